Background: an optimization exercise with open tools, aiming at small area, a short achievable clock period and few clock cycles per item. Do not read the settings as production practice.
RTL that was checked went through simulation tests only; none was proved equivalent to the original.
The runs stand in the order in which they began. Some may have run side by side, so a run need not build on the results above it, and the first need not be the original design.
Not every run is shown, and edits may drop behaviour that the tests do not exercise.
For runs 5 to 17, 21 to 32, 35 to 37, 39, 42 and 45, only the layout was checked, not whether the RTL still works.
Power and IR drop assume default switching activity.

==> flow/design.v <==
module gsm7_septet (
    input  wire        clk,
    input  wire        rst,           
    input  wire        cmd_valid,
    output wire        cmd_ready,
    input  wire [2:0]  cmd_op,
    input  wire [15:0] cmd_len,
    input  wire [7:0]  cmd_hdr_len,
    input  wire        in_valid,
    output wire        in_ready,
    input  wire [31:0] in_data,
    output reg         out_valid,
    input  wire        out_ready,
    output reg  [7:0]  out_data,
    output reg         res_valid,
    input  wire        res_ready,
    output reg  [7:0]  res_err,
    output reg  [7:0]  res_count
);
    localparam [2:0] OP_PACK       = 3'd0,
                     OP_PACK_HDR   = 3'd1,
                     OP_UNPACK_HEX = 3'd2,
                     OP_UNPACK_RAW = 3'd3,
                     OP_UNPACK_INT = 3'd4,
                     OP_UNPACK_OTH = 3'd5;
    localparam [7:0] ERR_OK                = 8'h00,
                     ERR_UNSUPPORTED_INPUT = 8'h03,
                     ERR_BAD_OPCODE        = 8'h10,
                     ERR_IN_LEN            = 8'h12,
                     ERR_INPUT_RANGE       = 8'h13,
                     ERR_BAD_HEX           = 8'h15,
                     ERR_ODD_HEX           = 8'h16,
                     ERR_HEADER_LEN        = 8'h17,
                     ERR_SYMBOL_RANGE      = 8'h18,
                     ERR_LEN_OVERFLOW      = 8'h19;
    localparam [15:0] IN_CAP     = 16'd1024;
    localparam [7:0]  UNPACK_CAP = 8'd160;
    localparam [2:0] S_IDLE   = 3'd0,
                     S_PACK   = 3'd1,    
                     S_UNPACK = 3'd2,
                     S_DRAIN  = 3'd3,    
                     S_RESULT = 3'd4;    
    function automatic [7:0] hex_char(input [3:0] d);
        hex_char = (d <= 4'd9) ? (8'h30 + {4'd0, d}) : (8'h37 + {4'd0, d});
    endfunction
    function automatic is_hex(input [31:0] c);
        is_hex = (c >= 32'h30 && c <= 32'h39) ||
                 (c >= 32'h41 && c <= 32'h46) ||
                 (c >= 32'h61 && c <= 32'h66);
    endfunction
    function automatic [3:0] hex_val(input [7:0] c);
        if (c <= 8'h39)      hex_val = c[3:0];
        else                 hex_val = c[3:0] + 4'd9;    
    endfunction
    reg  [2:0]  state;
    reg  [2:0]  op;
    reg  [15:0] remaining;    
    reg  [7:0]  count;        
    reg         pend;         
    reg  [7:0]  pend_data;
    reg  [2:0]  hdr_left;     
    reg  [2:0]  zero_left;    
    reg  [13:0] acc;          
    reg  [3:0]  nbits;
    reg  [2:0]  ucount;       
    reg  [6:0]  carry;
    reg         have_hi;      
    reg  [3:0]  hi_nib;
    wire out_free = !out_valid || out_ready;
    wire [7:0] hdr_total = cmd_len[7:0] + 8'd7;    
    wire is_hex_op = (op == OP_UNPACK_HEX);
    wire [20:0] pk_new   = {7'd0, acc} | ({14'd0, in_data[6:0]} << nbits);
    wire        pk_octet = (nbits != 4'd0);           
    wire [7:0]  up_octet = is_hex_op ? {hi_nib, hex_val(in_data[7:0])} : in_data[7:0];
    wire [6:0]  up_mask  = 7'h7F >> ucount;
    wire [6:0]  up_sym   = ((up_octet[6:0] & up_mask) << ucount) | carry;
    wire [7:0]  up_carry = up_octet >> (3'd7 - ucount);    
    wire pack_wants_input = (hdr_left != 3'd0) ||
                            (zero_left == 3'd0 && remaining != 16'd0);
    assign cmd_ready = (state == S_IDLE);
    assign in_ready  = (state == S_DRAIN) ||
                       (state == S_PACK && !pend && out_free && pack_wants_input) ||
                       (state == S_UNPACK && !pend && out_free);
    wire in_fire = in_valid && in_ready;
    always @(posedge clk) begin
        if (rst) begin
            state     <= S_IDLE;
            op        <= 3'd0;
            remaining <= 16'd0;
            count     <= 8'd0;
            pend      <= 1'b0;
            pend_data <= 8'd0;
            hdr_left  <= 3'd0;
            zero_left <= 3'd0;
            acc       <= 14'd0;
            nbits     <= 4'd0;
            ucount    <= 3'd0;
            carry     <= 7'd0;
            have_hi   <= 1'b0;
            hi_nib    <= 4'd0;
            out_valid <= 1'b0;
            out_data  <= 8'd0;
            res_valid <= 1'b0;
            res_err   <= ERR_OK;
            res_count <= 8'd0;
        end else begin
            if (out_valid && out_ready)
                out_valid <= 1'b0;
            case (state)
                S_IDLE: begin
                    if (cmd_valid) begin
                        op        <= cmd_op;
                        remaining <= cmd_len;
                        count     <= 8'd0;
                        pend      <= 1'b0;
                        hdr_left  <= 3'd0;
                        zero_left <= 3'd0;
                        acc       <= 14'd0;
                        nbits     <= 4'd0;
                        ucount    <= 3'd0;
                        carry     <= 7'd0;
                        have_hi   <= 1'b0;
                        res_err   <= ERR_OK;
                        state     <= S_RESULT;
                        if (cmd_op > OP_UNPACK_OTH)
                            res_err <= ERR_BAD_OPCODE;
                        else if (cmd_len > IN_CAP)
                            res_err <= ERR_IN_LEN;
                        else if (cmd_op == OP_UNPACK_OTH)
                            res_err <= ERR_UNSUPPORTED_INPUT;
                        else if (cmd_op == OP_PACK) begin
                            if (cmd_len > 16'd255)
                                res_err <= ERR_LEN_OVERFLOW;
                            else begin
                                count     <= cmd_len[7:0];
                                out_valid <= 1'b1;
                                out_data  <= hex_char(cmd_len[7:4]);
                                pend      <= 1'b1;
                                pend_data <= hex_char(cmd_len[3:0]);
                                state     <= S_PACK;
                            end
                        end else if (cmd_op == OP_PACK_HDR) begin
                            if (cmd_hdr_len > 8'd6)
                                res_err <= ERR_HEADER_LEN;
                            else if (cmd_len > 16'd248)
                                res_err <= ERR_LEN_OVERFLOW;
                            else begin
                                count     <= hdr_total;
                                out_valid <= 1'b1;
                                out_data  <= hex_char(hdr_total[7:4]);
                                pend      <= 1'b1;
                                pend_data <= hex_char(hdr_total[3:0]);
                                hdr_left  <= cmd_hdr_len[2:0];
                                zero_left <= 3'd6 - cmd_hdr_len[2:0];
                                nbits     <= 4'd1;       
                                state     <= S_PACK;
                            end
                        end else if (cmd_len != 16'd0) begin
                            state <= S_UNPACK;
                        end
                    end
                end
                S_PACK: begin
                    if (pend) begin
                        if (out_free) begin
                            out_valid <= 1'b1;
                            out_data  <= pend_data;
                            pend      <= 1'b0;
                        end
                    end else if (out_free) begin
                        if (hdr_left != 3'd0) begin
                            if (in_valid) begin
                                if (in_data > 32'hFF) begin
                                    res_err   <= ERR_INPUT_RANGE;
                                    remaining <= remaining + {13'd0, hdr_left} - 16'd1;
                                    state     <= (remaining + {13'd0, hdr_left} == 16'd1) ? S_RESULT : S_DRAIN;
                                end else begin
                                    out_valid <= 1'b1;
                                    out_data  <= hex_char(in_data[7:4]);
                                    pend      <= 1'b1;
                                    pend_data <= hex_char(in_data[3:0]);
                                    hdr_left  <= hdr_left - 3'd1;
                                end
                            end
                        end else if (zero_left != 3'd0) begin
                            out_valid <= 1'b1;
                            out_data  <= 8'h30;
                            pend      <= 1'b1;
                            pend_data <= 8'h30;
                            zero_left <= zero_left - 3'd1;
                        end else if (remaining != 16'd0) begin
                            if (in_valid) begin
                                if (in_data > 32'h7F) begin
                                    res_err   <= ERR_SYMBOL_RANGE;
                                    remaining <= remaining - 16'd1;
                                    state     <= (remaining == 16'd1) ? S_RESULT : S_DRAIN;
                                end else begin
                                    remaining <= remaining - 16'd1;
                                    if (pk_octet) begin
                                        out_valid <= 1'b1;
                                        out_data  <= hex_char(pk_new[7:4]);
                                        pend      <= 1'b1;
                                        pend_data <= hex_char(pk_new[3:0]);
                                        acc       <= {1'b0, pk_new[20:8]};
                                        nbits     <= nbits - 4'd1;
                                    end else begin
                                        acc       <= pk_new[13:0];
                                        nbits     <= 4'd7;
                                    end
                                end
                            end
                        end else if (nbits != 4'd0) begin
                            out_valid <= 1'b1;
                            out_data  <= hex_char(acc[7:4]);
                            pend      <= 1'b1;
                            pend_data <= hex_char(acc[3:0]);
                            nbits     <= 4'd0;
                        end else begin
                            state <= S_RESULT;
                        end
                    end
                end
                S_UNPACK: begin
                    if (pend) begin
                        if (out_free) begin
                            out_valid <= 1'b1;
                            out_data  <= pend_data;
                            pend      <= 1'b0;
                            if (remaining == 16'd0)
                                state <= S_RESULT;
                            else if (count == UNPACK_CAP)
                                state <= S_DRAIN;
                        end
                    end else if (in_fire) begin
                        remaining <= remaining - 16'd1;
                        if (is_hex_op && !have_hi) begin
                            if (!is_hex(in_data)) begin
                                res_err <= ERR_BAD_HEX;
                                state   <= (remaining == 16'd1) ? S_RESULT : S_DRAIN;
                            end else if (remaining == 16'd1) begin
                                res_err <= ERR_ODD_HEX;
                                state   <= S_RESULT;
                            end else begin
                                hi_nib  <= hex_val(in_data[7:0]);
                                have_hi <= 1'b1;
                            end
                        end else if (is_hex_op ? !is_hex(in_data) : (in_data > 32'hFF)) begin
                            res_err <= is_hex_op ? ERR_BAD_HEX : ERR_INPUT_RANGE;
                            state   <= (remaining == 16'd1) ? S_RESULT : S_DRAIN;
                        end else begin
                            have_hi   <= 1'b0;
                            out_valid <= 1'b1;
                            out_data  <= {1'b0, up_sym};
                            count     <= count + 8'd1;
                            if (ucount == 3'd6) begin
                                pend      <= 1'b1;
                                pend_data <= {1'b0, up_carry[6:0]};
                                count     <= count + 8'd2;
                                carry     <= 7'd0;
                                ucount    <= 3'd0;
                            end else begin
                                carry     <= up_carry[6:0];
                                ucount    <= ucount + 3'd1;
                                if (remaining == 16'd1)
                                    state <= S_RESULT;
                                else if (count + 8'd1 == UNPACK_CAP)
                                    state <= S_DRAIN;
                            end
                        end
                    end
                end
                S_DRAIN: begin
                    if (in_fire) begin
                        remaining <= remaining - 16'd1;
                        if (remaining == 16'd1)
                            state <= S_RESULT;
                    end
                end
                S_RESULT: begin
                    if (!res_valid && !(out_valid && !out_ready)) begin
                        res_valid <= 1'b1;
                        res_count <= (res_err != ERR_OK) ? 8'd0 : count;
                    end
                    if (res_valid && res_ready) begin
                        res_valid <= 1'b0;
                        state     <= S_IDLE;
                    end
                end
                default: state <= S_IDLE;
            endcase
        end
    end
endmodule
==> flow/run.sh <==
#!/bin/bash
# synth_recipe.tcl (not shown) runs the flow's synth.tcl, then flattens the netlist and writes it again
# the make line also repeats each setting of config.mk as NAME=value (left out here)
make -C /OpenROAD-flow-scripts/flow DESIGN_CONFIG=/design/flow/config.mk WORK_HOME=/design/flow/orfs CLKGATE_MAP_FILE= SYNTH_SCRIPT=/design/flow/synth_recipe.tcl finish
==> flow/config.mk <==
export PLATFORM = sky130hd
export DESIGN_NAME = gsm7_septet
export DESIGN_NICKNAME = gsm7_septet
export VERILOG_FILES = /design/flow/design.v
export SDC_FILE = /design/flow/constraint.sdc
export NUM_CORES = 4
export LEC_CHECK = 0
export CAP_MARGIN = 20
export CORE_MARGIN = 2
export CORE_UTILIZATION = 40
export SLEW_MARGIN = 20
==> flow/constraint.sdc <==
create_clock -name core_clock -period 7.0 [get_ports {clk}]
set_input_delay 1.4000 -clock core_clock [delete_from_list [all_inputs] [get_ports {clk}]]
set_output_delay 1.4000 -clock core_clock [all_outputs]
set_load 0.01 [all_outputs]
==> results of run 1 <==
critical path: stages:
cell	delay, ns
clkdlybuf4s50_1	0.47
nor2b_1	0.05
buf_4	0.19
nor2_1	0.37
nand2_1	0.10
o221ai_1	0.32
nor2b_1	0.26
clkdlybuf4s50_1	0.58
kinds of logic after synthesis:
logic type	share of synthesized area [%]
simple gates	28.0
compound gates	30.5
buf+inv	6.76
flops	19.5
fa+ha+maj	6.13
xor+xnor	4.09
mux	5.01
other cells	0.0365
flip-flops by register name, indices dropped and copies added (netlist names), 5 cells and up:
signal	cells
remaining	16
pend_data	7
out_data	8
acc	14
res_count	8
count	8
res_err	5
carry	7
cell usage after synthesis, types with 18 or more instances:
cell / count / area [um2]
a31oi_1: 22 / 138
xnor2_1: 30 / 263
nor2b_1: 21 / 131
a21oi_1: 114 / 571
o21ai_0: 88 / 440
buf_2: 28 / 140
inv_1: 59 / 221
mux2i_1: 32 / 320
nand2_1: 142 / 533
clkbuf_1: 69 / 259
a22oi_1: 23 / 173
dfxtp_1: 100 / 2000
nor3_1: 47 / 235
ha_1: 48 / 601
nand3_1: 53 / 265
nor2_1: 145 / 544
xor2_1: 18 / 158
a211oi_1: 32 / 240
power by group through the flow:
stage | sequential [mW] | combinational (mW) | clock, mW
after floorplan | 0.789 | 2.02 | 0
after global placement | 0.922 | 2.55 | 0
after detailed placement | 0.922 | 2.58 | 0
after CTS | 0.909 | 2.59 | 0.562
after global routing | 0.940 | 2.90 | 0.584
final | 0.914 | 2.64 | 0.558
worst min path at each step:
stage,start,to,slack (ns)
2_1_floorplan,acc[12],acc[12],0.42
3_3_place_gp,pend_data[3],pend_data[3],0.44
3_5_place_dp,acc[9],acc[9],0.45
4_1_cts,acc[9],acc[9],0.46
5_1_grt,pend_data[5],pend_data[5],0.48
6_report,acc[9],acc[9],0.46
layout make-up:
cell class | count | area share (%)
multi-input cells | 1169 | 65.9
clock inverters | 6 | 0.781
repair buffers | 101 | 8.48
clock buffers | 9 | 1.95
inverters | 61 | 1.98
flip-flops and latches | 100 | 17.3
well taps | 330 | 3.58
metrics by stage:
| step | std cells | hold WS [ns] | total power, mW | setup WS (ns) | utilization (%) |
|---|---|---|---|---|---|
| 3_5_place_dp | 1761 | 0.447 | 3.50 | 1.75 | 44.6 |
| 3_3_place_gp | 1761 | 0.438 | 3.48 | 1.74 | 44.6 |
| 6_report | 1776 | 0.461 | 4.11 | 1.86 | 45.8 |
| 2_1_floorplan | 1439 | 0.421 | 2.81 | 2.99 | - |
| 5_1_grt | 1776 | 0.476 | 4.42 | 1.55 | 45.8 |
| 4_1_cts | 1776 | 0.464 | 4.06 | 1.80 | 45.8 |
layer usage:
metal	part of all wire [%]	vias to the layer above	track usage [%]	wire [um]
li1	-	5339	-	-
met1	44	5341	36.5	15700
met2	45	504	42.7	16300
met3	8.6	59	3.84	3110
met4	2.7	0	8.22	988
met5	0	-	0	0
==> results by group, run 1 <==
Routing
  – DRT Pass-1 Iters: 6
  – Drt total wl: between 30 and 40 mm
  – Via count: 11,200
  – Final ANT Viol Nets: 0
  – Vias/cell: 6.33
  – Iter 0 DRT Violations: 1,319
  – Wire per inst: roughly 20 um
  – Post-route DRC violation count: 0

Die
  – Core Region: roughly 25,000 um2
  – Die Area: 27,000 um2
  – # rows: 58
  – Initial core utilization: between 40% and 50%
  – Die X-Extent: ~160 um
  – Die Ht: about 160 um
  – I/O Pins: 93

Critical path
  – End point of the critical path: in_ready
  – R2R Path Start: state[0]
  – Max Fanout on Critical Path: 14
  – Setup crit start: out_ready
  – Worst r2r dst: acc[7]
  – Crit. End Element: primary output
  – Worst path required time: 5.60 ns
  – Register-to-Register Path Depth: 6
  – Critical setup path kind: in2out
  – CP startpoint kind: input pin
  – FF-to-FF setup slack: between 3 and 4 ns
  – Arrival time worst endpoint: approximately 3.7 ns

Final layout
  – Syn-to-layout area delta: 12.2%
  – N_diodes: 0
  – Fillers: 2,565
  – Most common cell after layout, fill and taps aside: nor2_1
  – Most frequent cells in the layout: nor2_1, nand2_1, a21oi_1, dfxtp_1
  – Fin area: approximately 12,000 um2
  – Multi-input logic area: between 7000 and 8000 um2
  – Final nets: ~1,600
  – Register Area: about 2000 um2
  – Layout cell share with drive strength beyond 1: under 10%

Status
  – Status: no timing/DRC/antenna violations

Timing
  – Hold Fails Final Rpt: 0
  – Max-Slew Margin vs Limit: between 20% and 30%
  – Clk_skew: about 0.013 ns
  – Slew Viols, Final: 0
  – Worst Tran Pin Value: approximately 1.1 ns
  – Max Clk Rate: about 200 MHz
  – Final period util: 73.5%
  – Tmin final: 5.14 ns
  – Final setup fails: 0
  – RSZ-0062 raised after global routing: false
  – Setup TNS: 0 ns

Power and ir drop
  – Leak: 4.11 nW
  – Internal power: 2.00 mW
  – Sw power: approximately 2.1 mW
  – Switching Fraction: 51.3%
  – Combinational share of power: between 60 and 70%
  – PD cells: around 360 nW/um2
  – Flop pwr share: 22.3%
  – Clock share of power: a little over an eighth
  – IR drop worst, VDD: approximately 0.18 mV

Synth
  – EDFF count, synth: 0
  – Sequential cell area fraction in the yosys report: 19.5%
  – Primary FF master, synth: dfxtp_1
  – Syn_area_per_cell: 7.16 um2
  – Seq cells post-synth: 100
  – Synthesized area: just over 10,000 um2
  – Synth cell types: ~100
  – Synth async-reset ratio: 0%
  – Warnings, synthesis: 1
  – Cells after Synth: between 1,000 and 1,500

Placed design
  – Area post-placement: around 11,000 um2
  – Final Wtd Congestion: ~0.97
  – PortBufs: between 80 and 90
  – Post-DP HPWL: ~27 mm

Min path
  – Hold depth: 2
  – Min-delay worst type: reg2reg

Global route
  – Largest net degree at the start of global routing: 70
  – First-pass GRT wire length: roughly 57 mm
  – Gr ovfl total: 0
  – Vias in the first global route: between 10,000 and 15,000
  – GRT Total Usage: between 20% and 30%
  – Initial antenna violation count: 0

Clock tree
  – Clock tree buffer depth: 2
  – Setup Buffers After CTS: 0
  – # hold bufs at CTS: 0
  – CTS Buf Count: 9
  – Root buffer cell: clkbuf_16
  – H-tree depth: 3
  – # resized after CTS: 0
  – Clock sinks: 100
  – Clk Latency, worst-skew pair: 0.37 ns
  – TritonCTS clock tree: done
  – CTS clk-pin slew, worst paths: approximately 0.07 ns

Flow run
  – Max-cap violations: 0
Testbench counts, summed over its fixed seeds: cycles 42,298, items 28,162.
==> run 2: changes to the inputs <==
==> flow/design.v (replaced) <==
module gsm7_septet (
    input  wire        clk,
    input  wire        rst,           
    input  wire        cmd_valid,
    output wire        cmd_ready,
    input  wire [2:0]  cmd_op,
    input  wire [15:0] cmd_len,
    input  wire [7:0]  cmd_hdr_len,
    input  wire        in_valid,
    output wire        in_ready,
    input  wire [31:0] in_data,
    output wire        out_valid,
    input  wire        out_ready,
    output wire [7:0]  out_data,
    output wire        res_valid,
    input  wire        res_ready,
    output wire [7:0]  res_err,
    output wire [7:0]  res_count
);
    reg         busy;        
    reg         rv;          
    reg         m_pack;      
    reg         m_hdr;       
    reg         m_hex;       
    reg  [10:0] rem;         
    reg  [7:0]  cnt;         
    reg  [2:0]  hl;          
    reg  [14:0] acc;         
    reg  [3:0]  k;           
    reg         hexhi;       
    reg         skip;        
    reg  [4:0]  err;
    reg  [7:0]  ob;          
    reg         ov;          
    reg         olo;         
    wire len_big = (|cmd_len[15:11]) | (cmd_len[10] & (|cmd_len[9:0]));
    wire op_pack = (cmd_op == 3'd0);
    wire op_hdr  = (cmd_op == 3'd1);
    reg  [4:0] pf;
    always @* begin
        if (cmd_op[2] & cmd_op[1])                     pf = 5'h10;
        else if (len_big)                              pf = 5'h12;
        else if (cmd_op == 3'd5)                       pf = 5'h03;
        else if (op_pack & (|cmd_len[10:8]))           pf = 5'h19;
        else if (op_hdr & (cmd_hdr_len > 8'd6))        pf = 5'h17;
        else if (op_hdr & (cmd_len[10:0] > 11'd248))   pf = 5'h19;
        else                                           pf = 5'h00;
    end
    wire pf_any = |pf;
    wire [7:0] len_byte = cmd_len[7:0] + {5'd0, op_hdr, op_hdr, op_hdr};
    wire fault   = |err;
    wire pre     = m_hdr & (cnt < 8'd7);
    wire pre_hdr = pre & (cnt[2:0] < hl);
    wire pre_bit = pre & (cnt[2:0] == 3'd6);
    wire pre_zero = pre & ~pre_hdr & ~pre_bit;
    wire more    = |rem;
    wire en_el   = ~pre & more;
    wire space   = ~k[3];
    wire done_in = ~pre & ~more;
    assign in_ready = busy & (pre_hdr | en_el) & (skip | space | hexhi);
    wire fire = in_valid & in_ready;
    wire hi24 = |in_data[31:8];
    wire c_dig = (in_data[7:0] >= 8'h30) & (in_data[7:0] <= 8'h39);
    wire c_let = ((in_data[7:0] & 8'hDF) >= 8'h41) & ((in_data[7:0] & 8'hDF) <= 8'h46);
    wire c_hex = ~hi24 & (c_dig | c_let);
    wire [3:0] hv = in_data[6] ? (in_data[3:0] + 4'd9) : in_data[3:0];
    reg        st_on;       
    reg  [7:0] sx;          
    reg  [1:0] sw;          
    reg        st_fault;
    reg  [4:0] st_err;
    reg        st_commit;   
    always @* begin
        st_on = 1'b0; sx = 8'd0; sw = 2'd0; st_fault = 1'b0; st_err = 5'h13; st_commit = 1'b0;
        if (pre_hdr) begin
            st_on = fire;
            sx = in_data[7:0]; sw = 2'd3;
            st_fault = hi24;
        end else if (pre_zero) begin
            st_on = skip | space;
            sw = 2'd3;
        end else if (pre_bit) begin
            st_on = skip | space;
            sw = 2'd1;
        end else if (m_pack) begin
            st_on = fire;
            sx = {1'b0, in_data[6:0]}; sw = 2'd2;
            st_fault = hi24 | in_data[7];
            st_err = 5'h18;
        end else if (m_hex) begin
            st_on = fire;
            st_err = 5'h15;
            if (!hexhi) begin
                sx = {hv, 4'd0}; sw = 2'd0;
                if (!c_hex) st_fault = 1'b1;
                else if (rem == 11'd1) begin st_fault = 1'b1; st_err = 5'h16; end
            end else begin
                sx = {4'd0, hv}; sw = 2'd3;
                st_fault = ~c_hex;
                st_commit = 1'b1;
            end
        end else begin
            st_on = fire;
            sx = in_data[7:0]; sw = 2'd3;
            st_fault = hi24;
            st_commit = 1'b1;
        end
    end
    wire st_data = st_on & ~skip & ~st_fault;       
    wire [14:0] ins = {7'd0, sx} << k[2:0];
    wire [14:0] tot = acc | (st_data ? ins : 15'd0);
    wire [3:0]  kt  = k + ((st_data) ? ((sw == 2'd3) ? 4'd8 : (sw == 2'd2) ? 4'd7 : {3'd0, sw[0]}) : 4'd0);
    wire ofree = ~ov | (out_ready & (olo | ~m_pack));
    wire avail = m_pack ? (kt[3] | (done_in & (|k))) : (kt >= 4'd7);
    wire load  = busy & ofree & avail;
    wire left  = m_pack ? (|k) : (k >= 4'd7);       
    function automatic [7:0] hex_char(input [3:0] d);
        hex_char = (d <= 4'd9) ? {4'h3, d} : {4'h4, d - 4'd9};
    endfunction
    assign out_valid = ov;
    assign out_data  = m_pack ? hex_char(olo ? ob[3:0] : ob[7:4]) : {1'b0, ob[6:0]};
    assign res_valid = rv;
    assign res_err   = {3'd0, err};
    assign res_count = fault ? 8'd0 : cnt;
    assign cmd_ready = ~busy;
    always @(posedge clk) begin
        if (rst) begin
            busy <= 1'b0;
            rv   <= 1'b0;
            ov   <= 1'b0;
        end else begin
            if (!busy) begin
                if (cmd_valid) begin
                    busy   <= 1'b1;
                    m_pack <= (op_pack | op_hdr) & ~pf_any;
                    m_hdr  <= op_hdr & ~pf_any;
                    m_hex  <= (cmd_op == 3'd2);
                    rem    <= pf_any ? 11'd0 : cmd_len[10:0];
                    cnt    <= 8'd0;
                    hl     <= cmd_hdr_len[2:0];
                    acc    <= 15'd0;
                    k      <= 4'd0;
                    hexhi  <= 1'b0;
                    skip   <= pf_any;
                    err    <= pf;
                    ob     <= len_byte;
                    ov     <= (op_pack | op_hdr) & ~pf_any;
                    olo    <= 1'b0;
                end
            end else begin
                if (fire & ~pre) rem <= rem - 11'd1;
                if (st_on & ~skip & st_fault) begin
                    skip <= 1'b1;
                    err  <= st_err;
                end
                if (m_hex & fire & ~pre) hexhi <= ~hexhi;
                if (pre ? st_on : (st_data & (m_pack | st_commit)))
                    cnt <= cnt + ((~m_pack & (cnt[2:0] == 3'd6)) ? 8'd2 : 8'd1);
                if (st_data & st_commit & (cnt == 8'd158))
                    skip <= 1'b1;                           
                if (ov & out_ready) begin
                    if (m_pack & ~olo) olo <= 1'b1;
                    else               ov  <= 1'b0;
                end
                if (load) begin
                    ob  <= m_pack ? tot[7:0] : {1'b0, tot[6:0]};
                    ov  <= 1'b1;
                    olo <= 1'b0;
                    if (m_pack) begin
                        acc <= {8'd0, tot[14:8]};
                        k   <= kt[3] ? {1'b0, kt[2:0]} : 4'd0;
                    end else begin
                        acc <= {7'd0, tot[14:7]};
                        k   <= kt - 4'd7;
                    end
                end else begin
                    acc <= tot;
                    k   <= kt;
                end
                if (!rv && done_in && !left && ofree)
                    rv <= 1'b1;
                if (rv && res_ready) begin
                    rv   <= 1'b0;
                    busy <= 1'b0;
                end
            end
        end
    end
endmodule
==> run 2 against run 1 <==
  * Register-to-register slack got worse by 1.3 ns
  * Routed wire length fell by 61%
  * Critical endpoint is now ob[2]
  * Combinational power fell by 92%
  * Worst setup slack got worse by 1.3 ns
  * Global-route usage fell by 4.9 points
  * Still clean
==> results by group, run 2 <==
Routing
  – Wire per inst: 17.2 um (-15%)
  – Final ANT Viol Nets: 0 (unchanged)
  – Via count: 4,653 (-59%)
  – DRT Pass-1 Iters: 5 (-1)
  – Iter 0 DRT Violations: 323 (-76%)
  – Post-route DRC violation count: 0 (unchanged)
  – Drt total wl: 14.1 mm (-61%)
  – Vias/cell: 5.67 (-10%)

Power and ir drop
  – Leak: 2.28 nW (-45%)
  – IR drop worst, VDD: 0.114 mV (-36%)
  – PD cells: 176 nW/um2 (-51%)

Placed design
  – Final Wtd Congestion: 0.903 (-6.7%)
  – Dpl ws: 0.245 ns (-1.50 ns)
  – PortBufs: 88 (-1.1%)
  – Post-DP HPWL: 10.8 mm (-60%)

Synth
  – Largest cells by area after synthesis: edfxtp_1, ha_1, nand2_1
  – Primary FF master, synth: edfxtp_1
  – Synth cell types: 66 (-35%)
  – Cell with the most instances after synthesis: nand2_1
  – Warnings, synthesis: 1 (unchanged)
  – Syn_area_per_cell: 8.73 um2 (+22%)
  – Sequential cell area fraction in the yosys report: 37.2% (+18 points)
  – Post-synth top area cell: edfxtp_1
  – Post-synth top cells: nand2_1, edfxtp_1, nor2_1
  – Seq cells post-synth: 63 (-37%)
  – EDFF count, synth: 60 (+60)
  – Synthesized area: 5000 um2 (-51%)
  – Synth top area share: 36.0% (+17 points)
  – Cells after Synth: 573 (-60%)
  – Synth async-reset ratio: 0% (unchanged)

Final layout
  – Most common cell after layout, fill and taps aside: clkdlybuf4s50_1
  – Largest Register: acc
  – Biggest regs: acc (15), rem (11)
  – Final nets: 738 (-53%)
  – Largest register FFs: 15 (-1)
  – Syn-to-layout area delta: 25.8%
  – N_diodes: 0 (unchanged)
  – Layout cell share with drive strength beyond 1: 5.51% (-0.37 points)
  – Fillers: 1,195 (-53%)
  – Most frequent cells in the layout: clkdlybuf4s50_1, nand2_1, edfxtp_1, nor2_1, a21oi_1

Die
  – # rows: 40 (-31%)
  – I/O Pins: 93 (unchanged)
  – Die Area: 13,400 um2 (-50%)
  – Core Region: 12,100 um2 (-52%)
  – Initial core utilization: 41.3% (+0.45 points)
  – Die X-Extent: 116 um (-30%)
  – Die Ht: 116 um (-30%)

Timing
  – Slew Viols, Final: 0 (unchanged)
  – Max-Slew Margin vs Limit: 35.1% (+5.7 points)
  – Setup TNS: 0 ns (unchanged)
  – Worst Tran Pin Value: 0.964 ns (-0.0931 ns)
  – Fin Hold WS: 0.522 ns (+0.0605 ns)
  – Tmin final: 6.41 ns (+1.27 ns)
  – Hold Fails Final Rpt: 0 (unchanged)
  – RSZ-0062 raised after global routing: false
  – Fin worst setup slack: 0.586 ns (-1.27 ns)
  – Final setup fails: 0 (unchanged)
  – Clk_skew: 0.00535 ns (-0.00756 ns)
  – Max Clk Rate: 156 MHz (-20%)
  – Final period util: 91.6% (+18 points)

Critical path
  – CP max-delay cell: a2111oi_0
  – Setup crit start: in_data[0]
  – CP startpoint kind: input pin
  – Sequence of cells on the critical path: clkdlybuf4s50_1 -> inv_1 -> ha_1 -> nand3b_1 -> a21oi_1 -> a2111oi_0 -> a21oi_1 -> nor3_1 -> nand2_1 -> inv_1 -> ha_1 -> a21o_1 -> a21oi_1 -> xnor2_1 -> or4_4 -> a31o_4 -> nand2_1 -> inv_1 -> nor2_1
  – CP bufs+invs: 4 (+1)
  – Arrival time worst endpoint: 6.38 ns (+2.64 ns)
  – CP top delay family: compound AO/OA/AOI/OAI gates
  – CP peak stage delay: 0.74 ns (+0.16 ns)
  – Max Fanout on Critical Path: 16 (+2)
  – Crit. End Element: register
  – Critical setup path kind: in2reg
  – R2R Path Start: cnt[7]
  – Worst path required time: 6.96 ns (+1.36 ns)

Min path
  – Min-delay worst type: reg2reg
  – Beginning of the worst hold path: rv

Global route
  – Vias in the first global route: 4,418 (-57%)
  – Initial antenna violation count: 0 (unchanged)
  – First-pass GRT wire length: 22.5 mm (-60%)
  – Gr ovfl total: 0 (unchanged)
  – Largest net degree at the start of global routing: 34 (-51%)
  – GRT Total Usage: 21.6% (-4.9 points)

Clock tree
  – Clock sinks: 63 (-37%)
  – CTS Buf Count: 9 (unchanged)
  – Root buffer cell: clkbuf_16
  – H-tree depth: 3 (unchanged)
  – # hold bufs at CTS: 0 (unchanged)
  – # resized after CTS: 0 (unchanged)
  – Clk Latency, worst-skew pair: 0.33 ns (-0.04 ns)
  – TritonCTS clock tree: done
  – Clock tree buffer depth: 2 (unchanged)
  – CTS clk-pin slew, worst paths: 0.05 ns (-0.02 ns)
  – Setup Buffers After CTS: 0 (unchanged)

Status
  – Status: no timing/DRC/antenna violations

Flow run
  – Max-cap violations: 0 (unchanged)
[run 2: per-stage QoR]
| step | cell area [um2] | power [mW] | utilization (%) | std cells |
|---|---|---|---|---|
| 2_1_floorplan | 5010 | 0.591 | - | 576 |
| 3_3_place_gp | 6000 | 0.682 | 49.6 | 805 |
| 3_5_place_dp | 6010 | 0.685 | 49.6 | 805 |
| 4_1_cts | 6290 | 1.11 | 51.9 | 821 |
| 5_1_grt | 6290 | 1.15 | 52.0 | 821 |
| 6_report | 6290 | 1.11 | 52.0 | 821 |
[run 2: layer usage]
layer	part of all wire, %	up-vias	wire length [um]	track usage, %
met1	47	2202	6620	29.5
li1	-	2288	-	-
met5	0	-	0	0
met2	47	139	6590	35.5
met4	2.1	0	290	7.22
met3	4.3	24	611	2.82
[run 2: path summary, 6_finish.rpt]
| check | to | slack [ns] | depth (start not counted) |
|---|---|---|---|
| max | ob[2] | 0.59 | 19 |
| min | rv | 0.52 | 2 |
| max reg2reg | ob[2] | 1.94 | 15 |
| min reg2reg | rv | 0.52 | 2 |
[run 2: final cells by class]
class	count	area [um2]	share of cell area (%)
repair buffers	93	918	14.6
clock inverters	6	51.3	0.815
well taps	168	210	3.34
multi-input cells	450	2910	46.2
clock buffers	10	229	3.64
flip-flops and latches	63	1860	29.6
inverters	31	116	1.85
[run 2: where the power goes]
| group | leakage [nW] | internal [mW] | switching, mW |
|---|---|---|---|
| clock | 0.139 | 0.270 | 0.156 |
| combinational | 1.54 | 0.100 | 0.118 |
| sequential | 0.600 | 0.441 | 0.0212 |
[run 2: worst reg2reg max path: cells and delay by family, from the launching register on]
kind,cells,cell delay [ns]
DFF,1,0.49
and+or+nand+nor,7,2.66
adders and majority gates,1,0.22
buffers and inverters,2,0.18
AOI/OAI and AO/OA,4,1.04
xor gates and xnor gates,1,0.10
[run 2: kinds of logic (layout without fill, tap and decap cells)]
logic type | after synthesis | after routing | share of synthesized area (%)
AO/OA/AOI/OAI | 159 | 159 | 21.5
XOR/XNOR | 23 | 23 | 4.03
adder cells (fa/ha/maj) | 25 | 25 | 6.70
buffers and inverters | 63 | 140 | 5.10
flip-flops | 63 | 63 | 37.2
multiplexers | 11 | 11 | 2.30
other | 1 | 4 | 0.0750
AND/OR/NAND/NOR | 228 | 228 | 23.1
Testbench counts for the RTL of run 2, summed over its fixed seeds: cycles 39,832, items 28,162.
==> run 3: changes to the inputs <==
--- a/flow/config.mk
+++ b/flow/config.mk
@@ -8,4 +8,5 @@
 export CAP_MARGIN = 20
 export CORE_MARGIN = 2
 export CORE_UTILIZATION = 40
+export SETUP_SLACK_MARGIN = 4.5
 export SLEW_MARGIN = 20
==> run 3 against run 2 <==
  * Combinational power is 56% higher
  * Synthesized area unchanged
  * Sequential share of layout area shrank 7.2 points
  * Hold slack better by 0.011 ns
  * Sequential cell count unchanged
  * Total power up 14%
  * Via count increased by 17%
  * Largest power group unchanged
  * Highest routed layer unchanged
==> results by group, run 3 <==
Critical path
  – Max Fanout on Critical Path: 7 (-9)
  – CP bufs+invs: 5 (+1)
  – CP startpoint kind: input pin
  – FF-to-FF setup slack: 2.58 ns (+0.64 ns)
  – Crit. End Element: register
  – Worst path depth: 19 (unchanged)
  – Sequence of cells on the critical path: buf_12 -> inv_8 -> ha_4 -> nand3b_1 -> a21oi_4 -> a2111oi_4 -> a21oi_4 -> nor4_2 -> ha_2 -> inv_2 -> fa_1 -> inv_2 -> ha_4 -> and3_4 -> a31oi_4 -> a31o_4 -> buf_8 -> a31oi_4 -> a22o_1
  – R2R Path Start: cnt[2]
  – Worst path required time: 7.09 ns (+0.13 ns)
  – CP peak stage delay: 0.57 ns (-0.17 ns)
  – Worst r2r dst: acc[0]
  – CP max-delay cell: fa_1
  – Setup crit start: in_data[0]
  – Critical setup path kind: in2reg
  – Arrival time worst endpoint: 4.73 ns (-1.65 ns)
  – CP top delay family: compound AO/OA/AOI/OAI gates
  – Register-to-Register Path Depth: 18 (+3)

Timing
  – RSZ-0062 raised after global routing: true
  – Worst Tran Pin Value: 0.866 ns (-0.0988 ns)
  – Max Clk Rate: 216 MHz (+38%)
  – Final setup fails: 0 (unchanged)
  – Setup TNS: 0 ns (unchanged)
  – Tmin final: 4.64 ns (-1.78 ns)
  – Slew Viols, Final: 0 (unchanged)
  – Hold Fails Final Rpt: 0 (unchanged)
  – Final period util: 66.2% (-25 points)
  – Max-Slew Margin vs Limit: 42.3% (+7.2 points)
  – Clk_skew: 0.00946 ns (+0.00411 ns)

Clock tree
  – H-tree depth: 3 (unchanged)
  – CTS Buf Count: 9 (unchanged)
  – Clock sinks: 63 (unchanged)
  – Clk Latency, worst-skew pair: 0.34 ns (about the same)
  – TritonCTS clock tree: done
  – Clock tree buffer depth: 2 (unchanged)
  – Root buffer cell: clkbuf_16
  – CTS clk-pin slew, worst paths: 0.05 ns (about the same)

Placed design
  – Post-DP HPWL: 11.7 mm (+7.7%)
  – PortBufs: 88 (unchanged)
  – Final Wtd Congestion: 0.837 (-7.3%)

Status
  – Status: no timing/DRC/antenna violations

Synth
  – Synth top area share: 36.0% (unchanged)
  – Synth cell types: 66 (unchanged)
  – Post-synth top cells: nand2_1, edfxtp_1, nor2_1
  – Synth async-reset ratio: 0% (unchanged)
  – Cell with the most instances after synthesis: nand2_1
  – Syn_area_per_cell: 8.73 um2 (unchanged)
  – Primary FF master, synth: edfxtp_1
  – Seq cells post-synth: 63 (unchanged)
  – Warnings, synthesis: 1 (unchanged)
  – Sequential cell area fraction in the yosys report: 37.2% (unchanged)
  – Largest cells by area after synthesis: edfxtp_1, ha_1, nand2_1
  – Cells after Synth: 573 (unchanged)
  – Post-synth top area cell: edfxtp_1
  – EDFF count, synth: 60 (unchanged)
  – Synthesized area: 5000 um2 (unchanged)

Final layout
  – Fillers: 949 (-21%)
  – Syn-to-layout area delta: 66.8%
  – Layout cell share with drive strength beyond 1: 45.4% (+40 points)
  – Final nets: 851 (+15%)
  – Final core occ: 68.9% (+17 points)
  – Biggest regs: acc (15), rem (11)
  – Register Area: 1870 um2 (+0.27%)
  – Most common cell after layout, fill and taps aside: buf_4
  – N_diodes: 0 (unchanged)
  – Multi-input logic area: 3850 um2 (+33%)
  – Most frequent cells in the layout: buf_4, edfxtp_1, nand2_1, buf_6, nor2_1
  – Largest register FFs: 15 (unchanged)
  – Largest Register: acc

Routing
  – Final ANT Viol Nets: 0 (unchanged)
  – Iter 0 DRT Violations: 420 (+30%)
  – Drt total wl: 18.7 mm (+32%)
  – DRT Pass-1 Iters: 5 (unchanged)
  – Wire per inst: 20.0 um (+16%)
  – Vias/cell: 5.85 (+3.2%)
  – Post-route DRC violation count: 0 (unchanged)
  – Via count: 5,461 (+17%)

Die
  – Core Region: 12,100 um2 (unchanged)
  – Die X-Extent: 116 um (unchanged)
  – Die Ht: 116 um (unchanged)
  – I/O Pins: 93 (unchanged)
  – Die Area: 13,400 um2 (unchanged)
  – Initial core utilization: 41.3% (unchanged)
  – # rows: 40 (unchanged)

Global route
  – Initial antenna violation count: 0 (unchanged)
  – Gr ovfl total: 0 (unchanged)
  – Vias in the first global route: 5,395 (+22%)
  – Largest net degree at the start of global routing: 23 (-32%)
  – First-pass GRT wire length: 28.2 mm (+26%)
  – GRT Total Usage: 27.3% (+5.8 points)

Power and ir drop
  – IR drop worst, VDD: 0.131 mV (+15%)
  – Leak: 3.27 nW (+44%)
  – PD cells: 151 nW/um2 (-14%)

Min path
  – Min-delay worst type: reg2reg
  – Hold depth: 1 (-1)
  – Hold path endpoint: busy
  – Beginning of the worst hold path: rv

Flow run
  – Max-cap violations: 0 (unchanged)
-- run 3: cell families (layout without fill, tap and decap cells) --
logic type                 count (synthesis)  after routing  synth area share, %
muxes                                     11             11                 2.30
and+or+nand+nor                          228            229                 23.1
buffers and inverters                     63            252                 5.10
adders and majority gates                 25             25                 6.70
AOI/OAI and AO/OA                        159            159                 21.5
DFF                                       63             63                 37.2
xor gates and xnor gates                  23             23                 4.03
other                                      1              4               0.0750
-- run 3: routing by layer --
metal | up-vias | global-route usage [%] | part of all wire, %
met5 | - | 0 | 0
met4 | 0 | 11.9 | 3.6
met3 | 58 | 5.28 | 6.3
met2 | 225 | 45.5 | 49
met1 | 2662 | 34.7 | 41
li1 | 2516 | - | -
-- run 3: how the worst max path moves through the flow --
stage | to | slack, ns
after global routing | acc[0] | 2.25
after CTS | acc[0] | 2.46
after floorplan | k[3] | 2.38
after detailed placement | ob[1] | 0.95
after global placement | ob[5] | 1.12
final | acc[0] | 2.36
-- run 3: timing repair --
item	CTS	global route
setup buffers	81	28
pin swaps	72	46
endpoints found under the setup margin	137	105
cloned	6	0
endpoints found under the hold margin	0	0
gates resized for setup	375	76
hold buffers	0	0
-- run 3: area by class of cell --
type	count	share of cell area [%]
timing repair inverter	1	0.0900
inverter	31	1.89
tap	168	2.52
multi-input combinational	451	46.1
clock inverter	3	0.510
clock buffer	13	3.12
timing repair buffer	204	23.4
sequential	63	22.4
-- run 3: where the power goes --
group	internal (mW)	total (mW)	leakage (nW)	switching (mW)
Sequential	0.441	0.464	0.601	0.0231
Clock	0.295	0.459	0.146	0.164
Combinational	0.165	0.340	2.52	0.176
Total	0.900	1.26	3.27	0.363
-- run 3: metrics by stage --
| stage | cell area [um2] | hold WS, ns | power, mW | worst slack (ns) | cells |
|---|---|---|---|---|---|
| floorplan | 5470 | 0.493 | 0.616 | 2.38 | 576 |
| global placement | 6370 | 0.511 | 0.707 | 1.12 | 803 |
| detailed placement | 6370 | 0.508 | 0.710 | 0.948 | 803 |
| CTS | 7840 | 0.519 | 1.23 | 2.46 | 906 |
| global route | 8340 | 0.561 | 1.31 | 2.25 | 934 |
| finish | 8340 | 0.533 | 1.26 | 2.36 | 934 |
==> run 4: changes to the inputs <==
--- a/flow/config.mk
+++ b/flow/config.mk
@@ -8,5 +8,5 @@
 export CAP_MARGIN = 20
 export CORE_MARGIN = 2
 export CORE_UTILIZATION = 40
-export SETUP_SLACK_MARGIN = 4.5
+export SETUP_SLACK_MARGIN = 3
 export SLEW_MARGIN = 20
==> run 4 against run 3 <==
  * Still clean
  * Count of clock-buffer cells in the layout decreased by 3
  * Die area unchanged
  * Total power decreased by 5.8%
  * Largest power group unchanged
  * Largest cell class unchanged
  * Synthesized area unchanged
  * Utilization decreased by 9.7 points
  * Critical endpoint is now acc[4]
==> results by group, run 4 <==
Status
  – Status: no timing/DRC/antenna violations

Synth
  – Cells after Synth: 573 (unchanged)
  – Largest cells by area after synthesis: edfxtp_1, ha_1, nand2_1
  – EDFF count, synth: 60 (unchanged)
  – Synth top area share: 36.0% (unchanged)
  – Post-synth top area cell: edfxtp_1
  – Seq cells post-synth: 63 (unchanged)
  – Warnings, synthesis: 1 (unchanged)
  – Synth async-reset ratio: 0% (unchanged)
  – Synth cell types: 66 (unchanged)
  – Sequential cell area fraction in the yosys report: 37.2% (unchanged)
  – Cell with the most instances after synthesis: nand2_1
  – Post-synth top cells: nand2_1, edfxtp_1, nor2_1
  – Synthesized area: 5000 um2 (unchanged)
  – Primary FF master, synth: edfxtp_1
  – Syn_area_per_cell: 8.73 um2 (unchanged)

Timing
  – Final setup fails: 0 (unchanged)
  – Slew Viols, Final: 0 (unchanged)
  – Max-Slew Margin vs Limit: 36.7% (-5.6 points)
  – Final period util: 65.4% (-0.81 points)
  – Tmin final: 4.58 ns (-0.0570 ns)
  – Max Clk Rate: 218 MHz (+1.2%)
  – Worst Tran Pin Value: 0.947 ns (+0.0818 ns)
  – Clk_skew: 0.00616 ns (-0.00330 ns)
  – Setup TNS: 0 ns (unchanged)
  – Hold Fails Final Rpt: 0 (unchanged)
  – RSZ-0062 raised after global routing: true

Min path
  – Hold path endpoint: rv
  – Min-delay worst type: reg2reg
  – Beginning of the worst hold path: rv
  – Hold depth: 2 (+1)

Global route
  – Initial antenna violation count: 0 (unchanged)
  – Met1 Track Usage GR: 31.9% (-2.9 points)
  – Met3 global-route usage: 4.29% (-0.99 points)
  – Vias in the first global route: 4,701 (-13%)
  – First-pass GRT wire length: 24.6 mm (-13%)
  – Gr ovfl total: 0 (unchanged)
  – GRT Total Usage: 23.8% (-3.6 points)
  – Most used routing layer: met2
  – Largest net degree at the start of global routing: 34 (+48%)
  – Met2 global-route usage: 39.2% (-6.3 points)

Final layout
  – N_diodes: 0 (unchanged)
  – Most frequent cells in the layout: nand2_1, edfxtp_1, buf_4, clkdlybuf4s50_1, nor2_1
  – Register Area: 1860 um2 (-0.27%)
  – Syn-to-layout area delta: 43.3%
  – Fin area: 7170 um2 (-14%)
  – Final nets: 792 (-6.9%)
  – Biggest regs: acc (15), rem (11)
  – Fillers: 1,104 (+16%)
  – Multi-input logic area: 3340 um2 (-13%)
  – Layout cell share with drive strength beyond 1: 24.4% (-21 points)
  – Largest Register: acc
  – Largest register FFs: 15 (unchanged)

Flow run
  – Max-cap violations: 0 (unchanged)

Die
  – I/O Pins: 93 (unchanged)
  – Die X-Extent: 116 um (unchanged)
  – Core Region: 12,100 um2 (unchanged)
  – Initial core utilization: 41.3% (unchanged)
  – # rows: 40 (unchanged)
  – Die Ht: 116 um (unchanged)
  – Die Area: 13,400 um2 (unchanged)

Clock tree
  – H-tree depth: 3 (unchanged)
  – Root buffer cell: clkbuf_16
  – # hold bufs at CTS: 0 (unchanged)
  – Clock tree buffer depth: 2 (unchanged)
  – Clk Latency, worst-skew pair: 0.33 ns (about the same)
  – Clock sinks: 63 (unchanged)
  – CTS clk-pin slew, worst paths: 0.05 ns (about the same)
  – TritonCTS clock tree: done
  – CTS Buf Count: 9 (unchanged)

Routing
  – DRT Pass-1 Iters: 5 (unchanged)
  – Vias/cell: 5.73 (-2.1%)
  – Final ANT Viol Nets: 0 (unchanged)
  – DRT met1 WL: 6.97 mm (-8.3%)
  – Wire per inst: 18.1 um (-9.3%)
  – Max Used Layer: met4
  – Via count: 5,004 (-8.4%)
  – Routed wl met3: 815 um (-31%)
  – Routed wl met2: 7.76 mm (-16%)
  – Post-route DRC violation count: 0 (unchanged)
  – Iter 0 DRT Violations: 358 (-15%)
  – Drt total wl: 15.8 mm (-15%)

Placed design
  – Post-DP HPWL: 11.2 mm (-3.9%)
  – PortBufs: 88 (unchanged)
  – Final Wtd Congestion: 0.910 (+8.8%)
  – Area post-placement: 6170 um2 (-3.2%)

Critical path
  – Worst r2r dst: acc[4]
  – Arrival time worst endpoint: 4.75 ns (+0.02 ns)
  – R2R Path Start: cnt[2]
  – CP startpoint kind: input pin
  – Critical setup path kind: in2reg
  – Worst path required time: 7.18 ns (+0.09 ns)
  – Crit. End Element: register
  – Max Fanout on Critical Path: 5 (-2)
  – FF-to-FF setup slack: 2.55 ns (-0.03 ns)
  – Register-to-Register Path Depth: 20 (+2)

Power and ir drop
  – PD cells: 166 nW/um2 (+9.6%)
  – IR drop worst, VDD: 0.101 mV (-23%)
  – Leak: 2.67 nW (-18%)
==> run 4: power breakdown <==
part	internal (mW)	switching (mW)	leakage (nW)
logic	0.123	0.142	1.92
registers	0.441	0.0215	0.600
clock network	0.307	0.155	0.150
==> run 4: cell families (layout without fill, tap and decap cells) <==
family	count (synthesis)	after routing	share of synthesized area, %
adder cells (fa/ha/maj)	25	25	6.70
AND/OR/NAND/NOR	228	228	23.1
AO/OA/AOI/OAI	159	160	21.5
XOR/XNOR	23	23	4.03
buffers and inverters	63	192	5.10
multiplexers	11	11	2.30
flip-flops	63	63	37.2
other	1	4	0.0750
==> run 4: what timing repair did <==
action | in CTS | in global routing
gates resized for setup | 139 | 39
setup endpoints to repair | 49 | 37
endpoints found under the hold margin | 0 | 0
pin swaps | 33 | 30
gates cloned | 1 | 0
setup buffers | 32 | 22
==> run 4: critical path, cell delays in order <==
cell	delay (ns)
buf_2	0.10
nor4_1	0.26
nand4_1	0.23
o22ai_4	0.23
o21ai_4	0.12
nor3_4	0.20
nand2_4	0.08
inv_4	0.07
ha_4	0.18
a21o_1	0.17
a21oi_2	0.19
xnor2_2	0.10
or4_4	0.53
buf_4	0.15
buf_6	0.11
a31o_4	0.24
buf_6	0.14
a21oi_2	0.11
o2bb2ai_1	0.14
==> run 4: layout make-up <==
type | instances | share of cell area [%]
Inverter | 31 | 2.13
Multi-Input combinational cell | 451 | 46.5
Timing Repair Buffer | 146 | 18.2
Clock inverter | 5 | 1.03
Tap cell | 168 | 2.93
Clock buffer | 10 | 3.19
Sequential cell | 63 | 26.0
==> run 4: stage by stage <==
stage | setup slack (ns) | util (%) | instances | hold slack (ns) | power [mW]
6_report | 2.42 | 59.2 | 874 | 0.514 | 1.19
5_1_grt | 2.27 | 59.2 | 874 | 0.540 | 1.24
4_1_cts | 2.39 | 56.7 | 852 | 0.509 | 1.17
3_5_place_dp | 0.959 | 50.9 | 804 | 0.500 | 0.695
3_3_place_gp | 1.11 | 50.9 | 804 | 0.506 | 0.691
2_1_floorplan | 2.38 | - | 576 | 0.493 | 0.600
==> run 4: how the worst max path moves through the flow <==
stage	cells after the start	slack [ns]	end	from
final	19	2.42	acc[4]	in_data[25]
after global routing	18	2.27	ob[1]	in_data[8]
after CTS	18	2.39	k[3]	in_data[1]
after detailed placement	19	0.96	ob[4]	in_data[0]
after global placement	19	1.11	ob[5]	in_data[0]
after floorplan	18	2.38	k[3]	in_data[1]
==> run 5: changes to the inputs <==
--- a/flow/design.v
+++ b/flow/design.v
@@ -64,56 +64,48 @@
     wire c_let = ((in_data[7:0] & 8'hDF) >= 8'h41) & ((in_data[7:0] & 8'hDF) <= 8'h46);
     wire c_hex = ~hi24 & (c_dig | c_let);
     wire [3:0] hv = in_data[6] ? (in_data[3:0] + 4'd9) : in_data[3:0];
-    reg        st_on;       
+    wire auto_st = pre_zero | pre_bit;              
+    wire [3:0] w = pre_bit ? 4'd1 :
+                   (m_pack & ~pre) ? 4'd7 :
+                   (m_hex & ~pre & ~hexhi) ? 4'd0 : 4'd8;
+    wire st_on = auto_st ? (skip | space) : fire;
+    wire go    = st_on & ~skip;                      
     reg  [7:0] sx;          
-    reg  [1:0] sw;          
     reg        st_fault;
     reg  [4:0] st_err;
     reg        st_commit;   
     always @* begin
-        st_on = 1'b0; sx = 8'd0; sw = 2'd0; st_fault = 1'b0; st_err = 5'h13; st_commit = 1'b0;
-        if (pre_hdr) begin
-            st_on = fire;
-            sx = in_data[7:0]; sw = 2'd3;
-            st_fault = hi24;
-        end else if (pre_zero) begin
-            st_on = skip | space;
-            sw = 2'd3;
-        end else if (pre_bit) begin
-            st_on = skip | space;
-            sw = 2'd1;
+        sx = in_data[7:0]; st_fault = hi24; st_err = 5'h13; st_commit = 1'b0;
+        if (pre) begin
+            if (auto_st) sx = 8'd0;
         end else if (m_pack) begin
-            st_on = fire;
-            sx = {1'b0, in_data[6:0]}; sw = 2'd2;
+            sx = {1'b0, in_data[6:0]};
             st_fault = hi24 | in_data[7];
             st_err = 5'h18;
         end else if (m_hex) begin
-            st_on = fire;
             st_err = 5'h15;
+            st_fault = ~c_hex;
             if (!hexhi) begin
-                sx = {hv, 4'd0}; sw = 2'd0;
-                if (!c_hex) st_fault = 1'b1;
-                else if (rem == 11'd1) begin st_fault = 1'b1; st_err = 5'h16; end
+                sx = {hv, 4'd0};
+                if (c_hex & (rem == 11'd1)) begin st_fault = 1'b1; st_err = 5'h16; end
             end else begin
-                sx = {4'd0, hv}; sw = 2'd3;
-                st_fault = ~c_hex;
+                sx = {4'd0, hv};
                 st_commit = 1'b1;
             end
         end else begin
-            st_on = fire;
-            sx = in_data[7:0]; sw = 2'd3;
-            st_fault = hi24;
             st_commit = 1'b1;
         end
     end
-    wire st_data = st_on & ~skip & ~st_fault;       
     wire [14:0] ins = {7'd0, sx} << k[2:0];
-    wire [14:0] tot = acc | (st_data ? ins : 15'd0);
-    wire [3:0]  kt  = k + ((st_data) ? ((sw == 2'd3) ? 4'd8 : (sw == 2'd2) ? 4'd7 : {3'd0, sw[0]}) : 4'd0);
-    wire ofree = ~ov | (out_ready & (olo | ~m_pack));
-    wire avail = m_pack ? (kt[3] | (done_in & (|k))) : (kt >= 4'd7);
-    wire load  = busy & ofree & avail;
-    wire left  = m_pack ? (|k) : (k >= 4'd7);       
+    wire [14:0] tot = acc | (go ? ins : 15'd0);
+    wire [3:0]  kw  = k + w;
+    wire [3:0]  kt  = go ? kw : k;
+    wire ofree  = ~ov | (out_ready & (olo | ~m_pack));
+    wire av_go  = m_pack ? kw[3] : (kw[3] | (&kw[2:0]));
+    wire av_no  = m_pack ? (k[3] | (done_in & (|k))) : (k[3] | (&k[2:0]));
+    wire avail  = go ? av_go : av_no;
+    wire load   = busy & ofree & avail;
+    wire left   = m_pack ? (|k) : (k[3] | (&k[2:0]));    
     function automatic [7:0] hex_char(input [3:0] d);
         hex_char = (d <= 4'd9) ? {4'h3, d} : {4'h4, d - 4'd9};
     endfunction
@@ -149,14 +141,14 @@
                 end
             end else begin
                 if (fire & ~pre) rem <= rem - 11'd1;
-                if (st_on & ~skip & st_fault) begin
+                if (fire & ~skip & st_fault) begin
                     skip <= 1'b1;
                     err  <= st_err;
                 end
                 if (m_hex & fire & ~pre) hexhi <= ~hexhi;
-                if (pre ? st_on : (st_data & (m_pack | st_commit)))
+                if (pre ? st_on : (go & (m_pack | st_commit)))
                     cnt <= cnt + ((~m_pack & (cnt[2:0] == 3'd6)) ? 8'd2 : 8'd1);
-                if (st_data & st_commit & (cnt == 8'd158))
+                if (go & st_commit & (cnt == 8'd158))
                     skip <= 1'b1;                           
                 if (ov & out_ready) begin
                     if (m_pack & ~olo) olo <= 1'b1;
--- a/flow/config.mk
+++ b/flow/config.mk
@@ -8,5 +8,5 @@
 export CAP_MARGIN = 20
 export CORE_MARGIN = 2
 export CORE_UTILIZATION = 40
-export SETUP_SLACK_MARGIN = 3
+export SETUP_SLACK_MARGIN = 2
 export SLEW_MARGIN = 20
==> run 5 against run 4 <==
  * Still clean
  * First-iteration DRC count rose by 28%
  * Count of clock-buffer cells in the layout fell by 1
  * Sequential share of layout area is 2.5 points higher
  * Sequential cell count stayed put
  * Critical path type is now reg2reg
==> results by group, run 5 <==
Final layout
  – Most frequent cells in the layout: clkdlybuf4s50_1, edfxtp_1, nand2_1, nor2_1, o21ai_0
  – Final core occ: 51.3% (-7.8 points)
  – Layout cell share with drive strength beyond 1: 6.63% (-18 points)
  – Syn-to-layout area delta: 24.6%
  – Largest register FFs: 15 (unchanged)
  – Most common cell after layout, fill and taps aside: clkdlybuf4s50_1
  – Largest Register: acc
  – Biggest regs: acc (15), rem (11)
  – Final nets: 759 (-4.2%)
  – N_diodes: 0 (unchanged)
  – Fillers: 1,246 (+13%)

Critical path
  – CP peak stage delay: 0.74 ns (+0.21 ns)
  – FF-to-FF setup slack: 2.60 ns (+0.05 ns)
  – Sequence of cells on the critical path: or4b_1 -> o31ai_2 -> nand2_1 -> ha_1 -> a2111oi_0 -> o32a_1 -> xor2_1 -> nor3_2 -> o21ai_4 -> inv_1 -> nor2_2
  – Crit. End Element: register
  – Register-to-Register Path Depth: 11 (-45%)
  – Critical setup path kind: reg2reg
  – Max Fanout on Critical Path: 15 (+10)
  – R2R Path Start: cnt[4]
  – CP max-delay cell: or4b_1
  – Worst path required time: 6.99 ns (-0.19 ns)
  – CP startpoint kind: register
  – Worst r2r dst: ob[1]
  – Arrival time worst endpoint: 4.40 ns (-0.35 ns)

Timing
  – RSZ-0062 raised after global routing: false
  – Max Clk Rate: 227 MHz (+4.0%)
  – Hold Fails Final Rpt: 0 (unchanged)
  – Max-Slew Margin vs Limit: 29.5% (-7.3 points)
  – Final setup fails: 0 (unchanged)
  – Clk_skew: 0.00382 ns (-0.00234 ns)
  – Worst Tran Pin Value: 1.06 ns (+0.111 ns)
  – Setup TNS: 0 ns (unchanged)
  – Final period util: 62.9% (-2.5 points)
  – Tmin final: 4.40 ns (-0.174 ns)
  – Fin worst setup slack: 2.60 ns (+0.174 ns)
  – Slew Viols, Final: 0 (unchanged)

Synth
  – Cells after Synth: 606 (+5.8%)
  – Syn_area_per_cell: 8.65 um2 (-0.88%)
  – Cell with the most instances after synthesis: edfxtp_1
  – EDFF count, synth: 60 (unchanged)
  – Synth cell types: 82 (+24%)
  – Largest cells by area after synthesis: edfxtp_1, ha_1, nand2_1
  – Sequential cell area fraction in the yosys report: 35.5% (-1.7 points)
  – Post-synth top area cell: edfxtp_1
  – Seq cells post-synth: 63 (unchanged)
  – Synthesized area: 5240 um2 (+4.8%)
  – Warnings, synthesis: 1 (unchanged)
  – Synth async-reset ratio: 0% (unchanged)
  – Primary FF master, synth: edfxtp_1
  – Post-synth top cells: edfxtp_1, nand2_1, nor2_1
  – Synth top area share: 34.4% (-1.7 points)

Clock tree
  – Clock tree buffer depth: 2 (unchanged)
  – CTS clk-pin slew, worst paths: 0.06 ns (about the same)
  – TritonCTS clock tree: done
  – Clk Latency, worst-skew pair: 0.33 ns (about the same)
  – Root buffer cell: clkbuf_16
  – # resized after CTS: 0 (-100%)
  – H-tree depth: 3 (unchanged)
  – # hold bufs at CTS: 0 (unchanged)
  – Setup Buffers After CTS: 0 (-100%)
  – CTS Buf Count: 9 (unchanged)
  – Clock sinks: 63 (unchanged)

Die
  – Die Ht: 118 um (+2.3%)
  – Die X-Extent: 118 um (+2.3%)
  – Initial core utilization: 41.2% (-0.084 points)
  – # rows: 41 (+2.5%)
  – Core Region: 12,700 um2 (+5.0%)
  – I/O Pins: 93 (unchanged)
  – Die Area: 14,000 um2 (+4.7%)

Placed design
  – Final Wtd Congestion: 0.918 (+0.80%)
  – Dpl ws: 2.28 ns (+1.32 ns)
  – PortBufs: 88 (unchanged)
  – Post-DP HPWL: 11.7 mm (+4.3%)

Power and ir drop
  – IR drop worst, VDD: 0.0921 mV (-8.4%)
  – Switching Fraction: 27.6% (+0.83 points)
  – Internal power: 0.861 mW (-1.2%)
  – Sw power: 0.328 mW (+3.0%)
  – Combinational share of power: 19.6% (-2.7 points)
  – Flop pwr share: 39.5% (+0.6 points)
  – PD cells: 182 nW/um2 (+9.7%)
  – Leak: 2.37 nW (-11%)
  – Clock share of power: 41.0% (+2.2 points)

Global route
  – Vias in the first global route: 4,750 (+1.0%)
  – Initial antenna violation count: 0 (unchanged)
  – Largest net degree at the start of global routing: 34 (unchanged)
  – GRT Total Usage: 21.7% (-2.0 points)
  – Gr ovfl total: 0 (unchanged)
  – First-pass GRT wire length: 24.4 mm (-0.65%)

Routing
  – DRT Pass-1 Iters: 5 (unchanged)
  – Wire per inst: 17.9 um (-1.4%)
  – Drt total wl: 15.2 mm (-3.9%)
  – Vias/cell: 5.85 (+2.2%)
  – Final ANT Viol Nets: 0 (unchanged)
  – Post-route DRC violation count: 0 (unchanged)
  – Via count: 4,978 (-0.52%)
  – Iter 0 DRT Violations: 459 (+28%)

Flow run
  – Max-cap violations: 0 (unchanged)

Min path
  – Hold path endpoint: busy
  – Hold depth: 1 (-1)
  – Beginning of the worst hold path: rv
  – Min-delay worst type: reg2reg

Status
  – Status: no timing/DRC/antenna violations
run 5: cells by family after synthesis:
family                   count (synthesis)  share of synthesized area [%]
AND/OR/NAND/NOR                        249                           24.3
AO/OA/AOI/OAI                          158                           21.2
buffers and inverters                   70                           5.75
flip-flops                              63                           35.5
XOR/XNOR                                27                           4.51
adder cells (fa/ha/maj)                 20                           4.92
multiplexers                            18                           3.77
other                                    1                         0.0715
run 5: area by class of cell:
type | count | area, um2 | area share [%]
Timing Repair Buffer | 91 | 903 | 13.8
Tap cell | 172 | 215 | 3.30
Clock inverter | 7 | 96.3 | 1.48
Inverter | 33 | 124 | 1.90
Multi-Input combinational cell | 476 | 3110 | 47.5
Clock buffer | 9 | 225 | 3.45
Sequential cell | 63 | 1860 | 28.5
run 5: critical path: cells and delay by family, from the launching register on:
kind	cells	cell delay (ns)
AO/OA/AOI/OAI	4	1.64
XOR/XNOR	1	0.23
adder cells (fa/ha/maj)	1	0.25
buffers and inverters	1	0.15
flip-flops	1	0.48
AND/OR/NAND/NOR	4	1.31
run 5: power groups by stage:
stage          logic, mW  registers, mW  clock network (mW)
5_1_grt            0.254          0.472               0.509
4_1_cts            0.231          0.469               0.493
2_1_floorplan      0.148          0.461                   0
3_3_place_gp       0.225          0.476                   0
3_5_place_dp       0.230          0.477                   0
6_report           0.233          0.469               0.487
run 5: worst max-delay path by stage:
| stage | startpoint | to | slack [ns] | cells after the start |
|---|---|---|---|---|
| after floorplan | cnt[4] | ob[0] | 3.25 | 12 |
| after global placement | in_data[0] | acc[0] | 2.48 | 11 |
| after detailed placement | cnt[4] | ob[4] | 2.28 | 11 |
| after CTS | cnt[4] | ob[2] | 2.27 | 11 |
| after global routing | cnt[4] | ob[7] | 2.20 | 11 |
| final | cnt[4] | ob[1] | 2.60 | 11 |
run 5: layer usage:
layer	track usage, %	share of wire, %
met1	30.0	45
met2	34.4	46
met4	6.70	1.8
met5	0	0
met3	4.15	6.9
run 5: through the flow:
step           hold WS [ns]  cell area [um2]  cells  power (mW)
6_report              0.509             6530    851        1.19
5_1_grt               0.525             6530    851        1.24
4_1_cts               0.499             6520    851        1.19
3_5_place_dp          0.483             6200    835       0.706
3_3_place_gp          0.490             6200    835       0.701
2_1_floorplan         0.493             5260    609       0.608
==> run 6: changes to the inputs <==
--- a/flow/config.mk
+++ b/flow/config.mk
@@ -8,5 +8,5 @@
 export CAP_MARGIN = 20
 export CORE_MARGIN = 2
 export CORE_UTILIZATION = 40
-export SETUP_SLACK_MARGIN = 2
+export SETUP_SLACK_MARGIN = 3.5
 export SLEW_MARGIN = 20
==> run 6 against run 5 <==
  * Still clean
  * Clock skew is 0.0041 ns higher
  * Total power is 2.8% higher
  * Sequential power hardly changed
  * Largest cell class unchanged
  * Largest power group is now registers
  * Highest routed layer unchanged
==> results by group, run 6 <==
Routing
  – Via count: 5,318 (+6.8%)
  – Post-route DRC violation count: 0 (unchanged)
  – Vias/cell: 5.89 (+0.68%)
  – Final ANT Viol Nets: 0 (unchanged)
  – Drt total wl: 16.9 mm (+11%)
  – Iter 0 DRT Violations: 448 (-2.4%)
  – Wire per inst: 18.7 um (+4.6%)
  – DRT Pass-1 Iters: 5 (unchanged)

Power and ir drop
  – Final Power: 1.22 mW (+2.8%)
  – IR drop worst, VDD: 0.108 mV (+17%)
  – Leak: 2.81 nW (+18%)
  – PD cells: 166 nW/um2 (-9.0%)

Die
  – Die X-Extent: 118 um (unchanged)
  – Initial core utilization: 41.2% (unchanged)
  – Die Ht: 118 um (unchanged)
  – # rows: 41 (unchanged)
  – I/O Pins: 93 (unchanged)
  – Core Region: 12,700 um2 (unchanged)
  – Die Area: 14,000 um2 (unchanged)

Final layout
  – Largest register FFs: 15 (unchanged)
  – Layout cell share with drive strength beyond 1: 22.7% (+16 points)
  – Syn-to-layout area delta: 40.7%
  – Most frequent cells in the layout: clkdlybuf4s50_1, edfxtp_1, nand2_1, nor2_1, buf_4
  – N_diodes: 0 (unchanged)
  – Most common cell after layout, fill and taps aside: clkdlybuf4s50_1
  – Largest Register: acc
  – Biggest regs: acc (15), rem (11)
  – Non-Filler Instances: 903 (+6.1%)
  – Final nets: 811 (+6.9%)

Global route
  – Initial antenna violation count: 0 (unchanged)
  – Largest net degree at the start of global routing: 37 (+8.8%)
  – GRT Total Usage: 23.5% (+1.8 points)
  – Vias in the first global route: 5,160 (+8.6%)
  – Gr ovfl total: 0 (unchanged)
  – First-pass GRT wire length: 26.3 mm (+7.5%)

Critical path
  – CP max-delay cell: edfxtp_1
  – Max Fanout on Critical Path: 3 (-12)
  – Crit. End Element: primary output
  – Register-to-Register Path Depth: 12 (+1)
  – CP startpoint kind: register
  – CP peak stage delay: 0.48 ns (-0.26 ns)
  – Sequence of cells on the critical path: buf_6 -> mux2i_4 -> ha_2 -> nor2_4 -> nor2_2 -> nor2_2 -> buf_6 -> xnor2_2 -> mux2_4 -> buf_6
  – FF-to-FF setup slack: 3.54 ns (+0.94 ns)
  – Worst path required time: 5.60 ns (-1.39 ns)
  – Critical setup path kind: reg2out
  – CP most frequent cell: buf_6
  – CP top delay family: multiplexers
  – Worst path depth: 10 (-1)
  – CP bufs+invs: 3 (+2)
  – Arrival time worst endpoint: 2.30 ns (-2.10 ns)

Synth
  – Cell with the most instances after synthesis: edfxtp_1
  – Sequential cell area fraction in the yosys report: 35.5% (unchanged)
  – Synth async-reset ratio: 0% (unchanged)
  – Cells after Synth: 606 (unchanged)
  – EDFF count, synth: 60 (unchanged)
  – Syn_area_per_cell: 8.65 um2 (unchanged)
  – Synth top area share: 34.4% (unchanged)
  – Post-synth top cells: edfxtp_1, nand2_1, nor2_1
  – Largest cells by area after synthesis: edfxtp_1, ha_1, nand2_1
  – Seq cells post-synth: 63 (unchanged)
  – Warnings, synthesis: 1 (unchanged)
  – Synth cell types: 82 (unchanged)
  – Synthesized area: 5240 um2 (unchanged)
  – Primary FF master, synth: edfxtp_1
  – Post-synth top area cell: edfxtp_1

Placed design
  – Post-DP HPWL: 11.6 mm (-0.53%)
  – # placed instances: 835 (unchanged)
  – Final Wtd Congestion: 0.893 (-2.6%)
  – PortBufs: 88 (unchanged)

Timing
  – RSZ-0062 raised after global routing: true
  – Final period util: 52.8% (-10 points)
  – Final setup fails: 0 (unchanged)
  – Clk_skew: 0.00797 ns (+0.00415 ns)
  – Max-Slew Margin vs Limit: 32.2% (+2.8 points)
  – Worst Tran Pin Value: 1.01 ns (-0.0435 ns)
  – Slew Viols, Final: 0 (unchanged)
  – Max Clk Rate: 271 MHz (+19%)
  – Hold Fails Final Rpt: 0 (unchanged)
  – Tmin final: 3.70 ns (-0.709 ns)
  – Setup TNS: 0 ns (unchanged)

Min path
  – Hold depth: 1 (unchanged)
  – Min-delay worst type: reg2reg

Flow run
  – Max-cap violations: 0 (unchanged)

Clock tree
  – # hold bufs at CTS: 0 (unchanged)
  – Clock sinks: 63 (unchanged)
  – Root buffer cell: clkbuf_16
  – TritonCTS clock tree: done
  – Clk Latency, worst-skew pair: 0.34 ns (about the same)
  – CTS clk-pin slew, worst paths: 0.06 ns (about the same)
  – H-tree depth: 3 (unchanged)
  – Clock tree buffer depth: 2 (unchanged)
  – CTS Buf Count: 9 (unchanged)

Status
  – Status: no timing/DRC/antenna violations
==> run 6: cell counts after synthesis <==
Identical to the previous run, type by type.
==> run 6: stage by stage <==
step	instance area, um2	hold slack, ns	setup WS [ns]	utilization (%)
floorplan	5280	0.493	3.51	-
global placement	6220	0.504	2.60	48.9
detailed placement	6220	0.502	2.54	48.9
CTS	7090	0.518	3.36	55.7
global route	7380	0.583	3.24	58.0
finish	7380	0.532	3.30	58.0
==> run 6: metal layers <==
layer  global-route usage (%)  routed length (um)  vias up
li1                         -                   -     2506
met1                     31.2                7380     2544
met2                     38.5                7990      237
met3                     4.39                1170       31
met4                     7.66                 340        0
met5                        0                   0        -
==> run 6: final timing paths <==
check              from          end
setup / recovery    olo  out_data[0]
hold / removal       rv         busy
setup reg to reg  m_hdr         k[2]
hold reg to reg      rv         busy
==> run 6: area by class of cell <==
cell class	instances	area, um2
clock buffers	13	260
inverters	33	133
clock inverters	3	42.5
repair buffers	143	1300
fillers	1163	5340
flip-flops and latches	63	1860
well taps	172	215
multi-input cells	476	3570
==> run 6: timing repair <==
item	in CTS	in global routing
setup buffers	39	13
resized for setup	110	50
pin swaps	22	19
endpoints found under the setup margin	82	62
==> run 6: cells by family after synthesis <==
| kind of cell | after synthesis | share of synthesized area, % |
|---|---|---|
| flops | 63 | 35.5 |
| mux | 18 | 3.77 |
| fa+ha+maj | 20 | 4.92 |
| compound gates | 158 | 21.2 |
| simple gates | 249 | 24.3 |
| xor+xnor | 27 | 4.51 |
| other cells | 1 | 0.0715 |
| buf+inv | 70 | 5.75 |
==> run 6: where the power goes <==
part,internal (mW),total [mW],switching (mW)
Combinational,0.140,0.293,0.154
Sequential,0.442,0.470,0.0281
Clock,0.294,0.459,0.165
Total,0.876,1.22,0.346
==> run 7: changes to the inputs <==
==> flow/flow/run.sh (new file) <==
#!/bin/bash
# Standard layout, with plain buffers (not delay cells) on the ports.
set -euo pipefail
export BUFFER_PORTS_ARGS="-buffer_cell sky130_fd_sc_hd__buf_1"
bash standard.sh > standard.log 2>&1
==> flow/standard.sh (new file) <==
#!/bin/bash
# synth_recipe.tcl (not shown) runs the flow's synth.tcl, then flattens the netlist and writes it again
# the make line also repeats each setting of config.mk as NAME=value (left out here)
make -C /OpenROAD-flow-scripts/flow DESIGN_CONFIG=/design/flow/config.mk WORK_HOME=/design/flow/orfs CLKGATE_MAP_FILE= SYNTH_SCRIPT=/design/flow/synth_recipe.tcl "${@:-finish}"
removed: flow/run.sh
==> run 7 against run 6 <==
  * Still clean
  * Clock power down 14%
  * Routed wire length fell by 7.4%
  * Sequential share of layout area grew 2.9 points
  * Cell area shrank 10%
  * Maximum frequency up 4.1%
  * Combinational power shrank 14%
  * Register-to-register slack hardly changed
  * Synthesized cell count stayed put
  * Largest cell class unchanged
==> results by group, run 7 <==
Flow run
  – Max-cap violations: 0 (unchanged)

Timing
  – Setup TNS: 0 ns (unchanged)
  – Hold Fails Final Rpt: 0 (unchanged)
  – Clk_skew: 0.00883 ns (+0.000867 ns)
  – Max Clk Rate: 282 MHz (+4.1%)
  – Max-Slew Margin vs Limit: 35.1% (+2.9 points)
  – Final setup fails: 0 (unchanged)
  – Slew Viols, Final: 0 (unchanged)
  – Tmin final: 3.55 ns (-0.145 ns)
  – Worst Tran Pin Value: 0.971 ns (-0.0441 ns)
  – RSZ-0062 raised after global routing: true
  – Final period util: 50.7% (-2.1 points)

Routing
  – Vias/cell: 5.89 (about the same)
  – DRT Pass-1 Iters: 5 (unchanged)
  – Drt total wl: 15.6 mm (-7.4%)
  – Iter 0 DRT Violations: 502 (+12%)
  – Wire per inst: 17.5 um (-6.5%)
  – Post-route DRC violation count: 0 (unchanged)
  – Via count: 5,263 (-1.0%)
  – Final ANT Viol Nets: 0 (unchanged)

Clock tree
  – CTS clk-pin slew, worst paths: 0.05 ns (about the same)
  – Root buffer cell: clkbuf_16
  – Clk Latency, worst-skew pair: 0.34 ns (about the same)
  – # hold bufs at CTS: 0 (unchanged)
  – H-tree depth: 3 (unchanged)
  – Clock sinks: 63 (unchanged)
  – Clock tree buffer depth: 2 (unchanged)
  – TritonCTS clock tree: done
  – CTS Buf Count: 9 (unchanged)

Synth
  – Syn_area_per_cell: 8.65 um2 (unchanged)
  – Primary FF master, synth: edfxtp_1
  – Post-synth top cells: edfxtp_1, nand2_1, nor2_1
  – Synth top area share: 34.4% (unchanged)
  – Sequential cell area fraction in the yosys report: 35.5% (unchanged)
  – Synth async-reset ratio: 0% (unchanged)
  – Seq cells post-synth: 63 (unchanged)
  – Largest cells by area after synthesis: edfxtp_1, ha_1, nand2_1
  – Synthesized area: 5240 um2 (unchanged)
  – Post-synth top area cell: edfxtp_1
  – Warnings, synthesis: 1 (unchanged)
  – Synth cell types: 82 (unchanged)
  – Cell with the most instances after synthesis: edfxtp_1
  – Cells after Synth: 606 (unchanged)
  – EDFF count, synth: 60 (unchanged)

Placed design
  – PortBufs: 88 (unchanged)
  – Area post-placement: 5680 um2 (-8.7%)
  – Final Wtd Congestion: 0.867 (-2.9%)
  – Post-DP HPWL: 11.2 mm (-3.7%)

Die
  – # rows: 41 (unchanged)
  – I/O Pins: 93 (unchanged)
  – Initial core utilization: 41.2% (unchanged)
  – Die X-Extent: 118 um (unchanged)
  – Die Ht: 118 um (unchanged)
  – Die Area: 14,000 um2 (unchanged)
  – Core Region: 12,700 um2 (unchanged)

Final layout
  – Fillers: 1,202 (+3.4%)
  – Biggest regs: acc (15), rem (11)
  – Fin area: 6620 um2 (-10%)
  – Multi-input logic area: 3410 um2 (-4.5%)
  – N_diodes: 0 (unchanged)
  – Final nets: 803 (-0.99%)
  – Most frequent cells in the layout: buf_1, edfxtp_1, nand2_1, nor2_1, buf_4
  – Most common cell after layout, fill and taps aside: buf_1
  – Layout cell share with drive strength beyond 1: 18.4% (-4.3 points)
  – Syn-to-layout area delta: 26.2%
  – Largest register FFs: 15 (unchanged)
  – Largest Register: acc
  – Register Area: 1860 um2 (unchanged)

Critical path
  – Max Fanout on Critical Path: 3 (unchanged)
  – Critical setup path kind: reg2out
  – Setup crit start: olo
  – CP startpoint kind: register
  – CP max-delay cell: edfxtp_1
  – Crit. End Element: primary output
  – Worst path required time: 5.60 ns (about the same)
  – Sequence of cells on the critical path: buf_6 -> mux2i_4 -> ha_4 -> nor2_4 -> nor2_4 -> nor2_4 -> mux2i_1 -> mux2_4 -> buf_6
  – Worst r2r dst: k[2]
  – R2R Path Start: cnt[3]
  – End point of the critical path: out_data[1]
  – CP most frequent cell: nor2_4
  – CP peak stage delay: 0.47 ns (about the same)
  – Register-to-Register Path Depth: 11 (-1)
  – FF-to-FF setup slack: 3.53 ns (about the same)
  – Arrival time worst endpoint: 2.15 ns (-0.15 ns)

Status
  – Status: no timing/DRC/antenna violations

Global route
  – First-pass GRT wire length: 24.7 mm (-5.9%)
  – Largest net degree at the start of global routing: 43 (+16%)
  – Initial antenna violation count: 0 (unchanged)
  – Vias in the first global route: 4,862 (-5.8%)
  – Gr ovfl total: 0 (unchanged)
  – GRT Total Usage: 21.9% (-1.5 points)

Min path
  – Min-delay worst type: reg2reg
  – Beginning of the worst hold path: rv

Power and ir drop
  – Leak: 2.41 nW (-14%)
  – IR drop worst, VDD: 0.114 mV (+5.2%)
  – PD cells: 168 nW/um2 (+1.4%)
## run 7: cell counts after synthesis
Identical to the previous run, type by type.
## run 7: per-layer routing
layer  up-vias  share of wire [%]  track usage, %
met2       221                 48            35.1
met4         0                1.8            7.81
met5         -                  0               0
li1       2487                  -               -
met1      2529                 44            30.0
met3        26                6.8            3.67
## run 7: per-stage QoR
stage	util (%)	power (mW)	std cells	setup WS [ns]	hold slack, ns
floorplan	-	0.610	609	3.51	0.493
global placement	44.6	0.670	836	2.86	0.492
detailed placement	44.6	0.675	836	2.48	0.507
CTS	49.7	1.09	877	3.40	0.516
global route	52.0	1.16	894	3.35	0.564
finish	52.0	1.11	894	3.45	0.512
## run 7: worst min path at each step
stage,to,cells past startpoint
2_1_floorplan,busy,1
3_3_place_gp,busy,1
3_5_place_dp,rv,2
4_1_cts,rv,2
5_1_grt,busy,1
6_report,rv,2
## run 7: logic make-up after synthesis
group           share of synthesized area, %
simple gates                            24.3
compound gates                          21.2
buf+inv                                 5.75
flops                                   35.5
xor+xnor                                4.51
fa+ha+maj                               4.92
mux                                     3.77
other cells                           0.0715
## run 7: area by class of cell
| cell class | instances | share of cell area (%) |
|---|---|---|
| tap | 172 | 3.25 |
| sequential | 63 | 28.1 |
| clock inverter | 6 | 0.435 |
| timing repair buffer | 135 | 11.1 |
| multi-input combinational | 476 | 51.6 |
| clock buffer | 9 | 3.40 |
| inverter | 33 | 2.08 |
## run 7: critical path, delay by kind of cell, from the launching register on
family                   cells  cell delay (ns)
buffers and inverters        2             0.29
flip-flops                   1             0.47
multiplexers                 3             0.55
AND/OR/NAND/NOR              3             0.33
adder cells (fa/ha/maj)      1             0.18
## run 7: repair_timing
action / 4_1_cts / 5_1_grt
setup endpoints to repair: 58 / 47
pin swaps: 14 / 25
setup buffers: 26 / 17
resized for setup: 43 / 43
## run 7: report_power, final
part	total, mW	internal, mW	switching, mW	leakage [nW]
clock network	0.394	0.232	0.162	0.124
registers	0.467	0.442	0.0250	0.601
logic	0.251	0.104	0.147	1.68
==> run 8: changes to the inputs <==
==> flow/flow/run.sh (replaced) <==
#!/bin/bash
# Standard layout, with plain buffers (not delay cells) on the ports.
set -euo pipefail
export BUFFER_PORTS_ARGS="-buffer_cell sky130_fd_sc_hd__buf_2"
bash standard.sh > standard.log 2>&1
==> run 8 against run 7 <==
  * First-iteration DRC count shrank 26%
  * Hold slack lost 0.010 ns
  * Via count shrank 1.4%
  * Synthesized area is the same
  * Total power grew 7.6%
  * Critical path type unchanged
  * Critical endpoint is now out_data[0]
==> results by group, run 8 <==
Clock tree
  – Root buffer cell: clkbuf_16
  – CTS Buf Count: 9 (unchanged)
  – H-tree depth: 3 (unchanged)
  – TritonCTS clock tree: done
  – # hold bufs at CTS: 0 (unchanged)
  – Clock tree buffer depth: 2 (unchanged)
  – Clk Latency, worst-skew pair: 0.34 ns (about the same)
  – Clock sinks: 63 (unchanged)
  – CTS clk-pin slew, worst paths: 0.05 ns (about the same)

Final layout
  – Most frequent cells in the layout: buf_2, edfxtp_1, nand2_1, nor2_1, buf_4
  – Most common cell after layout, fill and taps aside: buf_2
  – Register Area: 1860 um2 (unchanged)
  – N_diodes: 0 (unchanged)
  – Multi-input logic area: 3410 um2 (about the same)
  – Largest Register: acc
  – Layout cell share with drive strength beyond 1: 29.0% (+11 points)
  – Biggest regs: acc (15), rem (11)
  – Syn-to-layout area delta: 27.3%
  – Fillers: 1,195 (-0.58%)
  – Largest register FFs: 15 (unchanged)
  – Final nets: 794 (-1.1%)

Timing
  – RSZ-0062 raised after global routing: true
  – Clk_skew: 0.0109 ns (+0.00204 ns)
  – Max Clk Rate: 280 MHz (-0.54%)
  – Worst Tran Pin Value: 0.925 ns (-0.0459 ns)
  – Final setup fails: 0 (unchanged)
  – Hold Fails Final Rpt: 0 (unchanged)
  – Tmin final: 3.57 ns (+0.0191 ns)
  – Setup TNS: 0 ns (unchanged)
  – Slew Viols, Final: 0 (unchanged)
  – Final period util: 51.0% (+0.27 points)
  – Max-Slew Margin vs Limit: 38.1% (+2.9 points)

Synth
  – Seq cells post-synth: 63 (unchanged)
  – Syn_area_per_cell: 8.65 um2 (unchanged)
  – Warnings, synthesis: 1 (unchanged)
  – Sequential cell area fraction in the yosys report: 35.5% (unchanged)
  – Cell with the most instances after synthesis: edfxtp_1
  – Synthesized area: 5240 um2 (unchanged)
  – Cells after Synth: 606 (unchanged)
  – EDFF count, synth: 60 (unchanged)
  – Largest cells by area after synthesis: edfxtp_1, ha_1, nand2_1
  – Synth cell types: 82 (unchanged)
  – Post-synth top area cell: edfxtp_1
  – Synth top area share: 34.4% (unchanged)
  – Post-synth top cells: edfxtp_1, nand2_1, nor2_1
  – Primary FF master, synth: edfxtp_1
  – Synth async-reset ratio: 0% (unchanged)

Critical path
  – CP peak stage delay: 0.50 ns (+0.03 ns)
  – CP max-delay cell: edfxtp_1
  – Arrival time worst endpoint: 2.17 ns (+0.02 ns)
  – Worst path required time: 5.60 ns (about the same)
  – CP startpoint kind: register
  – Max Fanout on Critical Path: 3 (unchanged)
  – CP most frequent cell: nor2_2
  – Sequence of cells on the critical path: mux2i_2 -> buf_4 -> ha_4 -> nor2_2 -> nor2_1 -> nor2_2 -> xnor2_1 -> mux2_4 -> buf_6
  – Crit. End Element: primary output
  – Critical setup path kind: reg2out

Power and ir drop
  – IR drop worst, VDD: 0.127 mV (+12%)
  – PD cells: 179 nW/um2 (+6.6%)
  – Final Power: 1.20 mW (+7.6%)
  – Leak: 2.63 nW (+9.3%)

Status
  – Status: no timing/DRC/antenna violations

Flow run
  – Max-cap violations: 0 (unchanged)

Die
  – Die X-Extent: 118 um (unchanged)
  – Initial core utilization: 41.2% (unchanged)
  – Die Ht: 118 um (unchanged)
  – I/O Pins: 93 (unchanged)
  – # rows: 41 (unchanged)
  – Die Area: 14,000 um2 (unchanged)
  – Core Region: 12,700 um2 (unchanged)

Global route
  – First-pass GRT wire length: 25.2 mm (+2.0%)
  – Met3 global-route usage: 4.44% (+0.77 points)
  – Met2 global-route usage: 36.8% (+1.7 points)
  – Initial antenna violation count: 0 (unchanged)
  – GRT Total Usage: 22.3% (+0.39 points)
  – Vias in the first global route: 4,975 (+2.3%)
  – Most used routing layer: met2
  – Gr ovfl total: 0 (unchanged)
  – Met1 Track Usage GR: 29.7% (-0.25 points)
  – Largest net degree at the start of global routing: 43 (unchanged)

Routing
  – Wire per inst: 17.9 um (+2.3%)
  – Final ANT Viol Nets: 0 (unchanged)
  – Drt total wl: 15.8 mm (+1.3%)
  – Vias/cell: 5.86 (-0.48%)
  – DRT Pass-1 Iters: 5 (unchanged)
  – Iter 0 DRT Violations: 372 (-26%)
  – Via count: 5,191 (-1.4%)
  – Post-route DRC violation count: 0 (unchanged)

Placed design
  – Final Wtd Congestion: 0.888 (+2.4%)
  – PortBufs: 88 (unchanged)
  – Post-DP HPWL: 11.6 mm (+3.5%)

Min path
  – Min-delay worst type: reg2reg
[run 8: cell counts after synthesis]
No cell type changed its count.
[run 8: routing by layer]
layer | part of all wire, % | wire length (um) | vias to the layer above
li1 | - | - | 2467
met1 | 43 | 6780 | 2461
met2 | 48 | 7670 | 242
met3 | 7.2 | 1150 | 21
met4 | 1.6 | 250 | 0
met5 | 0 | 0 | -
[run 8: layout make-up]
| cell class | count | area share [%] |
|---|---|---|
| Clock buffer | 10 | 3.43 |
| Clock inverter | 6 | 1.26 |
| Inverter | 33 | 1.99 |
| Multi-Input combinational cell | 476 | 51.0 |
| Sequential cell | 63 | 27.9 |
| Tap cell | 172 | 3.22 |
| Timing Repair Buffer | 126 | 11.2 |
[run 8: final timing paths]
| path | startpoint | endpoint | slack [ns] | cells past startpoint |
|---|---|---|---|---|
| setup / recovery | olo | out_data[0] | 3.43 | 9 |
| hold / removal | rv | rv | 0.50 | 2 |
| setup reg to reg | cnt[7] | k[2] | 3.56 | 11 |
| hold reg to reg | rv | rv | 0.50 | 2 |
[run 8: kinds of logic after synthesis]
logic type                 after synthesis  share of synthesized area [%]
AOI/OAI and AO/OA                      158                           21.2
xor gates and xnor gates                27                           4.51
adders and majority gates               20                           4.92
buffers and inverters                   70                           5.75
DFF                                     63                           35.5
muxes                                   18                           3.77
other                                    1                         0.0715
and+or+nand+nor                        249                           24.3
[run 8: report_power, final]
group          total (mW)  internal [mW]  switching (mW)  leakage, nW
Sequential          0.468          0.442          0.0265        0.601
Combinational       0.251          0.107           0.145         1.87
Clock               0.476          0.311           0.165        0.157
[run 8: critical path: cells and delay by family (launching register included)]
kind,cells,cell delay [ns]
adders and majority gates,1,0.16
muxes,2,0.48
and+or+nand+nor,3,0.31
xor gates and xnor gates,1,0.10
buffers and inverters,2,0.29
DFF,1,0.50
[run 8: per-stage QoR]
| step | hold WS [ns] | setup slack, ns | instance area, um2 | cells | util [%] |
|---|---|---|---|---|---|
| after floorplan | 0.493 | 3.51 | 5280 | 609 | - |
| after global placement | 0.497 | 2.83 | 5780 | 835 | 45.4 |
| after detailed placement | 0.489 | 2.65 | 5780 | 835 | 45.4 |
| after CTS | 0.501 | 3.46 | 6440 | 874 | 50.6 |
| after global routing | 0.550 | 3.32 | 6680 | 886 | 52.5 |
| final | 0.502 | 3.43 | 6680 | 886 | 52.5 |
[run 8: repair_timing]
| action | in CTS | in global routing |
|---|---|---|
| cloned | 0 | 0 |
| pin swaps | 16 | 17 |
| setup buffers | 23 | 12 |
| resized for setup | 32 | 34 |
| endpoints found under the setup margin | 57 | 43 |
==> run 9: changes to the inputs <==
--- a/flow/design.v
+++ b/flow/design.v
@@ -19,6 +19,8 @@
 );
     reg         busy;        
     reg         rv;          
+    reg         crdy;        
+    reg         flt;         
     reg         m_pack;      
     reg         m_hdr;       
     reg         m_hex;       
@@ -48,7 +50,7 @@
     end
     wire pf_any = |pf;
     wire [7:0] len_byte = cmd_len[7:0] + {5'd0, op_hdr, op_hdr, op_hdr};
-    wire fault   = |err;
+    wire fault   = flt;
     wire pre     = m_hdr & (cnt < 8'd7);
     wire pre_hdr = pre & (cnt[2:0] < hl);
     wire pre_bit = pre & (cnt[2:0] == 3'd6);
@@ -114,16 +116,19 @@
     assign res_valid = rv;
     assign res_err   = {3'd0, err};
     assign res_count = fault ? 8'd0 : cnt;
-    assign cmd_ready = ~busy;
+    assign cmd_ready = crdy;
     always @(posedge clk) begin
         if (rst) begin
             busy <= 1'b0;
+            crdy <= 1'b1;
             rv   <= 1'b0;
             ov   <= 1'b0;
         end else begin
             if (!busy) begin
                 if (cmd_valid) begin
                     busy   <= 1'b1;
+                    crdy   <= 1'b0;
+                    flt    <= pf_any;
                     m_pack <= (op_pack | op_hdr) & ~pf_any;
                     m_hdr  <= op_hdr & ~pf_any;
                     m_hex  <= (cmd_op == 3'd2);
@@ -143,6 +148,7 @@
                 if (fire & ~pre) rem <= rem - 11'd1;
                 if (fire & ~skip & st_fault) begin
                     skip <= 1'b1;
+                    flt  <= 1'b1;
                     err  <= st_err;
                 end
                 if (m_hex & fire & ~pre) hexhi <= ~hexhi;
@@ -174,6 +180,7 @@
                 if (rv && res_ready) begin
                     rv   <= 1'b0;
                     busy <= 1'b0;
+                    crdy <= 1'b1;
                 end
             end
         end
==> flow/flow/run.sh (replaced) <==
#!/bin/bash
# Standard layout, with plain buffers (not delay cells) on the ports.
set -euo pipefail
export BUFFER_PORTS_ARGS="-buffer_cell sky130_fd_sc_hd__buf_1"
bash standard.sh > standard.log 2>&1
--- a/flow/config.mk
+++ b/flow/config.mk
@@ -8,5 +8,5 @@
 export CAP_MARGIN = 20
 export CORE_MARGIN = 2
 export CORE_UTILIZATION = 40
-export SETUP_SLACK_MARGIN = 3.5
+export SETUP_SLACK_MARGIN = 4.5
 export SLEW_MARGIN = 20
==> run 9 against run 8 <==
  * Count of clock-buffer cells in the layout increased by 1
  * Utilization increased by 11 points
  * Global-route usage increased by 2.8 points
  * Sequential share of layout area decreased by 5.0 points
  * Worst setup slack got worse by 0.018 ns
==> results by group, run 9 <==
Timing
  – RSZ-0062 raised after global routing: true
  – Worst Tran Pin Value: 0.747 ns (-0.177 ns)
  – Slew Viols, Final: 0 (unchanged)
  – Max Clk Rate: 279 MHz (-0.51%)
  – Final period util: 51.3% (+0.26 points)
  – Final setup fails: 0 (unchanged)
  – Tmin final: 3.59 ns (+0.0184 ns)
  – Hold Fails Final Rpt: 0 (unchanged)
  – Fin worst setup slack: 3.41 ns (-0.0184 ns)
  – Max-Slew Margin vs Limit: 50.2% (+12 points)
  – Clk_skew: 0.00853 ns (-0.00234 ns)
  – Setup TNS: 0 ns (unchanged)

Synth
  – Post-synth top area cell: edfxtp_1
  – Synth top area share: 34.6% (+0.22 points)
  – Post-synthesis compound-gate area fraction: 22.9% (+1.7 points)
  – Largest family of logic cells by synthesized area: simple AND/OR/NAND/NOR gates
  – Synth cell types: 80 (-2.4%)
  – XOR/XNOR Fraction of Synth Area: 4.30% (-0.21 points)
  – Synthesized area: 5300 um2 (+1.0%)
  – Primary FF master, synth: edfxtp_1
  – Synth async-reset ratio: 0% (unchanged)
  – Syn_area_per_cell: 8.80 um2 (+1.7%)
  – Seq cells post-synth: 65 (+3.2%)
  – Post-synthesis mux area share: 2.91% (-0.86 points)
  – EDFF count, synth: 61 (+1.7%)
  – Cells after Synth: 602 (-0.66%)
  – Warnings, synthesis: 1 (unchanged)
  – Sequential cell area fraction in the yosys report: 36.1% (+0.58 points)
  – Simple-gate area share of the yosys netlist: 23.2% (-1.1 points)
  – Post-synth top cells: edfxtp_1, nand2_1, nor2_1
  – Adder-Cell Fraction of Synth Area: 5.24% (+0.33 points)
  – Largest cells by area after synthesis: edfxtp_1, ha_1, nand2_1

Routing
  – Post-route DRC violation count: 0 (unchanged)
  – Iter 0 DRT Violations: 555 (+49%)
  – Wire per inst: 19.8 um (+11%)
  – Routed wl met2: 9.52 mm (+24%)
  – Via count: 5,784 (+11%)
  – Vias/cell: 5.99 (+2.3%)
  – Routed wl met3: 1.24 mm (+7.7%)
  – Max Used Layer: met4
  – Final ANT Viol Nets: 0 (unchanged)
  – DRT met1 WL: 7.84 mm (+16%)
  – DRT Pass-1 Iters: 5 (unchanged)
  – Drt total wl: 19.1 mm (+21%)

Flow run
  – Max-cap violations: 0 (unchanged)

Clock tree
  – Root buffer cell: clkbuf_16
  – Clock tree buffer depth: 2 (unchanged)
  – TritonCTS clock tree: done
  – H-tree depth: 3 (unchanged)
  – Clk Latency, worst-skew pair: 0.33 ns (about the same)
  – Clock sinks: 65 (+3.2%)
  – # hold bufs at CTS: 0 (unchanged)
  – CTS Buf Count: 9 (unchanged)
  – CTS clk-pin slew, worst paths: 0.05 ns (about the same)

Final layout
  – Multi-input logic area: 4270 um2 (+25%)
  – Most common cell after layout, fill and taps aside: buf_4
  – Largest Register: acc
  – Largest register FFs: 15 (unchanged)
  – N_diodes: 0 (unchanged)
  – Final nets: 871 (+9.7%)
  – Most frequent cells in the layout: buf_4, buf_1, edfxtp_1, nand2_1, buf_6
  – Fillers: 1,005 (-16%)
  – Layout cell share with drive strength beyond 1: 43.2% (+14 points)
  – Syn-to-layout area delta: 57.5%
  – Register Area: 1910 um2 (+2.7%)
  – Biggest regs: acc (15), rem (11)

Power and ir drop
  – Leak: 3.09 nW (+18%)
  – Clock share of power: 34.0% (-5.8 points)
  – Internal power: 0.889 mW (+3.5%)
  – PD cells: 152 nW/um2 (-15%)
  – Flop pwr share: 38.0% (-1.2 points)
  – IR drop worst, VDD: 0.120 mV (-5.8%)
  – Switching Fraction: 29.8% (+1.7 points)
  – Sw power: 0.378 mW (+12%)
  – Combinational share of power: 28.0% (+7.0 points)

Placed design
  – Post-DP HPWL: 11.5 mm (-0.76%)
  – Final Wtd Congestion: 0.851 (-4.1%)
  – PortBufs: 88 (unchanged)
  – Dpl ws: 2.72 ns (+0.0730 ns)

Die
  – Die X-Extent: 119 um (+0.49%)
  – Die Area: 14,200 um2 (+0.99%)
  – # rows: 42 (+2.4%)
  – I/O Pins: 93 (unchanged)
  – Die Ht: 119 um (+0.49%)
  – Initial core utilization: 40.5% (-0.73 points)
  – Core Region: 13,100 um2 (+2.9%)

Critical path
  – CP max-delay cell: edfxtp_1
  – CP peak stage delay: 0.51 ns (about the same)
  – CP most frequent cell: nor2_4
  – Sequence of cells on the critical path: mux2i_4 -> ha_2 -> nor2_4 -> nor2_4 -> nor2_4 -> mux2i_1 -> mux2_4 -> buf_6
  – Critical setup path kind: reg2out
  – Worst path required time: 5.60 ns (about the same)
  – Crit. End Element: primary output
  – Max Fanout on Critical Path: 4 (+1)
  – Arrival time worst endpoint: 2.19 ns (+0.02 ns)
  – CP startpoint kind: register

Global route
  – Vias in the first global route: 5,293 (+6.4%)
  – Largest net degree at the start of global routing: 55 (+28%)
  – Initial antenna violation count: 0 (unchanged)
  – Gr ovfl total: 0 (unchanged)
  – First-pass GRT wire length: 28.3 mm (+12%)
  – GRT Total Usage: 25.1% (+2.8 points)

Status
  – Status: no timing/DRC/antenna violations

Min path
  – Min-delay worst type: reg2reg
run 9: timing repair:
| item | in CTS | in global routing |
|---|---|---|
| setup buffers | 76 | 34 |
| endpoints found under the setup margin | 118 | 104 |
| pin swaps | 59 | 63 |
| resized for setup | 151 | 128 |
| cloned | 3 | 0 |
run 9: layout make-up:
type / instances / area share [%]
Clock buffer: 11 / 2.79
Clock inverter: 4 / 0.540
Inverter: 31 / 1.78
Multi-Input combinational cell: 475 / 51.1
Sequential cell: 65 / 22.9
Tap cell: 176 / 2.64
Timing Repair Buffer: 203 / 18.2
run 9: routing by layer:
metal	GRT usage [%]	up-vias
met5	0	-
met4	7.89	0
met3	4.93	52
met2	41.1	278
met1	33.4	2823
li1	-	2631
run 9: cell families after synthesis:
| logic type | count (synthesis) |
|---|---|
| simple gates | 234 |
| compound gates | 174 |
| buf+inv | 66 |
| flops | 65 |
| xor+xnor | 26 |
| fa+ha+maj | 21 |
| mux | 15 |
| other cells | 1 |
run 9: final timing paths:
| check | startpoint | end | slack (ns) | cells past startpoint |
|---|---|---|---|---|
| setup / recovery | olo | out_data[1] | 3.41 | 8 |
| hold / removal | crdy | crdy | 0.52 | 2 |
| setup reg to reg | cnt[7] | ob[6] | 3.63 | 15 |
| hold reg to reg | crdy | crdy | 0.52 | 2 |
run 9: metrics by stage:
stage	total power, mW	cell area [um2]	util, %	instances	hold WS [ns]
final	1.27	8340	63.8	965	0.520
after global routing	1.31	8340	63.8	965	0.578
after CTS	1.20	7530	57.5	931	0.524
after detailed placement	0.699	5940	45.4	837	0.504
after global placement	0.696	5940	45.4	837	0.494
after floorplan	0.634	5590	-	605	0.506
run 9: worst max-delay path, delay by kind of cell, from the launching register on:
family	cells	cell delay (ns)
multiplexers	3	0.75
flip-flops	1	0.51
adder cells (fa/ha/maj)	1	0.26
AND/OR/NAND/NOR	3	0.22
buffers and inverters	1	0.12
run 9: power groups by stage:
| stage | registers (mW) | clock network, mW | logic [mW] |
|---|---|---|---|
| finish | 0.482 | 0.430 | 0.355 |
| detailed placement | 0.487 | 0 | 0.212 |
| floorplan | 0.475 | 0 | 0.159 |
| CTS | 0.480 | 0.431 | 0.293 |
| global route | 0.484 | 0.451 | 0.378 |
| global placement | 0.487 | 0 | 0.209 |
==> run 10: changes to the inputs <==
--- a/flow/config.mk
+++ b/flow/config.mk
@@ -8,5 +8,5 @@
 export CAP_MARGIN = 20
 export CORE_MARGIN = 2
 export CORE_UTILIZATION = 40
-export SETUP_SLACK_MARGIN = 4.5
+export SETUP_SLACK_MARGIN = 4
 export SLEW_MARGIN = 20
==> run 10 against run 9 <==
  * Still clean on timing, DRC and antenna
  * Utilization fell by 3.4 points
  * Cell count is 2.7% lower
  * Combinational power down 9.3%
  * Critical endpoint unchanged
  * Highest routed layer unchanged
==> results by group, run 10 <==
Status
  – Status: no timing/DRC/antenna violations

Final layout
  – Layout cell share with drive strength beyond 1: 35.9% (-7.3 points)
  – Syn-to-layout area delta: 49.2%
  – N_diodes: 0 (unchanged)
  – Final nets: 844 (-3.1%)
  – Multi-input logic area: 4070 um2 (-4.6%)
  – Register Area: 1910 um2 (about the same)
  – Most frequent cells in the layout: buf_1, buf_4, edfxtp_1, nand2_1, nor2_1
  – Biggest regs: acc (15), rem (11)
  – Largest Register: acc
  – Largest register FFs: 15 (unchanged)
  – Final core occ: 60.4% (-3.4 points)
  – Fillers: 1,048 (+4.3%)
  – Most common cell after layout, fill and taps aside: buf_1

Clock tree
  – H-tree depth: 3 (unchanged)
  – TritonCTS clock tree: done
  – Clock sinks: 65 (unchanged)
  – Clock tree buffer depth: 2 (unchanged)
  – CTS clk-pin slew, worst paths: 0.06 ns (about the same)
  – Root buffer cell: clkbuf_16
  – # hold bufs at CTS: 0 (unchanged)
  – CTS Buf Count: 9 (unchanged)
  – Clk Latency, worst-skew pair: 0.34 ns (about the same)

Critical path
  – Critical setup path kind: reg2out
  – CP startpoint kind: register
  – Max Fanout on Critical Path: 3 (-1)
  – Crit. End Element: primary output
  – CP most frequent cell: nor2_4
  – CP bufs+invs: 2 (+1)
  – CP top delay family: multiplexers
  – CP max-delay cell: edfxtp_1
  – Sequence of cells on the critical path: buf_6 -> mux2i_4 -> ha_4 -> nor2_4 -> nor2_4 -> nor2_4 -> mux2i_1 -> mux2_4 -> buf_6
  – Arrival time worst endpoint: 2.23 ns (+0.04 ns)
  – Worst path required time: 5.60 ns (about the same)
  – CP peak stage delay: 0.48 ns (-0.03 ns)

Global route
  – Vias in the first global route: 5,188 (-2.0%)
  – Initial antenna violation count: 0 (unchanged)
  – GRT Total Usage: 23.9% (-1.2 points)
  – Gr ovfl total: 0 (unchanged)
  – Largest net degree at the start of global routing: 35 (-36%)
  – First-pass GRT wire length: 27.1 mm (-4.1%)

Timing
  – Slew Viols, Final: 0 (unchanged)
  – Clk_skew: 0.00801 ns (-0.000524 ns)
  – RSZ-0062 raised after global routing: true
  – Final period util: 51.9% (+0.65 points)
  – Hold Fails Final Rpt: 0 (unchanged)
  – Worst Tran Pin Value: 0.997 ns (+0.249 ns)
  – Max Clk Rate: 275 MHz (-1.3%)
  – Final setup fails: 0 (unchanged)
  – Max-Slew Margin vs Limit: 33.1% (-17 points)
  – Fin Hold WS: 0.520 ns (-0.000757 ns)
  – Setup TNS: 0 ns (unchanged)
  – Tmin final: 3.63 ns (+0.0456 ns)

Routing
  – Drt total wl: 17.9 mm (-6.2%)
  – Vias/cell: 5.94 (-0.93%)
  – Iter 0 DRT Violations: 381 (-31%)
  – DRT Pass-1 Iters: 5 (unchanged)
  – Wire per inst: 19.1 um (-3.6%)
  – Via count: 5,576 (-3.6%)
  – Final ANT Viol Nets: 0 (unchanged)
  – Post-route DRC violation count: 0 (unchanged)

Synth
  – Synth top area share: 34.6% (unchanged)
  – Post-synthesis compound-gate area fraction: 22.9% (unchanged)
  – Post-synthesis mux area share: 2.91% (unchanged)
  – Sequential cell area fraction in the yosys report: 36.1% (unchanged)
  – Synth cell types: 80 (unchanged)
  – Simple-gate area share of the yosys netlist: 23.2% (unchanged)
  – Post-synth top cells: edfxtp_1, nand2_1, nor2_1
  – Largest family of logic cells by synthesized area: simple AND/OR/NAND/NOR gates
  – Primary FF master, synth: edfxtp_1
  – EDFF count, synth: 61 (unchanged)
  – Adder-Cell Fraction of Synth Area: 5.24% (unchanged)
  – Synth async-reset ratio: 0% (unchanged)
  – Post-synth top area cell: edfxtp_1
  – Seq cells post-synth: 65 (unchanged)
  – Warnings, synthesis: 1 (unchanged)
  – Syn_area_per_cell: 8.80 um2 (unchanged)
  – Cells after Synth: 602 (unchanged)
  – XOR/XNOR Fraction of Synth Area: 4.30% (unchanged)
  – Largest cells by area after synthesis: edfxtp_1, ha_1, nand2_1
  – Synthesized area: 5300 um2 (unchanged)

Die
  – Core Region: 13,100 um2 (unchanged)
  – Die Area: 14,200 um2 (unchanged)
  – I/O Pins: 93 (unchanged)
  – Initial core utilization: 40.5% (unchanged)
  – Die Ht: 119 um (unchanged)
  – Die X-Extent: 119 um (unchanged)
  – # rows: 42 (unchanged)

Placed design
  – Final Wtd Congestion: 0.865 (+1.6%)
  – PortBufs: 88 (unchanged)
  – Post-DP HPWL: 11.3 mm (-1.4%)

Power and ir drop
  – Leak: 2.83 nW (-8.6%)
  – IR drop worst, VDD: 0.144 mV (+20%)
  – PD cells: 168 nW/um2 (+10%)

Min path
  – Min-delay worst type: reg2reg

Flow run
  – Max-cap violations: 0 (unchanged)
[run 10: worst min-delay path: stages, from the launching register on]
cell and delay (ns):
dfxtp_1 0.33, a31oi_1 0.04, o21bai_1 0.12
[run 10: repair_timing]
item | 4_1_cts | 5_1_grt
cloned | 0 | 0
setup endpoints to repair | 90 | 82
gates resized for setup | 123 | 114
pin swaps | 44 | 64
setup buffers | 61 | 26
[run 10: worst paths after layout]
kind | slack [ns] | cells after the start | start | endpoint
max | 3.37 | 9 | olo | out_data[1]
min | 0.52 | 2 | crdy | crdy
max reg2reg | 3.66 | 11 | cnt[7] | ob[0]
min reg2reg | 0.52 | 2 | crdy | crdy
[run 10: logic make-up (layout without fill, tap and decap cells)]
| logic type | count (synthesis) | count (layout) |
|---|---|---|
| AOI/OAI and AO/OA | 174 | 174 |
| xor gates and xnor gates | 26 | 26 |
| adders and majority gates | 21 | 21 |
| buffers and inverters | 66 | 224 |
| DFF | 65 | 65 |
| muxes | 15 | 15 |
| other | 1 | 4 |
| and+or+nand+nor | 234 | 234 |
[run 10: per-layer routing]
metal | share of wire, % | global-route usage (%) | up-vias | wire [um]
met1 | 42 | 31.8 | 2670 | 7490
met4 | 2.6 | 8.71 | 0 | 469
met3 | 7.2 | 3.74 | 42 | 1290
met5 | 0 | 0 | - | 0
li1 | - | - | 2568 | -
met2 | 48 | 39.4 | 296 | 8680
[run 10: through the flow]
stage	total power, mW	area, um2	std cells	worst slack (ns)
6_report	1.32	7900	939	3.37
5_1_grt	1.37	7900	939	3.32
4_1_cts	1.27	7190	913	3.40
3_5_place_dp	0.692	5840	836	2.81
3_3_place_gp	0.688	5840	836	2.91
2_1_floorplan	0.628	5480	605	3.63
[run 10: area by class of cell]
| type | count | share of cell area (%) |
|---|---|---|
| timing repair buffer | 177 | 15.4 |
| clock buffer | 10 | 2.90 |
| multi-input combinational | 474 | 51.5 |
| clock inverter | 6 | 1.35 |
| tap | 176 | 2.79 |
| inverter | 31 | 1.90 |
| sequential | 65 | 24.2 |
[run 10: power breakdown]
group / switching [mW] / leakage, nW / internal, mW / total, mW
sequential: 0.0293 / 0.619 / 0.455 / 0.484
clock: 0.172 / 0.160 / 0.346 / 0.518
combinational: 0.177 / 2.05 / 0.145 / 0.322
==> run 11: changes to the inputs <==
--- a/flow/design.v
+++ b/flow/design.v
@@ -18,12 +18,13 @@
     output wire [7:0]  res_count
 );
     reg         busy;        
+    reg         crdy;        
     reg         rv;          
-    reg         crdy;        
     reg         flt;         
     reg         m_pack;      
-    reg         m_hdr;       
     reg         m_hex;       
+    reg         pre;         
+    reg         more;        
     reg  [10:0] rem;         
     reg  [7:0]  cnt;         
     reg  [2:0]  hl;          
@@ -50,28 +51,25 @@
     end
     wire pf_any = |pf;
     wire [7:0] len_byte = cmd_len[7:0] + {5'd0, op_hdr, op_hdr, op_hdr};
-    wire fault   = flt;
-    wire pre     = m_hdr & (cnt < 8'd7);
-    wire pre_hdr = pre & (cnt[2:0] < hl);
-    wire pre_bit = pre & (cnt[2:0] == 3'd6);
-    wire pre_zero = pre & ~pre_hdr & ~pre_bit;
-    wire more    = |rem;
-    wire en_el   = ~pre & more;
+    wire hl_nz   = |hl;
+    wire pre_hdr = pre & hl_nz;
+    wire auto_st = pre & ~hl_nz;                     
+    wire pre_bit = pre & cnt[2] & cnt[1];            
     wire space   = ~k[3];
     wire done_in = ~pre & ~more;
-    assign in_ready = busy & (pre_hdr | en_el) & (skip | space | hexhi);
-    wire fire = in_valid & in_ready;
+    assign in_ready = (pre ? hl_nz : more) & (skip | space | hexhi);
+    wire fire  = in_valid & in_ready;
+    wire st_on = auto_st ? (skip | space) : fire;
+    wire go    = st_on & ~skip;                      
     wire hi24 = |in_data[31:8];
-    wire c_dig = (in_data[7:0] >= 8'h30) & (in_data[7:0] <= 8'h39);
-    wire c_let = ((in_data[7:0] & 8'hDF) >= 8'h41) & ((in_data[7:0] & 8'hDF) <= 8'h46);
+    wire c_dig = (in_data[7:4] == 4'h3) & (in_data[3:0] <= 4'h9);
+    wire c_let = ~in_data[7] & in_data[6] & (in_data[4:3] == 2'b00) &
+                 (in_data[2:0] != 3'd0) & (in_data[2:0] != 3'd7);
     wire c_hex = ~hi24 & (c_dig | c_let);
     wire [3:0] hv = in_data[6] ? (in_data[3:0] + 4'd9) : in_data[3:0];
-    wire auto_st = pre_zero | pre_bit;              
-    wire [3:0] w = pre_bit ? 4'd1 :
-                   (m_pack & ~pre) ? 4'd7 :
-                   (m_hex & ~pre & ~hexhi) ? 4'd0 : 4'd8;
-    wire st_on = auto_st ? (skip | space) : fire;
-    wire go    = st_on & ~skip;                      
+    wire w8 = pre ? ~pre_bit : ~m_pack & (~m_hex | hexhi);
+    wire w7 = ~pre & m_pack;
+    wire w1 = pre_bit;
     reg  [7:0] sx;          
     reg        st_fault;
     reg  [4:0] st_err;
@@ -100,22 +98,27 @@
     end
     wire [14:0] ins = {7'd0, sx} << k[2:0];
     wire [14:0] tot = acc | (go ? ins : 15'd0);
-    wire [3:0]  kw  = k + w;
+    wire [3:0]  kw  = w8 ? {1'b1, k[2:0]} : w7 ? ({1'b0, k[2:0]} + 4'd7) :
+                      w1 ? ({1'b0, k[2:0]} + 4'd1) : {1'b0, k[2:0]};
     wire [3:0]  kt  = go ? kw : k;
+    wire k7     = &k[2:0];
     wire ofree  = ~ov | (out_ready & (olo | ~m_pack));
-    wire av_go  = m_pack ? kw[3] : (kw[3] | (&kw[2:0]));
-    wire av_no  = m_pack ? (k[3] | (done_in & (|k))) : (k[3] | (&k[2:0]));
+    wire av_go  = w8 | (w7 & (|k[2:0])) | ((w1 | ~m_pack) & k7);
+    wire av_no  = k[3] | (m_pack ? (done_in & (|k[2:0])) : k7);
     wire avail  = go ? av_go : av_no;
-    wire load   = busy & ofree & avail;
-    wire left   = m_pack ? (|k) : (k[3] | (&k[2:0]));    
-    function automatic [7:0] hex_char(input [3:0] d);
-        hex_char = (d <= 4'd9) ? {4'h3, d} : {4'h4, d - 4'd9};
-    endfunction
+    wire load   = ofree & avail;
+    wire left   = k[3] | (m_pack ? (|k[2:0]) : k7);      
+    wire       h_a  = ob[3] & (ob[2] | ob[1]);            
+    wire [7:0] hexc = {1'b0, h_a, ~h_a, ~h_a,
+                       ~h_a & ob[3],
+                       h_a ? (ob[2] & (ob[1] | ob[0])) : ob[2],
+                       h_a ? ~(ob[1] ^ ob[0]) : ob[1],
+                       ob[0] ^ h_a};
     assign out_valid = ov;
-    assign out_data  = m_pack ? hex_char(olo ? ob[3:0] : ob[7:4]) : {1'b0, ob[6:0]};
+    assign out_data  = m_pack ? hexc : {1'b0, ob[6:0]};
     assign res_valid = rv;
     assign res_err   = {3'd0, err};
-    assign res_count = fault ? 8'd0 : cnt;
+    assign res_count = flt ? 8'd0 : cnt;
     assign cmd_ready = crdy;
     always @(posedge clk) begin
         if (rst) begin
@@ -123,6 +126,8 @@
             crdy <= 1'b1;
             rv   <= 1'b0;
             ov   <= 1'b0;
+            pre  <= 1'b0;
+            more <= 1'b0;
         end else begin
             if (!busy) begin
                 if (cmd_valid) begin
@@ -130,9 +135,10 @@
                     crdy   <= 1'b0;
                     flt    <= pf_any;
                     m_pack <= (op_pack | op_hdr) & ~pf_any;
-                    m_hdr  <= op_hdr & ~pf_any;
                     m_hex  <= (cmd_op == 3'd2);
-                    rem    <= pf_any ? 11'd0 : cmd_len[10:0];
+                    pre    <= op_hdr & ~pf_any;
+                    more   <= ~pf_any & (|cmd_len[10:0]);
+                    rem    <= cmd_len[10:0];
                     cnt    <= 8'd0;
                     hl     <= cmd_hdr_len[2:0];
                     acc    <= 15'd0;
@@ -140,28 +146,36 @@
                     hexhi  <= 1'b0;
                     skip   <= pf_any;
                     err    <= pf;
-                    ob     <= len_byte;
+                    ob     <= {len_byte[3:0], len_byte[7:4]};
                     ov     <= (op_pack | op_hdr) & ~pf_any;
                     olo    <= 1'b0;
                 end
             end else begin
-                if (fire & ~pre) rem <= rem - 11'd1;
+                if (fire & ~pre) begin
+                    rem  <= rem - 11'd1;
+                    more <= (rem != 11'd1);
+                end
+                if (fire & pre) hl <= hl - 3'd1;
+                if (pre_bit & st_on) pre <= 1'b0;
                 if (fire & ~skip & st_fault) begin
                     skip <= 1'b1;
                     flt  <= 1'b1;
                     err  <= st_err;
                 end
-                if (m_hex & fire & ~pre) hexhi <= ~hexhi;
+                if (m_hex & fire) hexhi <= ~hexhi;
                 if (pre ? st_on : (go & (m_pack | st_commit)))
                     cnt <= cnt + ((~m_pack & (cnt[2:0] == 3'd6)) ? 8'd2 : 8'd1);
                 if (go & st_commit & (cnt == 8'd158))
                     skip <= 1'b1;                           
                 if (ov & out_ready) begin
-                    if (m_pack & ~olo) olo <= 1'b1;
-                    else               ov  <= 1'b0;
+                    if (m_pack & ~olo) begin
+                        olo     <= 1'b1;
+                        ob[3:0] <= ob[7:4];
+                    end else
+                        ov  <= 1'b0;
                 end
                 if (load) begin
-                    ob  <= m_pack ? tot[7:0] : {1'b0, tot[6:0]};
+                    ob  <= m_pack ? {tot[3:0], tot[7:4]} : {1'b0, tot[6:0]};
                     ov  <= 1'b1;
                     olo <= 1'b0;
                     if (m_pack) begin
--- a/flow/config.mk
+++ b/flow/config.mk
@@ -8,5 +8,5 @@
 export CAP_MARGIN = 20
 export CORE_MARGIN = 2
 export CORE_UTILIZATION = 40
-export SETUP_SLACK_MARGIN = 4
+export SETUP_SLACK_MARGIN = 3
 export SLEW_MARGIN = 20
==> run 11 against run 10 <==
  * Largest cell class unchanged
  * Largest power group is now registers
  * Maximum frequency fell by 1.1%
  * Register-to-register slack worse by 0.32 ns
  * Sequential cell count up 1
  * Critical path depth did not move
  * Still clean on timing, DRC and antenna
  * Non-clock buffer count decreased by 87
  * Total power shrank 13%
  * Clock skew up 0.00071 ns
==> results by group, run 11 <==
Status
  – Status: no timing/DRC/antenna violations

Final layout
  – Syn-to-layout area delta: 13.4%
  – Fin area: 6050 um2 (-23%)
  – Fillers: 1,327 (+27%)
  – Largest register FFs: 15 (unchanged)
  – Final core occ: 46.1% (-14 points)
  – Layout cell share with drive strength beyond 1: 7.41% (-29 points)
  – Final nets: 757 (-10%)
  – Largest Register: acc
  – Register Area: 1920 um2 (+0.59%)
  – Multi-input logic area: 3150 um2 (-22%)
  – N_diodes: 0 (unchanged)
  – Most frequent cells in the layout: buf_1, edfxtp_1, nor2_1, nand2_1, a21oi_1
  – Biggest regs: acc (15), rem (11)
  – Most common cell after layout, fill and taps aside: buf_1

Min path
  – Min-delay worst type: reg2reg

Clock tree
  – TritonCTS clock tree: done
  – Setup Buffers After CTS: 0 (-100%)
  – H-tree depth: 3 (unchanged)
  – Clk Latency, worst-skew pair: 0.34 ns (about the same)
  – Clock tree buffer depth: 2 (unchanged)
  – CTS clk-pin slew, worst paths: 0.06 ns (about the same)
  – Root buffer cell: clkbuf_16
  – CTS Buf Count: 9 (unchanged)
  – Clock sinks: 66 (+1.5%)

Synth
  – Post-synth top cells: edfxtp_1, nor2_1, nand2_1
  – Primary FF master, synth: edfxtp_1
  – Cells after Synth: 594 (-1.3%)
  – EDFF count, synth: 60 (-1.6%)
  – Synth cell types: 87 (+8.8%)
  – Synth async-reset ratio: 0% (unchanged)
  – Synthesized area: 5340 um2 (+0.76%)
  – Cell with the most instances after synthesis: edfxtp_1
  – Sequential cell area fraction in the yosys report: 36.0% (-0.083 points)
  – Synth top area share: 33.8% (-0.82 points)
  – Post-synth top area cell: edfxtp_1
  – Seq cells post-synth: 66 (+1.5%)
  – Syn_area_per_cell: 8.99 um2 (+2.1%)
  – Largest cells by area after synthesis: edfxtp_1, ha_1, a21oi_1
  – Warnings, synthesis: 1 (unchanged)

Global route
  – Largest net degree at the start of global routing: 54 (+54%)
  – First-pass GRT wire length: 24.4 mm (-10%)
  – Vias in the first global route: 4,763 (-8.2%)
  – GRT Total Usage: 21.2% (-2.7 points)
  – Initial antenna violation count: 0 (unchanged)
  – Gr ovfl total: 0 (unchanged)

Placed design
  – PortBufs: 88 (unchanged)
  – Final Wtd Congestion: 0.868 (+0.34%)
  – Dpl ws: 3.02 ns (+0.206 ns)
  – Area post-placement: 5760 um2 (-1.5%)
  – Post-DP HPWL: 11.4 mm (+0.90%)

Timing
  – Setup TNS: 0 ns (unchanged)
  – Final setup fails: 0 (unchanged)
  – Final period util: 52.5% (+0.55 points)
  – Tmin final: 3.67 ns (+0.0386 ns)
  – RSZ-0062 raised after global routing: false
  – Hold Fails Final Rpt: 0 (unchanged)
  – Fin worst setup slack: 3.33 ns (-0.0386 ns)
  – Max-Slew Margin vs Limit: 37.4% (+4.2 points)
  – Clk_skew: 0.00871 ns (+0.000706 ns)
  – Slew Viols, Final: 0 (unchanged)
  – Worst Tran Pin Value: 0.935 ns (-0.0617 ns)
  – Max Clk Rate: 272 MHz (-1.1%)

Power and ir drop
  – Internal power: 0.819 mW (-13%)
  – Switching Fraction: 29.2% (+0.57 points)
  – Sw power: 0.337 mW (-11%)
  – Combinational share of power: 18.8% (-5.5 points)
  – Final Power: 1.16 mW (-13%)
  – Leak: 2.12 nW (-25%)
  – Flop pwr share: 42.2% (+5.7 points)
  – IR drop worst, VDD: 0.146 mV (+1.4%)
  – Clock share of power: 39.1% (about the same)
  – PD cells: 191 nW/um2 (+14%)

Die
  – Die Ht: 120 um (+0.37%)
  – Initial core utilization: 40.6% (+0.14 points)
  – I/O Pins: 93 (unchanged)
  – Die X-Extent: 120 um (+0.37%)
  – # rows: 42 (unchanged)
  – Core Region: 13,100 um2 (+0.40%)
  – Die Area: 14,300 um2 (+0.73%)

Critical path
  – CP startpoint kind: input pin
  – Max Fanout on Critical Path: 8 (+5)
  – Worst path required time: 7.10 ns (+1.50 ns)
  – CP max-delay cell: a221oi_1
  – CP peak stage delay: 0.49 ns (about the same)
  – CP top delay family: compound AO/OA/AOI/OAI gates
  – Sequence of cells on the critical path: buf_1 -> inv_1 -> ha_1 -> a2111o_1 -> a221oi_1 -> a21oi_1 -> o21bai_1 -> a21oi_1 -> o21bai_1
  – CP bufs+invs: 2 (unchanged)
  – Arrival time worst endpoint: 3.77 ns (+1.54 ns)
  – Critical setup path kind: in2reg
  – Crit. End Element: register

Routing
  – Routed wl met3: 721 um (-44%)
  – Wire per inst: 17.6 um (-7.6%)
  – Post-route DRC violation count: 0 (unchanged)
  – Iter 0 DRT Violations: 388 (+1.8%)
  – DRT Pass-1 Iters: 5 (unchanged)
  – Max Used Layer: met4
  – Routed wl met2: 6.97 mm (-20%)
  – Via count: 4,900 (-12%)
  – Drt total wl: 15.0 mm (-16%)
  – Final ANT Viol Nets: 0 (unchanged)
  – DRT met1 WL: 7.11 mm (-5.0%)
  – Vias/cell: 5.76 (-3.0%)

Flow run
  – Max-cap violations: 0 (unchanged)
-- run 11: cell count changes after synthesis, moves of 6 or more --
cell and delta:
a21oi_1 +17, and2_1 +12, buf_4 +6, clkbuf_1 -12, mux2i_1 -6, nand2_1 -17, nand2b_1 +7, nand3_1 -8
nor3_1 -8, o21ai_0 -18
-- run 11: routing by layer --
metal  vias up  track usage [%]
met1      2350             29.6
met4         0             6.54
met5         -                0
met2       148             33.4
met3        17             4.18
li1       2385                -
-- run 11: power by group through the flow --
stage | Clock (mW) | Sequential (mW) | Combinational [mW]
finish | 0.452 | 0.488 | 0.217
global route | 0.475 | 0.491 | 0.241
CTS | 0.456 | 0.488 | 0.216
detailed placement | 0 | 0.496 | 0.214
global placement | 0 | 0.495 | 0.210
floorplan | 0 | 0.483 | 0.157
-- run 11: cells by family (layout without fill, tap and decap cells) --
group	Yosys count	after routing	synth area share [%]
AND/OR/NAND/NOR	247	247	25.7
XOR/XNOR	24	24	3.94
buffers and inverters	59	137	5.18
flip-flops	66	66	36.0
multiplexers	10	10	1.97
AO/OA/AOI/OAI	165	165	21.7
adder cells (fa/ha/maj)	22	22	5.44
other	1	4	0.0703
-- run 11: repair_timing --
item,in CTS,in global routing
setup endpoints to repair,0,5
resized for setup,0,1
hold buffers,0,0
-- run 11: final cells by class --
class / count / share of cell area [%]
Sequential cell: 66 / 31.8
Multi-Input combinational cell: 472 / 52.1
Inverter: 31 / 1.92
Tap cell: 176 / 3.64
Clock inverter: 7 / 1.14
Timing Repair Buffer: 90 / 5.70
Clock buffer: 9 / 3.72
-- run 11: stage by stage --
stage,instances,hold slack [ns]
6_report,851,0.538
3_5_place_dp,835,0.522
3_3_place_gp,835,0.509
2_1_floorplan,597,0.504
5_1_grt,851,0.540
4_1_cts,851,0.537
-- run 11: final timing paths --
path	cells after the start	end	slack [ns]	startpoint
setup / recovery	9	skip	3.33	in_data[0]
hold / removal	1	busy	0.54	rv
setup reg to reg	9	ob[1]	3.34	k[1]
hold reg to reg	1	busy	0.54	rv
==> run 12: changes to the inputs <==
--- a/flow/config.mk
+++ b/flow/config.mk
@@ -8,5 +8,5 @@
 export CAP_MARGIN = 20
 export CORE_MARGIN = 2
 export CORE_UTILIZATION = 40
-export SETUP_SLACK_MARGIN = 3
+export SETUP_SLACK_MARGIN = 3.5
 export SLEW_MARGIN = 20
==> run 12 against run 11 <==
  * Maximum frequency grew 9.3%
  * Routed wire length rose by 0.27%
  * Global-route usage about the same
  * Non-clock buffer count grew 6
  * Critical path depth rose by 1
  * Hold slack barely moved
  * Total power rose by 0.64%
  * Sequential share of layout area decreased by 0.51 points
  * First-iteration DRC count decreased by 10%
  * Largest cell class unchanged
  * Die area did not move
  * Still clean on timing, DRC and antenna
  * Synthesized area unchanged
  * Combinational power is 3% higher
  * Critical path type unchanged
==> results by group, run 12 <==
Die
  – Core Region: 13,100 um2 (unchanged)
  – Initial core utilization: 40.6% (unchanged)
  – I/O Pins: 93 (unchanged)
  – Die Ht: 120 um (unchanged)
  – # rows: 42 (unchanged)
  – Die X-Extent: 120 um (unchanged)
  – Die Area: 14,300 um2 (unchanged)

Final layout
  – Non-Filler Instances: 857 (+0.71%)
  – N_diodes: 0 (unchanged)
  – Register Area: 1920 um2 (unchanged)
  – Fin area: 6150 um2 (+1.6%)
  – Largest register FFs: 15 (unchanged)
  – Biggest regs: acc (15), rem (11)
  – Syn-to-layout area delta: 15.3%
  – Multi-input logic area: 3190 um2 (+1.2%)
  – Final nets: 763 (+0.79%)
  – Largest Register: acc
  – Most common cell after layout, fill and taps aside: buf_1
  – Most frequent cells in the layout: buf_1, edfxtp_1, nor2_1, nand2_1, a21oi_1
  – Fillers: 1,322 (-0.38%)
  – Layout cell share with drive strength beyond 1: 10.6% (+3.2 points)

Synth
  – Sequential cell area fraction in the yosys report: 36.0% (unchanged)
  – Syn_area_per_cell: 8.99 um2 (unchanged)
  – Synthesized area: 5340 um2 (unchanged)
  – Post-synth top cells: edfxtp_1, nor2_1, nand2_1
  – EDFF count, synth: 60 (unchanged)
  – Primary FF master, synth: edfxtp_1
  – Synth async-reset ratio: 0% (unchanged)
  – Largest cells by area after synthesis: edfxtp_1, ha_1, a21oi_1
  – Warnings, synthesis: 1 (unchanged)
  – Cells after Synth: 594 (unchanged)
  – Seq cells post-synth: 66 (unchanged)
  – Cell with the most instances after synthesis: edfxtp_1
  – Synth cell types: 87 (unchanged)
  – Post-synth top area cell: edfxtp_1
  – Synth top area share: 33.8% (unchanged)

Routing
  – Final ANT Viol Nets: 0 (unchanged)
  – Via count: 4,951 (+1.0%)
  – Post-route DRC violation count: 0 (unchanged)
  – Vias/cell: 5.78 (+0.33%)
  – Drt total wl: 15.1 mm (+0.27%)
  – DRT Pass-1 Iters: 5 (unchanged)
  – Iter 0 DRT Violations: 348 (-10%)
  – Wire per inst: 17.6 um (-0.43%)

Critical path
  – Critical setup path kind: in2reg
  – R2R Path Start: k[0]
  – Max Fanout on Critical Path: 8 (unchanged)
  – Worst path required time: 7.09 ns (about the same)
  – CP startpoint kind: input pin
  – FF-to-FF setup slack: 3.71 ns (+0.37 ns)
  – Arrival time worst endpoint: 3.45 ns (-0.32 ns)
  – Register-to-Register Path Depth: 9 (unchanged)
  – Worst r2r dst: ob[0]
  – Crit. End Element: register

Min path
  – Hold path endpoint: busy
  – Beginning of the worst hold path: rv
  – Hold depth: 1 (unchanged)
  – Min-delay worst type: reg2reg

Clock tree
  – Clock tree buffer depth: 2 (unchanged)
  – H-tree depth: 3 (unchanged)
  – Clk Latency, worst-skew pair: 0.35 ns (about the same)
  – CTS clk-pin slew, worst paths: 0.06 ns (about the same)
  – # hold bufs at CTS: 0 (unchanged)
  – TritonCTS clock tree: done
  – Setup Buffers After CTS: 0 (unchanged)
  – CTS Buf Count: 9 (unchanged)
  – # resized after CTS: 6 (+6)
  – Clock sinks: 66 (unchanged)
  – Root buffer cell: clkbuf_16

Global route
  – Vias in the first global route: 4,774 (+0.23%)
  – Initial antenna violation count: 0 (unchanged)
  – GRT Total Usage: 21.3% (about the same)
  – Gr ovfl total: 0 (unchanged)
  – Largest net degree at the start of global routing: 54 (unchanged)
  – First-pass GRT wire length: 24.4 mm (about the same)

Flow run
  – Max-cap violations: 0 (unchanged)

Timing
  – Fin Hold WS: 0.538 ns (-0.000230 ns)
  – Max Clk Rate: 298 MHz (+9.3%)
  – RSZ-0062 raised after global routing: false
  – Tmin final: 3.36 ns (-0.311 ns)
  – Hold Fails Final Rpt: 0 (unchanged)
  – Slew Viols, Final: 0 (unchanged)
  – Final setup fails: 0 (unchanged)
  – Clk_skew: 0.00925 ns (+0.000536 ns)
  – Setup TNS: 0 ns (unchanged)
  – Final period util: 48.0% (-4.4 points)
  – Worst Tran Pin Value: 0.957 ns (+0.0220 ns)
  – Max-Slew Margin vs Limit: 35.8% (-1.6 points)

Placed design
  – Post-DP HPWL: 11.4 mm (unchanged)
  – PortBufs: 88 (unchanged)
  – # placed instances: 835 (unchanged)
  – Final Wtd Congestion: 0.868 (unchanged)
  – Area post-placement: 5760 um2 (unchanged)

Power and ir drop
  – Leak: 2.16 nW (+1.9%)
  – PD cells: 189 nW/um2 (-0.98%)
  – Final Power: 1.16 mW (+0.64%)
  – IR drop worst, VDD: 0.146 mV (-0.29%)

Status
  – Status: no timing/DRC/antenna violations
==> run 12: cell count changes in the layout (fill, tap and decap cells not counted), moves of 2 or more <==
| cell | change |
|---|---|
| nor2_1 | -2 |
| nor2_2 | +2 |
| buf_1 | -5 |
| a21oi_2 | +3 |
| buf_4 | +6 |
| clkbuf_2 | +4 |
| a21oi_1 | -3 |
==> run 12: per-stage QoR <==
stage	setup slack (ns)	util (%)
2_1_floorplan	3.66	-
3_5_place_dp	3.02	43.8
4_1_cts	3.52	46.2
6_report	3.64	46.8
5_1_grt	3.50	46.8
3_3_place_gp	3.10	43.8
==> run 12: metal layers <==
metal | GRT usage, % | up-vias | share of wire [%]
li1 | - | 2393 | -
met1 | 29.6 | 2385 | 46
met2 | 33.4 | 152 | 47
met3 | 4.18 | 21 | 5.6
met4 | 6.54 | 0 | 1.6
met5 | 0 | - | 0
==> run 12: layout make-up <==
type | instances | area share, %
Multi-Input combinational cell | 472 | 51.9
Sequential cell | 66 | 31.3
Timing Repair Buffer | 96 | 6.49
Clock buffer | 9 | 3.66
Tap cell | 176 | 3.58
Inverter | 31 | 1.99
Clock inverter | 7 | 1.12
==> run 12: report_power, final <==
group | internal, mW | switching [mW] | total (mW)
registers | 0.462 | 0.0248 | 0.487
logic | 0.0859 | 0.137 | 0.223
clock network | 0.275 | 0.180 | 0.455
==> run 12: worst max-delay path by stage <==
stage               start  endpoint  depth (start not counted)
2_1_floorplan   cmd_op[1]     ob[2]                         13
3_3_place_gp    cmd_op[1]     ob[2]                         14
3_5_place_dp   in_data[0]      skip                          9
4_1_cts        in_data[1]     ob[1]                         10
5_1_grt          in_valid     ob[1]                          8
6_report       in_data[0]     ob[1]                         10
==> run 12: logic make-up (layout without fill, tap and decap cells) <==
group | after synthesis | after routing | synth area share (%)
flip-flops | 66 | 66 | 36.0
other | 1 | 4 | 0.0703
buffers and inverters | 59 | 143 | 5.18
adder cells (fa/ha/maj) | 22 | 22 | 5.44
XOR/XNOR | 24 | 24 | 3.94
AND/OR/NAND/NOR | 247 | 247 | 25.7
multiplexers | 10 | 10 | 1.97
AO/OA/AOI/OAI | 165 | 165 | 21.7
==> run 12: critical path, cell delays in order <==
cell and delay [ns]:
clkbuf_4 0.16, ha_1 0.21, ha_1 0.29, nand3_1 0.10, o32ai_2 0.11, o22ai_1 0.15
o22ai_1 0.15, a221oi_2 0.39, mux2i_1 0.13, a221o_1 0.36
==> run 13: changes to the inputs <==
--- a/flow/config.mk
+++ b/flow/config.mk
@@ -8,5 +8,5 @@
 export CAP_MARGIN = 20
 export CORE_MARGIN = 2
 export CORE_UTILIZATION = 40
-export SETUP_SLACK_MARGIN = 3.5
+export SETUP_SLACK_MARGIN = 4
 export SLEW_MARGIN = 20
==> run 13 against run 12 <==
  * Non-clock buffer count rose by 59
  * Clock power barely moved
  * Cell count rose by 6.9%
  * Still clean
  * Sequential cell count did not move
  * Count of clock-buffer cells in the layout did not move
  * Worst setup slack improved by 0.19 ns
  * Sequential power barely moved
  * Largest power group unchanged
  * Critical path depth did not move
  * Synthesized cell count did not move
  * Register-to-register slack improved by 0.32 ns
  * Global-route usage rose by 0.96 points
==> results by group, run 13 <==
Timing
  – Worst Tran Pin Value: 0.931 ns (-0.0264 ns)
  – Slew Viols, Final: 0 (unchanged)
  – Tmin final: 3.17 ns (-0.191 ns)
  – Max Clk Rate: 315 MHz (+6.0%)
  – Final setup fails: 0 (unchanged)
  – Hold Fails Final Rpt: 0 (unchanged)

Final layout
  – Syn-to-layout area delta: 36.8%
  – Largest register FFs: 15 (unchanged)
  – Layout cell share with drive strength beyond 1: 28.2% (+18 points)
  – Multi-input logic area: 3750 um2 (+17%)
  – Fillers: 1,206 (-8.8%)
  – Most frequent cells in the layout: buf_1, buf_4, edfxtp_1, nor2_1, nand2_1
  – N_diodes: 0 (unchanged)
  – Largest Register: acc

Synth
  – Cell with the most instances after synthesis: edfxtp_1
  – Synth top area share: 33.8% (unchanged)
  – Primary FF master, synth: edfxtp_1
  – Seq cells post-synth: 66 (unchanged)
  – Synth cell types: 87 (unchanged)
  – Adder-Cell Fraction of Synth Area: 5.44% (unchanged)
  – Simple-gate area share of the yosys netlist: 25.7% (unchanged)
  – Synth async-reset ratio: 0% (unchanged)
  – Warnings, synthesis: 1 (unchanged)
  – Sequential cell area fraction in the yosys report: 36.0% (unchanged)
  – Synthesized area: 5340 um2 (unchanged)
  – Largest cells by area after synthesis: edfxtp_1, ha_1, a21oi_1
  – XOR/XNOR Fraction of Synth Area: 3.94% (unchanged)

Placed design
  – PortBufs: 88 (unchanged)

Status
  – Status: no timing/DRC/antenna violations

Global route
  – Initial antenna violation count: 0 (unchanged)
  – Most used routing layer: met2
  – Met2 global-route usage: 36.6% (+3.2 points)
  – Gr ovfl total: 0 (unchanged)
  – Met3 global-route usage: 3.90% (-0.29 points)
  – Largest net degree at the start of global routing: 43 (-20%)

Power and ir drop
  – Final Power: 1.25 mW (+7.3%)
  – Switching Fraction: 30.3% (+0.93 points)
  – Combinational share of power: 24.3% (+5.2 points)
  – Internal power: 0.871 mW (+5.9%)
  – Clock share of power: 36.7% (-2.4 points)
  – Leak: 2.62 nW (+21%)
  – Flop pwr share: 39.0% (-2.8 points)
  – IR drop worst, VDD: 0.126 mV (-14%)
  – PD cells: 171 nW/um2 (-9.6%)
  – Sw power: 0.378 mW (+11%)

Critical path
  – R2R Path Start: m_hex
  – CP startpoint kind: input pin
  – Critical setup path kind: in2reg
  – FF-to-FF setup slack: 4.03 ns (+0.32 ns)
  – Worst path required time: 7.20 ns (+0.11 ns)

Routing
  – Routed wl met3: 874 um (+3.7%)
  – Via count: 5,293 (+6.9%)
  – Post-route DRC violation count: 0 (unchanged)
  – Iter 0 DRT Violations: 381 (+9.5%)
  – Drt total wl: 16.8 mm (+11%)
  – Routed wl met2: 8.51 mm (+21%)
  – Wire per inst: 18.3 um (+4.2%)

Clock tree
  – CTS clk-pin slew, worst paths: 0.06 ns (about the same)
  – H-tree depth: 3 (unchanged)
  – TritonCTS clock tree: done
  – Clk Latency, worst-skew pair: 0.35 ns (about the same)
  – CTS Buf Count: 9 (unchanged)
  – Clock tree buffer depth: 2 (unchanged)

Min path
  – Hold depth: 2 (+1)
  – Beginning of the worst hold path: crdy

Die
  – I/O Pins: 93 (unchanged)
  – Initial core utilization: 40.6% (unchanged)
  – Core Region: 13,100 um2 (unchanged)
  – # rows: 42 (unchanged)
  – Die X-Extent: 120 um (unchanged)

Flow run
  – Max-cap violations: 0 (unchanged)
-- run 13: changes by cell type in the layout (fill, tap and decap cells not counted), sizes merged --
cell / before / now
clkinv: 5 / 6
buf: 91 / 148
inv: 30 / 28
clkinvlp: 2 / 3
clkbuf: 14 / 16
-- run 13: how the worst max path moves through the flow --
| stage | slack [ns] | endpoint | start | cells after the start |
|---|---|---|---|---|
| final | 3.83 | ob[0] | in_data[0] | 10 |
| after detailed placement | 3.18 | skip | in_data[0] | 9 |
| after global routing | 3.78 | ob[0] | in_data[0] | 10 |
| after global placement | 3.24 | ob[1] | in_data[0] | 10 |
| after floorplan | 3.81 | ob[2] | cmd_op[1] | 13 |
| after CTS | 3.81 | in_ready | pre | 3 |
-- run 13: critical path, stage by stage --
cell and delay [ns]:
buf_12 0.12, ha_4 0.16, ha_4 0.29, nand3_4 0.08, o32ai_4 0.17, or2_4 0.18, nand4_1 0.15, o31a_1 0.40
mux2_4 0.30, o21ai_2 0.13
-- run 13: final cells by class --
cell class              count  area share, %
clock buffers               9           3.08
clock inverters             7          0.959
inverters                  31           1.80
multi-input cells         472           51.3
flip-flops and latches     66           26.3
well taps                 176           3.01
repair buffers            155           13.5
-- run 13: power groups by stage --
| stage | Combinational, mW | Clock [mW] | Sequential, mW |
|---|---|---|---|
| 2_1_floorplan | 0.167 | 0 | 0.483 |
| 3_3_place_gp | 0.220 | 0 | 0.497 |
| 3_5_place_dp | 0.224 | 0 | 0.497 |
| 4_1_cts | 0.247 | 0.460 | 0.486 |
| 5_1_grt | 0.330 | 0.475 | 0.491 |
| 6_report | 0.304 | 0.458 | 0.487 |
-- run 13: kinds of logic after synthesis --
group                      after synthesis
buffers and inverters                   59
AOI/OAI and AO/OA                      165
xor gates and xnor gates                24
muxes                                   10
DFF                                     66
and+or+nand+nor                        247
adders and majority gates               22
other                                    1
-- run 13: repair_timing --
item,CTS,global route
gates cloned,0,2
setup buffers,18,45
gates resized for setup,44,89
pin swaps,19,56
setup endpoints to repair,62,62
hold buffers,0,0
-- run 13: per-stage QoR --
stage / std cells / hold WS, ns / setup slack [ns] / cell area [um2] / util [%]
2_1_floorplan: 597 / 0.504 / 3.81 / 5530 / -
3_3_place_gp: 835 / 0.530 / 3.24 / 5930 / 45.2
3_5_place_dp: 835 / 0.568 / 3.18 / 5940 / 45.2
4_1_cts: 869 / 0.582 / 3.81 / 6520 / 49.7
5_1_grt: 916 / 0.619 / 3.78 / 7300 / 55.6
6_report: 916 / 0.580 / 3.83 / 7300 / 55.6
==> run 14: changes to the inputs <==
==> flow/design.v (replaced) <==
module gsm7_septet (
    input  wire        clk,
    input  wire        rst,           
    input  wire        cmd_valid,
    output wire        cmd_ready,
    input  wire [2:0]  cmd_op,
    input  wire [15:0] cmd_len,
    input  wire [7:0]  cmd_hdr_len,
    input  wire        in_valid,
    output wire        in_ready,
    input  wire [31:0] in_data,
    output wire        out_valid,
    input  wire        out_ready,
    output wire [7:0]  out_data,
    output wire        res_valid,
    input  wire        res_ready,
    output wire [7:0]  res_err,
    output wire [7:0]  res_count
);
    reg         busy;        
    reg         crdy;        
    reg         rv;          
    reg         flt;         
    reg         m_pack;      
    reg         m_hex;       
    reg         pre;         
    reg         more;        
    reg  [10:0] rem;         
    reg  [7:0]  cnt;         
    reg  [2:0]  hl;          
    reg         hexhi;       
    reg         skip;        
    reg  [4:0]  err;
    reg         sv;          
    reg  [7:0]  sq;          
    reg  [1:0]  sc;          
    reg  [14:0] acc;         
    reg  [3:0]  k;           
    reg  [7:0]  od;          
    reg  [3:0]  lo;          
    reg         ov;          
    reg         olo;         
    function automatic [7:0] hexc(input [3:0] d);
        reg g;
        begin
            g = d[3] & (d[2] | d[1]);                    
            hexc = {1'b0, g, ~g, ~g, ~g & d[3],
                    g ? (d[2] & (d[1] | d[0])) : d[2],
                    g ? ~(d[1] ^ d[0]) : d[1],
                    d[0] ^ g};
        end
    endfunction
    wire len_big = (|cmd_len[15:11]) | (cmd_len[10] & (|cmd_len[9:0]));
    wire op_pack = (cmd_op == 3'd0);
    wire op_hdr  = (cmd_op == 3'd1);
    reg  [4:0] pf;
    always @* begin
        if (cmd_op[2] & cmd_op[1])                     pf = 5'h10;
        else if (len_big)                              pf = 5'h12;
        else if (cmd_op == 3'd5)                       pf = 5'h03;
        else if (op_pack & (|cmd_len[10:8]))           pf = 5'h19;
        else if (op_hdr & (cmd_hdr_len > 8'd6))        pf = 5'h17;
        else if (op_hdr & (cmd_len[10:0] > 11'd248))   pf = 5'h19;
        else                                           pf = 5'h00;
    end
    wire pf_any = |pf;
    wire c_pack = (op_pack | op_hdr) & ~pf_any;
    wire [7:0] len_byte = cmd_len[7:0] + {5'd0, op_hdr, op_hdr, op_hdr};
    wire hl_nz   = |hl;
    wire auto_st = pre & ~hl_nz;                     
    wire pre_bit = pre & cnt[2] & cnt[1];            
    wire s_lo    = m_hex & (sc == 2'd0);             
    wire move    = sv & (~k[3] | s_lo);              
    wire sfree   = ~sv | move;
    wire done_in = ~pre & ~more & ~sv;
    assign in_ready = (pre ? hl_nz : more) & (skip | sfree);
    wire fire  = in_valid & in_ready;
    wire st1   = auto_st ? (skip | sfree) : fire;    
    wire sload = st1 & ~skip;                        
    wire hi24 = |in_data[31:8];
    wire c_dig = (in_data[7:4] == 4'h3) & (in_data[3:0] <= 4'h9);
    wire c_let = ~in_data[7] & in_data[6] & (in_data[4:3] == 2'b00) &
                 (in_data[2:0] != 3'd0) & (in_data[2:0] != 3'd7);
    wire c_hex = ~hi24 & (c_dig | c_let);
    wire [3:0] hv = {in_data[3] | in_data[6],
                     in_data[2] ^ (in_data[6] & in_data[1] & in_data[0]),
                     in_data[1] ^ (in_data[6] & in_data[0]),
                     in_data[0] ^ in_data[6]};
    reg  [7:0] sx;
    reg  [1:0] sw;
    reg        st_fault;
    reg  [4:0] st_err;
    reg        st_commit;   
    always @* begin
        sx = in_data[7:0]; sw = 2'd0; st_fault = hi24; st_err = 5'h13; st_commit = 1'b0;
        if (pre) begin
            if (auto_st) begin
                sx = 8'd0;
                if (pre_bit) sw = 2'd2;
            end
        end else if (m_pack) begin
            sx = {1'b0, in_data[6:0]};
            sw = 2'd1;
            st_fault = hi24 | in_data[7];
            st_err = 5'h18;
        end else if (m_hex) begin
            st_err = 5'h15;
            st_fault = ~c_hex;
            if (!hexhi) begin
                sx = {hv, 4'd0};
                sw = 2'd3;
                if (c_hex & (rem == 11'd1)) begin st_fault = 1'b1; st_err = 5'h16; end
            end else begin
                sx = {4'd0, hv};
                st_commit = 1'b1;
            end
        end else begin
            st_commit = 1'b1;
        end
    end
    wire        k7  = &k[2:0];
    wire [14:0] ins = {7'd0, sq} << k[2:0];
    wire [14:0] tot = acc | (move ? ins : 15'd0);
    wire [3:0]  kw  = (sc == 2'd0) ? {1'b1, k[2:0]} :
                      (sc == 2'd1) ? ({1'b0, k[2:0]} + 4'd7) :
                      (sc == 2'd2) ? ({1'b0, k[2:0]} + 4'd1) : {1'b0, k[2:0]};
    wire [3:0]  kt  = move ? kw : k;
    wire ofree  = ~ov | (out_ready & (olo | ~m_pack));
    wire av_go  = (sc == 2'd0) | ((sc == 2'd1) & (|k[2:0])) | (((sc == 2'd2) | ~m_pack) & k7);
    wire av_no  = k[3] | (m_pack ? (done_in & (|k[2:0])) : k7);
    wire avail  = move ? av_go : av_no;
    wire load   = ofree & avail;
    wire left   = k[3] | (m_pack ? (|k[2:0]) : k7);      
    assign out_valid = ov;
    assign out_data  = od;
    assign res_valid = rv;
    assign res_err   = {3'd0, err};
    assign res_count = flt ? 8'd0 : cnt;
    assign cmd_ready = crdy;
    always @(posedge clk) begin
        if (rst) begin
            busy <= 1'b0;
            crdy <= 1'b1;
            rv   <= 1'b0;
            ov   <= 1'b0;
            pre  <= 1'b0;
            more <= 1'b0;
            sv   <= 1'b0;
        end else begin
            if (!busy) begin
                if (cmd_valid) begin
                    busy   <= 1'b1;
                    crdy   <= 1'b0;
                    flt    <= pf_any;
                    m_pack <= c_pack;
                    m_hex  <= (cmd_op == 3'd2);
                    pre    <= op_hdr & ~pf_any;
                    more   <= ~pf_any & (|cmd_len[10:0]);
                    rem    <= cmd_len[10:0];
                    cnt    <= 8'd0;
                    hl     <= cmd_hdr_len[2:0];
                    hexhi  <= 1'b0;
                    skip   <= pf_any;
                    err    <= pf;
                    acc    <= {7'd0, len_byte & {8{c_pack}}};
                    k      <= {c_pack, 3'd0};
                end
            end else begin
                if (fire & ~pre) begin
                    rem  <= rem - 11'd1;
                    more <= (rem != 11'd1);
                end
                if (fire & pre) hl <= hl - 3'd1;
                if (pre_bit & st1) pre <= 1'b0;
                if (fire & ~skip & st_fault) begin
                    skip <= 1'b1;
                    flt  <= 1'b1;
                    err  <= st_err;
                end
                if (m_hex & fire) hexhi <= ~hexhi;
                if (pre ? st1 : (sload & (m_pack | st_commit)))
                    cnt <= cnt + ((~m_pack & (cnt[2:0] == 3'd6)) ? 8'd2 : 8'd1);
                if (sload & st_commit & (cnt == 8'd158))
                    skip <= 1'b1;                           
                if (sload) begin
                    sv <= 1'b1;
                    sq <= sx;
                    sc <= sw;
                end else if (move)
                    sv <= 1'b0;
                if (ov & out_ready) begin
                    if (m_pack & ~olo) begin
                        olo <= 1'b1;
                        od  <= hexc(lo);
                    end else
                        ov  <= 1'b0;
                end
                if (load) begin
                    od  <= m_pack ? hexc(tot[7:4]) : {1'b0, tot[6:0]};
                    lo  <= tot[3:0];
                    ov  <= 1'b1;
                    olo <= 1'b0;
                    if (m_pack) begin
                        acc <= {8'd0, tot[14:8]};
                        k   <= kt[3] ? {1'b0, kt[2:0]} : 4'd0;
                    end else begin
                        acc <= {7'd0, tot[14:7]};
                        k   <= kt - 4'd7;
                    end
                end else begin
                    acc <= tot;
                    k   <= kt;
                end
                if (!rv && done_in && !left && ofree)
                    rv <= 1'b1;
                if (rv && res_ready) begin
                    rv   <= 1'b0;
                    busy <= 1'b0;
                    crdy <= 1'b1;
                end
            end
        end
    end
endmodule
==> run 14 against run 13 <==
  * Critical path depth is 3 lower
  * Clock skew is 0.0016 ns higher
  * Largest cell class unchanged
  * Cell area is 8.5% lower
==> results by group, run 14 <==
Critical path
  – Max Fanout on Critical Path: 5
  – Register-to-Register Path Depth: 9
  – Worst path required time: 7.09 ns (-0.11 ns)
  – CP bufs+invs: 1 (unchanged)
  – CP max-delay cell: or4_1
  – Sequence of cells on the critical path: buf_1 -> or4_1 -> a311o_1 -> o21ai_4 -> a21oi_1 -> o22ai_1 -> nand2_1
  – FF-to-FF setup slack: 4.22 ns (+0.19 ns)
  – CP top delay family: compound AO/OA/AOI/OAI gates
  – Crit. End Element: register
  – Setup crit start: cmd_hdr_len[7]
  – CP startpoint kind: input pin
  – R2R Path Start: sc[1]
  – Worst r2r dst: od[1]
  – Critical setup path kind: in2reg
  – Arrival time worst endpoint: 3.10 ns
  – CP peak stage delay: 0.52 ns (+0.12 ns)

Power and ir drop
  – PD cells: 190 nW/um2 (+11%)
  – Final Power: 1.27 mW (+1.6%)
  – IR drop worst, VDD: 0.107 mV (-15%)
  – Leak: 2.37 nW (-9.6%)

Synth
  – Warnings, synthesis: 1 (unchanged)
  – Post-synth top cells: edfxtp_1, nor2_1, a21oi_1, nand2_1
  – Synthesized area: 5650 um2 (+5.9%)
  – Largest cells by area after synthesis: edfxtp_1, nor2_1, ha_1
  – Seq cells post-synth: 80 (+21%)
  – Cells after Synth: 606
  – Primary FF master, synth: edfxtp_1
  – Cell with the most instances after synthesis: edfxtp_1
  – Sequential cell area fraction in the yosys report: 41.3% (+5.3 points)
  – EDFF count, synth: 73
  – Synth cell types: 75 (-14%)
  – Synth top area share: 38.8% (+5.0 points)
  – Post-synth top area cell: edfxtp_1
  – Syn_area_per_cell: 9.33 um2
  – Synth async-reset ratio: 0% (unchanged)

Timing
  – RSZ-0062 raised after global routing: true
  – Hold Fails Final Rpt: 0 (unchanged)
  – Clk_skew: between 0.01 and 0.015 ns
  – Max-Slew Margin vs Limit: 38.0%
  – Final setup fails: 0 (unchanged)
  – Max Clk Rate: 332 MHz (+5.3%)
  – Setup TNS: 0 ns
  – Tmin final: 3.01 ns (-0.161 ns)
  – Fin Hold WS: 0.518 ns (-0.0622 ns)
  – Slew Viols, Final: 0 (unchanged)
  – Final period util: between 40 and 50%
  – Worst Tran Pin Value: 0.930 ns (-0.00125 ns)

Final layout
  – Fillers: 1,310 (+8.6%)
  – Syn-to-layout area delta: 18.3%
  – Non-Filler Instances: 876 (-4.4%)
  – Register Area: 2330 um2
  – Final nets: ~780
  – Largest register FFs: 15 (unchanged)
  – Multi-input logic area: 3220 um2 (-14%)
  – Layout cell share with drive strength beyond 1: 12.4% (-16 points)
  – Most common cell after layout, fill and taps aside: buf_1
  – Biggest regs: acc (15), rem (11)
  – Most frequent cells in the layout: buf_1, edfxtp_1, nor2_1, nand2_1, a21oi_1
  – Largest Register: acc
  – Fin area: 6680 um2 (-8.5%)
  – N_diodes: 0 (unchanged)

Placed design
  – PortBufs: 88 (unchanged)
  – Final Wtd Congestion: 0.910
  – Area post-placement: 6110 um2 (+2.9%)
  – # placed instances: 840 (+0.60%)
  – Post-DP HPWL: roughly 11 mm

Min path
  – Hold depth: 2 (unchanged)
  – Hold path endpoint: crdy
  – Beginning of the worst hold path: crdy
  – Min-delay worst type: reg2reg

Routing
  – Iter 0 DRT Violations: 447 (+17%)
  – Vias/cell: 5.93
  – Post-route DRC violation count: 0 (unchanged)
  – Wire per inst: 18.2 um (-0.81%)
  – Via count: 5,199 (-1.8%)
  – DRT Pass-1 Iters: 5
  – Final ANT Viol Nets: 0
  – Drt total wl: 15.9 mm (-5.1%)

Clock tree
  – H-tree depth: 3 (unchanged)
  – Clock sinks: 80
  – Clock tree buffer depth: 2 (unchanged)
  – Clk Latency, worst-skew pair: 0.36 ns (about the same)
  – CTS Buf Count: 9 (unchanged)
  – Root buffer cell: clkbuf_16
  – CTS clk-pin slew, worst paths: 0.06 ns (about the same)
  – TritonCTS clock tree: done

Die
  – Initial core utilization: 40.9% (+0.25 points)
  – I/O Pins: 93 (unchanged)
  – Die X-Extent: 123 um (+2.8%)
  – Die Ht: between 100 and 150 um
  – Die Area: roughly 15,000 um2
  – # rows: 43 (+2.4%)
  – Core Region: 13,800 um2 (+5.2%)

Global route
  – Largest net degree at the start of global routing: 54 (+26%)
  – Gr ovfl total: 0 (unchanged)
  – GRT Total Usage: between 20 and 25%
  – Initial antenna violation count: 0 (unchanged)
  – First-pass GRT wire length: approximately 25 mm
  – Vias in the first global route: a little under 5,000

Status
  – Status: no timing/DRC/antenna violations

Flow run
  – Max-cap violations: 0 (unchanged)
run 14: cell types whose count changed after synthesis, moves of 6 or more:
cell      previous run  this run
nor2b_1             20        14
nor3_1               9        16
mux2i_1              6        18
inv_1               29        22
a31oi_1             13         6
and2_1              19         6
edfxtp_1            60        73
o21ai_1              4        14
o22ai_1             10         3
clkbuf_1            11        22
nor2_1              54        67
run 14: worst reg2reg max path, stage by stage, from the launching register on:
cell,delay [ns]
edfxtp_1,0.41
buf_4,0.15
buf_4,0.15
nand4bb_1,0.23
a21oi_1,0.56
a221oi_2,0.22
ha_1,0.31
and3_1,0.16
a311o_1,0.30
a21oi_1,0.14
run 14: per-stage QoR:
step                      worst slack (ns)  utilization (%)
final                                 3.99             48.3
after global routing                  3.98             48.3
after CTS                             4.01             47.0
after detailed placement              3.42             44.2
after global placement                3.53             44.2
after floorplan                       3.89                -
run 14: layout make-up:
class / count / area share (%)
Inverter: 27 / 1.52
Timing Repair Buffer: 110 / 7.66
Clock buffer: 13 / 4.06
Clock inverter: 3 / 0.356
Multi-Input combinational cell: 463 / 48.1
Tap cell: 180 / 3.37
Sequential cell: 80 / 34.9
run 14: report_power, final:
part | total (mW) | internal, mW | switching, mW
combinational | 0.230 | 0.0874 | 0.143
clock | 0.466 | 0.272 | 0.193
sequential | 0.573 | 0.554 | 0.0197
run 14: worst max path at each step:
stage	endpoint	slack (ns)	depth (start not counted)
after global routing	in_ready	3.98	4
after global placement	od[4]	3.53	6
final	skip	3.99	7
after CTS	in_ready	4.01	4
after floorplan	acc[4]	3.89	10
after detailed placement	od[3]	3.42	6
run 14: per-layer routing:
layer  up-vias  GRT usage (%)  wire length, um
met2       217           35.2             7550
met3        33           3.02             1090
met1      2509           28.3             6830
li1       2440              -                -
met5         -              0                0
met4         0           9.41              442
run 14: cell families after synthesis:
| group | Yosys count | share of synthesized area (%) |
|---|---|---|
| xor gates and xnor gates | 23 | 3.56 |
| and+or+nand+nor | 236 | 21.5 |
| AOI/OAI and AO/OA | 156 | 18.8 |
| buffers and inverters | 67 | 5.16 |
| other | 1 | 0.0664 |
| muxes | 24 | 5.18 |
| DFF | 80 | 41.3 |
| adders and majority gates | 19 | 4.47 |
run 14: repair_timing:
| item | 4_1_cts | 5_1_grt |
|---|---|---|
| setup buffers | 10 | 9 |
| cloned | 0 | 1 |
| setup endpoints to repair | 53 | 51 |
| pin swaps | 0 | 11 |
| gates resized for setup | 11 | 23 |
| hold buffers | 0 | 0 |
==> run 15: changes to the inputs <==
--- a/flow/config.mk
+++ b/flow/config.mk
@@ -8,5 +8,5 @@
 export CAP_MARGIN = 20
 export CORE_MARGIN = 2
 export CORE_UTILIZATION = 40
-export SETUP_SLACK_MARGIN = 4
+export SETUP_SLACK_MARGIN = 4.5
 export SLEW_MARGIN = 20
==> run 15 against run 14 <==
  * Still clean on timing, DRC and antenna
  * Clock skew shrank 0.0069 ns
  * Synthesized cell count unchanged
  * Combinational power rose by 23%
  * Critical endpoint is now acc[5]
==> results by group, run 15 <==
Timing
  – Slew Viols, Final: 0 (unchanged)
  – Worst Tran Pin Value: 0.876 ns (-0.0539 ns)
  – RSZ-0062 raised after global routing: true
  – Setup TNS: 0 ns (unchanged)
  – Hold Fails Final Rpt: 0 (unchanged)
  – Clk_skew: 0.00348 ns (-0.00693 ns)
  – Final setup fails: 0 (unchanged)
  – Max-Slew Margin vs Limit: 41.6% (+3.6 points)
  – Final period util: 42.0% (-0.98 points)
  – Tmin final: 2.94 ns (-0.0688 ns)
  – Max Clk Rate: 340 MHz (+2.3%)

Clock tree
  – Clock sinks: 80 (unchanged)
  – Clk Latency, worst-skew pair: 0.34 ns (-0.02 ns)
  – Root buffer cell: clkbuf_16
  – # hold bufs at CTS: 0 (unchanged)
  – Clock tree buffer depth: 2 (unchanged)
  – H-tree depth: 3 (unchanged)
  – TritonCTS clock tree: done
  – CTS clk-pin slew, worst paths: 0.06 ns (about the same)
  – CTS Buf Count: 9 (unchanged)

Final layout
  – Syn-to-layout area delta: 33.6%
  – Final nets: 816 (+5.3%)
  – Most frequent cells in the layout: edfxtp_1, nor2_1, buf_1, buf_4, nand2_1
  – Layout cell share with drive strength beyond 1: 27.6% (+15 points)
  – Fillers: 1,201 (-8.3%)
  – Largest Register: acc
  – Register Area: 2330 um2 (about the same)
  – Largest register FFs: 15 (unchanged)
  – N_diodes: 0 (unchanged)
  – Biggest regs: acc (15), rem (11)
  – Multi-input logic area: 3580 um2 (+11%)
  – Most common cell after layout, fill and taps aside: edfxtp_1

Synth
  – Cells after Synth: 606 (unchanged)
  – Post-synthesis compound-gate area fraction: 18.8% (unchanged)
  – Seq cells post-synth: 80 (unchanged)
  – Synth async-reset ratio: 0% (unchanged)
  – Synth cell types: 75 (unchanged)
  – Cell with the most instances after synthesis: edfxtp_1
  – Simple-gate area share of the yosys netlist: 21.5% (unchanged)
  – Adder-Cell Fraction of Synth Area: 4.47% (unchanged)
  – XOR/XNOR Fraction of Synth Area: 3.56% (unchanged)
  – Warnings, synthesis: 1 (unchanged)
  – Syn_area_per_cell: 9.33 um2 (unchanged)
  – Post-synth top area cell: edfxtp_1
  – Primary FF master, synth: edfxtp_1
  – Synthesized area: 5650 um2 (unchanged)
  – EDFF count, synth: 73 (unchanged)
  – Largest family of logic cells by synthesized area: simple AND/OR/NAND/NOR gates
  – Largest cells by area after synthesis: edfxtp_1, nor2_1, ha_1
  – Synth top area share: 38.8% (unchanged)
  – Post-synth top cells: edfxtp_1, nor2_1, a21oi_1, nand2_1
  – Sequential cell area fraction in the yosys report: 41.3% (unchanged)
  – Post-synthesis mux area share: 5.18% (unchanged)

Critical path
  – Critical setup path kind: in2reg
  – Arrival time worst endpoint: 3.10 ns (about the same)
  – FF-to-FF setup slack: 4.20 ns (-0.02 ns)
  – Worst path required time: 7.16 ns (+0.07 ns)
  – Max Fanout on Critical Path: 5 (unchanged)
  – R2R Path Start: rem[5]
  – Crit. End Element: register
  – CP startpoint kind: input pin
  – Register-to-Register Path Depth: 5 (-4)
  – Worst r2r dst: err[0]

Die
  – Die X-Extent: 123 um (unchanged)
  – Die Ht: 123 um (unchanged)
  – Initial core utilization: 40.9% (unchanged)
  – Die Area: 15,100 um2 (unchanged)
  – Core Region: 13,800 um2 (unchanged)
  – # rows: 43 (unchanged)
  – I/O Pins: 93 (unchanged)

Global route
  – First-pass GRT wire length: 25.8 mm (+3.0%)
  – Largest net degree at the start of global routing: 41 (-24%)
  – GRT Total Usage: 22.0% (+0.51 points)
  – Vias in the first global route: 5,019 (+1.2%)
  – Gr ovfl total: 0 (unchanged)
  – Initial antenna violation count: 0 (unchanged)

Power and ir drop
  – PD cells: 185 nW/um2 (-2.6%)
  – Internal power: 1.02 mW (+12%)
  – IR drop worst, VDD: 0.134 mV (+25%)
  – Flop pwr share: 41.0% (-4.2 points)
  – Clock share of power: 38.7% (+2.0 points)
  – Switching Fraction: 27.0% (-1.1 points)
  – Final Power: 1.40 mW (+10%)
  – Combinational share of power: 20.3% (+2.2 points)
  – Sw power: 0.377 mW (+5.9%)
  – Leak: 2.77 nW (+17%)

Min path
  – Hold depth: 2 (unchanged)
  – Min-delay worst type: reg2reg
  – Beginning of the worst hold path: crdy
  – Hold path endpoint: crdy

Routing
  – Post-route DRC violation count: 0 (unchanged)
  – Vias/cell: 5.83 (-1.7%)
  – Iter 0 DRT Violations: 398 (-11%)
  – DRT Pass-1 Iters: 6 (+1)
  – Wire per inst: 18.5 um (+1.9%)
  – Via count: 5,344 (+2.8%)
  – Drt total wl: 17.0 mm (+6.6%)
  – Final ANT Viol Nets: 0 (unchanged)

Placed design
  – Post-DP HPWL: 11.3 mm (-1.9%)
  – Final Wtd Congestion: 0.851 (-6.4%)
  – PortBufs: 88 (unchanged)

Status
  – Status: no timing/DRC/antenna violations

Flow run
  – Max-cap violations: 0 (unchanged)
## run 15: cell counts after synthesis
Identical to the previous run, type by type.
## run 15: how the worst max path moves through the flow
stage / from / to / cells after the start
finish: cmd_hdr_len[7] / acc[5] / 7
global route: cmd_hdr_len[7] / acc[0] / 7
CTS: sc[1] / in_ready / 4
detailed placement: cmd_len[6] / acc[3] / 7
global placement: cmd_op[2] / acc[6] / 10
floorplan: cmd_op[2] / acc[4] / 10
## run 15: per-layer routing
| metal | share of wire (%) | wire (um) | global-route usage (%) |
|---|---|---|---|
| met5 | 0 | 0 | 0 |
| met4 | 2.2 | 374 | 8.69 |
| met3 | 4.9 | 835 | 3.16 |
| met2 | 50 | 8450 | 35.9 |
| met1 | 43 | 7300 | 29.5 |
## run 15: area by class of cell
type | count | share of cell area, %
inverters | 27 | 1.49
flip-flops and latches | 80 | 30.9
clock inverters | 6 | 1.44
multi-input cells | 463 | 47.4
repair buffers | 151 | 12.7
well taps | 180 | 2.98
clock buffers | 9 | 2.98
## run 15: timing repair
item                                    in CTS  in global routing
endpoints found under the setup margin     117                 83
pin swaps                                   26                 34
gates cloned                                 1                  1
setup buffers                               41                 19
resized for setup                           62                 59
## run 15: logic make-up (layout without fill, tap and decap cells)
logic type / count (synthesis) / count (layout)
other cells: 1 / 4
fa+ha+maj: 19 / 19
buf+inv: 67 / 193
flops: 80 / 80
mux: 24 / 24
xor+xnor: 23 / 23
simple gates: 236 / 237
compound gates: 156 / 156
## run 15: stage by stage
step           area (um2)  std cells  utilization, %  hold WS (ns)  setup WS, ns
2_1_floorplan        5960        609               -         0.494          3.89
3_3_place_gp         6230        839            45.1         0.491          3.55
3_5_place_dp         6230        839            45.1         0.516          3.50
4_1_cts              7110        896            51.5         0.530          4.08
5_1_grt              7550        916            54.6         0.592          3.99
6_report             7550        916            54.6         0.526          4.06
## run 15: power groups by stage
stage | Clock [mW] | Combinational (mW) | Sequential, mW
final | 0.541 | 0.283 | 0.573
after global placement | 0 | 0.207 | 0.591
after global routing | 0.562 | 0.308 | 0.575
after detailed placement | 0 | 0.211 | 0.591
after floorplan | 0 | 0.170 | 0.577
after CTS | 0.542 | 0.258 | 0.572
## run 15: critical path, cell delays in order
cell and delay (ns):
buf_1 0.07, or4_1 0.50, a311o_1 0.37, o21ai_4 0.25, and4_4 0.33, a32oi_1 0.08, o31ai_1 0.10
==> run 16: changes to the inputs <==
--- a/flow/design.v
+++ b/flow/design.v
@@ -34,6 +34,7 @@
     reg         sv;          
     reg  [7:0]  sq;          
     reg  [1:0]  sc;          
+    reg         slo;         
     reg  [14:0] acc;         
     reg  [3:0]  k;           
     reg  [7:0]  od;          
@@ -64,13 +65,12 @@
         else                                           pf = 5'h00;
     end
     wire pf_any = |pf;
-    wire c_pack = (op_pack | op_hdr) & ~pf_any;
+    wire c_pack = op_pack | op_hdr;
     wire [7:0] len_byte = cmd_len[7:0] + {5'd0, op_hdr, op_hdr, op_hdr};
     wire hl_nz   = |hl;
     wire auto_st = pre & ~hl_nz;                     
     wire pre_bit = pre & cnt[2] & cnt[1];            
-    wire s_lo    = m_hex & (sc == 2'd0);             
-    wire move    = sv & (~k[3] | s_lo);              
+    wire move    = sv & (~k[3] | slo);               
     wire sfree   = ~sv | move;
     wire done_in = ~pre & ~more & ~sv;
     assign in_ready = (pre ? hl_nz : more) & (skip | sfree);
@@ -137,6 +137,7 @@
     assign res_err   = {3'd0, err};
     assign res_count = flt ? 8'd0 : cnt;
     assign cmd_ready = crdy;
+    wire take = ~busy & cmd_valid;
     always @(posedge clk) begin
         if (rst) begin
             busy <= 1'b0;
@@ -146,78 +147,84 @@
             pre  <= 1'b0;
             more <= 1'b0;
             sv   <= 1'b0;
+        end else if (take) begin
+            busy <= 1'b1;
+            crdy <= 1'b0;
+            pre  <= op_hdr & ~pf_any;
+            more <= ~pf_any & (|cmd_len[10:0]);
+            sv   <= 1'b0;
+        end else if (busy) begin
+            if (fire & ~pre)
+                more <= (rem != 11'd1);
+            if (pre_bit & st1)
+                pre <= 1'b0;
+            if (sload)
+                sv <= 1'b1;
+            else if (move)
+                sv <= 1'b0;
+            if (ov & out_ready & ~(m_pack & ~olo))
+                ov <= 1'b0;
+            if (load)
+                ov <= 1'b1;
+            if (!rv && done_in && !left && ofree)
+                rv <= 1'b1;
+            if (rv && res_ready) begin
+                rv   <= 1'b0;
+                busy <= 1'b0;
+                crdy <= 1'b1;
+            end
+        end
+    end
+    always @(posedge clk) begin
+        if (take) begin
+            flt    <= pf_any;
+            m_pack <= c_pack;
+            m_hex  <= (cmd_op == 3'd2);
+            rem    <= cmd_len[10:0];
+            cnt    <= 8'd0;
+            hl     <= cmd_hdr_len[2:0];
+            hexhi  <= 1'b0;
+            skip   <= pf_any;
+            err    <= pf;
+            acc    <= {7'd0, len_byte & {8{c_pack}}};
+            k      <= {c_pack, 3'd0};
         end else begin
-            if (!busy) begin
-                if (cmd_valid) begin
-                    busy   <= 1'b1;
-                    crdy   <= 1'b0;
-                    flt    <= pf_any;
-                    m_pack <= c_pack;
-                    m_hex  <= (cmd_op == 3'd2);
-                    pre    <= op_hdr & ~pf_any;
-                    more   <= ~pf_any & (|cmd_len[10:0]);
-                    rem    <= cmd_len[10:0];
-                    cnt    <= 8'd0;
-                    hl     <= cmd_hdr_len[2:0];
-                    hexhi  <= 1'b0;
-                    skip   <= pf_any;
-                    err    <= pf;
-                    acc    <= {7'd0, len_byte & {8{c_pack}}};
-                    k      <= {c_pack, 3'd0};
+            if (fire & ~pre)
+                rem <= rem - 11'd1;
+            if (fire & pre) hl <= hl - 3'd1;
+            if (fire & ~skip & st_fault) begin
+                skip <= 1'b1;
+                flt  <= 1'b1;
+                err  <= st_err;
+            end
+            if (m_hex & fire) hexhi <= ~hexhi;
+            if (pre ? st1 : (sload & (m_pack | st_commit)))
+                cnt <= cnt + ((~m_pack & (cnt[2:0] == 3'd6)) ? 8'd2 : 8'd1);
+            if (sload & st_commit & (cnt == 8'd158))
+                skip <= 1'b1;                           
+            if (sload) begin
+                sq  <= sx;
+                sc  <= sw;
+                slo <= m_hex & hexhi;
+            end
+            if (ov & out_ready & m_pack & ~olo) begin
+                olo <= 1'b1;
+                od  <= hexc(lo);
+            end
+            if (load) begin
+                od  <= m_pack ? hexc(tot[7:4]) : {1'b0, tot[6:0]};
+                lo  <= tot[3:0];
+                olo <= 1'b0;
+                if (m_pack) begin
+                    acc <= {8'd0, tot[14:8]};
+                    k   <= kt[3] ? {1'b0, kt[2:0]} : 4'd0;
+                end else begin
+                    acc <= {7'd0, tot[14:7]};
+                    k   <= kt - 4'd7;
                 end
             end else begin
-                if (fire & ~pre) begin
-                    rem  <= rem - 11'd1;
-                    more <= (rem != 11'd1);
-                end
-                if (fire & pre) hl <= hl - 3'd1;
-                if (pre_bit & st1) pre <= 1'b0;
-                if (fire & ~skip & st_fault) begin
-                    skip <= 1'b1;
-                    flt  <= 1'b1;
-                    err  <= st_err;
-                end
-                if (m_hex & fire) hexhi <= ~hexhi;
-                if (pre ? st1 : (sload & (m_pack | st_commit)))
-                    cnt <= cnt + ((~m_pack & (cnt[2:0] == 3'd6)) ? 8'd2 : 8'd1);
-                if (sload & st_commit & (cnt == 8'd158))
-                    skip <= 1'b1;                           
-                if (sload) begin
-                    sv <= 1'b1;
-                    sq <= sx;
-                    sc <= sw;
-                end else if (move)
-                    sv <= 1'b0;
-                if (ov & out_ready) begin
-                    if (m_pack & ~olo) begin
-                        olo <= 1'b1;
-                        od  <= hexc(lo);
-                    end else
-                        ov  <= 1'b0;
-                end
-                if (load) begin
-                    od  <= m_pack ? hexc(tot[7:4]) : {1'b0, tot[6:0]};
-                    lo  <= tot[3:0];
-                    ov  <= 1'b1;
-                    olo <= 1'b0;
-                    if (m_pack) begin
-                        acc <= {8'd0, tot[14:8]};
-                        k   <= kt[3] ? {1'b0, kt[2:0]} : 4'd0;
-                    end else begin
-                        acc <= {7'd0, tot[14:7]};
-                        k   <= kt - 4'd7;
-                    end
-                end else begin
-                    acc <= tot;
-                    k   <= kt;
-                end
-                if (!rv && done_in && !left && ofree)
-                    rv <= 1'b1;
-                if (rv && res_ready) begin
-                    rv   <= 1'b0;
-                    busy <= 1'b0;
-                    crdy <= 1'b1;
-                end
+                acc <= tot;
+                k   <= kt;
             end
         end
     end
--- a/flow/config.mk
+++ b/flow/config.mk
@@ -8,5 +8,5 @@
 export CAP_MARGIN = 20
 export CORE_MARGIN = 2
 export CORE_UTILIZATION = 40
-export SETUP_SLACK_MARGIN = 4.5
+export SETUP_SLACK_MARGIN = 4.3
 export SLEW_MARGIN = 20
==> run 16 against run 15 <==
  * Count of clock-buffer cells in the layout increased by 2
  * Utilization decreased by 3.7 points
  * Sequential share of layout area up 0.27 points
  * Routed wire length down 9.0%
  * Total power is 14% higher
  * Die area down 4.4%
  * Combinational power up 56%
  * Maximum frequency grew 2.4%
  * Clock skew grew 0.0071 ns
  * Cell area down 11%
  * Worst setup slack improved by 0.068 ns
  * Largest power group unchanged
  * Highest routed layer unchanged
==> results by group, run 16 <==
Status
  – Status: no timing/DRC/antenna violations

Critical path
  – Critical setup path kind: reg2out
  – CP bufs+invs: 2 (+1)
  – Max Fanout on Critical Path: 2 (-3)
  – CP max-delay cell: edfxtp_1
  – CP peak stage delay: 0.36 ns (-0.14 ns)
  – Sequence of cells on the critical path: inv_2 -> ha_2 -> and3b_2 -> nor3_2 -> buf_2
  – Arrival time worst endpoint: 1.47 ns (-1.63 ns)
  – Crit. End Element: primary output
  – CP top delay family: simple AND/OR/NAND/NOR gates
  – Worst path required time: 5.60 ns (-1.56 ns)
  – CP startpoint kind: register

Routing
  – Iter 0 DRT Violations: 397 (-0.25%)
  – DRT Pass-1 Iters: 5 (-1)
  – Via count: 5,135 (-3.9%)
  – Drt total wl: 15.4 mm (-9.0%)
  – Vias/cell: 5.77 (-1.1%)
  – Post-route DRC violation count: 0 (unchanged)
  – Max Used Layer: met4
  – Routed wl met3: 891 um (+6.7%)
  – Routed wl met2: 7.27 mm (-14%)
  – DRT met1 WL: 6.90 mm (-5.5%)
  – Final ANT Viol Nets: 0 (unchanged)
  – Wire per inst: 17.3 um (-6.4%)

Synth
  – Synth cell types: 78 (+4.0%)
  – Largest cells by area after synthesis: edfxtp_1, dfxtp_1, nor2_1
  – Seq cells post-synth: 81 (+1.3%)
  – Synthesized area: 5400 um2 (-4.5%)
  – EDFF count, synth: 46 (-37%)
  – Post-synth top area cell: edfxtp_1
  – Cell with the most instances after synthesis: nor2_1
  – Post-synth top cells: nor2_1, nand2_1, edfxtp_1
  – Sequential cell area fraction in the yosys report: 38.6% (-2.7 points)
  – Syn_area_per_cell: 8.83 um2 (-5.3%)
  – Primary FF master, synth: edfxtp_1
  – Warnings, synthesis: 1 (unchanged)
  – Synth top area share: 25.6% (-13 points)
  – Synth async-reset ratio: 0% (unchanged)
  – Cells after Synth: 611 (+0.83%)

Timing
  – Slew Viols, Final: 0 (unchanged)
  – Final setup fails: 0 (unchanged)
  – Clk_skew: 0.0106 ns (+0.00707 ns)
  – RSZ-0062 raised after global routing: true
  – Tmin final: 2.87 ns (-0.0678 ns)
  – Hold Fails Final Rpt: 0 (unchanged)
  – Max-Slew Margin vs Limit: 40.6% (-0.94 points)
  – Max Clk Rate: 348 MHz (+2.4%)
  – Final period util: 41.0% (-0.97 points)
  – Worst Tran Pin Value: 0.868 ns (-0.00736 ns)
  – Setup TNS: 0 ns (unchanged)
  – Fin Hold WS: 0.501 ns (-0.0258 ns)

Die
  – I/O Pins: 93 (unchanged)
  – # rows: 42 (-2.3%)
  – Die X-Extent: 120 um (-2.2%)
  – Initial core utilization: 40.9% (about the same)
  – Die Ht: 120 um (-2.2%)
  – Core Region: 13,200 um2 (-4.6%)
  – Die Area: 14,400 um2 (-4.4%)

Global route
  – Gr ovfl total: 0 (unchanged)
  – Largest net degree at the start of global routing: 43 (+4.9%)
  – GRT Total Usage: 21.7% (-0.29 points)
  – Vias in the first global route: 4,820 (-4.0%)
  – Most used routing layer: met2
  – Met1 Track Usage GR: 30.1% (+0.57 points)
  – First-pass GRT wire length: 24.9 mm (-3.3%)
  – Met2 global-route usage: 34.2% (-1.7 points)
  – Met3 global-route usage: 2.57% (-0.59 points)
  – Initial antenna violation count: 0 (unchanged)

Min path
  – Min-delay worst type: reg2reg

Power and ir drop
  – Leak: 2.42 nW (-12%)
  – PD cells: 237 nW/um2 (+28%)
  – IR drop worst, VDD: 0.147 mV (+9.4%)
  – Final Power: 1.59 mW (+14%)
  – Flop pwr share: 37.7% (-3.3 points)
  – Sw power: 0.488 mW (+30%)
  – Clock share of power: 34.6% (-4.1 points)
  – Combinational share of power: 27.7% (+7.4 points)
  – Switching Fraction: 30.6% (+3.7 points)
  – Internal power: 1.11 mW (+8.3%)

Final layout
  – Largest Register: acc
  – Biggest regs: acc (15), rem (11)
  – Largest register FFs: 15 (unchanged)
  – N_diodes: 0 (unchanged)
  – Layout cell share with drive strength beyond 1: 19.0% (-8.5 points)
  – Most common cell after layout, fill and taps aside: buf_1
  – Final nets: 793 (-2.8%)
  – Most frequent cells in the layout: buf_1, nor2_1, nand2_1, edfxtp_1, a21oi_1
  – Syn-to-layout area delta: 24.4%
  – Fin area: 6710 um2 (-11%)

Clock tree
  – TritonCTS clock tree: done
  – CTS clk-pin slew, worst paths: 0.06 ns (about the same)
  – Clk Latency, worst-skew pair: 0.34 ns (about the same)
  – H-tree depth: 3 (unchanged)
  – Root buffer cell: clkbuf_16
  – CTS Buf Count: 9 (unchanged)
  – Clock tree buffer depth: 2 (unchanged)
  – Clock sinks: 81 (+1.3%)

Placed design
  – Area post-placement: 5920 um2 (-5.1%)
  – Final Wtd Congestion: 0.931 (+9.4%)
  – PortBufs: 88 (unchanged)
  – Post-DP HPWL: 11.3 mm (about the same)

Flow run
  – Max-cap violations: 0 (unchanged)
## run 16: changes by cell type in the layout (fill, tap and decap cells not counted), moves of 6 or more
cell      previous run  this run
buf_1               63        73
buf_2               14         3
dfxtp_1              5        30
nand2_1             36        52
edfxtp_1            73        46
o21ai_0             16        26
a21oi_1             31        40
nand3_1             13        19
nor2_1              64        57
buf_4               57        27
o21ai_1             13         3
## run 16: what timing repair did
item / 4_1_cts / 5_1_grt
pin swaps: 10 / 25
endpoints found under the setup margin: 69 / 53
cloned: 0 / 1
gates resized for setup: 38 / 42
setup buffers: 12 / 13
hold buffers: 0 / 0
## run 16: layout make-up
cell class | instances | area (um2)
multi-input cells | 473 | 3310
inverters | 27 | 110
well taps | 176 | 220
fillers | 1234 | 6480
flip-flops and latches | 81 | 2090
repair buffers | 116 | 629
clock buffers | 11 | 243
repair inverters | 1 | 5.00
clock inverters | 5 | 103
## run 16: per-stage QoR
| stage | instances | util [%] | setup slack [ns] |
|---|---|---|---|
| 2_1_floorplan | 614 | - | 4.07 |
| 3_3_place_gp | 848 | 44.9 | 3.70 |
| 3_5_place_dp | 848 | 44.9 | 3.69 |
| 4_1_cts | 876 | 49.0 | 4.15 |
| 5_1_grt | 890 | 50.9 | 4.10 |
| 6_report | 890 | 50.9 | 4.13 |
## run 16: power groups by stage
stage,logic [mW],registers (mW),clock network [mW]
6_report,0.442,0.601,0.551
5_1_grt,0.486,0.606,0.575
4_1_cts,0.403,0.601,0.555
3_5_place_dp,0.367,0.621,0
3_3_place_gp,0.364,0.620,0
2_1_floorplan,0.283,0.602,0
## run 16: logic make-up (layout without fill, tap and decap cells)
| logic type | count (synthesis) | after routing | share of synthesized area [%] |
|---|---|---|---|
| simple gates | 253 | 253 | 24.0 |
| compound gates | 151 | 151 | 19.0 |
| flops | 81 | 81 | 38.6 |
| buf+inv | 60 | 160 | 4.78 |
| xor+xnor | 24 | 24 | 3.90 |
| mux | 22 | 22 | 4.99 |
| fa+ha+maj | 19 | 19 | 4.68 |
| other cells | 1 | 4 | 0.0695 |
## run 16: worst paths after layout
check                           startpoint  endpoint  slack (ns)  depth (start not counted)
worst max-delay path                 hl[0]  in_ready        4.13                          5
worst min-delay path                cnt[7]    cnt[7]        0.50                          2
worst max register to register         slo     od[1]        4.39                          8
worst min register to register      cnt[7]    cnt[7]        0.50                          2
==> run 17: changes to the inputs <==
--- a/flow/config.mk
+++ b/flow/config.mk
@@ -8,5 +8,5 @@
 export CAP_MARGIN = 20
 export CORE_MARGIN = 2
 export CORE_UTILIZATION = 40
-export SETUP_SLACK_MARGIN = 4.3
+export SETUP_SLACK_MARGIN = 4
 export SLEW_MARGIN = 20
==> run 17 against run 16 <==
  * Worst setup slack worse by 0.081 ns
  * Utilization fell by 3.6 points
  * Register-to-register slack got worse by 0.15 ns
  * Hold slack lost 0.027 ns
  * Sequential share of layout area increased by 2.3 points
  * Sequential power is 2% higher
  * Cell count is 2.2% lower
  * Die area unchanged
  * Critical endpoint unchanged
  * Largest power group unchanged
  * Highest routed layer unchanged
==> results by group, run 17 <==
Final layout
  – Final nets: 773 (-2.5%)
  – Non-Filler Instances: 870 (-2.2%)
  – Biggest regs: acc (15), rem (11)
  – Most common cell after layout, fill and taps aside: buf_1
  – Largest Register: acc
  – Largest register FFs: 15 (unchanged)
  – Fin area: 6230 um2 (-7.1%)
  – N_diodes: 0 (unchanged)
  – Most frequent cells in the layout: buf_1, nor2_1, nand2_1, edfxtp_1, a21oi_1
  – Layout cell share with drive strength beyond 1: 10.5% (-8.5 points)
  – Syn-to-layout area delta: 15.6%
  – Final core occ: 47.3% (-3.6 points)

Global route
  – Gr ovfl total: 0 (unchanged)
  – GRT Total Usage: 20.7% (-1.0 points)
  – Met3 global-route usage: 2.28% (-0.29 points)
  – Met2 global-route usage: 33.1% (-1.1 points)
  – Most used routing layer: met2
  – First-pass GRT wire length: 23.9 mm (-4.0%)
  – Largest net degree at the start of global routing: 39 (-9.3%)
  – Met1 Track Usage GR: 29.3% (-0.77 points)
  – Vias in the first global route: 4,563 (-5.3%)
  – Initial antenna violation count: 0 (unchanged)

Power and ir drop
  – Internal power: 0.957 mW (-13%)
  – IR drop worst, VDD: 0.107 mV (-27%)
  – Combinational share of power: 26.4% (-1.3 points)
  – Clock share of power: 30.5% (-4.1 points)
  – Flop pwr share: 43.1% (+5.4 points)
  – Leak: 2.21 nW (-8.8%)
  – Switching Fraction: 32.6% (+2.0 points)
  – PD cells: 228 nW/um2 (-4.0%)
  – Sw power: 0.463 mW (-5.0%)
  – Final Power: 1.42 mW (-11%)

Die
  – I/O Pins: 93 (unchanged)
  – Die X-Extent: 120 um (unchanged)
  – Die Area: 14,400 um2 (unchanged)
  – Initial core utilization: 40.9% (unchanged)
  – # rows: 42 (unchanged)
  – Core Region: 13,200 um2 (unchanged)
  – Die Ht: 120 um (unchanged)

Timing
  – Fin Hold WS: 0.474 ns (-0.0266 ns)
  – Clk_skew: 0.00746 ns (-0.00310 ns)
  – Fin worst setup slack: 4.05 ns (-0.0805 ns)
  – Final setup fails: 0 (unchanged)
  – Slew Viols, Final: 0 (unchanged)
  – Max Clk Rate: 339 MHz (-2.7%)
  – Tmin final: 2.95 ns (+0.0805 ns)
  – Hold Fails Final Rpt: 0 (unchanged)
  – Setup TNS: 0 ns (unchanged)
  – Final period util: 42.2% (+1.2 points)
  – Worst Tran Pin Value: 0.649 ns (-0.219 ns)
  – RSZ-0062 raised after global routing: false
  – Max-Slew Margin vs Limit: 55.5% (+15 points)

Synth
  – Post-synth top area cell: edfxtp_1
  – Largest cells by area after synthesis: edfxtp_1, dfxtp_1, nor2_1
  – Synth cell types: 78 (unchanged)
  – Post-synth top cells: nor2_1, nand2_1, edfxtp_1
  – Warnings, synthesis: 1 (unchanged)
  – Synth async-reset ratio: 0% (unchanged)
  – Primary FF master, synth: edfxtp_1
  – EDFF count, synth: 46 (unchanged)
  – Synthesized area: 5400 um2 (unchanged)
  – Synth top area share: 25.6% (unchanged)
  – Syn_area_per_cell: 8.83 um2 (unchanged)
  – Cells after Synth: 611 (unchanged)
  – Seq cells post-synth: 81 (unchanged)
  – Sequential cell area fraction in the yosys report: 38.6% (unchanged)
  – Cell with the most instances after synthesis: nor2_1

Placed design
  – Final Wtd Congestion: 0.889 (-4.6%)
  – Post-DP HPWL: 11.1 mm (-1.5%)
  – Dpl ws: 3.11 ns (-0.576 ns)
  – PortBufs: 88 (unchanged)
  – # placed instances: 848 (unchanged)
  – Area post-placement: 5850 um2 (-1.2%)

Routing
  – Iter 0 DRT Violations: 327 (-18%)
  – Post-route DRC violation count: 0 (unchanged)
  – Drt total wl: 14.8 mm (-4.4%)
  – DRT Pass-1 Iters: 5 (unchanged)
  – Final ANT Viol Nets: 0 (unchanged)
  – Via count: 4,991 (-2.8%)
  – Wire per inst: 17.0 um (-2.2%)
  – Vias/cell: 5.74 (-0.57%)

Clock tree
  – CTS Buf Count: 9 (unchanged)
  – # hold bufs at CTS: 0 (unchanged)
  – Clock sinks: 81 (unchanged)
  – CTS clk-pin slew, worst paths: 0.06 ns (about the same)
  – H-tree depth: 3 (unchanged)
  – Clk Latency, worst-skew pair: 0.33 ns (about the same)
  – Root buffer cell: clkbuf_16
  – Clock tree buffer depth: 2 (unchanged)
  – TritonCTS clock tree: done

Flow run
  – Max-cap violations: 0 (unchanged)

Critical path
  – Critical setup path kind: reg2out
  – Worst path required time: 5.60 ns (about the same)
  – CP startpoint kind: register
  – Arrival time worst endpoint: 1.55 ns (+0.08 ns)
  – Setup crit start: sv
  – Max Fanout on Critical Path: 14 (+12)
  – Register-to-Register Path Depth: 8 (unchanged)
  – R2R Path Start: k[0]
  – Crit. End Element: primary output

Min path
  – Hold depth: 2 (unchanged)
  – Min-delay worst type: reg2reg
  – Beginning of the worst hold path: acc[12]

Status
  – Status: no timing/DRC/antenna violations
[run 17: cell types whose count changed in the layout (fill, tap and decap cells not counted), moves of 3 or more]
cell	delta
bufinv_16	-3
nand2_2	-3
nand2_1	+3
o21ai_0	+3
nand3_1	+5
buf_1	+11
buf_4	-19
buf_6	-5
nand3_2	-5
[run 17: final timing paths]
| path | to | slack (ns) |
|---|---|---|
| worst max-delay path | in_ready | 4.05 |
| worst min-delay path | acc[12] | 0.47 |
| worst max register to register | od[1] | 4.24 |
| worst min register to register | acc[12] | 0.47 |
[run 17: cell type report]
| cell class | count | area (um2) |
|---|---|---|
| multi-input combinational | 473 | 3140 |
| clock buffer | 10 | 239 |
| inverter | 27 | 108 |
| sequential | 81 | 2090 |
| timing repair buffer | 97 | 407 |
| fill | 1295 | 6960 |
| tap | 176 | 220 |
| clock inverter | 6 | 33.8 |
[run 17: worst max-delay path, cell delays in order, from the launching register on]
cell	delay, ns
dfxtp_2	0.50
nor4bb_4	0.50
nor3_2	0.07
buf_2	0.16
[run 17: timing repair]
item | in CTS | in global routing
pin swaps | 1 | 1
setup buffers | 2 | 4
setup endpoints to repair | 41 | 47
gates resized for setup | 16 | 7
[run 17: cells by family after synthesis]
logic type      Yosys count  share of synthesized area [%]
other cells               1                         0.0695
compound gates          151                           19.0
simple gates            253                           24.0
buf+inv                  60                           4.78
fa+ha+maj                19                           4.68
flops                    81                           38.6
mux                      22                           4.99
xor+xnor                 24                           3.90
[run 17: layer usage]
metal	part of all wire [%]	vias up
met2	47	178
met4	1.7	0
li1	-	2409
met3	5.7	20
met5	0	-
met1	45	2384
[run 17: power groups by stage]
| stage | Sequential (mW) | Combinational, mW | Clock (mW) |
|---|---|---|---|
| floorplan | 0.602 | 0.273 | 0 |
| global placement | 0.618 | 0.351 | 0 |
| detailed placement | 0.620 | 0.357 | 0 |
| CTS | 0.611 | 0.366 | 0.443 |
| global route | 0.618 | 0.412 | 0.462 |
| finish | 0.612 | 0.374 | 0.434 |
==> run 18: changes to the inputs <==
--- a/flow/design.v
+++ b/flow/design.v
@@ -207,12 +207,11 @@
                 sc  <= sw;
                 slo <= m_hex & hexhi;
             end
-            if (ov & out_ready & m_pack & ~olo) begin
+            if (ov & out_ready & m_pack & ~olo)
                 olo <= 1'b1;
-                od  <= hexc(lo);
-            end
+            if (load | (ov & out_ready & m_pack & ~olo))
+                od  <= m_pack ? hexc(load ? tot[7:4] : lo) : {1'b0, tot[6:0]};
             if (load) begin
-                od  <= m_pack ? hexc(tot[7:4]) : {1'b0, tot[6:0]};
                 lo  <= tot[3:0];
                 olo <= 1'b0;
                 if (m_pack) begin
==> run 18 against run 17 <==
  * Synthesized cell count is 2.0% lower
  * Routed wire length is 4.8% lower
  * Register-to-register slack worse by 0.04 ns
  * Global-route usage is 0.73 points lower
  * Clock power is 24% higher
  * Non-clock buffer count is 2 higher
  * Sequential cell count stayed put
  * Synthesized area is 3.4% lower
==> results by group, run 18 <==
Critical path
  – Critical setup path kind: in2reg
  – CP top delay family: simple AND/OR/NAND/NOR gates
  – End point of the critical path: more
  – CP startpoint kind: input pin
  – CP max-delay cell: or4_4
  – Register-to-Register Path Depth: 8 (unchanged)
  – Max Fanout on Critical Path: 4 (-10)
  – Worst r2r dst: od[2]
  – Worst path required time: 7.29 ns (+1.69 ns)
  – Crit. End Element: register
  – Sequence of cells on the critical path: buf_8 -> or4_4 -> o41ai_2 -> nand3_1 -> a211o_1 -> or3_4 -> a21oi_2 -> o21a_1
  – R2R Path Start: sv

Global route
  – Gr ovfl total: 0 (unchanged)
  – Vias in the first global route: 4,433 (-2.8%)
  – First-pass GRT wire length: 22.5 mm (-5.8%)
  – Largest net degree at the start of global routing: 30 (-23%)
  – Initial antenna violation count: 0 (unchanged)
  – GRT Total Usage: 20.0% (-0.73 points)

Timing
  – Final setup fails: 0 (unchanged)
  – Clk_skew: 0.00901 ns (+0.00155 ns)
  – RSZ-0062 raised after global routing: true
  – Setup TNS: 0 ns (unchanged)
  – Max Clk Rate: 327 MHz (-3.6%)
  – Final period util: 43.7% (+1.6 points)
  – Tmin final: 3.06 ns (+0.109 ns)

Final layout
  – Biggest regs: acc (15), rem (11)
  – Multi-input logic area: 3000 um2 (-4.3%)
  – Syn-to-layout area delta: 18.6%
  – Final nets: 764 (-1.2%)
  – N_diodes: 0 (unchanged)
  – Most frequent cells in the layout: buf_1, nor2_1, nand2_1, edfxtp_1, a21oi_1
  – Largest register FFs: 15 (unchanged)

Synth
  – Synth top area share: 26.5% (+0.90 points)
  – Synth async-reset ratio: 0% (unchanged)
  – Synthesized area: 5210 um2 (-3.4%)
  – Cell with the most instances after synthesis: nor2_1
  – Post-synth top area cell: edfxtp_1
  – Seq cells post-synth: 81 (unchanged)
  – XOR/XNOR Fraction of Synth Area: 4.54% (+0.64 points)
  – Largest family of logic cells by synthesized area: simple AND/OR/NAND/NOR gates
  – Post-synthesis mux area share: 5.09% (+0.10 points)
  – Synth cell types: 67 (-14%)
  – Adder-Cell Fraction of Synth Area: 4.61% (-0.075 points)
  – EDFF count, synth: 46 (unchanged)
  – Sequential cell area fraction in the yosys report: 40.0% (+1.4 points)

Die
  – Die X-Extent: 118 um (-1.7%)
  – Die Area: 14,000 um2 (-3.3%)
  – I/O Pins: 93 (unchanged)
  – Initial core utilization: 41.1% (+0.22 points)

Routing
  – Wire per inst: 16.4 um (-3.4%)
  – Iter 0 DRT Violations: 441 (+35%)
  – Routed wl met2: 6.49 mm (-7.1%)
  – Vias/cell: 5.57 (-2.9%)
  – Final ANT Viol Nets: 0 (unchanged)
  – Via count: 4,781 (-4.2%)
  – DRT Pass-1 Iters: 8 (+3)

Clock tree
  – Clock sinks: 81 (unchanged)
  – Clk Latency, worst-skew pair: 0.34 ns (about the same)
  – CTS Buf Count: 9 (unchanged)
  – TritonCTS clock tree: done
  – CTS clk-pin slew, worst paths: 0.06 ns (about the same)
  – Root buffer cell: clkbuf_16
  – H-tree depth: 3 (unchanged)

Placed design
  – PortBufs: 88 (unchanged)
  – Post-DP HPWL: 10.7 mm (-3.3%)
  – Final Wtd Congestion: 0.885 (-0.44%)

Flow run
  – Max-cap violations: 0 (unchanged)

Min path
  – Min-delay worst type: reg2reg

Status
  – Status: no timing/DRC/antenna violations

Power and ir drop
  – IR drop worst, VDD: 0.141 mV (+32%)
  – Leak: 2.23 nW (+0.67%)
==> run 18: cell count changes after synthesis, sizes merged, moves of 4 or more <==
| cell | before | now |
|---|---|---|
| o21ai | 32 | 42 |
| o221ai | 6 | 0 |
| a2111oi | 5 | 0 |
| inv | 26 | 21 |
| nand2b | 7 | 11 |
| nand3 | 24 | 20 |
| nor2 | 63 | 67 |
==> run 18: how the worst min path moves through the flow <==
| stage | startpoint | endpoint | slack (ns) | cells past startpoint |
|---|---|---|---|---|
| 6_report | acc[9] | acc[9] | 0.47 | 2 |
| 5_1_grt | acc[9] | acc[9] | 0.51 | 2 |
| 4_1_cts | acc[9] | acc[9] | 0.48 | 2 |
| 3_5_place_dp | acc[9] | acc[9] | 0.46 | 2 |
| 3_3_place_gp | acc[9] | acc[9] | 0.46 | 2 |
| 2_1_floorplan | acc[10] | acc[10] | 0.43 | 2 |
==> run 18: stage by stage <==
step / setup WS (ns) / power [mW] / area [um2] / std cells / util (%)
floorplan: 3.81 / 0.884 / 5230 / 602 / -
global placement: 3.56 / 0.984 / 5670 / 834 / 44.7
detailed placement: 3.50 / 0.993 / 5670 / 834 / 44.7
CTS: 3.93 / 1.53 / 6070 / 853 / 47.9
global route: 3.86 / 1.63 / 6180 / 858 / 48.8
finish: 3.94 / 1.55 / 6180 / 858 / 48.8
==> run 18: repair_timing <==
item | 4_1_cts | 5_1_grt
endpoints found under the setup margin | 27 | 54
resized for setup | 17 | 22
endpoints found under the hold margin | 0 | 0
pin swaps | 2 | 3
gates cloned | 0 | 1
setup buffers | 3 | 4
==> run 18: layout make-up <==
| type | count | share of cell area [%] |
|---|---|---|
| Inverter | 22 | 1.46 |
| Sequential cell | 81 | 33.8 |
| Tap cell | 172 | 3.48 |
| Timing Repair inverter | 1 | 0.0810 |
| Timing Repair Buffer | 99 | 7.21 |
| Clock inverter | 5 | 1.68 |
| Multi-Input combinational cell | 467 | 48.6 |
| Clock buffer | 11 | 3.76 |
==> run 18: cells by family after synthesis <==
family                     count (synthesis)
AOI/OAI and AO/OA                        153
muxes                                     23
DFF                                       81
adders and majority gates                 18
xor gates and xnor gates                  27
and+or+nand+nor                          242
buffers and inverters                     54
other                                      1
==> run 18: where the power goes <==
group	internal (mW)	switching (mW)
Combinational	0.157	0.231
Sequential	0.568	0.0532
Clock	0.349	0.190
==> run 18: per-layer routing <==
layer	track usage (%)	vias up
li1	-	2339
met4	7.00	0
met3	2.99	17
met5	0	-
met2	31.0	148
met1	28.4	2277
Testbench counts for the RTL of run 18, summed over its fixed seeds: cycles 40,152, items 28,162.
==> run 19: changes to the inputs <==
--- a/flow/config.mk
+++ b/flow/config.mk
@@ -7,6 +7,7 @@
 export LEC_CHECK = 0
 export CAP_MARGIN = 20
 export CORE_MARGIN = 2
-export CORE_UTILIZATION = 40
+export CORE_UTILIZATION = 60
+export CTS_BUF_LIST = sky130_fd_sc_hd__clkbuf_8
 export SETUP_SLACK_MARGIN = 4
 export SLEW_MARGIN = 20
==> run 19 against run 18 <==
  * Still clean
  * Register-to-register slack lost 0.04 ns
  * Clock power fell by 42%
  * Combinational power shrank 3%
  * Synthesized cell count is the same
  * Clock skew rose by 0.0036 ns
  * Die area shrank 32%
  * Cell area shrank 4.5%
  * Sequential share of layout area is 1.6 points higher
  * Total power is 15% lower
  * Sequential power hardly changed
  * Routed wire length decreased by 2.8%
  * Highest routed layer unchanged
==> results by group, run 19 <==
Power and ir drop
  – Seq power: 0.621 mW (about the same)
  – Flop pwr share: 47.3% (+7.2 points)
  – Clock group total power: 0.314 mW (-42%)
  – Switching Fraction: 35.2% (+4.6 points)
  – Internal power: 0.850 mW (-21%)
  – Combinational share of power: 28.8% (+3.7 points)
  – Combinational power: 0.378 mW (-3%)
  – PD cells: roughly 220 nW/um2
  – IR drop worst, VDD: 0.125 mV (-11%)
  – Top Consumer: registers
  – Clock share of power: 23.9% (-11 points)
  – Leak: 2.14 nW (-3.7%)
  – Sw power: 0.462 mW (-2.5%)

Final layout
  – Syn-to-layout area delta: 13.3%
  – Most frequent cells in the layout: buf_1, nor2_1, nand2_1, edfxtp_1, a21oi_1
  – Most common cell after layout, fill and taps aside: buf_1
  – Final nets: 759 (-0.65%)
  – Layout cell share with drive strength beyond 1: 11.0%
  – Largest Register: acc
  – N_diodes: 0 (unchanged)
  – Final core occ: 71.2% (+22 points)
  – Biggest regs: acc (15), rem (11)
  – Largest register FFs: 15 (unchanged)
  – Fillers: roughly 670

Clock tree
  – # hold bufs at CTS: 0
  – CTS Buf Count: 9 (unchanged)
  – H-tree depth: 3 (unchanged)
  – CTS clk-pin slew, worst paths: 0.09 ns (+0.03 ns)
  – Clk Latency, worst-skew pair: 0.36 ns (+0.02 ns)
  – Root buffer cell: clkbuf_8
  – Clock sinks: 81 (unchanged)
  – TritonCTS clock tree: done
  – Clock tree buffer depth: 2

Placed design
  – Post-DP HPWL: 9.94 mm (-7.5%)
  – Final Wtd Congestion: 0.928 (+4.9%)
  – PortBufs: 88 (unchanged)

Timing
  – Worst Tran Pin Value: between 0.6 and 0.7 ns
  – Final setup fails: 0 (unchanged)
  – Max Clk Rate: 336 MHz (+3.0%)
  – Tmin final: 2.97 ns (-0.0895 ns)
  – Final period util: 42.5% (-1.3 points)
  – Max-Slew Margin vs Limit: between 50 and 60%
  – Clk_skew: 0.0126 ns (+0.00360 ns)
  – Slew Viols, Final: 0
  – RSZ-0062 raised after global routing: true
  – Setup TNS: 0 ns (unchanged)
  – Hold Fails Final Rpt: 0

Synth
  – Synthesized area: 5210 um2 (unchanged)
  – Primary FF master, synth: edfxtp_1
  – Sequential cell area fraction in the yosys report: 40.0% (unchanged)
  – EDFF count, synth: 46 (unchanged)
  – Synth top area share: 26.5% (unchanged)
  – Cells after Synth: 599
  – Synth async-reset ratio: 0% (unchanged)
  – Syn_area_per_cell: 8.70 um2
  – Seq cells post-synth: 81 (unchanged)
  – Cell with the most instances after synthesis: nor2_1
  – Warnings, synthesis: 1
  – Post-synth top cells: nor2_1, nand2_1, a21oi_1, edfxtp_1, o21ai_0
  – Post-synth top area cell: edfxtp_1
  – Largest cells by area after synthesis: edfxtp_1, dfxtp_1, nor2_1
  – Synth cell types: 67 (unchanged)

Critical path
  – Crit. End Element: register
  – CP max-delay cell: or4_4
  – Max Fanout on Critical Path: 4 (unchanged)
  – FF-to-FF setup slack: approximately 4.2 ns
  – R2R Path Start: k[0]
  – Worst r2r dst: od[1]
  – CP top delay family: simple AND/OR/NAND/NOR gates
  – Sequence of cells on the critical path: buf_8 -> or4_4 -> o41ai_4 -> nand3_1 -> a211o_1 -> or3_4 -> a21oi_2 -> o21a_1
  – Worst path required time: 7.30 ns (about the same)
  – Register-to-Register Path Depth: 11 (+3)
  – Arrival time worst endpoint: ~3.3 ns
  – CP bufs+invs: 1
  – CP startpoint kind: input pin
  – CP peak stage delay: between 0.5 and 0.6 ns
  – Critical setup path kind: in2reg

Global route
  – Initial antenna violation count: 0 (unchanged)
  – Gr ovfl total: 0 (unchanged)
  – Largest net degree at the start of global routing: 50 (+67%)
  – Vias in the first global route: 4,469 (+0.81%)
  – GRT Total Usage: 28.6% (+8.6 points)
  – First-pass GRT wire length: 22.0 mm (-2.1%)

Routing
  – Vias/cell: 6.18 (+11%)
  – Drt total wl: roughly 14 mm
  – Wire per inst: 17.4 um (+6.1%)
  – DRT Pass-1 Iters: 6 (-2)
  – Via count: 4,859 (+1.6%)
  – Iter 0 DRT Violations: 347 (-21%)
  – Post-route DRC violation count: 0
  – Final ANT Viol Nets: 0 (unchanged)

Min path
  – Hold path endpoint: acc[10]
  – Beginning of the worst hold path: acc[10]
  – Hold depth: 2 (unchanged)
  – Min-delay worst type: reg2reg

Flow run
  – Max-cap violations: 0 (unchanged)

Die
  – Die X-Extent: 97.2 um (-18%)
  – # rows: 33
  – Die Area: 9450 um2 (-32%)
  – I/O Pins: 93 (unchanged)
  – Initial core utilization: 62.8% (+22 points)
  – Core Region: 8300 um2
  – Die Ht: approximately 100 um

Status
  – Status: no timing/DRC/antenna violations
==> run 19: cell types whose count changed in the layout (fill, tap and decap cells not counted), moves of 3 or more <==
cell / before / now
buf_4: 11 / 7
bufinv_16: 3 / 0
clkbuf_16: 9 / 0
clkbuf_8: 0 / 9
==> run 19: worst max path at each step <==
| stage | slack (ns) | cells after the start | start | end |
|---|---|---|---|---|
| 6_report | 4.03 | 8 | cmd_len[6] | more |
| 5_1_grt | 3.90 | 8 | in_data[6] | skip |
| 4_1_cts | 3.86 | 9 | sv | od[1] |
| 3_5_place_dp | 3.43 | 5 | cmd_valid | od[1] |
| 3_3_place_gp | 3.48 | 5 | cmd_valid | od[3] |
| 2_1_floorplan | 3.81 | 5 | cmd_len[6] | flt |
==> run 19: repair_timing <==
item | in CTS | in global routing
setup buffers | 3 | 1
resized for setup | 17 | 24
pin swaps | 2 | 3
endpoints found under the setup margin | 48 | 33
==> run 19: final cells by class <==
| class | count | area, um2 | share of cell area (%) |
|---|---|---|---|
| clock buffers | 9 | 124 | 2.10 |
| clock inverters | 7 | 53.8 | 0.911 |
| inverters | 22 | 86.3 | 1.46 |
| multi-input cells | 467 | 3010 | 50.9 |
| flip-flops and latches | 81 | 2090 | 35.4 |
| well taps | 105 | 131 | 2.22 |
| repair buffers | 95 | 415 | 7.03 |
==> run 19: metrics by stage <==
step           power [mW]  setup WS [ns]  hold WS (ns)  instances  cell area [um2]
6_report             1.31           4.03         0.476        786             5910
2_1_floorplan       0.884           3.81         0.431        602             5230
3_3_place_gp        0.976           3.48         0.448        766             5580
4_1_cts              1.30           3.86         0.479        785             5820
5_1_grt              1.39           3.90         0.528        786             5910
3_5_place_dp        0.987           3.43         0.457        766             5580
==> run 19: routing by layer <==
metal  vias to the layer above  GRT usage, %  wire length [um]  share of wire, %
li1                       2318             -                 -                 -
met1                      2260          41.4              5970                44
met2                       248          43.3              6160                45
met3                        33          3.60              1140               8.3
met4                         0          12.2               399               2.9
met5                         -             0                 0                 0
==> run 19: cell families (layout without fill, tap and decap cells) <==
| family | after synthesis | count (layout) | share of synthesized area (%) |
|---|---|---|---|
| other | 1 | 4 | 0.0720 |
| muxes | 23 | 23 | 5.09 |
| DFF | 81 | 81 | 40.0 |
| and+or+nand+nor | 242 | 242 | 23.1 |
| buffers and inverters | 54 | 133 | 4.32 |
| xor gates and xnor gates | 27 | 27 | 4.54 |
| AOI/OAI and AO/OA | 153 | 153 | 18.3 |
| adders and majority gates | 18 | 18 | 4.61 |
==> run 20: changes to the inputs <==
--- a/flow/config.mk
+++ b/flow/config.mk
@@ -7,7 +7,7 @@
 export LEC_CHECK = 0
 export CAP_MARGIN = 20
 export CORE_MARGIN = 2
-export CORE_UTILIZATION = 60
+export CORE_UTILIZATION = 75
 export CTS_BUF_LIST = sky130_fd_sc_hd__clkbuf_8
 export SETUP_SLACK_MARGIN = 4
 export SLEW_MARGIN = 20
==> run 20 against run 19 <==
  * Count of clock-buffer cells in the layout unchanged
  * Worst setup slack lost 0.062 ns
  * Sequential share of layout area up 0.20 points
  * Register-to-register slack got worse by 0.05 ns
  * Critical path type unchanged
  * Cell count is 2.5% lower
  * Total power rose by 0.33%
  * Routed wire length increased by 3.5%
  * Maximum frequency fell by 2.0%
  * Critical endpoint unchanged
==> results by group, run 20 <==
Power and ir drop
  – PD cells: 224 nW/um2 (+0.78%)
  – IR drop worst, VDD: 0.144 mV (+15%)
  – Leak: 2.15 nW (+0.34%)

Placed design
  – Post-DP HPWL: 9.96 mm (+0.28%)
  – Area post-placement: 5550 um2 (-0.43%)
  – # placed instances: 742 (-3.1%)
  – PortBufs: 88 (unchanged)
  – Final Wtd Congestion: 0.945 (+1.8%)

Final layout
  – N_diodes: 0 (unchanged)
  – Biggest regs: acc (15), rem (11)
  – Final nets: 764 (+0.66%)
  – Register Area: 2090 um2 (+0.12%)
  – Fin area: 5880 um2 (-0.44%)
  – Fillers: 372 (-44%)
  – Syn-to-layout area delta: 12.8%
  – Most frequent cells in the layout: buf_1, nor2_1, nand2_1, edfxtp_1, a21oi_1
  – Layout cell share with drive strength beyond 1: 10.6% (-0.37 points)
  – Multi-input logic area: 2980 um2 (-0.87%)
  – Most common cell after layout, fill and taps aside: buf_1
  – Largest Register: acc
  – Largest register FFs: 15 (unchanged)
  – Final core occ: 87.0% (+16 points)
  – Non-Filler Instances: 766 (-2.5%)

Timing
  – Worst Tran Pin Value: 0.627 ns (+0.0130 ns)
  – Hold Fails Final Rpt: 0 (unchanged)
  – Max-Slew Margin vs Limit: 58.0% (-0.72 points)
  – Max Clk Rate: 329 MHz (-2.0%)
  – Slew Viols, Final: 0 (unchanged)
  – Tmin final: 3.04 ns (+0.0622 ns)
  – Final period util: 43.4% (+0.89 points)
  – Clk_skew: 0.00685 ns (-0.00576 ns)
  – Setup TNS: 0 ns (unchanged)
  – Final setup fails: 0 (unchanged)
  – RSZ-0062 raised after global routing: true
  – Fin Hold WS: 0.484 ns (+0.00842 ns)

Global route
  – Most used routing layer: met2
  – First-pass GRT wire length: 22.2 mm (+0.84%)
  – Vias in the first global route: 4,731 (+5.9%)
  – Met3 global-route usage: 6.73% (+3.1 points)
  – Met2 global-route usage: 61.6% (+18 points)
  – GRT Total Usage: 37.5% (+8.9 points)
  – Gr ovfl total: 0 (unchanged)
  – Met1 Track Usage GR: 49.4% (+8.0 points)
  – Initial antenna violation count: 0 (unchanged)
  – Largest net degree at the start of global routing: 38 (-24%)

Critical path
  – Worst r2r dst: od[1]
  – Worst path required time: 7.30 ns (about the same)
  – R2R Path Start: k[3]
  – Crit. End Element: register
  – Arrival time worst endpoint: 3.34 ns (+0.07 ns)
  – Max Fanout on Critical Path: 4 (unchanged)
  – Setup crit start: cmd_len[4]
  – CP startpoint kind: input pin
  – FF-to-FF setup slack: 4.11 ns (-0.05 ns)
  – Register-to-Register Path Depth: 10 (-1)
  – Critical setup path kind: in2reg

Routing
  – Via count: 5,128 (+5.5%)
  – Final ANT Viol Nets: 0 (unchanged)
  – Iter 0 DRT Violations: 587 (+69%)
  – Wire per inst: 18.5 um (+6.2%)
  – Vias/cell: 6.69 (+8.3%)
  – Post-route DRC violation count: 0 (unchanged)
  – Drt total wl: 14.1 mm (+3.5%)
  – DRT Pass-1 Iters: 5 (-1)

Synth
  – Largest cells by area after synthesis: edfxtp_1, dfxtp_1, nor2_1
  – Warnings, synthesis: 1 (unchanged)
  – Synth cell types: 67 (unchanged)
  – Syn_area_per_cell: 8.70 um2 (unchanged)
  – Synth async-reset ratio: 0% (unchanged)
  – EDFF count, synth: 46 (unchanged)
  – Synth top area share: 26.5% (unchanged)
  – Synthesized area: 5210 um2 (unchanged)
  – Sequential cell area fraction in the yosys report: 40.0% (unchanged)
  – Cell with the most instances after synthesis: nor2_1
  – Cells after Synth: 599 (unchanged)
  – Post-synth top cells: nor2_1, nand2_1, a21oi_1, edfxtp_1, o21ai_0
  – Seq cells post-synth: 81 (unchanged)
  – Post-synth top area cell: edfxtp_1
  – Primary FF master, synth: edfxtp_1

Clock tree
  – H-tree depth: 3 (unchanged)
  – Root buffer cell: clkbuf_8
  – TritonCTS clock tree: done
  – Clk Latency, worst-skew pair: 0.36 ns (about the same)
  – # hold bufs at CTS: 0 (unchanged)
  – CTS clk-pin slew, worst paths: 0.08 ns (about the same)
  – Clock sinks: 81 (unchanged)
  – Clock tree buffer depth: 2 (unchanged)
  – CTS Buf Count: 9 (unchanged)

Min path
  – Hold depth: 2 (unchanged)
  – Hold path endpoint: acc[9]
  – Min-delay worst type: reg2reg
  – Beginning of the worst hold path: acc[9]

Die
  – Die X-Extent: 87.4 um (-10%)
  – Initial core utilization: 77.1% (+14 points)
  – Die Ht: 87.4 um (-10%)
  – Die Area: 7630 um2 (-19%)
  – Core Region: 6760 um2 (-19%)
  – # rows: 30 (-9.1%)
  – I/O Pins: 93 (unchanged)

Flow run
  – Max-cap violations: 0 (unchanged)

Status
  – Status: no timing/DRC/antenna violations
-- run 20: changes by cell type in the layout (fill, tap and decap cells not counted), sizes merged --
cell	previous run	this run
buf	90	96
clkinv	3	5
inv	22	21
clkinvlp	4	3
clkbuf	14	13
-- run 20: worst max-delay path by stage --
stage / to / slack (ns) / cells past startpoint
floorplan: flt / 3.81 / 5
global placement: skip / 3.59 / 6
detailed placement: more / 3.50 / 8
CTS: more / 3.90 / 8
global route: more / 3.91 / 8
finish: more / 3.96 / 8
-- run 20: repair_timing --
| action | CTS | global route |
|---|---|---|
| pin swaps | 4 | 3 |
| setup buffers | 3 | 5 |
| cloned | 0 | 0 |
| endpoints found under the hold margin | 0 | 0 |
| endpoints found under the setup margin | 14 | 36 |
| resized for setup | 13 | 23 |
-- run 20: cell families after synthesis --
family                     count (synthesis)  share of synthesized area (%)
AOI/OAI and AO/OA                        153                           18.3
and+or+nand+nor                          242                           23.1
DFF                                       81                           40.0
buffers and inverters                     54                           4.32
xor gates and xnor gates                  27                           4.54
other                                      1                         0.0720
muxes                                     23                           5.09
adders and majority gates                 18                           4.61
-- run 20: critical path, cell delays in order --
cell and delay, ns:
buf_8 0.10, or4_4 0.54, o41ai_2 0.23, nand3_1 0.17
a211o_1 0.27, or3_4 0.39, a21oi_2 0.12, o21a_1 0.12
-- run 20: final cells by class --
class,instances,area share (%)
clock inverter,7,0.787
tap,80,1.70
timing repair buffer,100,7.68
clock buffer,9,2.11
sequential,81,35.6
multi-input combinational,467,50.7
inverter,22,1.47
-- run 20: metrics by stage --
step / total power [mW] / setup slack (ns)
floorplan: 0.884 / 3.81
global placement: 0.973 / 3.59
detailed placement: 0.989 / 3.50
CTS: 1.29 / 3.90
global route: 1.38 / 3.91
finish: 1.32 / 3.96
-- run 20: routing by layer --
metal	up-vias	part of all wire, %
li1	2329	-
met1	2375	38
met2	370	48
met3	54	11
met4	0	3.1
met5	-	0
-- run 20: power breakdown --
group / leakage (nW) / internal, mW / switching [mW] / total, mW
combinational: 1.35 / 0.157 / 0.234 / 0.391
clock: 0.0830 / 0.128 / 0.177 / 0.305
sequential: 0.719 / 0.567 / 0.0535 / 0.621
total: 2.15 / 0.852 / 0.465 / 1.32
==> run 21: changes to the inputs <==
--- a/flow/design.v
+++ b/flow/design.v
@@ -176,7 +176,7 @@
         end
     end
     always @(posedge clk) begin
-        if (take) begin
+        if (!busy) begin
             flt    <= pf_any;
             m_pack <= c_pack;
             m_hex  <= (cmd_op == 3'd2);
--- a/flow/config.mk
+++ b/flow/config.mk
@@ -7,7 +7,7 @@
 export LEC_CHECK = 0
 export CAP_MARGIN = 20
 export CORE_MARGIN = 2
-export CORE_UTILIZATION = 75
+export CORE_UTILIZATION = 60
 export CTS_BUF_LIST = sky130_fd_sc_hd__clkbuf_8
-export SETUP_SLACK_MARGIN = 4
+export SETUP_SLACK_MARGIN = 3.8
 export SLEW_MARGIN = 20
==> run 21 against run 20 <==
  * Cell count is 2.5% higher
  * Highest routed layer unchanged
  * Worst setup slack got worse by 0.097 ns
  * Synthesized cell count is 0.50% lower
==> results by group, run 21 <==
Status
  – Status: no timing/DRC/antenna violations

Routing
  – Iter 0 DRT Violations: 298 (-49%)
  – Final ANT Viol Nets: 0 (unchanged)
  – Drt total wl: 13.5 mm (-4.5%)
  – Post-route DRC violation count: 0 (unchanged)
  – Wire per inst: 17.2 um (-6.8%)
  – Via count: 4,906 (-4.3%)
  – DRT Pass-1 Iters: 7 (+2)
  – Vias/cell: 6.25 (-6.6%)

Power and ir drop
  – IR drop worst, VDD: 0.117 mV (-19%)
  – Final Power: 1.12 mW (-15%)
  – PD cells: 192 nW/um2 (-14%)
  – Leak: 2.10 nW (-2.4%)

Final layout
  – Biggest regs: acc (15), rem (11)
  – Most frequent cells in the layout: buf_1, nor2_1, nand2_1, a21oi_1, edfxtp_1
  – Largest register FFs: 15 (unchanged)
  – Largest Register: acc
  – Fin area: 5830 um2 (-0.91%)
  – N_diodes: 0 (unchanged)
  – Final nets: 755 (-1.2%)
  – Non-Filler Instances: 785 (+2.5%)
  – Layout cell share with drive strength beyond 1: 7.39% (-3.3 points)
  – Syn-to-layout area delta: 11.4%
  – Most common cell after layout, fill and taps aside: buf_1

Timing
  – Tmin final: 3.13 ns (+0.0971 ns)
  – Final setup fails: 0 (unchanged)
  – Hold Fails Final Rpt: 0 (unchanged)
  – Final period util: 44.7% (+1.4 points)
  – Max-Slew Margin vs Limit: 46.6% (-11 points)
  – Clk_skew: 0.0109 ns (+0.00404 ns)
  – Slew Viols, Final: 0 (unchanged)
  – Worst Tran Pin Value: 0.790 ns (+0.163 ns)
  – Max Clk Rate: 319 MHz (-3.1%)
  – RSZ-0062 raised after global routing: false
  – Setup TNS: 0 ns (unchanged)

Die
  – Core Region: 8590 um2 (+27%)
  – Die X-Extent: 97.4 um (+11%)
  – Initial core utilization: 60.9% (-16 points)
  – Die Area: 9480 um2 (+24%)
  – Die Ht: 97.4 um (+11%)
  – # rows: 34 (+13%)
  – I/O Pins: 93 (unchanged)

Synth
  – Warnings, synthesis: 1 (unchanged)
  – Synth cell types: 80 (+19%)
  – EDFF count, synth: 46 (unchanged)
  – Syn_area_per_cell: 8.78 um2 (+0.87%)
  – Cell with the most instances after synthesis: nor2_1
  – Synthesized area: 5230 um2 (+0.36%)
  – Sequential cell area fraction in the yosys report: 39.8% (-0.14 points)
  – Synth top area share: 26.4% (-0.095 points)
  – Synth async-reset ratio: 0% (unchanged)
  – Largest cells by area after synthesis: edfxtp_1, dfxtp_1, nor2_1
  – Post-synth top area cell: edfxtp_1
  – Primary FF master, synth: edfxtp_1
  – Seq cells post-synth: 81 (unchanged)
  – Post-synth top cells: nor2_1, nand2_1, a21oi_1
  – Cells after Synth: 596 (-0.50%)

Placed design
  – Post-DP HPWL: 9.94 mm (-0.27%)
  – PortBufs: 88 (unchanged)
  – # placed instances: 766 (+3.2%)
  – Area post-placement: 5560 um2 (about the same)
  – Final Wtd Congestion: 0.899 (-4.8%)

Critical path
  – CP startpoint kind: register
  – Crit. End Element: primary output
  – Max Fanout on Critical Path: 10 (+6)
  – Arrival time worst endpoint: 1.73 ns (-1.61 ns)
  – Worst path required time: 5.60 ns (-1.70 ns)
  – Critical setup path kind: reg2out

Clock tree
  – Clock tree buffer depth: 2 (unchanged)
  – Clock sinks: 81 (unchanged)
  – H-tree depth: 3 (unchanged)
  – Root buffer cell: clkbuf_8
  – Clk Latency, worst-skew pair: 0.37 ns (about the same)
  – CTS Buf Count: 9 (unchanged)
  – CTS clk-pin slew, worst paths: 0.09 ns (about the same)
  – TritonCTS clock tree: done

Global route
  – Largest net degree at the start of global routing: 56 (+47%)
  – Met2 global-route usage: 47.2% (-14 points)
  – Vias in the first global route: 4,497 (-4.9%)
  – First-pass GRT wire length: 22.1 mm (-0.59%)
  – Initial antenna violation count: 0 (unchanged)
  – Met3 global-route usage: 4.10% (-2.6 points)
  – Most used routing layer: met2
  – GRT Total Usage: 28.7% (-8.8 points)
  – Met1 Track Usage GR: 39.3% (-10 points)
  – Gr ovfl total: 0 (unchanged)

Flow run
  – Max-cap violations: 0 (unchanged)

Min path
  – Min-delay worst type: reg2reg
## run 21: cell families after synthesis
family / share of synthesized area [%]
flip-flops: 39.8
XOR/XNOR: 3.85
multiplexers: 3.42
buffers and inverters: 5.12
AND/OR/NAND/NOR: 24.2
adder cells (fa/ha/maj): 4.59
other: 0.0717
AO/OA/AOI/OAI: 18.9
## run 21: area by class of cell
cell class                 count  area [um2]
clock buffer                   9         124
clock inverter                 7        78.8
fill                         711        2770
inverter                      25        95.1
multi-input combinational    461        2930
sequential                    81        2080
tap                          108         135
timing repair buffer          94         375
## run 21: worst paths after layout
check	from	to	slack [ns]	cells after the start
worst min register to register	cnt[7]	cnt[7]	0.51	2
worst max register to register	k[1]	od[1]	3.92	11
worst min-delay path	cnt[7]	cnt[7]	0.51	2
worst max-delay path	sv	in_ready	3.87	4
## run 21: routing by layer
metal,vias up,share of wire (%),routed length (um)
met5,-,0,0
met4,0,1.8,243
met3,24,7.3,987
met2,237,48,6470
met1,2308,43,5800
li1,2337,-,-
## run 21: timing repair
| item | CTS | global route |
|---|---|---|
| pin swaps | 1 | 1 |
| hold buffers | 0 | 0 |
| setup buffers | 3 | 0 |
| setup endpoints to repair | 13 | 8 |
| resized for setup | 9 | 3 |
## run 21: critical path, stage by stage, from the launching register on
cell     delay [ns]
dfxtp_1        0.56
inv_2          0.17
nor3_4         0.39
nor3_4         0.10
buf_1          0.14
## run 21: power breakdown
group,switching (mW),internal (mW),leakage [nW],total [mW]
Clock,0.188,0.168,0.104,0.356
Sequential,0.0215,0.536,0.722,0.558
Combinational,0.130,0.0753,1.27,0.205
## run 21: per-stage QoR
stage | hold WS [ns] | utilization (%) | setup WS [ns]
floorplan | 0.449 | - | 3.80
global placement | 0.474 | 64.6 | 3.30
detailed placement | 0.485 | 64.6 | 3.13
CTS | 0.510 | 67.7 | 3.81
global route | 0.540 | 67.8 | 3.80
finish | 0.506 | 67.8 | 3.87
==> run 22: changes to the inputs <==
--- a/flow/config.mk
+++ b/flow/config.mk
@@ -9,5 +9,5 @@
 export CORE_MARGIN = 2
 export CORE_UTILIZATION = 60
 export CTS_BUF_LIST = sky130_fd_sc_hd__clkbuf_8
-export SETUP_SLACK_MARGIN = 3.8
+export SETUP_SLACK_MARGIN = 4
 export SLEW_MARGIN = 20
==> run 22 against run 21 <==
  * Die area did not move
  * Cell area rose by 1.7%
  * Hold slack got worse by 0.0039 ns
  * Non-clock buffer count rose by 5
  * Sequential cell count did not move
  * Combinational power rose by 3%
  * First-iteration DRC count fell by 8.4%
  * Routed wire length rose by 1.3%
  * Sequential share of layout area fell by 0.55 points
  * Sequential power barely moved
  * Clock skew rose by 0.0083 ns
  * Cell count rose by 0.64%
  * Critical path type unchanged
==> results by group, run 22 <==
Timing
  – Final setup fails: 0 (unchanged)
  – Max-Slew Margin vs Limit: 48.5% (+1.9 points)
  – Clk_skew: 0.0192 ns (+0.00829 ns)
  – Final period util: 42.5% (-2.3 points)
  – RSZ-0062 raised after global routing: true
  – Worst Tran Pin Value: 0.772 ns (-0.0179 ns)
  – Slew Viols, Final: 0 (unchanged)
  – Hold Fails Final Rpt: 0 (unchanged)
  – Setup TNS: 0 ns (unchanged)
  – Tmin final: 2.97 ns (-0.158 ns)
  – Max Clk Rate: 336 MHz (+5.3%)

Global route
  – Gr ovfl total: 0 (unchanged)
  – Vias in the first global route: 4,586 (+2.0%)
  – First-pass GRT wire length: 22.0 mm (-0.50%)
  – Initial antenna violation count: 0 (unchanged)
  – Largest net degree at the start of global routing: 56 (unchanged)
  – GRT Total Usage: 28.7% (unchanged)

Power and ir drop
  – Final Power: 1.13 mW (+0.79%)
  – Leak: 2.15 nW (+2.3%)
  – PD cells: 190 nW/um2 (-0.94%)
  – IR drop worst, VDD: 0.103 mV (-12%)

Critical path
  – Sequence of cells on the critical path: inv_2 -> ha_4 -> and3b_2 -> nor3_4 -> buf_2
  – CP peak stage delay: 0.37 ns (-0.19 ns)
  – Max Fanout on Critical Path: 2 (-8)
  – CP max-delay cell: edfxtp_1
  – Critical setup path kind: reg2out
  – CP startpoint kind: register
  – Worst path required time: 5.60 ns (about the same)
  – Arrival time worst endpoint: 1.57 ns (-0.16 ns)
  – Crit. End Element: primary output

Clock tree
  – Clock sinks: 81 (unchanged)
  – Clock tree buffer depth: 2 (unchanged)
  – Root buffer cell: clkbuf_8
  – Clk Latency, worst-skew pair: 0.37 ns (about the same)
  – H-tree depth: 3 (unchanged)
  – CTS Buf Count: 9 (unchanged)
  – CTS clk-pin slew, worst paths: 0.09 ns (about the same)
  – # hold bufs at CTS: 0 (unchanged)
  – TritonCTS clock tree: done

Routing
  – Vias/cell: 6.15 (-1.6%)
  – Iter 0 DRT Violations: 273 (-8.4%)
  – Via count: 4,856 (-1.0%)
  – DRT Pass-1 Iters: 4 (-3)
  – Wire per inst: 17.3 um (+0.67%)
  – Final ANT Viol Nets: 0 (unchanged)
  – Post-route DRC violation count: 0 (unchanged)
  – Drt total wl: 13.7 mm (+1.3%)

Synth
  – Cells after Synth: 596 (unchanged)
  – Seq cells post-synth: 81 (unchanged)
  – Synthesized area: 5230 um2 (unchanged)
  – Synth cell types: 80 (unchanged)
  – Cell with the most instances after synthesis: nor2_1
  – Warnings, synthesis: 1 (unchanged)
  – Synth top area share: 26.4% (unchanged)
  – Post-synth top area cell: edfxtp_1
  – Primary FF master, synth: edfxtp_1
  – Largest cells by area after synthesis: edfxtp_1, dfxtp_1, nor2_1
  – Synth async-reset ratio: 0% (unchanged)
  – Post-synth top cells: nor2_1, nand2_1, a21oi_1
  – Sequential cell area fraction in the yosys report: 39.8% (unchanged)
  – EDFF count, synth: 46 (unchanged)
  – Syn_area_per_cell: 8.78 um2 (unchanged)

Final layout
  – Most frequent cells in the layout: buf_1, nor2_1, nand2_1, a21oi_1, edfxtp_1
  – Largest Register: acc
  – N_diodes: 0 (unchanged)
  – Syn-to-layout area delta: 13.3%
  – Biggest regs: acc (15), rem (11)
  – Layout cell share with drive strength beyond 1: 10.6% (+3.2 points)
  – Non-Filler Instances: 790 (+0.64%)
  – Fillers: 740 (+4.1%)
  – Largest register FFs: 15 (unchanged)
  – Most common cell after layout, fill and taps aside: buf_1
  – Final nets: 760 (+0.66%)
  – Final core occ: 69.0% (+1.2 points)

Min path
  – Min-delay worst type: reg2reg

Placed design
  – PortBufs: 88 (unchanged)
  – # placed instances: 766 (unchanged)
  – Post-DP HPWL: 9.94 mm (about the same)
  – Final Wtd Congestion: 0.921 (+2.4%)

Die
  – Core Region: 8590 um2 (unchanged)
  – Die X-Extent: 97.4 um (unchanged)
  – Die Area: 9480 um2 (unchanged)
  – # rows: 34 (unchanged)
  – Die Ht: 97.4 um (unchanged)
  – Initial core utilization: 60.9% (unchanged)
  – I/O Pins: 93 (unchanged)

Flow run
  – Max-cap violations: 0 (unchanged)

Status
  – Status: no timing/DRC/antenna violations
==> run 22: worst max-delay path, delay by kind of cell (launching register included) <==
kind | cells | cell delay, ns
fa+ha+maj | 1 | 0.15
flops | 1 | 0.37
simple gates | 2 | 0.46
buf+inv | 2 | 0.24
==> run 22: power by group <==
group          switching, mW  internal (mW)
logic                  0.132         0.0796
registers             0.0228          0.536
clock network          0.189          0.168
total                  0.344          0.784
==> run 22: final timing paths <==
kind,cells past startpoint,to,startpoint,slack [ns]
max,5,in_ready,hl[0],4.03
min,2,acc[11],acc[11],0.50
max reg2reg,11,od[1],k[1],4.15
min reg2reg,2,acc[11],acc[11],0.50
==> run 22: cell type report <==
class	count	area (um2)	area share [%]
Clock inverter	7	77.6	1.31
Clock buffer	9	124	2.09
Tap cell	108	135	2.28
Inverter	25	97.6	1.65
Sequential cell	81	2090	35.2
Timing Repair Buffer	99	420	7.09
Multi-Input combinational cell	461	2990	50.4
==> run 22: stage by stage <==
step           setup slack (ns)  instance area, um2  hold WS [ns]
2_1_floorplan              3.90                5260         0.449
4_1_cts                    4.01                5860         0.503
6_report                   4.03                5930         0.502
3_5_place_dp               3.35                5570         0.481
5_1_grt                    3.98                5930         0.536
3_3_place_gp               3.39                5570         0.476
==> run 22: timing repair <==
item	4_1_cts	5_1_grt
resized for setup	14	19
pin swaps	3	4
setup buffers	6	2
endpoints found under the setup margin	21	9
hold endpoints to repair	0	0
==> run 22: cell families after synthesis <==
kind of cell,count (synthesis),share of synthesized area [%]
other,1,0.0717
AO/OA/AOI/OAI,153,18.9
flip-flops,81,39.8
AND/OR/NAND/NOR,246,24.2
adder cells (fa/ha/maj),18,4.59
multiplexers,17,3.42
XOR/XNOR,23,3.85
buffers and inverters,57,5.12
==> run 22: layer usage <==
metal	global-route usage, %	wire [um]	up-vias
met2	46.7	6390	216
met3	6.04	956	38
met1	37.7	5980	2252
li1	-	-	2350
met5	0	0	-
met4	11.0	345	0
==> run 23: changes to the inputs <==
--- a/flow/config.mk
+++ b/flow/config.mk
@@ -5,6 +5,7 @@
 export SDC_FILE = /design/flow/constraint.sdc
 export NUM_CORES = 4
 export LEC_CHECK = 0
+export ABC_CLOCK_PERIOD_IN_PS = 2500
 export CAP_MARGIN = 20
 export CORE_MARGIN = 2
 export CORE_UTILIZATION = 60
==> run 23 against run 22 <==
  * Critical path depth stayed put
  * Hold slack is the same
  * Clock power about the same
  * Worst setup slack is the same
  * Still clean on timing, DRC and antenna
  * Count of clock-buffer cells in the layout stayed put
==> results by group, run 23 <==
Min path
  – Hold path endpoint: acc[11]
  – Hold depth: 2 (unchanged)
  – Beginning of the worst hold path: acc[11]
  – Min-delay worst type: reg2reg

Power and ir drop
  – PD cells: 190 nW/um2 (unchanged)
  – Internal power: 0.784 mW (unchanged)
  – Leak: 2.15 nW (unchanged)
  – IR drop worst, VDD: 0.103 mV (unchanged)
  – Switching Fraction: 30.5% (unchanged)
  – Flop pwr share: 49.6% (about the same)
  – Combinational share of power: 18.8% (about the same)
  – Sw power: 0.344 mW (unchanged)
  – Clock share of power: 31.7% (about the same)
  – Final Power: 1.13 mW (unchanged)

Final layout
  – Biggest regs: acc (15), rem (11)
  – N_diodes: 0 (unchanged)
  – Largest Register: acc
  – Final core occ: 69.0% (unchanged)
  – Final nets: 760 (unchanged)
  – Most frequent cells in the layout: buf_1, nor2_1, nand2_1, a21oi_1, edfxtp_1
  – Layout cell share with drive strength beyond 1: 10.6% (unchanged)
  – Register Area: 2090 um2 (unchanged)
  – Syn-to-layout area delta: 13.3% (unchanged)
  – Multi-input logic area: 2990 um2 (unchanged)
  – Fillers: 740 (unchanged)
  – Non-Filler Instances: 790 (unchanged)
  – Fin area: 5930 um2 (unchanged)
  – Largest register FFs: 15 (unchanged)
  – Most common cell after layout, fill and taps aside: buf_1

Global route
  – Initial antenna violation count: 0 (unchanged)
  – Vias in the first global route: 4,586 (unchanged)
  – Largest net degree at the start of global routing: 56 (unchanged)
  – Gr ovfl total: 0 (unchanged)
  – GRT Total Usage: 28.7% (unchanged)
  – First-pass GRT wire length: 22.0 mm (unchanged)

Critical path
  – CP bufs+invs: 2 (unchanged)
  – FF-to-FF setup slack: 4.15 ns (about the same)
  – Worst path required time: 5.60 ns (about the same)
  – Crit. End Element: primary output
  – Arrival time worst endpoint: 1.57 ns (about the same)
  – Max Fanout on Critical Path: 2 (unchanged)
  – CP max-delay cell: edfxtp_1
  – CP startpoint kind: register
  – Register-to-Register Path Depth: 11 (unchanged)
  – Critical setup path kind: reg2out
  – CP peak stage delay: 0.37 ns (about the same)
  – Worst path depth: 5 (unchanged)
  – R2R Path Start: k[1]
  – Sequence of cells on the critical path: inv_2 -> ha_4 -> and3b_2 -> nor3_4 -> buf_2
  – CP top delay family: simple AND/OR/NAND/NOR gates
  – Worst r2r dst: od[1]

Status
  – Status: no timing/DRC/antenna violations

Synth
  – Largest cells by area after synthesis: edfxtp_1, dfxtp_1, nor2_1
  – Primary FF master, synth: edfxtp_1
  – Cell with the most instances after synthesis: nor2_1
  – Synthesized area: 5230 um2 (unchanged)
  – Synth cell types: 80 (unchanged)
  – Sequential cell area fraction in the yosys report: 39.8% (unchanged)
  – Post-synth top cells: nor2_1, nand2_1, a21oi_1
  – Syn_area_per_cell: 8.78 um2 (unchanged)
  – Synth top area share: 26.4% (unchanged)
  – Synth async-reset ratio: 0% (unchanged)
  – EDFF count, synth: 46 (unchanged)
  – Warnings, synthesis: 1 (unchanged)
  – Seq cells post-synth: 81 (unchanged)
  – Post-synth top area cell: edfxtp_1
  – Cells after Synth: 596 (unchanged)

Placed design
  – Final Wtd Congestion: 0.921 (unchanged)
  – # placed instances: 766 (unchanged)
  – Dpl ws: 3.35 ns (unchanged)
  – PortBufs: 88 (unchanged)
  – Post-DP HPWL: 9.94 mm (unchanged)
  – Area post-placement: 5570 um2 (unchanged)

Routing
  – Iter 0 DRT Violations: 273 (unchanged)
  – DRT Pass-1 Iters: 4 (unchanged)
  – Drt total wl: 13.7 mm (unchanged)
  – Vias/cell: 6.15 (unchanged)
  – Final ANT Viol Nets: 0 (unchanged)
  – Via count: 4,856 (unchanged)
  – Post-route DRC violation count: 0 (unchanged)
  – Wire per inst: 17.3 um (unchanged)

Clock tree
  – Clock tree buffer depth: 2 (unchanged)
  – # hold bufs at CTS: 0 (unchanged)
  – CTS Buf Count: 9 (unchanged)
  – Clock sinks: 81 (unchanged)
  – H-tree depth: 3 (unchanged)
  – CTS clk-pin slew, worst paths: 0.09 ns (about the same)
  – Clk Latency, worst-skew pair: 0.37 ns (about the same)
  – Root buffer cell: clkbuf_8
  – TritonCTS clock tree: done

Timing
  – RSZ-0062 raised after global routing: true
  – Hold Fails Final Rpt: 0 (unchanged)
  – Slew Viols, Final: 0 (unchanged)
  – Final setup fails: 0 (unchanged)
  – Worst Tran Pin Value: 0.772 ns (unchanged)
  – Max-Slew Margin vs Limit: 48.5% (unchanged)
  – Max Clk Rate: 336 MHz (unchanged)
  – Tmin final: 2.97 ns (unchanged)
  – Setup TNS: 0 ns (unchanged)
  – Final period util: 42.5% (unchanged)
  – Fin Hold WS: 0.502 ns (unchanged)
  – Fin worst setup slack: 4.03 ns (unchanged)
  – Clk_skew: 0.0192 ns (unchanged)

Die
  – Initial core utilization: 60.9% (unchanged)
  – Die Ht: 97.4 um (unchanged)
  – Die Area: 9480 um2 (unchanged)
  – Die X-Extent: 97.4 um (unchanged)
  – Core Region: 8590 um2 (unchanged)
  – I/O Pins: 93 (unchanged)
  – # rows: 34 (unchanged)

Flow run
  – Max-cap violations: 0 (unchanged)
==> run 23: cell counts after synthesis <==
No cell type changed its count.
==> run 23: power by group through the flow <==
stage / Clock (mW) / Sequential [mW] / Combinational [mW]
2_1_floorplan: 0 / 0.563 / 0.141
3_3_place_gp: 0 / 0.571 / 0.188
3_5_place_dp: 0 / 0.572 / 0.192
4_1_cts: 0.361 / 0.558 / 0.202
5_1_grt: 0.377 / 0.562 / 0.237
6_report: 0.357 / 0.559 / 0.212
==> run 23: logic make-up after synthesis <==
group	count (synthesis)	synth area share, %
and+or+nand+nor	246	24.2
AOI/OAI and AO/OA	153	18.9
DFF	81	39.8
buffers and inverters	57	5.12
xor gates and xnor gates	23	3.85
adders and majority gates	18	4.59
muxes	17	3.42
other	1	0.0717
==> run 23: worst reg2reg max path: stages (launching register included) <==
cell and delay, ns:
dfxtp_2 0.44, inv_1 0.21, ha_1 0.21, nand3b_1 0.09, a2111o_1 0.45, o211a_4 0.17
inv_4 0.18, a21oi_1 0.11, ha_1 0.29, o21ai_0 0.10, a221oi_1 0.28, mux2i_1 0.10
==> run 23: area by class of cell <==
cell class | instances | share of cell area, %
multi-input combinational | 461 | 50.4
sequential | 81 | 35.2
timing repair buffer | 99 | 7.09
tap | 108 | 2.28
clock buffer | 9 | 2.09
inverter | 25 | 1.65
clock inverter | 7 | 1.31
==> run 23: metal layers <==
layer	track usage [%]	vias up	part of all wire, %
met4	11.0	0	2.5
met5	0	-	0
met3	6.04	38	7.0
met2	46.7	216	47
li1	-	2350	-
met1	37.7	2252	44
==> run 23: worst max-delay path by stage <==
| stage | startpoint | end |
|---|---|---|
| after CTS | out_ready | od[1] |
| after detailed placement | m_pack | od[1] |
| after floorplan | out_ready | od[1] |
| after global placement | m_pack | od[1] |
| after global routing | cmd_op[2] | acc[4] |
| final | hl[0] | in_ready |
==> run 23: repair_timing <==
| item | 4_1_cts | 5_1_grt |
|---|---|---|
| setup buffers | 6 | 2 |
| endpoints found under the hold margin | 0 | 0 |
| gates resized for setup | 14 | 19 |
| pin swaps | 3 | 4 |
| cloned | 0 | 0 |
| endpoints found under the setup margin | 21 | 9 |
==> run 24: changes to the inputs <==
==> flow/design.v (replaced) <==
module gsm7_septet (
    input  wire        clk,
    input  wire        rst,           
    input  wire        cmd_valid,
    output wire        cmd_ready,
    input  wire [2:0]  cmd_op,
    input  wire [15:0] cmd_len,
    input  wire [7:0]  cmd_hdr_len,
    input  wire        in_valid,
    output wire        in_ready,
    input  wire [31:0] in_data,
    output wire        out_valid,
    input  wire        out_ready,
    output wire [7:0]  out_data,
    output wire        res_valid,
    input  wire        res_ready,
    output wire [7:0]  res_err,
    output wire [7:0]  res_count
);
    reg         busy;        
    reg         crdy;        
    reg         rv;          
    reg         flt;         
    reg         m_pack;      
    reg         m_hex;       
    reg         pre;         
    reg         more;        
    reg         need;        
    reg  [10:0] rem;         
    reg  [7:0]  cnt;         
    reg  [2:0]  hl;          
    reg         hexhi;       
    reg         skip;        
    reg  [4:0]  err;
    reg         sv;          
    reg  [7:0]  sq;          
    reg         sh;          
    reg  [1:0]  sc;          
    reg         slo;         
    reg  [14:0] acc;         
    reg  [3:0]  k;           
    reg  [7:0]  od;          
    reg  [3:0]  lo;          
    reg         ov;          
    reg         olo;         
    function automatic [7:0] hexc(input [3:0] d);
        reg g;
        begin
            g = d[3] & (d[2] | d[1]);                    
            hexc = {1'b0, g, ~g, ~g, ~g & d[3],
                    g ? (d[2] & (d[1] | d[0])) : d[2],
                    g ? ~(d[1] ^ d[0]) : d[1],
                    d[0] ^ g};
        end
    endfunction
    wire len_big = (|cmd_len[15:11]) | (cmd_len[10] & (|cmd_len[9:0]));
    wire op_pack = (cmd_op == 3'd0);
    wire op_hdr  = (cmd_op == 3'd1);
    wire hl_big  = (|cmd_hdr_len[7:3]) | (&cmd_hdr_len[2:0]);
    wire n_255   = |cmd_len[10:8];
    wire n_248   = n_255 | ((&cmd_len[7:3]) & (|cmd_len[2:0]));
    reg  [4:0] pf;
    always @* begin
        if (cmd_op[2] & cmd_op[1])                     pf = 5'h10;
        else if (len_big)                              pf = 5'h12;
        else if (cmd_op == 3'd5)                       pf = 5'h03;
        else if (op_pack & n_255)                      pf = 5'h19;
        else if (op_hdr & hl_big)                      pf = 5'h17;
        else if (op_hdr & n_248)                       pf = 5'h19;
        else                                           pf = 5'h00;
    end
    wire pf_any  = (cmd_op[2] & cmd_op[1]) | len_big | (cmd_op == 3'd5) |
                   (op_pack & n_255) | (op_hdr & (hl_big | n_248));
    wire c_pre   = op_hdr & ~len_big & ~hl_big & ~n_248;
    wire c_more  = ~pf_any & (|cmd_len[10:0]);
    wire c_pack  = op_pack | op_hdr;
    wire [7:0] len7     = cmd_len[7:0] + 8'd7;
    wire [7:0] len_byte = op_hdr ? len7 : cmd_len[7:0];
    wire hl_nz   = |hl;
    wire auto_st = pre & ~hl_nz;                     
    wire pre_bit = pre & cnt[2] & cnt[1];            
    wire move    = sv & (~k[3] | slo);               
    wire sfree   = ~sv | move;
    wire done_in = ~pre & ~more & ~sv;
    assign in_ready = need & (skip | sfree);
    wire fire  = in_valid & in_ready;
    wire st1   = auto_st ? (skip | sfree) : fire;    
    wire sload = st1 & ~skip;                        
    wire commit = ~pre & ~m_pack & (~m_hex | hexhi);  
    wire [1:0] sw = pre ? {pre_bit, 1'b0} :
                    m_pack ? 2'd1 :
                    (m_hex & ~hexhi) ? 2'd3 : 2'd0;
    wire s_dig = (sq[7:4] == 4'h3) & (sq[3:0] <= 4'h9);
    wire s_let = ~sq[7] & sq[6] & (sq[4:3] == 2'b00) & (sq[2:0] != 3'd0) & (sq[2:0] != 3'd7);
    wire s_hex = ~sh & (s_dig | s_let);
    wire [3:0] hv = {sq[3] | sq[6],
                     sq[2] ^ (sq[6] & sq[1] & sq[0]),
                     sq[1] ^ (sq[6] & sq[0]),
                     sq[0] ^ sq[6]};
    reg  [7:0] sx;
    reg        s_fault;
    reg  [4:0] s_err;
    always @* begin
        sx = sq; s_fault = sh; s_err = 5'h13;
        if (m_pack) begin
            if (sc == 2'd1) begin
                s_fault = sh | sq[7];
                s_err = 5'h18;
            end
        end else if (m_hex) begin
            s_err = 5'h15;
            s_fault = ~s_hex;
            if (sc == 2'd3) begin
                sx = {hv, 4'd0};
                if (s_hex & ~more) begin s_fault = 1'b1; s_err = 5'h16; end
            end else
                sx = {4'd0, hv};
        end
    end
    wire        k7  = &k[2:0];
    wire [14:0] ins = {7'd0, sx} << k[2:0];
    wire [14:0] tot = acc | (move ? ins : 15'd0);
    wire [3:0]  kw  = (sc == 2'd0) ? {1'b1, k[2:0]} :
                      (sc == 2'd1) ? ({1'b0, k[2:0]} + 4'd7) :
                      (sc == 2'd2) ? ({1'b0, k[2:0]} + 4'd1) : {1'b0, k[2:0]};
    wire [3:0]  kt  = move ? kw : k;
    wire hi_on  = ov & m_pack & ~olo;                
    wire ofree  = ~ov | (out_ready & ~hi_on);
    wire av_go  = (sc == 2'd0) | ((sc == 2'd1) & (|k[2:0])) | (((sc == 2'd2) | ~m_pack) & k7);
    wire av_no  = k[3] | (m_pack ? (done_in & (|k[2:0])) : k7);
    wire avail  = move ? av_go : av_no;
    wire load   = ofree & avail;
    wire left   = k[3] | (m_pack ? (|k[2:0]) : k7);      
    assign out_valid = ov;
    assign out_data  = od;
    assign res_valid = rv;
    assign res_err   = {3'd0, err};
    assign res_count = cnt;                           
    assign cmd_ready = crdy;
    wire take = ~busy & cmd_valid;
    wire pre_n  = pre & ~((pre_bit & st1) | (auto_st & skip));
    wire more_n = (fire & ~pre) ? (rem != 11'd1) : more;
    wire hlnz_n = (fire & pre) ? (hl != 3'd1) : hl_nz;
    always @(posedge clk) begin
        if (rst) begin
            busy <= 1'b0;
            crdy <= 1'b1;
            rv   <= 1'b0;
            ov   <= 1'b0;
            pre  <= 1'b0;
            more <= 1'b0;
            need <= 1'b0;
            sv   <= 1'b0;
        end else if (take) begin
            busy <= 1'b1;
            crdy <= 1'b0;
            pre  <= c_pre;
            more <= c_more;
            need <= c_pre ? (|cmd_hdr_len[2:0]) : c_more;
            sv   <= 1'b0;
        end else if (busy) begin
            more <= more_n;
            pre  <= pre_n;
            need <= pre_n ? hlnz_n : more_n;
            if (sload)
                sv <= 1'b1;
            else if (move)
                sv <= 1'b0;
            if (ov & out_ready & ~hi_on)
                ov <= 1'b0;
            if (load)
                ov <= 1'b1;
            if (!rv && done_in && !left && ofree)
                rv <= 1'b1;
            if (rv && res_ready) begin
                rv   <= 1'b0;
                busy <= 1'b0;
                crdy <= 1'b1;
            end
        end
    end
    always @(posedge clk) begin
        if (!busy) begin
            flt    <= pf_any;
            m_pack <= c_pack;
            m_hex  <= (cmd_op == 3'd2);
            rem    <= cmd_len[10:0];
            cnt    <= 8'd0;
            hl     <= cmd_hdr_len[2:0];
            hexhi  <= 1'b0;
            skip   <= pf_any;
            err    <= pf;
            acc    <= {7'd0, len_byte & {8{c_pack}}};
            k      <= {c_pack, 3'd0};
        end else begin
            if (fire & ~pre)
                rem <= rem - 11'd1;
            if (fire & pre) hl <= hl - 3'd1;
            if (m_hex & fire) hexhi <= ~hexhi;
            if (flt)
                cnt <= 8'd0;
            else if (pre ? (st1 & ~skip) : (sload & (m_pack | commit)))
                cnt <= cnt + ((~m_pack & (cnt[2:0] == 3'd6)) ? 8'd2 : 8'd1);
            if (sload & commit & (cnt == 8'd158))
                skip <= 1'b1;                           
            if (sload) begin
                sq  <= in_data[7:0] & {8{~auto_st}};
                sh  <= ~auto_st & (|in_data[31:8]);
                sc  <= sw;
                slo <= m_hex & hexhi;
            end
            if (move & ~flt & s_fault) begin            
                skip <= 1'b1;
                flt  <= 1'b1;
                err  <= s_err;
            end
            if (ov & out_ready & hi_on)
                olo <= 1'b1;
            if (load | (out_ready & hi_on))
                od  <= m_pack ? hexc(hi_on ? lo : tot[7:4]) : {1'b0, tot[6:0]};
            if (load) begin
                lo  <= tot[3:0];
                olo <= 1'b0;
                if (m_pack) begin
                    acc <= {8'd0, tot[14:8]};
                    k   <= kt[3] ? {1'b0, kt[2:0]} : 4'd0;
                end else begin
                    acc <= {7'd0, tot[14:7]};
                    k   <= kt - 4'd7;
                end
            end else begin
                acc <= tot;
                k   <= kt;
            end
        end
    end
endmodule
--- a/flow/config.mk
+++ b/flow/config.mk
@@ -5,7 +5,6 @@
 export SDC_FILE = /design/flow/constraint.sdc
 export NUM_CORES = 4
 export LEC_CHECK = 0
-export ABC_CLOCK_PERIOD_IN_PS = 2500
 export CAP_MARGIN = 20
 export CORE_MARGIN = 2
 export CORE_UTILIZATION = 60
==> run 24 against run 23 <==
  * Largest power group unchanged
  * Critical path type is now reg2reg
  * Total power increased by 3.1%
  * Routed wire length increased by 4.6%
  * Maximum frequency increased by 0.93%
  * Non-clock buffer count increased by 12
  * Largest cell class unchanged
  * Via count increased by 6.4%
  * Sequential power increased by 1%
  * Die area increased by 1.5%
  * Count of clock-buffer cells in the layout unchanged
  * Critical path depth increased by 4
  * Worst setup slack improved by 0.027 ns
  * Clock skew increased by 0.0013 ns
  * Sequential cell count increased by 2
==> results by group, run 24 <==
Timing
  – RSZ-0062 raised after global routing: true
  – Tmin final: 2.95 ns (-0.0275 ns)
  – Hold Fails Final Rpt: 0 (unchanged)
  – Fin Hold WS: 0.477 ns (-0.0258 ns)
  – Fin worst setup slack: 4.05 ns (+0.0275 ns)
  – Setup TNS: 0 ns (unchanged)
  – Slew Viols, Final: 0 (unchanged)
  – Final period util: 42.1% (-0.39 points)
  – Clk_skew: 0.0205 ns (+0.00129 ns)
  – Max-Slew Margin vs Limit: 48.2% (-0.30 points)
  – Max Clk Rate: 339 MHz (+0.93%)
  – Worst Tran Pin Value: 0.772 ns (-0.000123 ns)
  – Final setup fails: 0 (unchanged)

Power and ir drop
  – Leak: 2.19 nW (+2.0%)
  – PD cells: 188 nW/um2 (-0.99%)
  – Final Power: 1.16 mW (+3.1%)
  – IR drop worst, VDD: 0.156 mV (+51%)

Critical path
  – Register-to-Register Path Depth: 9 (-2)
  – CP peak stage delay: 0.54 ns (+0.17 ns)
  – Sequence of cells on the critical path: buf_4 -> and4b_2 -> or4_1 -> o311ai_2 -> o21ai_2 -> a41o_1 -> o21a_2 -> or2_1 -> mux2_4
  – End point of the critical path: od[5]
  – Critical setup path kind: reg2reg
  – Worst r2r dst: od[5]
  – FF-to-FF setup slack: 4.05 ns (-0.10 ns)
  – Setup crit start: m_hex
  – Worst path required time: 7.14 ns (+1.54 ns)
  – CP startpoint kind: register
  – Crit. End Element: register
  – Max Fanout on Critical Path: 7 (+5)
  – Arrival time worst endpoint: 3.08 ns (+1.51 ns)
  – R2R Path Start: m_hex
  – CP max-delay cell: or4_1

Die
  – I/O Pins: 93 (unchanged)
  – Die Area: 9620 um2 (+1.5%)
  – Initial core utilization: 61.5% (+0.64 points)
  – Die X-Extent: 98.1 um (+0.74%)
  – # rows: 34 (unchanged)
  – Die Ht: 98.1 um (+0.74%)
  – Core Region: 8640 um2 (+0.50%)

Synth
  – Cell with the most instances after synthesis: nor2_1
  – Largest cells by area after synthesis: edfxtp_1, dfxtp_1, nor2_1
  – Synth cell types: 79 (-1.3%)
  – Synth top area share: 26.6% (+0.16 points)
  – Cells after Synth: 623 (+4.5%)
  – EDFF count, synth: 47 (+2.2%)
  – Synthesized area: 5310 um2 (+1.6%)
  – Warnings, synthesis: 1 (unchanged)
  – Post-synth top cells: nor2_1, nand2_1, edfxtp_1
  – Post-synth top area cell: edfxtp_1
  – Seq cells post-synth: 83 (+2.5%)
  – Synth async-reset ratio: 0% (unchanged)
  – Primary FF master, synth: edfxtp_1
  – Sequential cell area fraction in the yosys report: 40.1% (+0.33 points)
  – Syn_area_per_cell: 8.53 um2 (-2.8%)

Global route
  – Gr ovfl total: 0 (unchanged)
  – GRT Total Usage: 29.0% (+0.33 points)
  – Largest net degree at the start of global routing: 38 (-32%)
  – First-pass GRT wire length: 22.7 mm (+3.3%)
  – Initial antenna violation count: 0 (unchanged)
  – Vias in the first global route: 4,655 (+1.5%)

Routing
  – Via count: 5,166 (+6.4%)
  – Vias/cell: 6.25 (+1.7%)
  – Drt total wl: 14.3 mm (+4.6%)
  – Wire per inst: 17.3 um (about the same)
  – Post-route DRC violation count: 0 (unchanged)
  – Iter 0 DRT Violations: 400 (+47%)
  – Final ANT Viol Nets: 0 (unchanged)
  – DRT Pass-1 Iters: 5 (+1)

Clock tree
  – CTS Buf Count: 9 (unchanged)
  – CTS clk-pin slew, worst paths: 0.11 ns (+0.02 ns)
  – # hold bufs at CTS: 0 (unchanged)
  – Root buffer cell: clkbuf_8
  – Clock tree buffer depth: 2 (unchanged)
  – Clk Latency, worst-skew pair: 0.37 ns (about the same)
  – TritonCTS clock tree: done
  – Clock sinks: 83 (+2.5%)
  – H-tree depth: 3 (unchanged)

Final layout
  – Syn-to-layout area delta: 16.3%
  – Largest Register: acc
  – Largest register FFs: 15 (unchanged)
  – Layout cell share with drive strength beyond 1: 10.2% (-0.39 points)
  – N_diodes: 0 (unchanged)
  – Final nets: 795 (+4.6%)
  – Most frequent cells in the layout: buf_1, nor2_1, nand2_1, edfxtp_1, a21oi_1
  – Most common cell after layout, fill and taps aside: buf_1
  – Final core occ: 71.5% (+2.5 points)
  – Biggest regs: acc (15), rem (11)

Placed design
  – Final Wtd Congestion: 0.880 (-4.4%)
  – Dpl ws: 3.20 ns (-0.152 ns)
  – PortBufs: 88 (unchanged)
  – Post-DP HPWL: 10.1 mm (+1.4%)

Status
  – Status: no timing/DRC/antenna violations

Min path
  – Beginning of the worst hold path: acc[14]
  – Min-delay worst type: reg2reg

Flow run
  – Max-cap violations: 0 (unchanged)
-- run 24: cell count changes in the layout (fill, tap and decap cells not counted), moves of 7 or more --
| cell | change |
|---|---|
| a21oi_1 | -8 |
| a31oi_1 | -7 |
| and2_1 | +7 |
| buf_4 | +11 |
| inv_1 | +13 |
| nor2_1 | +10 |
| nor2b_1 | -7 |
| o21ai_0 | -8 |
-- run 24: timing repair --
item | CTS | global route
pin swaps | 0 | 3
setup buffers | 8 | 13
resized for setup | 8 | 27
setup endpoints to repair | 33 | 26
-- run 24: power breakdown --
part	total, mW	internal, mW	switching, mW
Combinational	0.183	0.0701	0.113
Sequential	0.565	0.544	0.0209
Clock	0.415	0.208	0.207
Total	1.16	0.822	0.341
-- run 24: critical path: cells and delay by family, from the launching register on --
family	cells	cell delay, ns
and+or+nand+nor	3	1.11
AOI/OAI and AO/OA	4	0.67
DFF	1	0.49
muxes	1	0.26
buffers and inverters	1	0.18
-- run 24: cell type report --
class,count,area [um2]
Clock buffer,9,124
Fill cell,675,2460
Multi-Input combinational cell,474,3040
Timing Repair Buffer,111,507
Clock inverter,7,105
Inverter,34,131
Sequential cell,83,2140
Tap cell,108,135
-- run 24: cell families after synthesis --
family	Yosys count	share of synthesized area, %
adder cells (fa/ha/maj)	17	4.15
flip-flops	83	40.1
AND/OR/NAND/NOR	260	24.1
buffers and inverters	69	5.42
XOR/XNOR	27	4.45
AO/OA/AOI/OAI	155	19.5
other	1	0.0706
multiplexers	11	2.19
-- run 24: worst min-delay path by stage --
stage / depth (start not counted) / slack [ns] / endpoint
final: 2 / 0.48 / acc[14]
after global routing: 2 / 0.49 / acc[14]
after CTS: 2 / 0.48 / acc[14]
after detailed placement: 2 / 0.45 / acc[14]
after global placement: 2 / 0.45 / acc[11]
after floorplan: 2 / 0.43 / acc[14]
-- run 24: routing by layer --
metal  GRT usage, %  wire length, um
met5              0                0
met4           10.9              281
met3           5.01              977
met1           39.6             6240
met2           46.6             6810
-- run 24: through the flow --
stage	cells	cell area, um2
after CTS	813	5950
after global routing	826	6180
after global placement	789	5640
after floorplan	626	5320
after detailed placement	789	5640
final	826	6180
==> run 25: changes to the inputs <==
--- a/flow/config.mk
+++ b/flow/config.mk
@@ -9,5 +9,5 @@
 export CORE_MARGIN = 2
 export CORE_UTILIZATION = 60
 export CTS_BUF_LIST = sky130_fd_sc_hd__clkbuf_8
-export SETUP_SLACK_MARGIN = 4
+export SETUP_SLACK_MARGIN = 4.4
 export SLEW_MARGIN = 20
==> run 25 against run 24 <==
  * Highest routed layer unchanged
  * Still clean
  * Clock skew shrank 0.0037 ns
  * Non-clock buffer count grew 57
  * Worst setup slack gained 0.046 ns
  * Critical endpoint is now od[0]
  * First-iteration DRC count shrank 13%
  * Largest power group unchanged
  * Cell count increased by 6.9%
==> results by group, run 25 <==
Critical path
  – CP bufs+invs: 1 (unchanged)
  – CP top delay family: compound AO/OA/AOI/OAI gates
  – Sequence of cells on the critical path: ha_4 -> nor4bb_4 -> o21ai_2 -> a21oi_1 -> or3_4 -> o311ai_4 -> a31oi_2 -> buf_4 -> o21a_1 -> o31a_1
  – Worst r2r dst: od[0]
  – Arrival time worst endpoint: 3.03 ns (-0.05 ns)
  – Critical setup path kind: reg2reg
  – CP peak stage delay: 0.52 ns (-0.02 ns)
  – Worst path required time: 7.13 ns (about the same)
  – Max Fanout on Critical Path: 5 (-2)
  – CP startpoint kind: register
  – CP max-delay cell: edfxtp_1
  – Crit. End Element: register
  – Register-to-Register Path Depth: 10 (+1)
  – R2R Path Start: sq[6]
  – FF-to-FF setup slack: 4.10 ns (+0.05 ns)

Power and ir drop
  – Clock share of power: 31.8% (-3.9 points)
  – Leak: 2.53 nW (+15%)
  – Flop pwr share: 48.6% (about the same)
  – Switching Fraction: 30.5% (+1.1 points)
  – Combinational share of power: 19.6% (+3.9 points)
  – Sw power: 0.354 mW (+3.7%)
  – PD cells: 166 nW/um2 (-12%)
  – Internal power: 0.808 mW (-1.8%)
  – IR drop worst, VDD: 0.118 mV (-24%)

Clock tree
  – Clock tree buffer depth: 2 (unchanged)
  – Clock sinks: 83 (unchanged)
  – Root buffer cell: clkbuf_8
  – CTS Buf Count: 9 (unchanged)
  – CTS clk-pin slew, worst paths: 0.10 ns (about the same)
  – # hold bufs at CTS: 0 (unchanged)
  – TritonCTS clock tree: done
  – Clk Latency, worst-skew pair: 0.37 ns (about the same)
  – H-tree depth: 3 (unchanged)

Synth
  – Synth async-reset ratio: 0% (unchanged)
  – Synth top area share: 26.6% (unchanged)
  – Post-synth top cells: nor2_1, nand2_1, edfxtp_1
  – Cells after Synth: 623 (unchanged)
  – Syn_area_per_cell: 8.53 um2 (unchanged)
  – EDFF count, synth: 47 (unchanged)
  – Synth cell types: 79 (unchanged)
  – Synthesized area: 5310 um2 (unchanged)
  – Cell with the most instances after synthesis: nor2_1
  – Largest cells by area after synthesis: edfxtp_1, dfxtp_1, nor2_1
  – Sequential cell area fraction in the yosys report: 40.1% (unchanged)
  – Seq cells post-synth: 83 (unchanged)
  – Post-synth top area cell: edfxtp_1
  – Warnings, synthesis: 1 (unchanged)
  – Primary FF master, synth: edfxtp_1

Routing
  – Drt total wl: 17.0 mm (+19%)
  – Vias/cell: 6.38 (+1.9%)
  – Via count: 5,630 (+9.0%)
  – Final ANT Viol Nets: 0 (unchanged)
  – Iter 0 DRT Violations: 348 (-13%)
  – DRT Pass-1 Iters: 6 (+1)
  – Wire per inst: 19.3 um (+11%)
  – Post-route DRC violation count: 0 (unchanged)

Timing
  – Final setup fails: 0 (unchanged)
  – Final period util: 41.4% (-0.65 points)
  – Worst Tran Pin Value: 0.690 ns (-0.0817 ns)
  – Max Clk Rate: 345 MHz (+1.6%)
  – RSZ-0062 raised after global routing: true
  – Max-Slew Margin vs Limit: 53.9% (+5.7 points)
  – Hold Fails Final Rpt: 0 (unchanged)
  – Tmin final: 2.90 ns (-0.0455 ns)
  – Slew Viols, Final: 0 (unchanged)
  – Setup TNS: 0 ns (unchanged)
  – Clk_skew: 0.0168 ns (-0.00367 ns)
  – Fin worst setup slack: 4.10 ns (+0.0455 ns)

Global route
  – Vias in the first global route: 5,178 (+11%)
  – Initial antenna violation count: 0 (unchanged)
  – Met3 global-route usage: 5.37% (+0.36 points)
  – Met1 Track Usage GR: 43.2% (+3.6 points)
  – First-pass GRT wire length: 25.1 mm (+10%)
  – Most used routing layer: met2
  – Largest net degree at the start of global routing: 35 (-7.9%)
  – GRT Total Usage: 32.0% (+3.0 points)
  – Met2 global-route usage: 51.7% (+5.1 points)
  – Gr ovfl total: 0 (unchanged)

Placed design
  – Dpl ws: 3.55 ns (+0.358 ns)
  – Post-DP HPWL: 10.0 mm (-0.76%)
  – Final Wtd Congestion: 0.960 (+9.0%)
  – PortBufs: 88 (unchanged)

Die
  – # rows: 34 (unchanged)
  – Initial core utilization: 61.5% (unchanged)
  – Core Region: 8640 um2 (unchanged)
  – I/O Pins: 93 (unchanged)
  – Die Ht: 98.1 um (unchanged)
  – Die Area: 9620 um2 (unchanged)
  – Die X-Extent: 98.1 um (unchanged)

Min path
  – Min-delay worst type: reg2reg
  – Beginning of the worst hold path: acc[14]
  – Hold path endpoint: acc[14]
  – Hold depth: 2 (unchanged)

Final layout
  – N_diodes: 0 (unchanged)
  – Largest register FFs: 15 (unchanged)
  – Syn-to-layout area delta: 32.0%
  – Largest Register: acc
  – Layout cell share with drive strength beyond 1: 24.6% (+14 points)
  – Most frequent cells in the layout: buf_1, nor2_1, buf_4, nand2_1, edfxtp_1
  – Final nets: 852 (+7.2%)
  – Most common cell after layout, fill and taps aside: buf_1
  – Biggest regs: acc (15), rem (11)

Flow run
  – Max-cap violations: 0 (unchanged)

Status
  – Status: no timing/DRC/antenna violations
-- run 25: cell counts after synthesis --
Identical to the previous run, type by type.
-- run 25: per-layer routing --
| layer | vias to the layer above | share of wire, % |
|---|---|---|
| met1 | 2666 | 39 |
| met2 | 325 | 48 |
| met4 | 0 | 3.7 |
| li1 | 2570 | - |
| met5 | - | 0 |
| met3 | 69 | 8.4 |
-- run 25: how the worst max path moves through the flow --
| stage | start | to | depth (start not counted) |
|---|---|---|---|
| after floorplan | cmd_hdr_len[4] | need | 8 |
| after global placement | m_pack | od[1] | 11 |
| after global routing | sq[6] | od[5] | 10 |
| final | sq[6] | od[0] | 10 |
| after detailed placement | m_pack | od[1] | 11 |
| after CTS | cmd_hdr_len[4] | pre | 8 |
-- run 25: layout make-up --
type	count	area (um2)
clock buffers	9	124
well taps	108	135
repair buffers	168	980
flip-flops and latches	83	2140
fillers	571	1630
multi-input cells	474	3410
inverters	34	141
clock inverters	7	80.1
-- run 25: metrics by stage --
step	hold WS [ns]	power [mW]	utilization (%)	cells	cell area, um2
after floorplan	0.430	0.691	-	626	5400
after global placement	0.450	0.739	66.1	788	5710
after detailed placement	0.452	0.744	66.1	788	5710
after CTS	0.474	1.12	75.1	847	6490
after global routing	0.505	1.20	81.2	883	7010
final	0.472	1.16	81.2	883	7010
-- run 25: what timing repair did --
item                                    CTS  global route
pin swaps                                20            31
setup buffers                            43            35
endpoints found under the setup margin   58            52
gates resized for setup                  57            61
-- run 25: cells by family (layout without fill, tap and decap cells) --
kind of cell	after synthesis	in the layout	share of synthesized area, %
AOI/OAI and AO/OA	155	155	19.5
DFF	83	83	40.1
buffers and inverters	69	218	5.42
muxes	11	11	2.19
xor gates and xnor gates	27	27	4.45
and+or+nand+nor	260	260	24.1
adders and majority gates	17	17	4.15
other	1	4	0.0706
-- run 25: power groups by stage --
stage | clock [mW] | combinational [mW] | sequential (mW)
after floorplan | 0 | 0.121 | 0.571
after global placement | 0 | 0.161 | 0.578
after detailed placement | 0 | 0.164 | 0.580
after CTS | 0.365 | 0.194 | 0.566
after global routing | 0.388 | 0.247 | 0.568
final | 0.370 | 0.227 | 0.565
-- run 25: worst min-delay path, delay by kind of cell, from the launching register on --
kind,cells,cell delay [ns]
flops,1,0.32
simple gates,1,0.07
compound gates,1,0.05
==> run 26: changes to the inputs <==
--- a/flow/design.v
+++ b/flow/design.v
@@ -34,7 +34,7 @@
     reg  [4:0]  err;
     reg         sv;          
     reg  [7:0]  sq;          
-    reg         sh;          
+    reg         sbad;        
     reg  [1:0]  sc;          
     reg         slo;         
     reg  [14:0] acc;         
@@ -82,43 +82,39 @@
     wire move    = sv & (~k[3] | slo);               
     wire sfree   = ~sv | move;
     wire done_in = ~pre & ~more & ~sv;
-    assign in_ready = need & (skip | sfree);
+    assign in_ready = ~crdy & need & (skip | sfree);
     wire fire  = in_valid & in_ready;
     wire st1   = auto_st ? (skip | sfree) : fire;    
     wire sload = st1 & ~skip;                        
     wire commit = ~pre & ~m_pack & (~m_hex | hexhi);  
+    wire hi24  = |in_data[31:8];
+    wire c_dig = (in_data[7:4] == 4'h3) & (in_data[3:0] <= 4'h9);
+    wire c_let = ~in_data[7] & in_data[6] & (in_data[4:3] == 2'b00) &
+                 (in_data[2:0] != 3'd0) & (in_data[2:0] != 3'd7);
+    wire [3:0] hv = {in_data[3] | in_data[6],
+                     in_data[2] ^ (in_data[6] & in_data[1] & in_data[0]),
+                     in_data[1] ^ (in_data[6] & in_data[0]),
+                     in_data[0] ^ in_data[6]};
+    wire [7:0] sx = auto_st ? 8'd0 :
+                    (~pre & m_hex) ? (hexhi ? {4'd0, hv} : {hv, 4'd0}) : in_data[7:0];
+    wire bad = (~pre & m_hex) ? ~(~hi24 & (c_dig | c_let)) :
+               (hi24 | (~pre & m_pack & in_data[7]));
     wire [1:0] sw = pre ? {pre_bit, 1'b0} :
                     m_pack ? 2'd1 :
                     (m_hex & ~hexhi) ? 2'd3 : 2'd0;
-    wire s_dig = (sq[7:4] == 4'h3) & (sq[3:0] <= 4'h9);
-    wire s_let = ~sq[7] & sq[6] & (sq[4:3] == 2'b00) & (sq[2:0] != 3'd0) & (sq[2:0] != 3'd7);
-    wire s_hex = ~sh & (s_dig | s_let);
-    wire [3:0] hv = {sq[3] | sq[6],
-                     sq[2] ^ (sq[6] & sq[1] & sq[0]),
-                     sq[1] ^ (sq[6] & sq[0]),
-                     sq[0] ^ sq[6]};
-    reg  [7:0] sx;
     reg        s_fault;
     reg  [4:0] s_err;
     always @* begin
-        sx = sq; s_fault = sh; s_err = 5'h13;
+        s_fault = sbad; s_err = 5'h13;
         if (m_pack) begin
-            if (sc == 2'd1) begin
-                s_fault = sh | sq[7];
-                s_err = 5'h18;
-            end
+            if (sc == 2'd1) s_err = 5'h18;
         end else if (m_hex) begin
             s_err = 5'h15;
-            s_fault = ~s_hex;
-            if (sc == 2'd3) begin
-                sx = {hv, 4'd0};
-                if (s_hex & ~more) begin s_fault = 1'b1; s_err = 5'h16; end
-            end else
-                sx = {4'd0, hv};
+            if ((sc == 2'd3) & ~sbad & ~more) begin s_fault = 1'b1; s_err = 5'h16; end
         end
     end
     wire        k7  = &k[2:0];
-    wire [14:0] ins = {7'd0, sx} << k[2:0];
+    wire [14:0] ins = {7'd0, sq} << k[2:0];
     wire [14:0] tot = acc | (move ? ins : 15'd0);
     wire [3:0]  kw  = (sc == 2'd0) ? {1'b1, k[2:0]} :
                       (sc == 2'd1) ? ({1'b0, k[2:0]} + 4'd7) :
@@ -147,25 +143,10 @@
             crdy <= 1'b1;
             rv   <= 1'b0;
             ov   <= 1'b0;
-            pre  <= 1'b0;
-            more <= 1'b0;
-            need <= 1'b0;
-            sv   <= 1'b0;
         end else if (take) begin
             busy <= 1'b1;
             crdy <= 1'b0;
-            pre  <= c_pre;
-            more <= c_more;
-            need <= c_pre ? (|cmd_hdr_len[2:0]) : c_more;
-            sv   <= 1'b0;
         end else if (busy) begin
-            more <= more_n;
-            pre  <= pre_n;
-            need <= pre_n ? hlnz_n : more_n;
-            if (sload)
-                sv <= 1'b1;
-            else if (move)
-                sv <= 1'b0;
             if (ov & out_ready & ~hi_on)
                 ov <= 1'b0;
             if (load)
@@ -181,6 +162,10 @@
     end
     always @(posedge clk) begin
         if (!busy) begin
+            pre    <= c_pre;
+            more   <= c_more;
+            need   <= c_pre ? (|cmd_hdr_len[2:0]) : c_more;
+            sv     <= 1'b0;
             flt    <= pf_any;
             m_pack <= c_pack;
             m_hex  <= (cmd_op == 3'd2);
@@ -193,6 +178,13 @@
             acc    <= {7'd0, len_byte & {8{c_pack}}};
             k      <= {c_pack, 3'd0};
         end else begin
+            more <= more_n;
+            pre  <= pre_n;
+            need <= pre_n ? hlnz_n : more_n;
+            if (sload)
+                sv <= 1'b1;
+            else if (move)
+                sv <= 1'b0;
             if (fire & ~pre)
                 rem <= rem - 11'd1;
             if (fire & pre) hl <= hl - 3'd1;
@@ -204,8 +196,8 @@
             if (sload & commit & (cnt == 8'd158))
                 skip <= 1'b1;                           
             if (sload) begin
-                sq  <= in_data[7:0] & {8{~auto_st}};
-                sh  <= ~auto_st & (|in_data[31:8]);
+                sq   <= sx;
+                sbad <= ~auto_st & bad;
                 sc  <= sw;
                 slo <= m_hex & hexhi;
             end
--- a/flow/config.mk
+++ b/flow/config.mk
@@ -9,5 +9,5 @@
 export CORE_MARGIN = 2
 export CORE_UTILIZATION = 60
 export CTS_BUF_LIST = sky130_fd_sc_hd__clkbuf_8
-export SETUP_SLACK_MARGIN = 4.4
+export SETUP_SLACK_MARGIN = 4.3
 export SLEW_MARGIN = 20
==> run 26 against run 25 <==
  * Critical path depth decreased by 7
  * Clock power decreased by 12%
  * Die area increased by 0.68%
  * Maximum frequency increased by 6.4%
  * Total power decreased by 7.8%
  * Global-route usage decreased by 5.2 points
  * Synthesized cell count decreased by 5.6%
==> results by group, run 26 <==
Global route
  – Met2 global-route usage: 43.1% (-8.6 points)
  – Initial antenna violation count: 0 (unchanged)
  – Met1 Track Usage GR: 37.3% (-5.9 points)
  – Gr ovfl total: 0 (unchanged)
  – Met3 global-route usage: 4.75% (-0.62 points)
  – Largest net degree at the start of global routing: 43 (+23%)
  – Most used routing layer: met2
  – Vias in the first global route: 4,375 (-16%)
  – First-pass GRT wire length: 21.1 mm (-16%)
  – GRT Total Usage: 26.8% (-5.2 points)

Critical path
  – Worst r2r dst: od[0]
  – Crit. End Element: primary output
  – CP startpoint kind: register
  – Worst path required time: 5.60 ns (-1.53 ns)
  – Critical setup path kind: reg2out
  – Max Fanout on Critical Path: 3 (-2)
  – R2R Path Start: k[3]
  – Setup crit start: slo
  – FF-to-FF setup slack: 4.45 ns (+0.35 ns)
  – Arrival time worst endpoint: 1.33 ns (-1.70 ns)
  – Register-to-Register Path Depth: 6 (-4)

Timing
  – Final period util: 38.9% (-2.5 points)
  – Clk_skew: 0.0115 ns (-0.00535 ns)
  – RSZ-0062 raised after global routing: true
  – Slew Viols, Final: 0 (unchanged)
  – Hold Fails Final Rpt: 0 (unchanged)
  – Tmin final: 2.73 ns (-0.174 ns)
  – Fin Hold WS: 0.503 ns (+0.0311 ns)
  – Max Clk Rate: 367 MHz (+6.4%)
  – Setup TNS: 0 ns (unchanged)
  – Max-Slew Margin vs Limit: 36.6% (-17 points)
  – Worst Tran Pin Value: 0.950 ns (+0.260 ns)
  – Final setup fails: 0 (unchanged)

Routing
  – Drt total wl: 12.9 mm (-24%)
  – Via count: 4,773 (-15%)
  – Vias/cell: 6.09 (-4.5%)
  – Iter 0 DRT Violations: 233 (-33%)
  – Final ANT Viol Nets: 0 (unchanged)
  – Post-route DRC violation count: 0 (unchanged)
  – DRT Pass-1 Iters: 5 (-1)
  – Wire per inst: 16.5 um (-14%)

Die
  – Initial core utilization: 61.6% (+0.13 points)
  – Die Ht: 98.4 um (+0.34%)
  – Die Area: 9690 um2 (+0.68%)
  – Die X-Extent: 98.4 um (+0.34%)
  – Core Region: 8680 um2 (+0.49%)
  – I/O Pins: 93 (unchanged)
  – # rows: 34 (unchanged)

Power and ir drop
  – Leak: 2.08 nW (-18%)
  – IR drop worst, VDD: 0.107 mV (-8.8%)
  – PD cells: 177 nW/um2 (+7.1%)

Synth
  – Post-synth top area cell: edfxtp_1
  – Largest cells by area after synthesis: edfxtp_1, dfxtp_1, nor2_1
  – Synth top area share: 26.4% (-0.19 points)
  – Sequential cell area fraction in the yosys report: 39.9% (-0.28 points)
  – Seq cells post-synth: 83 (unchanged)
  – Syn_area_per_cell: 9.10 um2 (+6.7%)
  – Warnings, synthesis: 1 (unchanged)
  – EDFF count, synth: 47 (unchanged)
  – Cell with the most instances after synthesis: nor2_1
  – Primary FF master, synth: edfxtp_1
  – Synth async-reset ratio: 0% (unchanged)
  – Post-synth top cells: nor2_1, nand2_1, edfxtp_1
  – Cells after Synth: 588 (-5.6%)
  – Synth cell types: 79 (unchanged)
  – Synthesized area: 5350 um2 (+0.71%)

Clock tree
  – Clock sinks: 83 (unchanged)
  – Clock tree buffer depth: 2 (unchanged)
  – Clk Latency, worst-skew pair: 0.36 ns (about the same)
  – CTS Buf Count: 9 (unchanged)
  – Root buffer cell: clkbuf_8
  – H-tree depth: 3 (unchanged)
  – TritonCTS clock tree: done
  – CTS clk-pin slew, worst paths: 0.08 ns (-0.02 ns)

Placed design
  – Post-DP HPWL: 9.81 mm (-1.9%)
  – PortBufs: 88 (unchanged)
  – Final Wtd Congestion: 0.930 (-3.1%)
  – Area post-placement: 5710 um2 (+0.11%)

Min path
  – Min-delay worst type: reg2reg
  – Beginning of the worst hold path: acc[9]
  – Hold depth: 2 (unchanged)
  – Hold path endpoint: acc[9]

Final layout
  – Final nets: 753 (-12%)
  – Final core occ: 69.5% (-12 points)
  – Largest Register: acc
  – Fin area: 6030 um2 (-14%)
  – Biggest regs: acc (15), rem (11)
  – Fillers: 712 (+25%)
  – Layout cell share with drive strength beyond 1: 10.9% (-14 points)
  – Most frequent cells in the layout: buf_1, nor2_1, nand2_1, edfxtp_1, a21oi_1
  – Multi-input logic area: 3050 um2 (-11%)
  – Largest register FFs: 15 (unchanged)
  – Register Area: 2140 um2 (-0.12%)
  – N_diodes: 0 (unchanged)
  – Syn-to-layout area delta: 12.8%
  – Most common cell after layout, fill and taps aside: buf_1

Flow run
  – Max-cap violations: 0 (unchanged)

Status
  – Status: no timing/DRC/antenna violations
==> run 26: logic make-up after synthesis <==
group | count (synthesis) | share of synthesized area, %
AND/OR/NAND/NOR | 245 | 23.6
buffers and inverters | 58 | 4.94
multiplexers | 25 | 5.36
other | 1 | 0.0701
XOR/XNOR | 25 | 4.09
AO/OA/AOI/OAI | 134 | 17.9
flip-flops | 83 | 39.9
adder cells (fa/ha/maj) | 17 | 4.12
==> run 26: worst max-delay path by stage <==
stage,endpoint,slack [ns],depth (start not counted)
global route,need,4.24,7
finish,in_ready,4.27,3
CTS,in_ready,4.23,3
global placement,need,3.91,7
floorplan,err[0],4.04,6
detailed placement,need,3.87,7
==> run 26: what timing repair did <==
action                     4_1_cts  5_1_grt
pin swaps                        6        4
hold buffers                     0        0
setup buffers                    6        4
setup endpoints to repair       39       57
gates resized for setup          6        9
==> run 26: worst max-delay path, cell delays in order (launching register included) <==
cell	delay, ns
edfxtp_1	0.44
and4bb_4	0.35
nor3b_2	0.05
buf_2	0.14
==> run 26: metal layers <==
metal	up-vias	part of all wire, %
met1	2292	46
met4	0	1.5
met3	15	5.6
met2	156	47
met5	-	0
li1	2310	-
==> run 26: final cells by class <==
class | count | area share, %
clock buffer | 10 | 2.28
clock inverter | 6 | 0.809
inverter | 27 | 1.74
multi-input combinational | 450 | 50.5
sequential | 83 | 35.4
tap | 108 | 2.24
timing repair buffer | 100 | 6.99
==> run 26: per-stage QoR <==
step | cells | power (mW) | worst slack, ns
2_1_floorplan | 591 | 0.695 | 4.04
3_3_place_gp | 758 | 0.741 | 3.91
3_5_place_dp | 758 | 0.746 | 3.87
4_1_cts | 780 | 1.07 | 4.23
6_report | 784 | 1.07 | 4.27
5_1_grt | 784 | 1.12 | 4.24
==> run 26: where the power goes <==
part | internal (mW) | leakage [nW] | switching (mW)
clock network | 0.141 | 0.0855 | 0.183
logic | 0.0728 | 1.26 | 0.108
registers | 0.545 | 0.739 | 0.0204
==> run 27: changes to the inputs <==
--- a/flow/config.mk
+++ b/flow/config.mk
@@ -9,5 +9,5 @@
 export CORE_MARGIN = 2
 export CORE_UTILIZATION = 60
 export CTS_BUF_LIST = sky130_fd_sc_hd__clkbuf_8
-export SETUP_SLACK_MARGIN = 4.3
+export SETUP_SLACK_MARGIN = 4
 export SLEW_MARGIN = 20
==> run 27 against run 26 <==
  * Still clean
  * Worst setup slack got worse by 0.16 ns
  * Cell count decreased by 1.1%
  * Synthesized cell count unchanged
  * Sequential share of layout area up 0.80 points
  * Via count decreased by 2.2%
  * Combinational power fell by 4%
  * Total power is 0.47% higher
  * Routed wire length is 0.18% higher
  * Highest routed layer unchanged
==> results by group, run 27 <==
Status
  – Status: no timing/DRC/antenna violations

Timing
  – Slew Viols, Final: 0 (unchanged)
  – Hold Fails Final Rpt: 0 (unchanged)
  – Max Clk Rate: 346 MHz (-5.6%)
  – RSZ-0062 raised after global routing: false
  – Tmin final: 2.89 ns (+0.160 ns)
  – Worst Tran Pin Value: 0.912 ns (-0.0380 ns)
  – Max-Slew Margin vs Limit: 39.1% (+2.5 points)
  – Clk_skew: 0.0134 ns (+0.00199 ns)
  – Setup TNS: 0 ns (unchanged)
  – Final period util: 41.2% (+2.3 points)
  – Final setup fails: 0 (unchanged)
  – Fin worst setup slack: 4.11 ns (-0.160 ns)

Synth
  – Synthesized area: 5350 um2 (unchanged)
  – Synth async-reset ratio: 0% (unchanged)
  – Synth cell types: 79 (unchanged)
  – Cell with the most instances after synthesis: nor2_1
  – Sequential cell area fraction in the yosys report: 39.9% (unchanged)
  – Synth top area share: 26.4% (unchanged)
  – Primary FF master, synth: edfxtp_1
  – Syn_area_per_cell: 9.10 um2 (unchanged)
  – Warnings, synthesis: 1 (unchanged)
  – Seq cells post-synth: 83 (unchanged)
  – EDFF count, synth: 47 (unchanged)
  – Post-synth top cells: nor2_1, nand2_1, edfxtp_1
  – Post-synth top area cell: edfxtp_1
  – Largest cells by area after synthesis: edfxtp_1, dfxtp_1, nor2_1
  – Cells after Synth: 588 (unchanged)

Clock tree
  – Setup Buffers After CTS: 0 (-6)
  – # resized after CTS: 2 (-4)
  – H-tree depth: 3 (unchanged)
  – Clock tree buffer depth: 2 (unchanged)
  – # hold bufs at CTS: 0 (unchanged)
  – Clock sinks: 83 (unchanged)
  – CTS Buf Count: 9 (unchanged)
  – Root buffer cell: clkbuf_8
  – Clk Latency, worst-skew pair: 0.37 ns (about the same)
  – TritonCTS clock tree: done
  – CTS clk-pin slew, worst paths: 0.09 ns (about the same)

Final layout
  – Syn-to-layout area delta: 10.1%
  – Largest Register: acc
  – Layout cell share with drive strength beyond 1: 8.40% (-2.6 points)
  – Most frequent cells in the layout: buf_1, nor2_1, nand2_1, edfxtp_1
  – Biggest regs: acc (15), rem (11)
  – Final nets: 744 (-1.2%)
  – N_diodes: 0 (unchanged)
  – Largest register FFs: 15 (unchanged)
  – Most common cell after layout, fill and taps aside: buf_1

Placed design
  – Final Wtd Congestion: 0.909 (-2.2%)
  – Dpl ws: 3.65 ns (-0.222 ns)
  – Post-DP HPWL: 9.88 mm (+0.69%)
  – PortBufs: 88 (unchanged)

Critical path
  – CP max-delay cell: edfxtp_1
  – CP peak stage delay: 0.42 ns (-0.02 ns)
  – CP startpoint kind: register
  – Critical setup path kind: reg2out
  – R2R Path Start: k[1]
  – Worst r2r dst: acc[3]
  – CP bufs+invs: 1 (unchanged)
  – CP top delay family: simple AND/OR/NAND/NOR gates
  – Sequence of cells on the critical path: and4bb_2 -> nor3b_1 -> buf_1
  – Crit. End Element: primary output
  – Worst path required time: 5.60 ns (about the same)
  – Arrival time worst endpoint: 1.49 ns (+0.16 ns)
  – Max Fanout on Critical Path: 6 (+3)
  – FF-to-FF setup slack: 4.27 ns (-0.18 ns)
  – Register-to-Register Path Depth: 7 (+1)

Power and ir drop
  – PD cells: 183 nW/um2 (+2.9%)
  – Leak: 2.02 nW (-3.1%)
  – Final Power: 1.08 mW (+0.47%)
  – IR drop worst, VDD: 0.0972 mV (-9.5%)

Min path
  – Min-delay worst type: reg2reg
  – Hold path endpoint: acc[13]
  – Hold depth: 2 (unchanged)
  – Beginning of the worst hold path: acc[13]

Die
  – Initial core utilization: 61.6% (unchanged)
  – Die Ht: 98.4 um (unchanged)
  – # rows: 34 (unchanged)
  – Die Area: 9690 um2 (unchanged)
  – Core Region: 8680 um2 (unchanged)
  – I/O Pins: 93 (unchanged)
  – Die X-Extent: 98.4 um (unchanged)

Routing
  – DRT Pass-1 Iters: 5 (unchanged)
  – Post-route DRC violation count: 0 (unchanged)
  – Iter 0 DRT Violations: 247 (+6.0%)
  – Via count: 4,669 (-2.2%)
  – Wire per inst: 16.7 um (+1.3%)
  – Vias/cell: 6.02 (-1.0%)
  – Drt total wl: 13.0 mm (+0.18%)
  – Final ANT Viol Nets: 0 (unchanged)

Global route
  – Largest net degree at the start of global routing: 43 (unchanged)
  – First-pass GRT wire length: 21.5 mm (+2.0%)
  – Gr ovfl total: 0 (unchanged)
  – GRT Total Usage: 27.5% (+0.65 points)
  – Vias in the first global route: 4,433 (+1.3%)
  – Initial antenna violation count: 0 (unchanged)

Flow run
  – Max-cap violations: 0 (unchanged)
run 27: where the power goes:
part	internal, mW	leakage, nW	switching, mW
Sequential	0.545	0.738	0.0197
Clock	0.136	0.0936	0.201
Combinational	0.0676	1.19	0.106
Total	0.748	2.02	0.327
run 27: area by class of cell:
type,count,area (um2)
multi-input combinational,450,2980
fill,740,2790
sequential,83,2130
timing repair buffer,91,350
tap,108,135
clock buffer,9,124
inverter,27,101
clock inverter,7,61.3
run 27: worst max path at each step:
| stage | startpoint | to | slack (ns) | cells past startpoint |
|---|---|---|---|---|
| CTS | skip | in_ready | 4.10 | 3 |
| global route | skip | in_ready | 4.03 | 3 |
| global placement | out_ready | od[3] | 3.72 | 5 |
| floorplan | cmd_hdr_len[3] | need | 4.02 | 6 |
| finish | skip | in_ready | 4.11 | 3 |
| detailed placement | out_ready | od[2] | 3.65 | 5 |
run 27: logic make-up after synthesis:
| logic type | share of synthesized area [%] |
|---|---|
| and+or+nand+nor | 23.6 |
| AOI/OAI and AO/OA | 17.9 |
| DFF | 39.9 |
| buffers and inverters | 4.94 |
| xor gates and xnor gates | 4.09 |
| muxes | 5.36 |
| adders and majority gates | 4.12 |
| other | 0.0701 |
run 27: metal layers:
metal / up-vias / global-route usage (%) / wire (um)
met2: 133 / 44.3 / 6130
met3: 23 / 4.54 / 682
met1: 2217 / 38.0 / 5900
met5: - / 0 / 0
li1: 2296 / - / -
met4: 0 / 9.17 / 250
run 27: tightest hold or removal path, stage by stage, from the launching register on:
cell and delay (ns):
dfxtp_1 0.32, a21oi_1 0.06, nor2_1 0.09
run 27: stage by stage:
stage	area (um2)	hold WS, ns	util, %	cells
after global placement	5690	0.457	65.5	758
after CTS	5880	0.489	67.7	774
after detailed placement	5690	0.466	65.5	758
final	5890	0.494	67.9	775
after floorplan	5370	0.430	-	591
after global routing	5890	0.529	67.9	775
==> run 28: changes to the inputs <==
--- a/flow/config.mk
+++ b/flow/config.mk
@@ -9,5 +9,5 @@
 export CORE_MARGIN = 2
 export CORE_UTILIZATION = 60
 export CTS_BUF_LIST = sky130_fd_sc_hd__clkbuf_8
-export SETUP_SLACK_MARGIN = 4
+export SETUP_SLACK_MARGIN = 5
 export SLEW_MARGIN = 20
==> run 28 against run 27 <==
  * Sequential cell count unchanged
  * Critical path depth up 4
  * Sequential share of layout area down 7.1 points
  * Clock skew up 0.0044 ns
  * Routed wire length up 30%
  * Non-clock buffer count up 75
  * Global-route usage up 4.3 points
  * Total power up 6.7%
  * Via count up 14%
  * Clock power down 2%
  * Sequential power about the same
  * First-iteration DRC count up 81%
==> results by group, run 28 <==
Critical path
  – Arrival time worst endpoint: 3.03 ns (+1.54 ns)
  – CP startpoint kind: input pin
  – Max Fanout on Critical Path: 3 (-3)
  – Crit. End Element: register
  – Worst path required time: 7.29 ns (+1.69 ns)
  – Critical setup path kind: in2reg

Timing
  – Max Clk Rate: 366 MHz (+5.6%)
  – Slew Viols, Final: 0 (unchanged)
  – Max-Slew Margin vs Limit: 30.2% (-8.9 points)
  – Setup TNS: 0 ns (unchanged)
  – Clk_skew: 0.0179 ns (+0.00443 ns)
  – Fin worst setup slack: 4.27 ns (+0.153 ns)
  – Final period util: 39.1% (-2.2 points)
  – Tmin final: 2.73 ns (-0.153 ns)
  – RSZ-0062 raised after global routing: true
  – Worst Tran Pin Value: 1.05 ns (+0.134 ns)
  – Fin Hold WS: 0.505 ns (+0.0113 ns)
  – Final setup fails: 0 (unchanged)
  – Hold Fails Final Rpt: 0 (unchanged)

Die
  – Die Ht: 98.4 um (unchanged)
  – I/O Pins: 93 (unchanged)
  – Core Region: 8680 um2 (unchanged)
  – Initial core utilization: 61.6% (unchanged)
  – Die X-Extent: 98.4 um (unchanged)
  – # rows: 34 (unchanged)
  – Die Area: 9690 um2 (unchanged)

Global route
  – Initial antenna violation count: 0 (unchanged)
  – Most used routing layer: met2
  – Largest net degree at the start of global routing: 45 (+4.7%)
  – Met3 global-route usage: 3.83% (-0.71 points)
  – GRT Total Usage: 31.8% (+4.3 points)
  – Gr ovfl total: 0 (unchanged)
  – Vias in the first global route: 5,000 (+13%)
  – Met1 Track Usage GR: 42.4% (+4.3 points)
  – First-pass GRT wire length: 24.7 mm (+15%)
  – Met2 global-route usage: 53.4% (+9.1 points)

Synth
  – Sequential cell area fraction in the yosys report: 39.9% (unchanged)
  – Cell with the most instances after synthesis: nor2_1
  – Cells after Synth: 588 (unchanged)
  – Syn_area_per_cell: 9.10 um2 (unchanged)
  – Synthesized area: 5350 um2 (unchanged)
  – Synth async-reset ratio: 0% (unchanged)
  – EDFF count, synth: 47 (unchanged)
  – Post-synth top area cell: edfxtp_1
  – Seq cells post-synth: 83 (unchanged)
  – Warnings, synthesis: 1 (unchanged)
  – Post-synth top cells: nor2_1, nand2_1, edfxtp_1
  – Largest cells by area after synthesis: edfxtp_1, dfxtp_1, nor2_1
  – Primary FF master, synth: edfxtp_1
  – Synth cell types: 79 (unchanged)
  – Synth top area share: 26.4% (unchanged)

Placed design
  – Dpl ws: 3.88 ns (+0.234 ns)
  – Post-DP HPWL: 9.93 mm (+0.49%)
  – Final Wtd Congestion: 0.947 (+4.1%)
  – Area post-placement: 5910 um2 (+3.9%)
  – # placed instances: 758 (unchanged)
  – PortBufs: 88 (unchanged)

Routing
  – Drt total wl: 16.9 mm (+30%)
  – DRT Pass-1 Iters: 5 (unchanged)
  – Final ANT Viol Nets: 0 (unchanged)
  – Vias/cell: 6.27 (+4.1%)
  – Post-route DRC violation count: 0 (unchanged)
  – Iter 0 DRT Violations: 446 (+81%)
  – Via count: 5,345 (+14%)
  – Wire per inst: 19.8 um (+19%)

Final layout
  – Final nets: 821 (+10%)
  – Biggest regs: acc (15), rem (11)
  – Layout cell share with drive strength beyond 1: 36.8% (+28 points)
  – Syn-to-layout area delta: 39.5%
  – Most frequent cells in the layout: nor2_1, buf_4, buf_1, edfxtp_1, nand2_1
  – Non-Filler Instances: 852 (+9.9%)
  – N_diodes: 0 (unchanged)
  – Fillers: 453 (-39%)
  – Largest Register: acc
  – Fin area: 7460 um2 (+27%)
  – Most common cell after layout, fill and taps aside: nor2_1
  – Largest register FFs: 15 (unchanged)
  – Final core occ: 86.0% (+18 points)

Power and ir drop
  – Switching Fraction: 31.2% (+0.82 points)
  – Internal power: 0.789 mW (+5.4%)
  – Final Power: 1.15 mW (+6.7%)
  – Flop pwr share: 49.2% (-3.3 points)
  – IR drop worst, VDD: 0.150 mV (+54%)
  – Leak: 2.72 nW (+35%)
  – PD cells: 154 nW/um2 (-16%)
  – Combinational share of power: 22.1% (+5.9 points)
  – Clock share of power: 28.7% (-2.6 points)
  – Sw power: 0.359 mW (+9.5%)

Clock tree
  – Clock sinks: 83 (unchanged)
  – CTS Buf Count: 9 (unchanged)
  – TritonCTS clock tree: done
  – Clock tree buffer depth: 2 (unchanged)
  – CTS clk-pin slew, worst paths: 0.09 ns (about the same)
  – Clk Latency, worst-skew pair: 0.38 ns (about the same)
  – Root buffer cell: clkbuf_8
  – H-tree depth: 3 (unchanged)

Min path
  – Min-delay worst type: reg2reg

Status
  – Status: no timing/DRC/antenna violations

Flow run
  – Max-cap violations: 0 (unchanged)
==> run 28: cell counts after synthesis <==
No cell type changed its count.
==> run 28: cells by family after synthesis <==
group	after synthesis	synth area share [%]
simple gates	245	23.6
mux	25	5.36
xor+xnor	25	4.09
buf+inv	58	4.94
fa+ha+maj	17	4.12
compound gates	134	17.9
other cells	1	0.0701
flops	83	39.9
==> run 28: final cells by class <==
type	count	area (um2)	share of cell area (%)
Inverter	27	128	1.71
Sequential cell	83	2170	29.1
Timing Repair Buffer	166	1170	15.7
Clock buffer	9	124	1.66
Clock inverter	7	52.6	0.704
Tap cell	108	135	1.81
Multi-Input combinational cell	452	3680	49.3
==> run 28: repair_timing <==
| item | 4_1_cts | 5_1_grt |
|---|---|---|
| setup buffers | 41 | 35 |
| resized for setup | 125 | 82 |
| pin swaps | 40 | 44 |
| setup endpoints to repair | 124 | 124 |
| hold buffers | 0 | 0 |
| cloned | 2 | 0 |
==> run 28: worst paths after layout <==
path	slack, ns	start	cells after the start	endpoint
worst max-delay path	4.27	cmd_hdr_len[3]	7	need
worst min-delay path	0.51	acc[9]	2	acc[9]
worst max register to register	4.67	k[1]	10	k[2]
worst min register to register	0.51	acc[9]	2	acc[9]
==> run 28: power groups by stage <==
stage | combinational [mW] | sequential (mW) | clock, mW
2_1_floorplan | 0.135 | 0.572 | 0
3_3_place_gp | 0.178 | 0.575 | 0
3_5_place_dp | 0.183 | 0.576 | 0
4_1_cts | 0.224 | 0.562 | 0.325
5_1_grt | 0.272 | 0.567 | 0.347
6_report | 0.254 | 0.564 | 0.329
==> run 28: layer usage <==
metal	up-vias	part of all wire, %
li1	2456	-
met1	2535	40
met2	309	50
met3	45	8.1
met4	0	2.5
met5	-	0
==> run 28: worst max-delay path, cell delays in order <==
cell and delay [ns]:
buf_1 0.06, or4_1 0.51, a311o_1 0.32, nand2b_4 0.19, a211oi_2 0.26, nor2_1 0.08, o31ai_1 0.21
==> run 29: changes to the inputs <==
--- a/flow/config.mk
+++ b/flow/config.mk
@@ -9,5 +9,5 @@
 export CORE_MARGIN = 2
 export CORE_UTILIZATION = 60
 export CTS_BUF_LIST = sky130_fd_sc_hd__clkbuf_8
-export SETUP_SLACK_MARGIN = 5
+export SETUP_SLACK_MARGIN = 4.6
 export SLEW_MARGIN = 20
==> run 29 against run 28 <==
  * Sequential cell count is the same
  * Total power increased by 0.52%
  * Global-route usage is 4.1 points lower
  * Critical path depth fell by 4
==> results by group, run 29 <==
Critical path
  – Max Fanout on Critical Path: 3 (unchanged)
  – CP bufs+invs: 1 (unchanged)
  – CP peak stage delay: 0.45 ns (-0.06 ns)
  – Worst path required time: 5.60 ns (-1.69 ns)
  – CP max-delay cell: edfxtp_1
  – Arrival time worst endpoint: 1.34 ns (-1.69 ns)
  – Crit. End Element: primary output
  – Worst r2r dst: acc[7]
  – CP top delay family: flip-flops
  – CP startpoint kind: register
  – R2R Path Start: k[1]
  – FF-to-FF setup slack: 4.70 ns (+0.03 ns)
  – Critical setup path kind: reg2out
  – Register-to-Register Path Depth: 9 (-1)
  – Sequence of cells on the critical path: and4bb_4 -> nor3b_2 -> buf_2

Synth
  – Synthesized area: 5350 um2 (unchanged)
  – Post-synthesis mux area share: 5.36% (unchanged)
  – Sequential cell area fraction in the yosys report: 39.9% (unchanged)
  – Simple-gate area share of the yosys netlist: 23.6% (unchanged)
  – Largest cells by area after synthesis: edfxtp_1, dfxtp_1, nor2_1
  – Primary FF master, synth: edfxtp_1
  – Largest family of logic cells by synthesized area: simple AND/OR/NAND/NOR gates
  – Post-synth top cells: nor2_1, nand2_1, edfxtp_1
  – Cell with the most instances after synthesis: nor2_1
  – Post-synthesis compound-gate area fraction: 17.9% (unchanged)
  – Cells after Synth: 588 (unchanged)
  – Synth cell types: 79 (unchanged)
  – Synth top area share: 26.4% (unchanged)
  – Warnings, synthesis: 1 (unchanged)
  – Adder-Cell Fraction of Synth Area: 4.12% (unchanged)
  – Seq cells post-synth: 83 (unchanged)
  – XOR/XNOR Fraction of Synth Area: 4.09% (unchanged)
  – Syn_area_per_cell: 9.10 um2 (unchanged)
  – EDFF count, synth: 47 (unchanged)
  – Synth async-reset ratio: 0% (unchanged)
  – Post-synth top area cell: edfxtp_1

Die
  – Die Area: 9690 um2 (unchanged)
  – Initial core utilization: 61.6% (unchanged)
  – Core Region: 8680 um2 (unchanged)
  – Die X-Extent: 98.4 um (unchanged)
  – # rows: 34 (unchanged)
  – I/O Pins: 93 (unchanged)
  – Die Ht: 98.4 um (unchanged)

Power and ir drop
  – IR drop worst, VDD: 0.0917 mV (-39%)
  – Final Power: 1.15 mW (+0.52%)
  – Leak: 2.20 nW (-19%)
  – PD cells: 183 nW/um2 (+19%)

Routing
  – Vias/cell: 6.09 (-2.9%)
  – Via count: 4,839 (-9.5%)
  – Iter 0 DRT Violations: 317 (-29%)
  – DRT Pass-1 Iters: 5 (unchanged)
  – Final ANT Viol Nets: 0 (unchanged)
  – Wire per inst: 17.3 um (-13%)
  – Drt total wl: 13.7 mm (-19%)
  – Post-route DRC violation count: 0 (unchanged)

Timing
  – Max Clk Rate: 365 MHz (-0.22%)
  – Clk_skew: 0.00949 ns (-0.00839 ns)
  – Slew Viols, Final: 0 (unchanged)
  – Worst Tran Pin Value: 1.00 ns (-0.0413 ns)
  – Fin worst setup slack: 4.26 ns (-0.00612 ns)
  – Final period util: 39.1% (+0.087 points)
  – Final setup fails: 0 (unchanged)
  – Tmin final: 2.74 ns (+0.00612 ns)
  – RSZ-0062 raised after global routing: true
  – Max-Slew Margin vs Limit: 32.9% (+2.8 points)
  – Hold Fails Final Rpt: 0 (unchanged)
  – Setup TNS: 0 ns (unchanged)

Placed design
  – PortBufs: 88 (unchanged)
  – Area post-placement: 5760 um2 (-2.5%)
  – Dpl ws: 3.90 ns (+0.0115 ns)
  – Final Wtd Congestion: 0.964 (+1.8%)
  – Post-DP HPWL: 9.90 mm (-0.28%)

Clock tree
  – H-tree depth: 3 (unchanged)
  – CTS clk-pin slew, worst paths: 0.09 ns (about the same)
  – Clk Latency, worst-skew pair: 0.35 ns (-0.03 ns)
  – Root buffer cell: clkbuf_8
  – Clock sinks: 83 (unchanged)
  – # hold bufs at CTS: 0 (unchanged)
  – Clock tree buffer depth: 2 (unchanged)
  – TritonCTS clock tree: done
  – CTS Buf Count: 9 (unchanged)

Final layout
  – Fin area: 6310 um2 (-15%)
  – Syn-to-layout area delta: 18.0%
  – Most frequent cells in the layout: buf_1, nor2_1, nand2_1, edfxtp_1, a21oi_1
  – Biggest regs: acc (15), rem (11)
  – Final nets: 763 (-7.1%)
  – Largest register FFs: 15 (unchanged)
  – Largest Register: acc
  – N_diodes: 0 (unchanged)
  – Most common cell after layout, fill and taps aside: buf_1
  – Layout cell share with drive strength beyond 1: 17.1% (-20 points)

Status
  – Status: no timing/DRC/antenna violations

Global route
  – Initial antenna violation count: 0 (unchanged)
  – Vias in the first global route: 4,590 (-8.2%)
  – Gr ovfl total: 0 (unchanged)
  – First-pass GRT wire length: 21.8 mm (-12%)
  – GRT Total Usage: 27.6% (-4.1 points)
  – Largest net degree at the start of global routing: 43 (-4.4%)

Min path
  – Hold path endpoint: acc[13]
  – Min-delay worst type: reg2reg
  – Hold depth: 2 (unchanged)
  – Beginning of the worst hold path: acc[13]

Flow run
  – Max-cap violations: 0 (unchanged)
-- run 29: metrics by stage --
step / hold slack (ns) / instances / utilization, %
after CTS: 0.490 / 784 / 70.9
after floorplan: 0.430 / 591 / -
after global placement: 0.463 / 758 / 66.4
after global routing: 0.538 / 794 / 72.8
after detailed placement: 0.470 / 758 / 66.4
final: 0.501 / 794 / 72.8
-- run 29: layout make-up --
cell class                 count  area (um2)
fill                         707        2360
tap                          108         135
sequential                    83        2150
clock inverter                 7         101
inverter                      27         110
clock buffer                   9         124
timing repair buffer         110         514
multi-input combinational    450        3180
-- run 29: tightest hold or removal path, delay by kind of cell, from the launching register on --
kind | cells | cell delay, ns
simple gates | 1 | 0.09
compound gates | 1 | 0.06
flops | 1 | 0.32
-- run 29: how the worst max path moves through the flow --
stage | start | endpoint | cells after the start
after floorplan | cmd_hdr_len[3] | err[0] | 6
after global placement | cmd_hdr_len[3] | need | 7
after detailed placement | cmd_hdr_len[3] | err[0] | 7
after CTS | slo | in_ready | 3
after global routing | cmd_hdr_len[5] | err[0] | 7
final | slo | in_ready | 3
-- run 29: cells by family (layout without fill, tap and decap cells) --
logic type	after synthesis	in the layout
AO/OA/AOI/OAI	134	134
XOR/XNOR	25	25
adder cells (fa/ha/maj)	17	17
buffers and inverters	58	153
flip-flops	83	83
multiplexers	25	25
other	1	4
AND/OR/NAND/NOR	245	245
-- run 29: timing repair --
action                                  CTS  global route
gates resized for setup                  26            23
pin swaps                                11            14
setup buffers                            10            10
endpoints found under the setup margin   74            72
-- run 29: routing by layer --
metal  GRT usage, %  vias to the layer above  routed length [um]
met2           46.0                      179                6810
met3           3.19                       21                 817
met1           38.4                     2313                5870
li1               -                     2326                   -
met4           8.11                        0                 217
met5              0                        -                   0
-- run 29: report_power, final --
group          total [mW]  internal (mW)  switching [mW]
clock network       0.391          0.204           0.187
registers           0.565          0.545          0.0202
logic               0.198         0.0815           0.116
==> run 30: changes to the inputs <==
--- a/flow/design.v
+++ b/flow/design.v
@@ -20,12 +20,11 @@
     reg         busy;        
     reg         crdy;        
     reg         rv;          
-    reg         flt;         
+    reg         irdy;        
     reg         m_pack;      
     reg         m_hex;       
     reg         pre;         
     reg         more;        
-    reg         need;        
     reg  [10:0] rem;         
     reg  [7:0]  cnt;         
     reg  [2:0]  hl;          
@@ -82,8 +81,9 @@
     wire move    = sv & (~k[3] | slo);               
     wire sfree   = ~sv | move;
     wire done_in = ~pre & ~more & ~sv;
-    assign in_ready = ~crdy & need & (skip | sfree);
-    wire fire  = in_valid & in_ready;
+    wire flt   = |err;                               
+    assign in_ready = irdy;
+    wire fire  = in_valid & irdy;
     wire st1   = auto_st ? (skip | sfree) : fire;    
     wire sload = st1 & ~skip;                        
     wire commit = ~pre & ~m_pack & (~m_hex | hexhi);  
@@ -137,16 +137,26 @@
     wire pre_n  = pre & ~((pre_bit & st1) | (auto_st & skip));
     wire more_n = (fire & ~pre) ? (rem != 11'd1) : more;
     wire hlnz_n = (fire & pre) ? (hl != 3'd1) : hl_nz;
+    wire cap_n  = sload & commit & (cnt == 8'd158);
+    wire skip_n = skip | cap_n | (move & ~flt & s_fault);
+    wire sv_n   = sload | (sv & ~move);
+    wire slo_n  = sload ? (m_hex & hexhi) : slo;
+    wire k3_n   = load ? (~m_pack & (&kt)) : kt[3];
+    wire room_n = skip_n | ~sv_n | ~k3_n | slo_n;
+    wire need_n = pre_n ? hlnz_n : more_n;
     always @(posedge clk) begin
         if (rst) begin
             busy <= 1'b0;
             crdy <= 1'b1;
             rv   <= 1'b0;
             ov   <= 1'b0;
+            irdy <= 1'b0;
         end else if (take) begin
             busy <= 1'b1;
             crdy <= 1'b0;
+            irdy <= c_pre ? (|cmd_hdr_len[2:0]) : c_more;
         end else if (busy) begin
+            irdy <= need_n & room_n;
             if (ov & out_ready & ~hi_on)
                 ov <= 1'b0;
             if (load)
@@ -157,6 +167,7 @@
                 rv   <= 1'b0;
                 busy <= 1'b0;
                 crdy <= 1'b1;
+                irdy <= 1'b0;
             end
         end
     end
@@ -164,9 +175,7 @@
         if (!busy) begin
             pre    <= c_pre;
             more   <= c_more;
-            need   <= c_pre ? (|cmd_hdr_len[2:0]) : c_more;
             sv     <= 1'b0;
-            flt    <= pf_any;
             m_pack <= c_pack;
             m_hex  <= (cmd_op == 3'd2);
             rem    <= cmd_len[10:0];
@@ -180,7 +189,6 @@
         end else begin
             more <= more_n;
             pre  <= pre_n;
-            need <= pre_n ? hlnz_n : more_n;
             if (sload)
                 sv <= 1'b1;
             else if (move)
@@ -193,7 +201,7 @@
                 cnt <= 8'd0;
             else if (pre ? (st1 & ~skip) : (sload & (m_pack | commit)))
                 cnt <= cnt + ((~m_pack & (cnt[2:0] == 3'd6)) ? 8'd2 : 8'd1);
-            if (sload & commit & (cnt == 8'd158))
+            if (cap_n)
                 skip <= 1'b1;                           
             if (sload) begin
                 sq   <= sx;
@@ -203,7 +211,6 @@
             end
             if (move & ~flt & s_fault) begin            
                 skip <= 1'b1;
-                flt  <= 1'b1;
                 err  <= s_err;
             end
             if (ov & out_ready & hi_on)
--- a/flow/config.mk
+++ b/flow/config.mk
@@ -9,5 +9,5 @@
 export CORE_MARGIN = 2
 export CORE_UTILIZATION = 60
 export CTS_BUF_LIST = sky130_fd_sc_hd__clkbuf_8
-export SETUP_SLACK_MARGIN = 4.6
+export SETUP_SLACK_MARGIN = 4.3
 export SLEW_MARGIN = 20
==> run 30 against run 29 <==
  * Utilization is 0.99 points lower
  * Sequential cell count is 1 lower
  * First-iteration DRC count is 7.9% lower
  * Combinational power is 11% lower
  * Worst setup slack worse by 0.50 ns
  * Critical path depth is 5 higher
  * Die area is 2.6% lower
  * Synthesized area is 2.7% lower
  * Maximum frequency is 15% lower
==> results by group, run 30 <==
Critical path
  – CP peak stage delay: 0.53 ns (+0.08 ns)
  – CP startpoint kind: input pin
  – Critical setup path kind: in2reg
  – FF-to-FF setup slack: 4.43 ns (-0.27 ns)
  – Arrival time worst endpoint: 3.52 ns (+2.18 ns)
  – Register-to-Register Path Depth: 7 (-2)
  – R2R Path Start: k[0]
  – Crit. End Element: register
  – End point of the critical path: irdy
  – CP max-delay cell: or4_4
  – Sequence of cells on the critical path: buf_8 -> or4_4 -> or4_4 -> a2111oi_4 -> buf_4 -> a31oi_1 -> a2bb2oi_2 -> o32ai_2
  – Max Fanout on Critical Path: 3 (unchanged)
  – CP most frequent cell: or4_4
  – Worst r2r dst: od[6]
  – Worst path required time: 7.28 ns (+1.68 ns)
  – Setup crit start: cmd_len[6]

Synth
  – Cells after Synth: 589 (+0.17%)
  – Cell with the most instances after synthesis: nor2_1
  – Sequential cell area fraction in the yosys report: 40.4% (+0.53 points)
  – Syn_area_per_cell: 8.83 um2 (-2.9%)
  – Largest cells by area after synthesis: edfxtp_1, dfxtp_1, nor2_1
  – EDFF count, synth: 46 (-2.1%)
  – Synth top area share: 26.5% (+0.16 points)
  – Synth async-reset ratio: 0% (unchanged)
  – Post-synth top area cell: edfxtp_1
  – Synthesized area: 5200 um2 (-2.7%)
  – Synth cell types: 70 (-11%)
  – Primary FF master, synth: edfxtp_1
  – Warnings, synthesis: 1 (unchanged)
  – Seq cells post-synth: 82 (-1.2%)
  – Post-synth top cells: nor2_1, nand2_1, edfxtp_1

Placed design
  – PortBufs: 88 (unchanged)
  – Final Wtd Congestion: 0.862 (-11%)
  – Area post-placement: 5590 um2 (-3.1%)
  – Post-DP HPWL: 9.78 mm (-1.2%)
  – Dpl ws: 3.20 ns (-0.699 ns)

Clock tree
  – Clock sinks: 82 (-1.2%)
  – TritonCTS clock tree: done
  – H-tree depth: 3 (unchanged)
  – Root buffer cell: clkbuf_8
  – Clk Latency, worst-skew pair: 0.37 ns (+0.02 ns)
  – CTS Buf Count: 9 (unchanged)
  – CTS clk-pin slew, worst paths: 0.08 ns (about the same)
  – Clock tree buffer depth: 2 (unchanged)

Timing
  – Fin worst setup slack: 3.76 ns (-0.498 ns)
  – Hold Fails Final Rpt: 0 (unchanged)
  – Fin Hold WS: 0.491 ns (-0.0101 ns)
  – RSZ-0062 raised after global routing: true
  – Tmin final: 3.24 ns (+0.498 ns)
  – Slew Viols, Final: 0 (unchanged)
  – Worst Tran Pin Value: 0.783 ns (-0.222 ns)
  – Clk_skew: 0.0154 ns (+0.00587 ns)
  – Max Clk Rate: 309 MHz (-15%)
  – Final period util: 46.3% (+7.1 points)
  – Final setup fails: 0 (unchanged)
  – Max-Slew Margin vs Limit: 46.4% (+13 points)
  – Setup TNS: 0 ns (unchanged)

Routing
  – Final ANT Viol Nets: 0 (unchanged)
  – Via count: 4,803 (-0.74%)
  – DRT Pass-1 Iters: 5 (unchanged)
  – Post-route DRC violation count: 0 (unchanged)
  – Iter 0 DRT Violations: 292 (-7.9%)
  – Drt total wl: 13.3 mm (-3.0%)
  – Vias/cell: 6.16 (+1.0%)
  – Wire per inst: 17.1 um (-1.2%)

Global route
  – Vias in the first global route: 4,513 (-1.7%)
  – Gr ovfl total: 0 (unchanged)
  – GRT Total Usage: 28.5% (+0.85 points)
  – First-pass GRT wire length: 22.0 mm (+0.60%)
  – Initial antenna violation count: 0 (unchanged)
  – Largest net degree at the start of global routing: 51 (+19%)

Final layout
  – Fillers: 645 (-8.8%)
  – N_diodes: 0 (unchanged)
  – Multi-input logic area: 2970 um2 (-6.5%)
  – Biggest regs: acc (15), rem (11)
  – Register Area: 2110 um2 (-1.7%)
  – Largest Register: acc
  – Fin area: 5960 um2 (-5.7%)
  – Syn-to-layout area delta: 14.5%
  – Final core occ: 71.8% (-0.99 points)
  – Largest register FFs: 15 (unchanged)
  – Layout cell share with drive strength beyond 1: 9.93% (-7.1 points)
  – Most common cell after layout, fill and taps aside: buf_1
  – Most frequent cells in the layout: buf_1, nor2_1, nand2_1, edfxtp_1, a21oi_1
  – Final nets: 752 (-1.4%)

Die
  – I/O Pins: 93 (unchanged)
  – Core Region: 8300 um2 (-4.4%)
  – Die Ht: 97.1 um (-1.3%)
  – Initial core utilization: 62.7% (+1.1 points)
  – Die Area: 9430 um2 (-2.6%)
  – # rows: 33 (-2.9%)
  – Die X-Extent: 97.1 um (-1.3%)

Min path
  – Min-delay worst type: reg2reg

Power and ir drop
  – Leak: 2.10 nW (-4.8%)
  – PD cells: 184 nW/um2 (+0.67%)
  – IR drop worst, VDD: 0.0967 mV (+5.4%)

Status
  – Status: no timing/DRC/antenna violations

Flow run
  – Max-cap violations: 0 (unchanged)
-- run 30: changes by cell type after synthesis, sizes merged, moves of 6 or more --
cell    before  now
clkbuf      11   23
buf         20    9
a21oi       36   45
nand3       14   22
o21ai       16   24
or3          0    6
-- run 30: worst min path at each step --
stage                  from      end  slack [ns]  cells after the start
floorplan           acc[13]  acc[13]        0.43                      2
global placement    acc[12]  acc[12]        0.45                      2
detailed placement     crdy     crdy        0.47                      2
CTS                  acc[9]   acc[9]        0.49                      2
global route         acc[9]   acc[9]        0.51                      2
finish               acc[9]   acc[9]        0.49                      2
-- run 30: cells by family after synthesis --
group                    synth area share (%)
flip-flops                               40.4
multiplexers                             5.91
XOR/XNOR                                 4.38
other                                  0.0721
adder cells (fa/ha/maj)                  4.23
AO/OA/AOI/OAI                            17.3
AND/OR/NAND/NOR                          23.2
buffers and inverters                    4.54
-- run 30: per-stage QoR --
stage	power, mW	instances
2_1_floorplan	0.680	592
3_3_place_gp	0.730	756
3_5_place_dp	0.735	756
4_1_cts	1.09	778
5_1_grt	1.14	780
6_report	1.10	780
-- run 30: timing repair --
item | CTS | global route
pin swaps | 8 | 4
resized for setup | 22 | 9
setup buffers | 6 | 2
cloned | 0 | 0
setup endpoints to repair | 48 | 37
hold buffers | 0 | 0
-- run 30: area by class of cell --
class,count,area share (%)
clock buffers,9,2.08
clock inverters,7,1.26
inverters,27,1.70
multi-input cells,451,49.9
flip-flops and latches,82,35.4
well taps,105,2.21
repair buffers,99,7.39
-- run 30: routing by layer --
| layer | track usage (%) | up-vias | share of wire [%] |
|---|---|---|---|
| li1 | - | 2308 | - |
| met1 | 39.4 | 2282 | 42 |
| met2 | 46.7 | 193 | 49 |
| met3 | 4.60 | 20 | 7.4 |
| met4 | 8.02 | 0 | 1.6 |
| met5 | 0 | - | 0 |
-- run 30: power by group --
group | switching [mW] | total (mW) | internal (mW)
clock | 0.193 | 0.361 | 0.168
sequential | 0.0197 | 0.558 | 0.538
combinational | 0.109 | 0.176 | 0.0671
-- run 30: critical path: cells and delay by family --
kind            cells  cell delay (ns)
compound gates      4             0.86
buf+inv             2             0.28
simple gates        2             0.97
==> run 31: changes to the inputs <==
--- a/flow/config.mk
+++ b/flow/config.mk
@@ -9,5 +9,5 @@
 export CORE_MARGIN = 2
 export CORE_UTILIZATION = 60
 export CTS_BUF_LIST = sky130_fd_sc_hd__clkbuf_8
-export SETUP_SLACK_MARGIN = 4.3
+export SETUP_SLACK_MARGIN = 4.1
 export SLEW_MARGIN = 20
==> run 31 against run 30 <==
  * Sequential power barely moved
  * Still clean on timing, DRC and antenna
  * Highest routed layer unchanged
  * Utilization decreased by 0.27 points
  * Routed wire length is 1.4% higher
  * Largest cell class unchanged
==> results by group, run 31 <==
Synth
  – Warnings, synthesis: 1 (unchanged)
  – EDFF count, synth: 46 (unchanged)
  – Sequential cell area fraction in the yosys report: 40.4% (unchanged)
  – Synth top area share: 26.5% (unchanged)
  – Post-synth top area cell: edfxtp_1
  – Primary FF master, synth: edfxtp_1
  – Synth async-reset ratio: 0% (unchanged)
  – Cell with the most instances after synthesis: nor2_1
  – Cells after Synth: 589 (unchanged)
  – Synthesized area: 5200 um2 (unchanged)
  – Syn_area_per_cell: 8.83 um2 (unchanged)
  – Post-synth top cells: nor2_1, nand2_1, edfxtp_1
  – Largest cells by area after synthesis: edfxtp_1, dfxtp_1, nor2_1
  – Synth cell types: 70 (unchanged)
  – Seq cells post-synth: 82 (unchanged)

Die
  – I/O Pins: 93 (unchanged)
  – Core Region: 8300 um2 (unchanged)
  – # rows: 33 (unchanged)
  – Die X-Extent: 97.1 um (unchanged)
  – Initial core utilization: 62.7% (unchanged)
  – Die Area: 9430 um2 (unchanged)
  – Die Ht: 97.1 um (unchanged)

Clock tree
  – CTS Buf Count: 9 (unchanged)
  – TritonCTS clock tree: done
  – H-tree depth: 3 (unchanged)
  – Clock tree buffer depth: 2 (unchanged)
  – Clk Latency, worst-skew pair: 0.37 ns (about the same)
  – CTS clk-pin slew, worst paths: 0.09 ns (about the same)
  – Clock sinks: 82 (unchanged)
  – Root buffer cell: clkbuf_8

Final layout
  – Layout cell share with drive strength beyond 1: 9.81% (-0.12 points)
  – Final core occ: 71.5% (-0.27 points)
  – Fin area: 5930 um2 (-0.38%)
  – Biggest regs: acc (15), rem (11)
  – Most frequent cells in the layout: buf_1, nor2_1, nand2_1, edfxtp_1, a21oi_1
  – N_diodes: 0 (unchanged)
  – Final nets: 750 (-0.27%)
  – Non-Filler Instances: 778 (-0.26%)
  – Largest Register: acc
  – Largest register FFs: 15 (unchanged)
  – Syn-to-layout area delta: 14.0%
  – Most common cell after layout, fill and taps aside: buf_1

Timing
  – Hold Fails Final Rpt: 0 (unchanged)
  – Max-Slew Margin vs Limit: 33.3% (-13 points)
  – Clk_skew: 0.0160 ns (+0.000662 ns)
  – Worst Tran Pin Value: 0.976 ns (+0.193 ns)
  – Tmin final: 3.26 ns (+0.0202 ns)
  – Final setup fails: 0 (unchanged)
  – RSZ-0062 raised after global routing: true
  – Setup TNS: 0 ns (unchanged)
  – Slew Viols, Final: 0 (unchanged)
  – Final period util: 46.6% (+0.29 points)
  – Max Clk Rate: 307 MHz (-0.62%)

Placed design
  – # placed instances: 756 (unchanged)
  – Final Wtd Congestion: 0.882 (+2.3%)
  – Area post-placement: 5570 um2 (-0.31%)
  – Post-DP HPWL: 9.79 mm (about the same)
  – PortBufs: 88 (unchanged)

Routing
  – Wire per inst: 17.3 um (+1.6%)
  – Via count: 4,823 (+0.42%)
  – Drt total wl: 13.5 mm (+1.4%)
  – Iter 0 DRT Violations: 285 (-2.4%)
  – Post-route DRC violation count: 0 (unchanged)
  – Final ANT Viol Nets: 0 (unchanged)
  – Vias/cell: 6.20 (+0.67%)
  – DRT Pass-1 Iters: 6 (+1)

Critical path
  – Sequence of cells on the critical path: buf_8 -> or4_4 -> or4_4 -> a2111oi_4 -> and3_4 -> a31oi_1 -> a2bb2oi_2 -> o32ai_2
  – CP peak stage delay: 0.53 ns (about the same)
  – Max Fanout on Critical Path: 5 (+2)
  – Crit. End Element: register
  – CP max-delay cell: or4_4
  – Critical setup path kind: in2reg
  – CP most frequent cell: or4_4
  – CP startpoint kind: input pin
  – Worst path required time: 7.28 ns (about the same)
  – Arrival time worst endpoint: 3.54 ns (+0.02 ns)

Status
  – Status: no timing/DRC/antenna violations

Power and ir drop
  – PD cells: 192 nW/um2 (+4.5%)
  – IR drop worst, VDD: 0.0885 mV (-8.5%)
  – Leak: 2.09 nW (-0.18%)

Flow run
  – Max-cap violations: 0 (unchanged)

Global route
  – Vias in the first global route: 4,598 (+1.9%)
  – First-pass GRT wire length: 22.2 mm (+0.97%)
  – Initial antenna violation count: 0 (unchanged)
  – GRT Total Usage: 28.6% (+0.12 points)
  – Gr ovfl total: 0 (unchanged)
  – Largest net degree at the start of global routing: 51 (unchanged)

Min path
  – Min-delay worst type: reg2reg
[run 31: cell counts after synthesis]
No cell type changed its count.
[run 31: final timing paths]
check                  start  endpoint  slack [ns]  depth (start not counted)
setup / recovery  cmd_len[6]      irdy        3.74                          8
hold / removal          crdy      crdy        0.50                          2
setup reg to reg        k[1]      irdy        4.13                          8
hold reg to reg         crdy      crdy        0.50                          2
[run 31: repair_timing]
action / in CTS / in global routing
pin swaps: 8 / 4
setup endpoints to repair: 38 / 48
setup buffers: 5 / 1
hold buffers: 0 / 0
gates resized for setup: 17 / 10
hold endpoints to repair: 0 / 0
[run 31: worst max-delay path, delay by kind of cell]
family                 cells  cell delay, ns
AND/OR/NAND/NOR            3            1.23
AO/OA/AOI/OAI              4            0.81
buffers and inverters      1            0.09
[run 31: routing by layer]
layer / vias to the layer above / global-route usage [%] / routed length (um) / part of all wire [%]
li1: 2311 / - / - / -
met1: 2292 / 38.9 / 5710 / 42
met2: 195 / 46.5 / 6660 / 49
met3: 25 / 4.10 / 875 / 6.5
met4: 0 / 10.3 / 241 / 1.8
met5: - / 3.85 / 0 / 0
[run 31: layout make-up]
class                           instances  area, um2
Clock buffer                            9        124
Clock inverter                          7        105
Multi-Input combinational cell        451       2950
Inverter                               27        101
Fill cell                             646       2370
Sequential cell                        82       2100
Tap cell                              105        131
Timing Repair Buffer                   97        418
[run 31: logic make-up (layout without fill, tap and decap cells)]
kind of cell    after synthesis  in the layout  share of synthesized area, %
simple gates                245            245                          23.2
compound gates              135            135                          17.3
flops                        82             82                          40.4
buf+inv                      59            140                          4.54
xor+xnor                     26             26                          4.38
mux                          24             24                          5.91
fa+ha+maj                    17             17                          4.23
other cells                   1              4                        0.0721
[run 31: power breakdown]
part | internal (mW) | total [mW] | leakage (nW) | switching (mW)
registers | 0.539 | 0.559 | 0.732 | 0.0199
logic | 0.0659 | 0.175 | 1.25 | 0.109
clock network | 0.207 | 0.406 | 0.113 | 0.199
total | 0.812 | 1.14 | 2.09 | 0.328
[run 31: per-stage QoR]
step | power [mW] | setup slack (ns) | hold slack [ns]
2_1_floorplan | 0.679 | 3.51 | 0.434
6_report | 1.14 | 3.74 | 0.496
3_5_place_dp | 0.735 | 3.17 | 0.467
5_1_grt | 1.18 | 3.68 | 0.516
3_3_place_gp | 0.728 | 3.26 | 0.453
4_1_cts | 1.13 | 3.69 | 0.488
==> run 32: changes to the inputs <==
--- a/flow/design.v
+++ b/flow/design.v
@@ -154,7 +154,7 @@
         end else if (take) begin
             busy <= 1'b1;
             crdy <= 1'b0;
-            irdy <= c_pre ? (|cmd_hdr_len[2:0]) : c_more;
+            irdy <= op_hdr ? (|cmd_hdr_len[2:0]) : (|cmd_len[10:0]);
         end else if (busy) begin
             irdy <= need_n & room_n;
             if (ov & out_ready & ~hi_on)
--- a/flow/config.mk
+++ b/flow/config.mk
@@ -9,5 +9,5 @@
 export CORE_MARGIN = 2
 export CORE_UTILIZATION = 60
 export CTS_BUF_LIST = sky130_fd_sc_hd__clkbuf_8
-export SETUP_SLACK_MARGIN = 4.1
+export SETUP_SLACK_MARGIN = 4.3
 export SLEW_MARGIN = 20
==> run 32 against run 31 <==
  * First-iteration DRC count up 21%
  * Critical endpoint is now err[0]
  * Synthesized area up 0.82%
  * Still clean
  * Routed wire length up 2.0%
  * Register-to-register slack better by 0.27 ns
  * Synthesized cell count up 1.5%
  * Largest power group unchanged
  * Clock skew down 0.0015 ns
==> results by group, run 32 <==
Power and ir drop
  – IR drop worst, VDD: 0.145 mV (+64%)
  – Sw power: 0.342 mW (+4.2%)
  – PD cells: 187 nW/um2 (-2.7%)
  – Leak: 2.10 nW (+0.20%)
  – Flop pwr share: 49.9% (+0.9 points)
  – Final Power: 1.13 mW (-0.82%)
  – Internal power: 0.789 mW (-2.9%)
  – Combinational share of power: 17.7% (+2.4 points)
  – Switching Fraction: 30.3% (+1.5 points)
  – Clock share of power: 32.4% (-3.3 points)

Synth
  – Synth top area share: 26.3% (-0.22 points)
  – Post-synth top cells: nor2_1, nand2_1, a21oi_1
  – Cell with the most instances after synthesis: nor2_1
  – Seq cells post-synth: 82 (unchanged)
  – Cells after Synth: 598 (+1.5%)
  – Synthesized area: 5250 um2 (+0.82%)
  – EDFF count, synth: 46 (unchanged)
  – Largest cells by area after synthesis: edfxtp_1, dfxtp_1, nor2_1
  – Syn_area_per_cell: 8.77 um2 (-0.70%)
  – Synth async-reset ratio: 0% (unchanged)
  – Warnings, synthesis: 1 (unchanged)
  – Sequential cell area fraction in the yosys report: 40.1% (-0.33 points)
  – Post-synth top area cell: edfxtp_1
  – Synth cell types: 68 (-2.9%)
  – Primary FF master, synth: edfxtp_1

Critical path
  – CP startpoint kind: input pin
  – Crit. End Element: register
  – Worst path required time: 7.11 ns (-0.17 ns)
  – CP bufs+invs: 1 (unchanged)
  – Critical setup path kind: in2reg
  – FF-to-FF setup slack: 4.40 ns (+0.27 ns)
  – Max Fanout on Critical Path: 4 (-1)
  – CP max-delay cell: or4_1
  – CP peak stage delay: 0.51 ns (-0.02 ns)
  – Sequence of cells on the critical path: buf_1 -> or4_1 -> a311o_1 -> o21ai_2 -> o21ai_1 -> nand2b_1 -> o22ai_1
  – Arrival time worst endpoint: 2.87 ns (-0.67 ns)
  – CP top delay family: compound AO/OA/AOI/OAI gates

Timing
  – Worst Tran Pin Value: 0.714 ns (-0.262 ns)
  – Tmin final: 2.76 ns (-0.499 ns)
  – Setup TNS: 0 ns (unchanged)
  – Clk_skew: 0.0145 ns (-0.00155 ns)
  – Max-Slew Margin vs Limit: 52.0% (+19 points)
  – Hold Fails Final Rpt: 0 (unchanged)
  – Final setup fails: 0 (unchanged)
  – Max Clk Rate: 362 MHz (+18%)
  – Fin Hold WS: 0.499 ns (+0.00276 ns)
  – RSZ-0062 raised after global routing: true
  – Slew Viols, Final: 0 (unchanged)
  – Final period util: 39.4% (-7.1 points)

Final layout
  – Most common cell after layout, fill and taps aside: buf_1
  – Largest Register: acc
  – Largest register FFs: 15 (unchanged)
  – Final core occ: 70.4% (-1.1 points)
  – N_diodes: 0 (unchanged)
  – Final nets: 761 (+1.5%)
  – Non-Filler Instances: 792 (+1.8%)
  – Multi-input logic area: 3050 um2 (+3.6%)
  – Register Area: 2110 um2 (+0.30%)
  – Most frequent cells in the layout: buf_1, nor2_1, nand2_1, a21oi_1, edfxtp_1
  – Layout cell share with drive strength beyond 1: 12.6% (+2.8 points)
  – Syn-to-layout area delta: 15.3%
  – Fillers: 684 (+5.9%)
  – Biggest regs: acc (15), rem (11)

Status
  – Status: no timing/DRC/antenna violations

Clock tree
  – TritonCTS clock tree: done
  – Root buffer cell: clkbuf_8
  – H-tree depth: 3 (unchanged)
  – Clock sinks: 82 (unchanged)
  – CTS clk-pin slew, worst paths: 0.09 ns (about the same)
  – Clock tree buffer depth: 2 (unchanged)
  – CTS Buf Count: 9 (unchanged)
  – # hold bufs at CTS: 0 (unchanged)
  – Clk Latency, worst-skew pair: 0.37 ns (about the same)

Die
  – Die X-Extent: 97.5 um (+0.39%)
  – Die Ht: 97.5 um (+0.39%)
  – Die Area: 9510 um2 (+0.78%)
  – Core Region: 8590 um2 (+3.5%)
  – Initial core utilization: 61.1% (-1.7 points)
  – # rows: 34 (+3.0%)
  – I/O Pins: 93 (unchanged)

Placed design
  – PortBufs: 88 (unchanged)
  – # placed instances: 766 (+1.3%)
  – Post-DP HPWL: 10.1 mm (+2.9%)
  – Final Wtd Congestion: 0.863 (-2.2%)

Routing
  – Final ANT Viol Nets: 0 (unchanged)
  – Post-route DRC violation count: 0 (unchanged)
  – DRT Pass-1 Iters: 5 (-1)
  – Iter 0 DRT Violations: 344 (+21%)
  – Via count: 4,841 (+0.37%)
  – Wire per inst: 17.4 um (+0.16%)
  – Drt total wl: 13.7 mm (+2.0%)
  – Vias/cell: 6.11 (-1.4%)

Global route
  – Initial antenna violation count: 0 (unchanged)
  – First-pass GRT wire length: 22.1 mm (-0.53%)
  – Gr ovfl total: 0 (unchanged)
  – Largest net degree at the start of global routing: 52 (+2.0%)
  – Vias in the first global route: 4,524 (-1.6%)
  – GRT Total Usage: 28.5% (-0.11 points)

Flow run
  – Max-cap violations: 0 (unchanged)

Min path
  – Min-delay worst type: reg2reg
## run 32: cell count changes after synthesis, sizes merged, moves of 5 or more
cell,previous run,this run
buf,9,15
nor3,19,24
or3,6,1
nor2b,10,15
clkbuf,23,18
## run 32: final timing paths
path | cells past startpoint | to | from
max reg2reg | 9 | od[1] | k[0]
min | 2 | acc[12] | acc[12]
min reg2reg | 2 | acc[12] | acc[12]
max | 7 | err[0] | cmd_hdr_len[4]
## run 32: timing repair
item,in CTS,in global routing
endpoints found under the setup margin,56,30
hold endpoints to repair,0,0
gates resized for setup,19,15
setup buffers,1,9
pin swaps,3,6
## run 32: area by class of cell
| type | count | area share, % |
|---|---|---|
| clock buffer | 9 | 2.05 |
| clock inverter | 7 | 1.45 |
| inverter | 24 | 1.82 |
| multi-input combinational | 462 | 50.5 |
| sequential | 82 | 34.9 |
| tap | 108 | 2.23 |
| timing repair buffer | 100 | 7.07 |
## run 32: per-layer routing
metal | GRT usage, % | part of all wire [%]
met1 | 38.2 | 43
met2 | 47.5 | 49
met3 | 5.47 | 6.3
met4 | 7.69 | 1.2
met5 | 0 | 0
## run 32: cell families after synthesis
family	share of synthesized area, %
buffers and inverters	4.75
adders and majority gates	4.20
and+or+nand+nor	23.8
other	0.0715
AOI/OAI and AO/OA	17.7
xor gates and xnor gates	4.34
muxes	5.01
DFF	40.1
## run 32: metrics by stage
| stage | area [um2] | worst slack (ns) |
|---|---|---|
| 6_report | 6050 | 4.24 |
| 5_1_grt | 6050 | 4.21 |
| 4_1_cts | 5930 | 4.30 |
| 3_5_place_dp | 5640 | 3.30 |
| 3_3_place_gp | 5640 | 3.48 |
| 2_1_floorplan | 5320 | 4.12 |
## run 32: worst min-delay path: stages, from the launching register on
cell and delay, ns:
dfxtp_1 0.32, a21oi_1 0.07, nor2_1 0.08
## run 32: power groups by stage
| stage | Clock (mW) | Sequential (mW) | Combinational (mW) |
|---|---|---|---|
| 2_1_floorplan | 0 | 0.568 | 0.128 |
| 3_3_place_gp | 0 | 0.574 | 0.174 |
| 3_5_place_dp | 0 | 0.575 | 0.181 |
| 4_1_cts | 0.369 | 0.564 | 0.186 |
| 5_1_grt | 0.388 | 0.567 | 0.223 |
| 6_report | 0.366 | 0.564 | 0.200 |
==> run 33: changes to the inputs <==
--- a/flow/design.v
+++ b/flow/design.v
@@ -21,6 +21,8 @@
     reg         crdy;        
     reg         rv;          
     reg         irdy;        
+    reg         fst;         
+    reg         hbig;        
     reg         m_pack;      
     reg         m_hex;       
     reg         pre;         
@@ -56,22 +58,14 @@
     wire op_pack = (cmd_op == 3'd0);
     wire op_hdr  = (cmd_op == 3'd1);
     wire hl_big  = (|cmd_hdr_len[7:3]) | (&cmd_hdr_len[2:0]);
-    wire n_255   = |cmd_len[10:8];
-    wire n_248   = n_255 | ((&cmd_len[7:3]) & (|cmd_len[2:0]));
-    reg  [4:0] pf;
-    always @* begin
-        if (cmd_op[2] & cmd_op[1])                     pf = 5'h10;
-        else if (len_big)                              pf = 5'h12;
-        else if (cmd_op == 3'd5)                       pf = 5'h03;
-        else if (op_pack & n_255)                      pf = 5'h19;
-        else if (op_hdr & hl_big)                      pf = 5'h17;
-        else if (op_hdr & n_248)                       pf = 5'h19;
-        else                                           pf = 5'h00;
-    end
-    wire pf_any  = (cmd_op[2] & cmd_op[1]) | len_big | (cmd_op == 3'd5) |
-                   (op_pack & n_255) | (op_hdr & (hl_big | n_248));
-    wire c_pre   = op_hdr & ~len_big & ~hl_big & ~n_248;
-    wire c_more  = ~pf_any & (|cmd_len[10:0]);
+    wire f1      = (cmd_op[2] & cmd_op[1]) | len_big | (cmd_op == 3'd5);
+    wire [4:0] e1 = (cmd_op[2] & cmd_op[1]) ? 5'h10 : len_big ? 5'h12 :
+                    (cmd_op == 3'd5) ? 5'h03 : 5'h00;
+    wire c_pre   = op_hdr & ~f1;
+    wire c_more  = ~f1 & (|cmd_len[10:0]);
+    wire r_248   = (|rem[10:8]) | ((&rem[7:3]) & (|rem[2:0]));
+    wire p2      = fst & ~skip & (pre ? (hbig | r_248) : (m_pack & (|rem[10:8])));
+    wire [4:0] e2 = (pre & hbig) ? 5'h17 : 5'h19;
     wire c_pack  = op_pack | op_hdr;
     wire [7:0] len7     = cmd_len[7:0] + 8'd7;
     wire [7:0] len_byte = op_hdr ? len7 : cmd_len[7:0];
@@ -134,11 +128,11 @@
     assign res_count = cnt;                           
     assign cmd_ready = crdy;
     wire take = ~busy & cmd_valid;
-    wire pre_n  = pre & ~((pre_bit & st1) | (auto_st & skip));
-    wire more_n = (fire & ~pre) ? (rem != 11'd1) : more;
+    wire pre_n  = pre & ~((pre_bit & st1) | (auto_st & skip)) & ~p2;
+    wire more_n = ((fire & ~pre) ? (rem != 11'd1) : more) & ~p2;
     wire hlnz_n = (fire & pre) ? (hl != 3'd1) : hl_nz;
     wire cap_n  = sload & commit & (cnt == 8'd158);
-    wire skip_n = skip | cap_n | (move & ~flt & s_fault);
+    wire skip_n = skip | cap_n | (move & ~flt & s_fault) | p2;
     wire sv_n   = sload | (sv & ~move);
     wire slo_n  = sload ? (m_hex & hexhi) : slo;
     wire k3_n   = load ? (~m_pack & (&kt)) : kt[3];
@@ -176,17 +170,24 @@
             pre    <= c_pre;
             more   <= c_more;
             sv     <= 1'b0;
+            fst    <= 1'b1;
+            hbig   <= hl_big;
             m_pack <= c_pack;
             m_hex  <= (cmd_op == 3'd2);
             rem    <= cmd_len[10:0];
             cnt    <= 8'd0;
             hl     <= cmd_hdr_len[2:0];
             hexhi  <= 1'b0;
-            skip   <= pf_any;
-            err    <= pf;
+            skip   <= f1;
+            err    <= e1;
             acc    <= {7'd0, len_byte & {8{c_pack}}};
             k      <= {c_pack, 3'd0};
         end else begin
+            fst  <= 1'b0;
+            if (p2) begin
+                skip <= 1'b1;
+                err  <= e2;
+            end
             more <= more_n;
             pre  <= pre_n;
             if (sload)
@@ -203,7 +204,7 @@
                 cnt <= cnt + ((~m_pack & (cnt[2:0] == 3'd6)) ? 8'd2 : 8'd1);
             if (cap_n)
                 skip <= 1'b1;                           
-            if (sload) begin
+            if (sfree) begin                            
                 sq   <= sx;
                 sbad <= ~auto_st & bad;
                 sc  <= sw;
--- a/flow/config.mk
+++ b/flow/config.mk
@@ -9,5 +9,5 @@
 export CORE_MARGIN = 2
 export CORE_UTILIZATION = 60
 export CTS_BUF_LIST = sky130_fd_sc_hd__clkbuf_8
-export SETUP_SLACK_MARGIN = 4.3
+export SETUP_SLACK_MARGIN = 4.5
 export SLEW_MARGIN = 20
==> run 33 against run 32 <==
  * Still clean on timing, DRC and antenna
  * Global-route usage is 0.90 points lower
  * Register-to-register slack better by 0.22 ns
  * Critical path depth did not move
  * Utilization rose by 1.6 points
  * Sequential share of layout area down 0.44 points
  * First-iteration DRC count fell by 37%
  * Count of clock-buffer cells in the layout unchanged
  * Worst setup slack better by 0.20 ns
  * Clock skew down 0.0048 ns
  * Clock power is 9.8% lower
  * Critical endpoint is now err[1]
  * Largest cell class unchanged
  * Highest routed layer unchanged
==> results by group, run 33 <==
Status
  – Status: no timing/DRC/antenna violations

Die
  – Core Region: 8720 um2 (+1.5%)
  – Initial core utilization: 62.1% (+1.0 points)
  – I/O Pins: 93 (unchanged)
  – Die X-Extent: 99.0 um (+1.5%)
  – # rows: 34 (unchanged)
  – Die Ht: 99.0 um (+1.5%)
  – Die Area: 9800 um2 (+3.1%)

Clock tree
  – # hold bufs at CTS: 0 (unchanged)
  – CTS clk-pin slew, worst paths: 0.10 ns (about the same)
  – TritonCTS clock tree: done
  – Root buffer cell: clkbuf_8
  – Clk Latency, worst-skew pair: 0.36 ns (about the same)
  – H-tree depth: 3 (unchanged)
  – Clock tree buffer depth: 2 (unchanged)
  – Clock sinks: 84 (+2.4%)
  – CTS Buf Count: 9 (unchanged)

Placed design
  – Post-DP HPWL: 10.0 mm (-0.74%)
  – Area post-placement: 5810 um2 (+3.0%)
  – Final Wtd Congestion: 0.867 (+0.51%)
  – PortBufs: 88 (unchanged)

Power and ir drop
  – Leak: 2.23 nW (+6.1%)
  – PD cells: 182 nW/um2 (-2.5%)
  – Flop pwr share: 51.4% (+1.5 points)
  – Final Power: 1.14 mW (+1.2%)
  – Internal power: 0.787 mW (-0.22%)
  – Clock share of power: 28.8% (-3.6 points)
  – Combinational share of power: 19.8% (+2.1 points)
  – Switching Fraction: 31.3% (+1.0 points)
  – Sw power: 0.358 mW (+4.6%)
  – IR drop worst, VDD: 0.104 mV (-28%)

Synth
  – Synth top area share: 26.1% (-0.26 points)
  – Warnings, synthesis: 1 (unchanged)
  – Post-synth top cells: nor2_1, nand2_1, edfxtp_1
  – Synthesized area: 5410 um2 (+3.2%)
  – Cell with the most instances after synthesis: nor2_1
  – Sequential cell area fraction in the yosys report: 39.8% (-0.32 points)
  – Post-synth top area cell: edfxtp_1
  – EDFF count, synth: 47 (+2.2%)
  – Largest cells by area after synthesis: edfxtp_1, dfxtp_1, nor2_1
  – Synth async-reset ratio: 0% (unchanged)
  – Synth cell types: 83 (+22%)
  – Cells after Synth: 597 (-0.17%)
  – Syn_area_per_cell: 9.07 um2 (+3.4%)
  – Primary FF master, synth: edfxtp_1
  – Seq cells post-synth: 84 (+2.4%)

Final layout
  – Largest Register: acc
  – Most common cell after layout, fill and taps aside: buf_1
  – Final nets: 769 (+1.1%)
  – Fin area: 6280 um2 (+3.8%)
  – Syn-to-layout area delta: 16.0%
  – N_diodes: 0 (unchanged)
  – Biggest regs: acc (15), rem (11)
  – Fillers: 708 (+3.5%)
  – Largest register FFs: 15 (unchanged)
  – Most frequent cells in the layout: buf_1, nor2_1, nand2_1, edfxtp_1, a21oi_1
  – Layout cell share with drive strength beyond 1: 15.9% (+3.3 points)

Critical path
  – Setup crit start: cmd_len[3]
  – Arrival time worst endpoint: 2.66 ns (-0.21 ns)
  – FF-to-FF setup slack: 4.62 ns (+0.22 ns)
  – Worst path required time: 7.10 ns (about the same)
  – Critical setup path kind: in2reg
  – R2R Path Start: sc[0]
  – Worst r2r dst: irdy
  – CP startpoint kind: input pin
  – Register-to-Register Path Depth: 8 (-1)
  – End point of the critical path: err[1]
  – Max Fanout on Critical Path: 6 (+2)
  – Crit. End Element: register

Timing
  – Final period util: 36.6% (-2.9 points)
  – Setup TNS: 0 ns (unchanged)
  – Max-Slew Margin vs Limit: 38.3% (-14 points)
  – RSZ-0062 raised after global routing: true
  – Hold Fails Final Rpt: 0 (unchanged)
  – Slew Viols, Final: 0 (unchanged)
  – Clk_skew: 0.00963 ns (-0.00485 ns)
  – Final setup fails: 0 (unchanged)
  – Worst Tran Pin Value: 0.919 ns (+0.205 ns)
  – Tmin final: 2.56 ns (-0.201 ns)
  – Max Clk Rate: 391 MHz (+7.8%)

Flow run
  – Max-cap violations: 0 (unchanged)

Global route
  – First-pass GRT wire length: 21.7 mm (-1.5%)
  – Vias in the first global route: 4,500 (-0.53%)
  – GRT Total Usage: 27.6% (-0.90 points)
  – Gr ovfl total: 0 (unchanged)
  – Largest net degree at the start of global routing: 49 (-5.8%)
  – Initial antenna violation count: 0 (unchanged)

Routing
  – Via count: 4,852 (+0.23%)
  – Final ANT Viol Nets: 0 (unchanged)
  – Wire per inst: 17.1 um (-1.5%)
  – Drt total wl: 13.7 mm (-0.48%)
  – Vias/cell: 6.07 (-0.78%)
  – Post-route DRC violation count: 0 (unchanged)
  – Iter 0 DRT Violations: 217 (-37%)
  – DRT Pass-1 Iters: 5 (unchanged)

Min path
  – Min-delay worst type: reg2reg
[run 33: worst min path at each step]
stage / start / endpoint / slack, ns / cells after the start
2_1_floorplan: acc[11] / acc[11] / 0.43 / 2
3_3_place_gp: acc[10] / acc[10] / 0.46 / 2
3_5_place_dp: acc[10] / acc[10] / 0.47 / 2
4_1_cts: acc[10] / acc[10] / 0.49 / 2
5_1_grt: acc[10] / acc[10] / 0.52 / 2
6_report: acc[10] / acc[10] / 0.49 / 2
[run 33: power by group through the flow]
stage / registers (mW) / clock network (mW) / logic, mW
detailed placement: 0.601 / 0 / 0.201
CTS: 0.589 / 0.330 / 0.205
global placement: 0.600 / 0 / 0.196
floorplan: 0.592 / 0 / 0.148
finish: 0.588 / 0.330 / 0.227
global route: 0.593 / 0.351 / 0.250
[run 33: cell type report]
class | instances | area, um2 | area share, %
clock buffer | 9 | 124 | 1.97
clock inverter | 7 | 57.6 | 0.917
multi-input combinational | 456 | 3180 | 50.6
tap | 108 | 135 | 2.15
inverter | 28 | 110 | 1.75
sequential | 84 | 2160 | 34.4
timing repair buffer | 108 | 512 | 8.15
[run 33: stage by stage]
step	setup WS [ns]	hold WS, ns	util (%)	cells
floorplan	4.25	0.434	-	600
global placement	3.96	0.461	66.6	767
detailed placement	3.94	0.469	66.6	767
CTS	4.48	0.493	69.3	786
global route	4.39	0.521	72.0	800
finish	4.44	0.491	72.0	800
[run 33: timing repair]
action	4_1_cts	5_1_grt
endpoints found under the setup margin	43	49
resized for setup	11	39
setup buffers	3	14
gates cloned	0	0
pin swaps	4	7
[run 33: cell families (layout without fill, tap and decap cells)]
group           count (synthesis)  after routing  share of synthesized area (%)
xor+xnor                       26             26                           4.34
simple gates                  248            248                           23.4
other cells                     1              4                         0.0693
buf+inv                        60            152                           5.15
mux                            24             24                           5.45
compound gates                137            137                           17.8
fa+ha+maj                      17             17                           4.07
flops                          84             84                           39.8
[run 33: critical path, cell delays in order]
cell and delay, ns:
buf_6 0.11, nor4_4 0.29, nand3_2 0.14, a211o_1 0.37
nand2b_4 0.16, a21oi_2 0.14, a21oi_2 0.04
[run 33: per-layer routing]
metal | routed length [um] | global-route usage (%) | vias to the layer above
met1 | 6070 | 38.0 | 2288
met3 | 794 | 4.40 | 22
met2 | 6590 | 45.4 | 169
li1 | - | - | 2373
met4 | 230 | 7.59 | 0
met5 | 0 | 0 | -
Testbench counts for the RTL of run 33, summed over its fixed seeds: cycles 40,152, items 28,162.
==> run 34: changes to the inputs <==
--- a/flow/config.mk
+++ b/flow/config.mk
@@ -9,5 +9,5 @@
 export CORE_MARGIN = 2
 export CORE_UTILIZATION = 60
 export CTS_BUF_LIST = sky130_fd_sc_hd__clkbuf_8
-export SETUP_SLACK_MARGIN = 4.5
+export SETUP_SLACK_MARGIN = 4.3
 export SLEW_MARGIN = 20
==> run 34 against run 33 <==
  * Still clean
  * Total power is 0.69% higher
  * Highest routed layer unchanged
  * Via count is 1.3% lower
  * Largest cell class unchanged
  * Critical path depth is 2 higher
  * Die area stayed put
==> results by group, run 34 <==
Final layout
  – Fin area: 6020 um2 (-4.2%)
  – Most common cell after layout, fill and taps aside: buf_1
  – Non-Filler Instances: 785 (-1.9%)
  – Layout cell share with drive strength beyond 1: 9.75% (-6.1 points)
  – Final nets: 754 (-2.0%)
  – N_diodes: 0 (unchanged)
  – Syn-to-layout area delta: 11.1%
  – Biggest regs: acc (15), rem (11)
  – Most frequent cells in the layout: buf_1, nor2_1, nand2_1, edfxtp_1, a21oi_1
  – Largest Register: acc
  – Largest register FFs: 15 (unchanged)

Timing
  – Max Clk Rate: 382 MHz (-2.3%)
  – Setup TNS: 0 ns (unchanged)
  – Slew Viols, Final: 0 (unchanged)
  – RSZ-0062 raised after global routing: false
  – Clk_skew: 0.0163 ns (+0.00667 ns)
  – Worst Tran Pin Value: 0.966 ns (+0.0474 ns)
  – Tmin final: 2.62 ns (+0.0603 ns)
  – Max-Slew Margin vs Limit: 35.2% (-3.1 points)
  – Hold Fails Final Rpt: 0 (unchanged)
  – Fin Hold WS: 0.491 ns (-0.000203 ns)
  – Final period util: 37.4% (+0.86 points)
  – Final setup fails: 0 (unchanged)

Synth
  – Seq cells post-synth: 84 (unchanged)
  – EDFF count, synth: 47 (unchanged)
  – Sequential cell area fraction in the yosys report: 39.8% (unchanged)
  – Synth async-reset ratio: 0% (unchanged)
  – Post-synth top area cell: edfxtp_1
  – Warnings, synthesis: 1 (unchanged)
  – Syn_area_per_cell: 9.07 um2 (unchanged)
  – Synth cell types: 83 (unchanged)
  – Synthesized area: 5410 um2 (unchanged)
  – Cells after Synth: 597 (unchanged)
  – Primary FF master, synth: edfxtp_1
  – Largest cells by area after synthesis: edfxtp_1, dfxtp_1, nor2_1
  – Synth top area share: 26.1% (unchanged)
  – Cell with the most instances after synthesis: nor2_1
  – Post-synth top cells: nor2_1, nand2_1, edfxtp_1

Clock tree
  – Clk Latency, worst-skew pair: 0.36 ns (about the same)
  – Clock sinks: 84 (unchanged)
  – CTS clk-pin slew, worst paths: 0.09 ns (about the same)
  – H-tree depth: 3 (unchanged)
  – CTS Buf Count: 9 (unchanged)
  – TritonCTS clock tree: done
  – Clock tree buffer depth: 2 (unchanged)
  – Root buffer cell: clkbuf_8

Die
  – I/O Pins: 93 (unchanged)
  – Die Ht: 99.0 um (unchanged)
  – Die Area: 9800 um2 (unchanged)
  – Die X-Extent: 99.0 um (unchanged)
  – # rows: 34 (unchanged)
  – Initial core utilization: 62.1% (unchanged)
  – Core Region: 8720 um2 (unchanged)

Routing
  – DRT Pass-1 Iters: 5 (unchanged)
  – Wire per inst: 16.9 um (-1.3%)
  – Via count: 4,791 (-1.3%)
  – Post-route DRC violation count: 0 (unchanged)
  – Drt total wl: 13.2 mm (-3.2%)
  – Final ANT Viol Nets: 0 (unchanged)
  – Vias/cell: 6.10 (+0.63%)
  – Max Used Layer: met4
  – Iter 0 DRT Violations: 334 (+54%)
  – Routed wl met2: 6.30 mm (-4.3%)
  – DRT met1 WL: 5.73 mm (-5.6%)
  – Routed wl met3: 861 um (+8.4%)

Critical path
  – R2R Path Start: m_pack
  – Setup crit start: cmd_len[0]
  – Worst r2r dst: acc[3]
  – End point of the critical path: err[1]
  – CP startpoint kind: input pin
  – Critical setup path kind: in2reg
  – Max Fanout on Critical Path: 3 (-3)
  – Arrival time worst endpoint: 2.70 ns (+0.04 ns)
  – Crit. End Element: register
  – FF-to-FF setup slack: 4.46 ns (-0.16 ns)
  – Worst path required time: 7.08 ns (-0.02 ns)
  – Register-to-Register Path Depth: 7 (-1)

Placed design
  – # placed instances: 767 (unchanged)
  – Area post-placement: 5750 um2 (-0.95%)
  – PortBufs: 88 (unchanged)
  – Final Wtd Congestion: 0.887 (+2.3%)
  – Post-DP HPWL: 9.91 mm (-0.92%)

Min path
  – Min-delay worst type: reg2reg

Global route
  – GRT Total Usage: 27.1% (-0.52 points)
  – First-pass GRT wire length: 21.3 mm (-1.8%)
  – Vias in the first global route: 4,341 (-3.5%)
  – Largest net degree at the start of global routing: 49 (unchanged)
  – Gr ovfl total: 0 (unchanged)
  – Initial antenna violation count: 0 (unchanged)

Power and ir drop
  – Leak: 2.09 nW (-6.0%)
  – PD cells: 192 nW/um2 (+5.1%)
  – IR drop worst, VDD: 0.122 mV (+17%)
  – Final Power: 1.15 mW (+0.69%)

Flow run
  – Max-cap violations: 0 (unchanged)

Status
  – Status: no timing/DRC/antenna violations
run 34: cell count changes in the layout (fill, tap and decap cells not counted), moves of 3 or more:
cell,previous run,this run
nand2_1,53,56
buf_6,4,0
nand2_2,3,0
nor4_4,3,0
clkbuf_2,6,0
buf_1,79,88
buf_4,18,5
run 34: worst min path at each step:
stage,from,to,slack (ns),cells past startpoint
6_report,acc[10],acc[10],0.49,2
2_1_floorplan,acc[11],acc[11],0.43,2
5_1_grt,acc[10],acc[10],0.54,2
4_1_cts,acc[13],acc[13],0.49,2
3_3_place_gp,acc[10],acc[10],0.46,2
3_5_place_dp,acc[13],acc[13],0.47,2
run 34: area by class of cell:
type                            count  area [um2]
Timing Repair Buffer               93         368
Multi-Input combinational cell    456        3050
Inverter                           28         106
Sequential cell                    84        2160
Clock inverter                      7        73.8
Clock buffer                        9         124
Tap cell                          108         135
Fill cell                         726        2700
run 34: critical path: stages:
cell and delay (ns):
buf_1 0.10, inv_2 0.08, ha_1 0.15, nor2b_2 0.20, nand3_2 0.11, a211o_1 0.31, nand2b_1 0.15, a21oi_1 0.14
a21oi_1 0.06
run 34: per-stage QoR:
stage	setup slack, ns	util, %
after floorplan	4.23	-
after global placement	4.02	65.9
after detailed placement	3.94	65.9
after CTS	4.30	68.2
after global routing	4.31	69.0
final	4.38	69.0
run 34: layer usage:
layer	vias up	GRT usage, %
met5	-	0
met4	0	10.1
met3	26	4.40
met2	181	43.6
met1	2249	36.9
li1	2335	-
run 34: timing repair:
action                     CTS  global route
pin swaps                    0             2
setup buffers                0             2
gates resized for setup      3            13
cloned                       0             0
setup endpoints to repair   33            35
hold buffers                 0             0
run 34: cells by family (layout without fill, tap and decap cells):
group           count (synthesis)  count (layout)  synth area share [%]
simple gates                  248             248                  23.4
xor+xnor                       26              26                  4.34
fa+ha+maj                      17              17                  4.07
flops                          84              84                  39.8
buf+inv                        60             137                  5.15
compound gates                137             137                  17.8
mux                            24              24                  5.45
other cells                     1               4                0.0693
run 34: power by group:
group          internal, mW  switching [mW]  total [mW]
clock                 0.167           0.190       0.357
combinational        0.0812           0.124       0.205
sequential            0.559          0.0306       0.590
total                 0.807           0.345        1.15
==> run 35: changes to the inputs <==
--- a/flow/design.v
+++ b/flow/design.v
@@ -23,6 +23,9 @@
     reg         irdy;        
     reg         fst;         
     reg         hbig;        
+    reg         fbad;        
+    reg         foth;        
+    reg         lbig;        
     reg         m_pack;      
     reg         m_hex;       
     reg         pre;         
@@ -58,14 +61,11 @@
     wire op_pack = (cmd_op == 3'd0);
     wire op_hdr  = (cmd_op == 3'd1);
     wire hl_big  = (|cmd_hdr_len[7:3]) | (&cmd_hdr_len[2:0]);
-    wire f1      = (cmd_op[2] & cmd_op[1]) | len_big | (cmd_op == 3'd5);
-    wire [4:0] e1 = (cmd_op[2] & cmd_op[1]) ? 5'h10 : len_big ? 5'h12 :
-                    (cmd_op == 3'd5) ? 5'h03 : 5'h00;
-    wire c_pre   = op_hdr & ~f1;
-    wire c_more  = ~f1 & (|cmd_len[10:0]);
+    wire f1      = fbad | lbig | foth;
     wire r_248   = (|rem[10:8]) | ((&rem[7:3]) & (|rem[2:0]));
-    wire p2      = fst & ~skip & (pre ? (hbig | r_248) : (m_pack & (|rem[10:8])));
-    wire [4:0] e2 = (pre & hbig) ? 5'h17 : 5'h19;
+    wire p2      = fst & (f1 | (pre ? (hbig | r_248) : (m_pack & (|rem[10:8]))));
+    wire [4:0] e2 = fbad ? 5'h10 : lbig ? 5'h12 : foth ? 5'h03 :
+                    (pre & hbig) ? 5'h17 : 5'h19;
     wire c_pack  = op_pack | op_hdr;
     wire [7:0] len7     = cmd_len[7:0] + 8'd7;
     wire [7:0] len_byte = op_hdr ? len7 : cmd_len[7:0];
@@ -167,19 +167,22 @@
     end
     always @(posedge clk) begin
         if (!busy) begin
-            pre    <= c_pre;
-            more   <= c_more;
+            pre    <= op_hdr;
+            more   <= |cmd_len[10:0];
             sv     <= 1'b0;
             fst    <= 1'b1;
             hbig   <= hl_big;
+            fbad   <= cmd_op[2] & cmd_op[1];
+            foth   <= (cmd_op == 3'd5);
+            lbig   <= len_big;
             m_pack <= c_pack;
             m_hex  <= (cmd_op == 3'd2);
             rem    <= cmd_len[10:0];
             cnt    <= 8'd0;
             hl     <= cmd_hdr_len[2:0];
             hexhi  <= 1'b0;
-            skip   <= f1;
-            err    <= e1;
+            skip   <= 1'b0;
+            err    <= 5'h00;
             acc    <= {7'd0, len_byte & {8{c_pack}}};
             k      <= {c_pack, 3'd0};
         end else begin
--- a/flow/config.mk
+++ b/flow/config.mk
@@ -9,5 +9,5 @@
 export CORE_MARGIN = 2
 export CORE_UTILIZATION = 60
 export CTS_BUF_LIST = sky130_fd_sc_hd__clkbuf_8
-export SETUP_SLACK_MARGIN = 4.3
+export SETUP_SLACK_MARGIN = 4.5
 export SLEW_MARGIN = 20
==> run 35 against run 34 <==
  * Sequential cell count grew 3
  * Synthesized area up 2.6%
  * Clock skew increased by 0.0013 ns
  * Clock power increased by 13%
  * Cell area grew 6.2%
  * Critical path depth fell by 1
  * Sequential power grew 3%
  * Global-route usage is 1.1 points higher
  * First-iteration DRC count is the same
  * Cell count is 4.2% higher
  * Critical endpoint is now acc[2]
==> results by group, run 35 <==
Clock tree
  – Clock tree buffer depth: 2 (unchanged)
  – Root buffer cell: clkbuf_8
  – CTS Buf Count: 9 (unchanged)
  – # hold bufs at CTS: 0 (unchanged)
  – Clk Latency, worst-skew pair: 0.36 ns (about the same)
  – Clock sinks: 87 (+3.6%)
  – TritonCTS clock tree: done
  – CTS clk-pin slew, worst paths: 0.09 ns (about the same)
  – H-tree depth: 3 (unchanged)

Global route
  – Initial antenna violation count: 0 (unchanged)
  – Gr ovfl total: 0 (unchanged)
  – Vias in the first global route: 4,536 (+4.5%)
  – GRT Total Usage: 28.2% (+1.1 points)
  – First-pass GRT wire length: 22.5 mm (+5.5%)
  – Largest net degree at the start of global routing: 44 (-10%)

Placed design
  – PortBufs: 88 (unchanged)
  – Dpl ws: 3.63 ns (-0.307 ns)
  – # placed instances: 789 (+2.9%)
  – Final Wtd Congestion: 0.922 (+3.9%)
  – Post-DP HPWL: 10.2 mm (+2.6%)
  – Area post-placement: 5920 um2 (+3.0%)

Critical path
  – End point of the critical path: acc[2]
  – Worst r2r dst: k[2]
  – Critical setup path kind: in2reg
  – CP startpoint kind: input pin
  – Register-to-Register Path Depth: 10 (+3)
  – R2R Path Start: k[1]
  – Setup crit start: out_ready
  – Crit. End Element: register
  – FF-to-FF setup slack: 4.54 ns (+0.08 ns)
  – Worst path required time: 7.25 ns (+0.17 ns)
  – Arrival time worst endpoint: 2.77 ns (+0.07 ns)
  – Max Fanout on Critical Path: 13 (+10)

Synth
  – Largest cells by area after synthesis: edfxtp_1, dfxtp_1, nor2_1
  – Primary FF master, synth: edfxtp_1
  – Synth cell types: 83 (unchanged)
  – Syn_area_per_cell: 8.95 um2 (-1.4%)
  – Post-synth top cells: nor2_1, a21oi_1, nand2_1
  – Cells after Synth: 621 (+4.0%)
  – Synth async-reset ratio: 0% (unchanged)
  – EDFF count, synth: 44 (-6.4%)
  – Synth top area share: 23.8% (-2.3 points)
  – Synthesized area: 5560 um2 (+2.6%)
  – Post-synth top area cell: edfxtp_1
  – Sequential cell area fraction in the yosys report: 39.3% (-0.47 points)
  – Cell with the most instances after synthesis: nor2_1
  – Seq cells post-synth: 87 (+3.6%)
  – Warnings, synthesis: 1 (unchanged)

Die
  – Die Ht: 100 um (+1.2%)
  – Die Area: 10,000 um2 (+2.5%)
  – Core Region: 9110 um2 (+4.4%)
  – Die X-Extent: 100 um (+1.2%)
  – Initial core utilization: 61.0% (-1.1 points)
  – # rows: 35 (+2.9%)
  – I/O Pins: 93 (unchanged)

Timing
  – Hold Fails Final Rpt: 0 (unchanged)
  – Max-Slew Margin vs Limit: 54.9% (+20 points)
  – Fin Hold WS: 0.481 ns (-0.00950 ns)
  – Max Clk Rate: 398 MHz (+4.4%)
  – Clk_skew: 0.0176 ns (+0.00131 ns)
  – Slew Viols, Final: 0 (unchanged)
  – RSZ-0062 raised after global routing: true
  – Setup TNS: 0 ns (unchanged)
  – Final period util: 35.9% (-1.6 points)
  – Worst Tran Pin Value: 0.677 ns (-0.289 ns)
  – Final setup fails: 0 (unchanged)
  – Tmin final: 2.51 ns (-0.109 ns)
  – Fin worst setup slack: 4.49 ns (+0.109 ns)

Final layout
  – Most frequent cells in the layout: buf_1, nor2_1, a21oi_1, nand2_1, edfxtp_1
  – Fillers: 758 (+4.4%)
  – Non-Filler Instances: 818 (+4.2%)
  – Biggest regs: acc (15), rem (11)
  – Largest register FFs: 15 (unchanged)
  – Multi-input logic area: 3250 um2 (+6.7%)
  – Final nets: 784 (+4.0%)
  – Syn-to-layout area delta: 15.0%
  – Register Area: 2190 um2 (+1.4%)
  – Layout cell share with drive strength beyond 1: 12.9% (+3.1 points)
  – Final core occ: 70.1% (+1.1 points)
  – Fin area: 6390 um2 (+6.2%)
  – Largest Register: acc
  – N_diodes: 0 (unchanged)
  – Most common cell after layout, fill and taps aside: buf_1

Power and ir drop
  – Flop pwr share: 48.1% (-3.1 points)
  – Final Power: 1.27 mW (+10%)
  – PD cells: 199 nW/um2 (+3.6%)
  – Leak: 2.28 nW (+9.1%)
  – Switching Fraction: 30.4% (+0.42 points)
  – IR drop worst, VDD: 0.119 mV (-2.6%)
  – Sw power: 0.385 mW (+12%)
  – Internal power: 0.883 mW (+9.4%)
  – Clock share of power: 31.9% (+0.9 points)
  – Combinational share of power: 20.1% (+2.3 points)

Routing
  – Post-route DRC violation count: 0 (unchanged)
  – Iter 0 DRT Violations: 334 (unchanged)
  – Drt total wl: 14.2 mm (+6.8%)
  – Final ANT Viol Nets: 0 (unchanged)
  – Vias/cell: 6.14 (+0.67%)
  – Via count: 5,026 (+4.9%)
  – Wire per inst: 17.3 um (+2.5%)
  – DRT Pass-1 Iters: 7 (+2)

Flow run
  – Max-cap violations: 0 (unchanged)

Min path
  – Min-delay worst type: reg2reg

Status
  – Status: no timing/DRC/antenna violations
==> run 35: changes by cell type after synthesis, moves of 4 or more <==
cell / change
nand3_1: +4
nor4_1: +4
nand2_1: -10
nor2_1: +6
clkbuf_1: +5
dfxtp_1: +6
o21ai_0: +6
xnor2_1: +5
xor2_1: -6
a21oi_1: +7
==> run 35: final cells by class <==
type	count	share of cell area [%]
Clock buffer	9	1.94
Clock inverter	7	1.59
Inverter	27	1.92
Multi-Input combinational cell	474	50.9
Sequential cell	87	34.3
Tap cell	111	2.17
Timing Repair Buffer	102	7.05
Timing Repair inverter	1	0.0979
==> run 35: power groups by stage <==
stage | sequential, mW | clock, mW | combinational [mW]
finish | 0.610 | 0.404 | 0.254
CTS | 0.610 | 0.408 | 0.233
global placement | 0.620 | 0 | 0.220
global route | 0.615 | 0.426 | 0.280
detailed placement | 0.622 | 0 | 0.225
floorplan | 0.609 | 0 | 0.175
==> run 35: cell families (layout without fill, tap and decap cells) <==
| family | Yosys count | count (layout) | synth area share [%] |
|---|---|---|---|
| and+or+nand+nor | 250 | 251 | 23.4 |
| AOI/OAI and AO/OA | 154 | 154 | 18.9 |
| DFF | 87 | 87 | 39.3 |
| buffers and inverters | 64 | 146 | 5.47 |
| xor gates and xnor gates | 24 | 24 | 3.78 |
| muxes | 24 | 24 | 5.13 |
| adders and majority gates | 17 | 17 | 3.96 |
| other | 1 | 4 | 0.0675 |
==> run 35: worst min path at each step <==
stage	from	end	slack, ns	cells past startpoint
final	acc[14]	acc[14]	0.48	2
after global routing	acc[13]	acc[13]	0.52	2
after CTS	acc[14]	acc[14]	0.48	2
after detailed placement	acc[14]	acc[14]	0.46	2
after global placement	acc[12]	acc[12]	0.45	2
after floorplan	acc[12]	acc[12]	0.43	2
==> run 35: per-layer routing <==
metal | share of wire, % | up-vias | GRT usage (%)
li1 | - | 2445 | -
met1 | 44 | 2372 | 38.8
met2 | 49 | 180 | 45.6
met3 | 5.3 | 29 | 4.60
met4 | 1.9 | 0 | 8.96
met5 | 0 | - | 0
==> run 35: worst max-delay path: stages <==
cell      delay [ns]
buf_8           0.09
inv_8           0.03
o21a_4          0.20
a311oi_4        0.34
clkinv_4        0.15
nand2_4         0.17
o22ai_1         0.11
a311o_1         0.27
==> run 35: what timing repair did <==
action,CTS,global route
setup buffers,3,8
gates cloned,0,2
gates resized for setup,14,23
endpoints found under the setup margin,56,34
pin swaps,2,5
==> run 36: changes to the inputs <==
--- a/flow/config.mk
+++ b/flow/config.mk
@@ -9,5 +9,5 @@
 export CORE_MARGIN = 2
 export CORE_UTILIZATION = 60
 export CTS_BUF_LIST = sky130_fd_sc_hd__clkbuf_8
-export SETUP_SLACK_MARGIN = 4.5
+export SETUP_SLACK_MARGIN = 4.7
 export SLEW_MARGIN = 20
==> run 36 against run 35 <==
  * Critical path type unchanged
  * First-iteration DRC count shrank 22%
  * Largest power group unchanged
  * Highest routed layer unchanged
  * Critical path depth grew 1
  * Sequential cell count is the same
  * Hold slack lost 0.014 ns
==> results by group, run 36 <==
Routing
  – Via count: 5,182 (+3.1%)
  – Vias/cell: 6.09 (-0.89%)
  – Routed wl met3: 763 um (+2.1%)
  – Iter 0 DRT Violations: 261 (-22%)
  – DRT Pass-1 Iters: 5 (-2)
  – DRT met1 WL: 6.51 mm (+4.0%)
  – Final ANT Viol Nets: 0 (unchanged)
  – Routed wl met2: 7.09 mm (+3.2%)
  – Post-route DRC violation count: 0 (unchanged)
  – Max Used Layer: met4
  – Drt total wl: 14.7 mm (+3.6%)
  – Wire per inst: 17.2 um (-0.45%)

Die
  – Initial core utilization: 61.0% (unchanged)
  – Die Area: 10,000 um2 (unchanged)
  – I/O Pins: 93 (unchanged)
  – Die Ht: 100 um (unchanged)
  – Core Region: 9110 um2 (unchanged)
  – Die X-Extent: 100 um (unchanged)
  – # rows: 35 (unchanged)

Final layout
  – Syn-to-layout area delta: 24.0%
  – Layout cell share with drive strength beyond 1: 25.9% (+13 points)
  – Largest Register: acc
  – Fillers: 709 (-6.5%)
  – Most frequent cells in the layout: nor2_1, buf_1, a21oi_1, edfxtp_1, nand2_1
  – Final nets: 817 (+4.2%)
  – Largest register FFs: 15 (unchanged)
  – Final core occ: 75.6% (+5.5 points)
  – Most common cell after layout, fill and taps aside: nor2_1
  – N_diodes: 0 (unchanged)
  – Biggest regs: acc (15), rem (11)

Critical path
  – FF-to-FF setup slack: 4.67 ns (+0.13 ns)
  – CP max-delay cell: a311oi_4
  – CP peak stage delay: 0.27 ns (-0.07 ns)
  – Sequence of cells on the critical path: buf_8 -> inv_8 -> o21a_4 -> a311oi_4 -> clkinv_4 -> buf_12 -> nor2_8 -> o21ai_1 -> o221ai_1
  – CP top delay family: compound AO/OA/AOI/OAI gates
  – Max Fanout on Critical Path: 7 (-6)
  – CP bufs+invs: 4 (+1)
  – Critical setup path kind: in2reg
  – Worst r2r dst: acc[1]
  – R2R Path Start: k[0]
  – Setup crit start: out_ready
  – Register-to-Register Path Depth: 10 (unchanged)
  – Arrival time worst endpoint: 2.75 ns (-0.02 ns)
  – Crit. End Element: register
  – Worst path required time: 7.29 ns (+0.04 ns)
  – CP startpoint kind: input pin

Placed design
  – Post-DP HPWL: 10.1 mm (-0.54%)
  – PortBufs: 88 (unchanged)
  – Final Wtd Congestion: 0.956 (+3.6%)

Power and ir drop
  – Leak: 2.60 nW (+14%)
  – PD cells: 189 nW/um2 (-4.8%)
  – IR drop worst, VDD: 0.127 mV (+6.4%)

Timing
  – RSZ-0062 raised after global routing: true
  – Slew Viols, Final: 0 (unchanged)
  – Worst Tran Pin Value: 0.653 ns (-0.0242 ns)
  – Final period util: 35.1% (-0.74 points)
  – Max Clk Rate: 407 MHz (+2.1%)
  – Clk_skew: 0.0160 ns (-0.00161 ns)
  – Max-Slew Margin vs Limit: 56.5% (+1.6 points)
  – Final setup fails: 0 (unchanged)
  – Hold Fails Final Rpt: 0 (unchanged)
  – Tmin final: 2.46 ns (-0.0515 ns)
  – Setup TNS: 0 ns (unchanged)

Synth
  – Seq cells post-synth: 87 (unchanged)
  – Synth async-reset ratio: 0% (unchanged)
  – Primary FF master, synth: edfxtp_1
  – Largest cells by area after synthesis: edfxtp_1, dfxtp_1, nor2_1
  – Warnings, synthesis: 1 (unchanged)
  – Post-synth top area cell: edfxtp_1
  – EDFF count, synth: 44 (unchanged)
  – Synth top area share: 23.8% (unchanged)
  – Sequential cell area fraction in the yosys report: 39.3% (unchanged)
  – Syn_area_per_cell: 8.95 um2 (unchanged)
  – Synthesized area: 5560 um2 (unchanged)
  – Synth cell types: 83 (unchanged)
  – Post-synth top cells: nor2_1, a21oi_1, nand2_1
  – Cells after Synth: 621 (unchanged)
  – Cell with the most instances after synthesis: nor2_1

Global route
  – Gr ovfl total: 0 (unchanged)
  – Largest net degree at the start of global routing: 44 (unchanged)
  – First-pass GRT wire length: 23.2 mm (+3.3%)
  – Vias in the first global route: 4,752 (+4.8%)
  – GRT Total Usage: 29.1% (+0.91 points)
  – Initial antenna violation count: 0 (unchanged)

Clock tree
  – Clock sinks: 87 (unchanged)
  – Clk Latency, worst-skew pair: 0.37 ns (about the same)
  – TritonCTS clock tree: done
  – CTS clk-pin slew, worst paths: 0.10 ns (about the same)
  – CTS Buf Count: 9 (unchanged)
  – Clock tree buffer depth: 2 (unchanged)
  – Root buffer cell: clkbuf_8
  – # hold bufs at CTS: 0 (unchanged)
  – H-tree depth: 3 (unchanged)

Min path
  – Hold depth: 1 (-1)
  – Hold path endpoint: busy
  – Min-delay worst type: reg2reg
  – Beginning of the worst hold path: rv

Flow run
  – Max-cap violations: 0 (unchanged)

Status
  – Status: no timing/DRC/antenna violations
run 36: routing by layer:
layer,track usage [%],vias up
met5,0,-
met4,9.91,0
met3,5.15,31
met2,47.2,173
met1,39.4,2469
li1,-,2509
run 36: worst max-delay path by stage:
| stage | to | slack, ns | depth (start not counted) |
|---|---|---|---|
| global route | acc[3] | 4.47 | 9 |
| finish | acc[1] | 4.54 | 9 |
| floorplan | od[0] | 4.35 | 6 |
| global placement | acc[2] | 3.70 | 8 |
| detailed placement | acc[2] | 3.65 | 8 |
| CTS | k[2] | 4.55 | 8 |
run 36: area by class of cell:
type	count	area (um2)	share of cell area [%]
Multi-Input combinational cell	474	3390	49.2
Sequential cell	87	2230	32.4
Clock buffer	9	124	1.80
Clock inverter	7	104	1.51
Timing Repair inverter	1	7.51	0.109
Tap cell	111	139	2.02
Timing Repair Buffer	135	761	11.0
Inverter	27	134	1.94
run 36: report_power, final:
| group | internal, mW | leakage [nW] | switching, mW | total (mW) |
|---|---|---|---|---|
| sequential | 0.574 | 0.786 | 0.0349 | 0.609 |
| combinational | 0.124 | 1.70 | 0.165 | 0.288 |
| clock | 0.205 | 0.108 | 0.199 | 0.405 |
run 36: what timing repair did:
item                                    CTS  global route
pin swaps                                17            19
gates cloned                              1             1
endpoints found under the setup margin   80            64
setup buffers                            17            27
resized for setup                        67            51
run 36: logic make-up (layout without fill, tap and decap cells):
family	Yosys count	in the layout	share of synthesized area, %
other	1	4	0.0675
AOI/OAI and AO/OA	154	154	18.9
DFF	87	87	39.3
adders and majority gates	17	17	3.96
and+or+nand+nor	250	251	23.4
xor gates and xnor gates	24	24	3.78
buffers and inverters	64	179	5.47
muxes	24	24	5.13
run 36: metrics by stage:
stage | area, um2 | setup WS (ns) | total power [mW] | instances | hold slack [ns]
final | 6890 | 4.54 | 1.30 | 851 | 0.467
after global routing | 6890 | 4.47 | 1.35 | 851 | 0.492
after CTS | 6520 | 4.55 | 1.27 | 823 | 0.486
after detailed placement | 5980 | 3.65 | 0.850 | 789 | 0.460
after global placement | 5980 | 3.70 | 0.842 | 789 | 0.458
after floorplan | 5720 | 4.35 | 0.788 | 624 | 0.434
==> run 37: changes to the inputs <==
--- a/flow/config.mk
+++ b/flow/config.mk
@@ -9,5 +9,5 @@
 export CORE_MARGIN = 2
 export CORE_UTILIZATION = 60
 export CTS_BUF_LIST = sky130_fd_sc_hd__clkbuf_8
-export SETUP_SLACK_MARGIN = 4.7
+export SETUP_SLACK_MARGIN = 4.3
 export SLEW_MARGIN = 20
==> run 37 against run 36 <==
  * Still clean
  * Die area unchanged
  * Sequential cell count unchanged
  * Non-clock buffer count decreased by 44
  * Sequential power about the same
  * Synthesized area unchanged
  * Sequential share of layout area increased by 3.3 points
  * Total power decreased by 4.4%
  * Critical path type unchanged
  * Critical endpoint is now acc[2]
  * Largest cell class unchanged
==> results by group, run 37 <==
Status
  – Status: no timing/DRC/antenna violations

Final layout
  – Final core occ: 67.4% (-8.3 points)
  – Fillers: 758 (+6.9%)
  – Most frequent cells in the layout: buf_1, nor2_1, a21oi_1, nand2_1, edfxtp_1
  – Largest Register: acc
  – N_diodes: 0 (unchanged)
  – Most common cell after layout, fill and taps aside: buf_1
  – Layout cell share with drive strength beyond 1: 8.50% (-17 points)
  – Biggest regs: acc (15), rem (11)
  – Final nets: 771 (-5.6%)
  – Largest register FFs: 15 (unchanged)
  – Syn-to-layout area delta: 10.5%

Critical path
  – CP max-delay cell: a311oi_4
  – Crit. End Element: register
  – CP startpoint kind: input pin
  – Worst path required time: 7.26 ns (-0.03 ns)
  – CP top delay family: compound AO/OA/AOI/OAI gates
  – Arrival time worst endpoint: 2.86 ns (+0.11 ns)
  – Sequence of cells on the critical path: buf_1 -> inv_1 -> o21a_1 -> a311oi_4 -> inv_4 -> nand2_4 -> o22ai_1 -> a311o_1
  – Max Fanout on Critical Path: 13 (+6)
  – Critical setup path kind: in2reg
  – CP peak stage delay: 0.33 ns (+0.06 ns)
  – CP bufs+invs: 3 (-1)

Flow run
  – Max-cap violations: 0 (unchanged)

Global route
  – Initial antenna violation count: 0 (unchanged)
  – GRT Total Usage: 27.7% (-1.3 points)
  – Met1 Track Usage GR: 39.0% (-0.44 points)
  – First-pass GRT wire length: 22.2 mm (-4.7%)
  – Met3 global-route usage: 3.62% (-1.5 points)
  – Met2 global-route usage: 44.2% (-3.0 points)
  – Largest net degree at the start of global routing: 43 (-2.3%)
  – Vias in the first global route: 4,463 (-6.1%)
  – Most used routing layer: met2
  – Gr ovfl total: 0 (unchanged)

Routing
  – Wire per inst: 17.0 um (-1.3%)
  – Post-route DRC violation count: 0 (unchanged)
  – Drt total wl: 13.7 mm (-6.6%)
  – Vias/cell: 6.20 (+1.8%)
  – Iter 0 DRT Violations: 303 (+16%)
  – Via count: 4,989 (-3.7%)
  – DRT Pass-1 Iters: 5 (unchanged)
  – Final ANT Viol Nets: 0 (unchanged)

Clock tree
  – Clk Latency, worst-skew pair: 0.37 ns (about the same)
  – Root buffer cell: clkbuf_8
  – CTS Buf Count: 9 (unchanged)
  – Clock sinks: 87 (unchanged)
  – Clock tree buffer depth: 2 (unchanged)
  – H-tree depth: 3 (unchanged)
  – CTS clk-pin slew, worst paths: 0.10 ns (about the same)
  – TritonCTS clock tree: done

Placed design
  – Final Wtd Congestion: 0.899 (-5.9%)
  – Post-DP HPWL: 10.2 mm (+0.74%)
  – Dpl ws: 3.72 ns (+0.0655 ns)
  – PortBufs: 88 (unchanged)

Synth
  – Simple-gate area share of the yosys netlist: 23.4% (unchanged)
  – XOR/XNOR Fraction of Synth Area: 3.78% (unchanged)
  – Cells after Synth: 621 (unchanged)
  – Post-synth top area cell: edfxtp_1
  – Primary FF master, synth: edfxtp_1
  – Post-synthesis compound-gate area fraction: 18.9% (unchanged)
  – EDFF count, synth: 44 (unchanged)
  – Seq cells post-synth: 87 (unchanged)
  – Largest cells by area after synthesis: edfxtp_1, dfxtp_1, nor2_1
  – Adder-Cell Fraction of Synth Area: 3.96% (unchanged)
  – Largest family of logic cells by synthesized area: simple AND/OR/NAND/NOR gates
  – Synth cell types: 83 (unchanged)
  – Syn_area_per_cell: 8.95 um2 (unchanged)
  – Synth async-reset ratio: 0% (unchanged)
  – Warnings, synthesis: 1 (unchanged)
  – Sequential cell area fraction in the yosys report: 39.3% (unchanged)
  – Post-synth top cells: nor2_1, a21oi_1, nand2_1
  – Synthesized area: 5560 um2 (unchanged)
  – Cell with the most instances after synthesis: nor2_1
  – Synth top area share: 23.8% (unchanged)
  – Post-synthesis mux area share: 5.14% (unchanged)

Timing
  – Fin worst setup slack: 4.41 ns (-0.133 ns)
  – Max Clk Rate: 386 MHz (-5.1%)
  – RSZ-0062 raised after global routing: false
  – Tmin final: 2.59 ns (+0.133 ns)
  – Setup TNS: 0 ns (unchanged)
  – Slew Viols, Final: 0 (unchanged)
  – Hold Fails Final Rpt: 0 (unchanged)
  – Worst Tran Pin Value: 1.04 ns (+0.389 ns)
  – Clk_skew: 0.0218 ns (+0.00585 ns)
  – Final setup fails: 0 (unchanged)
  – Max-Slew Margin vs Limit: 30.1% (-26 points)
  – Final period util: 37.0% (+1.9 points)

Power and ir drop
  – Sw power: 0.375 mW (-6.1%)
  – Leak: 2.19 nW (-16%)
  – PD cells: 203 nW/um2 (+7.3%)
  – Flop pwr share: 49.2% (+2.4 points)
  – Internal power: 0.869 mW (-3.7%)
  – Clock share of power: 32.5% (+1.4 points)
  – Combinational share of power: 18.4% (-3.7 points)
  – Switching Fraction: 30.1% (-0.53 points)
  – IR drop worst, VDD: 0.112 mV (-11%)

Min path
  – Min-delay worst type: reg2reg

Die
  – Die Ht: 100 um (unchanged)
  – I/O Pins: 93 (unchanged)
  – Initial core utilization: 61.0% (unchanged)
  – Core Region: 9110 um2 (unchanged)
  – Die Area: 10,000 um2 (unchanged)
  – # rows: 35 (unchanged)
  – Die X-Extent: 100 um (unchanged)
-- run 37: power groups by stage --
| stage | clock [mW] | combinational, mW | sequential [mW] |
|---|---|---|---|
| 2_1_floorplan | 0 | 0.172 | 0.609 |
| 3_3_place_gp | 0 | 0.216 | 0.620 |
| 3_5_place_dp | 0 | 0.222 | 0.622 |
| 4_1_cts | 0.406 | 0.224 | 0.611 |
| 5_1_grt | 0.427 | 0.254 | 0.616 |
| 6_report | 0.404 | 0.229 | 0.612 |
-- run 37: final timing paths --
path,startpoint,to,slack [ns],cells past startpoint
max,out_ready,acc[2],4.41,8
min reg2reg,acc[12],acc[12],0.49,2
max reg2reg,k[1],k[2],4.51,9
min,acc[12],acc[12],0.49,2
-- run 37: cell families (layout without fill, tap and decap cells) --
kind of cell    after synthesis  after routing
flops                        87             87
buf+inv                      64            134
fa+ha+maj                    17             17
simple gates                250            250
other cells                   1              4
xor+xnor                     24             24
compound gates              154            154
mux                          24             24
-- run 37: worst register-to-register path, cell delays in order (launching register included) --
cell	delay, ns
dfxtp_2	0.45
ha_1	0.26
ha_1	0.19
nor2b_1	0.14
a2111oi_1	0.58
a311oi_4	0.13
inv_4	0.21
a21o_1	0.15
nor3b_1	0.18
o21a_1	0.13
-- run 37: repair_timing --
action                     4_1_cts  5_1_grt
hold endpoints to repair         0        0
setup endpoints to repair       33       22
setup buffers                    0        0
hold buffers                     0        0
resized for setup                5        8
-- run 37: metal layers --
metal	vias to the layer above	wire length, um
met5	-	0
met3	25	797
met2	191	6460
met1	2364	6170
met4	0	265
li1	2409	-
-- run 37: layout make-up --
cell class	instances	area (um2)	area share (%)
Clock buffer	9	124	2.02
Clock inverter	7	106	1.73
Inverter	27	105	1.71
Multi-Input combinational cell	473	3120	50.9
Sequential cell	87	2190	35.7
Tap cell	111	139	2.26
Timing Repair Buffer	91	353	5.75
-- run 37: metrics by stage --
stage / hold slack, ns / area (um2) / total power, mW / instances
2_1_floorplan: 0.434 / 5580 / 0.781 / 624
3_3_place_gp: 0.458 / 5870 / 0.837 / 789
3_5_place_dp: 0.459 / 5870 / 0.844 / 789
4_1_cts: 0.482 / 6110 / 1.24 / 805
5_1_grt: 0.500 / 6140 / 1.30 / 805
6_report: 0.486 / 6140 / 1.24 / 805
==> run 38: changes to the inputs <==
--- a/flow/design.v
+++ b/flow/design.v
@@ -23,9 +23,6 @@
     reg         irdy;        
     reg         fst;         
     reg         hbig;        
-    reg         fbad;        
-    reg         foth;        
-    reg         lbig;        
     reg         m_pack;      
     reg         m_hex;       
     reg         pre;         
@@ -61,11 +58,14 @@
     wire op_pack = (cmd_op == 3'd0);
     wire op_hdr  = (cmd_op == 3'd1);
     wire hl_big  = (|cmd_hdr_len[7:3]) | (&cmd_hdr_len[2:0]);
-    wire f1      = fbad | lbig | foth;
+    wire f1      = (cmd_op[2] & cmd_op[1]) | len_big | (cmd_op == 3'd5);
+    wire [4:0] e1 = (cmd_op[2] & cmd_op[1]) ? 5'h10 : len_big ? 5'h12 :
+                    (cmd_op == 3'd5) ? 5'h03 : 5'h00;
+    wire c_pre   = op_hdr & ~f1;
+    wire c_more  = ~f1 & (|cmd_len[10:0]);
     wire r_248   = (|rem[10:8]) | ((&rem[7:3]) & (|rem[2:0]));
-    wire p2      = fst & (f1 | (pre ? (hbig | r_248) : (m_pack & (|rem[10:8]))));
-    wire [4:0] e2 = fbad ? 5'h10 : lbig ? 5'h12 : foth ? 5'h03 :
-                    (pre & hbig) ? 5'h17 : 5'h19;
+    wire p2      = fst & ~skip & (pre ? (hbig | r_248) : (m_pack & (|rem[10:8])));
+    wire [4:0] e2 = (pre & hbig) ? 5'h17 : 5'h19;
     wire c_pack  = op_pack | op_hdr;
     wire [7:0] len7     = cmd_len[7:0] + 8'd7;
     wire [7:0] len_byte = op_hdr ? len7 : cmd_len[7:0];
@@ -167,22 +167,19 @@
     end
     always @(posedge clk) begin
         if (!busy) begin
-            pre    <= op_hdr;
-            more   <= |cmd_len[10:0];
+            pre    <= c_pre;
+            more   <= c_more;
             sv     <= 1'b0;
             fst    <= 1'b1;
             hbig   <= hl_big;
-            fbad   <= cmd_op[2] & cmd_op[1];
-            foth   <= (cmd_op == 3'd5);
-            lbig   <= len_big;
             m_pack <= c_pack;
             m_hex  <= (cmd_op == 3'd2);
             rem    <= cmd_len[10:0];
             cnt    <= 8'd0;
             hl     <= cmd_hdr_len[2:0];
             hexhi  <= 1'b0;
-            skip   <= 1'b0;
-            err    <= 5'h00;
+            skip   <= f1;
+            err    <= e1;
             acc    <= {7'd0, len_byte & {8{c_pack}}};
             k      <= {c_pack, 3'd0};
         end else begin
--- a/flow/config.mk
+++ b/flow/config.mk
@@ -7,7 +7,7 @@
 export LEC_CHECK = 0
 export CAP_MARGIN = 20
 export CORE_MARGIN = 2
-export CORE_UTILIZATION = 60
+export CORE_UTILIZATION = 50
 export CTS_BUF_LIST = sky130_fd_sc_hd__clkbuf_8
 export SETUP_SLACK_MARGIN = 4.3
 export SLEW_MARGIN = 20
==> run 38 against run 37 <==
  * Utilization decreased by 9.0 points
  * Maximum frequency decreased by 1.7%
  * Clock power decreased by 13%
  * Register-to-register slack got worse by 0.06 ns
  * Worst setup slack got worse by 0.046 ns
  * Synthesized area decreased by 2.5%
  * Non-clock buffer count increased by 2
  * Via count decreased by 4.2%
  * Cell area decreased by 0.96%
  * Synthesized cell count decreased by 3.9%
  * Clock skew decreased by 0.013 ns
  * Sequential share of layout area decreased by 0.13 points
  * Critical endpoint is now err[0]
  * Largest power group unchanged
==> results by group, run 38 <==
Status
  – Status: no timing/DRC/antenna violations

Critical path
  – Crit. End Element: register
  – Worst r2r dst: od[0]
  – Arrival time worst endpoint: 2.78 ns (-0.08 ns)
  – CP top delay family: compound AO/OA/AOI/OAI gates
  – Max Fanout on Critical Path: 3 (-10)
  – CP startpoint kind: input pin
  – CP max-delay cell: o41ai_2
  – Critical setup path kind: in2reg
  – FF-to-FF setup slack: 4.45 ns (-0.06 ns)
  – CP bufs+invs: 2 (-1)
  – Sequence of cells on the critical path: buf_1 -> inv_1 -> ha_2 -> nor2b_4 -> nand3_2 -> a211o_1 -> o41ai_2
  – Register-to-Register Path Depth: 6 (-3)
  – CP peak stage delay: 0.40 ns (+0.07 ns)
  – Worst path required time: 7.14 ns (-0.12 ns)
  – R2R Path Start: sv

Timing
  – Setup TNS: 0 ns (unchanged)
  – Hold Fails Final Rpt: 0 (unchanged)
  – Max-Slew Margin vs Limit: 32.1% (+2.1 points)
  – Clk_skew: 0.00876 ns (-0.0131 ns)
  – Worst Tran Pin Value: 1.01 ns (-0.0309 ns)
  – Tmin final: 2.64 ns (+0.0459 ns)
  – Final period util: 37.7% (+0.66 points)
  – Slew Viols, Final: 0 (unchanged)
  – RSZ-0062 raised after global routing: false
  – Max Clk Rate: 379 MHz (-1.7%)
  – Final setup fails: 0 (unchanged)

Routing
  – Post-route DRC violation count: 0 (unchanged)
  – Final ANT Viol Nets: 0 (unchanged)
  – Vias/cell: 5.88 (-5.1%)
  – Iter 0 DRT Violations: 247 (-18%)
  – Wire per inst: 17.2 um (+1.3%)
  – DRT Pass-1 Iters: 5 (unchanged)
  – Via count: 4,781 (-4.2%)
  – Drt total wl: 14.0 mm (+2.3%)

Die
  – Die Ht: 108 um (+7.8%)
  – Initial core utilization: 52.0% (-9.0 points)
  – # rows: 37 (+5.7%)
  – Core Region: 10,400 um2 (+14%)
  – I/O Pins: 93 (unchanged)
  – Die X-Extent: 108 um (+7.8%)

Global route
  – Met1 Track Usage GR: 33.6% (-5.4 points)
  – Met2 global-route usage: 39.5% (-4.7 points)
  – Vias in the first global route: 4,515 (+1.2%)
  – GRT Total Usage: 24.8% (-2.9 points)
  – First-pass GRT wire length: 22.6 mm (+2.1%)
  – Gr ovfl total: 0 (unchanged)
  – Met3 global-route usage: 6.09% (+2.5 points)
  – Largest net degree at the start of global routing: 49 (+14%)
  – Most used routing layer: met2
  – Initial antenna violation count: 0 (unchanged)

Synth
  – Post-synth top area cell: edfxtp_1
  – Post-synth top cells: nor2_1, nand2_1, edfxtp_1
  – Primary FF master, synth: edfxtp_1
  – Syn_area_per_cell: 9.07 um2 (+1.4%)
  – Cells after Synth: 597 (-3.9%)
  – Warnings, synthesis: 1 (unchanged)
  – Synthesized area: 5410 um2 (-2.5%)
  – Synth cell types: 83 (unchanged)
  – Synth top area share: 26.1% (+2.3 points)
  – EDFF count, synth: 47 (+6.8%)
  – Synth async-reset ratio: 0% (unchanged)
  – Seq cells post-synth: 84 (-3.4%)
  – Cell with the most instances after synthesis: nor2_1
  – Sequential cell area fraction in the yosys report: 39.8% (+0.47 points)
  – Largest cells by area after synthesis: edfxtp_1, dfxtp_1, nor2_1

Final layout
  – Final core occ: 58.4% (-9.0 points)
  – Register Area: 2160 um2 (-1.3%)
  – Syn-to-layout area delta: 12.3%
  – Most frequent cells in the layout: buf_1, nor2_1, nand2_1, edfxtp_1, a21oi_1
  – Biggest regs: acc (15), rem (11)
  – Largest register FFs: 15 (unchanged)
  – Non-Filler Instances: 813 (+0.99%)
  – Fillers: 962 (+27%)
  – Most common cell after layout, fill and taps aside: buf_1
  – Final nets: 754 (-2.2%)
  – Largest Register: acc
  – Fin area: 6080 um2 (-0.96%)
  – Layout cell share with drive strength beyond 1: 10.5% (+2.0 points)
  – Multi-input logic area: 3080 um2 (-1.2%)

Min path
  – Min-delay worst type: reg2reg
  – Hold depth: 2 (unchanged)
  – Beginning of the worst hold path: ov
  – Hold path endpoint: ov

Clock tree
  – # hold bufs at CTS: 0 (unchanged)
  – CTS clk-pin slew, worst paths: 0.08 ns (-0.02 ns)
  – TritonCTS clock tree: done
  – H-tree depth: 3 (unchanged)
  – CTS Buf Count: 9 (unchanged)
  – Root buffer cell: clkbuf_8
  – Clock tree buffer depth: 2 (unchanged)
  – Clk Latency, worst-skew pair: 0.37 ns (about the same)

Power and ir drop
  – Final Power: 1.15 mW (-7.7%)
  – PD cells: 189 nW/um2 (-6.9%)
  – IR drop worst, VDD: 0.103 mV (-8.0%)
  – Leak: 2.11 nW (-3.9%)

Placed design
  – PortBufs: 88 (unchanged)
  – Post-DP HPWL: 10.5 mm (+3.3%)
  – Area post-placement: 5790 um2 (-1.4%)
  – # placed instances: 795 (+0.76%)
  – Final Wtd Congestion: 0.836 (-7.1%)

Flow run
  – Max-cap violations: 0 (unchanged)
-- run 38: changes by cell type in the layout (fill, tap and decap cells not counted), moves of 6 or more --
cell / change
xor2_1: +6
nand2_1: +10
a21oi_1: -8
nor4_1: -7
o21ai_0: -6
-- run 38: through the flow --
stage / setup slack (ns) / hold slack, ns
global placement: 3.80 / 0.471
detailed placement: 3.72 / 0.479
floorplan: 4.23 / 0.434
CTS: 4.30 / 0.498
finish: 4.36 / 0.495
global route: 4.30 / 0.536
-- run 38: worst max path at each step --
stage,cells after the start,endpoint,from,slack (ns)
floorplan,8,err[1],cmd_len[0],4.23
global placement,7,err[0],cmd_len[0],3.80
detailed placement,7,err[0],cmd_len[0],3.72
CTS,8,acc[0],k[0],4.30
global route,9,err[1],cmd_len[0],4.30
finish,7,err[0],cmd_len[1],4.36
-- run 38: worst register-to-register path: stages, from the launching register on --
cell and delay [ns]:
dfxtp_1 0.60, inv_2 0.18, nor2_2 0.34, a41oi_1 0.34, a311o_2 0.50, a211oi_1 0.26, a211oi_2 0.08
-- run 38: kinds of logic (layout without fill, tap and decap cells) --
group	count (synthesis)	in the layout	synth area share (%)
buffers and inverters	60	137	5.15
muxes	24	24	5.45
other	1	4	0.0693
AOI/OAI and AO/OA	137	137	17.8
and+or+nand+nor	248	248	23.4
adders and majority gates	17	17	4.07
DFF	84	84	39.8
xor gates and xnor gates	26	26	4.34
-- run 38: routing by layer --
metal / vias up / wire length (um)
li1: 2337 / -
met1: 2273 / 6360
met2: 154 / 6600
met3: 17 / 838
met4: 0 / 202
met5: - / 0
-- run 38: report_power, final --
part / internal (mW) / leakage [nW] / switching, mW / total [mW]
Combinational: 0.0819 / 1.25 / 0.126 / 0.208
Sequential: 0.559 / 0.753 / 0.0313 / 0.590
Clock: 0.164 / 0.0984 / 0.186 / 0.350
Total: 0.805 / 2.11 / 0.343 / 1.15
-- run 38: what timing repair did --
item	in CTS	in global routing
cloned	0	0
gates resized for setup	6	15
setup buffers	0	2
setup endpoints to repair	35	33
pin swaps	1	2
-- run 38: area by class of cell --
type,instances,area share [%]
inverters,28,1.75
multi-input cells,456,50.7
clock inverters,7,1.11
well taps,136,2.80
repair buffers,93,6.05
flip-flops and latches,84,35.5
clock buffers,9,2.04
Testbench counts for the RTL of run 38, summed over its fixed seeds: cycles 40,152, items 28,162.
==> run 39: changes to the inputs <==
--- a/flow/design.v
+++ b/flow/design.v
@@ -23,6 +23,9 @@
     reg         irdy;        
     reg         fst;         
     reg         hbig;        
+    reg         fbad;        
+    reg         foth;        
+    reg         lbig;        
     reg         m_pack;      
     reg         m_hex;       
     reg         pre;         
@@ -58,14 +61,11 @@
     wire op_pack = (cmd_op == 3'd0);
     wire op_hdr  = (cmd_op == 3'd1);
     wire hl_big  = (|cmd_hdr_len[7:3]) | (&cmd_hdr_len[2:0]);
-    wire f1      = (cmd_op[2] & cmd_op[1]) | len_big | (cmd_op == 3'd5);
-    wire [4:0] e1 = (cmd_op[2] & cmd_op[1]) ? 5'h10 : len_big ? 5'h12 :
-                    (cmd_op == 3'd5) ? 5'h03 : 5'h00;
-    wire c_pre   = op_hdr & ~f1;
-    wire c_more  = ~f1 & (|cmd_len[10:0]);
+    wire f1      = fbad | lbig | foth;
     wire r_248   = (|rem[10:8]) | ((&rem[7:3]) & (|rem[2:0]));
-    wire p2      = fst & ~skip & (pre ? (hbig | r_248) : (m_pack & (|rem[10:8])));
-    wire [4:0] e2 = (pre & hbig) ? 5'h17 : 5'h19;
+    wire p2      = fst & (f1 | (pre ? (hbig | r_248) : (m_pack & (|rem[10:8]))));
+    wire [4:0] e2 = fbad ? 5'h10 : lbig ? 5'h12 : foth ? 5'h03 :
+                    (pre & hbig) ? 5'h17 : 5'h19;
     wire c_pack  = op_pack | op_hdr;
     wire [7:0] len7     = cmd_len[7:0] + 8'd7;
     wire [7:0] len_byte = op_hdr ? len7 : cmd_len[7:0];
@@ -167,19 +167,22 @@
     end
     always @(posedge clk) begin
         if (!busy) begin
-            pre    <= c_pre;
-            more   <= c_more;
+            pre    <= op_hdr;
+            more   <= |cmd_len[10:0];
             sv     <= 1'b0;
             fst    <= 1'b1;
             hbig   <= hl_big;
+            fbad   <= cmd_op[2] & cmd_op[1];
+            foth   <= (cmd_op == 3'd5);
+            lbig   <= len_big;
             m_pack <= c_pack;
             m_hex  <= (cmd_op == 3'd2);
             rem    <= cmd_len[10:0];
             cnt    <= 8'd0;
             hl     <= cmd_hdr_len[2:0];
             hexhi  <= 1'b0;
-            skip   <= f1;
-            err    <= e1;
+            skip   <= 1'b0;
+            err    <= 5'h00;
             acc    <= {7'd0, len_byte & {8{c_pack}}};
             k      <= {c_pack, 3'd0};
         end else begin
--- a/flow/config.mk
+++ b/flow/config.mk
@@ -5,9 +5,10 @@
 export SDC_FILE = /design/flow/constraint.sdc
 export NUM_CORES = 4
 export LEC_CHECK = 0
+export ABC_AREA = 1
 export CAP_MARGIN = 20
 export CORE_MARGIN = 2
-export CORE_UTILIZATION = 50
+export CORE_UTILIZATION = 60
 export CTS_BUF_LIST = sky130_fd_sc_hd__clkbuf_8
 export SETUP_SLACK_MARGIN = 4.3
 export SLEW_MARGIN = 20
==> run 39 against run 38 <==
  * Register-to-register slack better by 0.16 ns
  * Worst setup slack better by 0.13 ns
  * Clock power is 2% lower
  * Sequential cell count is 3 higher
  * Cell count is 15% higher
  * Critical path depth is 4 lower
  * Maximum frequency is 5.1% higher
  * Largest power group unchanged
==> results by group, run 39 <==
Final layout
  – Biggest regs: acc (15), rem (11)
  – Layout cell share with drive strength beyond 1: 6.88% (-3.6 points)
  – Largest register FFs: 15 (unchanged)
  – Largest Register: acc
  – Register Area: 2180 um2 (+1.1%)
  – Syn-to-layout area delta: 11.1%
  – N_diodes: 0
  – Most frequent cells in the layout: nand2_1, inv_1, buf_1, nor2_1, nand3_1
  – Most common cell after layout, fill and taps aside: nand2_1
  – Multi-input logic area: 2740 um2 (-11%)
  – Fillers: 747 (-22%)
  – Final nets: 905 (+20%)

Timing
  – Worst Tran Pin Value: 1.03 ns (+0.0226 ns)
  – Final period util: 35.9% (-1.8 points)
  – Max Clk Rate: 398 MHz (+5.1%)
  – Slew Viols, Final: 0 (unchanged)
  – Clk_skew: 0.0116 ns (+0.00281 ns)
  – Max-Slew Margin vs Limit: 30.6% (-1.5 points)
  – Tmin final: 2.51 ns (-0.127 ns)
  – Setup TNS: 0 ns (unchanged)
  – Fin Hold WS: 0.481 ns (-0.0137 ns)
  – Hold Fails Final Rpt: 0 (unchanged)
  – RSZ-0062 raised after global routing: false
  – Final setup fails: 0 (unchanged)

Placed design
  – Final Wtd Congestion: 0.906 (+8.4%)
  – Post-DP HPWL: 10.3 mm (-1.8%)
  – PortBufs: 88 (unchanged)

Synth
  – Synth cell types: 52 (-37%)
  – Post-synth top area cell: edfxtp_1
  – Largest cells by area after synthesis: edfxtp_1, dfxtp_1, nand2_1
  – Synthesized area: 5410 um2 (-0.14%)
  – Syn_area_per_cell: 7.35 um2 (-19%)
  – Cell with the most instances after synthesis: nand2_1
  – Seq cells post-synth: 87 (+3.6%)
  – Warnings, synthesis: 1 (unchanged)
  – Synth async-reset ratio: 0% (unchanged)
  – EDFF count, synth: 44 (-6.4%)
  – Synth top area share: 24.4% (-1.6 points)
  – Sequential cell area fraction in the yosys report: 40.4% (+0.61 points)
  – Post-synth top cells: nand2_1, inv_1, nor2_1
  – Primary FF master, synth: edfxtp_1
  – Cells after Synth: 736 (+23%)

Critical path
  – Critical setup path kind: in2reg
  – Setup crit start: in_valid
  – Crit. End Element: register
  – Arrival time worst endpoint: 2.51 ns (-0.27 ns)
  – Max Fanout on Critical Path: 11 (+8)
  – Register-to-Register Path Depth: 7 (+1)
  – CP startpoint kind: input pin
  – Worst path required time: 6.99 ns (-0.15 ns)
  – R2R Path Start: k[1]

Die
  – Die Area: between 9000 and 10,000 um2
  – Die Ht: 98.9 um (-8.4%)
  – I/O Pins: 93 (unchanged)
  – Core Region: 8720 um2 (-16%)
  – # rows: 34 (-8.1%)
  – Die X-Extent: 98.9 um (-8.4%)
  – Initial core utilization: 62.0% (+10 points)

Global route
  – GRT Total Usage: 28.4% (+3.6 points)
  – Gr ovfl total: 0 (unchanged)
  – Largest net degree at the start of global routing: 41 (-16%)
  – Vias in the first global route: 4,900 (+8.5%)
  – Initial antenna violation count: 0 (unchanged)
  – First-pass GRT wire length: 22.6 mm (-0.15%)

Clock tree
  – Root buffer cell: clkbuf_8
  – CTS clk-pin slew, worst paths: 0.10 ns (+0.02 ns)
  – H-tree depth: 3 (unchanged)
  – CTS Buf Count: 9 (unchanged)
  – Clock tree buffer depth: 2 (unchanged)
  – TritonCTS clock tree: done
  – Clock sinks: between 80 and 90
  – Clk Latency, worst-skew pair: 0.37 ns (about the same)

Routing
  – Vias/cell: 5.58 (-5.1%)
  – Via count: 5,221 (+9.2%)
  – DRT Pass-1 Iters: 5 (unchanged)
  – Drt total wl: 13.4 mm (-4.1%)
  – Final ANT Viol Nets: 0 (unchanged)
  – Post-route DRC violation count: 0 (unchanged)
  – Wire per inst: 14.3 um (-17%)
  – Iter 0 DRT Violations: 260 (+5.3%)

Power and ir drop
  – Switching Fraction: 32.6% (+2.7 points)
  – PD cells: 194 nW/um2 (+3.0%)
  – IR drop worst, VDD: 0.129 mV (+24%)
  – Leak: 2.50 nW (+19%)
  – Flop pwr share: 51.7% (+0.3 points)
  – Sw power: 0.381 mW (+11%)
  – Combinational share of power: 18.9% (+0.8 points)
  – Clock share of power: 29.4% (-1.1 points)
  – Internal power: 0.787 mW (-2.2%)

Min path
  – Hold depth: 1 (-1)
  – Min-delay worst type: reg2reg
  – Beginning of the worst hold path: foth

Flow run
  – Max-cap violations: 0 (unchanged)

Status
  – Status: no timing/DRC/antenna violations
-- run 39: repair_timing --
item,CTS,global route
endpoints found under the setup margin,0,10
setup buffers,0,3
hold buffers,0,0
resized for setup,0,4
-- run 39: per-stage QoR --
stage | utilization, % | area [um2] | cells | total power [mW] | setup WS, ns
6_report | 68.9 | 6010 | 936 | 1.17 | 4.49
5_1_grt | 68.9 | 6010 | 936 | 1.23 | 4.37
4_1_cts | 68.5 | 5970 | 933 | 1.17 | 4.44
3_5_place_dp | 66.3 | 5790 | 917 | 0.831 | 4.10
3_3_place_gp | 66.3 | 5790 | 917 | 0.823 | 4.16
2_1_floorplan | - | 5420 | 739 | 0.764 | 4.52
-- run 39: final timing paths --
kind | end | slack (ns)
worst max-delay path | rem[0] | 4.49
worst min-delay path | err[4] | 0.48
worst max register to register | od[3] | 4.61
worst min register to register | err[4] | 0.48
-- run 39: cell type report --
type	count	share of cell area, %
multi-input cells	529	45.7
well taps	108	2.25
clock inverters	7	1.04
flip-flops and latches	87	36.4
inverters	103	6.50
clock buffers	9	2.06
repair buffers	93	6.12
-- run 39: power groups by stage --
stage | Combinational [mW] | Sequential [mW] | Clock (mW)
final | 0.221 | 0.603 | 0.344
after detailed placement | 0.217 | 0.615 | 0
after floorplan | 0.158 | 0.606 | 0
after global routing | 0.253 | 0.608 | 0.367
after CTS | 0.219 | 0.603 | 0.346
after global placement | 0.210 | 0.613 | 0
-- run 39: cell families (layout without fill, tap and decap cells) --
kind of cell / count (synthesis) / count (layout) / synth area share (%)
and+or+nand+nor: 365 / 365 / 30.3
other: 1 / 4 / 0.0694
AOI/OAI and AO/OA: 131 / 131 / 13.9
adders and majority gates: 17 / 17 / 4.07
xor gates and xnor gates: 11 / 11 / 1.92
DFF: 87 / 87 / 40.4
muxes: 1 / 1 / 0.185
buffers and inverters: 123 / 212 / 9.23
-- run 39: metal layers --
metal,GRT usage (%),routed length [um]
met1,38.4,5850
met2,46.3,6410
met3,3.69,798
met4,11.7,366
met5,0,0
-- run 39: worst max-delay path: stages --
cell	delay (ns)
buf_1	0.12
nand2_1	0.15
o21ai_1	0.83
==> run 40: changes to the inputs <==
--- a/flow/design.v
+++ b/flow/design.v
@@ -23,9 +23,6 @@
     reg         irdy;        
     reg         fst;         
     reg         hbig;        
-    reg         fbad;        
-    reg         foth;        
-    reg         lbig;        
     reg         m_pack;      
     reg         m_hex;       
     reg         pre;         
@@ -61,11 +58,14 @@
     wire op_pack = (cmd_op == 3'd0);
     wire op_hdr  = (cmd_op == 3'd1);
     wire hl_big  = (|cmd_hdr_len[7:3]) | (&cmd_hdr_len[2:0]);
-    wire f1      = fbad | lbig | foth;
+    wire f1      = (cmd_op[2] & cmd_op[1]) | len_big | (cmd_op == 3'd5);
+    wire [4:0] e1 = (cmd_op[2] & cmd_op[1]) ? 5'h10 : len_big ? 5'h12 :
+                    (cmd_op == 3'd5) ? 5'h03 : 5'h00;
+    wire c_pre   = op_hdr & ~f1;
+    wire c_more  = ~f1 & (|cmd_len[10:0]);
     wire r_248   = (|rem[10:8]) | ((&rem[7:3]) & (|rem[2:0]));
-    wire p2      = fst & (f1 | (pre ? (hbig | r_248) : (m_pack & (|rem[10:8]))));
-    wire [4:0] e2 = fbad ? 5'h10 : lbig ? 5'h12 : foth ? 5'h03 :
-                    (pre & hbig) ? 5'h17 : 5'h19;
+    wire p2      = fst & ~skip & (pre ? (hbig | r_248) : (m_pack & (|rem[10:8])));
+    wire [4:0] e2 = (pre & hbig) ? 5'h17 : 5'h19;
     wire c_pack  = op_pack | op_hdr;
     wire [7:0] len7     = cmd_len[7:0] + 8'd7;
     wire [7:0] len_byte = op_hdr ? len7 : cmd_len[7:0];
@@ -167,22 +167,19 @@
     end
     always @(posedge clk) begin
         if (!busy) begin
-            pre    <= op_hdr;
-            more   <= |cmd_len[10:0];
+            pre    <= c_pre;
+            more   <= c_more;
             sv     <= 1'b0;
             fst    <= 1'b1;
             hbig   <= hl_big;
-            fbad   <= cmd_op[2] & cmd_op[1];
-            foth   <= (cmd_op == 3'd5);
-            lbig   <= len_big;
             m_pack <= c_pack;
             m_hex  <= (cmd_op == 3'd2);
             rem    <= cmd_len[10:0];
             cnt    <= 8'd0;
             hl     <= cmd_hdr_len[2:0];
             hexhi  <= 1'b0;
-            skip   <= 1'b0;
-            err    <= 5'h00;
+            skip   <= f1;
+            err    <= e1;
             acc    <= {7'd0, len_byte & {8{c_pack}}};
             k      <= {c_pack, 3'd0};
         end else begin
==> run 40 against run 39 <==
  * First-iteration DRC count up 28%
  * Count of clock-buffer cells in the layout unchanged
  * Cell count up 0.21%
  * Cell area down 1.1%
  * Routed wire length up 0.95%
  * Maximum frequency up 0.21%
  * Sequential power down 3%
  * Synthesized area down 0.88%
  * Critical endpoint is now acc[6]
  * Via count down 0.40%
  * Combinational power down 14%
==> results by group, run 40 <==
Status
  – Status: no timing/DRC/antenna violations

Final layout
  – Layout cell share with drive strength beyond 1: 6.02% (-0.86 points)
  – Multi-input logic area: 2720 um2 (-1.0%)
  – Most common cell after layout, fill and taps aside: nand2_1
  – Register Area: 2150 um2 (-1.4%)
  – Syn-to-layout area delta: 10.9%
  – Final nets: 907 (+0.22%)
  – Fillers: 790 (+5.8%)
  – Most frequent cells in the layout: nand2_1, inv_1, buf_1, nor2_1, nand3_1
  – N_diodes: 0 (unchanged)
  – Largest register FFs: 15 (unchanged)
  – Biggest regs: acc (15), rem (11)
  – Final core occ: 68.5% (-0.40 points)
  – Largest Register: acc

Synth
  – Adder-Cell Fraction of Synth Area: 4.11% (+0.036 points)
  – Seq cells post-synth: 84 (-3.4%)
  – Warnings, synthesis: 1 (unchanged)
  – Synth top area share: 26.3% (+1.9 points)
  – Cell with the most instances after synthesis: nand2_1
  – Post-synth top area cell: edfxtp_1
  – Simple-gate area share of the yosys netlist: 31.7% (+1.4 points)
  – Sequential cell area fraction in the yosys report: 40.2% (-0.20 points)
  – Synth async-reset ratio: 0% (unchanged)
  – Synth cell types: 49 (-5.8%)
  – Post-synthesis compound-gate area fraction: 11.9% (-2.0 points)
  – EDFF count, synth: 47 (+6.8%)
  – Largest cells by area after synthesis: edfxtp_1, dfxtp_1, nand2_1
  – Primary FF master, synth: edfxtp_1
  – Post-synthesis mux area share: 0% (-0.19 points)
  – Cells after Synth: 740 (+0.54%)
  – Syn_area_per_cell: 7.24 um2 (-1.4%)
  – Largest family of logic cells by synthesized area: simple AND/OR/NAND/NOR gates
  – XOR/XNOR Fraction of Synth Area: 2.61% (+0.69 points)
  – Synthesized area: 5360 um2 (-0.88%)
  – Post-synth top cells: nand2_1, inv_1, nor2_1

Die
  – Die Area: 9700 um2 (-0.85%)
  – Initial core utilization: 61.8% (-0.24 points)
  – # rows: 34 (unchanged)
  – Core Region: 8680 um2 (-0.49%)
  – Die X-Extent: 98.5 um (-0.42%)
  – I/O Pins: 93 (unchanged)
  – Die Ht: 98.5 um (-0.42%)

Clock tree
  – Root buffer cell: clkbuf_8
  – Clock sinks: 84 (-3.4%)
  – Clk Latency, worst-skew pair: 0.37 ns (about the same)
  – # hold bufs at CTS: 0 (unchanged)
  – Clock tree buffer depth: 2 (unchanged)
  – CTS Buf Count: 9 (unchanged)
  – H-tree depth: 3 (unchanged)
  – TritonCTS clock tree: done
  – CTS clk-pin slew, worst paths: 0.10 ns (about the same)

Min path
  – Min-delay worst type: reg2reg

Routing
  – Via count: 5,200 (-0.40%)
  – Final ANT Viol Nets: 0 (unchanged)
  – Post-route DRC violation count: 0 (unchanged)
  – Iter 0 DRT Violations: 334 (+28%)
  – DRT Pass-1 Iters: 5 (unchanged)
  – Drt total wl: 13.6 mm (+0.95%)
  – Wire per inst: 14.5 um (+0.74%)
  – Vias/cell: 5.54 (-0.61%)

Timing
  – Slew Viols, Final: 0 (unchanged)
  – Clk_skew: 0.0219 ns (+0.0104 ns)
  – Setup TNS: 0 ns (unchanged)
  – RSZ-0062 raised after global routing: false
  – Hold Fails Final Rpt: 0 (unchanged)
  – Final period util: 35.8% (-0.074 points)
  – Final setup fails: 0 (unchanged)
  – Max-Slew Margin vs Limit: 32.8% (+2.2 points)
  – Fin worst setup slack: 4.49 ns (+0.00516 ns)
  – Max Clk Rate: 399 MHz (+0.21%)
  – Worst Tran Pin Value: 1.01 ns (-0.0274 ns)
  – Tmin final: 2.51 ns (-0.00516 ns)

Power and ir drop
  – IR drop worst, VDD: 0.119 mV (-7.9%)
  – Leak: 2.55 nW (+2.0%)
  – PD cells: 192 nW/um2 (-1.3%)

Placed design
  – PortBufs: 88 (unchanged)
  – Dpl ws: 4.02 ns (-0.0767 ns)
  – Post-DP HPWL: 10.3 mm (+0.20%)
  – Final Wtd Congestion: 0.921 (+1.7%)

Global route
  – Vias in the first global route: 4,848 (-1.1%)
  – Gr ovfl total: 0 (unchanged)
  – Initial antenna violation count: 0 (unchanged)
  – GRT Total Usage: 28.6% (+0.19 points)
  – Largest net degree at the start of global routing: 40 (-2.4%)
  – First-pass GRT wire length: 22.4 mm (-0.89%)

Critical path
  – CP startpoint kind: input pin
  – Max Fanout on Critical Path: 7 (-4)
  – Critical setup path kind: in2reg
  – Arrival time worst endpoint: 2.80 ns (+0.29 ns)
  – Crit. End Element: register
  – Worst path required time: 7.29 ns (+0.30 ns)

Flow run
  – Max-cap violations: 0 (unchanged)
run 40: cell count changes in the layout (fill, tap and decap cells not counted), sizes merged, moves of 6 or more:
cell   change
nor2       +8
a21oi      -7
o21ai      -9
dfxtp      -6
nand2     +23
run 40: worst max-delay path, stage by stage:
cell and delay (ns):
buf_1 0.11, inv_1 0.10, nor3_2 0.33, inv_1 0.15, nor3_1 0.28, nand2_1 0.11
xor2_1 0.15, o211ai_1 0.16
run 40: repair_timing:
action,CTS,global route
setup endpoints to repair,10,11
setup buffers,1,0
pin swaps,0,0
resized for setup,1,1
run 40: cell type report:
type                       instances  area share (%)
clock buffer                       9            2.08
tap                              108            2.27
multi-input combinational        537            45.7
timing repair buffer              90            5.81
sequential                        84            36.2
inverter                         103            6.55
clock inverter                     7            1.37
run 40: where the power goes:
group          internal (mW)  switching [mW]
Clock                  0.170           0.197
Combinational         0.0625           0.127
Sequential             0.559          0.0243
run 40: kinds of logic after synthesis:
family | Yosys count
xor+xnor | 16
other cells | 1
fa+ha+maj | 17
simple gates | 388
buf+inv | 122
flops | 84
compound gates | 112
run 40: path summary, 6_finish.rpt:
path,cells after the start,from,end,slack (ns)
max,8,cmd_op[0],acc[6],4.49
min,2,rv,rv,0.48
max reg2reg,11,k[0],acc[5],4.60
min reg2reg,2,rv,rv,0.48
run 40: routing by layer:
metal	up-vias	track usage [%]	share of wire, %
met4	0	9.59	2.4
met2	178	47.3	47
li1	2601	-	-
met5	-	0	0
met1	2390	38.1	44
met3	31	5.32	5.8
run 40: stage by stage:
step | std cells | area (um2) | power [mW] | hold slack (ns)
6_report | 938 | 5940 | 1.14 | 0.481
4_1_cts | 938 | 5940 | 1.14 | 0.481
5_1_grt | 938 | 5940 | 1.19 | 0.504
3_5_place_dp | 921 | 5730 | 0.781 | 0.463
3_3_place_gp | 921 | 5730 | 0.775 | 0.455
2_1_floorplan | 743 | 5370 | 0.722 | 0.439
Testbench counts for the RTL of run 40, summed over its fixed seeds: cycles 40,152, items 28,162.
==> run 41: changes to the inputs <==
--- a/flow/config.mk
+++ b/flow/config.mk
@@ -10,5 +10,5 @@
 export CORE_MARGIN = 2
 export CORE_UTILIZATION = 60
 export CTS_BUF_LIST = sky130_fd_sc_hd__clkbuf_8
-export SETUP_SLACK_MARGIN = 4.3
+export SETUP_SLACK_MARGIN = 4.7
 export SLEW_MARGIN = 20
==> run 41 against run 40 <==
  * Still clean on timing, DRC and antenna
  * Global-route usage about the same
  * Sequential cell count unchanged
  * Register-to-register slack improved by 0.25 ns
  * Total power down 0.94%
  * Hold slack got worse by 0.0032 ns
  * Worst setup slack better by 0.16 ns
  * Non-clock buffer count up 16
  * Combinational power up 14%
  * Utilization rose by 4.5 points
  * Critical path type is now reg2out
  * Highest routed layer unchanged
==> results by group, run 41 <==
Critical path
  – Crit. End Element: primary output
  – Worst path required time: 5.60 ns (-1.69 ns)
  – Sequence of cells on the critical path: clkbuf_2
  – CP max-delay cell: edfxtp_1
  – CP bufs+invs: 1 (-2)
  – Critical setup path kind: reg2out
  – CP top delay family: flip-flops
  – CP peak stage delay: 0.43 ns (+0.10 ns)
  – FF-to-FF setup slack: 4.85 ns (+0.25 ns)
  – CP startpoint kind: register
  – Register-to-Register Path Depth: 12 (+1)
  – Arrival time worst endpoint: 0.94 ns (-1.86 ns)
  – R2R Path Start: m_pack
  – Max Fanout on Critical Path: 2 (-5)
  – Worst r2r dst: cnt[6]

Final layout
  – Biggest regs: acc (15), rem (11)
  – Fillers: 704 (-11%)
  – Most common cell after layout, fill and taps aside: nand2_1
  – Layout cell share with drive strength beyond 1: 14.3% (+8.3 points)
  – Multi-input logic area: 2850 um2 (+4.9%)
  – Largest register FFs: 15 (unchanged)
  – N_diodes: 0 (unchanged)
  – Largest Register: acc
  – Most frequent cells in the layout: nand2_1, inv_1, nor2_1, buf_1, nand3_1
  – Syn-to-layout area delta: 18.1%
  – Register Area: 2180 um2 (+1.3%)
  – Final nets: 923 (+1.8%)

Synth
  – Warnings, synthesis: 1 (unchanged)
  – EDFF count, synth: 47 (unchanged)
  – Post-synth top area cell: edfxtp_1
  – Synth cell types: 49 (unchanged)
  – Cells after Synth: 740 (unchanged)
  – Adder-Cell Fraction of Synth Area: 4.11% (unchanged)
  – Synth top area share: 26.3% (unchanged)
  – Post-synthesis mux area share: 0% (unchanged)
  – Post-synth top cells: nand2_1, inv_1, nor2_1
  – Synthesized area: 5360 um2 (unchanged)
  – Cell with the most instances after synthesis: nand2_1
  – Seq cells post-synth: 84 (unchanged)
  – Largest cells by area after synthesis: edfxtp_1, dfxtp_1, nand2_1
  – Post-synthesis compound-gate area fraction: 11.9% (unchanged)
  – Syn_area_per_cell: 7.24 um2 (unchanged)
  – Simple-gate area share of the yosys netlist: 31.7% (unchanged)
  – XOR/XNOR Fraction of Synth Area: 2.61% (unchanged)
  – Synth async-reset ratio: 0% (unchanged)
  – Sequential cell area fraction in the yosys report: 40.2% (unchanged)
  – Primary FF master, synth: edfxtp_1
  – Largest family of logic cells by synthesized area: simple AND/OR/NAND/NOR gates

Timing
  – Tmin final: 2.34 ns (-0.163 ns)
  – Final setup fails: 0 (unchanged)
  – Max Clk Rate: 427 MHz (+7.0%)
  – RSZ-0062 raised after global routing: true
  – Final period util: 33.5% (-2.3 points)
  – Slew Viols, Final: 0 (unchanged)
  – Setup TNS: 0 ns (unchanged)
  – Hold Fails Final Rpt: 0 (unchanged)
  – Max-Slew Margin vs Limit: 61.4% (+29 points)
  – Worst Tran Pin Value: 0.580 ns (-0.427 ns)
  – Clk_skew: 0.0126 ns (-0.00938 ns)

Die
  – # rows: 34 (unchanged)
  – I/O Pins: 93 (unchanged)
  – Core Region: 8680 um2 (unchanged)
  – Die Ht: 98.5 um (unchanged)
  – Die Area: 9700 um2 (unchanged)
  – Die X-Extent: 98.5 um (unchanged)
  – Initial core utilization: 61.8% (unchanged)

Placed design
  – Final Wtd Congestion: 0.969 (+5.2%)
  – Post-DP HPWL: 10.3 mm (-0.79%)
  – PortBufs: 88 (unchanged)

Routing
  – Final ANT Viol Nets: 0 (unchanged)
  – Post-route DRC violation count: 0 (unchanged)
  – Wire per inst: 14.3 um (-0.81%)
  – Vias/cell: 5.53 (-0.20%)
  – Via count: 5,278 (+1.5%)
  – DRT Pass-1 Iters: 7 (+2)
  – Iter 0 DRT Violations: 335 (+0.30%)
  – Drt total wl: 13.7 mm (+0.89%)

Power and ir drop
  – IR drop worst, VDD: 0.114 mV (-3.6%)
  – Leak: 2.75 nW (+7.8%)
  – Final Power: 1.13 mW (-0.94%)
  – PD cells: 178 nW/um2 (-7.0%)

Global route
  – Largest net degree at the start of global routing: 29 (-28%)
  – GRT Total Usage: 28.5% (-0.041 points)
  – First-pass GRT wire length: 22.6 mm (+1.1%)
  – Vias in the first global route: 4,835 (-0.27%)
  – Initial antenna violation count: 0 (unchanged)
  – Gr ovfl total: 0 (unchanged)

Clock tree
  – Clock tree buffer depth: 2 (unchanged)
  – TritonCTS clock tree: done
  – Root buffer cell: clkbuf_8
  – CTS clk-pin slew, worst paths: 0.09 ns (about the same)
  – CTS Buf Count: 9 (unchanged)
  – Clock sinks: 84 (unchanged)
  – Clk Latency, worst-skew pair: 0.37 ns (about the same)
  – H-tree depth: 3 (unchanged)

Flow run
  – Max-cap violations: 0 (unchanged)

Min path
  – Hold path endpoint: acc[14]
  – Beginning of the worst hold path: acc[14]
  – Hold depth: 2 (unchanged)
  – Min-delay worst type: reg2reg

Status
  – Status: no timing/DRC/antenna violations
-- run 41: cell counts after synthesis --
No cell type changed its count.
-- run 41: how the worst max path moves through the flow --
stage	from	slack [ns]	to	depth (start not counted)
3_3_place_gp	cmd_len[1]	4.18	skip	10
4_1_cts	err[1]	4.65	res_err[1]	1
6_report	err[1]	4.66	res_err[1]	1
2_1_floorplan	cmd_len[1]	4.53	skip	9
3_5_place_dp	cmd_len[1]	4.15	skip	10
5_1_grt	cmd_len[1]	4.60	err[1]	10
-- run 41: logic make-up (layout without fill, tap and decap cells) --
kind of cell    Yosys count  in the layout
compound gates          112            112
xor+xnor                 16             16
fa+ha+maj                17             17
buf+inv                 122            225
flops                    84             84
other cells               1              4
simple gates            388            388
-- run 41: final cells by class --
class | instances | area share [%]
Clock buffer | 9 | 1.96
Timing Repair Buffer | 106 | 8.66
Multi-Input combinational cell | 537 | 45.0
Inverter | 103 | 6.82
Sequential cell | 84 | 34.5
Clock inverter | 7 | 0.949
Tap cell | 108 | 2.13
-- run 41: metal layers --
layer	GRT usage, %	part of all wire, %	up-vias
li1	-	-	2637
met5	0	0	-
met2	46.5	48	200
met3	4.11	6.4	35
met4	10.3	2.6	0
met1	39.1	43	2406
-- run 41: stage by stage --
stage	setup slack (ns)	cell area, um2	util, %	hold slack [ns]	cells
5_1_grt	4.60	6330	72.9	0.506	954
3_3_place_gp	4.18	5850	67.4	0.454	922
6_report	4.66	6330	72.9	0.478	954
3_5_place_dp	4.15	5850	67.4	0.460	922
4_1_cts	4.65	6160	70.9	0.482	944
2_1_floorplan	4.53	5490	-	0.439	743
-- run 41: timing repair --
action / 4_1_cts / 5_1_grt
gates resized for setup: 33 / 37
hold endpoints to repair: 0 / 0
pin swaps: 8 / 8
hold buffers: 0 / 0
setup buffers: 6 / 10
endpoints found under the setup margin: 62 / 53
-- run 41: power breakdown --
group          internal, mW  switching [mW]
combinational        0.0787           0.137
sequential            0.558          0.0253
clock                 0.134           0.197
==> run 42: changes to the inputs <==
--- a/flow/design.v
+++ b/flow/design.v
@@ -23,6 +23,9 @@
     reg         irdy;        
     reg         fst;         
     reg         hbig;        
+    reg         fbad;        
+    reg         foth;        
+    reg         lbig;        
     reg         m_pack;      
     reg         m_hex;       
     reg         pre;         
@@ -58,14 +61,11 @@
     wire op_pack = (cmd_op == 3'd0);
     wire op_hdr  = (cmd_op == 3'd1);
     wire hl_big  = (|cmd_hdr_len[7:3]) | (&cmd_hdr_len[2:0]);
-    wire f1      = (cmd_op[2] & cmd_op[1]) | len_big | (cmd_op == 3'd5);
-    wire [4:0] e1 = (cmd_op[2] & cmd_op[1]) ? 5'h10 : len_big ? 5'h12 :
-                    (cmd_op == 3'd5) ? 5'h03 : 5'h00;
-    wire c_pre   = op_hdr & ~f1;
-    wire c_more  = ~f1 & (|cmd_len[10:0]);
+    wire f1      = fbad | lbig | foth;
     wire r_248   = (|rem[10:8]) | ((&rem[7:3]) & (|rem[2:0]));
-    wire p2      = fst & ~skip & (pre ? (hbig | r_248) : (m_pack & (|rem[10:8])));
-    wire [4:0] e2 = (pre & hbig) ? 5'h17 : 5'h19;
+    wire p2      = fst & (f1 | (pre ? (hbig | r_248) : (m_pack & (|rem[10:8]))));
+    wire [4:0] e2 = fbad ? 5'h10 : lbig ? 5'h12 : foth ? 5'h03 :
+                    (pre & hbig) ? 5'h17 : 5'h19;
     wire c_pack  = op_pack | op_hdr;
     wire [7:0] len7     = cmd_len[7:0] + 8'd7;
     wire [7:0] len_byte = op_hdr ? len7 : cmd_len[7:0];
@@ -167,19 +167,22 @@
     end
     always @(posedge clk) begin
         if (!busy) begin
-            pre    <= c_pre;
-            more   <= c_more;
+            pre    <= op_hdr;
+            more   <= |cmd_len[10:0];
             sv     <= 1'b0;
             fst    <= 1'b1;
             hbig   <= hl_big;
+            fbad   <= cmd_op[2] & cmd_op[1];
+            foth   <= (cmd_op == 3'd5);
+            lbig   <= len_big;
             m_pack <= c_pack;
             m_hex  <= (cmd_op == 3'd2);
             rem    <= cmd_len[10:0];
             cnt    <= 8'd0;
             hl     <= cmd_hdr_len[2:0];
             hexhi  <= 1'b0;
-            skip   <= f1;
-            err    <= e1;
+            skip   <= 1'b0;
+            err    <= 5'h00;
             acc    <= {7'd0, len_byte & {8{c_pack}}};
             k      <= {c_pack, 3'd0};
         end else begin
--- a/flow/config.mk
+++ b/flow/config.mk
@@ -10,5 +10,5 @@
 export CORE_MARGIN = 2
 export CORE_UTILIZATION = 60
 export CTS_BUF_LIST = sky130_fd_sc_hd__clkbuf_8
-export SETUP_SLACK_MARGIN = 4.7
+export SETUP_SLACK_MARGIN = 4.5
 export SLEW_MARGIN = 20
==> run 42 against run 41 <==
  * Sequential share of layout area rose by 1.6 points
  * Maximum frequency fell by 1.8%
  * Utilization fell by 3.5 points
  * Hold slack improved by 0.0057 ns
  * Non-clock buffer count fell by 10
  * Clock power rose by 4%
  * Sequential power rose by 3.4%
  * Critical path depth rose by 8
  * Clock skew rose by 0.00055 ns
  * Largest power group unchanged
==> results by group, run 42 <==
Status
  – Status: no timing/DRC/antenna violations

Timing
  – Max-Slew Margin vs Limit: 57.7% (-3.6 points)
  – Final period util: 34.1% (+0.62 points)
  – Slew Viols, Final: 0 (unchanged)
  – Hold Fails Final Rpt: 0 (unchanged)
  – Final setup fails: 0 (unchanged)
  – Max Clk Rate: 419 MHz (-1.8%)
  – RSZ-0062 raised after global routing: true
  – Fin worst setup slack: 4.61 ns (-0.0432 ns)
  – Clk_skew: 0.0131 ns (+0.000545 ns)
  – Setup TNS: 0 ns (unchanged)
  – Tmin final: 2.39 ns (+0.0432 ns)
  – Worst Tran Pin Value: 0.632 ns (+0.0520 ns)

Synth
  – Post-synth top cells: nand2_1, inv_1, nor2_1
  – Synth async-reset ratio: 0% (unchanged)
  – Adder-Cell Fraction of Synth Area: 4.07% (-0.036 points)
  – Primary FF master, synth: edfxtp_1
  – XOR/XNOR Fraction of Synth Area: 1.92% (-0.69 points)
  – Sequential cell area fraction in the yosys report: 40.4% (+0.20 points)
  – Post-synthesis compound-gate area fraction: 13.9% (+2.0 points)
  – Post-synthesis mux area share: 0.185% (+0.19 points)
  – Simple-gate area share of the yosys netlist: 30.3% (-1.4 points)
  – Synthesized area: 5410 um2 (+0.89%)
  – Warnings, synthesis: 1 (unchanged)
  – Syn_area_per_cell: 7.35 um2 (+1.4%)
  – Cells after Synth: 736 (-0.54%)
  – Post-synth top area cell: edfxtp_1
  – Largest family of logic cells by synthesized area: simple AND/OR/NAND/NOR gates
  – Synth cell types: 52 (+6.1%)
  – Cell with the most instances after synthesis: nand2_1
  – Largest cells by area after synthesis: edfxtp_1, dfxtp_1, nand2_1
  – Synth top area share: 24.4% (-1.9 points)
  – Seq cells post-synth: 87 (+3.6%)
  – EDFF count, synth: 44 (-6.4%)

Flow run
  – Max-cap violations: 0 (unchanged)

Critical path
  – Worst path required time: 7.26 ns (+1.66 ns)
  – CP peak stage delay: 0.21 ns (-0.22 ns)
  – Arrival time worst endpoint: 2.64 ns (+1.70 ns)
  – CP max-delay cell: a21boi_2
  – Crit. End Element: register
  – CP startpoint kind: input pin
  – Max Fanout on Critical Path: 6 (+4)
  – Sequence of cells on the critical path: buf_1 -> nand2_2 -> nand2_2 -> a21boi_2 -> nand3_2 -> nor2_2 -> inv_1 -> nor3_1 -> nor3_1
  – Critical setup path kind: in2reg

Placed design
  – Post-DP HPWL: 10.3 mm (+0.60%)
  – PortBufs: 88 (unchanged)
  – Area post-placement: 5790 um2 (-1.2%)
  – Dpl ws: 4.10 ns (-0.0548 ns)
  – # placed instances: 917 (-0.54%)
  – Final Wtd Congestion: 0.906 (-6.5%)

Final layout
  – Final nets: 908 (-1.6%)
  – Syn-to-layout area delta: 11.9%
  – Layout cell share with drive strength beyond 1: 7.82% (-6.5 points)
  – Most frequent cells in the layout: nand2_1, inv_1, buf_1, nor2_1, nand3_1
  – Largest Register: acc
  – Most common cell after layout, fill and taps aside: nand2_1
  – Fillers: 738 (+4.8%)
  – N_diodes: 0 (unchanged)
  – Largest register FFs: 15 (unchanged)
  – Biggest regs: acc (15), rem (11)
  – Non-Filler Instances: 939 (-1.6%)
  – Fin area: 6050 um2 (-4.4%)

Power and ir drop
  – IR drop worst, VDD: 0.129 mV (+13%)
  – Sw power: 0.383 mW (+6.8%)
  – Flop pwr share: 51.5% (-0.2 points)
  – Internal power: 0.788 mW (+2.3%)
  – Combinational share of power: 19.1% (about the same)
  – Clock share of power: 29.4% (+0.2 points)
  – Leak: 2.52 nW (-8.3%)
  – PD cells: 194 nW/um2 (+8.4%)
  – Switching Fraction: 32.7% (+0.94 points)

Routing
  – Final ANT Viol Nets: 0 (unchanged)
  – Via count: 5,219 (-1.1%)
  – Drt total wl: 13.5 mm (-1.2%)
  – Vias/cell: 5.56 (+0.46%)
  – DRT Pass-1 Iters: 5 (-2)
  – Iter 0 DRT Violations: 266 (-21%)
  – Post-route DRC violation count: 0 (unchanged)
  – Wire per inst: 14.4 um (+0.33%)

Die
  – I/O Pins: 93 (unchanged)
  – Initial core utilization: 62.0% (+0.24 points)
  – Core Region: 8720 um2 (+0.49%)
  – Die X-Extent: 98.9 um (+0.43%)
  – Die Ht: 98.9 um (+0.43%)
  – # rows: 34 (unchanged)
  – Die Area: 9790 um2 (+0.85%)

Min path
  – Min-delay worst type: reg2reg

Global route
  – Largest net degree at the start of global routing: 41 (+41%)
  – Vias in the first global route: 4,920 (+1.8%)
  – Gr ovfl total: 0 (unchanged)
  – GRT Total Usage: 28.5% (about the same)
  – First-pass GRT wire length: 22.7 mm (+0.21%)
  – Initial antenna violation count: 0 (unchanged)

Clock tree
  – Clock sinks: 87 (+3.6%)
  – TritonCTS clock tree: done
  – Clk Latency, worst-skew pair: 0.37 ns (about the same)
  – Clock tree buffer depth: 2 (unchanged)
  – Root buffer cell: clkbuf_8
  – CTS Buf Count: 9 (unchanged)
  – H-tree depth: 3 (unchanged)
  – # hold bufs at CTS: 0 (unchanged)
  – CTS clk-pin slew, worst paths: 0.10 ns (about the same)
==> run 42: stage by stage <==
stage                     util, %  total power [mW]  hold slack [ns]
after global placement       66.3             0.823            0.467
after detailed placement     66.3             0.831            0.464
after floorplan                 -             0.764            0.433
final                        69.4              1.17            0.483
after CTS                    68.6              1.17            0.485
after global routing         69.4              1.23            0.519
==> run 42: final cells by class <==
| cell class | instances | area [um2] | share of cell area (%) |
|---|---|---|---|
| multi-input cells | 529 | 2760 | 45.7 |
| flip-flops and latches | 87 | 2190 | 36.1 |
| repair buffers | 96 | 390 | 6.45 |
| inverters | 103 | 390 | 6.45 |
| well taps | 108 | 135 | 2.23 |
| clock buffers | 9 | 124 | 2.05 |
| clock inverters | 7 | 62.6 | 1.03 |
==> run 42: what timing repair did <==
item	in CTS	in global routing
gates resized for setup	3	7
setup buffers	0	6
endpoints found under the setup margin	19	23
pin swaps	0	2
==> run 42: final timing paths <==
check / depth (start not counted) / slack, ns / to / startpoint
setup / recovery: 9 / 4.61 / cnt[4] / in_valid
hold / removal: 2 / 0.48 / cnt[7] / cnt[7]
setup reg to reg: 14 / 4.68 / irdy / k[1]
hold reg to reg: 2 / 0.48 / cnt[7] / cnt[7]
==> run 42: layer usage <==
layer | wire length, um | GRT usage (%) | vias to the layer above
li1 | - | - | 2624
met5 | 0 | 0 | -
met1 | 6020 | 38.5 | 2388
met2 | 6440 | 46.6 | 176
met3 | 688 | 3.69 | 31
met4 | 357 | 11.7 | 0
==> run 42: kinds of logic (layout without fill, tap and decap cells) <==
group,after synthesis,count (layout)
DFF,87,87
other,1,4
and+or+nand+nor,365,365
xor gates and xnor gates,11,11
buffers and inverters,123,215
adders and majority gates,17,17
muxes,1,1
AOI/OAI and AO/OA,131,131
==> run 42: power by group through the flow <==
stage | Combinational [mW] | Sequential, mW | Clock, mW
floorplan | 0.158 | 0.606 | 0
detailed placement | 0.217 | 0.615 | 0
global placement | 0.210 | 0.613 | 0
CTS | 0.220 | 0.603 | 0.346
finish | 0.223 | 0.604 | 0.344
global route | 0.255 | 0.608 | 0.367
==> run 42: worst max-delay path, delay by kind of cell <==
family | cells | cell delay (ns)
compound gates | 1 | 0.21
simple gates | 6 | 0.80
buf+inv | 2 | 0.23
==> run 43: changes to the inputs <==
--- a/flow/design.v
+++ b/flow/design.v
@@ -23,9 +23,6 @@
     reg         irdy;        
     reg         fst;         
     reg         hbig;        
-    reg         fbad;        
-    reg         foth;        
-    reg         lbig;        
     reg         m_pack;      
     reg         m_hex;       
     reg         pre;         
@@ -61,11 +58,14 @@
     wire op_pack = (cmd_op == 3'd0);
     wire op_hdr  = (cmd_op == 3'd1);
     wire hl_big  = (|cmd_hdr_len[7:3]) | (&cmd_hdr_len[2:0]);
-    wire f1      = fbad | lbig | foth;
+    wire f1      = (cmd_op[2] & cmd_op[1]) | len_big | (cmd_op == 3'd5);
+    wire [4:0] e1 = (cmd_op[2] & cmd_op[1]) ? 5'h10 : len_big ? 5'h12 :
+                    (cmd_op == 3'd5) ? 5'h03 : 5'h00;
+    wire c_pre   = op_hdr & ~f1;
+    wire c_more  = ~f1 & (|cmd_len[10:0]);
     wire r_248   = (|rem[10:8]) | ((&rem[7:3]) & (|rem[2:0]));
-    wire p2      = fst & (f1 | (pre ? (hbig | r_248) : (m_pack & (|rem[10:8]))));
-    wire [4:0] e2 = fbad ? 5'h10 : lbig ? 5'h12 : foth ? 5'h03 :
-                    (pre & hbig) ? 5'h17 : 5'h19;
+    wire p2      = fst & ~skip & (pre ? (hbig | r_248) : (m_pack & (|rem[10:8])));
+    wire [4:0] e2 = (pre & hbig) ? 5'h17 : 5'h19;
     wire c_pack  = op_pack | op_hdr;
     wire [7:0] len7     = cmd_len[7:0] + 8'd7;
     wire [7:0] len_byte = op_hdr ? len7 : cmd_len[7:0];
@@ -167,22 +167,19 @@
     end
     always @(posedge clk) begin
         if (!busy) begin
-            pre    <= op_hdr;
-            more   <= |cmd_len[10:0];
+            pre    <= c_pre;
+            more   <= c_more;
             sv     <= 1'b0;
             fst    <= 1'b1;
             hbig   <= hl_big;
-            fbad   <= cmd_op[2] & cmd_op[1];
-            foth   <= (cmd_op == 3'd5);
-            lbig   <= len_big;
             m_pack <= c_pack;
             m_hex  <= (cmd_op == 3'd2);
             rem    <= cmd_len[10:0];
             cnt    <= 8'd0;
             hl     <= cmd_hdr_len[2:0];
             hexhi  <= 1'b0;
-            skip   <= 1'b0;
-            err    <= 5'h00;
+            skip   <= f1;
+            err    <= e1;
             acc    <= {7'd0, len_byte & {8{c_pack}}};
             k      <= {c_pack, 3'd0};
         end else begin
==> run 43 against run 42 <==
  * Synthesized area down 0.88%
  * Sequential cell count down 3
  * Routed wire length up 0.55%
  * Via count down 0.90%
  * Global-route usage up 0.12 points
  * Die area down 0.85%
  * Worst setup slack worse by 0.0064 ns
  * Clock power up 6.4%
  * First-iteration DRC count up 17%
  * Highest routed layer unchanged
  * Still clean on timing, DRC and antenna
==> results by group, run 43 <==
Status
  – Status: no timing/DRC/antenna violations

Final layout
  – Largest register FFs: 15 (unchanged)
  – Final nets: 908 (unchanged)
  – Biggest regs: acc (15), rem (11)
  – Most common cell after layout, fill and taps aside: nand2_1
  – Layout cell share with drive strength beyond 1: 7.22% (-0.60 points)
  – Largest Register: acc
  – Syn-to-layout area delta: 12.3%
  – Fin area: 6020 um2 (-0.56%)
  – Most frequent cells in the layout: nand2_1, inv_1, buf_1, nor2_1, nand3_1
  – N_diodes: 0 (unchanged)

Clock tree
  – H-tree depth: 3 (unchanged)
  – Clock sinks: 84 (-3.4%)
  – Root buffer cell: clkbuf_8
  – TritonCTS clock tree: done
  – Clock tree buffer depth: 2 (unchanged)
  – CTS clk-pin slew, worst paths: 0.08 ns (-0.02 ns)
  – Clk Latency, worst-skew pair: 0.37 ns (about the same)
  – # hold bufs at CTS: 0 (unchanged)
  – CTS Buf Count: 9 (unchanged)

Synth
  – EDFF count, synth: 47 (+6.8%)
  – Cells after Synth: 740 (+0.54%)
  – Syn_area_per_cell: 7.24 um2 (-1.4%)
  – Synth top area share: 26.3% (+1.9 points)
  – Synthesized area: 5360 um2 (-0.88%)
  – Warnings, synthesis: 1 (unchanged)
  – Largest cells by area after synthesis: edfxtp_1, dfxtp_1, nand2_1
  – Synth async-reset ratio: 0% (unchanged)
  – Post-synth top area cell: edfxtp_1
  – Cell with the most instances after synthesis: nand2_1
  – Seq cells post-synth: 84 (-3.4%)
  – Primary FF master, synth: edfxtp_1
  – Synth cell types: 49 (-5.8%)
  – Post-synth top cells: nand2_1, inv_1, nor2_1
  – Sequential cell area fraction in the yosys report: 40.2% (-0.20 points)

Timing
  – Fin Hold WS: 0.480 ns (-0.00376 ns)
  – Slew Viols, Final: 0 (unchanged)
  – Max Clk Rate: 418 MHz (-0.27%)
  – Fin worst setup slack: 4.61 ns (-0.00641 ns)
  – Final period util: 34.2% (+0.092 points)
  – Tmin final: 2.39 ns (+0.00641 ns)
  – Worst Tran Pin Value: 0.681 ns (+0.0495 ns)
  – Clk_skew: 0.0112 ns (-0.00190 ns)
  – Setup TNS: 0 ns (unchanged)
  – RSZ-0062 raised after global routing: true
  – Max-Slew Margin vs Limit: 54.5% (-3.2 points)
  – Hold Fails Final Rpt: 0 (unchanged)
  – Final setup fails: 0 (unchanged)

Placed design
  – Final Wtd Congestion: 0.918 (+1.3%)
  – Post-DP HPWL: 10.4 mm (+0.58%)
  – Dpl ws: 4.14 ns (+0.0400 ns)
  – PortBufs: 88 (unchanged)
  – Area post-placement: 5750 um2 (-0.54%)

Die
  – I/O Pins: 93 (unchanged)
  – Die Area: 9700 um2 (-0.85%)
  – Initial core utilization: 61.8% (-0.24 points)
  – Core Region: 8680 um2 (-0.49%)
  – Die Ht: 98.5 um (-0.42%)
  – # rows: 34 (unchanged)
  – Die X-Extent: 98.5 um (-0.42%)

Critical path
  – Arrival time worst endpoint: 2.51 ns (-0.13 ns)
  – CP startpoint kind: input pin
  – CP max-delay cell: nor2_2
  – Max Fanout on Critical Path: 3 (-3)
  – CP most frequent cell: nand2_1
  – Sequence of cells on the critical path: buf_1 -> inv_4 -> ha_4 -> nand2_2 -> nor3_2 -> nand3_1 -> nand2_1 -> nand3b_1 -> nor2_2 -> nand2_1
  – Critical setup path kind: in2reg
  – Worst path required time: 7.12 ns (-0.14 ns)
  – Crit. End Element: register
  – CP bufs+invs: 2 (unchanged)
  – CP peak stage delay: 0.16 ns (-0.05 ns)
  – CP top delay family: simple AND/OR/NAND/NOR gates

Routing
  – Via count: 5,172 (-0.90%)
  – Post-route DRC violation count: 0 (unchanged)
  – DRT Pass-1 Iters: 5 (unchanged)
  – Final ANT Viol Nets: 0 (unchanged)
  – Vias/cell: 5.51 (-0.90%)
  – Drt total wl: 13.6 mm (+0.55%)
  – Wire per inst: 14.5 um (+0.55%)
  – Iter 0 DRT Violations: 310 (+17%)

Global route
  – GRT Total Usage: 28.6% (+0.12 points)
  – Initial antenna violation count: 0 (unchanged)
  – Gr ovfl total: 0 (unchanged)
  – Vias in the first global route: 4,729 (-3.9%)
  – First-pass GRT wire length: 22.5 mm (-0.82%)
  – Largest net degree at the start of global routing: 40 (-2.4%)

Power and ir drop
  – Final Power: 1.15 mW (-2.1%)
  – PD cells: 191 nW/um2 (-1.5%)
  – Leak: 2.58 nW (+2.3%)
  – IR drop worst, VDD: 0.112 mV (-13%)

Flow run
  – Max-cap violations: 0 (unchanged)

Min path
  – Min-delay worst type: reg2reg
run 43: through the flow:
step	utilization (%)	std cells
3_3_place_gp	66.3	921
5_1_grt	69.3	939
3_5_place_dp	66.3	921
2_1_floorplan	-	743
6_report	69.3	939
4_1_cts	68.9	938
run 43: worst paths after layout:
| path | from | to | slack, ns | depth (start not counted) |
|---|---|---|---|---|
| hold / removal | rv | rv | 0.48 | 2 |
| hold reg to reg | rv | rv | 0.48 | 2 |
| setup / recovery | cmd_len[1] | skip | 4.61 | 10 |
| setup reg to reg | m_pack | cnt[6] | 4.64 | 11 |
run 43: layout make-up:
| class | instances | area (um2) |
|---|---|---|
| multi-input cells | 537 | 2760 |
| fillers | 778 | 2660 |
| flip-flops and latches | 84 | 2150 |
| inverters | 103 | 395 |
| repair buffers | 91 | 365 |
| clock buffers | 10 | 138 |
| well taps | 108 | 135 |
| clock inverters | 6 | 70.1 |
run 43: layer usage:
| layer | track usage [%] | part of all wire [%] | vias up |
|---|---|---|---|
| met3 | 4.68 | 6.6 | 23 |
| li1 | - | - | 2600 |
| met4 | 6.64 | 1.6 | 0 |
| met1 | 41.5 | 45 | 2363 |
| met2 | 45.5 | 47 | 186 |
| met5 | 0 | 0 | - |
run 43: report_power, final:
| part | switching, mW | internal (mW) | leakage (nW) | total, mW |
|---|---|---|---|---|
| sequential | 0.0217 | 0.560 | 0.756 | 0.581 |
| combinational | 0.134 | 0.0655 | 1.71 | 0.200 |
| clock | 0.189 | 0.178 | 0.107 | 0.366 |
| total | 0.344 | 0.803 | 2.58 | 1.15 |
run 43: cells by family (layout without fill, tap and decap cells):
logic type | count (synthesis) | in the layout | synth area share [%]
fa+ha+maj | 17 | 17 | 4.11
other cells | 1 | 4 | 0.0700
buf+inv | 122 | 210 | 9.46
compound gates | 112 | 112 | 11.9
xor+xnor | 16 | 16 | 2.62
simple gates | 388 | 388 | 31.7
flops | 84 | 84 | 40.2
run 43: tightest hold or removal path, stage by stage, from the launching register on:
cell     delay [ns]
dfxtp_1        0.33
inv_1          0.05
a21oi_1        0.05
run 43: timing repair:
action	in CTS	in global routing
setup endpoints to repair	23	13
hold endpoints to repair	0	0
setup buffers	1	1
resized for setup	2	5
pin swaps	0	1
Testbench counts for the RTL of run 43, summed over its fixed seeds: cycles 40,152, items 28,162.
==> run 44: changes to the inputs <==
--- a/flow/config.mk
+++ b/flow/config.mk
@@ -10,5 +10,6 @@
 export CORE_MARGIN = 2
 export CORE_UTILIZATION = 60
 export CTS_BUF_LIST = sky130_fd_sc_hd__clkbuf_8
+export CTS_CLUSTER_SIZE = 30
 export SETUP_SLACK_MARGIN = 4.5
 export SLEW_MARGIN = 20
==> run 44 against run 43 <==
  * Sequential share of layout area stayed put
  * Sequential power hardly changed
  * Non-clock buffer count stayed put
  * Maximum frequency stayed put
  * Sequential cell count stayed put
  * Global-route usage stayed put
  * First-iteration DRC count stayed put
  * Combinational power hardly changed
  * Synthesized cell count stayed put
  * Synthesized area stayed put
  * Largest cell class unchanged
  * Highest routed layer unchanged
==> results by group, run 44 <==
Critical path
  – Worst r2r dst: cnt[6]
  – CP max-delay cell: nor2_2
  – Arrival time worst endpoint: 2.51 ns (about the same)
  – Critical setup path kind: in2reg
  – Sequence of cells on the critical path: buf_1 -> inv_4 -> ha_4 -> nand2_2 -> nor3_2 -> nand3_1 -> nand2_1 -> nand3b_1 -> nor2_2 -> nand2_1
  – End point of the critical path: skip
  – Max Fanout on Critical Path: 3 (unchanged)
  – CP startpoint kind: input pin
  – CP most frequent cell: nand2_1
  – Setup crit start: cmd_len[1]
  – Register-to-Register Path Depth: 11 (unchanged)
  – Worst path required time: 7.12 ns (about the same)
  – CP peak stage delay: 0.16 ns (about the same)
  – FF-to-FF setup slack: 4.64 ns (about the same)
  – Crit. End Element: register
  – R2R Path Start: m_pack

Synth
  – Synth async-reset ratio: 0% (unchanged)
  – Sequential cell area fraction in the yosys report: 40.2% (unchanged)
  – Primary FF master, synth: edfxtp_1
  – Cell with the most instances after synthesis: nand2_1
  – Synth cell types: 49 (unchanged)
  – Synth top area share: 26.3% (unchanged)
  – Cells after Synth: 740 (unchanged)
  – Post-synth top cells: nand2_1, inv_1, nor2_1
  – Synthesized area: 5360 um2 (unchanged)
  – Largest cells by area after synthesis: edfxtp_1, dfxtp_1, nand2_1
  – Warnings, synthesis: 1 (unchanged)
  – EDFF count, synth: 47 (unchanged)
  – Seq cells post-synth: 84 (unchanged)
  – Syn_area_per_cell: 7.24 um2 (unchanged)
  – Post-synth top area cell: edfxtp_1

Die
  – # rows: 34 (unchanged)
  – I/O Pins: 93 (unchanged)
  – Die Area: 9700 um2 (unchanged)
  – Core Region: 8680 um2 (unchanged)
  – Initial core utilization: 61.8% (unchanged)
  – Die Ht: 98.5 um (unchanged)
  – Die X-Extent: 98.5 um (unchanged)

Timing
  – Hold Fails Final Rpt: 0 (unchanged)
  – Slew Viols, Final: 0 (unchanged)
  – Max-Slew Margin vs Limit: 54.5% (unchanged)
  – RSZ-0062 raised after global routing: true
  – Worst Tran Pin Value: 0.681 ns (unchanged)
  – Final period util: 34.2% (unchanged)
  – Fin worst setup slack: 4.61 ns (unchanged)
  – Setup TNS: 0 ns (unchanged)
  – Fin Hold WS: 0.480 ns (unchanged)
  – Max Clk Rate: 418 MHz (unchanged)
  – Tmin final: 2.39 ns (unchanged)
  – Clk_skew: 0.0112 ns (unchanged)
  – Final setup fails: 0 (unchanged)

Global route
  – Met1 Track Usage GR: 41.5% (unchanged)
  – Largest net degree at the start of global routing: 40 (unchanged)
  – Gr ovfl total: 0 (unchanged)
  – Vias in the first global route: 4,729 (unchanged)
  – Most used routing layer: met2
  – Initial antenna violation count: 0 (unchanged)
  – Met2 global-route usage: 45.5% (unchanged)
  – GRT Total Usage: 28.6% (unchanged)
  – Met3 global-route usage: 4.68% (unchanged)
  – First-pass GRT wire length: 22.5 mm (unchanged)

Power and ir drop
  – Leak: 2.58 nW (unchanged)
  – Final Power: 1.15 mW (unchanged)
  – PD cells: 191 nW/um2 (unchanged)
  – IR drop worst, VDD: 0.112 mV (unchanged)

Placed design
  – PortBufs: 88 (unchanged)
  – Final Wtd Congestion: 0.918 (unchanged)
  – # placed instances: 921 (unchanged)
  – Post-DP HPWL: 10.4 mm (unchanged)
  – Dpl ws: 4.14 ns (unchanged)

Routing
  – Post-route DRC violation count: 0 (unchanged)
  – Final ANT Viol Nets: 0 (unchanged)
  – Drt total wl: 13.6 mm (unchanged)
  – Vias/cell: 5.51 (unchanged)
  – Wire per inst: 14.5 um (unchanged)
  – Iter 0 DRT Violations: 310 (unchanged)
  – DRT Pass-1 Iters: 5 (unchanged)
  – Via count: 5,172 (unchanged)

Final layout
  – Biggest regs: acc (15), rem (11)
  – Non-Filler Instances: 939 (unchanged)
  – Most common cell after layout, fill and taps aside: nand2_1
  – Final nets: 908 (unchanged)
  – Fillers: 778 (unchanged)
  – N_diodes: 0 (unchanged)
  – Register Area: 2150 um2 (unchanged)
  – Largest Register: acc
  – Syn-to-layout area delta: 12.3% (unchanged)
  – Multi-input logic area: 2760 um2 (unchanged)
  – Most frequent cells in the layout: nand2_1, inv_1, buf_1, nor2_1, nand3_1
  – Layout cell share with drive strength beyond 1: 7.22% (unchanged)
  – Largest register FFs: 15 (unchanged)

Clock tree
  – Clock tree buffer depth: 2 (unchanged)
  – # hold bufs at CTS: 0 (unchanged)
  – CTS Buf Count: 9 (unchanged)
  – TritonCTS clock tree: done
  – Clk Latency, worst-skew pair: 0.37 ns (about the same)
  – CTS clk-pin slew, worst paths: 0.08 ns (about the same)
  – H-tree depth: 3 (unchanged)
  – Clock sinks: 84 (unchanged)
  – Root buffer cell: clkbuf_8

Status
  – Status: no timing/DRC/antenna violations

Flow run
  – Max-cap violations: 0 (unchanged)

Min path
  – Min-delay worst type: reg2reg
## run 44: cell counts in the layout (fill, tap and decap cells not counted)
Identical to the previous run, type by type.
## run 44: worst min path at each step
stage,startpoint,to,slack [ns],cells past startpoint
after floorplan,acc[14],acc[14],0.44,2
after global placement,rv,rv,0.46,2
after detailed placement,rv,rv,0.47,2
after CTS,rv,rv,0.48,2
after global routing,rv,rv,0.52,2
final,rv,rv,0.48,2
## run 44: logic make-up after synthesis
group / Yosys count / share of synthesized area [%]
compound gates: 112 / 11.9
xor+xnor: 16 / 2.62
fa+ha+maj: 17 / 4.11
buf+inv: 122 / 9.46
flops: 84 / 40.2
other cells: 1 / 0.0700
simple gates: 388 / 31.7
## run 44: worst max-delay path: cells and delay by family
| family | cells | cell delay (ns) |
|---|---|---|
| buf+inv | 2 | 0.21 |
| fa+ha+maj | 1 | 0.13 |
| simple gates | 7 | 0.75 |
## run 44: through the flow
step,area (um2),util [%]
4_1_cts,5980,68.9
3_5_place_dp,5750,66.3
5_1_grt,6020,69.3
6_report,6020,69.3
2_1_floorplan,5400,-
3_3_place_gp,5750,66.3
## run 44: what timing repair did
action	in CTS	in global routing
pin swaps	0	1
gates cloned	0	0
resized for setup	2	5
setup buffers	1	1
setup endpoints to repair	23	13
## run 44: area by class of cell
| type | count | share of cell area, % |
|---|---|---|
| clock buffer | 10 | 2.29 |
| tap | 108 | 2.25 |
| clock inverter | 6 | 1.16 |
| multi-input combinational | 537 | 45.9 |
| timing repair buffer | 91 | 6.07 |
| inverter | 103 | 6.57 |
| sequential | 84 | 35.8 |
## run 44: routing by layer
metal  vias up  part of all wire [%]
met1      2363                    45
met2       186                    47
li1       2600                     -
met5         -                     0
met4         0                   1.6
met3        23                   6.6
## run 44: power by group
part / internal, mW / switching (mW) / leakage, nW
registers: 0.560 / 0.0217 / 0.756
logic: 0.0655 / 0.134 / 1.71
clock network: 0.178 / 0.189 / 0.107
total: 0.803 / 0.344 / 2.58
==> run 45: changes to the inputs <==
--- a/flow/design.v
+++ b/flow/design.v
@@ -18,7 +18,6 @@
     output wire [7:0]  res_count
 );
     reg         busy;        
-    reg         crdy;        
     reg         rv;          
     reg         irdy;        
     reg         fst;         
@@ -126,7 +125,7 @@
     assign res_valid = rv;
     assign res_err   = {3'd0, err};
     assign res_count = cnt;                           
-    assign cmd_ready = crdy;
+    assign cmd_ready = ~busy;
     wire take = ~busy & cmd_valid;
     wire pre_n  = pre & ~((pre_bit & st1) | (auto_st & skip)) & ~p2;
     wire more_n = ((fire & ~pre) ? (rem != 11'd1) : more) & ~p2;
@@ -141,13 +140,11 @@
     always @(posedge clk) begin
         if (rst) begin
             busy <= 1'b0;
-            crdy <= 1'b1;
             rv   <= 1'b0;
             ov   <= 1'b0;
             irdy <= 1'b0;
         end else if (take) begin
             busy <= 1'b1;
-            crdy <= 1'b0;
             irdy <= op_hdr ? (|cmd_hdr_len[2:0]) : (|cmd_len[10:0]);
         end else if (busy) begin
             irdy <= need_n & room_n;
@@ -160,7 +157,6 @@
             if (rv && res_ready) begin
                 rv   <= 1'b0;
                 busy <= 1'b0;
-                crdy <= 1'b1;
                 irdy <= 1'b0;
             end
         end
--- a/flow/config.mk
+++ b/flow/config.mk
@@ -10,6 +10,5 @@
 export CORE_MARGIN = 2
 export CORE_UTILIZATION = 60
 export CTS_BUF_LIST = sky130_fd_sc_hd__clkbuf_8
-export CTS_CLUSTER_SIZE = 30
 export SETUP_SLACK_MARGIN = 4.5
 export SLEW_MARGIN = 20
==> run 45 against run 44 <==
  * Still clean on timing, DRC and antenna
  * Sequential share of layout area down 0.53 points
  * Cell count down 0.32%
  * Utilization up 0.43 points
  * Combinational power up 16%
  * Synthesized area about the same
  * Critical path type unchanged
  * Critical endpoint is now acc[7]
  * Largest cell class unchanged
==> results by group, run 45 <==
Synth
  – Warnings, synthesis: 1 (unchanged)
  – Synth top area share: 26.3% (about the same)
  – Post-synth top area cell: edfxtp_1
  – Sequential cell area fraction in the yosys report: 39.8% (-0.35 points)
  – Synth async-reset ratio: 0% (unchanged)
  – Largest cells by area after synthesis: edfxtp_1, nand2_1, dfxtp_1
  – Synthesized area: 5360 um2 (about the same)
  – Post-synth top cells: nand2_1, inv_1, nor2_1
  – Synth cell types: 50 (+2.0%)
  – Cells after Synth: 729 (-1.5%)
  – Syn_area_per_cell: 7.35 um2 (+1.5%)
  – EDFF count, synth: 47 (unchanged)
  – Cell with the most instances after synthesis: nand2_1
  – Primary FF master, synth: edfxtp_1
  – Seq cells post-synth: 83 (-1.2%)

Power and ir drop
  – Internal power: 0.777 mW (-3.3%)
  – Switching Fraction: 32.4% (+2.4 points)
  – Sw power: 0.373 mW (+8.2%)
  – Leak: 2.60 nW (+0.96%)
  – Clock share of power: 29.2% (-2.7 points)
  – Flop pwr share: 50.6% (about the same)
  – PD cells: 190 nW/um2 (-0.44%)
  – IR drop worst, VDD: 0.121 mV (+7.7%)
  – Combinational share of power: 20.3% (+2.9 points)

Clock tree
  – CTS clk-pin slew, worst paths: 0.10 ns (+0.02 ns)
  – Clock sinks: 83 (-1.2%)
  – TritonCTS clock tree: done
  – # hold bufs at CTS: 0 (unchanged)
  – CTS Buf Count: 9 (unchanged)
  – Root buffer cell: clkbuf_8
  – Clk Latency, worst-skew pair: 0.36 ns (about the same)
  – Clock tree buffer depth: 2 (unchanged)
  – H-tree depth: 3 (unchanged)

Routing
  – Drt total wl: 14.3 mm (+5.1%)
  – Vias/cell: 5.68 (+3.0%)
  – Wire per inst: 15.3 um (+5.4%)
  – Post-route DRC violation count: 0 (unchanged)
  – Iter 0 DRT Violations: 383 (+24%)
  – Final ANT Viol Nets: 0 (unchanged)
  – DRT Pass-1 Iters: 5 (unchanged)
  – Via count: 5,312 (+2.7%)

Placed design
  – Post-DP HPWL: 10.8 mm (+4.3%)
  – Final Wtd Congestion: 0.950 (+3.5%)
  – PortBufs: 88 (unchanged)
  – # placed instances: 913 (-0.87%)

Critical path
  – Setup crit start: cmd_op[1]
  – FF-to-FF setup slack: 4.75 ns (+0.11 ns)
  – CP bufs+invs: 1 (-1)
  – Max Fanout on Critical Path: 5 (+2)
  – Arrival time worst endpoint: 2.68 ns (+0.17 ns)
  – Worst path depth: 10 (unchanged)
  – CP top delay family: simple AND/OR/NAND/NOR gates
  – Sequence of cells on the critical path: buf_1 -> nor3_4 -> nand2_1 -> nor2_2 -> nand2_1 -> nor2_2 -> nand2_1 -> xnor2_1 -> nand2_1 -> nand3_1
  – CP most frequent cell: nand2_1
  – CP max-delay cell: nor3_4
  – Crit. End Element: register
  – CP startpoint kind: input pin
  – End point of the critical path: acc[7]
  – R2R Path Start: k[0]
  – Critical setup path kind: in2reg
  – Worst path required time: 7.26 ns (+0.14 ns)
  – Worst r2r dst: od[1]
  – Register-to-Register Path Depth: 10 (-1)
  – CP peak stage delay: 0.33 ns (+0.17 ns)

Timing
  – Slew Viols, Final: 0 (unchanged)
  – Max Clk Rate: 414 MHz (-0.97%)
  – Final setup fails: 0 (unchanged)
  – Setup TNS: 0 ns (unchanged)
  – Tmin final: 2.42 ns (+0.0235 ns)
  – Clk_skew: 0.0171 ns (+0.00592 ns)
  – Hold Fails Final Rpt: 0 (unchanged)
  – Final period util: 34.5% (+0.34 points)
  – RSZ-0062 raised after global routing: false

Global route
  – First-pass GRT wire length: 23.6 mm (+5.0%)
  – GRT Total Usage: 30.0% (+1.4 points)
  – Largest net degree at the start of global routing: 45 (+13%)
  – Gr ovfl total: 0 (unchanged)
  – Initial antenna violation count: 0 (unchanged)
  – Vias in the first global route: 5,077 (+7.4%)

Die
  – Die X-Extent: 98.5 um (about the same)
  – # rows: 34 (unchanged)
  – Die Ht: 98.5 um (about the same)
  – Initial core utilization: 61.7% (about the same)
  – Core Region: 8680 um2 (unchanged)
  – I/O Pins: 93 (unchanged)
  – Die Area: 9700 um2 (about the same)

Final layout
  – N_diodes: 0 (unchanged)
  – Syn-to-layout area delta: 13.1%
  – Largest Register: acc
  – Fillers: 767 (-1.4%)
  – Largest register FFs: 15 (unchanged)
  – Final nets: 905 (-0.33%)
  – Most common cell after layout, fill and taps aside: nand2_1
  – Biggest regs: acc (15), rem (11)
  – Layout cell share with drive strength beyond 1: 8.94% (+1.7 points)
  – Most frequent cells in the layout: nand2_1, buf_1, inv_1, nor2_1, nand3_1
  – Non-Filler Instances: 936 (-0.32%)

Min path
  – Min-delay worst type: reg2reg

Status
  – Status: no timing/DRC/antenna violations

Flow run
  – Max-cap violations: 0 (unchanged)
run 45: logic make-up (layout without fill, tap and decap cells):
kind of cell	after synthesis	in the layout	synth area share (%)
buffers and inverters	108	204	8.13
adders and majority gates	17	17	4.11
DFF	83	83	39.8
and+or+nand+nor	396	396	33.8
AOI/OAI and AO/OA	111	111	11.8
other	1	4	0.0700
xor gates and xnor gates	13	13	2.27
run 45: metal layers:
layer	vias to the layer above	track usage (%)	share of wire [%]
li1	2611	-	-
met1	2441	40.9	43
met2	223	48.6	47
met3	37	4.26	6.8
met4	0	12.2	2.9
met5	-	0	0
run 45: power groups by stage:
stage,sequential [mW],combinational [mW],clock (mW)
global placement,0.594,0.212,0
global route,0.586,0.263,0.354
detailed placement,0.595,0.220,0
CTS,0.581,0.227,0.336
floorplan,0.587,0.157,0
finish,0.581,0.233,0.335
run 45: stage by stage:
stage	worst slack (ns)	utilization [%]	area, um2	power (mW)	hold WS (ns)
detailed placement	4.17	66.7	5780	0.815	0.462
CTS	4.53	69.0	5980	1.14	0.483
global route	4.45	69.8	6060	1.20	0.503
floorplan	4.51	-	5390	0.744	0.439
global placement	4.23	66.7	5780	0.806	0.452
finish	4.58	69.8	6060	1.15	0.483
run 45: how the worst min path moves through the flow:
stage / start / endpoint / cells past startpoint
2_1_floorplan: acc[14] / acc[14] / 2
3_3_place_gp: acc[14] / acc[14] / 2
3_5_place_dp: acc[14] / acc[14] / 2
4_1_cts: acc[14] / acc[14] / 2
5_1_grt: acc[14] / acc[14] / 2
6_report: acc[14] / acc[14] / 2
run 45: layout make-up:
type	instances	area, um2	area share [%]
clock inverters	6	47.5	0.785
inverters	90	348	5.74
well taps	108	135	2.23
multi-input cells	541	2840	46.9
flip-flops and latches	83	2130	35.2
clock buffers	10	138	2.27
repair buffers	98	412	6.80
run 45: worst register-to-register path, delay by kind of cell, from the launching register on:
family	cells	cell delay [ns]
and+or+nand+nor	6	0.55
AOI/OAI and AO/OA	2	0.47
DFF	1	0.45
adders and majority gates	1	0.30
buffers and inverters	1	0.25
run 45: what timing repair did:
| item | in CTS | in global routing |
|---|---|---|
| setup buffers | 2 | 5 |
| pin swaps | 0 | 6 |
| gates resized for setup | 0 | 15 |
| cloned | 0 | 0 |
| endpoints found under the setup margin | 3 | 20 |
==> run 46: changes to the inputs <==
--- a/flow/design.v
+++ b/flow/design.v
@@ -18,6 +18,7 @@
     output wire [7:0]  res_count
 );
     reg         busy;        
+    reg         crdy;        
     reg         rv;          
     reg         irdy;        
     reg         fst;         
@@ -125,7 +126,7 @@
     assign res_valid = rv;
     assign res_err   = {3'd0, err};
     assign res_count = cnt;                           
-    assign cmd_ready = ~busy;
+    assign cmd_ready = crdy;
     wire take = ~busy & cmd_valid;
     wire pre_n  = pre & ~((pre_bit & st1) | (auto_st & skip)) & ~p2;
     wire more_n = ((fire & ~pre) ? (rem != 11'd1) : more) & ~p2;
@@ -140,11 +141,13 @@
     always @(posedge clk) begin
         if (rst) begin
             busy <= 1'b0;
+            crdy <= 1'b1;
             rv   <= 1'b0;
             ov   <= 1'b0;
             irdy <= 1'b0;
         end else if (take) begin
             busy <= 1'b1;
+            crdy <= 1'b0;
             irdy <= op_hdr ? (|cmd_hdr_len[2:0]) : (|cmd_len[10:0]);
         end else if (busy) begin
             irdy <= need_n & room_n;
@@ -157,6 +160,7 @@
             if (rv && res_ready) begin
                 rv   <= 1'b0;
                 busy <= 1'b0;
+                crdy <= 1'b1;
                 irdy <= 1'b0;
             end
         end
--- a/flow/config.mk
+++ b/flow/config.mk
@@ -12,3 +12,4 @@
 export CTS_BUF_LIST = sky130_fd_sc_hd__clkbuf_8
 export SETUP_SLACK_MARGIN = 4.5
 export SLEW_MARGIN = 20
+export TNS_END_PERCENT = 30
==> run 46 against run 45 <==
  * Sequential share of layout area is 0.16 points lower
  * Clock skew down 0.0024 ns
  * Hold slack better by 0.0023 ns
  * Synthesized cell count grew 1.5%
==> results by group, run 46 <==
Synth
  – Cell with the most instances after synthesis: nand2_1
  – Post-synthesis mux area share: 0% (unchanged)
  – Cells after Synth: 740 (+1.5%)
  – Synth async-reset ratio: 0% (unchanged)
  – Sequential cell area fraction in the yosys report: 40.2% (+0.35 points)
  – Synthesized area: 5360 um2 (about the same)
  – Primary FF master, synth: edfxtp_1
  – Synth cell types: 49 (-2.0%)
  – EDFF count, synth: 47 (unchanged)
  – XOR/XNOR Fraction of Synth Area: 2.61% (+0.35 points)
  – Largest cells by area after synthesis: edfxtp_1, dfxtp_1, nand2_1
  – Adder-Cell Fraction of Synth Area: 4.11% (about the same)
  – Syn_area_per_cell: 7.24 um2 (-1.4%)
  – Post-synth top area cell: edfxtp_1
  – Seq cells post-synth: 84 (+1.2%)
  – Post-synth top cells: nand2_1, inv_1, nor2_1
  – Warnings, synthesis: 1 (unchanged)
  – Simple-gate area share of the yosys netlist: 31.7% (-2.1 points)
  – Post-synthesis compound-gate area fraction: 11.9% (+0.11 points)
  – Synth top area share: 26.3% (about the same)
  – Largest family of logic cells by synthesized area: simple AND/OR/NAND/NOR gates

Clock tree
  – Root buffer cell: clkbuf_8
  – Clock tree buffer depth: 2 (unchanged)
  – H-tree depth: 3 (unchanged)
  – Clk Latency, worst-skew pair: 0.38 ns (+0.02 ns)
  – Clock sinks: 84 (+1.2%)
  – # hold bufs at CTS: 0 (unchanged)
  – TritonCTS clock tree: done
  – CTS clk-pin slew, worst paths: 0.10 ns (about the same)
  – CTS Buf Count: 9 (unchanged)

Final layout
  – Syn-to-layout area delta: 14.6%
  – Largest Register: acc
  – Largest register FFs: 15 (unchanged)
  – Register Area: 2150 um2 (+0.94%)
  – Fin area: 6140 um2 (+1.4%)
  – Biggest regs: acc (15), rem (11)
  – Non-Filler Instances: 944 (+0.85%)
  – N_diodes: 0 (unchanged)
  – Layout cell share with drive strength beyond 1: 8.25% (-0.68 points)
  – Fillers: 755 (-1.6%)
  – Final nets: 913 (+0.88%)
  – Most frequent cells in the layout: nand2_1, inv_1, buf_1, nor2_1, nand3_1
  – Multi-input logic area: 2770 um2 (-2.4%)
  – Most common cell after layout, fill and taps aside: nand2_1

Critical path
  – CP top delay family: simple AND/OR/NAND/NOR gates
  – FF-to-FF setup slack: 4.58 ns (-0.17 ns)
  – CP max-delay cell: edfxtp_1
  – Critical setup path kind: reg2reg
  – CP bufs+invs: 2 (+1)
  – Worst r2r dst: cnt[6]
  – Register-to-Register Path Depth: 9 (-1)
  – CP startpoint kind: register
  – Max Fanout on Critical Path: 28 (+23)
  – Worst path required time: 7.27 ns (about the same)
  – Sequence of cells on the critical path: inv_2 -> nand2_1 -> nor2_1 -> inv_1 -> fa_1 -> nor3_2 -> nand2_1 -> o21bai_1 -> nor2_1
  – R2R Path Start: m_pack
  – Crit. End Element: register
  – CP peak stage delay: 0.48 ns (+0.15 ns)
  – Arrival time worst endpoint: 2.69 ns (about the same)

Status
  – Status: no timing/DRC/antenna violations

Routing
  – DRT Pass-1 Iters: 5 (unchanged)
  – Final ANT Viol Nets: 0 (unchanged)
  – Iter 0 DRT Violations: 294 (-23%)
  – Vias/cell: 5.64 (-0.57%)
  – Post-route DRC violation count: 0 (unchanged)
  – Via count: 5,327 (+0.28%)
  – Wire per inst: 15.0 um (-1.6%)
  – Drt total wl: 14.2 mm (-0.77%)

Timing
  – RSZ-0062 raised after global routing: true
  – Slew Viols, Final: 0 (unchanged)
  – Final period util: 34.5% (about the same)
  – Clk_skew: 0.0147 ns (-0.00243 ns)
  – Fin worst setup slack: 4.58 ns (-0.00127 ns)
  – Max Clk Rate: 414 MHz (about the same)
  – Worst Tran Pin Value: slightly below 1 ns
  – Setup TNS: 0 ns (unchanged)
  – Max-Slew Margin vs Limit: roughly a third
  – Hold Fails Final Rpt: 0 (unchanged)
  – Final setup fails: 0 (unchanged)
  – Tmin final: 2.42 ns (+0.00127 ns)
  – Fin Hold WS: 0.486 ns (+0.00231 ns)

Placed design
  – PortBufs: 88 (unchanged)
  – Final Wtd Congestion: 0.871 (-8.4%)
  – # placed instances: 920 (+0.77%)
  – Dpl ws: 3.82 ns (-0.346 ns)
  – Post-DP HPWL: 10.5 mm (-2.9%)
  – Area post-placement: 5720 um2 (-1.1%)

Min path
  – Hold path endpoint: rv
  – Min-delay worst type: reg2reg
  – Hold depth: 2 (unchanged)
  – Beginning of the worst hold path: rv

Power and ir drop
  – Flop pwr share: 47.2% (-3.4 points)
  – Switching Fraction: 29.5% (-2.9 points)
  – Combinational share of power: 16.4% (-3.9 points)
  – IR drop worst, VDD: 0.123 mV (+1.8%)
  – Leak: 2.64 nW (+1.6%)
  – Sw power: 0.365 mW (-2.0%)
  – Clock share of power: 36.4% (+7.2 points)
  – Internal power: 0.872 mW (+12%)
  – PD cells: 201 nW/um2 (+6.2%)

Flow run
  – Max-cap violations: 0 (unchanged)

Global route
  – GRT Total Usage: 29.2% (-0.81 points)
  – Gr ovfl total: 0 (unchanged)
  – Initial antenna violation count: 0 (unchanged)
  – Vias in the first global route: 5,038 (-0.77%)
  – Largest net degree at the start of global routing: 40 (-11%)
  – First-pass GRT wire length: 23.0 mm (-2.6%)

Die
  – I/O Pins: 93 (unchanged)
  – Die X-Extent: 98.5 um (about the same)
  – Initial core utilization: 61.8% (about the same)
  – Core Region: 8680 um2 (unchanged)
  – Die Area: 9700 um2 (about the same)
  – Die Ht: 98.5 um (about the same)
  – # rows: 34 (unchanged)
## run 46: layout make-up
cell class | count | share of cell area, %
Multi-Input combinational cell | 537 | 45.2
Sequential cell | 84 | 35.1
Timing Repair Buffer | 96 | 6.93
Inverter | 103 | 6.50
Tap cell | 108 | 2.20
Clock inverter | 7 | 2.10
Clock buffer | 9 | 2.02
## run 46: stage by stage
step	utilization, %	total power, mW
global placement	65.9	0.773
global route	70.7	1.28
floorplan	-	0.723
CTS	69.1	1.22
finish	70.7	1.24
detailed placement	65.9	0.782
## run 46: worst register-to-register path: stages, from the launching register on
cell,delay [ns]
edfxtp_1,0.48
inv_2,0.43
nand2_1,0.15
nor2_1,0.15
inv_1,0.09
fa_1,0.44
nor3_2,0.25
nand2_1,0.10
o21bai_1,0.17
nor2_1,0.05
## run 46: cell families after synthesis
logic type                 count (synthesis)
adders and majority gates                 17
AOI/OAI and AO/OA                        112
xor gates and xnor gates                  16
DFF                                       84
other                                      1
buffers and inverters                    122
and+or+nand+nor                          388
## run 46: timing repair
item / 4_1_cts / 5_1_grt
setup buffers: 1 / 7
setup endpoints to repair: 52 / 22
pin swaps: 0 / 6
resized for setup: 4 / 25
## run 46: worst max-delay path by stage
stage,startpoint,slack (ns),to,cells past startpoint
CTS,cmd_op[0],4.55,acc[6],8
global route,m_pack,4.45,cnt[7],13
floorplan,cmd_len[0],4.48,err[1],9
finish,m_pack,4.58,cnt[6],9
detailed placement,busy,3.82,od[0],2
global placement,busy,3.94,od[0],2
## run 46: power by group through the flow
stage               Sequential [mW]  Clock [mW]  Combinational (mW)
floorplan                     0.587           0               0.136
global placement              0.595           0               0.178
detailed placement            0.597           0               0.185
CTS                           0.584       0.449               0.191
global route                  0.588       0.468               0.228
finish                        0.584       0.451               0.202
## run 46: metal layers
metal | vias up | routed length, um | GRT usage, %
met5 | - | 0 | 0
met4 | 0 | 382 | 11.5
met3 | 35 | 864 | 3.69
met2 | 180 | 6950 | 50.3
met1 | 2506 | 5970 | 37.6
li1 | 2606 | - | -
Testbench counts for the RTL of run 46, summed over its fixed seeds: cycles 40,152, items 28,162.
==> run 47: changes to the inputs <==
--- a/flow/config.mk
+++ b/flow/config.mk
@@ -8,8 +8,7 @@
 export ABC_AREA = 1
 export CAP_MARGIN = 20
 export CORE_MARGIN = 2
-export CORE_UTILIZATION = 60
+export CORE_UTILIZATION = 70
 export CTS_BUF_LIST = sky130_fd_sc_hd__clkbuf_8
 export SETUP_SLACK_MARGIN = 4.5
 export SLEW_MARGIN = 20
-export TNS_END_PERCENT = 30
==> run 47 against run 46 <==
  * Clock power fell by 25%
  * Cell count fell by 0.95%
  * Global-route usage rose by 4.9 points
  * Cell area fell by 1.8%
  * Utilization rose by 12 points
  * Synthesized area did not move
  * Maximum frequency fell by 0.58%
  * Register-to-register slack improved by 0.12 ns
  * Hold slack got worse by 0.0043 ns
  * Via count rose by 2.4%
  * Critical path type is now in2reg
  * Largest power group unchanged
  * Highest routed layer unchanged
==> results by group, run 47 <==
Critical path
  – Critical setup path kind: in2reg
  – Arrival time worst endpoint: 2.73 ns (+0.04 ns)
  – Crit. End Element: register
  – CP startpoint kind: input pin
  – Register-to-Register Path Depth: 12 (+3)
  – Max Fanout on Critical Path: 4 (-86%)
  – Worst path required time: 7.30 ns (+0.03 ns)

Synth
  – Cell with the most instances after synthesis: nand2_1
  – Largest cells by area after synthesis: edfxtp_1, dfxtp_1, nand2_1
  – Syn_area_per_cell: 7.24 um2 (unchanged)
  – Sequential cell area fraction in the yosys report: 40.2% (unchanged)
  – Seq cells post-synth: 84 (unchanged)
  – Synth async-reset ratio: 0% (unchanged)
  – Synth top area share: 26.3% (unchanged)
  – EDFF count, synth: 47 (unchanged)
  – Warnings, synthesis: 1 (unchanged)
  – Synthesized area: 5360 um2 (unchanged)
  – Synth cell types: 49 (unchanged)
  – Post-synth top area cell: edfxtp_1
  – Cells after Synth: 740 (unchanged)
  – Primary FF master, synth: edfxtp_1
  – Post-synth top cells: nand2_1, inv_1, nor2_1

Final layout
  – N_diodes: 0 (unchanged)
  – Largest Register: acc
  – Fillers: 498 (-34%)
  – Final nets: 913 (unchanged)
  – Biggest regs: acc (15), rem (11)
  – Most frequent cells in the layout: nand2_1, inv_1, buf_1, nor2_1, nand3_1
  – Final core occ: 82.3% (+12 points)
  – Largest register FFs: 15 (unchanged)
  – Layout cell share with drive strength beyond 1: 8.01% (-0.24 points)
  – Fin area: 6030 um2 (-1.8%)
  – Non-Filler Instances: 935 (-0.95%)
  – Most common cell after layout, fill and taps aside: nand2_1
  – Syn-to-layout area delta: 12.6%

Clock tree
  – Clk Latency, worst-skew pair: 0.37 ns (about the same)
  – Clock sinks: 84 (unchanged)
  – TritonCTS clock tree: done
  – Clock tree buffer depth: 2 (unchanged)
  – H-tree depth: 3 (unchanged)
  – CTS clk-pin slew, worst paths: 0.10 ns (about the same)
  – Root buffer cell: clkbuf_8
  – CTS Buf Count: 9 (unchanged)
  – # hold bufs at CTS: 0 (unchanged)

Die
  – Core Region: 7330 um2 (-16%)
  – Initial core utilization: 73.1% (+11 points)
  – Die Ht: 91.5 um (-7.1%)
  – Die X-Extent: 91.5 um (-7.1%)
  – Die Area: 8370 um2 (-14%)
  – I/O Pins: 93 (unchanged)
  – # rows: 31 (-8.8%)

Routing
  – DRT Pass-1 Iters: 6 (+1)
  – Via count: 5,453 (+2.4%)
  – Post-route DRC violation count: 0 (unchanged)
  – Wire per inst: 15.4 um (+2.9%)
  – Vias/cell: 5.83 (+3.4%)
  – Iter 0 DRT Violations: 489 (+66%)
  – Drt total wl: 14.4 mm (+1.9%)
  – Final ANT Viol Nets: 0 (unchanged)

Global route
  – Initial antenna violation count: 0 (unchanged)
  – Vias in the first global route: 5,199 (+3.2%)
  – First-pass GRT wire length: 22.9 mm (-0.30%)
  – Largest net degree at the start of global routing: 40 (unchanged)
  – Gr ovfl total: 0 (unchanged)
  – GRT Total Usage: 34.1% (+4.9 points)

Timing
  – Slew Viols, Final: 0 (unchanged)
  – Fin Hold WS: 0.481 ns (-0.00434 ns)
  – Max Clk Rate: 411 MHz (-0.58%)
  – RSZ-0062 raised after global routing: true
  – Setup TNS: 0 ns (unchanged)
  – Tmin final: 2.43 ns (+0.0141 ns)
  – Worst Tran Pin Value: 1.02 ns (+0.0364 ns)
  – Max-Slew Margin vs Limit: 31.9% (-2.4 points)
  – Final setup fails: 0 (unchanged)
  – Final period util: 34.7% (+0.20 points)
  – Clk_skew: 0.0102 ns (-0.00449 ns)
  – Hold Fails Final Rpt: 0 (unchanged)

Placed design
  – Final Wtd Congestion: 0.916 (+5.2%)
  – Post-DP HPWL: 10.5 mm (about the same)
  – PortBufs: 88 (unchanged)
  – Area post-placement: 5740 um2 (+0.24%)
  – # placed instances: 911 (-0.98%)

Power and ir drop
  – PD cells: 186 nW/um2 (-7.5%)
  – Leak: 2.59 nW (-1.9%)
  – IR drop worst, VDD: 0.158 mV (+28%)

Flow run
  – Max-cap violations: 0 (unchanged)

Min path
  – Hold depth: 2 (unchanged)
  – Min-delay worst type: reg2reg

Status
  – Status: no timing/DRC/antenna violations
==> run 47: cell counts after synthesis <==
Identical to the previous run, type by type.
==> run 47: layout make-up <==
type	count	area [um2]	area share (%)
clock inverters	7	58.8	0.975
flip-flops and latches	84	2150	35.7
multi-input cells	537	2770	45.8
inverters	103	403	6.68
clock buffers	9	124	2.05
repair buffers	96	403	6.68
well taps	99	124	2.05
==> run 47: cell families (layout without fill, tap and decap cells) <==
family / count (synthesis) / after routing / share of synthesized area [%]
other cells: 1 / 4 / 0.0700
compound gates: 112 / 112 / 11.9
fa+ha+maj: 17 / 17 / 4.11
flops: 84 / 84 / 40.2
simple gates: 388 / 388 / 31.7
buf+inv: 122 / 215 / 9.46
xor+xnor: 16 / 16 / 2.62
==> run 47: path summary, 6_finish.rpt <==
kind	end	slack, ns	start
worst max-delay path	acc[7]	4.57	cmd_op[0]
worst min-delay path	acc[14]	0.48	acc[14]
worst max register to register	acc[4]	4.70	k[1]
worst min register to register	acc[14]	0.48	acc[14]
==> run 47: per-stage QoR <==
stage / setup WS, ns / total power [mW]
6_report: 4.57 / 1.12
5_1_grt: 4.47 / 1.16
4_1_cts: 4.48 / 1.10
3_5_place_dp: 3.91 / 0.784
3_3_place_gp: 4.01 / 0.773
2_1_floorplan: 4.52 / 0.724
==> run 47: power breakdown <==
group | leakage, nW | internal (mW) | switching, mW
combinational | 1.76 | 0.0664 | 0.136
sequential | 0.756 | 0.560 | 0.0260
clock | 0.0800 | 0.133 | 0.203
==> run 47: per-layer routing <==
metal	share of wire [%]	routed length, um	vias to the layer above	global-route usage, %
met5	0	0	-	0
met4	2.9	419	0	14.5
met3	8.4	1220	47	4.56
met2	50	7160	313	59.7
met1	39	5640	2479	42.1
li1	-	-	2614	-
==> run 47: repair_timing <==
| action | CTS | global route |
|---|---|---|
| setup buffers | 1 | 7 |
| pin swaps | 0 | 3 |
| hold endpoints to repair | 0 | 0 |
| resized for setup | 3 | 10 |
| endpoints found under the setup margin | 52 | 30 |
==> run 47: critical path: stages <==
cell and delay, ns:
buf_1 0.10, inv_1 0.13, nor3_4 0.27, buf_4 0.16, nand4_1 0.10, nor2_1 0.15
nand2_1 0.09, xor2_1 0.16, o211ai_1 0.15
==> run 48: changes to the inputs <==
--- a/flow/config.mk
+++ b/flow/config.mk
@@ -8,7 +8,7 @@
 export ABC_AREA = 1
 export CAP_MARGIN = 20
 export CORE_MARGIN = 2
-export CORE_UTILIZATION = 70
+export CORE_UTILIZATION = 60
 export CTS_BUF_LIST = sky130_fd_sc_hd__clkbuf_8
-export SETUP_SLACK_MARGIN = 4.5
+export SETUP_SLACK_MARGIN = 4.6
 export SLEW_MARGIN = 20
==> run 48 against run 47 <==
  * Non-clock buffer count is 7 higher
  * Sequential share of layout area fell by 0.56 points
  * Largest power group unchanged
  * Global-route usage shrank 5.3 points
  * Highest routed layer unchanged
  * Synthesized cell count is the same
  * Count of clock-buffer cells in the layout did not move
  * Total power is 1.3% lower
  * Maximum frequency shrank 0.45%
  * Routed wire length shrank 4.5%
  * Critical endpoint is now acc[1]
  * Still clean
  * Die area is 16% higher
  * Critical path depth is 1 lower
  * Largest cell class unchanged
  * Via count is 4.5% lower
==> results by group, run 48 <==
Status
  – Status: no timing/DRC/antenna violations

Routing
  – Drt total wl: 13.8 mm (-4.5%)
  – Post-route DRC violation count: 0 (unchanged)
  – DRT Pass-1 Iters: 6 (unchanged)
  – Wire per inst: 14.5 um (-6.1%)
  – Iter 0 DRT Violations: 333 (-32%)
  – Via count: 5,209 (-4.5%)
  – Final ANT Viol Nets: 0 (unchanged)
  – Vias/cell: 5.48 (-6.1%)

Final layout
  – Biggest regs: acc (15), rem (11)
  – Final nets: 920 (+0.77%)
  – N_diodes: 0 (unchanged)
  – Fillers: 761 (+53%)
  – Largest register FFs: 15 (unchanged)
  – Layout cell share with drive strength beyond 1: 9.49% (+1.5 points)
  – Most frequent cells in the layout: nand2_1, inv_1, buf_1, nor2_1, nand3_1
  – Largest Register: acc
  – Syn-to-layout area delta: 14.4%
  – Most common cell after layout, fill and taps aside: nand2_1

Synth
  – Cell with the most instances after synthesis: nand2_1
  – XOR/XNOR Fraction of Synth Area: 2.61% (unchanged)
  – Simple-gate area share of the yosys netlist: 31.7% (unchanged)
  – Sequential cell area fraction in the yosys report: 40.2% (unchanged)
  – Post-synthesis mux area share: 0% (unchanged)
  – Synth cell types: 49 (unchanged)
  – Syn_area_per_cell: 7.24 um2 (unchanged)
  – Warnings, synthesis: 1 (unchanged)
  – Synth top area share: 26.3% (unchanged)
  – Cells after Synth: 740 (unchanged)
  – Post-synth top cells: nand2_1, inv_1, nor2_1
  – Primary FF master, synth: edfxtp_1
  – Largest family of logic cells by synthesized area: simple AND/OR/NAND/NOR gates
  – EDFF count, synth: 47 (unchanged)
  – Synthesized area: 5360 um2 (unchanged)
  – Post-synth top area cell: edfxtp_1
  – Synth async-reset ratio: 0% (unchanged)
  – Post-synthesis compound-gate area fraction: 11.9% (unchanged)
  – Seq cells post-synth: 84 (unchanged)
  – Adder-Cell Fraction of Synth Area: 4.11% (unchanged)
  – Largest cells by area after synthesis: edfxtp_1, dfxtp_1, nand2_1

Timing
  – Slew Viols, Final: 0 (unchanged)
  – Tmin final: 2.44 ns (+0.0110 ns)
  – Max Clk Rate: 409 MHz (-0.45%)
  – Final setup fails: 0 (unchanged)
  – Fin worst setup slack: 4.56 ns (-0.0110 ns)
  – RSZ-0062 raised after global routing: true
  – Clk_skew: 0.0136 ns (+0.00341 ns)
  – Hold Fails Final Rpt: 0 (unchanged)
  – Final period util: 34.9% (+0.16 points)
  – Setup TNS: 0 ns (unchanged)

Power and ir drop
  – IR drop worst, VDD: 0.105 mV (-34%)
  – PD cells: 181 nW/um2 (-2.9%)
  – Leak: 2.65 nW (+2.2%)
  – Final Power: 1.11 mW (-1.3%)

Clock tree
  – Clk Latency, worst-skew pair: 0.36 ns (about the same)
  – Clock tree buffer depth: 2 (unchanged)
  – CTS clk-pin slew, worst paths: 0.09 ns (about the same)
  – Clock sinks: 84 (unchanged)
  – CTS Buf Count: 9 (unchanged)
  – # hold bufs at CTS: 0 (unchanged)
  – TritonCTS clock tree: done
  – H-tree depth: 3 (unchanged)
  – Root buffer cell: clkbuf_8

Die
  – Die Ht: 98.5 um (+7.7%)
  – Die X-Extent: 98.5 um (+7.7%)
  – Core Region: 8680 um2 (+18%)
  – Die Area: 9700 um2 (+16%)
  – # rows: 34 (+9.7%)
  – Initial core utilization: 61.8% (-11 points)
  – I/O Pins: 93 (unchanged)

Critical path
  – CP startpoint kind: input pin
  – Critical setup path kind: in2reg
  – Arrival time worst endpoint: 2.74 ns (about the same)
  – Worst r2r dst: od[1]
  – FF-to-FF setup slack: 4.79 ns (+0.09 ns)
  – End point of the critical path: acc[1]
  – Crit. End Element: register
  – R2R Path Start: k[2]
  – Register-to-Register Path Depth: 8 (-4)
  – Max Fanout on Critical Path: 5 (+1)
  – Setup crit start: cmd_op[1]
  – Worst path required time: 7.30 ns (about the same)

Global route
  – Gr ovfl total: 0 (unchanged)
  – Largest net degree at the start of global routing: 38 (-5.0%)
  – Vias in the first global route: 4,874 (-6.3%)
  – Met3 global-route usage: 2.77% (-1.8 points)
  – Met1 Track Usage GR: 39.7% (-2.4 points)
  – First-pass GRT wire length: 22.9 mm (-0.24%)
  – Most used routing layer: met2
  – GRT Total Usage: 28.9% (-5.3 points)
  – Initial antenna violation count: 0 (unchanged)
  – Met2 global-route usage: 48.6% (-11 points)

Placed design
  – PortBufs: 88 (unchanged)
  – Dpl ws: 4.16 ns (+0.245 ns)
  – Final Wtd Congestion: 0.913 (-0.38%)
  – Post-DP HPWL: 10.5 mm (-0.18%)

Flow run
  – Max-cap violations: 0 (unchanged)

Min path
  – Min-delay worst type: reg2reg
==> run 48: cell counts after synthesis <==
No cell type changed its count.
==> run 48: cell type report <==
type / instances / area (um2) / area share, %
Clock buffer: 9 / 124 / 2.02
Clock inverter: 7 / 51.3 / 0.837
Inverter: 103 / 415 / 6.77
Multi-Input combinational cell: 537 / 2780 / 45.3
Sequential cell: 84 / 2160 / 35.2
Tap cell: 108 / 135 / 2.20
Timing Repair Buffer: 103 / 472 / 7.69
==> run 48: how the worst min path moves through the flow <==
stage | startpoint | endpoint | cells past startpoint
final | acc[14] | acc[14] | 2
after CTS | acc[14] | acc[14] | 2
after global routing | acc[14] | acc[14] | 2
after global placement | acc[14] | acc[14] | 2
after detailed placement | acc[14] | acc[14] | 2
after floorplan | acc[14] | acc[14] | 2
==> run 48: through the flow <==
stage / cells / hold slack, ns / utilization, % / area (um2)
floorplan: 743 / 0.439 / - / 5430
global placement: 922 / 0.453 / 66.7 / 5790
detailed placement: 922 / 0.472 / 66.7 / 5790
CTS: 939 / 0.495 / 68.9 / 5980
global route: 951 / 0.513 / 70.7 / 6130
finish: 951 / 0.499 / 70.7 / 6130
==> run 48: metal layers <==
metal,vias up,part of all wire [%]
li1,2626,-
met1,2389,44
met2,172,49
met3,22,4.8
met4,0,1.9
met5,-,0
==> run 48: kinds of logic after synthesis <==
group | Yosys count
AOI/OAI and AO/OA | 112
xor gates and xnor gates | 16
adders and majority gates | 17
buffers and inverters | 122
DFF | 84
other | 1
and+or+nand+nor | 388
==> run 48: worst max-delay path, stage by stage <==
cell     delay (ns)
buf_1          0.16
nor2_2         0.20
inv_1          0.05
nor2_1         0.19
inv_1          0.16
a21oi_1        0.21
o21ai_0        0.24
nand3_1        0.14
==> run 48: power breakdown <==
group | switching, mW | internal [mW] | total (mW)
sequential | 0.0214 | 0.560 | 0.581
clock | 0.189 | 0.132 | 0.321
combinational | 0.137 | 0.0703 | 0.207
==> run 48: timing repair <==
item / in CTS / in global routing
pin swaps: 1 / 11
gates cloned: 0 / 0
endpoints found under the setup margin: 34 / 29
setup buffers: 1 / 12
resized for setup: 3 / 26
==> run 49: changes to the inputs <==
==> flow/flow/run.sh (replaced) <==
#!/bin/bash
# The standard layout (standard.sh: standard synthesis, floorplan, place,
# CTS, route), with one change: the port buffers that global placement inserts
# are plain sky130_fd_sc_hd__buf_1 cells instead of the delay cells
# buffer_ports picks by default. Every port still gets its buffer.
# The full output of the run goes to standard.log; ORFS keeps each step's log
# under orfs/logs/.
set -euo pipefail
export BUFFER_PORTS_ARGS="-buffer_cell sky130_fd_sc_hd__buf_1"
bash standard.sh > standard.log 2>&1
--- a/flow/config.mk
+++ b/flow/config.mk
@@ -10,5 +10,5 @@
 export CORE_MARGIN = 2
 export CORE_UTILIZATION = 60
 export CTS_BUF_LIST = sky130_fd_sc_hd__clkbuf_8
-export SETUP_SLACK_MARGIN = 4.6
+export SETUP_SLACK_MARGIN = 4.5
 export SLEW_MARGIN = 20
==> run 49 against run 48 <==
  * Largest cell class unchanged
  * Utilization shrank 1.3 points
  * Critical path type unchanged
  * Still clean
  * Sequential share of layout area grew 0.62 points
  * Global-route usage shrank 0.24 points
==> results by group, run 49 <==
Critical path
  – Arrival time worst endpoint: 2.51 ns (-0.23 ns)
  – CP startpoint kind: input pin
  – Sequence of cells on the critical path: buf_1 -> inv_4 -> ha_4 -> nand2_2 -> nor3_2 -> nand3_1 -> nand2_1 -> nand3b_1 -> nor2_2 -> nand2_1
  – Crit. End Element: register
  – R2R Path Start: m_pack
  – Critical setup path kind: in2reg
  – CP max-delay cell: nor2_2
  – CP most frequent cell: nand2_1
  – CP peak stage delay: 0.16 ns (-0.08 ns)
  – Worst path required time: 7.12 ns (-0.18 ns)
  – Max Fanout on Critical Path: 3 (-2)
  – Setup crit start: cmd_len[1]

Synth
  – EDFF count, synth: 47 (unchanged)
  – Largest cells by area after synthesis: edfxtp_1, dfxtp_1, nand2_1
  – Cell with the most instances after synthesis: nand2_1
  – Warnings, synthesis: 1 (unchanged)
  – Synth top area share: 26.3% (unchanged)
  – Largest family of logic cells by synthesized area: simple AND/OR/NAND/NOR gates
  – Synth cell types: 49 (unchanged)
  – Primary FF master, synth: edfxtp_1
  – Post-synth top area cell: edfxtp_1
  – Post-synthesis compound-gate area fraction: 11.9% (unchanged)
  – Sequential cell area fraction in the yosys report: 40.2% (unchanged)
  – Post-synth top cells: nand2_1, inv_1, nor2_1
  – Syn_area_per_cell: 7.24 um2 (unchanged)
  – Synth async-reset ratio: 0% (unchanged)
  – Post-synthesis mux area share: 0% (unchanged)
  – Seq cells post-synth: 84 (unchanged)
  – XOR/XNOR Fraction of Synth Area: 2.61% (unchanged)
  – Adder-Cell Fraction of Synth Area: 4.11% (unchanged)
  – Synthesized area: 5360 um2 (unchanged)
  – Simple-gate area share of the yosys netlist: 31.7% (unchanged)
  – Cells after Synth: 740 (unchanged)

Routing
  – Drt total wl: 13.6 mm (-1.5%)
  – Iter 0 DRT Violations: 310 (-6.9%)
  – Final ANT Viol Nets: 0 (unchanged)
  – Post-route DRC violation count: 0 (unchanged)
  – Wire per inst: 14.5 um (-0.28%)
  – Vias/cell: 5.51 (+0.56%)
  – DRT Pass-1 Iters: 5 (-1)
  – Via count: 5,172 (-0.71%)

Final layout
  – Non-Filler Instances: 939 (-1.3%)
  – Fin area: 6020 um2 (-1.9%)
  – Syn-to-layout area delta: 12.3%
  – N_diodes: 0 (unchanged)
  – Most common cell after layout, fill and taps aside: nand2_1
  – Largest register FFs: 15 (unchanged)
  – Layout cell share with drive strength beyond 1: 7.22% (-2.3 points)
  – Final nets: 908 (-1.3%)
  – Biggest regs: acc (15), rem (11)
  – Largest Register: acc
  – Most frequent cells in the layout: nand2_1, inv_1, buf_1, nor2_1, nand3_1
  – Final core occ: 69.3% (-1.3 points)

Placed design
  – Dpl ws: 4.14 ns (-0.0206 ns)
  – # placed instances: 921 (-0.11%)
  – Area post-placement: 5750 um2 (-0.63%)
  – PortBufs: 88 (unchanged)
  – Final Wtd Congestion: 0.918 (+0.56%)
  – Post-DP HPWL: 10.4 mm (-1.2%)

Power and ir drop
  – IR drop worst, VDD: 0.112 mV (+7.5%)
  – PD cells: 191 nW/um2 (+5.4%)
  – Leak: 2.58 nW (-2.7%)
  – Final Power: 1.15 mW (+3.5%)

Die
  – Core Region: 8680 um2 (unchanged)
  – Initial core utilization: 61.8% (unchanged)
  – I/O Pins: 93 (unchanged)
  – Die X-Extent: 98.5 um (unchanged)
  – # rows: 34 (unchanged)
  – Die Area: 9700 um2 (unchanged)
  – Die Ht: 98.5 um (unchanged)

Clock tree
  – Clock tree buffer depth: 2 (unchanged)
  – H-tree depth: 3 (unchanged)
  – CTS Buf Count: 9 (unchanged)
  – Root buffer cell: clkbuf_8
  – CTS clk-pin slew, worst paths: 0.08 ns (about the same)
  – Clock sinks: 84 (unchanged)
  – TritonCTS clock tree: done
  – # hold bufs at CTS: 0 (unchanged)
  – Clk Latency, worst-skew pair: 0.37 ns (about the same)

Timing
  – Fin worst setup slack: 4.61 ns (+0.0499 ns)
  – Final setup fails: 0 (unchanged)
  – Worst Tran Pin Value: a little under 0.7 ns
  – Final period util: 34.2% (-0.71 points)
  – Tmin final: 2.39 ns (-0.0499 ns)
  – RSZ-0062 raised after global routing: true
  – Hold Fails Final Rpt: 0 (unchanged)
  – Max Clk Rate: 418 MHz (+2.1%)
  – Slew Viols, Final: 0 (unchanged)
  – Max-Slew Margin vs Limit: roughly 55%
  – Fin Hold WS: 0.480 ns (-0.0191 ns)
  – Setup TNS: 0 ns (unchanged)
  – Clk_skew: 0.0112 ns (-0.00242 ns)

Global route
  – Initial antenna violation count: 0 (unchanged)
  – Gr ovfl total: 0 (unchanged)
  – First-pass GRT wire length: 22.5 mm (-1.7%)
  – GRT Total Usage: 28.6% (-0.24 points)
  – Largest net degree at the start of global routing: 40 (+5.3%)
  – Vias in the first global route: 4,729 (-3.0%)

Min path
  – Beginning of the worst hold path: rv
  – Min-delay worst type: reg2reg

Status
  – Status: no timing/DRC/antenna violations

Flow run
  – Max-cap violations: 0 (unchanged)
-- run 49: cell counts after synthesis --
No cell type changed its count.
-- run 49: kinds of logic (layout without fill, tap and decap cells) --
group                    after synthesis  in the layout
flip-flops                            84             84
adder cells (fa/ha/maj)               17             17
XOR/XNOR                              16             16
buffers and inverters                122            210
AND/OR/NAND/NOR                      388            388
other                                  1              4
AO/OA/AOI/OAI                        112            112
-- run 49: repair_timing --
action,4_1_cts,5_1_grt
pin swaps,0,1
setup buffers,1,1
gates resized for setup,2,5
endpoints found under the setup margin,23,13
-- run 49: metal layers --
layer,vias to the layer above,global-route usage (%),wire (um)
met5,-,0,0
met4,0,6.64,224
met3,23,4.68,892
met2,186,45.5,6400
met1,2363,41.5,6070
li1,2600,-,-
-- run 49: cell type report --
| type | instances | area, um2 |
|---|---|---|
| clock buffer | 10 | 138 |
| clock inverter | 6 | 70.1 |
| fill | 778 | 2660 |
| inverter | 103 | 395 |
| multi-input combinational | 537 | 2760 |
| sequential | 84 | 2150 |
| tap | 108 | 135 |
| timing repair buffer | 91 | 365 |
-- run 49: power breakdown --
group	leakage [nW]	internal, mW	switching (mW)
sequential	0.756	0.560	0.0217
combinational	1.71	0.0655	0.134
clock	0.107	0.178	0.189
total	2.58	0.803	0.344
-- run 49: worst max-delay path, delay by kind of cell --
family        cells  cell delay [ns]
simple gates      7             0.75
buf+inv           2             0.21
fa+ha+maj         1             0.13
-- run 49: path summary, 6_finish.rpt --
kind | slack (ns) | to | depth (start not counted)
worst max-delay path | 4.61 | skip | 10
worst min-delay path | 0.48 | rv | 2
worst max register to register | 4.64 | cnt[6] | 11
worst min register to register | 0.48 | rv | 2
==> run 50: changes to the inputs <==
--- a/flow/config.mk
+++ b/flow/config.mk
@@ -10,5 +10,6 @@
 export CORE_MARGIN = 2
 export CORE_UTILIZATION = 60
 export CTS_BUF_LIST = sky130_fd_sc_hd__clkbuf_8
+export PLACE_DENSITY = 0.5
 export SETUP_SLACK_MARGIN = 4.5
 export SLEW_MARGIN = 20
==> run 50 against run 49 <==
  * Still clean on timing, DRC and antenna
  * Sequential share of layout area is the same
  * Sequential cell count is the same
  * Hold slack is the same
  * Synthesized cell count is the same
  * Sequential power is essentially flat
  * Global-route usage is the same
  * Cell count is the same
  * Clock power is essentially flat
  * Clock skew is the same
==> results by group, run 50 <==
Status
  – Status: no timing/DRC/antenna violations

Synth
  – Largest cells by area after synthesis: edfxtp_1, dfxtp_1, nand2_1
  – Synth cell types: 49 (unchanged)
  – Primary FF master, synth: edfxtp_1
  – Sequential cell area fraction in the yosys report: 40.2% (unchanged)
  – Post-synth top cells: nand2_1, inv_1, nor2_1
  – Warnings, synthesis: 1 (unchanged)
  – Synth async-reset ratio: 0% (unchanged)
  – Synthesized area: 5360 um2 (unchanged)
  – Seq cells post-synth: 84 (unchanged)
  – Post-synth top area cell: edfxtp_1
  – Cell with the most instances after synthesis: nand2_1
  – Synth top area share: 26.3% (unchanged)
  – Cells after Synth: 740 (unchanged)
  – EDFF count, synth: 47 (unchanged)
  – Syn_area_per_cell: 7.24 um2 (unchanged)

Clock tree
  – CTS clk-pin slew, worst paths: 0.08 ns (about the same)
  – CTS Buf Count: 9 (unchanged)
  – Clk Latency, worst-skew pair: 0.37 ns (about the same)
  – Clock sinks: 84 (unchanged)
  – Clock tree buffer depth: 2 (unchanged)
  – Root buffer cell: clkbuf_8
  – TritonCTS clock tree: done
  – # hold bufs at CTS: 0 (unchanged)
  – H-tree depth: 3 (unchanged)

Min path
  – Min-delay worst type: reg2reg

Critical path
  – Max Fanout on Critical Path: 3 (unchanged)
  – Arrival time worst endpoint: 2.51 ns (about the same)
  – Crit. End Element: register
  – Worst path required time: 7.12 ns (about the same)
  – Critical setup path kind: in2reg
  – CP startpoint kind: input pin

Timing
  – Fin worst setup slack: 4.61 ns (unchanged)
  – Max Clk Rate: 418 MHz (unchanged)
  – Setup TNS: 0 ns (unchanged)
  – Tmin final: 2.39 ns (unchanged)
  – Final setup fails: 0 (unchanged)
  – Clk_skew: 0.0112 ns (unchanged)
  – Max-Slew Margin vs Limit: 54.5% (unchanged)
  – Slew Viols, Final: 0 (unchanged)
  – RSZ-0062 raised after global routing: true
  – Worst Tran Pin Value: 0.681 ns (unchanged)
  – Hold Fails Final Rpt: 0 (unchanged)
  – Final period util: 34.2% (unchanged)

Power and ir drop
  – IR drop worst, VDD: 0.112 mV (unchanged)
  – Leak: 2.58 nW (unchanged)
  – PD cells: 191 nW/um2 (unchanged)
  – Final Power: 1.15 mW (unchanged)

Routing
  – Vias/cell: 5.51 (unchanged)
  – Wire per inst: 14.5 um (unchanged)
  – DRT Pass-1 Iters: 5 (unchanged)
  – Via count: 5,172 (unchanged)
  – Final ANT Viol Nets: 0 (unchanged)
  – Post-route DRC violation count: 0 (unchanged)
  – Drt total wl: 13.6 mm (unchanged)
  – Iter 0 DRT Violations: 310 (unchanged)

Final layout
  – Final core occ: 69.3% (unchanged)
  – Fillers: 778 (unchanged)
  – Final nets: 908 (unchanged)
  – Register Area: 2150 um2 (unchanged)
  – Biggest regs: acc (15), rem (11)
  – Largest Register: acc
  – Most frequent cells in the layout: nand2_1, inv_1, buf_1, nor2_1, nand3_1
  – Syn-to-layout area delta: 12.3% (unchanged)
  – Largest register FFs: 15 (unchanged)
  – Multi-input logic area: 2760 um2 (unchanged)
  – Layout cell share with drive strength beyond 1: 7.22% (unchanged)
  – Most common cell after layout, fill and taps aside: nand2_1
  – N_diodes: 0 (unchanged)

Flow run
  – Max-cap violations: 0 (unchanged)

Die
  – I/O Pins: 93 (unchanged)
  – Initial core utilization: 61.8% (unchanged)
  – Die Ht: 98.5 um (unchanged)
  – Core Region: 8680 um2 (unchanged)
  – # rows: 34 (unchanged)
  – Die Area: 9700 um2 (unchanged)
  – Die X-Extent: 98.5 um (unchanged)

Placed design
  – PortBufs: 88 (unchanged)
  – Dpl ws: 4.14 ns (unchanged)
  – Final Wtd Congestion: 0.918 (unchanged)
  – Post-DP HPWL: 10.4 mm (unchanged)

Global route
  – Vias in the first global route: 4,729 (unchanged)
  – Gr ovfl total: 0 (unchanged)
  – First-pass GRT wire length: 22.5 mm (unchanged)
  – Largest net degree at the start of global routing: 40 (unchanged)
  – Initial antenna violation count: 0 (unchanged)
  – GRT Total Usage: 28.6% (unchanged)
[run 50: cell counts after synthesis]
No cell type changed its count.
[run 50: kinds of logic after synthesis]
| group | count (synthesis) | share of synthesized area, % |
|---|---|---|
| AO/OA/AOI/OAI | 112 | 11.9 |
| XOR/XNOR | 16 | 2.62 |
| adder cells (fa/ha/maj) | 17 | 4.11 |
| buffers and inverters | 122 | 9.46 |
| flip-flops | 84 | 40.2 |
| other | 1 | 0.0700 |
| AND/OR/NAND/NOR | 388 | 31.7 |
[run 50: metal layers]
layer  vias to the layer above  track usage (%)  routed length (um)
met2                       186             45.5                6400
li1                       2600                -                   -
met3                        23             4.68                 892
met1                      2363             41.5                6070
met4                         0             6.64                 224
met5                         -                0                   0
[run 50: power breakdown]
| part | internal [mW] | switching, mW |
|---|---|---|
| Sequential | 0.560 | 0.0217 |
| Combinational | 0.0655 | 0.134 |
| Clock | 0.178 | 0.189 |
| Total | 0.803 | 0.344 |
[run 50: final timing paths]
check,startpoint,to,slack (ns),cells past startpoint
worst max-delay path,cmd_len[1],skip,4.61,10
worst min-delay path,rv,rv,0.48,2
worst max register to register,m_pack,cnt[6],4.64,11
worst min register to register,rv,rv,0.48,2
[run 50: what timing repair did]
item	in CTS	in global routing
resized for setup	2	5
gates cloned	0	0
pin swaps	0	1
endpoints found under the setup margin	23	13
setup buffers	1	1
[run 50: stage by stage]
stage               cells  hold slack, ns  instance area, um2
detailed placement    921           0.468                5750
global route          939           0.516                6020
finish                939           0.480                6020
CTS                   938           0.479                5980
floorplan             743           0.439                5400
global placement      921           0.460                5750
[run 50: cell type report]
class                   count  area share (%)
clock inverters             6            1.16
flip-flops and latches     84            35.8
clock buffers              10            2.29
repair buffers             91            6.07
inverters                 103            6.57
multi-input cells         537            45.9
well taps                 108            2.25
[run 50: worst max-delay path, cell delays in order]
cell and delay (ns):
buf_1 0.13, inv_4 0.08, ha_4 0.13, nand2_2 0.05, nor3_2 0.14, nand3_1 0.10
nand2_1 0.08, nand3b_1 0.14, nor2_2 0.16, nand2_1 0.08
==> run 51: changes to the inputs <==
--- a/flow/config.mk
+++ b/flow/config.mk
@@ -10,6 +10,6 @@
 export CORE_MARGIN = 2
 export CORE_UTILIZATION = 60
 export CTS_BUF_LIST = sky130_fd_sc_hd__clkbuf_8
-export PLACE_DENSITY = 0.5
+export PLACE_DENSITY = 0.7
 export SETUP_SLACK_MARGIN = 4.5
 export SLEW_MARGIN = 20
==> run 51 against run 50 <==
  * Hold slack stayed put
  * Total power stayed put
  * Cell count is the same
  * Count of clock-buffer cells in the layout unchanged
  * Utilization stayed put
  * Routed wire length unchanged
  * Synthesized cell count stayed put
  * Worst setup slack did not move
  * Sequential power barely moved
  * Sequential cell count stayed put
  * Maximum frequency is the same
  * Largest cell class unchanged
==> results by group, run 51 <==
Status
  – Status: no timing/DRC/antenna violations

Die
  – Core Region: 8680 um2 (unchanged)
  – Initial core utilization: 61.8% (unchanged)
  – Die Area: 9700 um2 (unchanged)
  – # rows: 34 (unchanged)
  – Die Ht: 98.5 um (unchanged)
  – Die X-Extent: 98.5 um (unchanged)
  – I/O Pins: 93 (unchanged)

Placed design
  – Post-DP HPWL: 10.4 mm (unchanged)
  – Final Wtd Congestion: 0.918 (unchanged)
  – PortBufs: 88 (unchanged)

Power and ir drop
  – PD cells: 191 nW/um2 (unchanged)
  – Leak: 2.58 nW (unchanged)
  – Final Power: 1.15 mW (unchanged)
  – IR drop worst, VDD: 0.112 mV (unchanged)

Synth
  – Sequential cell area fraction in the yosys report: 40.2% (unchanged)
  – Synth top area share: 26.3% (unchanged)
  – Cell with the most instances after synthesis: nand2_1
  – Synth async-reset ratio: 0% (unchanged)
  – Synth cell types: 49 (unchanged)
  – Post-synth top area cell: edfxtp_1
  – Warnings, synthesis: 1 (unchanged)
  – Post-synth top cells: nand2_1, inv_1, nor2_1
  – Seq cells post-synth: 84 (unchanged)
  – Cells after Synth: 740 (unchanged)
  – EDFF count, synth: 47 (unchanged)
  – Largest cells by area after synthesis: edfxtp_1, dfxtp_1, nand2_1
  – Syn_area_per_cell: 7.24 um2 (unchanged)
  – Primary FF master, synth: edfxtp_1
  – Synthesized area: 5360 um2 (unchanged)

Routing
  – Routed wl met3: 892 um (unchanged)
  – Via count: 5,172 (unchanged)
  – Post-route DRC violation count: 0 (unchanged)
  – Routed wl met2: 6.40 mm (unchanged)
  – Vias/cell: 5.51 (unchanged)
  – Drt total wl: 13.6 mm (unchanged)
  – DRT met1 WL: 6.07 mm (unchanged)
  – DRT Pass-1 Iters: 5 (unchanged)
  – Max Used Layer: met4
  – Iter 0 DRT Violations: 310 (unchanged)
  – Final ANT Viol Nets: 0 (unchanged)
  – Wire per inst: 14.5 um (unchanged)

Clock tree
  – CTS Buf Count: 9 (unchanged)
  – Clock sinks: 84 (unchanged)
  – Root buffer cell: clkbuf_8
  – # hold bufs at CTS: 0 (unchanged)
  – H-tree depth: 3 (unchanged)
  – Clock tree buffer depth: 2 (unchanged)
  – CTS clk-pin slew, worst paths: 0.08 ns (about the same)
  – Clk Latency, worst-skew pair: 0.37 ns (about the same)
  – TritonCTS clock tree: done

Timing
  – Final period util: 34.2% (unchanged)
  – Fin Hold WS: 0.480 ns (unchanged)
  – Final setup fails: 0 (unchanged)
  – Slew Viols, Final: 0 (unchanged)
  – RSZ-0062 raised after global routing: true
  – Max-Slew Margin vs Limit: 54.5% (unchanged)
  – Tmin final: 2.39 ns (unchanged)
  – Setup TNS: 0 ns (unchanged)
  – Worst Tran Pin Value: 0.681 ns (unchanged)
  – Hold Fails Final Rpt: 0 (unchanged)
  – Clk_skew: 0.0112 ns (unchanged)
  – Max Clk Rate: 418 MHz (unchanged)

Global route
  – Gr ovfl total: 0 (unchanged)
  – First-pass GRT wire length: 22.5 mm (unchanged)
  – Largest net degree at the start of global routing: 40 (unchanged)
  – Initial antenna violation count: 0 (unchanged)
  – Vias in the first global route: 4,729 (unchanged)
  – GRT Total Usage: 28.6% (unchanged)

Critical path
  – Worst path required time: 7.12 ns (about the same)
  – R2R Path Start: m_pack
  – Arrival time worst endpoint: 2.51 ns (about the same)
  – Max Fanout on Critical Path: 3 (unchanged)
  – Register-to-Register Path Depth: 11 (unchanged)
  – Crit. End Element: register
  – Setup crit start: cmd_len[1]
  – Critical setup path kind: in2reg
  – CP startpoint kind: input pin

Min path
  – Min-delay worst type: reg2reg
  – Beginning of the worst hold path: rv
  – Hold depth: 2 (unchanged)

Final layout
  – Most frequent cells in the layout: nand2_1, inv_1, buf_1, nor2_1, nand3_1
  – Largest Register: acc
  – Final nets: 908 (unchanged)
  – Layout cell share with drive strength beyond 1: 7.22% (unchanged)
  – Syn-to-layout area delta: 12.3% (unchanged)
  – Largest register FFs: 15 (unchanged)
  – Most common cell after layout, fill and taps aside: nand2_1
  – N_diodes: 0 (unchanged)
  – Biggest regs: acc (15), rem (11)

Flow run
  – Max-cap violations: 0 (unchanged)
run 51: cells by family (layout without fill, tap and decap cells):
| group | Yosys count | after routing | share of synthesized area [%] |
|---|---|---|---|
| adder cells (fa/ha/maj) | 17 | 17 | 4.11 |
| AO/OA/AOI/OAI | 112 | 112 | 11.9 |
| flip-flops | 84 | 84 | 40.2 |
| other | 1 | 4 | 0.0700 |
| AND/OR/NAND/NOR | 388 | 388 | 31.7 |
| XOR/XNOR | 16 | 16 | 2.62 |
| buffers and inverters | 122 | 210 | 9.46 |
run 51: critical path, cell delays in order:
cell	delay, ns
buf_1	0.13
inv_4	0.08
ha_4	0.13
nand2_2	0.05
nor3_2	0.14
nand3_1	0.10
nand2_1	0.08
nand3b_1	0.14
nor2_2	0.16
nand2_1	0.08
run 51: timing repair:
action / CTS / global route
gates resized for setup: 2 / 5
endpoints found under the hold margin: 0 / 0
setup buffers: 1 / 1
setup endpoints to repair: 23 / 13
pin swaps: 0 / 1
run 51: final cells by class:
cell class,count,area (um2)
Inverter,103,395
Tap cell,108,135
Clock buffer,10,138
Timing Repair Buffer,91,365
Sequential cell,84,2150
Clock inverter,6,70.1
Fill cell,778,2660
Multi-Input combinational cell,537,2760
run 51: routing by layer:
metal	vias to the layer above	track usage, %
met5	-	0
met4	0	6.64
met3	23	4.68
met2	186	45.5
met1	2363	41.5
li1	2600	-
run 51: worst paths after layout:
kind / end / slack (ns)
max: skip / 4.61
max reg2reg: cnt[6] / 4.64
min reg2reg: rv / 0.48
min: rv / 0.48
run 51: through the flow:
step / setup slack (ns) / cell area [um2] / std cells / utilization (%)
after floorplan: 4.52 / 5400 / 743 / -
after CTS: 4.51 / 5980 / 938 / 68.9
after global placement: 4.24 / 5750 / 921 / 66.3
after global routing: 4.46 / 6020 / 939 / 69.3
after detailed placement: 4.14 / 5750 / 921 / 66.3
final: 4.61 / 6020 / 939 / 69.3
run 51: power breakdown:
group	internal (mW)	leakage [nW]	switching, mW	total, mW
combinational	0.0655	1.71	0.134	0.200
clock	0.178	0.107	0.189	0.366
sequential	0.560	0.756	0.0217	0.581
total	0.803	2.58	0.344	1.15

-- re-timing with driven ports --
The flow's constraints put no driver on any port. The routed layouts listed below were extracted and timed again, unchanged, in two steps.
Step 1: set_driving_cell puts a clkbuf_16 on clk and a buf_2 on each other input, an assumption about the parent block.
Step 2 adds t to the input delays and takes it off the output delays; t is the mean of the earliest and latest rising clock arrival at the registers after step 1. Input paths then give back, and output paths get back, about the clock's delay inside the block.
Slacks: no drivers / after step 1 / after step 2; pairs: no drivers / after step 1.
run	shift t [ns]	setup WS [ns]	hold slack, ns
run 1	0.408	1.857 / 1.832 / 1.598	0.461 / 0.461 / 0.461
run 2	0.364	0.586 / 0.593 / 0.228	0.522 / 0.522 / 0.522
run 3	0.370	2.364 / 2.327 / 1.957	0.533 / 0.533 / 0.533
run 4	0.367	2.421 / 2.395 / 2.028	0.514 / 0.514 / 0.514
run 5	0.370	2.595 / 2.595 / 2.350	0.509 / 0.509 / 0.509
run 6	0.375	3.304 / 3.267 / 3.127	0.532 / 0.532 / 0.532
run 7	0.371	3.449 / 3.411 / 3.194	0.512 / 0.512 / 0.512
run 8	0.371	3.430 / 3.390 / 3.188	0.502 / 0.502 / 0.502
run 9	0.372	3.412 / 3.370 / 3.362	0.520 / 0.520 / 0.520
run 10	0.379	3.366 / 3.325 / 3.378	0.520 / 0.520 / 0.520
run 11	0.374	3.328 / 3.330 / 2.956	0.538 / 0.538 / 0.538
run 12	0.379	3.639 / 3.646 / 3.267	0.538 / 0.538 / 0.538
run 13	0.388	3.830 / 3.825 / 3.438	0.580 / 0.580 / 0.580
run 14	0.391	3.991 / 4.001 / 3.618	0.518 / 0.518 / 0.518
run 15	0.382	4.060 / 4.060 / 3.700	0.526 / 0.526 / 0.526
run 16	0.371	4.127 / 4.091 / 3.881	0.501 / 0.501 / 0.501
run 17	0.371	4.047 / 4.007 / 3.741	0.474 / 0.474 / 0.474
run 18	0.377	3.938 / 3.937 / 3.560	0.473 / 0.473 / 0.473
run 19	0.383	4.027 / 4.014 / 3.631	0.476 / 0.476 / 0.476
run 20	0.389	3.965 / 3.959 / 3.570	0.484 / 0.484 / 0.484
run 21	0.399	3.868 / 3.833 / 3.495	0.506 / 0.506 / 0.506
run 22	0.395	4.026 / 3.992 / 3.702	0.502 / 0.502 / 0.502
run 23	0.395	4.026 / 3.992 / 3.702	0.502 / 0.502 / 0.502
run 24	0.395	4.054 / 4.054 / 3.681	0.477 / 0.477 / 0.477
run 25	0.396	4.099 / 4.099 / 3.772	0.472 / 0.472 / 0.472
run 26	0.388	4.274 / 4.241 / 3.936	0.503 / 0.503 / 0.503
run 27	0.396	4.113 / 4.078 / 3.839	0.494 / 0.494 / 0.494
run 28	0.403	4.266 / 4.230 / 3.879	0.505 / 0.505 / 0.505
run 29	0.381	4.260 / 4.227 / 3.936	0.501 / 0.501 / 0.501
run 30	0.402	3.761 / 3.744 / 3.342	0.491 / 0.491 / 0.491
run 31	0.401	3.741 / 3.734 / 3.333	0.496 / 0.496 / 0.496
run 32	0.396	4.240 / 4.253 / 3.857	0.499 / 0.499 / 0.499
run 33	0.392	4.441 / 4.429 / 4.037	0.491 / 0.491 / 0.491
run 34	0.388	4.380 / 4.394 / 4.006	0.491 / 0.491 / 0.491
run 35	0.392	4.490 / 4.475 / 4.083	0.481 / 0.481 / 0.481
run 36	0.400	4.541 / 4.521 / 4.121	0.467 / 0.467 / 0.467
run 37	0.391	4.408 / 4.421 / 4.030	0.486 / 0.486 / 0.486
run 38	0.399	4.362 / 4.374 / 3.975	0.495 / 0.495 / 0.495
run 39	0.395	4.489 / 4.501 / 4.106	0.481 / 0.481 / 0.481
run 40	0.393	4.494 / 4.503 / 4.110	0.481 / 0.481 / 0.481
run 41	0.393	4.657 / 4.624 / 4.286	0.478 / 0.478 / 0.478
run 42	0.396	4.614 / 4.587 / 4.230	0.483 / 0.483 / 0.483
run 43	0.393	4.608 / 4.596 / 4.226	0.480 / 0.480 / 0.480
run 44	0.393	4.608 / 4.596 / 4.226	0.480 / 0.480 / 0.480
run 45	0.392	4.584 / 4.582 / 4.200	0.483 / 0.483 / 0.483
run 46	0.410	4.583 / 4.565 / 4.188	0.486 / 0.486 / 0.486
run 47	0.395	4.569 / 4.578 / 4.183	0.481 / 0.481 / 0.481
run 48	0.385	4.558 / 4.562 / 4.177	0.499 / 0.499 / 0.499
run 49	0.393	4.608 / 4.596 / 4.226	0.480 / 0.480 / 0.480
run 50	0.393	4.608 / 4.596 / 4.226	0.480 / 0.480 / 0.480
run 51	0.393	4.608 / 4.596 / 4.226	0.480 / 0.480 / 0.480
After both steps setup and hold are still met in every run listed. For run 36, which loses most, drivers alone change the setup slack by -0.020 ns; drivers and shift together by -0.420 ns.
